This design comes from an exercise in tuning for small area, a short achievable clock period and few clock cycles per item on the open sky130 flow, not from production work. At most, simulation tests tie the RTL to the original design; equivalence was not proved. Runs are listed by start time; runs that overlapped did not see each other's results, and the first one shown may already differ from the original design. Not every run is shown, and edits may drop behaviour that the tests do not exercise. Only the layout flow was run in runs 2 to 7, 10 to 13, 20, 35, 36 and 39; the RTL was not checked for function there. Power and IR drop assume default switching activity.

## flow/config.mk

```make
export PLATFORM = sky130hd
export DESIGN_NAME = dwibus_codec
export DESIGN_NICKNAME = dwibus_codec
export VERILOG_FILES = /design/flow/design.v
export SDC_FILE = /design/flow/constraint.sdc
export NUM_CORES = 4
export LEC_CHECK = 0
export CAP_MARGIN = 20
export CORE_AREA = 10 10 390 390
export DIE_AREA = 0 0 400 400
export SLEW_MARGIN = 20
```

## flow/constraint.sdc

```tcl
create_clock -name core_clock -period 5.0 [get_ports {clk}]
set_input_delay 1.0000 -clock core_clock [delete_from_list [all_inputs] [get_ports {clk}]]
set_output_delay 1.0000 -clock core_clock [all_outputs]
set_load 0.01 [all_outputs]
```

## flow/design.v

```verilog
module dwibus_codec (
    input  wire         clk,
    input  wire         rst,         
    input  wire         start,       
    input  wire         op,          
    input  wire [7:0]   self_addr,   
    input  wire [479:0] frame_in,
    output wire         ready,
    output reg          done,        
    output reg  [7:0]   status,
    output reg  [7:0]   crc,
    output wire [479:0] frame_out
);
    localparam [7:0] ST_OK       = 8'h00;
    localparam [7:0] E_CHECKSUM  = 8'h11;
    localparam [7:0] E_ADDRESS   = 8'h12;
    localparam [7:0] E_MARKER    = 8'h13;
    localparam [7:0] E_LENGTH    = 8'h14;
    localparam [7:0] E_COUNT     = 8'h15;
    localparam integer CRC_SPAN = 57;
    function [7:0] crc_step;
        input [7:0] acc;
        input [7:0] b;
        integer k;
        reg [7:0] a;
        begin
            a = acc ^ b;
            for (k = 0; k < 8; k = k + 1)
                a = a[7] ? ((a << 1) ^ 8'h07) : (a << 1);
            crc_step = a;
        end
    endfunction
    reg         busy;
    reg         op_q;
    reg [7:0]   self_q;
    reg [479:0] img;
    reg [5:0]   idx;
    reg [7:0]   acc;
    assign ready     = ~busy;
    assign frame_out = img;
    wire [7:0] cur_byte = img[idx*8 +: 8];
    wire [7:0] acc_next = crc_step(acc, cur_byte);
    wire       last     = (idx == CRC_SPAN - 1);
    wire [7:0] f_sync0 = img[0*8 +: 8];
    wire [7:0] f_sync1 = img[1*8 +: 8];
    wire [7:0] f_rcv   = img[2*8 +: 8];
    wire [7:0] f_cnt   = img[5*8 +: 8];
    wire [7:0] f_len   = img[6*8 +: 8];
    wire [7:0] f_crc   = img[57*8 +: 8];
    wire [7:0] f_end0  = img[58*8 +: 8];
    wire [7:0] f_end1  = img[59*8 +: 8];
    wire marker_bad = (f_sync0 != 8'hAA) || (f_sync1 != 8'h55) ||
                      (f_end0 != 8'h0D) || (f_end1 != 8'h0A);
    wire len_bad    = (f_len > 8'd50);
    reg [7:0] status_next;
    always @(*) begin
        if (op_q == 1'b0) begin
            status_next = len_bad ? E_LENGTH : ST_OK;
        end else begin
            if (marker_bad)                status_next = E_MARKER;
            else if (len_bad)              status_next = E_LENGTH;
            else if (acc_next != f_crc)    status_next = E_CHECKSUM;
            else if (f_rcv != self_q)      status_next = E_ADDRESS;
            else if (f_cnt == 8'd0)        status_next = E_COUNT;
            else                           status_next = ST_OK;
        end
    end
    always @(posedge clk) begin
        if (rst) begin
            busy <= 1'b0;
            done <= 1'b0;
        end else begin
            done <= 1'b0;
            if (!busy) begin
                if (start) begin
                    busy   <= 1'b1;
                    op_q   <= op;
                    self_q <= self_addr;
                    idx    <= 6'd0;
                    acc    <= 8'h00;
                    img    <= frame_in;
                    if (op == 1'b0) begin
                        img[0*8 +: 8]  <= 8'hAA;
                        img[1*8 +: 8]  <= 8'h55;
                        img[58*8 +: 8] <= 8'h0D;
                        img[59*8 +: 8] <= 8'h0A;
                    end
                end
            end else begin
                acc <= acc_next;
                idx <= idx + 6'd1;
                if (last) begin
                    busy   <= 1'b0;
                    done   <= 1'b1;
                    crc    <= acc_next;
                    status <= status_next;
                    if (op_q == 1'b0)
                        img[57*8 +: 8] <= acc_next;
                end
            end
        end
    end
endmodule
```

## flow/run.sh

```bash
#!/bin/bash
# synth_recipe.tcl (not shown) runs the flow's synth.tcl, then flattens the netlist and writes it again
# the make line also repeats each setting of config.mk as NAME=value (left out here)
make -C /OpenROAD-flow-scripts/flow DESIGN_CONFIG=/design/flow/config.mk WORK_HOME=/design/flow/orfs CLKGATE_MAP_FILE= SYNTH_SCRIPT=/design/flow/synth_recipe.tcl finish
```

==> results of run 1 <==
==> cells in the mapped netlist, types with 9 or more instances <==
cell	count
a21oi_1	16
a22oi_1	15
and2_1	33
buf_2	13
buf_4	13
buf_6	12
clkbuf_1	14
edfxtp_1	515
mux2i_1	69
mux4_2	77
nand2_1	50
nand2b_1	14
nand3_1	11
nand4_1	9
nor2_1	22
o21ai_0	9
xnor2_1	24
==> state kept, by name, summed over array words and instances, names as in the netlist <==
register / cells
crc: 8
done: 1
idx: 6
img: 480
busy: 1
self_q: 8
status: 4
op_q: 1
acc: 8
==> stage by stage <==
| step | setup TNS (ps) | instance area, um^2 | setup WS, ps |
|---|---|---|---|
| floorplan | -4127550 | 21000 | -8580 |
| global route | 0 | 35700 | 91.6 |
| CTS | 0 | 35700 | 258 |
| finish | 0 | 35800 | 377 |
| detailed placement | 0 | 33400 | 289 |
| global placement | 0 | 33400 | 257 |
==> report_power, final <==
part	leakage (uW)	switching (uW)	internal [uW]
Combinational	0.00597	895	941
Clock	0.00114	2170	3080
Sequential	0.00479	188	5020
==> worst max-delay path by stage <==
stage	from	endpoint
after floorplan	start	img[0]
after CTS	idx[0]	status[0]
after detailed placement	idx[0]	status[0]
final	idx[0]	status[0]
after global placement	idx[0]	status[0]
after global routing	idx[0]	status[0]
==> area by class of cell <==
type | count | area [um^2] | share of cell area
clock inverter | 46 | 551 | 0.0154
multi-input combinational | 508 | 5090 | 0.142
clock buffer | 81 | 1790 | 0.0501
tap | 1903 | 2380 | 0.0666
inverter | 9 | 33.8 | 0.000945
sequential | 517 | 15500 | 0.434
timing repair buffer | 1038 | 10400 | 0.291
antenna | 8 | 20.0 | 0.000560
==> critical path: cells and delay by family (launching register included) <==
family,cells,cell delay (ps)
xor gates and xnor gates,3,870
buffers and inverters,1,290
and+or+nand+nor,1,100
DFF,1,530
muxes,1,610
AOI/OAI and AO/OA,5,1890
==> cells by family (layout without fill, tap and decap cells) <==
kind of cell	Yosys count	after routing	share of synthesized area
DFF	517	517	0.738
and+or+nand+nor	190	190	0.0495
muxes	161	161	0.129
AOI/OAI and AO/OA	114	114	0.0419
buffers and inverters	65	1174	0.0214
xor gates and xnor gates	37	37	0.0186
adders and majority gates	2	2	0.00119
other	1	12	0.000179
==> layer usage <==
| layer | share of wire | track usage | vias up |
|---|---|---|---|
| li1 | - | - | 6574 |
| met1 | 0.39 | 0.201 | 8083 |
| met2 | 0.50 | 0.295 | 802 |
| met3 | 0.085 | 0.0578 | 185 |
| met4 | 0.024 | 0.0425 | 54 |
| met5 | 0.0023 | 0 | - |
==> flow_summary_export.csv, run 1 <==
group,metric,value,unit
sta,setup_viol,0,
synthesis,synth-seq-cells,517,
pwr,power_leakage,0.0119,uW
pwr,fin_total_pwr,12300,uW
sta,fmax,0.216,GHz
setup_path,crit_path_start_kind,"flop",
status,status,"timing/DRC/antenna clean",
synthesis,syn_avg_cell_area,19.3,um^2
floorplanning,num_rows,139,
floorplanning,io_pins,990,
worst_hold_path,hp-class,"flop to flop",
placed_design,numPortBuffers,985,
placed_design,place.gp.congestion,0.901,
route,vias,15700,
setup_path,crit_chain,"buf_12, mux4_2, nand2_1, a21oi_1, a31oi_1, o311ai_1, xnor2_2, xnor3_1, xnor2_1, o211ai_1, o41a_1",
global_routing,grt_start_max_net_pins,130,
worst_hold_path,min_delay_path_depth,1,
synthesis,async_flop_share,0,
global_routing,grt_first_pass_wirelength,178,mm
setup_path,required,5390,ps
synthesis,ys_types,77,
sta,fin_skew,34.7,ps
sta,hold_slack,700,ps
finish,fin_util,0.249,
global_routing,grt_antenna_before_repair,55,
setup_path,slowest_stage,"a31oi_1",
sta,period_needed,4620,ps
worst_hold_path,holdPathEnd,"status[4]",
synthesis,synth_top_area_cell,"edfxtp_1",
synthesis,synth_area_leaders,"edfxtp_1 74%, mux4_2 8.3%, mux2i_1 3.3%",
global_routing,grt_pass1_vias,16500,
finish,syn2layout_area_growth,70.2,%
floorplanning,fp.dieW,400,um
floorplanning,die_h,400,um
route,drt_first_pass_iters,5,
setup_path,ff2ff_path_depth,11,
route,vias_per_cell,3.82,
global_routing,track_usage,0.170,
finish,drive_gt1_frac,0.121,
route,detail_route.wl_per_cell,34.8,um
route,dr.first_iter.drc_count,1135,
cts,htree_num_levels,3,
setup_path,r2r_start,"idx[0]",
job,maxCapViolCount,0,
synthesis,netlist.area_leader.share,0.736,
setup_path,end_kind,"flop",
synthesis,yosys_warnings,1,
setup_path,cp_max_fo,30,
floorplanning,dieArea,160000,um^2
cts,root_buffer,"clkbuf_16",
pwr,power_density,344,nW/um^2
pwr,irDropWorstVdd,0.265,mV
synthesis,netlist_area,21000,um^2
sta,maxSlewHeadroom,0.372,
setup_path,reg2reg_setup_slack,380,ps
cts,cts_num_sinks,517,
route,post-route-drc-count,0,
floorplanning,core_region_area,143000,um^2
synthesis,synth_edf_count,515,
cts,clock_latency,670,ps
synthesis,ys_seq_area_frac,0.738,
cts,clk_pin_slew,60,ps
cts,cts_resized,0,
placed_design,dp_hpwl,121,mm
finish,nets,2637,
route,wl,143,mm
sta,hold_viol,0,
finish,fill_cells,14800,
finish,final_cell_mix,"984 x clkdlybuf4s50_1, 515 x edfxtp_1, 77 x mux4_2",
placed_design,dpl.cell_count,3975,
route,antenna_left,0,
setup_path,arrival,5010,ps
cts,cts_tree,"done",
synthesis,synth_top_flop_cell,"edfxtp_1",
worst_hold_path,holdCritStartpoint,"op_q",
cts,ctsHoldBuffers,0,
setup_path,critical_path_class,"flop to flop",
setup_path,cpPeakStageDelay,640,ps
sta,rsz0062_at_grt,"false",
sta,fin_crit_sh,0.925,
floorplanning,start_util,0.146,
setup_path,r2r-end,"status[0]",
cts,clk_path_buf_depth,3,
global_routing,grt_overflow_total,0,
sta,slew_violations,0,
synthesis,netlist_instances,1087,
cts,cts-buffers-inserted,69,
sta,tightest_slew,933,ps
cts,post_cts_buffers,0,
finish,final_common_cell,"clkdlybuf4s50_1",
finish,fin_cells,4110,
Testbench counts, summed over its fixed seeds: cycles 111,360, frames 1,920.
==> inputs of run 2 (changes only) <==
==> flow/design.v (replaced) <==
module dwibus_codec (
    input  wire         clk,
    input  wire         rst,         
    input  wire         start,       
    input  wire         op,          
    input  wire [7:0]   self_addr,   
    input  wire [479:0] frame_in,
    output wire         ready,
    output reg          done,        
    output wire [7:0]   status,
    output wire [7:0]   crc,
    output wire [479:0] frame_out
);
    wire [479:0] fi = frame_in;
    reg         busy;
    reg [439:0] img;       
    reg [7:0]   c01_q;     
    reg [7:0]   c01s_q;    
    reg         chk_q;     
    reg [3:0]   pre_q;     
    reg [7:0]   crc_q;
    reg         bad_q;     
    assign ready = ~busy;
    wire p0 = fi[7] ^ fi[12];
    wire p1 = fi[14] ^ fi[15];
    wire p2 = p0 ^ fi[9];
    wire p3 = fi[5] ^ fi[10];
    wire p4 = fi[6] ^ fi[11];
    wire p5 = p3 ^ fi[13];
    wire p6 = fi[0] ^ fi[1];
    wire p7 = fi[2] ^ fi[11];
    wire p8 = fi[3] ^ fi[8];
    wire p9 = p4 ^ p1;
    wire p10 = fi[12] ^ p8;
    wire p11 = fi[4] ^ p2;
    wire p12 = fi[14] ^ fi[9];
    wire p13 = fi[4] ^ fi[13];
    wire p14 = fi[15] ^ fi[2];
    wire p15 = fi[10] ^ fi[1];
    wire p16 = fi[3] ^ fi[10];
    wire p17 = p4 ^ p12;
    wire p18 = fi[13] ^ p14;
    wire p19 = fi[8] ^ p0;
    wire p20 = p7 ^ p15;
    wire p21 = p16 ^ p1;
    wire p22 = p5 ^ p10;
    wire p23 = p13 ^ p17;
    wire p24 = p18 ^ p6;
    wire p25 = p6 ^ p19;
    wire p26 = fi[0] ^ p9;
    wire p27 = p21 ^ p2;
    wire p28 = p1 ^ p5;
    wire p29 = p10 ^ p23;
    wire p30 = p2 ^ p24;
    wire p31 = p9 ^ p25;
    wire p32 = p5 ^ p26;
    wire p33 = p20 ^ p11;
    wire p34 = p7 ^ p22;
    wire p35 = p28 ^ p11;
    wire p36 = fi[456] ^ p30;
    wire p37 = fi[457] ^ p27;
    wire p38 = fi[458] ^ p33;
    wire p39 = fi[459] ^ p34;
    wire p40 = fi[460] ^ p29;
    wire p41 = fi[461] ^ p35;
    wire p42 = fi[462] ^ p32;
    wire p43 = fi[463] ^ p31;
    wire [15:0] p01 = {p43, p42, p41, p40, p39, p38, p37, p36, p31, p32, p35, p29, p34, p33, p27, p30};
    wire [15:0] c01_in = op ? p01 : {8'heb ^ fi[57*8 +: 8], 8'heb};
    wire q0 = img[13] ^ img[142];
    wire q1 = img[271] ^ img[384];
    wire q2 = img[76] ^ img[205];
    wire q3 = img[82] ^ img[211];
    wire q4 = img[83] ^ img[212];
    wire q5 = img[84] ^ img[213];
    wire q6 = img[98] ^ img[227];
    wire q7 = img[125] ^ img[254];
    wire q8 = q0 ^ q1;
    wire q9 = img[334] ^ q2;
    wire q10 = img[340] ^ q3;
    wire q11 = img[341] ^ q4;
    wire q12 = img[342] ^ q5;
    wire q13 = img[356] ^ q6;
    wire q14 = img[383] ^ q7;
    wire q15 = q8 ^ q9;
    wire q16 = q10 ^ q11;
    wire q17 = q12 ^ q13;
    wire q18 = img[0] ^ img[129];
    wire q19 = img[258] ^ img[387];
    wire q20 = img[1] ^ img[130];
    wire q21 = img[259] ^ img[388];
    wire q22 = img[8] ^ img[137];
    wire q23 = img[266] ^ img[395];
    wire q24 = img[9] ^ img[138];
    wire q25 = img[267] ^ img[396];
    wire q26 = img[10] ^ img[139];
    wire q27 = img[268] ^ img[397];
    wire q28 = img[11] ^ img[140];
    wire q29 = img[269] ^ img[398];
    wire q30 = img[12] ^ img[141];
    wire q31 = img[270] ^ img[399];
    wire q32 = img[14] ^ img[143];
    wire q33 = img[256] ^ img[385];
    wire q34 = img[15] ^ img[128];
    wire q35 = img[257] ^ img[386];
    wire q36 = img[20] ^ img[149];
    wire q37 = img[278] ^ img[407];
    wire q38 = img[25] ^ img[154];
    wire q39 = img[283] ^ img[412];
    wire q40 = img[26] ^ img[155];
    wire q41 = img[284] ^ img[413];
    wire q42 = img[27] ^ img[156];
    wire q43 = img[285] ^ img[414];
    wire q44 = img[31] ^ img[144];
    wire q45 = img[273] ^ img[402];
    wire q46 = img[41] ^ img[170];
    wire q47 = img[299] ^ img[428];
    wire q48 = img[42] ^ img[171];
    wire q49 = img[300] ^ img[429];
    wire q50 = img[43] ^ img[172];
    wire q51 = img[301] ^ img[430];
    wire q52 = img[44] ^ img[173];
    wire q53 = img[302] ^ img[431];
    wire q54 = img[45] ^ img[174];
    wire q55 = img[303] ^ img[416];
    wire q56 = img[46] ^ img[175];
    wire q57 = img[288] ^ img[417];
    wire q58 = img[47] ^ img[160];
    wire q59 = img[289] ^ img[418];
    wire q60 = img[51] ^ img[180];
    wire q61 = img[309] ^ img[438];
    wire q62 = img[64] ^ img[193];
    wire q63 = img[65] ^ img[194];
    wire q64 = img[72] ^ img[201];
    wire q65 = img[73] ^ img[202];
    wire q66 = img[74] ^ img[203];
    wire q67 = img[75] ^ img[204];
    wire q68 = img[77] ^ img[206];
    wire q69 = img[78] ^ img[207];
    wire q70 = img[79] ^ img[192];
    wire q71 = img[80] ^ img[209];
    wire q72 = img[81] ^ img[210];
    wire q73 = img[85] ^ img[214];
    wire q74 = img[86] ^ img[215];
    wire q75 = img[87] ^ img[200];
    wire q76 = img[88] ^ img[217];
    wire q77 = img[89] ^ img[218];
    wire q78 = img[90] ^ img[219];
    wire q79 = img[95] ^ img[208];
    wire q80 = img[96] ^ img[225];
    wire q81 = img[97] ^ img[226];
    wire q82 = img[99] ^ img[228];
    wire q83 = img[100] ^ img[229];
    wire q84 = img[101] ^ img[230];
    wire q85 = img[102] ^ img[231];
    wire q86 = img[103] ^ img[216];
    wire q87 = img[104] ^ img[233];
    wire q88 = img[110] ^ img[239];
    wire q89 = img[111] ^ img[224];
    wire q90 = img[112] ^ img[241];
    wire q91 = img[122] ^ img[251];
    wire q92 = img[123] ^ img[252];
    wire q93 = img[124] ^ img[253];
    wire q94 = img[126] ^ img[255];
    wire q95 = img[127] ^ img[240];
    wire q96 = q18 ^ q19;
    wire q97 = q20 ^ q21;
    wire q98 = q22 ^ q23;
    wire q99 = q24 ^ q25;
    wire q100 = q26 ^ q27;
    wire q101 = q28 ^ q29;
    wire q102 = q30 ^ q31;
    wire q103 = q32 ^ q33;
    wire q104 = q34 ^ q35;
    wire q105 = q36 ^ q37;
    wire q106 = q38 ^ q39;
    wire q107 = q40 ^ q41;
    wire q108 = q42 ^ q43;
    wire q109 = q44 ^ q45;
    wire q110 = q46 ^ q47;
    wire q111 = q48 ^ q49;
    wire q112 = q50 ^ q51;
    wire q113 = q52 ^ q53;
    wire q114 = q54 ^ q55;
    wire q115 = q56 ^ q57;
    wire q116 = q58 ^ q59;
    wire q117 = q60 ^ q61;
    wire q118 = img[322] ^ q62;
    wire q119 = img[323] ^ q63;
    wire q120 = img[330] ^ q64;
    wire q121 = img[331] ^ q65;
    wire q122 = img[332] ^ q66;
    wire q123 = img[333] ^ q67;
    wire q124 = img[335] ^ q68;
    wire q125 = img[320] ^ q69;
    wire q126 = img[321] ^ q70;
    wire q127 = img[338] ^ q71;
    wire q128 = img[339] ^ q72;
    wire q129 = img[343] ^ q73;
    wire q130 = img[328] ^ q74;
    wire q131 = img[329] ^ q75;
    wire q132 = img[346] ^ q76;
    wire q133 = img[347] ^ q77;
    wire q134 = img[348] ^ q78;
    wire q135 = img[337] ^ q79;
    wire q136 = img[354] ^ q80;
    wire q137 = img[355] ^ q81;
    wire q138 = img[357] ^ q82;
    wire q139 = img[358] ^ q83;
    wire q140 = img[359] ^ q84;
    wire q141 = img[344] ^ q85;
    wire q142 = img[345] ^ q86;
    wire q143 = img[362] ^ q87;
    wire q144 = img[352] ^ q88;
    wire q145 = img[353] ^ q89;
    wire q146 = img[370] ^ q90;
    wire q147 = img[380] ^ q91;
    wire q148 = img[381] ^ q92;
    wire q149 = img[382] ^ q93;
    wire q150 = img[368] ^ q94;
    wire q151 = img[369] ^ q95;
    wire q152 = q99 ^ q14;
    wire q153 = q97 ^ q17;
    wire q154 = q98 ^ q15;
    wire q155 = q101 ^ q16;
    wire q156 = q96 ^ q102;
    wire q157 = q100 ^ q103;
    wire q158 = q104 ^ q106;
    wire q159 = q105 ^ q108;
    wire q160 = q107 ^ q109;
    wire q161 = q110 ^ q112;
    wire q162 = q111 ^ q113;
    wire q163 = q114 ^ q116;
    wire q164 = q115 ^ q117;
    wire q165 = q118 ^ q122;
    wire q166 = q119 ^ q125;
    wire q167 = q120 ^ q121;
    wire q168 = q123 ^ q128;
    wire q169 = q124 ^ q129;
    wire q170 = q126 ^ q130;
    wire q171 = q127 ^ q136;
    wire q172 = q131 ^ q134;
    wire q173 = q132 ^ q146;
    wire q174 = q133 ^ q143;
    wire q175 = q135 ^ q140;
    wire q176 = q137 ^ q138;
    wire q177 = q139 ^ q141;
    wire q178 = q142 ^ q145;
    wire q179 = q144 ^ q147;
    wire q180 = q152 ^ q149;
    wire q181 = q150 ^ q157;
    wire q182 = q156 ^ q176;
    wire q183 = q158 ^ q170;
    wire q184 = q162 ^ q174;
    wire q185 = q153 ^ q151;
    wire q186 = q154 ^ q148;
    wire q187 = img[2] ^ img[131];
    wire q188 = img[260] ^ img[389];
    wire q189 = img[3] ^ img[132];
    wire q190 = img[261] ^ img[390];
    wire q191 = img[4] ^ img[133];
    wire q192 = img[262] ^ img[391];
    wire q193 = img[5] ^ img[134];
    wire q194 = img[263] ^ img[376];
    wire q195 = img[6] ^ img[135];
    wire q196 = img[248] ^ img[377];
    wire q197 = img[7] ^ img[120];
    wire q198 = img[249] ^ img[378];
    wire q199 = img[16] ^ img[145];
    wire q200 = img[274] ^ img[403];
    wire q201 = img[17] ^ img[146];
    wire q202 = img[275] ^ img[404];
    wire q203 = img[18] ^ img[147];
    wire q204 = img[276] ^ img[405];
    wire q205 = img[19] ^ img[148];
    wire q206 = img[277] ^ img[406];
    wire q207 = img[21] ^ img[150];
    wire q208 = img[279] ^ img[392];
    wire q209 = img[22] ^ img[151];
    wire q210 = img[264] ^ img[393];
    wire q211 = img[23] ^ img[136];
    wire q212 = img[265] ^ img[394];
    wire q213 = img[24] ^ img[153];
    wire q214 = img[282] ^ img[411];
    wire q215 = img[28] ^ img[157];
    wire q216 = img[286] ^ img[415];
    wire q217 = img[29] ^ img[158];
    wire q218 = img[287] ^ img[400];
    wire q219 = img[30] ^ img[159];
    wire q220 = img[272] ^ img[401];
    wire q221 = img[32] ^ img[161];
    wire q222 = img[290] ^ img[419];
    wire q223 = img[33] ^ img[162];
    wire q224 = img[291] ^ img[420];
    wire q225 = img[34] ^ img[163];
    wire q226 = img[292] ^ img[421];
    wire q227 = img[35] ^ img[164];
    wire q228 = img[293] ^ img[422];
    wire q229 = img[36] ^ img[165];
    wire q230 = img[294] ^ img[423];
    wire q231 = img[37] ^ img[166];
    wire q232 = img[295] ^ img[408];
    wire q233 = img[38] ^ img[167];
    wire q234 = img[280] ^ img[409];
    wire q235 = img[39] ^ img[152];
    wire q236 = img[281] ^ img[410];
    wire q237 = img[40] ^ img[169];
    wire q238 = img[298] ^ img[427];
    wire q239 = img[48] ^ img[177];
    wire q240 = img[306] ^ img[435];
    wire q241 = img[49] ^ img[178];
    wire q242 = img[307] ^ img[436];
    wire q243 = img[50] ^ img[179];
    wire q244 = img[308] ^ img[437];
    wire q245 = img[52] ^ img[181];
    wire q246 = img[310] ^ img[439];
    wire q247 = img[53] ^ img[182];
    wire q248 = img[311] ^ img[424];
    wire q249 = img[54] ^ img[183];
    wire q250 = img[296] ^ img[425];
    wire q251 = img[55] ^ img[168];
    wire q252 = img[297] ^ img[426];
    wire q253 = img[61] ^ img[190];
    wire q254 = img[319] ^ img[432];
    wire q255 = img[62] ^ img[191];
    wire q256 = img[304] ^ img[433];
    wire q257 = img[63] ^ img[176];
    wire q258 = img[305] ^ img[434];
    wire q259 = img[66] ^ img[195];
    wire q260 = img[67] ^ img[196];
    wire q261 = img[68] ^ img[197];
    wire q262 = img[91] ^ img[220];
    wire q263 = img[92] ^ img[221];
    wire q264 = img[93] ^ img[222];
    wire q265 = img[94] ^ img[223];
    wire q266 = img[105] ^ img[234];
    wire q267 = img[106] ^ img[235];
    wire q268 = img[107] ^ img[236];
    wire q269 = img[108] ^ img[237];
    wire q270 = img[109] ^ img[238];
    wire q271 = img[113] ^ img[242];
    wire q272 = img[114] ^ img[243];
    wire q273 = img[115] ^ img[244];
    wire q274 = img[116] ^ img[245];
    wire q275 = img[117] ^ img[246];
    wire q276 = img[118] ^ img[247];
    wire q277 = img[119] ^ img[232];
    wire q278 = img[121] ^ img[250];
    wire q279 = q187 ^ q188;
    wire q280 = q189 ^ q190;
    wire q281 = q191 ^ q192;
    wire q282 = q193 ^ q194;
    wire q283 = q195 ^ q196;
    wire q284 = q197 ^ q198;
    wire q285 = q199 ^ q200;
    wire q286 = q201 ^ q202;
    wire q287 = q203 ^ q204;
    wire q288 = q205 ^ q206;
    wire q289 = q207 ^ q208;
    wire q290 = q209 ^ q210;
    wire q291 = q211 ^ q212;
    wire q292 = q213 ^ q214;
    wire q293 = q215 ^ q216;
    wire q294 = q217 ^ q218;
    wire q295 = q219 ^ q220;
    wire q296 = q221 ^ q222;
    wire q297 = q223 ^ q224;
    wire q298 = q225 ^ q226;
    wire q299 = q227 ^ q228;
    wire q300 = q229 ^ q230;
    wire q301 = q231 ^ q232;
    wire q302 = q233 ^ q234;
    wire q303 = q235 ^ q236;
    wire q304 = q237 ^ q238;
    wire q305 = q239 ^ q240;
    wire q306 = q241 ^ q242;
    wire q307 = q243 ^ q244;
    wire q308 = q245 ^ q246;
    wire q309 = q247 ^ q248;
    wire q310 = q249 ^ q250;
    wire q311 = q251 ^ q252;
    wire q312 = q253 ^ q254;
    wire q313 = q255 ^ q256;
    wire q314 = q257 ^ q258;
    wire q315 = img[324] ^ q259;
    wire q316 = img[325] ^ q260;
    wire q317 = img[326] ^ q261;
    wire q318 = img[349] ^ q262;
    wire q319 = img[350] ^ q263;
    wire q320 = img[351] ^ q264;
    wire q321 = img[336] ^ q265;
    wire q322 = img[363] ^ q266;
    wire q323 = img[364] ^ q267;
    wire q324 = img[365] ^ q268;
    wire q325 = img[366] ^ q269;
    wire q326 = img[367] ^ q270;
    wire q327 = img[371] ^ q271;
    wire q328 = img[372] ^ q272;
    wire q329 = img[373] ^ q273;
    wire q330 = img[374] ^ q274;
    wire q331 = img[375] ^ q275;
    wire q332 = img[360] ^ q276;
    wire q333 = img[361] ^ q277;
    wire q334 = img[379] ^ q278;
    wire q335 = q279 ^ q166;
    wire q336 = q280 ^ q177;
    wire q337 = q281 ^ q160;
    wire q338 = q282 ^ q159;
    wire q339 = q284 ^ q171;
    wire q340 = q285 ^ q167;
    wire q341 = q286 ^ q178;
    wire q342 = q288 ^ q172;
    wire q343 = q289 ^ q163;
    wire q344 = q290 ^ q161;
    wire q345 = q291 ^ q168;
    wire q346 = q294 ^ q173;
    wire q347 = q295 ^ q164;
    wire q348 = q296 ^ q169;
    wire q349 = q301 ^ q179;
    wire q350 = q302 ^ q175;
    wire q351 = q303 ^ q165;
    wire q352 = q336 ^ q183;
    wire q353 = q283 ^ q155;
    wire q354 = q340 ^ q181;
    wire q355 = q342 ^ q182;
    wire q356 = q345 ^ q184;
    wire q357 = q314 ^ q180;
    wire q358 = q339 ^ q186;
    wire q359 = q344 ^ q185;
    wire q360 = q287 ^ q306;
    wire q361 = q292 ^ q293;
    wire q362 = q297 ^ q299;
    wire q363 = q298 ^ q300;
    wire q364 = q304 ^ q305;
    wire q365 = q307 ^ q315;
    wire q366 = q308 ^ q317;
    wire q367 = q309 ^ q311;
    wire q368 = q310 ^ q313;
    wire q369 = q312 ^ q319;
    wire q370 = q316 ^ q320;
    wire q371 = q318 ^ q321;
    wire q372 = q322 ^ q327;
    wire q373 = q323 ^ q330;
    wire q374 = q324 ^ q14;
    wire q375 = q326 ^ q328;
    wire q376 = q333 ^ q334;
    wire q377 = q325 ^ q370;
    wire q378 = q329 ^ q369;
    wire q379 = q331 ^ q361;
    wire q380 = q332 ^ q360;
    wire q381 = q371 ^ q376;
    wire q382 = q335 ^ q343;
    wire q383 = q337 ^ q362;
    wire q384 = q338 ^ q341;
    wire q385 = q346 ^ q365;
    wire q386 = q347 ^ q375;
    wire q387 = q348 ^ q351;
    wire q388 = q349 ^ q367;
    wire q389 = q350 ^ q364;
    wire q390 = q352 ^ q378;
    wire q391 = q353 ^ q356;
    wire q392 = q354 ^ q357;
    wire q393 = q374 ^ q382;
    wire q394 = q155 ^ q387;
    wire q395 = q380 ^ q385;
    wire q396 = q373 ^ q384;
    wire q397 = q358 ^ q355;
    wire q398 = q359 ^ q394;
    wire q399 = img[56] ^ img[185];
    wire q400 = img[57] ^ img[186];
    wire q401 = img[58] ^ img[187];
    wire q402 = img[59] ^ img[188];
    wire q403 = img[60] ^ img[189];
    wire q404 = img[69] ^ img[198];
    wire q405 = img[70] ^ img[199];
    wire q406 = img[71] ^ img[184];
    wire q407 = img[314] ^ q399;
    wire q408 = img[315] ^ q400;
    wire q409 = img[316] ^ q401;
    wire q410 = img[317] ^ q402;
    wire q411 = img[318] ^ q403;
    wire q412 = img[327] ^ q404;
    wire q413 = img[312] ^ q405;
    wire q414 = img[313] ^ q406;
    wire q415 = q12 ^ q108;
    wire q416 = q112 ^ q111;
    wire q417 = q128 ^ q124;
    wire q418 = q126 ^ q141;
    wire q419 = q144 ^ q300;
    wire q420 = q308 ^ q320;
    wire q421 = q322 ^ q330;
    wire q422 = q326 ^ q334;
    wire q423 = q329 ^ q332;
    wire q424 = q8 ^ q104;
    wire q425 = q113 ^ q115;
    wire q426 = q132 ^ q137;
    wire q427 = q306 ^ q305;
    wire q428 = q9 ^ q122;
    wire q429 = q121 ^ q129;
    wire q430 = q136 ^ q147;
    wire q431 = q151 ^ q148;
    wire q432 = q297 ^ q310;
    wire q433 = q319 ^ q409;
    wire q434 = q107 ^ q114;
    wire q435 = q123 ^ q133;
    wire q436 = q149 ^ q150;
    wire q437 = q298 ^ q311;
    wire q438 = q333 ^ q410;
    wire q439 = q11 ^ q103;
    wire q440 = q116 ^ q118;
    wire q441 = q120 ^ q130;
    wire q442 = q146 ^ q140;
    wire q443 = q139 ^ q142;
    wire q444 = q292 ^ q304;
    wire q445 = q307 ^ q316;
    wire q446 = q327 ^ q323;
    wire q447 = q10 ^ q109;
    wire q448 = q117 ^ q143;
    wire q449 = q138 ^ q293;
    wire q450 = q315 ^ q309;
    wire q451 = q318 ^ q328;
    wire q452 = q96 ^ q100;
    wire q453 = q106 ^ q119;
    wire q454 = q127 ^ q134;
    wire q455 = q135 ^ q317;
    wire q456 = q312 ^ q324;
    wire q457 = q13 ^ q102;
    wire q458 = q105 ^ q110;
    wire q459 = q125 ^ q131;
    wire q460 = q145 ^ q287;
    wire q461 = q299 ^ q313;
    wire q462 = q321 ^ q325;
    wire q463 = q331 ^ q414;
    wire q464 = q407 ^ q16;
    wire q465 = q178 ^ q415;
    wire q466 = q416 ^ q417;
    wire q467 = q418 ^ q419;
    wire q468 = q420 ^ q421;
    wire q469 = q422 ^ q423;
    wire q470 = q408 ^ q166;
    wire q471 = q177 ^ q171;
    wire q472 = q168 ^ q424;
    wire q473 = q425 ^ q426;
    wire q474 = q17 ^ q428;
    wire q475 = q429 ^ q430;
    wire q476 = q431 ^ q432;
    wire q477 = q434 ^ q435;
    wire q478 = q436 ^ q437;
    wire q479 = q438 ^ q372;
    wire q480 = q411 ^ q15;
    wire q481 = q159 ^ q169;
    wire q482 = q439 ^ q440;
    wire q483 = q441 ^ q442;
    wire q484 = q443 ^ q444;
    wire q485 = q445 ^ q446;
    wire q486 = q412 ^ q172;
    wire q487 = q161 ^ q173;
    wire q488 = q179 ^ q175;
    wire q489 = q447 ^ q448;
    wire q490 = q449 ^ q450;
    wire q491 = q451 ^ q372;
    wire q492 = q413 ^ q152;
    wire q493 = q163 ^ q164;
    wire q494 = q165 ^ q452;
    wire q495 = q453 ^ q454;
    wire q496 = q455 ^ q456;
    wire q497 = q160 ^ q167;
    wire q498 = q457 ^ q458;
    wire q499 = q459 ^ q460;
    wire q500 = q461 ^ q462;
    wire q501 = q363 ^ q366;
    wire q502 = q363 ^ q368;
    wire q503 = q368 ^ q343;
    wire q504 = q337 ^ q351;
    wire q505 = q464 ^ q465;
    wire q506 = q466 ^ q467;
    wire q507 = q468 ^ q469;
    wire q508 = q427 ^ q470;
    wire q509 = q471 ^ q472;
    wire q510 = q473 ^ q379;
    wire q511 = q433 ^ q183;
    wire q512 = q181 ^ q182;
    wire q513 = q341 ^ q474;
    wire q514 = q475 ^ q476;
    wire q515 = q347 ^ q477;
    wire q516 = q478 ^ q479;
    wire q517 = q366 ^ q180;
    wire q518 = q335 ^ q480;
    wire q519 = q481 ^ q482;
    wire q520 = q483 ^ q484;
    wire q521 = q485 ^ q381;
    wire q522 = q153 ^ q154;
    wire q523 = q338 ^ q348;
    wire q524 = q486 ^ q487;
    wire q525 = q488 ^ q489;
    wire q526 = q490 ^ q491;
    wire q527 = q184 ^ q346;
    wire q528 = q349 ^ q492;
    wire q529 = q493 ^ q494;
    wire q530 = q495 ^ q496;
    wire q531 = q502 ^ q377;
    wire q532 = q463 ^ q350;
    wire q533 = q497 ^ q498;
    wire q534 = q499 ^ q500;
    wire q535 = q503 ^ q504;
    wire q536 = q505 ^ q506;
    wire q537 = q507 ^ q389;
    wire q538 = q381 ^ q508;
    wire q539 = q509 ^ q510;
    wire q540 = q379 ^ q511;
    wire q541 = q512 ^ q513;
    wire q542 = q514 ^ q389;
    wire q543 = q377 ^ q352;
    wire q544 = q515 ^ q516;
    wire q545 = q185 ^ q356;
    wire q546 = q355 ^ q517;
    wire q547 = q518 ^ q519;
    wire q548 = q520 ^ q521;
    wire q549 = q501 ^ q354;
    wire q550 = q522 ^ q523;
    wire q551 = q524 ^ q525;
    wire q552 = q186 ^ q353;
    wire q553 = q527 ^ q528;
    wire q554 = q529 ^ q530;
    wire q555 = q531 ^ q383;
    wire q556 = q383 ^ q386;
    wire q557 = q357 ^ q532;
    wire q558 = q533 ^ q534;
    wire q559 = q386 ^ q388;
    wire q560 = q535 ^ q536;
    wire q561 = q537 ^ q392;
    wire q562 = q388 ^ q538;
    wire q563 = q539 ^ q392;
    wire q564 = q540 ^ q541;
    wire q565 = q542 ^ q393;
    wire q566 = q543 ^ q544;
    wire q567 = q545 ^ q546;
    wire q568 = q547 ^ q548;
    wire q569 = q526 ^ q549;
    wire q570 = q550 ^ q551;
    wire q571 = q393 ^ q390;
    wire q572 = q359 ^ q552;
    wire q573 = q553 ^ q554;
    wire q574 = q555 ^ q396;
    wire q575 = q358 ^ q557;
    wire q576 = q558 ^ q559;
    wire q577 = q390 ^ q391;
    wire q578 = q391 ^ q395;
    wire q579 = q560 ^ q561;
    wire q580 = q396 ^ q562;
    wire q581 = q563 ^ q398;
    wire q582 = q564 ^ q565;
    wire q583 = q395 ^ q566;
    wire q584 = q398 ^ q397;
    wire q585 = q556 ^ q567;
    wire q586 = q569 ^ q570;
    wire q587 = q572 ^ q573;
    wire q588 = q575 ^ q576;
    wire q589 = q397 ^ q579;
    wire q590 = q580 ^ q581;
    wire q591 = q578 ^ q582;
    wire q592 = q583 ^ q584;
    wire q593 = q568 ^ q585;
    wire q594 = q571 ^ q586;
    wire q595 = q574 ^ q587;
    wire q596 = q577 ^ q588;
    wire q597 = c01_q[0] ^ q594;
    wire q598 = c01_q[1] ^ q595;
    wire q599 = c01_q[2] ^ q596;
    wire q600 = c01_q[3] ^ q589;
    wire q601 = c01_q[4] ^ q590;
    wire q602 = c01_q[5] ^ q591;
    wire q603 = c01_q[6] ^ q592;
    wire q604 = c01_q[7] ^ q593;
    wire q605 = c01s_q[0] ^ q594;
    wire q606 = c01s_q[1] ^ q595;
    wire q607 = c01s_q[2] ^ q596;
    wire q608 = c01s_q[3] ^ q589;
    wire q609 = c01s_q[4] ^ q590;
    wire q610 = c01s_q[5] ^ q591;
    wire q611 = c01s_q[6] ^ q592;
    wire q612 = c01s_q[7] ^ q593;
    wire [15:0] crc_syn = {q612, q611, q610, q609, q608, q607, q606, q605, q604, q603, q602, q601, q600, q599, q598, q597};
    wire marker_bad = (fi[0*8 +: 8] != 8'hAA) || (fi[1*8 +: 8] != 8'h55) ||
                      (fi[58*8 +: 8] != 8'h0D) || (fi[59*8 +: 8] != 8'h0A);
    wire len_bad    = (fi[6*8 +: 8] > 8'd50);
    wire addr_bad   = (fi[2*8 +: 8] != self_addr);
    wire cnt_zero   = (fi[5*8 +: 8] == 8'd0);
    reg [3:0] pre_in;
    always @(*) begin
        if (!op)             pre_in = len_bad ? 4'hC : 4'h0;
        else if (marker_bad) pre_in = 4'hB;
        else if (len_bad)    pre_in = 4'hC;
        else if (addr_bad)   pre_in = 4'hA;
        else if (cnt_zero)   pre_in = 4'hD;
        else                 pre_in = 4'h0;
    end
    wire chk_in = op & ~marker_bad & ~len_bad;
    always @(posedge clk) begin
        if (rst) begin
            busy <= 1'b0;
            done <= 1'b0;
        end else begin
            busy <= ~busy & start;
            done <= busy;
        end
        if (!busy) begin
            img    <= fi[2*8 +: 440];
            c01_q  <= c01_in[7:0];
            c01s_q <= c01_in[15:8];
            chk_q  <= chk_in;
            pre_q  <= pre_in;
        end
        crc_q <= crc_syn[7:0];
        bad_q <= |crc_syn[15:8];
    end
    wire [3:0] st = (chk_q & bad_q) ? 4'h9 : pre_q;
    assign status    = {3'b000, st[3], 1'b0, st[2:0]};
    assign crc       = crc_q;
    assign frame_out = {8'h0A, 8'h0D, crc_q, img, 8'h55, 8'hAA};
endmodule
==> flow_summary_export.csv, run 2 <==
group,metric,value,unit
finish,final_common_cell,"clkdlybuf4s50_1",
setup_path,cpPeakStageDelay,670,ps
placed_design,numPortBuffers,953,
cts,htree_num_levels,2,
finish,syn2layout_area_growth,66.1,%
sta,maxSlewHeadroom,0.299,
sta,hold_viol,0,
worst_hold_path,hp-class,"flop to flop",
synthesis,async_flop_share,0,
cts,clk_path_buf_depth,3,
job,maxCapViolCount,0,
synthesis,synthTopCellsByCount,"461 x edfxtp_1, 337 x xnor2_1, 108 x xnor3_1",
pwr,fin_total_pwr,21300,uW
cts,ctsHoldBuffers,0,
floorplanning,io_pins,990,
global_routing,grt_pass1_vias,14700,
floorplanning,num_rows,139,
setup_path,cp_max_fo,2,
sta,setup_viol,0,
setup_path,crit_chain,"xnor3_1, xnor2_1, xnor2_1, xnor3_1, xnor3_1, xnor3_1, xnor2_2, nand4_1, or4_1",
synthesis,synth_top_area_cell,"edfxtp_1",
sta,tightest_slew,1050,ps
synthesis,netlist_instances,1111,
finish,top_register,"img",
setup_path,path_delay_family,"XOR/XNOR gates",
sta,fmax,0.228,GHz
cts,post_cts_buffers,0,
synthesis,synth_compound_area_frac,0.00208,
floorplanning,die_h,400,um
setup_path,critical_path_class,"flop to flop",
pwr,power_leakage,0.0127,uW
sta,timing.setup.tns,0,ps
global_routing,grt_start_max_net_pins,157,
sta,fin_crit_sh,0.877,
route,dr.first_iter.drc_count,960,
synthesis,netlist_area,21100,um^2
finish,final_cell_mix,"953 x clkdlybuf4s50_1, 461 x edfxtp_1, 337 x xnor2_1",
cts,cts_num_sinks,472,
synthesis,syn_avg_cell_area,19.0,um^2
sta,hold_slack,447,ps
synthesis,ys_seq_area_frac,0.667,
sta,rsz0062_at_grt,"false",
cts,clock_latency,670,ps
finish,register_area,14100,um^2
pwr,combPwrFrac,0.547,
floorplanning,fp.dieW,400,um
route,post-route-drc-count,0,
pwr,power_density,607,nW/um^2
pwr,clkPwrFrac,0.208,
floorplanning,start_util,0.147,
finish,fill_cells,14900,
sta,period_needed,4390,ps
route,vias,13800,
setup_path,crit_buf_inv,0,
status,status,"timing/DRC/antenna clean",
global_routing,grt_overflow_total,0,
floorplanning,core_region_area,143000,um^2
setup_path,required,5510,ps
cts,clk_pin_slew,60,ps
sta,slew_violations,0,
synthesis,synth_top_flop_cell,"edfxtp_1",
sta,fin_skew,24.6,ps
synthesis,synth_area_leaders,"edfxtp_1 66%, xnor2_1 14%, xnor3_1 12%",
pwr,p_int,13300,uW
synthesis,netlist.area_leader.share,0.656,
placed_design,dp_hpwl,109,mm
finish,largest_reg_flops,440,
route,antenna_left,0,
pwr,p_switching,7940,uW
route,detail_route.wl_per_cell,30.8,um
placed_design,place.gp.congestion,0.871,
finish,drive_gt1_frac,0.0598,
pwr,pwr-share-seq,0.245,
pwr,irDropWorstVdd,1.03,mV
setup_path,crit_path_frequent_cell,"xnor3_1",
route,drt_first_pass_iters,5,
cts,cts-buffers-inserted,60,
setup_path,crit_path_start_kind,"flop",
synthesis,synth_fa_ha_area_frac,0.00119,
setup_path,arrival,4900,ps
finish,nets,2635,
cts,root_buffer,"clkbuf_16",
finish,fin_cells,4105,
synthesis,synth.most_common_cell,"edfxtp_1",
synthesis,yosys_warnings,1,
global_routing,track_usage,0.149,
synthesis,yosys.area_share.simple,0.0110,
route,vias_per_cell,3.37,
setup_path,end_kind,"flop",
global_routing,grt_antenna_before_repair,49,
synthesis,synth_xor_area_frac,0.302,
cts,cts_tree,"done",
global_routing,grt_first_pass_wirelength,155,mm
synthesis,synth_edf_count,461,
finish,multi_input_area,6820,um^2
synthesis,synth-seq-cells,472,
route,wl,127,mm
synthesis,synthMuxAreaShare,0,
placed_design,dpl.cell_count,3982,
floorplanning,dieArea,160000,um^2
synthesis,ys_types,30,
synthesis,synth_comb_area_leader,"XOR/XNOR gates",
cts,cts_resized,0,
pwr,switching_share,0.373,
setup_path,slowest_stage,"xnor3_1",
==> run 2: cell types whose count changed in the layout (fill, tap and decap cells not counted), sizes merged, moves of 16 or more <==
cell / change
a21oi: -16
and2: -29
buf: -28
clkdlybuf4s50: -31
conb: +32
edfxtp: -54
mux2i: -69
mux4: -85
nand2: -38
nor2: -19
xnor2: +314
xnor3: +110
xor2: +75
==> run 2: worst reg2reg max path, stage by stage (launching register included) <==
cell	delay, ps
edfxtp_1	410
xnor3_1	670
xnor2_1	220
xnor2_1	450
xnor3_1	550
xnor3_1	550
xnor3_1	520
xnor2_2	200
nand4_1	110
or4_1	560
==> run 2: cell families (layout without fill, tap and decap cells) <==
kind of cell | after synthesis | after routing
xor+xnor | 540 | 540
flops | 472 | 472
buf+inv | 48 | 1093
simple gates | 41 | 41
compound gates | 6 | 6
fa+ha+maj | 2 | 2
other cells | 2 | 48
==> run 2: stage by stage <==
stage | util | cell area, um^2 | worst slack [ps]
final | 0.244 | 35000 | 614
after global routing | 0.244 | 35000 | 497
after CTS | 0.244 | 35000 | 490
after detailed placement | 0.230 | 33000 | 529
after global placement | 0.230 | 33000 | 441
after floorplan | - | 21200 | -2700
==> run 2: routing by layer <==
layer	share of wire	vias up	wire, um	global-route usage
met5	0.0019	-	238	0
met4	0.021	38	2700	0.0356
met3	0.097	139	12300	0.0560
met2	0.47	731	59800	0.244
met1	0.41	6905	51500	0.185
li1	-	6028	-	-
==> run 2: worst paths after layout <==
check / start / to / slack (ps) / cells after the start
hold / removal: busy / busy / 450 / 1
setup reg to reg: img[239] / bad_q / 610 / 9
setup / recovery: img[239] / bad_q / 610 / 9
hold reg to reg: busy / busy / 450 / 1
==> run 2: area by class of cell <==
cell class | count | share of cell area
Inverter | 3 | 0.000428
Clock buffer | 70 | 0.0451
Timing Repair Buffer | 979 | 0.279
Antenna cell | 12 | 0.000857
Sequential cell | 472 | 0.401
Tap cell | 1903 | 0.0679
Clock inverter | 41 | 0.0110
Multi-Input combinational cell | 625 | 0.195
==> run 2: power groups by stage <==
stage / logic [uW] / clock network [uW] / registers [uW]
2_1_floorplan: 7520 / 0 / 5300
3_3_place_gp: 12100 / 0 / 5280
3_5_place_dp: 11900 / 0 / 5280
4_1_cts: 11900 / 4630 / 5200
5_1_grt: 12300 / 4740 / 5230
6_report: 11600 / 4430 / 5200
==> inputs of run 3 (changes only) <==
--- a/flow/design.v
+++ b/flow/design.v
@@ -20,5 +20,5 @@
     reg [3:0]   pre_q;     
     reg [7:0]   crc_q;
-    reg         bad_q;     
+    reg [7:0]   syn_q;     
     assign ready = ~busy;
     wire p0 = fi[7] ^ fi[12];
@@ -713,7 +713,7 @@
         end
         crc_q <= crc_syn[7:0];
-        bad_q <= |crc_syn[15:8];
+        syn_q <= crc_syn[15:8];
     end
-    wire [3:0] st = (chk_q & bad_q) ? 4'h9 : pre_q;
+    wire [3:0] st = (chk_q & (|syn_q)) ? 4'h9 : pre_q;
     assign status    = {3'b000, st[3], 1'b0, st[2:0]};
     assign crc       = crc_q;
--- a/flow/config.mk
+++ b/flow/config.mk
@@ -7,5 +7,7 @@
 export LEC_CHECK = 0
 export CAP_MARGIN = 20
-export CORE_AREA = 10 10 390 390
-export DIE_AREA = 0 0 400 400
+export CORE_AREA = 10 10 290 290
+export DIE_AREA = 0 0 300 300
+export PLACE_DENSITY = 0.6
+export SETUP_SLACK_MARGIN = 2.5
 export SLEW_MARGIN = 20
==> flow_summary_export.csv, run 3 <==
group,metric,value,unit
setup_path,crit_path_frequent_cell,"buf_6",
cts,cts-buffers-inserted,55,
synthesis,netlist.area_leader.share,0.649,
placed_design,dpl.cell_count,3109,
route,post-route-drc-count,0,
sta,fmax,0.330,GHz
route,drt_first_pass_iters,4,
placed_design,place.gp.congestion,0.885,
synthesis,synth.most_common_cell,"edfxtp_1",
finish,largest_reg_flops,440,
synthesis,netlist_area,21300,um^2
cts,clk_pin_slew,60,ps
floorplanning,fp.dieW,300,um
global_routing,grt_first_pass_wirelength,129,mm
placed_design,dp_hpwl,81.9,mm
finish,fin_cells,3274,
global_routing,grt_antenna_before_repair,15,
sta,hold_slack,477,ps
setup_path,crit_path_start_kind,"flop",
worst_hold_path,hp-class,"flop to flop",
setup_path,r2r-end,"crc_q[2]",
setup_path,ff2ff_path_depth,8,
sta,hold_viol,0,
sta,period_needed,3030,ps
finish,register_area,14200,um^2
global_routing,grt_overflow_total,0,
setup_path,crit_chain,"or4_4, o21ai_4, buf_6, and2_4, buf_6",
finish,fin_area,35000,um^2
finish,syn2layout_area_growth,64.2,%
finish,top_register,"img",
setup_path,arrival,2030,ps
finish,drive_gt1_frac,0.159,
setup_path,critical_path_class,"flop to primary output",
pwr,fin_total_pwr,21300,uW
global_routing,grt_start_max_net_pins,163,
floorplanning,dieArea,90000,um^2
route,detail_route.wl_per_cell,29.9,um
pwr,power_leakage,0.0143,uW
global_routing,grt_pass1_vias,15000,
route,vias,13900,
synthesis,synth_top_flop_cell,"edfxtp_1",
setup_path,cp_max_fo,4,
synthesis,netlist_instances,1121,
route,vias_per_cell,4.24,
cts,clock_latency,620,ps
floorplanning,start_util,0.275,
synthesis,synth_top_area_cell,"edfxtp_1",
job,maxCapViolCount,0,
route,dr.first_iter.drc_count,943,
route,wl,97.8,mm
finish,multi_input_area,8120,um^2
floorplanning,die_h,300,um
synthesis,synthTopCellsByCount,"461 x edfxtp_1, 349 x xnor2_1, 119 x xnor3_1",
status,status,"timing/DRC/antenna clean",
floorplanning,io_pins,990,
sta,setup_viol,0,
placed_design,placed_cell_area,32100,um^2
synthesis,synth-seq-cells,479,
finish,fill_cells,7028,
cts,cts_num_sinks,479,
cts,htree_num_levels,2,
setup_path,slowest_stage,"or4_4",
setup_path,end_kind,"primary output",
worst_hold_path,min_delay_path_depth,1,
sta,tightest_slew,1200,ps
sta,slew_violations,0,
synthesis,async_flop_share,0,
sta,fin_skew,30.7,ps
synthesis,yosys_warnings,1,
synthesis,synth_area_leaders,"edfxtp_1 65%, xnor2_1 14%, xnor3_1 13%",
pwr,irDropWorstVdd,0.992,mV
placed_design,place_ws,1590,ps
finish,final_cell_mix,"487 x clkdlybuf4s50_1, 461 x edfxtp_1, 444 x dlygate4sd2_1",
sta,fin_crit_sh,0.607,
synthesis,ys_types,32,
cts,cts_tree,"done",
synthesis,ys_seq_area_frac,0.666,
placed_design,numPortBuffers,953,
synthesis,syn_avg_cell_area,19.0,um^2
route,antenna_left,0,
worst_hold_path,holdCritStartpoint,"busy",
floorplanning,core_region_area,77600,um^2
sta,rsz0062_at_grt,"true",
setup_path,reg2reg_setup_slack,2200,ps
setup_path,r2r_start,"img[104]",
cts,root_buffer,"clkbuf_16",
finish,final_common_cell,"clkdlybuf4s50_1",
global_routing,track_usage,0.207,
sta,setup_slack,1970,ps
finish,nets,2682,
floorplanning,num_rows,102,
worst_hold_path,holdPathEnd,"busy",
sta,maxSlewHeadroom,0.203,
setup_path,cpPeakStageDelay,550,ps
cts,clk_path_buf_depth,3,
setup_path,required,4000,ps
synthesis,synth_edf_count,461,
pwr,power_density,609,nW/um^2
[run 3: how the worst max path moves through the flow]
| stage | startpoint | end | slack (ps) | cells after the start |
|---|---|---|---|---|
| global route | syn_q[6] | status[2] | 1900 | 5 |
| CTS | syn_q[5] | status[2] | 1890 | 5 |
| finish | syn_q[3] | status[2] | 1970 | 5 |
| floorplan | busy | c01_q[0] | -2700 | 1 |
| detailed placement | img[129] | syn_q[1] | 1590 | 7 |
| global placement | frame_in[43] | pre_q[0] | 1450 | 4 |
[run 3: layout make-up]
| type | count | share of cell area |
|---|---|---|
| multi-input cells | 627 | 0.232 |
| clock inverters | 37 | 0.0109 |
| diodes | 5 | 0.000357 |
| clock buffers | 61 | 0.0411 |
| repair buffers | 1020 | 0.273 |
| flip-flops and latches | 479 | 0.406 |
| inverters | 4 | 0.000536 |
| well taps | 1040 | 0.0371 |
| repair inverters | 1 | 0.000143 |
[run 3: routing by layer]
layer | share of wire | track usage
met5 | 0.00051 | 0
met4 | 0.020 | 0.0468
met3 | 0.076 | 0.0568
met2 | 0.53 | 0.378
met1 | 0.37 | 0.237
[run 3: cell families after synthesis]
group | share of synthesized area
other cells | 0.000352
fa+ha+maj | 0.00117
flops | 0.666
xor+xnor | 0.303
compound gates | 0.00246
simple gates | 0.0106
buf+inv | 0.0164
[run 3: power breakdown]
group          internal (uW)  switching, uW  leakage, uW
sequential              5050            308      0.00488
combinational           6720           5090      0.00855
clock                   2470           1710     0.000888
[run 3: per-stage QoR]
step                      utilization  setup TNS [ps]
after floorplan                     -        -1249840
after global placement          0.414               0
after detailed placement        0.414               0
after CTS                       0.447               0
after global routing            0.451               0
final                           0.452               0
[run 3: critical path, delay by kind of cell (launching register included)]
family | cells | cell delay [ps]
simple gates | 2 | 690
flops | 1 | 290
buf+inv | 2 | 230
compound gates | 1 | 230
[run 3: what timing repair did]
item / in CTS / in global routing
resized for setup: 665 / 41
pin swaps: 71 / 26
cloned: 1 / 0
hold buffers: 0 / 0
setup endpoints to repair: 482 / 33
setup buffers: 47 / 14
==> inputs of run 4 (changes only) <==
--- a/flow/config.mk
+++ b/flow/config.mk
@@ -10,4 +10,3 @@
 export DIE_AREA = 0 0 300 300
 export PLACE_DENSITY = 0.6
-export SETUP_SLACK_MARGIN = 2.5
 export SLEW_MARGIN = 20
==> flow_summary_export.csv, run 4 <==
group,metric,value,unit
finish,largest_reg_flops,440,
route,vias_per_cell,4.17,
sta,setup_viol,0,
route,antenna_left,0,
cts,post_cts_buffers,0,
placed_design,dpl.cell_count,3110,
floorplanning,dieArea,90000,um^2
synthesis,synth-seq-cells,479,
sta,period_needed,3890,ps
synthesis,ys_seq_area_frac,0.666,
route,detail_route.wl_per_cell,29.7,um
global_routing,grt_overflow_total,0,
synthesis,netlist.area_leader.share,0.649,
cts,cts_resized,0,
finish,fin_cells,3209,
global_routing,grt_first_pass_wirelength,125,mm
synthesis,yosys_warnings,1,
setup_path,critical_path_class,"flop to primary output",
route,vias,13400,
setup_path,slowest_stage,"o21ai_0",
sta,fmax,0.257,GHz
route,dr.first_iter.drc_count,802,
setup_path,end_kind,"primary output",
setup_path,ff2ff_path_depth,7,
pwr,power_density,582,nW/um^2
cts,htree_num_levels,2,
floorplanning,core_region_area,77600,um^2
setup_path,r2r_start,"img[65]",
synthesis,synth_top_area_cell,"edfxtp_1",
cts,root_buffer,"clkbuf_16",
cts,ctsHoldBuffers,0,
finish,final_common_cell,"clkdlybuf4s50_1",
finish,top_register,"img",
global_routing,track_usage,0.201,
sta,maxSlewHeadroom,0.234,
route,drt_first_pass_iters,5,
global_routing,grt_antenna_before_repair,8,
setup_path,crit_path_start_kind,"flop",
floorplanning,fp.dieW,300,um
finish,nets,2619,
setup_path,path_delay_family,"simple AND/OR/NAND/NOR gates",
synthesis,synth_top_flop_cell,"edfxtp_1",
sta,fin_crit_sh,0.778,
pwr,power_leakage,0.0127,uW
sta,fin_skew,26.0,ps
floorplanning,num_rows,102,
finish,fin_area,33800,um^2
setup_path,crit_chain,"or4_1, o21ai_0, and2_1, clkdlybuf4s50_1",
setup_path,crit_buf_inv,1,
synthesis,synthTopCellsByCount,"461 x edfxtp_1, 349 x xnor2_1, 119 x xnor3_1",
finish,drive_gt1_frac,0.0416,
finish,final_cell_mix,"953 x clkdlybuf4s50_1, 461 x edfxtp_1, 349 x xnor2_1",
worst_hold_path,holdPathEnd,"busy",
setup_path,reg2reg_setup_slack,1260,ps
setup_path,required,4000,ps
floorplanning,io_pins,990,
cts,clock_latency,600,ps
synthesis,synth.most_common_cell,"edfxtp_1",
job,maxCapViolCount,0,
floorplanning,start_util,0.275,
finish,fill_cells,6986,
global_routing,grt_start_max_net_pins,161,
cts,cts_tree,"done",
setup_path,arrival,2890,ps
synthesis,synth_edf_count,461,
setup_path,cpPeakStageDelay,670,ps
status,status,"timing/DRC/antenna clean",
cts,cts-buffers-inserted,53,
cts,clk_pin_slew,60,ps
synthesis,netlist_area,21300,um^2
sta,rsz0062_at_grt,"false",
setup_path,cp_max_fo,4,
synthesis,syn_avg_cell_area,19.0,um^2
placed_design,place.gp.congestion,0.941,
worst_hold_path,holdCritStartpoint,"busy",
route,post-route-drc-count,0,
floorplanning,die_h,300,um
placed_design,numPortBuffers,953,
sta,tightest_slew,1150,ps
synthesis,ys_types,32,
finish,syn2layout_area_growth,58.4,%
worst_hold_path,min_delay_path_depth,1,
synthesis,netlist_instances,1121,
sta,hold_viol,0,
cts,cts_num_sinks,479,
sta,slew_violations,0,
pwr,irDropWorstVdd,0.846,mV
synthesis,synth_area_leaders,"edfxtp_1 65%, xnor2_1 14%, xnor3_1 13%",
worst_hold_path,hp-class,"flop to flop",
route,wl,95.2,mm
global_routing,grt_pass1_vias,14500,
cts,clk_path_buf_depth,3,
setup_path,r2r-end,"crc_q[7]",
placed_design,placed_cell_area,32100,um^2
synthesis,async_flop_share,0,
placed_design,dp_hpwl,81.3,mm
[run 4: area by class of cell]
| class | instances | area [um^2] | area share |
|---|---|---|---|
| diodes | 4 | 10.0 | 0.000296 |
| multi-input cells | 627 | 6920 | 0.205 |
| clock inverters | 29 | 335 | 0.00992 |
| inverters | 4 | 18.8 | 0.000555 |
| clock buffers | 66 | 1400 | 0.0413 |
| repair buffers | 960 | 9620 | 0.284 |
| flip-flops and latches | 479 | 14200 | 0.420 |
| well taps | 1040 | 1300 | 0.0385 |
[run 4: report_power, final]
group	switching [uW]	leakage [uW]	total (uW)	internal (uW)
Clock	1640	0.000843	3970	2340
Sequential	286	0.00488	5330	5040
Combinational	4490	0.00696	10400	5890
[run 4: routing by layer]
| metal | vias up | global-route usage | wire length, um |
|---|---|---|---|
| li1 | 5981 | - | - |
| met1 | 6637 | 0.224 | 34900 |
| met2 | 665 | 0.363 | 49500 |
| met3 | 101 | 0.0655 | 8350 |
| met4 | 2 | 0.0558 | 2360 |
| met5 | - | 0 | 11 |
[run 4: worst max-delay path by stage]
stage | slack [ps] | cells past startpoint | to | startpoint
global placement | 1000 | 7 | syn_q[7] | img[65]
floorplan | -2700 | 1 | c01_q[0] | busy
CTS | 990 | 7 | crc_q[7] | img[65]
finish | 1110 | 4 | status[2] | syn_q[7]
detailed placement | 1030 | 7 | crc_q[7] | img[65]
global route | 940 | 4 | status[2] | syn_q[7]
[run 4: logic make-up after synthesis]
kind of cell               count (synthesis)  synth area share
xor gates and xnor gates                 541             0.303
DFF                                      479             0.666
buffers and inverters                     49            0.0164
and+or+nand+nor                           41            0.0106
AOI/OAI and AO/OA                          7           0.00246
adders and majority gates                  2           0.00117
other                                      2          0.000352
[run 4: through the flow]
step | utilization | setup WS, ps | TNS (ps) | total power (uW) | hold slack [ps]
6_report | 0.436 | 1110 | 0 | 19700 | 443
2_1_floorplan | - | -2700 | -1249840 | 12800 | 416
3_5_place_dp | 0.413 | 1030 | 0 | 15900 | 443
3_3_place_gp | 0.413 | 1000 | 0 | 16000 | 429
4_1_cts | 0.436 | 986 | 0 | 20100 | 451
5_1_grt | 0.436 | 940 | 0 | 20700 | 475
==> inputs of run 5 (changes only) <==
==> flow/design.v (replaced) <==
module dwibus_codec (
    input  wire         clk,
    input  wire         rst,         
    input  wire         start,       
    input  wire         op,          
    input  wire [7:0]   self_addr,   
    input  wire [479:0] frame_in,
    output wire         ready,
    output reg          done,        
    output wire [7:0]   status,
    output wire [7:0]   crc,
    output wire [479:0] frame_out
);
    wire [479:0] fi = frame_in;
    reg         busy;
    reg [439:0] img;       
    reg [7:0]   pc_q;      
    reg [7:0]   ps_q;      
    reg         chk_q;     
    reg [3:0]   pre_q;     
    reg [7:0]   crc_q;
    reg [7:0]   syn_q;     
    wire [15:0] part_in;   
    wire [15:0] crc_syn;   
    assign ready = ~busy;
    wire [15:0] m01 = op ? fi[15:0] : 16'h55AA;
    wire p0;
    dw_xor2 u_p0 (.a(m01[7]), .b(m01[12]), .y(p0));
    wire p1;
    dw_xor2 u_p1 (.a(m01[14]), .b(m01[15]), .y(p1));
    wire p2;
    dw_xor2 u_p2 (.a(p0), .b(m01[9]), .y(p2));
    wire p3;
    dw_xor2 u_p3 (.a(m01[6]), .b(m01[11]), .y(p3));
    wire p4;
    dw_xor2 u_p4 (.a(m01[5]), .b(m01[10]), .y(p4));
    wire p5;
    dw_xor2 u_p5 (.a(p4), .b(m01[13]), .y(p5));
    wire p6;
    dw_xor2 u_p6 (.a(m01[0]), .b(m01[1]), .y(p6));
    wire p7;
    dw_xor2 u_p7 (.a(m01[2]), .b(m01[11]), .y(p7));
    wire p8;
    dw_xor2 u_p8 (.a(m01[3]), .b(m01[8]), .y(p8));
    wire p9;
    dw_xor2 u_p9 (.a(p3), .b(p1), .y(p9));
    wire p10;
    dw_xor2 u_p10 (.a(m01[12]), .b(p8), .y(p10));
    wire p11;
    dw_xor2 u_p11 (.a(p2), .b(m01[10]), .y(p11));
    wire p12;
    dw_xor2 u_p12 (.a(m01[15]), .b(m01[2]), .y(p12));
    wire p13;
    dw_xor2 u_p13 (.a(m01[4]), .b(m01[14]), .y(p13));
    wire p14;
    dw_xor2 u_p14 (.a(m01[9]), .b(m01[13]), .y(p14));
    wire p15;
    dw_xor2 u_p15 (.a(m01[1]), .b(m01[4]), .y(p15));
    wire p16;
    dw_xor2 u_p16 (.a(p3), .b(p13), .y(p16));
    wire p17;
    dw_xor2 u_p17 (.a(m01[13]), .b(p12), .y(p17));
    wire p18;
    dw_xor2 u_p18 (.a(m01[8]), .b(p0), .y(p18));
    wire p19;
    dw_xor2 u_p19 (.a(p7), .b(p15), .y(p19));
    wire p20;
    dw_xor2 u_p20 (.a(m01[3]), .b(p1), .y(p20));
    wire p21;
    dw_xor2 u_p21 (.a(m01[4]), .b(p1), .y(p21));
    wire p22;
    dw_xor2 u_p22 (.a(p5), .b(p9), .y(p22));
    wire p23;
    dw_xor2 u_p23 (.a(p10), .b(p5), .y(p23));
    wire p24;
    dw_xor2 u_p24 (.a(p17), .b(p2), .y(p24));
    wire p25;
    dw_xor2 u_p25 (.a(p18), .b(p9), .y(p25));
    wire p26;
    dw_xor2 u_p26 (.a(p14), .b(p16), .y(p26));
    wire p27;
    dw_xor2 u_p27 (.a(p21), .b(p5), .y(p27));
    wire p28;
    dw_xor2 u_p28 (.a(p10), .b(p26), .y(p28));
    wire p29;
    dw_xor2 u_p29 (.a(p24), .b(p6), .y(p29));
    wire p30;
    dw_xor2 u_p30 (.a(p6), .b(p25), .y(p30));
    wire p31;
    dw_xor2 u_p31 (.a(p11), .b(p19), .y(p31));
    wire p32;
    dw_xor2 u_p32 (.a(m01[0]), .b(p22), .y(p32));
    wire p33;
    dw_xor2 u_p33 (.a(p20), .b(p11), .y(p33));
    wire p34;
    dw_xor2 u_p34 (.a(p2), .b(p27), .y(p34));
    wire p35;
    dw_xor2 u_p35 (.a(p7), .b(p23), .y(p35));
    wire p36;
    dw_xor2 u_p36 (.a(fi[456]), .b(p29), .y(p36));
    wire p37;
    dw_xor2 u_p37 (.a(fi[457]), .b(p33), .y(p37));
    wire p38;
    dw_xor2 u_p38 (.a(fi[458]), .b(p31), .y(p38));
    wire p39;
    dw_xor2 u_p39 (.a(fi[459]), .b(p35), .y(p39));
    wire p40;
    dw_xor2 u_p40 (.a(fi[460]), .b(p28), .y(p40));
    wire p41;
    dw_xor2 u_p41 (.a(fi[461]), .b(p34), .y(p41));
    wire p42;
    dw_xor2 u_p42 (.a(fi[462]), .b(p32), .y(p42));
    wire p43;
    dw_xor2 u_p43 (.a(fi[463]), .b(p30), .y(p43));
    assign part_in = {p43, p42, p41, p40, p39, p38, p37, p36, p30, p32, p34, p28, p35, p31, p33, p29};
    wire q0;
    dw_xor2 u_q0 (.a(img[13]), .b(img[142]), .y(q0));
    wire q1;
    dw_xor2 u_q1 (.a(img[271]), .b(img[384]), .y(q1));
    wire q2;
    dw_xor2 u_q2 (.a(img[76]), .b(img[205]), .y(q2));
    wire q3;
    dw_xor2 u_q3 (.a(img[82]), .b(img[211]), .y(q3));
    wire q4;
    dw_xor2 u_q4 (.a(img[83]), .b(img[212]), .y(q4));
    wire q5;
    dw_xor2 u_q5 (.a(img[84]), .b(img[213]), .y(q5));
    wire q6;
    dw_xor2 u_q6 (.a(img[98]), .b(img[227]), .y(q6));
    wire q7;
    dw_xor2 u_q7 (.a(img[125]), .b(img[254]), .y(q7));
    wire q8;
    dw_xor2 u_q8 (.a(q0), .b(q1), .y(q8));
    wire q9;
    dw_xor2 u_q9 (.a(img[334]), .b(q2), .y(q9));
    wire q10;
    dw_xor2 u_q10 (.a(img[340]), .b(q3), .y(q10));
    wire q11;
    dw_xor2 u_q11 (.a(img[341]), .b(q4), .y(q11));
    wire q12;
    dw_xor2 u_q12 (.a(img[342]), .b(q5), .y(q12));
    wire q13;
    dw_xor2 u_q13 (.a(img[356]), .b(q6), .y(q13));
    wire q14;
    dw_xor2 u_q14 (.a(img[383]), .b(q7), .y(q14));
    wire q15;
    dw_xor2 u_q15 (.a(q8), .b(q9), .y(q15));
    wire q16;
    dw_xor2 u_q16 (.a(q10), .b(q11), .y(q16));
    wire q17;
    dw_xor2 u_q17 (.a(q12), .b(q13), .y(q17));
    wire q18;
    dw_xor2 u_q18 (.a(img[14]), .b(img[143]), .y(q18));
    wire q19;
    dw_xor2 u_q19 (.a(img[256]), .b(img[385]), .y(q19));
    wire q20;
    dw_xor2 u_q20 (.a(img[77]), .b(img[206]), .y(q20));
    wire q21;
    dw_xor2 u_q21 (.a(img[85]), .b(img[214]), .y(q21));
    wire q22;
    dw_xor2 u_q22 (.a(img[97]), .b(img[226]), .y(q22));
    wire q23;
    dw_xor2 u_q23 (.a(img[99]), .b(img[228]), .y(q23));
    wire q24;
    dw_xor2 u_q24 (.a(img[126]), .b(img[255]), .y(q24));
    wire q25;
    dw_xor2 u_q25 (.a(img[12]), .b(img[141]), .y(q25));
    wire q26;
    dw_xor2 u_q26 (.a(img[270]), .b(img[399]), .y(q26));
    wire q27;
    dw_xor2 u_q27 (.a(img[15]), .b(img[128]), .y(q27));
    wire q28;
    dw_xor2 u_q28 (.a(img[257]), .b(img[386]), .y(q28));
    wire q29;
    dw_xor2 u_q29 (.a(img[72]), .b(img[201]), .y(q29));
    wire q30;
    dw_xor2 u_q30 (.a(img[73]), .b(img[202]), .y(q30));
    wire q31;
    dw_xor2 u_q31 (.a(img[75]), .b(img[204]), .y(q31));
    wire q32;
    dw_xor2 u_q32 (.a(img[78]), .b(img[207]), .y(q32));
    wire q33;
    dw_xor2 u_q33 (.a(img[79]), .b(img[192]), .y(q33));
    wire q34;
    dw_xor2 u_q34 (.a(img[81]), .b(img[210]), .y(q34));
    wire q35;
    dw_xor2 u_q35 (.a(img[86]), .b(img[215]), .y(q35));
    wire q36;
    dw_xor2 u_q36 (.a(img[87]), .b(img[200]), .y(q36));
    wire q37;
    dw_xor2 u_q37 (.a(img[96]), .b(img[225]), .y(q37));
    wire q38;
    dw_xor2 u_q38 (.a(img[100]), .b(img[229]), .y(q38));
    wire q39;
    dw_xor2 u_q39 (.a(img[101]), .b(img[230]), .y(q39));
    wire q40;
    dw_xor2 u_q40 (.a(img[102]), .b(img[231]), .y(q40));
    wire q41;
    dw_xor2 u_q41 (.a(img[124]), .b(img[253]), .y(q41));
    wire q42;
    dw_xor2 u_q42 (.a(img[0]), .b(img[129]), .y(q42));
    wire q43;
    dw_xor2 u_q43 (.a(img[258]), .b(img[387]), .y(q43));
    wire q44;
    dw_xor2 u_q44 (.a(img[1]), .b(img[130]), .y(q44));
    wire q45;
    dw_xor2 u_q45 (.a(img[259]), .b(img[388]), .y(q45));
    wire q46;
    dw_xor2 u_q46 (.a(img[8]), .b(img[137]), .y(q46));
    wire q47;
    dw_xor2 u_q47 (.a(img[266]), .b(img[395]), .y(q47));
    wire q48;
    dw_xor2 u_q48 (.a(img[9]), .b(img[138]), .y(q48));
    wire q49;
    dw_xor2 u_q49 (.a(img[267]), .b(img[396]), .y(q49));
    wire q50;
    dw_xor2 u_q50 (.a(img[10]), .b(img[139]), .y(q50));
    wire q51;
    dw_xor2 u_q51 (.a(img[268]), .b(img[397]), .y(q51));
    wire q52;
    dw_xor2 u_q52 (.a(img[11]), .b(img[140]), .y(q52));
    wire q53;
    dw_xor2 u_q53 (.a(img[269]), .b(img[398]), .y(q53));
    wire q54;
    dw_xor2 u_q54 (.a(img[20]), .b(img[149]), .y(q54));
    wire q55;
    dw_xor2 u_q55 (.a(img[278]), .b(img[407]), .y(q55));
    wire q56;
    dw_xor2 u_q56 (.a(img[25]), .b(img[154]), .y(q56));
    wire q57;
    dw_xor2 u_q57 (.a(img[283]), .b(img[412]), .y(q57));
    wire q58;
    dw_xor2 u_q58 (.a(img[26]), .b(img[155]), .y(q58));
    wire q59;
    dw_xor2 u_q59 (.a(img[284]), .b(img[413]), .y(q59));
    wire q60;
    dw_xor2 u_q60 (.a(img[27]), .b(img[156]), .y(q60));
    wire q61;
    dw_xor2 u_q61 (.a(img[285]), .b(img[414]), .y(q61));
    wire q62;
    dw_xor2 u_q62 (.a(img[31]), .b(img[144]), .y(q62));
    wire q63;
    dw_xor2 u_q63 (.a(img[273]), .b(img[402]), .y(q63));
    wire q64;
    dw_xor2 u_q64 (.a(img[41]), .b(img[170]), .y(q64));
    wire q65;
    dw_xor2 u_q65 (.a(img[299]), .b(img[428]), .y(q65));
    wire q66;
    dw_xor2 u_q66 (.a(img[42]), .b(img[171]), .y(q66));
    wire q67;
    dw_xor2 u_q67 (.a(img[300]), .b(img[429]), .y(q67));
    wire q68;
    dw_xor2 u_q68 (.a(img[43]), .b(img[172]), .y(q68));
    wire q69;
    dw_xor2 u_q69 (.a(img[301]), .b(img[430]), .y(q69));
    wire q70;
    dw_xor2 u_q70 (.a(img[44]), .b(img[173]), .y(q70));
    wire q71;
    dw_xor2 u_q71 (.a(img[302]), .b(img[431]), .y(q71));
    wire q72;
    dw_xor2 u_q72 (.a(img[45]), .b(img[174]), .y(q72));
    wire q73;
    dw_xor2 u_q73 (.a(img[303]), .b(img[416]), .y(q73));
    wire q74;
    dw_xor2 u_q74 (.a(img[46]), .b(img[175]), .y(q74));
    wire q75;
    dw_xor2 u_q75 (.a(img[288]), .b(img[417]), .y(q75));
    wire q76;
    dw_xor2 u_q76 (.a(img[47]), .b(img[160]), .y(q76));
    wire q77;
    dw_xor2 u_q77 (.a(img[289]), .b(img[418]), .y(q77));
    wire q78;
    dw_xor2 u_q78 (.a(img[51]), .b(img[180]), .y(q78));
    wire q79;
    dw_xor2 u_q79 (.a(img[309]), .b(img[438]), .y(q79));
    wire q80;
    dw_xor2 u_q80 (.a(img[64]), .b(img[193]), .y(q80));
    wire q81;
    dw_xor2 u_q81 (.a(img[65]), .b(img[194]), .y(q81));
    wire q82;
    dw_xor2 u_q82 (.a(img[74]), .b(img[203]), .y(q82));
    wire q83;
    dw_xor2 u_q83 (.a(img[80]), .b(img[209]), .y(q83));
    wire q84;
    dw_xor2 u_q84 (.a(img[88]), .b(img[217]), .y(q84));
    wire q85;
    dw_xor2 u_q85 (.a(img[89]), .b(img[218]), .y(q85));
    wire q86;
    dw_xor2 u_q86 (.a(img[90]), .b(img[219]), .y(q86));
    wire q87;
    dw_xor2 u_q87 (.a(img[95]), .b(img[208]), .y(q87));
    wire q88;
    dw_xor2 u_q88 (.a(img[103]), .b(img[216]), .y(q88));
    wire q89;
    dw_xor2 u_q89 (.a(img[104]), .b(img[233]), .y(q89));
    wire q90;
    dw_xor2 u_q90 (.a(img[110]), .b(img[239]), .y(q90));
    wire q91;
    dw_xor2 u_q91 (.a(img[111]), .b(img[224]), .y(q91));
    wire q92;
    dw_xor2 u_q92 (.a(img[112]), .b(img[241]), .y(q92));
    wire q93;
    dw_xor2 u_q93 (.a(img[122]), .b(img[251]), .y(q93));
    wire q94;
    dw_xor2 u_q94 (.a(img[123]), .b(img[252]), .y(q94));
    wire q95;
    dw_xor2 u_q95 (.a(img[127]), .b(img[240]), .y(q95));
    wire q96;
    dw_xor2 u_q96 (.a(q18), .b(q19), .y(q96));
    wire q97;
    dw_xor2 u_q97 (.a(q25), .b(q26), .y(q97));
    wire q98;
    dw_xor2 u_q98 (.a(q27), .b(q28), .y(q98));
    wire q99;
    dw_xor2 u_q99 (.a(img[335]), .b(q20), .y(q99));
    wire q100;
    dw_xor2 u_q100 (.a(img[343]), .b(q21), .y(q100));
    wire q101;
    dw_xor2 u_q101 (.a(img[330]), .b(q29), .y(q101));
    wire q102;
    dw_xor2 u_q102 (.a(img[331]), .b(q30), .y(q102));
    wire q103;
    dw_xor2 u_q103 (.a(img[333]), .b(q31), .y(q103));
    wire q104;
    dw_xor2 u_q104 (.a(img[357]), .b(q23), .y(q104));
    wire q105;
    dw_xor2 u_q105 (.a(img[320]), .b(q32), .y(q105));
    wire q106;
    dw_xor2 u_q106 (.a(img[321]), .b(q33), .y(q106));
    wire q107;
    dw_xor2 u_q107 (.a(img[339]), .b(q34), .y(q107));
    wire q108;
    dw_xor2 u_q108 (.a(img[328]), .b(q35), .y(q108));
    wire q109;
    dw_xor2 u_q109 (.a(img[329]), .b(q36), .y(q109));
    wire q110;
    dw_xor2 u_q110 (.a(img[355]), .b(q22), .y(q110));
    wire q111;
    dw_xor2 u_q111 (.a(q42), .b(q43), .y(q111));
    wire q112;
    dw_xor2 u_q112 (.a(q44), .b(q45), .y(q112));
    wire q113;
    dw_xor2 u_q113 (.a(q46), .b(q47), .y(q113));
    wire q114;
    dw_xor2 u_q114 (.a(q48), .b(q49), .y(q114));
    wire q115;
    dw_xor2 u_q115 (.a(q50), .b(q51), .y(q115));
    wire q116;
    dw_xor2 u_q116 (.a(q52), .b(q53), .y(q116));
    wire q117;
    dw_xor2 u_q117 (.a(q54), .b(q55), .y(q117));
    wire q118;
    dw_xor2 u_q118 (.a(q56), .b(q57), .y(q118));
    wire q119;
    dw_xor2 u_q119 (.a(q58), .b(q59), .y(q119));
    wire q120;
    dw_xor2 u_q120 (.a(q60), .b(q61), .y(q120));
    wire q121;
    dw_xor2 u_q121 (.a(q62), .b(q63), .y(q121));
    wire q122;
    dw_xor2 u_q122 (.a(q64), .b(q65), .y(q122));
    wire q123;
    dw_xor2 u_q123 (.a(q66), .b(q67), .y(q123));
    wire q124;
    dw_xor2 u_q124 (.a(q68), .b(q69), .y(q124));
    wire q125;
    dw_xor2 u_q125 (.a(q70), .b(q71), .y(q125));
    wire q126;
    dw_xor2 u_q126 (.a(q72), .b(q73), .y(q126));
    wire q127;
    dw_xor2 u_q127 (.a(q74), .b(q75), .y(q127));
    wire q128;
    dw_xor2 u_q128 (.a(q76), .b(q77), .y(q128));
    wire q129;
    dw_xor2 u_q129 (.a(q78), .b(q79), .y(q129));
    wire q130;
    dw_xor2 u_q130 (.a(img[354]), .b(q37), .y(q130));
    wire q131;
    dw_xor2 u_q131 (.a(img[322]), .b(q80), .y(q131));
    wire q132;
    dw_xor2 u_q132 (.a(img[358]), .b(q38), .y(q132));
    wire q133;
    dw_xor2 u_q133 (.a(img[368]), .b(q24), .y(q133));
    wire q134;
    dw_xor2 u_q134 (.a(img[323]), .b(q81), .y(q134));
    wire q135;
    dw_xor2 u_q135 (.a(img[332]), .b(q82), .y(q135));
    wire q136;
    dw_xor2 u_q136 (.a(img[338]), .b(q83), .y(q136));
    wire q137;
    dw_xor2 u_q137 (.a(img[359]), .b(q39), .y(q137));
    wire q138;
    dw_xor2 u_q138 (.a(img[346]), .b(q84), .y(q138));
    wire q139;
    dw_xor2 u_q139 (.a(img[347]), .b(q85), .y(q139));
    wire q140;
    dw_xor2 u_q140 (.a(img[344]), .b(q40), .y(q140));
    wire q141;
    dw_xor2 u_q141 (.a(img[348]), .b(q86), .y(q141));
    wire q142;
    dw_xor2 u_q142 (.a(img[337]), .b(q87), .y(q142));
    wire q143;
    dw_xor2 u_q143 (.a(img[382]), .b(q41), .y(q143));
    wire q144;
    dw_xor2 u_q144 (.a(img[345]), .b(q88), .y(q144));
    wire q145;
    dw_xor2 u_q145 (.a(img[362]), .b(q89), .y(q145));
    wire q146;
    dw_xor2 u_q146 (.a(img[352]), .b(q90), .y(q146));
    wire q147;
    dw_xor2 u_q147 (.a(img[353]), .b(q91), .y(q147));
    wire q148;
    dw_xor2 u_q148 (.a(img[370]), .b(q92), .y(q148));
    wire q149;
    dw_xor2 u_q149 (.a(img[380]), .b(q93), .y(q149));
    wire q150;
    dw_xor2 u_q150 (.a(img[381]), .b(q94), .y(q150));
    wire q151;
    dw_xor2 u_q151 (.a(img[369]), .b(q95), .y(q151));
    wire q152;
    dw_xor2 u_q152 (.a(q101), .b(q14), .y(q152));
    wire q153;
    dw_xor2 u_q153 (.a(q109), .b(q15), .y(q153));
    wire q154;
    dw_xor2 u_q154 (.a(q100), .b(q17), .y(q154));
    wire q155;
    dw_xor2 u_q155 (.a(q147), .b(q16), .y(q155));
    wire q156;
    dw_xor2 u_q156 (.a(q111), .b(q119), .y(q156));
    wire q157;
    dw_xor2 u_q157 (.a(q112), .b(q117), .y(q157));
    wire q158;
    dw_xor2 u_q158 (.a(q113), .b(q118), .y(q158));
    wire q159;
    dw_xor2 u_q159 (.a(q114), .b(q120), .y(q159));
    wire q160;
    dw_xor2 u_q160 (.a(q115), .b(q124), .y(q160));
    wire q161;
    dw_xor2 u_q161 (.a(q116), .b(q122), .y(q161));
    wire q162;
    dw_xor2 u_q162 (.a(q97), .b(q143), .y(q162));
    wire q163;
    dw_xor2 u_q163 (.a(q96), .b(q99), .y(q163));
    wire q164;
    dw_xor2 u_q164 (.a(q98), .b(q132), .y(q164));
    wire q165;
    dw_xor2 u_q165 (.a(q121), .b(q123), .y(q165));
    wire q166;
    dw_xor2 u_q166 (.a(q125), .b(q127), .y(q166));
    wire q167;
    dw_xor2 u_q167 (.a(q126), .b(q141), .y(q167));
    wire q168;
    dw_xor2 u_q168 (.a(q129), .b(q108), .y(q168));
    wire q169;
    dw_xor2 u_q169 (.a(q131), .b(q135), .y(q169));
    wire q170;
    dw_xor2 u_q170 (.a(q102), .b(q140), .y(q170));
    wire q171;
    dw_xor2 u_q171 (.a(q136), .b(q130), .y(q171));
    wire q172;
    dw_xor2 u_q172 (.a(q142), .b(q146), .y(q172));
    wire q173;
    dw_xor2 u_q173 (.a(q128), .b(q134), .y(q173));
    wire q174;
    dw_xor2 u_q174 (.a(q103), .b(q105), .y(q174));
    wire q175;
    dw_xor2 u_q175 (.a(q106), .b(q104), .y(q175));
    wire q176;
    dw_xor2 u_q176 (.a(q107), .b(q110), .y(q176));
    wire q177;
    dw_xor2 u_q177 (.a(q138), .b(q148), .y(q177));
    wire q178;
    dw_xor2 u_q178 (.a(q139), .b(q145), .y(q178));
    wire q179;
    dw_xor2 u_q179 (.a(q144), .b(q151), .y(q179));
    wire q180;
    dw_xor2 u_q180 (.a(q152), .b(q163), .y(q180));
    wire q181;
    dw_xor2 u_q181 (.a(q133), .b(q175), .y(q181));
    wire q182;
    dw_xor2 u_q182 (.a(q153), .b(q168), .y(q182));
    wire q183;
    dw_xor2 u_q183 (.a(q155), .b(q149), .y(q183));
    wire q184;
    dw_xor2 u_q184 (.a(img[52]), .b(img[181]), .y(q184));
    wire q185;
    dw_xor2 u_q185 (.a(img[310]), .b(img[439]), .y(q185));
    wire q186;
    dw_xor2 u_q186 (.a(img[19]), .b(img[148]), .y(q186));
    wire q187;
    dw_xor2 u_q187 (.a(img[277]), .b(img[406]), .y(q187));
    wire q188;
    dw_xor2 u_q188 (.a(img[105]), .b(img[234]), .y(q188));
    wire q189;
    dw_xor2 u_q189 (.a(img[113]), .b(img[242]), .y(q189));
    wire q190;
    dw_xor2 u_q190 (.a(img[4]), .b(img[133]), .y(q190));
    wire q191;
    dw_xor2 u_q191 (.a(img[262]), .b(img[391]), .y(q191));
    wire q192;
    dw_xor2 u_q192 (.a(img[5]), .b(img[134]), .y(q192));
    wire q193;
    dw_xor2 u_q193 (.a(img[263]), .b(img[376]), .y(q193));
    wire q194;
    dw_xor2 u_q194 (.a(img[16]), .b(img[145]), .y(q194));
    wire q195;
    dw_xor2 u_q195 (.a(img[274]), .b(img[403]), .y(q195));
    wire q196;
    dw_xor2 u_q196 (.a(img[22]), .b(img[151]), .y(q196));
    wire q197;
    dw_xor2 u_q197 (.a(img[264]), .b(img[393]), .y(q197));
    wire q198;
    dw_xor2 u_q198 (.a(img[32]), .b(img[161]), .y(q198));
    wire q199;
    dw_xor2 u_q199 (.a(img[290]), .b(img[419]), .y(q199));
    wire q200;
    dw_xor2 u_q200 (.a(img[34]), .b(img[163]), .y(q200));
    wire q201;
    dw_xor2 u_q201 (.a(img[292]), .b(img[421]), .y(q201));
    wire q202;
    dw_xor2 u_q202 (.a(img[36]), .b(img[165]), .y(q202));
    wire q203;
    dw_xor2 u_q203 (.a(img[294]), .b(img[423]), .y(q203));
    wire q204;
    dw_xor2 u_q204 (.a(img[39]), .b(img[152]), .y(q204));
    wire q205;
    dw_xor2 u_q205 (.a(img[281]), .b(img[410]), .y(q205));
    wire q206;
    dw_xor2 u_q206 (.a(img[67]), .b(img[196]), .y(q206));
    wire q207;
    dw_xor2 u_q207 (.a(img[68]), .b(img[197]), .y(q207));
    wire q208;
    dw_xor2 u_q208 (.a(img[91]), .b(img[220]), .y(q208));
    wire q209;
    dw_xor2 u_q209 (.a(img[93]), .b(img[222]), .y(q209));
    wire q210;
    dw_xor2 u_q210 (.a(img[106]), .b(img[235]), .y(q210));
    wire q211;
    dw_xor2 u_q211 (.a(img[116]), .b(img[245]), .y(q211));
    wire q212;
    dw_xor2 u_q212 (.a(img[119]), .b(img[232]), .y(q212));
    wire q213;
    dw_xor2 u_q213 (.a(img[121]), .b(img[250]), .y(q213));
    wire q214;
    dw_xor2 u_q214 (.a(img[2]), .b(img[131]), .y(q214));
    wire q215;
    dw_xor2 u_q215 (.a(img[260]), .b(img[389]), .y(q215));
    wire q216;
    dw_xor2 u_q216 (.a(img[17]), .b(img[146]), .y(q216));
    wire q217;
    dw_xor2 u_q217 (.a(img[275]), .b(img[404]), .y(q217));
    wire q218;
    dw_xor2 u_q218 (.a(img[21]), .b(img[150]), .y(q218));
    wire q219;
    dw_xor2 u_q219 (.a(img[279]), .b(img[392]), .y(q219));
    wire q220;
    dw_xor2 u_q220 (.a(img[24]), .b(img[153]), .y(q220));
    wire q221;
    dw_xor2 u_q221 (.a(img[282]), .b(img[411]), .y(q221));
    wire q222;
    dw_xor2 u_q222 (.a(img[28]), .b(img[157]), .y(q222));
    wire q223;
    dw_xor2 u_q223 (.a(img[286]), .b(img[415]), .y(q223));
    wire q224;
    dw_xor2 u_q224 (.a(img[29]), .b(img[158]), .y(q224));
    wire q225;
    dw_xor2 u_q225 (.a(img[287]), .b(img[400]), .y(q225));
    wire q226;
    dw_xor2 u_q226 (.a(img[33]), .b(img[162]), .y(q226));
    wire q227;
    dw_xor2 u_q227 (.a(img[291]), .b(img[420]), .y(q227));
    wire q228;
    dw_xor2 u_q228 (.a(img[40]), .b(img[169]), .y(q228));
    wire q229;
    dw_xor2 u_q229 (.a(img[298]), .b(img[427]), .y(q229));
    wire q230;
    dw_xor2 u_q230 (.a(img[48]), .b(img[177]), .y(q230));
    wire q231;
    dw_xor2 u_q231 (.a(img[306]), .b(img[435]), .y(q231));
    wire q232;
    dw_xor2 u_q232 (.a(img[49]), .b(img[178]), .y(q232));
    wire q233;
    dw_xor2 u_q233 (.a(img[307]), .b(img[436]), .y(q233));
    wire q234;
    dw_xor2 u_q234 (.a(img[50]), .b(img[179]), .y(q234));
    wire q235;
    dw_xor2 u_q235 (.a(img[308]), .b(img[437]), .y(q235));
    wire q236;
    dw_xor2 u_q236 (.a(img[54]), .b(img[183]), .y(q236));
    wire q237;
    dw_xor2 u_q237 (.a(img[296]), .b(img[425]), .y(q237));
    wire q238;
    dw_xor2 u_q238 (.a(img[66]), .b(img[195]), .y(q238));
    wire q239;
    dw_xor2 u_q239 (.a(img[107]), .b(img[236]), .y(q239));
    wire q240;
    dw_xor2 u_q240 (.a(img[118]), .b(img[247]), .y(q240));
    wire q241;
    dw_xor2 u_q241 (.a(img[3]), .b(img[132]), .y(q241));
    wire q242;
    dw_xor2 u_q242 (.a(img[261]), .b(img[390]), .y(q242));
    wire q243;
    dw_xor2 u_q243 (.a(img[6]), .b(img[135]), .y(q243));
    wire q244;
    dw_xor2 u_q244 (.a(img[248]), .b(img[377]), .y(q244));
    wire q245;
    dw_xor2 u_q245 (.a(img[7]), .b(img[120]), .y(q245));
    wire q246;
    dw_xor2 u_q246 (.a(img[249]), .b(img[378]), .y(q246));
    wire q247;
    dw_xor2 u_q247 (.a(img[18]), .b(img[147]), .y(q247));
    wire q248;
    dw_xor2 u_q248 (.a(img[276]), .b(img[405]), .y(q248));
    wire q249;
    dw_xor2 u_q249 (.a(img[23]), .b(img[136]), .y(q249));
    wire q250;
    dw_xor2 u_q250 (.a(img[265]), .b(img[394]), .y(q250));
    wire q251;
    dw_xor2 u_q251 (.a(img[30]), .b(img[159]), .y(q251));
    wire q252;
    dw_xor2 u_q252 (.a(img[272]), .b(img[401]), .y(q252));
    wire q253;
    dw_xor2 u_q253 (.a(img[35]), .b(img[164]), .y(q253));
    wire q254;
    dw_xor2 u_q254 (.a(img[293]), .b(img[422]), .y(q254));
    wire q255;
    dw_xor2 u_q255 (.a(img[37]), .b(img[166]), .y(q255));
    wire q256;
    dw_xor2 u_q256 (.a(img[295]), .b(img[408]), .y(q256));
    wire q257;
    dw_xor2 u_q257 (.a(img[38]), .b(img[167]), .y(q257));
    wire q258;
    dw_xor2 u_q258 (.a(img[280]), .b(img[409]), .y(q258));
    wire q259;
    dw_xor2 u_q259 (.a(img[53]), .b(img[182]), .y(q259));
    wire q260;
    dw_xor2 u_q260 (.a(img[311]), .b(img[424]), .y(q260));
    wire q261;
    dw_xor2 u_q261 (.a(img[55]), .b(img[168]), .y(q261));
    wire q262;
    dw_xor2 u_q262 (.a(img[297]), .b(img[426]), .y(q262));
    wire q263;
    dw_xor2 u_q263 (.a(img[61]), .b(img[190]), .y(q263));
    wire q264;
    dw_xor2 u_q264 (.a(img[319]), .b(img[432]), .y(q264));
    wire q265;
    dw_xor2 u_q265 (.a(img[62]), .b(img[191]), .y(q265));
    wire q266;
    dw_xor2 u_q266 (.a(img[304]), .b(img[433]), .y(q266));
    wire q267;
    dw_xor2 u_q267 (.a(img[63]), .b(img[176]), .y(q267));
    wire q268;
    dw_xor2 u_q268 (.a(img[305]), .b(img[434]), .y(q268));
    wire q269;
    dw_xor2 u_q269 (.a(img[92]), .b(img[221]), .y(q269));
    wire q270;
    dw_xor2 u_q270 (.a(img[94]), .b(img[223]), .y(q270));
    wire q271;
    dw_xor2 u_q271 (.a(img[108]), .b(img[237]), .y(q271));
    wire q272;
    dw_xor2 u_q272 (.a(img[109]), .b(img[238]), .y(q272));
    wire q273;
    dw_xor2 u_q273 (.a(img[114]), .b(img[243]), .y(q273));
    wire q274;
    dw_xor2 u_q274 (.a(img[115]), .b(img[244]), .y(q274));
    wire q275;
    dw_xor2 u_q275 (.a(img[117]), .b(img[246]), .y(q275));
    wire q276;
    dw_xor2 u_q276 (.a(q184), .b(q185), .y(q276));
    wire q277;
    dw_xor2 u_q277 (.a(q186), .b(q187), .y(q277));
    wire q278;
    dw_xor2 u_q278 (.a(q190), .b(q191), .y(q278));
    wire q279;
    dw_xor2 u_q279 (.a(q192), .b(q193), .y(q279));
    wire q280;
    dw_xor2 u_q280 (.a(q194), .b(q195), .y(q280));
    wire q281;
    dw_xor2 u_q281 (.a(q196), .b(q197), .y(q281));
    wire q282;
    dw_xor2 u_q282 (.a(q198), .b(q199), .y(q282));
    wire q283;
    dw_xor2 u_q283 (.a(q200), .b(q201), .y(q283));
    wire q284;
    dw_xor2 u_q284 (.a(q202), .b(q203), .y(q284));
    wire q285;
    dw_xor2 u_q285 (.a(q204), .b(q205), .y(q285));
    wire q286;
    dw_xor2 u_q286 (.a(img[363]), .b(q188), .y(q286));
    wire q287;
    dw_xor2 u_q287 (.a(img[325]), .b(q206), .y(q287));
    wire q288;
    dw_xor2 u_q288 (.a(img[349]), .b(q208), .y(q288));
    wire q289;
    dw_xor2 u_q289 (.a(img[326]), .b(q207), .y(q289));
    wire q290;
    dw_xor2 u_q290 (.a(img[371]), .b(q189), .y(q290));
    wire q291;
    dw_xor2 u_q291 (.a(img[379]), .b(q213), .y(q291));
    wire q292;
    dw_xor2 u_q292 (.a(img[351]), .b(q209), .y(q292));
    wire q293;
    dw_xor2 u_q293 (.a(img[364]), .b(q210), .y(q293));
    wire q294;
    dw_xor2 u_q294 (.a(img[361]), .b(q212), .y(q294));
    wire q295;
    dw_xor2 u_q295 (.a(img[374]), .b(q211), .y(q295));
    wire q296;
    dw_xor2 u_q296 (.a(q214), .b(q215), .y(q296));
    wire q297;
    dw_xor2 u_q297 (.a(q216), .b(q217), .y(q297));
    wire q298;
    dw_xor2 u_q298 (.a(q218), .b(q219), .y(q298));
    wire q299;
    dw_xor2 u_q299 (.a(q220), .b(q221), .y(q299));
    wire q300;
    dw_xor2 u_q300 (.a(q222), .b(q223), .y(q300));
    wire q301;
    dw_xor2 u_q301 (.a(q224), .b(q225), .y(q301));
    wire q302;
    dw_xor2 u_q302 (.a(q226), .b(q227), .y(q302));
    wire q303;
    dw_xor2 u_q303 (.a(q228), .b(q229), .y(q303));
    wire q304;
    dw_xor2 u_q304 (.a(q230), .b(q231), .y(q304));
    wire q305;
    dw_xor2 u_q305 (.a(q232), .b(q233), .y(q305));
    wire q306;
    dw_xor2 u_q306 (.a(q234), .b(q235), .y(q306));
    wire q307;
    dw_xor2 u_q307 (.a(q236), .b(q237), .y(q307));
    wire q308;
    dw_xor2 u_q308 (.a(img[324]), .b(q238), .y(q308));
    wire q309;
    dw_xor2 u_q309 (.a(q241), .b(q242), .y(q309));
    wire q310;
    dw_xor2 u_q310 (.a(q243), .b(q244), .y(q310));
    wire q311;
    dw_xor2 u_q311 (.a(q245), .b(q246), .y(q311));
    wire q312;
    dw_xor2 u_q312 (.a(q247), .b(q248), .y(q312));
    wire q313;
    dw_xor2 u_q313 (.a(q249), .b(q250), .y(q313));
    wire q314;
    dw_xor2 u_q314 (.a(q251), .b(q252), .y(q314));
    wire q315;
    dw_xor2 u_q315 (.a(q253), .b(q254), .y(q315));
    wire q316;
    dw_xor2 u_q316 (.a(q255), .b(q256), .y(q316));
    wire q317;
    dw_xor2 u_q317 (.a(q257), .b(q258), .y(q317));
    wire q318;
    dw_xor2 u_q318 (.a(q259), .b(q260), .y(q318));
    wire q319;
    dw_xor2 u_q319 (.a(q261), .b(q262), .y(q319));
    wire q320;
    dw_xor2 u_q320 (.a(q263), .b(q264), .y(q320));
    wire q321;
    dw_xor2 u_q321 (.a(q265), .b(q266), .y(q321));
    wire q322;
    dw_xor2 u_q322 (.a(q267), .b(q268), .y(q322));
    wire q323;
    dw_xor2 u_q323 (.a(img[365]), .b(q239), .y(q323));
    wire q324;
    dw_xor2 u_q324 (.a(img[350]), .b(q269), .y(q324));
    wire q325;
    dw_xor2 u_q325 (.a(img[336]), .b(q270), .y(q325));
    wire q326;
    dw_xor2 u_q326 (.a(img[360]), .b(q240), .y(q326));
    wire q327;
    dw_xor2 u_q327 (.a(img[366]), .b(q271), .y(q327));
    wire q328;
    dw_xor2 u_q328 (.a(img[367]), .b(q272), .y(q328));
    wire q329;
    dw_xor2 u_q329 (.a(img[372]), .b(q273), .y(q329));
    wire q330;
    dw_xor2 u_q330 (.a(img[373]), .b(q274), .y(q330));
    wire q331;
    dw_xor2 u_q331 (.a(img[375]), .b(q275), .y(q331));
    wire q332;
    dw_xor2 u_q332 (.a(q276), .b(q137), .y(q332));
    wire q333;
    dw_xor2 u_q333 (.a(q292), .b(q150), .y(q333));
    wire q334;
    dw_xor2 u_q334 (.a(q333), .b(q156), .y(q334));
    wire q335;
    dw_xor2 u_q335 (.a(q157), .b(q159), .y(q335));
    wire q336;
    dw_xor2 u_q336 (.a(q158), .b(q167), .y(q336));
    wire q337;
    dw_xor2 u_q337 (.a(q160), .b(q169), .y(q337));
    wire q338;
    dw_xor2 u_q338 (.a(q166), .b(q179), .y(q338));
    wire q339;
    dw_xor2 u_q339 (.a(q278), .b(q165), .y(q339));
    wire q340;
    dw_xor2 u_q340 (.a(q280), .b(q170), .y(q340));
    wire q341;
    dw_xor2 u_q341 (.a(q277), .b(q162), .y(q341));
    wire q342;
    dw_xor2 u_q342 (.a(q173), .b(q177), .y(q342));
    wire q343;
    dw_xor2 u_q343 (.a(q174), .b(q176), .y(q343));
    wire q344;
    dw_xor2 u_q344 (.a(q281), .b(q161), .y(q344));
    wire q345;
    dw_xor2 u_q345 (.a(q164), .b(q171), .y(q345));
    wire q346;
    dw_xor2 u_q346 (.a(q310), .b(q178), .y(q346));
    wire q347;
    dw_xor2 u_q347 (.a(q284), .b(q172), .y(q347));
    wire q348;
    dw_xor2 u_q348 (.a(q340), .b(q180), .y(q348));
    wire q349;
    dw_xor2 u_q349 (.a(q154), .b(q181), .y(q349));
    wire q350;
    dw_xor2 u_q350 (.a(q299), .b(q343), .y(q350));
    wire q351;
    dw_xor2 u_q351 (.a(q283), .b(q336), .y(q351));
    wire q352;
    dw_xor2 u_q352 (.a(q319), .b(q345), .y(q352));
    wire q353;
    dw_xor2 u_q353 (.a(q323), .b(q342), .y(q353));
    wire q354;
    dw_xor2 u_q354 (.a(q293), .b(q335), .y(q354));
    wire q355;
    dw_xor2 u_q355 (.a(q295), .b(q337), .y(q355));
    wire q356;
    dw_xor2 u_q356 (.a(q309), .b(q182), .y(q356));
    wire q357;
    dw_xor2 u_q357 (.a(q346), .b(q183), .y(q357));
    wire q358;
    dw_xor2 u_q358 (.a(q308), .b(q349), .y(q358));
    wire q359;
    dw_xor2 u_q359 (.a(q338), .b(q354), .y(q359));
    wire q360;
    dw_xor2 u_q360 (.a(q303), .b(q328), .y(q360));
    wire q361;
    dw_xor2 u_q361 (.a(q311), .b(q317), .y(q361));
    wire q362;
    dw_xor2 u_q362 (.a(q313), .b(q314), .y(q362));
    wire q363;
    dw_xor2 u_q363 (.a(q315), .b(q325), .y(q363));
    wire q364;
    dw_xor2 u_q364 (.a(q321), .b(q322), .y(q364));
    wire q365;
    dw_xor2 u_q365 (.a(q316), .b(q318), .y(q365));
    wire q366;
    dw_xor2 u_q366 (.a(q285), .b(q304), .y(q366));
    wire q367;
    dw_xor2 u_q367 (.a(q288), .b(q294), .y(q367));
    wire q368;
    dw_xor2 u_q368 (.a(q296), .b(q302), .y(q368));
    wire q369;
    dw_xor2 u_q369 (.a(q297), .b(q300), .y(q369));
    wire q370;
    dw_xor2 u_q370 (.a(q312), .b(q324), .y(q370));
    wire q371;
    dw_xor2 u_q371 (.a(q298), .b(q307), .y(q371));
    wire q372;
    dw_xor2 u_q372 (.a(q305), .b(q331), .y(q372));
    wire q373;
    dw_xor2 u_q373 (.a(q137), .b(q150), .y(q373));
    wire q374;
    dw_xor2 u_q374 (.a(q279), .b(q282), .y(q374));
    wire q375;
    dw_xor2 u_q375 (.a(q301), .b(q306), .y(q375));
    wire q376;
    dw_xor2 u_q376 (.a(q320), .b(q329), .y(q376));
    wire q377;
    dw_xor2 u_q377 (.a(q287), .b(q290), .y(q377));
    wire q378;
    dw_xor2 u_q378 (.a(q286), .b(q330), .y(q378));
    wire q379;
    dw_xor2 u_q379 (.a(q332), .b(q360), .y(q379));
    wire q380;
    dw_xor2 u_q380 (.a(q361), .b(q364), .y(q380));
    wire q381;
    dw_xor2 u_q381 (.a(q362), .b(q363), .y(q381));
    wire q382;
    dw_xor2 u_q382 (.a(q291), .b(q367), .y(q382));
    wire q383;
    dw_xor2 u_q383 (.a(q370), .b(q373), .y(q383));
    wire q384;
    dw_xor2 u_q384 (.a(q369), .b(q372), .y(q384));
    wire q385;
    dw_xor2 u_q385 (.a(q326), .b(q371), .y(q385));
    wire q386;
    dw_xor2 u_q386 (.a(q339), .b(q341), .y(q386));
    wire q387;
    dw_xor2 u_q387 (.a(q154), .b(q382), .y(q387));
    wire q388;
    dw_xor2 u_q388 (.a(q344), .b(q334), .y(q388));
    wire q389;
    dw_xor2 u_q389 (.a(q347), .b(q378), .y(q389));
    wire q390;
    dw_xor2 u_q390 (.a(q379), .b(q386), .y(q390));
    wire q391;
    dw_xor2 u_q391 (.a(q348), .b(q355), .y(q391));
    wire q392;
    dw_xor2 u_q392 (.a(q350), .b(q387), .y(q392));
    wire q393;
    dw_xor2 u_q393 (.a(q351), .b(q353), .y(q393));
    wire q394;
    dw_xor2 u_q394 (.a(q352), .b(q365), .y(q394));
    wire q395;
    dw_xor2 u_q395 (.a(q327), .b(q388), .y(q395));
    wire q396;
    dw_xor2 u_q396 (.a(q359), .b(q392), .y(q396));
    wire q397;
    dw_xor2 u_q397 (.a(q356), .b(q358), .y(q397));
    wire q398;
    dw_xor2 u_q398 (.a(q357), .b(q383), .y(q398));
    wire q399;
    dw_xor2 u_q399 (.a(q366), .b(q391), .y(q399));
    wire q400;
    dw_xor2 u_q400 (.a(q289), .b(q393), .y(q400));
    wire q401;
    dw_xor2 u_q401 (.a(img[60]), .b(img[189]), .y(q401));
    wire q402;
    dw_xor2 u_q402 (.a(img[56]), .b(img[185]), .y(q402));
    wire q403;
    dw_xor2 u_q403 (.a(img[59]), .b(img[188]), .y(q403));
    wire q404;
    dw_xor2 u_q404 (.a(img[58]), .b(img[187]), .y(q404));
    wire q405;
    dw_xor2 u_q405 (.a(img[71]), .b(img[184]), .y(q405));
    wire q406;
    dw_xor2 u_q406 (.a(img[57]), .b(img[186]), .y(q406));
    wire q407;
    dw_xor2 u_q407 (.a(img[69]), .b(img[198]), .y(q407));
    wire q408;
    dw_xor2 u_q408 (.a(img[70]), .b(img[199]), .y(q408));
    wire q409;
    dw_xor2 u_q409 (.a(img[318]), .b(q401), .y(q409));
    wire q410;
    dw_xor2 u_q410 (.a(img[314]), .b(q402), .y(q410));
    wire q411;
    dw_xor2 u_q411 (.a(img[317]), .b(q403), .y(q411));
    wire q412;
    dw_xor2 u_q412 (.a(img[316]), .b(q404), .y(q412));
    wire q413;
    dw_xor2 u_q413 (.a(img[313]), .b(q405), .y(q413));
    wire q414;
    dw_xor2 u_q414 (.a(img[315]), .b(q406), .y(q414));
    wire q415;
    dw_xor2 u_q415 (.a(img[327]), .b(q407), .y(q415));
    wire q416;
    dw_xor2 u_q416 (.a(img[312]), .b(q408), .y(q416));
    wire q417;
    dw_xor2 u_q417 (.a(q11), .b(q132), .y(q417));
    wire q418;
    dw_xor2 u_q418 (.a(q141), .b(q131), .y(q418));
    wire q419;
    dw_xor2 u_q419 (.a(q104), .b(q148), .y(q419));
    wire q420;
    dw_xor2 u_q420 (.a(q306), .b(q329), .y(q420));
    wire q421;
    dw_xor2 u_q421 (.a(q289), .b(q409), .y(q421));
    wire q422;
    dw_xor2 u_q422 (.a(q12), .b(q113), .y(q422));
    wire q423;
    dw_xor2 u_q423 (.a(q128), .b(q144), .y(q423));
    wire q424;
    dw_xor2 u_q424 (.a(q291), .b(q410), .y(q424));
    wire q425;
    dw_xor2 u_q425 (.a(q112), .b(q124), .y(q425));
    wire q426;
    dw_xor2 u_q426 (.a(q99), .b(q127), .y(q426));
    wire q427;
    dw_xor2 u_q427 (.a(q140), .b(q103), .y(q427));
    wire q428;
    dw_xor2 u_q428 (.a(q110), .b(q139), .y(q428));
    wire q429;
    dw_xor2 u_q429 (.a(q151), .b(q311), .y(q429));
    wire q430;
    dw_xor2 u_q430 (.a(q314), .b(q285), .y(q430));
    wire q431;
    dw_xor2 u_q431 (.a(q294), .b(q312), .y(q431));
    wire q432;
    dw_xor2 u_q432 (.a(q305), .b(q282), .y(q432));
    wire q433;
    dw_xor2 u_q433 (.a(q286), .b(q326), .y(q433));
    wire q434;
    dw_xor2 u_q434 (.a(q9), .b(q111), .y(q434));
    wire q435;
    dw_xor2 u_q435 (.a(q118), .b(q115), .y(q435));
    wire q436;
    dw_xor2 u_q436 (.a(q116), .b(q97), .y(q436));
    wire q437;
    dw_xor2 u_q437 (.a(q96), .b(q98), .y(q437));
    wire q438;
    dw_xor2 u_q438 (.a(q123), .b(q125), .y(q438));
    wire q439;
    dw_xor2 u_q439 (.a(q126), .b(q108), .y(q439));
    wire q440;
    dw_xor2 u_q440 (.a(q135), .b(q102), .y(q440));
    wire q441;
    dw_xor2 u_q441 (.a(q130), .b(q142), .y(q441));
    wire q442;
    dw_xor2 u_q442 (.a(q303), .b(q317), .y(q442));
    wire q443;
    dw_xor2 u_q443 (.a(q313), .b(q304), .y(q443));
    wire q444;
    dw_xor2 u_q444 (.a(q412), .b(q14), .y(q444));
    wire q445;
    dw_xor2 u_q445 (.a(q13), .b(q119), .y(q445));
    wire q446;
    dw_xor2 u_q446 (.a(q117), .b(q114), .y(q446));
    wire q447;
    dw_xor2 u_q447 (.a(q106), .b(q107), .y(q447));
    wire q448;
    dw_xor2 u_q448 (.a(q328), .b(q331), .y(q448));
    wire q449;
    dw_xor2 u_q449 (.a(q330), .b(q327), .y(q449));
    wire q450;
    dw_xor2 u_q450 (.a(q8), .b(q143), .y(q450));
    wire q451;
    dw_xor2 u_q451 (.a(q146), .b(q134), .y(q451));
    wire q452;
    dw_xor2 u_q452 (.a(q138), .b(q133), .y(q452));
    wire q453;
    dw_xor2 u_q453 (.a(q325), .b(q322), .y(q453));
    wire q454;
    dw_xor2 u_q454 (.a(q10), .b(q120), .y(q454));
    wire q455;
    dw_xor2 u_q455 (.a(q122), .b(q121), .y(q455));
    wire q456;
    dw_xor2 u_q456 (.a(q105), .b(q145), .y(q456));
    wire q457;
    dw_xor2 u_q457 (.a(q149), .b(q318), .y(q457));
    wire q458;
    dw_xor2 u_q458 (.a(q288), .b(q296), .y(q458));
    wire q459;
    dw_xor2 u_q459 (.a(q300), .b(q324), .y(q459));
    wire q460;
    dw_xor2 u_q460 (.a(q298), .b(q290), .y(q460));
    wire q461;
    dw_xor2 u_q461 (.a(q129), .b(q136), .y(q461));
    wire q462;
    dw_xor2 u_q462 (.a(q315), .b(q321), .y(q462));
    wire q463;
    dw_xor2 u_q463 (.a(q316), .b(q302), .y(q463));
    wire q464;
    dw_xor2 u_q464 (.a(q297), .b(q307), .y(q464));
    wire q465;
    dw_xor2 u_q465 (.a(q279), .b(q301), .y(q465));
    wire q466;
    dw_xor2 u_q466 (.a(q320), .b(q287), .y(q466));
    wire q467;
    dw_xor2 u_q467 (.a(q416), .b(q14), .y(q467));
    wire q468;
    dw_xor2 u_q468 (.a(q156), .b(q173), .y(q468));
    wire q469;
    dw_xor2 u_q469 (.a(q178), .b(q417), .y(q469));
    wire q470;
    dw_xor2 u_q470 (.a(q418), .b(q419), .y(q470));
    wire q471;
    dw_xor2 u_q471 (.a(q420), .b(q421), .y(q471));
    wire q472;
    dw_xor2 u_q472 (.a(q368), .b(q377), .y(q472));
    wire q473;
    dw_xor2 u_q473 (.a(q159), .b(q167), .y(q473));
    wire q474;
    dw_xor2 u_q474 (.a(q176), .b(q171), .y(q474));
    wire q475;
    dw_xor2 u_q475 (.a(q422), .b(q423), .y(q475));
    wire q476;
    dw_xor2 u_q476 (.a(q411), .b(q16), .y(q476));
    wire q477;
    dw_xor2 u_q477 (.a(q169), .b(q177), .y(q477));
    wire q478;
    dw_xor2 u_q478 (.a(q425), .b(q426), .y(q478));
    wire q479;
    dw_xor2 u_q479 (.a(q427), .b(q428), .y(q479));
    wire q480;
    dw_xor2 u_q480 (.a(q429), .b(q430), .y(q480));
    wire q481;
    dw_xor2 u_q481 (.a(q431), .b(q432), .y(q481));
    wire q482;
    dw_xor2 u_q482 (.a(q433), .b(q377), .y(q482));
    wire q483;
    dw_xor2 u_q483 (.a(q179), .b(q434), .y(q483));
    wire q484;
    dw_xor2 u_q484 (.a(q435), .b(q436), .y(q484));
    wire q485;
    dw_xor2 u_q485 (.a(q437), .b(q438), .y(q485));
    wire q486;
    dw_xor2 u_q486 (.a(q439), .b(q440), .y(q486));
    wire q487;
    dw_xor2 u_q487 (.a(q441), .b(q442), .y(q487));
    wire q488;
    dw_xor2 u_q488 (.a(q443), .b(q444), .y(q488));
    wire q489;
    dw_xor2 u_q489 (.a(q368), .b(q375), .y(q489));
    wire q490;
    dw_xor2 u_q490 (.a(q413), .b(q152), .y(q490));
    wire q491;
    dw_xor2 u_q491 (.a(q158), .b(q166), .y(q491));
    wire q492;
    dw_xor2 u_q492 (.a(q165), .b(q170), .y(q492));
    wire q493;
    dw_xor2 u_q493 (.a(q162), .b(q174), .y(q493));
    wire q494;
    dw_xor2 u_q494 (.a(q161), .b(q172), .y(q494));
    wire q495;
    dw_xor2 u_q495 (.a(q445), .b(q446), .y(q495));
    wire q496;
    dw_xor2 u_q496 (.a(q447), .b(q448), .y(q496));
    wire q497;
    dw_xor2 u_q497 (.a(q449), .b(q376), .y(q497));
    wire q498;
    dw_xor2 u_q498 (.a(q414), .b(q450), .y(q498));
    wire q499;
    dw_xor2 u_q499 (.a(q451), .b(q452), .y(q499));
    wire q500;
    dw_xor2 u_q500 (.a(q453), .b(q374), .y(q500));
    wire q501;
    dw_xor2 u_q501 (.a(q415), .b(q157), .y(q501));
    wire q502;
    dw_xor2 u_q502 (.a(q160), .b(q164), .y(q502));
    wire q503;
    dw_xor2 u_q503 (.a(q332), .b(q454), .y(q503));
    wire q504;
    dw_xor2 u_q504 (.a(q455), .b(q456), .y(q504));
    wire q505;
    dw_xor2 u_q505 (.a(q457), .b(q458), .y(q505));
    wire q506;
    dw_xor2 u_q506 (.a(q459), .b(q460), .y(q506));
    wire q507;
    dw_xor2 u_q507 (.a(q376), .b(q374), .y(q507));
    wire q508;
    dw_xor2 u_q508 (.a(q15), .b(q17), .y(q508));
    wire q509;
    dw_xor2 u_q509 (.a(q461), .b(q462), .y(q509));
    wire q510;
    dw_xor2 u_q510 (.a(q463), .b(q464), .y(q510));
    wire q511;
    dw_xor2 u_q511 (.a(q465), .b(q466), .y(q511));
    wire q512;
    dw_xor2 u_q512 (.a(q180), .b(q468), .y(q512));
    wire q513;
    dw_xor2 u_q513 (.a(q469), .b(q470), .y(q513));
    wire q514;
    dw_xor2 u_q514 (.a(q471), .b(q472), .y(q514));
    wire q515;
    dw_xor2 u_q515 (.a(q380), .b(q385), .y(q515));
    wire q516;
    dw_xor2 u_q516 (.a(q424), .b(q153), .y(q516));
    wire q517;
    dw_xor2 u_q517 (.a(q155), .b(q181), .y(q517));
    wire q518;
    dw_xor2 u_q518 (.a(q334), .b(q473), .y(q518));
    wire q519;
    dw_xor2 u_q519 (.a(q474), .b(q475), .y(q519));
    wire q520;
    dw_xor2 u_q520 (.a(q483), .b(q484), .y(q520));
    wire q521;
    dw_xor2 u_q521 (.a(q485), .b(q486), .y(q521));
    wire q522;
    dw_xor2 u_q522 (.a(q487), .b(q488), .y(q522));
    wire q523;
    dw_xor2 u_q523 (.a(q489), .b(q385), .y(q523));
    wire q524;
    dw_xor2 u_q524 (.a(q375), .b(q341), .y(q524));
    wire q525;
    dw_xor2 u_q525 (.a(q476), .b(q477), .y(q525));
    wire q526;
    dw_xor2 u_q526 (.a(q478), .b(q479), .y(q526));
    wire q527;
    dw_xor2 u_q527 (.a(q480), .b(q481), .y(q527));
    wire q528;
    dw_xor2 u_q528 (.a(q490), .b(q491), .y(q528));
    wire q529;
    dw_xor2 u_q529 (.a(q492), .b(q493), .y(q529));
    wire q530;
    dw_xor2 u_q530 (.a(q494), .b(q495), .y(q530));
    wire q531;
    dw_xor2 u_q531 (.a(q496), .b(q497), .y(q531));
    wire q532;
    dw_xor2 u_q532 (.a(q380), .b(q381), .y(q532));
    wire q533;
    dw_xor2 u_q533 (.a(q344), .b(q498), .y(q533));
    wire q534;
    dw_xor2 u_q534 (.a(q499), .b(q500), .y(q534));
    wire q535;
    dw_xor2 u_q535 (.a(q501), .b(q502), .y(q535));
    wire q536;
    dw_xor2 u_q536 (.a(q503), .b(q504), .y(q536));
    wire q537;
    dw_xor2 u_q537 (.a(q505), .b(q506), .y(q537));
    wire q538;
    dw_xor2 u_q538 (.a(q467), .b(q339), .y(q538));
    wire q539;
    dw_xor2 u_q539 (.a(q347), .b(q508), .y(q539));
    wire q540;
    dw_xor2 u_q540 (.a(q509), .b(q510), .y(q540));
    wire q541;
    dw_xor2 u_q541 (.a(q381), .b(q182), .y(q541));
    wire q542;
    dw_xor2 u_q542 (.a(q512), .b(q513), .y(q542));
    wire q543;
    dw_xor2 u_q543 (.a(q515), .b(q516), .y(q543));
    wire q544;
    dw_xor2 u_q544 (.a(q517), .b(q518), .y(q544));
    wire q545;
    dw_xor2 u_q545 (.a(q519), .b(q389), .y(q545));
    wire q546;
    dw_xor2 u_q546 (.a(q350), .b(q353), .y(q546));
    wire q547;
    dw_xor2 u_q547 (.a(q520), .b(q521), .y(q547));
    wire q548;
    dw_xor2 u_q548 (.a(q522), .b(q523), .y(q548));
    wire q549;
    dw_xor2 u_q549 (.a(q482), .b(q351), .y(q549));
    wire q550;
    dw_xor2 u_q550 (.a(q352), .b(q524), .y(q550));
    wire q551;
    dw_xor2 u_q551 (.a(q525), .b(q526), .y(q551));
    wire q552;
    dw_xor2 u_q552 (.a(q528), .b(q529), .y(q552));
    wire q553;
    dw_xor2 u_q553 (.a(q530), .b(q531), .y(q553));
    wire q554;
    dw_xor2 u_q554 (.a(q183), .b(q533), .y(q554));
    wire q555;
    dw_xor2 u_q555 (.a(q534), .b(q384), .y(q555));
    wire q556;
    dw_xor2 u_q556 (.a(q507), .b(q348), .y(q556));
    wire q557;
    dw_xor2 u_q557 (.a(q535), .b(q536), .y(q557));
    wire q558;
    dw_xor2 u_q558 (.a(q537), .b(q389), .y(q558));
    wire q559;
    dw_xor2 u_q559 (.a(q511), .b(q355), .y(q559));
    wire q560;
    dw_xor2 u_q560 (.a(q538), .b(q539), .y(q560));
    wire q561;
    dw_xor2 u_q561 (.a(q543), .b(q544), .y(q561));
    wire q562;
    dw_xor2 u_q562 (.a(q545), .b(q390), .y(q562));
    wire q563;
    dw_xor2 u_q563 (.a(q514), .b(q541), .y(q563));
    wire q564;
    dw_xor2 u_q564 (.a(q542), .b(q390), .y(q564));
    wire q565;
    dw_xor2 u_q565 (.a(q554), .b(q555), .y(q565));
    wire q566;
    dw_xor2 u_q566 (.a(q384), .b(q358), .y(q566));
    wire q567;
    dw_xor2 u_q567 (.a(q546), .b(q547), .y(q567));
    wire q568;
    dw_xor2 u_q568 (.a(q527), .b(q549), .y(q568));
    wire q569;
    dw_xor2 u_q569 (.a(q550), .b(q551), .y(q569));
    wire q570;
    dw_xor2 u_q570 (.a(q556), .b(q557), .y(q570));
    wire q571;
    dw_xor2 u_q571 (.a(q532), .b(q356), .y(q571));
    wire q572;
    dw_xor2 u_q572 (.a(q552), .b(q553), .y(q572));
    wire q573;
    dw_xor2 u_q573 (.a(q561), .b(q562), .y(q573));
    wire q574;
    dw_xor2 u_q574 (.a(q563), .b(q564), .y(q574));
    wire q575;
    dw_xor2 u_q575 (.a(q565), .b(q396), .y(q575));
    wire q576;
    dw_xor2 u_q576 (.a(q568), .b(q569), .y(q576));
    wire q577;
    dw_xor2 u_q577 (.a(q571), .b(q572), .y(q577));
    wire q578;
    dw_xor2 u_q578 (.a(q400), .b(q397), .y(q578));
    wire q579;
    dw_xor2 u_q579 (.a(pc_q[0]), .b(q558), .y(q579));
    wire q580;
    dw_xor2 u_q580 (.a(q570), .b(q579), .y(q580));
    wire q581;
    dw_xor2 u_q581 (.a(q578), .b(q580), .y(q581));
    wire q582;
    dw_xor2 u_q582 (.a(pc_q[1]), .b(q540), .y(q582));
    wire q583;
    dw_xor2 u_q583 (.a(q357), .b(q359), .y(q583));
    wire q584;
    dw_xor2 u_q584 (.a(q395), .b(q559), .y(q584));
    wire q585;
    dw_xor2 u_q585 (.a(q560), .b(q582), .y(q585));
    wire q586;
    dw_xor2 u_q586 (.a(q400), .b(q583), .y(q586));
    wire q587;
    dw_xor2 u_q587 (.a(q584), .b(q585), .y(q587));
    wire q588;
    dw_xor2 u_q588 (.a(q586), .b(q587), .y(q588));
    wire q589;
    dw_xor2 u_q589 (.a(pc_q[2]), .b(q394), .y(q589));
    wire q590;
    dw_xor2 u_q590 (.a(q398), .b(q589), .y(q590));
    wire q591;
    dw_xor2 u_q591 (.a(q577), .b(q590), .y(q591));
    wire q592;
    dw_xor2 u_q592 (.a(pc_q[3]), .b(q399), .y(q592));
    wire q593;
    dw_xor2 u_q593 (.a(q573), .b(q592), .y(q593));
    wire q594;
    dw_xor2 u_q594 (.a(pc_q[4]), .b(q394), .y(q594));
    wire q595;
    dw_xor2 u_q595 (.a(q399), .b(q594), .y(q595));
    wire q596;
    dw_xor2 u_q596 (.a(q575), .b(q595), .y(q596));
    wire q597;
    dw_xor2 u_q597 (.a(pc_q[5]), .b(q548), .y(q597));
    wire q598;
    dw_xor2 u_q598 (.a(q398), .b(q566), .y(q598));
    wire q599;
    dw_xor2 u_q599 (.a(q567), .b(q597), .y(q599));
    wire q600;
    dw_xor2 u_q600 (.a(q598), .b(q599), .y(q600));
    wire q601;
    dw_xor2 u_q601 (.a(pc_q[6]), .b(q395), .y(q601));
    wire q602;
    dw_xor2 u_q602 (.a(q397), .b(q601), .y(q602));
    wire q603;
    dw_xor2 u_q603 (.a(q576), .b(q602), .y(q603));
    wire q604;
    dw_xor2 u_q604 (.a(pc_q[7]), .b(q396), .y(q604));
    wire q605;
    dw_xor2 u_q605 (.a(q574), .b(q604), .y(q605));
    wire q606;
    dw_xor2 u_q606 (.a(ps_q[0]), .b(q558), .y(q606));
    wire q607;
    dw_xor2 u_q607 (.a(q570), .b(q606), .y(q607));
    wire q608;
    dw_xor2 u_q608 (.a(q578), .b(q607), .y(q608));
    wire q609;
    dw_xor2 u_q609 (.a(ps_q[1]), .b(q540), .y(q609));
    wire q610;
    dw_xor2 u_q610 (.a(q357), .b(q359), .y(q610));
    wire q611;
    dw_xor2 u_q611 (.a(q395), .b(q559), .y(q611));
    wire q612;
    dw_xor2 u_q612 (.a(q560), .b(q609), .y(q612));
    wire q613;
    dw_xor2 u_q613 (.a(q400), .b(q610), .y(q613));
    wire q614;
    dw_xor2 u_q614 (.a(q611), .b(q612), .y(q614));
    wire q615;
    dw_xor2 u_q615 (.a(q613), .b(q614), .y(q615));
    wire q616;
    dw_xor2 u_q616 (.a(ps_q[2]), .b(q394), .y(q616));
    wire q617;
    dw_xor2 u_q617 (.a(q398), .b(q616), .y(q617));
    wire q618;
    dw_xor2 u_q618 (.a(q577), .b(q617), .y(q618));
    wire q619;
    dw_xor2 u_q619 (.a(ps_q[3]), .b(q399), .y(q619));
    wire q620;
    dw_xor2 u_q620 (.a(q573), .b(q619), .y(q620));
    wire q621;
    dw_xor2 u_q621 (.a(ps_q[4]), .b(q394), .y(q621));
    wire q622;
    dw_xor2 u_q622 (.a(q399), .b(q621), .y(q622));
    wire q623;
    dw_xor2 u_q623 (.a(q575), .b(q622), .y(q623));
    wire q624;
    dw_xor2 u_q624 (.a(ps_q[5]), .b(q548), .y(q624));
    wire q625;
    dw_xor2 u_q625 (.a(q398), .b(q566), .y(q625));
    wire q626;
    dw_xor2 u_q626 (.a(q567), .b(q624), .y(q626));
    wire q627;
    dw_xor2 u_q627 (.a(q625), .b(q626), .y(q627));
    wire q628;
    dw_xor2 u_q628 (.a(ps_q[6]), .b(q395), .y(q628));
    wire q629;
    dw_xor2 u_q629 (.a(q397), .b(q628), .y(q629));
    wire q630;
    dw_xor2 u_q630 (.a(q576), .b(q629), .y(q630));
    wire q631;
    dw_xor2 u_q631 (.a(ps_q[7]), .b(q396), .y(q631));
    wire q632;
    dw_xor2 u_q632 (.a(q574), .b(q631), .y(q632));
    assign crc_syn = {q632, q630, q627, q623, q620, q618, q615, q608, q605, q603, q600, q596, q593, q591, q588, q581};
    wire marker_bad = (fi[0*8 +: 8] != 8'hAA) || (fi[1*8 +: 8] != 8'h55) ||
                      (fi[58*8 +: 8] != 8'h0D) || (fi[59*8 +: 8] != 8'h0A);
    wire len_bad    = (fi[6*8 +: 8] > 8'd50);
    wire addr_bad   = (fi[2*8 +: 8] != self_addr);
    wire cnt_zero   = (fi[5*8 +: 8] == 8'd0);
    reg [3:0] pre_in;
    always @(*) begin
        if (!op)             pre_in = len_bad ? 4'hC : 4'h0;
        else if (marker_bad) pre_in = 4'hB;
        else if (len_bad)    pre_in = 4'hC;
        else if (addr_bad)   pre_in = 4'hA;
        else if (cnt_zero)   pre_in = 4'hD;
        else                 pre_in = 4'h0;
    end
    wire chk_in = op & ~marker_bad & ~len_bad;
    always @(posedge clk) begin
        if (rst) begin
            busy <= 1'b0;
            done <= 1'b0;
        end else begin
            busy <= ~busy & start;
            done <= busy;
        end
        if (!busy) begin
            img   <= fi[2*8 +: 440];
            pc_q  <= part_in[7:0];
            ps_q  <= part_in[15:8];
            chk_q <= chk_in;
            pre_q <= pre_in;
        end
        crc_q <= crc_syn[7:0];
        syn_q <= crc_syn[15:8];
    end
    wire       crc_bad = chk_q & (|syn_q);
    wire [3:0] st      = crc_bad ? 4'h9 : pre_q;
    assign status    = {3'b000, st[3], 1'b0, st[2:0]};
    assign crc       = crc_q;
    assign frame_out = {8'h0A, 8'h0D, crc_q, img, 8'h55, 8'hAA};
endmodule
module dw_xor2 (input wire a, input wire b, output wire y);
    assign y = a ^ b;
endmodule
==> flow/flow/run.sh (new file) <==
#!/bin/bash
# Own layout flow: the standard flow, with each port buffered by the
# smallest buffer (buf_1) instead of the one buffer_ports picks by default.
set -euo pipefail
bash standard.sh "BUFFER_PORTS_ARGS=-buffer_cell sky130_fd_sc_hd__buf_1" finish > standard_flow.log 2>&1
==> flow/standard.sh (new file) <==
#!/bin/bash
# synth_recipe.tcl (not shown) runs the flow's synth.tcl, then flattens the netlist and writes it again
# the make line also repeats each setting of config.mk as NAME=value (left out here)
make -C /OpenROAD-flow-scripts/flow DESIGN_CONFIG=/design/flow/config.mk WORK_HOME=/design/flow/orfs CLKGATE_MAP_FILE= SYNTH_SCRIPT=/design/flow/synth_recipe.tcl "${@:-finish}"
--- a/flow/config.mk
+++ b/flow/config.mk
@@ -10,3 +10,6 @@
 export DIE_AREA = 0 0 300 300
 export PLACE_DENSITY = 0.6
+export SETUP_SLACK_MARGIN = 2.5
 export SLEW_MARGIN = 20
+export SYNTH_HIERARCHICAL = 1
+export SYNTH_MINIMUM_KEEP_SIZE = 0
removed: flow/run.sh
==> flow_summary_export.csv, run 5 <==
group,metric,value,unit
status,status,"timing/DRC/antenna clean",
sta,fin_crit_sh,0.591,
sta,period_needed,2960,ps
finish,fin_util,0.402,
finish,syn2layout_area_growth,48.9,%
placed_design,place.gp.congestion,0.940,
floorplanning,core_region_area,77600,um^2
finish,top_register,"img",
sta,setup_slack,2040,ps
sta,tightest_slew,1150,ps
floorplanning,io_pins,990,
route,drt_first_pass_iters,5,
synthesis,synth.most_common_cell,"xor2_1",
setup_path,required,4000,ps
setup_path,end_kind,"primary output",
sta,hold_viol,0,
cts,cts_num_sinks,479,
synthesis,netlist_instances,1268,
finish,fin_area,31200,um^2
synthesis,synth_top_area_cell,"edfxtp_1",
global_routing,grt_pass1_vias,15700,
finish,drive_gt1_frac,0.210,
synthesis,ys_types,32,
cts,ctsHoldBuffers,0,
synthesis,synth_area_leaders,"edfxtp_1 66%, xor2_1 28%, dfxtp_1 1.7%",
cts,htree_num_levels,2,
global_routing,track_usage,0.200,
global_routing,grt_first_pass_wirelength,126,mm
cts,root_buffer,"clkbuf_16",
pwr,power_density,656,nW/um^2
global_routing,grt_antenna_before_repair,11,
setup_path,reg2reg_setup_slack,2100,ps
finish,fill_cells,7388,
sta,fmax,0.338,GHz
cts,clk_path_buf_depth,3,
pwr,power_leakage,0.0112,uW
synthesis,netlist_area,20900,um^2
finish,fin_cells,3489,
placed_design,numPortBuffers,953,
global_routing,grt_overflow_total,0,
setup_path,critical_path_class,"flop to primary output",
global_routing,grt_start_max_net_pins,162,
placed_design,dp_hpwl,81.0,mm
floorplanning,start_util,0.270,
synthesis,async_flop_share,0,
worst_hold_path,holdCritStartpoint,"busy",
job,maxCapViolCount,0,
synthesis,ys_seq_area_frac,0.678,
floorplanning,num_rows,102,
cts,cts-buffers-inserted,54,
setup_path,r2r_start,"img[125]",
sta,slew_violations,0,
route,detail_route.wl_per_cell,27.3,um
floorplanning,die_h,300,um
route,vias_per_cell,4.12,
cts,clk_pin_slew,60,ps
worst_hold_path,min_delay_path_depth,1,
worst_hold_path,holdPathEnd,"busy",
cts,cts_tree,"done",
placed_design,placed_cell_area,25800,um^2
finish,final_cell_mix,"947 x buf_1, 461 x edfxtp_1, 399 x xor2_1",
route,vias,14400,
setup_path,crit_path_start_kind,"flop",
synthesis,syn_avg_cell_area,16.5,um^2
floorplanning,dieArea,90000,um^2
sta,rsz0062_at_grt,"true",
finish,largest_reg_flops,440,
setup_path,r2r-end,"syn_q[5]",
synthesis,synth_top_flop_cell,"edfxtp_1",
floorplanning,fp.dieW,300,um
setup_path,slowest_stage,"or4_4",
synthesis,synth-seq-cells,479,
route,wl,95.2,mm
sta,fin_skew,22.0,ps
route,antenna_left,0,
synthesis,netlist.area_leader.share,0.661,
setup_path,crit_buf_inv,1,
setup_path,path_delay_family,"simple AND/OR/NAND/NOR gates",
finish,nets,2894,
sta,setup_viol,0,
placed_design,dpl.cell_count,3258,
setup_path,cp_max_fo,4,
placed_design,place_ws,854,ps
synthesis,yosys_warnings,7,
route,post-route-drc-count,0,
finish,final_common_cell,"buf_1",
setup_path,arrival,1960,ps
pwr,irDropWorstVdd,0.620,mV
pwr,fin_total_pwr,20500,uW
setup_path,crit_chain,"or4_4, o21ai_4, and2_4, buf_4",
route,dr.first_iter.drc_count,859,
worst_hold_path,hp-class,"flop to flop",
sta,maxSlewHeadroom,0.233,
setup_path,cpPeakStageDelay,550,ps
synthesis,synth_edf_count,461,
setup_path,ff2ff_path_depth,11,
synthesis,synthTopCellsByCount,"677 x xor2_1, 461 x edfxtp_1, 44 x buf_4",
cts,clock_latency,620,ps
## run 5: routing by layer
layer | vias to the layer above | track usage | routed length (um)
met5 | - | 0 | 80
met3 | 109 | 0.0553 | 6760
met1 | 7242 | 0.211 | 33500
met4 | 14 | 0.0535 | 2260
met2 | 673 | 0.383 | 52600
li1 | 6331 | - | -
## run 5: worst max path at each step
stage / startpoint / endpoint / slack (ps) / cells past startpoint
6_report: syn_q[2] / status[1] / 2040 / 4
3_5_place_dp: img[418] / crc_q[0] / 850 / 9
3_3_place_gp: img[418] / syn_q[0] / 870 / 9
4_1_cts: syn_q[2] / status[1] / 1980 / 4
2_1_floorplan: busy / chk_q / -2700 / 1
5_1_grt: img[125] / syn_q[5] / 1960 / 11
## run 5: through the flow
step                TNS [ps]  hold slack [ps]
floorplan           -1249840              416
detailed placement         0              446
global placement           0              424
CTS                        0              474
finish                     0              468
global route               0              494
## run 5: area by class of cell
type                       instances  area [um^2]  area share
clock inverter                    30          378      0.0121
timing repair buffer            1088         4750       0.152
antenna                            2         5.00    0.000160
tap                             1040         1300      0.0417
timing repair inverter             1         5.00    0.000160
multi-input combinational        776         9060       0.291
sequential                       479        14200       0.456
clock buffer                      71         1470      0.0470
inverter                           2         11.3    0.000361
## run 5: cells by family (layout without fill, tap and decap cells)
kind of cell | count (synthesis) | count (layout) | share of synthesized area
XOR/XNOR | 685 | 685 | 0.286
flip-flops | 479 | 479 | 0.678
buffers and inverters | 47 | 1192 | 0.0163
AND/OR/NAND/NOR | 45 | 45 | 0.0151
AO/OA/AOI/OAI | 10 | 10 | 0.00347
other | 2 | 38 | 0.000359
## run 5: modules after synthesis, one instance, submodules excluded
| module | cells inside | cell area, um^2 |
|---|---|---|
| dw_xor2 | 1 | 8.76 |
| dwibus_codec | 591 | 15000 |
## run 5: repair_timing
action | in CTS | in global routing
gates resized for setup | 258 | 90
setup endpoints to repair | 25 | 20
pin swaps | 133 | 118
setup buffers | 87 | 40
cloned | 1 | 0
## run 5: power breakdown
group | total [uW] | internal, uW | switching [uW] | leakage [uW]
sequential | 5420 | 5070 | 347 | 0.00488
combinational | 10900 | 4550 | 6340 | 0.00543
clock | 4150 | 2480 | 1660 | 0.000906
total | 20500 | 12100 | 8350 | 0.0112
## Run 6: large edit since run 5, in outline
flow/design.v: 1424 -> 1624 lines; modules unchanged: 1
  dwibus_codec: edited, 1421 -> 1621 lines, shown in part
==> module dwibus_codec, changes in run 6, first 45 of 2202 lines <==
@@ -26,92 +26,302 @@
     wire [15:0] m01 = op ? fi[15:0] : 16'h55AA;
     wire p0;
-    dw_xor2 u_p0 (.a(m01[7]), .b(m01[12]), .y(p0));
+    dw_xor2 u_p0 (.a(fi[63]), .b(fi[176]), .y(p0));
     wire p1;
-    dw_xor2 u_p1 (.a(m01[14]), .b(m01[15]), .y(p1));
+    dw_xor2 u_p1 (.a(fi[305]), .b(fi[434]), .y(p1));
     wire p2;
-    dw_xor2 u_p2 (.a(p0), .b(m01[9]), .y(p2));
+    dw_xor2 u_p2 (.a(fi[67]), .b(fi[196]), .y(p2));
     wire p3;
-    dw_xor2 u_p3 (.a(m01[6]), .b(m01[11]), .y(p3));
+    dw_xor2 u_p3 (.a(fi[325]), .b(fi[454]), .y(p3));
     wire p4;
-    dw_xor2 u_p4 (.a(m01[5]), .b(m01[10]), .y(p4));
+    dw_xor2 u_p4 (.a(fi[105]), .b(fi[234]), .y(p4));
     wire p5;
-    dw_xor2 u_p5 (.a(p4), .b(m01[13]), .y(p5));
+    dw_xor2 u_p5 (.a(fi[111]), .b(fi[224]), .y(p5));
     wire p6;
-    dw_xor2 u_p6 (.a(m01[0]), .b(m01[1]), .y(p6));
+    dw_xor2 u_p6 (.a(fi[17]), .b(fi[146]), .y(p6));
     wire p7;
-    dw_xor2 u_p7 (.a(m01[2]), .b(m01[11]), .y(p7));
+    dw_xor2 u_p7 (.a(fi[275]), .b(fi[404]), .y(p7));
     wire p8;
-    dw_xor2 u_p8 (.a(m01[3]), .b(m01[8]), .y(p8));
+    dw_xor2 u_p8 (.a(fi[26]), .b(fi[155]), .y(p8));
     wire p9;
-    dw_xor2 u_p9 (.a(p3), .b(p1), .y(p9));
+    dw_xor2 u_p9 (.a(fi[284]), .b(fi[413]), .y(p9));
     wire p10;
-    dw_xor2 u_p10 (.a(m01[12]), .b(p8), .y(p10));
+    dw_xor2 u_p10 (.a(fi[36]), .b(fi[165]), .y(p10));
     wire p11;
-    dw_xor2 u_p11 (.a(p2), .b(m01[10]), .y(p11));
+    dw_xor2 u_p11 (.a(fi[294]), .b(fi[423]), .y(p11));
     wire p12;
-    dw_xor2 u_p12 (.a(m01[15]), .b(m01[2]), .y(p12));
+    dw_xor2 u_p12 (.a(fi[57]), .b(fi[186]), .y(p12));
     wire p13;
-    dw_xor2 u_p13 (.a(m01[4]), .b(m01[14]), .y(p13));
+    dw_xor2 u_p13 (.a(fi[315]), .b(fi[444]), .y(p13));
     wire p14;
==> flow_summary_export.csv, run 6 <==
group,metric,value,unit
status,status,"timing/DRC/antenna clean",
worst_hold_path,holdPathEnd,"busy",
sta,slew_violations,0,
global_routing,grt_pass1_vias,17100,
worst_hold_path,min_delay_path_depth,1,
cts,htree_num_levels,2,
pwr,combPwrFrac,0.548,
setup_path,critical_path_class,"flop to primary output",
cts,cts_tree,"done",
sta,fin_crit_sh,0.619,
synthesis,synthTopCellsByCount,"777 x xor2_1, 461 x edfxtp_1, 44 x buf_4",
pwr,switching_share,0.407,
synthesis,synth_top_area_cell,"edfxtp_1",
floorplanning,core_region_area,77600,um^2
sta,fmax,0.323,GHz
global_routing,grt_start_max_net_pins,156,
placed_design,dp_hpwl,83.0,mm
cts,clock_latency,610,ps
synthesis,netlist_instances,1368,
route,post-route-drc-count,0,
synthesis,async_flop_share,0,
finish,largest_reg_flops,440,
global_routing,grt_first_pass_wirelength,131,mm
sta,timing.setup.tns,0,ps
synthesis,yosys_warnings,7,
route,dr.first_iter.drc_count,818,
pwr,clkPwrFrac,0.192,
finish,nets,3068,
cts,cts-buffers-inserted,53,
setup_path,reg2reg_setup_slack,2340,ps
cts,ctsHoldBuffers,0,
synthesis,synth_top_flop_cell,"edfxtp_1",
sta,tightest_slew,1100,ps
synthesis,synth.most_common_cell,"xor2_1",
finish,syn2layout_area_growth,54.3,%
route,antenna_left,0,
synthesis,netlist_area,21800,um^2
synthesis,synth-seq-cells,479,
setup_path,ff2ff_path_depth,11,
floorplanning,die_h,300,um
job,maxCapViolCount,0,
finish,top_register,"img",
synthesis,synth_area_leaders,"edfxtp_1 63%, xor2_1 31%, dfxtp_1 1.7%",
global_routing,grt_antenna_before_repair,18,
setup_path,arrival,2100,ps
sta,rsz0062_at_grt,"true",
sta,setup_viol,0,
cts,root_buffer,"clkbuf_16",
worst_hold_path,hp-class,"flop to flop",
setup_path,r2r_start,"img[252]",
pwr,power_leakage,0.0123,uW
finish,final_cell_mix,"924 x buf_1, 461 x edfxtp_1, 409 x xor2_1",
floorplanning,fp.dieW,300,um
floorplanning,start_util,0.281,
floorplanning,io_pins,990,
route,detail_route.wl_per_cell,26.9,um
pwr,p_switching,8630,uW
route,wl,98.6,mm
sta,period_needed,3100,ps
placed_design,place_ws,1460,ps
cts,clk_pin_slew,60,ps
synthesis,ys_types,32,
pwr,irDropWorstVdd,0.535,mV
floorplanning,dieArea,90000,um^2
pwr,power_density,630,nW/um^2
setup_path,r2r-end,"syn_q[1]",
pwr,p_int,12600,uW
floorplanning,num_rows,102,
synthesis,ys_seq_area_frac,0.651,
global_routing,track_usage,0.208,
cts,clk_path_buf_depth,3,
route,drt_first_pass_iters,5,
placed_design,numPortBuffers,953,
pwr,pwr-share-seq,0.260,
setup_path,crit_path_start_kind,"flop",
sta,setup_slack,1900,ps
sta,hold_viol,0,
synthesis,synth_edf_count,461,
sta,fin_skew,20.9,ps
sta,maxSlewHeadroom,0.265,
setup_path,cp_max_fo,4,
placed_design,place.gp.congestion,0.913,
route,vias_per_cell,4.14,
global_routing,grt_overflow_total,0,
finish,drive_gt1_frac,0.268,
setup_path,required,4000,ps
cts,cts_num_sinks,479,
synthesis,netlist.area_leader.share,0.635,
setup_path,end_kind,"primary output",
synthesis,syn_avg_cell_area,15.9,um^2
worst_hold_path,holdCritStartpoint,"busy",
finish,final_common_cell,"buf_1",
route,vias,15200,
-- run 6: area by class of cell --
| class | count | area, um^2 |
|---|---|---|
| inverters | 2 | 11.3 |
| flip-flops and latches | 479 | 14200 |
| well taps | 1040 | 1300 |
| repair buffers | 1164 | 5470 |
| fillers | 7121 | 43900 |
| clock buffers | 58 | 1350 |
| multi-input cells | 876 | 10900 |
| clock inverters | 38 | 435 |
| diodes | 6 | 15.0 |
-- run 6: worst max-delay path by stage --
stage / start / end / cells past startpoint
after CTS: syn_q[2] / status[0] / 5
after global routing: syn_q[5] / status[0] / 5
after detailed placement: op / ps_q[6] / 8
after global placement: frame_in[17] / pc_q[0] / 8
after floorplan: busy / chk_q / 1
final: syn_q[5] / status[1] / 4
-- run 6: layer usage --
layer  part of all wire  vias up  global-route usage
met4              0.034       10              0.0701
li1                   -     6680                   -
met5            0.00063        -                   0
met1               0.35     7657               0.217
met2               0.53      679               0.386
met3              0.086      145              0.0702
-- run 6: what timing repair did --
| action | CTS | global route |
|---|---|---|
| pin swaps | 221 | 101 |
| gates resized for setup | 390 | 96 |
| setup endpoints to repair | 40 | 39 |
| setup buffers | 167 | 37 |
-- run 6: stage by stage --
step                      cell area (um^2)  instances   util  total power [uW]  hold slack [ps]
after detailed placement             26700       3357  0.344             14300              433
after floorplan                      22100       1402      -             11800              416
after global placement               26700       3357  0.344             14200              432
after global routing                 33600       3659  0.434             22400              462
final                                33700       3663  0.434             21200              439
after CTS                            32700       3620  0.422             20900              442
-- run 6: per-module statistics from Yosys (local to each module, per instance) --
module	cells	area, um^2	copies in the design	flip-flops and latches
dw_xor2	1	8.76	777	0
dwibus_codec	591	15000	1	479
-- run 6: critical path: stages, from the launching register on --
cell     delay, ps
dfxtp_1        310
or4_4          550
o21ai_4        260
and2_4         250
buf_6          120
-- run 6: cells by family (layout without fill, tap and decap cells) --
logic type	Yosys count	in the layout	share of synthesized area
flops	479	479	0.651
buf+inv	47	1262	0.0157
xor+xnor	785	785	0.315
simple gates	45	45	0.0145
other cells	2	42	0.000344
compound gates	10	10	0.00333
-- run 6: power by group through the flow --
stage,registers (uW),clock network [uW],logic (uW)
2_1_floorplan,5590,0,6160
3_5_place_dp,5550,0,8770
4_1_cts,5510,4180,11200
3_3_place_gp,5540,0,8660
6_report,5510,4080,11600
5_1_grt,5550,4340,12500
--- run 7: outline of the changes from run 6 ---
flow/design.v: 1624 -> 1445 lines; modules unchanged: 1
  dwibus_codec: edited, 1621 -> 1430 lines, shown in part
  dw_nor2: new, 3 lines
  dw_nand4: new, 3 lines
  dw_ao21: new, 3 lines
  dw_ai21b: new, 3 lines
==> module dwibus_codec, changes in run 7, first 45 of 2231 lines <==
@@ -26,302 +26,92 @@
     wire [15:0] m01 = op ? fi[15:0] : 16'h55AA;
     wire p0;
-    dw_xor2 u_p0 (.a(fi[63]), .b(fi[176]), .y(p0));
+    dw_xor2 u_p0 (.a(m01[7]), .b(m01[12]), .y(p0));
     wire p1;
-    dw_xor2 u_p1 (.a(fi[305]), .b(fi[434]), .y(p1));
+    dw_xor2 u_p1 (.a(m01[14]), .b(m01[15]), .y(p1));
     wire p2;
-    dw_xor2 u_p2 (.a(fi[67]), .b(fi[196]), .y(p2));
+    dw_xor2 u_p2 (.a(p0), .b(m01[9]), .y(p2));
     wire p3;
-    dw_xor2 u_p3 (.a(fi[325]), .b(fi[454]), .y(p3));
+    dw_xor2 u_p3 (.a(m01[6]), .b(m01[11]), .y(p3));
     wire p4;
-    dw_xor2 u_p4 (.a(fi[105]), .b(fi[234]), .y(p4));
+    dw_xor2 u_p4 (.a(m01[5]), .b(m01[10]), .y(p4));
     wire p5;
-    dw_xor2 u_p5 (.a(fi[111]), .b(fi[224]), .y(p5));
+    dw_xor2 u_p5 (.a(p4), .b(m01[13]), .y(p5));
     wire p6;
-    dw_xor2 u_p6 (.a(fi[17]), .b(fi[146]), .y(p6));
+    dw_xor2 u_p6 (.a(m01[0]), .b(m01[1]), .y(p6));
     wire p7;
-    dw_xor2 u_p7 (.a(fi[275]), .b(fi[404]), .y(p7));
+    dw_xor2 u_p7 (.a(m01[2]), .b(m01[11]), .y(p7));
     wire p8;
-    dw_xor2 u_p8 (.a(fi[26]), .b(fi[155]), .y(p8));
+    dw_xor2 u_p8 (.a(m01[3]), .b(m01[8]), .y(p8));
     wire p9;
-    dw_xor2 u_p9 (.a(fi[284]), .b(fi[413]), .y(p9));
+    dw_xor2 u_p9 (.a(p3), .b(p1), .y(p9));
     wire p10;
-    dw_xor2 u_p10 (.a(fi[36]), .b(fi[165]), .y(p10));
+    dw_xor2 u_p10 (.a(m01[12]), .b(p8), .y(p10));
     wire p11;
-    dw_xor2 u_p11 (.a(fi[294]), .b(fi[423]), .y(p11));
+    dw_xor2 u_p11 (.a(p2), .b(m01[10]), .y(p11));
     wire p12;
-    dw_xor2 u_p12 (.a(fi[57]), .b(fi[186]), .y(p12));
+    dw_xor2 u_p12 (.a(m01[15]), .b(m01[2]), .y(p12));
     wire p13;
-    dw_xor2 u_p13 (.a(fi[315]), .b(fi[444]), .y(p13));
+    dw_xor2 u_p13 (.a(m01[4]), .b(m01[14]), .y(p13));
     wire p14;
==> module dw_nor2 as of run 7 <==
module dw_nor2 (input wire a, input wire b, output wire y);
    assign y = ~(a | b);
endmodule
==> module dw_nand4 as of run 7 <==
module dw_nand4 (input wire a, input wire b, input wire c, input wire d, output wire y);
    assign y = ~(a & b & c & d);
endmodule
==> module dw_ao21 as of run 7 <==
module dw_ao21 (input wire a, input wire b, input wire c, output wire y);
    assign y = (a & b) | c;
endmodule
==> module dw_ai21b as of run 7 <==
module dw_ai21b (input wire a, input wire b, input wire c, output wire y);
    assign y = c & ~(a & b);
endmodule
--- a/flow/config.mk
+++ b/flow/config.mk
@@ -10,5 +10,5 @@
 export DIE_AREA = 0 0 300 300
 export PLACE_DENSITY = 0.6
-export SETUP_SLACK_MARGIN = 2.5
+export SETUP_SLACK_MARGIN = 2.3
 export SLEW_MARGIN = 20
 export SYNTH_HIERARCHICAL = 1
==> flow_summary_export.csv, run 7 <==
group,metric,value,unit
status,status,"timing/DRC/antenna clean",
floorplanning,start_util,0.268,
synthesis,synthTopCellsByCount,"677 x xor2_1, 445 x edfxtp_1, 44 x buf_4",
sta,tightest_slew,1120,ps
setup_path,cpPeakStageDelay,410,ps
sta,hold_viol,0,
setup_path,crit_path_start_kind,"flop",
cts,cts-buffers-inserted,54,
synthesis,synth_edf_count,445,
setup_path,slowest_stage,"edfxtp_1",
cts,root_buffer,"clkbuf_16",
finish,register_area,14000,um^2
sta,rsz0062_at_grt,"true",
sta,period_needed,2880,ps
placed_design,placed_cell_area,25600,um^2
synthesis,netlist_area,20800,um^2
floorplanning,dieArea,90000,um^2
synthesis,netlist.area_leader.share,0.643,
pwr,power_density,654,nW/um^2
synthesis,synth_top_flop_cell,"edfxtp_1",
cts,clock_latency,610,ps
sta,setup_slack,2120,ps
setup_path,reg2reg_setup_slack,2120,ps
setup_path,end_kind,"flop",
pwr,irDropWorstVdd,0.625,mV
pwr,fin_total_pwr,19800,uW
global_routing,grt_start_max_net_pins,159,
cts,cts_num_sinks,479,
route,dr.first_iter.drc_count,761,
synthesis,synth.most_common_cell,"xor2_1",
route,wl,94.8,mm
sta,fmax,0.347,GHz
floorplanning,fp.dieW,300,um
route,antenna_left,0,
synthesis,synth-seq-cells,479,
synthesis,yosys_warnings,7,
setup_path,arrival,3420,ps
finish,top_register,"img",
route,post-route-drc-count,0,
worst_hold_path,hp-class,"flop to flop",
placed_design,numPortBuffers,953,
setup_path,crit_chain,"xor2_1, xor2_4, xor2_1, xor2_1, xor2_1, xor2_1, xor2_1, xor2_1, xor2_1",
job,maxCapViolCount,0,
route,vias_per_cell,4.06,
floorplanning,num_rows,102,
setup_path,cp_max_fo,2,
route,vias,14000,
setup_path,critical_path_class,"flop to flop",
cts,clk_path_buf_depth,3,
placed_design,place_ws,1350,ps
floorplanning,io_pins,990,
cts,ctsHoldBuffers,0,
sta,fin_crit_sh,0.576,
global_routing,track_usage,0.200,
setup_path,crit_buf_inv,0,
synthesis,ys_types,30,
setup_path,crit_path_frequent_cell,"xor2_1",
finish,drive_gt1_frac,0.182,
synthesis,ys_seq_area_frac,0.675,
synthesis,netlist_instances,1269,
sta,maxSlewHeadroom,0.248,
route,drt_first_pass_iters,4,
global_routing,grt_pass1_vias,15200,
sta,setup_viol,0,
sta,fin_skew,27.4,ps
synthesis,syn_avg_cell_area,16.4,um^2
placed_design,dp_hpwl,81.8,mm
cts,htree_num_levels,2,
synthesis,synth_area_leaders,"edfxtp_1 64%, xor2_1 29%, dfxtp_1 3.3%",
finish,nets,2866,
floorplanning,die_h,300,um
global_routing,grt_antenna_before_repair,11,
finish,final_common_cell,"buf_1",
setup_path,path_delay_family,"XOR/XNOR gates",
finish,fill_cells,7453,
finish,syn2layout_area_growth,45.4,%
pwr,power_leakage,0.0109,uW
synthesis,async_flop_share,0,
global_routing,grt_first_pass_wirelength,124,mm
placed_design,place.gp.congestion,0.895,
finish,multi_input_area,8610,um^2
finish,largest_reg_flops,440,
route,detail_route.wl_per_cell,27.4,um
sta,slew_violations,0,
cts,clk_pin_slew,60,ps
floorplanning,core_region_area,77600,um^2
finish,final_cell_mix,"948 x buf_1, 445 x edfxtp_1, 440 x xor2_1",
synthesis,synth_top_area_cell,"edfxtp_1",
cts,cts_tree,"done",
setup_path,required,5540,ps
finish,fin_area,30200,um^2
global_routing,grt_overflow_total,0,
run 7: changes by cell type in the layout (fill, tap and decap cells not counted), moves of 5 or more:
cell	before	now
xor2_2	307	211
xor2_1	409	440
buf_4	176	97
diode_2	6	1
clkbuf_2	20	5
nor2_1	3	8
buf_1	924	948
and2_4	5	0
xor2_4	61	26
edfxtp_1	461	445
dfxtp_1	17	33
buf_6	28	4
buf_12	12	5
run 7: repair_timing:
action	4_1_cts	5_1_grt
resized for setup	215	56
cloned	1	0
pin swaps	106	47
endpoints found under the setup margin	21	23
setup buffers	84	15
run 7: through the flow:
| step | std cells | hold slack, ps | util | TNS [ps] |
|---|---|---|---|---|
| final | 3456 | 470 | 0.390 | 0 |
| after floorplan | 1303 | 416 | - | -1098330 |
| after global placement | 3258 | 427 | 0.329 | 0 |
| after global routing | 3455 | 485 | 0.390 | 0 |
| after CTS | 3440 | 478 | 0.383 | 0 |
| after detailed placement | 3258 | 429 | 0.329 | 0 |
run 7: metal layers:
metal	vias to the layer above	wire length (um)	part of all wire	global-route usage
li1	6289	-	-	-
met1	6961	34500	0.36	0.222
met2	661	50400	0.53	0.369
met3	107	7750	0.082	0.0627
met4	14	2040	0.021	0.0456
met5	-	79	0.00083	0
run 7: per-module statistics from Yosys, one instance, submodules excluded:
module,area [um^2],copies in the design,cells,flops+latches
dwibus_codec,14800,1,583,479
dw_ai21b,11.3,2,1,0
dw_xor2,8.76,677,1,0
dw_ao21,7.51,2,1,0
dw_nand4,6.26,1,1,0
dw_nor2,3.75,4,1,0
run 7: final cells by class:
type,count,share of cell area
antenna,1,0.0000828
clock buffer,66,0.0479
clock inverter,31,0.0116
inverter,2,0.000373
multi-input combinational,777,0.285
sequential,479,0.465
tap,1040,0.0430
timing repair buffer,1059,0.147
timing repair inverter,1,0.000166
run 7: kinds of logic after synthesis:
| kind of cell | share of synthesized area |
|---|---|
| and+or+nand+nor | 0.0144 |
| AOI/OAI and AO/OA | 0.00487 |
| DFF | 0.675 |
| other | 0.000361 |
| buffers and inverters | 0.0164 |
| xor gates and xnor gates | 0.289 |
run 7: worst reg2reg max path, cell delays in order (launching register included):
cell	delay [ps]
edfxtp_1	410
xor2_1	380
xor2_4	360
xor2_1	220
xor2_1	200
xor2_1	290
xor2_1	270
xor2_1	260
xor2_1	240
xor2_1	180
run 7: power by group:
group	switching, uW	internal [uW]	total (uW)
combinational	5970	4320	10300
sequential	354	5040	5400
clock	1650	2410	4060
total	7980	11800	19800
run 7: worst paths after layout:
| kind | cells after the start | to | startpoint |
|---|---|---|---|
| worst min register to register | 1 | busy | busy |
| worst max-delay path | 9 | syn_q[0] | img[251] |
| worst max register to register | 9 | syn_q[0] | img[251] |
| worst min-delay path | 1 | busy | busy |
## Run 8: large edit since run 7, in outline
flow/design.v: 1445 -> 1645 lines; modules unchanged: 5
  dwibus_codec: edited, 1430 -> 1630 lines, shown in part
==> module dwibus_codec, changes in run 8, first 45 of 2202 lines <==
@@ -26,92 +26,302 @@
     wire [15:0] m01 = op ? fi[15:0] : 16'h55AA;
     wire p0;
-    dw_xor2 u_p0 (.a(m01[7]), .b(m01[12]), .y(p0));
+    dw_xor2 u_p0 (.a(fi[63]), .b(fi[176]), .y(p0));
     wire p1;
-    dw_xor2 u_p1 (.a(m01[14]), .b(m01[15]), .y(p1));
+    dw_xor2 u_p1 (.a(fi[305]), .b(fi[434]), .y(p1));
     wire p2;
-    dw_xor2 u_p2 (.a(p0), .b(m01[9]), .y(p2));
+    dw_xor2 u_p2 (.a(fi[67]), .b(fi[196]), .y(p2));
     wire p3;
-    dw_xor2 u_p3 (.a(m01[6]), .b(m01[11]), .y(p3));
+    dw_xor2 u_p3 (.a(fi[325]), .b(fi[454]), .y(p3));
     wire p4;
-    dw_xor2 u_p4 (.a(m01[5]), .b(m01[10]), .y(p4));
+    dw_xor2 u_p4 (.a(fi[105]), .b(fi[234]), .y(p4));
     wire p5;
-    dw_xor2 u_p5 (.a(p4), .b(m01[13]), .y(p5));
+    dw_xor2 u_p5 (.a(fi[111]), .b(fi[224]), .y(p5));
     wire p6;
-    dw_xor2 u_p6 (.a(m01[0]), .b(m01[1]), .y(p6));
+    dw_xor2 u_p6 (.a(fi[17]), .b(fi[146]), .y(p6));
     wire p7;
-    dw_xor2 u_p7 (.a(m01[2]), .b(m01[11]), .y(p7));
+    dw_xor2 u_p7 (.a(fi[275]), .b(fi[404]), .y(p7));
     wire p8;
-    dw_xor2 u_p8 (.a(m01[3]), .b(m01[8]), .y(p8));
+    dw_xor2 u_p8 (.a(fi[26]), .b(fi[155]), .y(p8));
     wire p9;
-    dw_xor2 u_p9 (.a(p3), .b(p1), .y(p9));
+    dw_xor2 u_p9 (.a(fi[284]), .b(fi[413]), .y(p9));
     wire p10;
-    dw_xor2 u_p10 (.a(m01[12]), .b(p8), .y(p10));
+    dw_xor2 u_p10 (.a(fi[36]), .b(fi[165]), .y(p10));
     wire p11;
-    dw_xor2 u_p11 (.a(p2), .b(m01[10]), .y(p11));
+    dw_xor2 u_p11 (.a(fi[294]), .b(fi[423]), .y(p11));
     wire p12;
-    dw_xor2 u_p12 (.a(m01[15]), .b(m01[2]), .y(p12));
+    dw_xor2 u_p12 (.a(fi[57]), .b(fi[186]), .y(p12));
     wire p13;
-    dw_xor2 u_p13 (.a(m01[4]), .b(m01[14]), .y(p13));
+    dw_xor2 u_p13 (.a(fi[315]), .b(fi[444]), .y(p13));
     wire p14;
==> flow_summary_export.csv, run 8 <==
group,metric,value,unit
status,status,"timing/DRC/antenna clean",
sta,slew_violations,0,
setup_path,ff2ff_path_depth,10,
synthesis,synth_comb_area_leader,"XOR/XNOR gates",
cts,clock_latency,600,ps
synthesis,synth-seq-cells,479,
cts,cts_num_sinks,479,
cts,cts-buffers-inserted,54,
route,antenna_left,0,
sta,fmax,0.376,GHz
pwr,power_density,632,nW/um^2
pwr,irDropWorstVdd,0.442,mV
global_routing,grt_start_max_net_pins,160,
route,vias,14500,
finish,final_cell_mix,"947 x buf_1, 568 x xor2_1, 445 x edfxtp_1",
floorplanning,io_pins,990,
synthesis,synth.most_common_cell,"xor2_1",
cts,ctsHoldBuffers,0,
finish,fin_util,0.398,
route,post-route-drc-count,0,
synthesis,synth_top_flop_cell,"edfxtp_1",
placed_design,place.gp.congestion,0.882,
setup_path,r2r_start,"img[46]",
placed_design,place_ws,1420,ps
global_routing,grt_antenna_before_repair,14,
global_routing,grt_pass1_vias,15500,
pwr,p_int,11600,uW
floorplanning,start_util,0.279,
synthesis,ys_types,30,
global_routing,track_usage,0.194,
synthesis,netlist.area_leader.share,0.617,
synthesis,yosys_warnings,7,
synthesis,syn_avg_cell_area,15.8,um^2
finish,largest_reg_flops,440,
pwr,fin_total_pwr,19500,uW
floorplanning,num_rows,102,
synthesis,synth_top_area_cell,"edfxtp_1",
cts,htree_num_levels,2,
sta,hold_viol,0,
worst_hold_path,holdCritStartpoint,"busy",
synthesis,netlist_area,21700,um^2
synthesis,synth_edf_count,445,
sta,setup_slack,2340,ps
global_routing,grt_util_met3,0.0575,
pwr,switching_share,0.403,
route,wl,93.0,mm
finish,final_common_cell,"buf_1",
setup_path,cp_max_fo,2,
finish,drive_gt1_frac,0.160,
worst_hold_path,holdPathEnd,"busy",
route,detail_route.wl_per_cell,26.2,um
route,drt_first_pass_iters,5,
worst_hold_path,min_delay_path_depth,1,
placed_design,placed_cell_area,26400,um^2
synthesis,yosys.area_share.simple,0.0138,
pwr,power_leakage,0.0113,uW
synthesis,synth_area_leaders,"edfxtp_1 62%, xor2_1 31%, dfxtp_1 3.1%",
job,maxCapViolCount,0,
setup_path,arrival,3180,ps
sta,timing.setup.tns,0,ps
finish,nets,2953,
setup_path,reg2reg_setup_slack,2340,ps
cts,clk_path_buf_depth,3,
pwr,clkPwrFrac,0.209,
floorplanning,fp.dieW,300,um
sta,period_needed,2660,ps
synthesis,ys_seq_area_frac,0.648,
global_routing,busiest_layer,"met2",
cts,clk_pin_slew,60,ps
route,dr.first_iter.drc_count,931,
placed_design,numPortBuffers,953,
global_routing,use_met1,0.211,
pwr,pwr-share-seq,0.276,
cts,cts_tree,"done",
floorplanning,dieArea,90000,um^2
route,vias_per_cell,4.09,
pwr,combPwrFrac,0.515,
sta,fin_crit_sh,0.531,
synthesis,synth_fa_ha_area_frac,0,
sta,setup_viol,0,
setup_path,end_kind,"flop",
floorplanning,die_h,300,um
synthesis,async_flop_share,0,
setup_path,critical_path_class,"flop to flop",
synthesis,synth_compound_area_frac,0.00468,
sta,rsz0062_at_grt,"true",
global_routing,grt_overflow_total,0,
sta,tightest_slew,1070,ps
synthesis,synthTopCellsByCount,"777 x xor2_1, 445 x edfxtp_1, 44 x buf_4",
finish,fill_cells,7414,
setup_path,required,5520,ps
finish,syn2layout_area_growth,42.5,%
synthesis,netlist_instances,1369,
setup_path,r2r-end,"syn_q[4]",
pwr,p_switching,7860,uW
global_routing,grtUsageMet2,0.366,
cts,root_buffer,"clkbuf_16",
sta,fin_skew,24.3,ps
placed_design,dp_hpwl,79.3,mm
floorplanning,core_region_area,77600,um^2
setup_path,crit_path_start_kind,"flop",
global_routing,grt_first_pass_wirelength,123,mm
synthesis,synthMuxAreaShare,0,
worst_hold_path,hp-class,"flop to flop",
finish,fin_area,30900,um^2
finish,top_register,"img",
sta,maxSlewHeadroom,0.284,
synthesis,synth_xor_area_frac,0.317,
-- run 8: repair_timing --
action	4_1_cts	5_1_grt
setup endpoints to repair	36	31
resized for setup	149	103
pin swaps	34	60
setup buffers	36	53
-- run 8: Yosys stat by module (local to each module, per instance) --
| module | flops+latches | times used | cell area [um^2] |
|---|---|---|---|
| dw_ai21b | 0 | 2 | 11.3 |
| dw_ao21 | 0 | 2 | 7.51 |
| dw_nand4 | 0 | 1 | 6.26 |
| dw_nor2 | 0 | 4 | 3.75 |
| dw_xor2 | 0 | 777 | 8.76 |
| dwibus_codec | 479 | 1 | 14800 |
-- run 8: worst max path at each step --
stage          startpoint  depth (start not counted)  endpoint  slack, ps
2_1_floorplan        busy                          1     chk_q      -2460
3_5_place_dp           op                          8   ps_q[0]       1420
3_3_place_gp           op                          8   pc_q[1]       1440
5_1_grt           img[84]                         10  crc_q[4]       2220
4_1_cts          img[230]                          8  syn_q[5]       2170
6_report          img[46]                         10  syn_q[4]       2340
-- run 8: per-layer routing --
layer / wire length [um] / part of all wire
met4: 1980 / 0.021
met2: 50400 / 0.54
met3: 7230 / 0.078
met5: 104 / 0.0011
met1: 33300 / 0.36
-- run 8: area by class of cell --
type                    instances  area (um^2)  share of cell area
clock buffers                  61         1380              0.0446
multi-input cells             877         9310               0.302
clock inverters                36          405              0.0131
repair buffers               1047         4420               0.143
well taps                    1040         1300              0.0421
diodes                          1         2.50           0.0000811
inverters                       2         11.3            0.000365
flip-flops and latches        479        14000               0.455
-- run 8: logic make-up (layout without fill, tap and decap cells) --
logic type      Yosys count  after routing
compound gates           12             12
xor+xnor                785            785
buf+inv                  47           1146
flops                   479            479
other cells               2             37
simple gates             44             44
-- run 8: critical path, cell delays in order (launching register included) --
cell and delay (ps):
edfxtp_1 460, xor2_1 270, xor2_2 260, xor2_2 290, xor2_2 200, buf_4 150
xor2_2 210, xor2_1 220, xor2_1 240, buf_4 150, xor2_1 130
-- run 8: power by group through the flow --
stage,sequential [uW],clock [uW],combinational (uW)
floorplan,5500,0,6090
finish,5380,4070,10000
CTS,5370,4170,9500
detailed placement,5440,0,8590
global placement,5440,0,8550
global route,5420,4320,11000
-- run 8: through the flow --
stage	hold slack, ps	std cells
finish	458	3543
global placement	460	3356
floorplan	416	1403
global route	484	3542
detailed placement	460	3356
CTS	472	3489
Testbench counts for the RTL of run 8, summed over its fixed seeds: cycles 3,840, frames 1,920.
==> inputs of run 9 (changes only) <==
--- a/flow/config.mk
+++ b/flow/config.mk
@@ -10,5 +10,5 @@
 export DIE_AREA = 0 0 300 300
 export PLACE_DENSITY = 0.6
-export SETUP_SLACK_MARGIN = 2.3
+export SETUP_SLACK_MARGIN = 2.6
 export SLEW_MARGIN = 20
 export SYNTH_HIERARCHICAL = 1
==> flow_summary_export.csv, run 9 <==
group,metric,value,unit
pwr,p_int,11800,uW
worst_hold_path,hp-class,"flop to flop",
floorplanning,fp.dieW,300,um
synthesis,syn_avg_cell_area,15.8,um^2
floorplanning,dieArea,90000,um^2
sta,fmax,0.374,GHz
job,maxCapViolCount,0,
placed_design,place.gp.congestion,0.885,
setup_path,reg2reg_setup_slack,2330,ps
sta,setup_viol,0,
setup_path,r2r-end,"crc_q[1]",
synthesis,synth_area_leaders,"edfxtp_1 62%, xor2_1 31%, dfxtp_1 3.1%",
global_routing,grt_overflow_total,0,
global_routing,grt_antenna_before_repair,21,
route,dr.first_iter.drc_count,844,
synthesis,ys_types,30,
synthesis,yosys_warnings,7,
route,vias,14700,
synthesis,ys_seq_area_frac,0.648,
setup_path,critical_path_class,"flop to flop",
placed_design,dp_hpwl,80.5,mm
pwr,p_switching,8050,uW
status,status,"timing/DRC/antenna clean",
finish,largest_reg_flops,440,
synthesis,netlist.area_leader.share,0.617,
route,wl_met1,35.2,mm
cts,clock_latency,620,ps
route,detail_route.wl_per_cell,26.4,um
setup_path,crit_path_start,"img[203]",
global_routing,track_usage,0.200,
setup_path,crit_end,"crc_q[1]",
synthesis,synth_edf_count,445,
setup_path,ff2ff_path_depth,9,
global_routing,grt_first_pass_wirelength,126,mm
sta,rsz0062_at_grt,"true",
floorplanning,core_region_area,77600,um^2
finish,final_common_cell,"buf_1",
finish,fin_util,0.409,
cts,htree_num_levels,2,
route,dr.max_layer_used,"met5",
sta,fin_skew,24.1,ps
sta,period_needed,2670,ps
synthesis,netlist_area,21700,um^2
finish,final_cell_mix,"926 x buf_1, 523 x xor2_1, 445 x edfxtp_1",
cts,root_buffer,"clkbuf_16",
synthesis,netlist_instances,1369,
setup_path,arrival,3210,ps
setup_path,r2r_start,"img[203]",
cts,clk_path_buf_depth,3,
pwr,power_density,625,nW/um^2
finish,top_register,"img",
sta,tightest_slew,910,ps
placed_design,place_ws,1530,ps
route,wl,94.9,mm
global_routing,grt_start_max_net_pins,158,
route,post-route-drc-count,0,
finish,syn2layout_area_growth,46.5,%
cts,clk_pin_slew,60,ps
synthesis,synth-seq-cells,479,
route,antenna_left,0,
sta,setup_slack,2330,ps
pwr,switching_share,0.406,
route,wl_met3,7.71,mm
pwr,pwr-share-seq,0.272,
route,drt_first_pass_iters,4,
cts,cts_num_sinks,479,
pwr,power_leakage,0.0116,uW
sta,hold_viol,0,
global_routing,grt_pass1_vias,15800,
pwr,combPwrFrac,0.519,
floorplanning,die_h,300,um
setup_path,crit_path_start_kind,"flop",
finish,nets,2993,
synthesis,synthTopCellsByCount,"777 x xor2_1, 445 x edfxtp_1, 44 x buf_4",
route,route.met2.wl,50.2,mm
synthesis,synth_top_flop_cell,"edfxtp_1",
cts,cts_tree,"done",
pwr,irDropWorstVdd,0.412,mV
sta,slew_violations,0,
floorplanning,io_pins,990,
synthesis,synth_top_area_cell,"edfxtp_1",
setup_path,end_kind,"flop",
sta,maxSlewHeadroom,0.393,
finish,drive_gt1_frac,0.201,
pwr,clkPwrFrac,0.209,
placed_design,numPortBuffers,953,
floorplanning,num_rows,102,
setup_path,cp_max_fo,4,
route,vias_per_cell,4.08,
synthesis,synth.most_common_cell,"xor2_1",
synthesis,async_flop_share,0,
sta,fin_crit_sh,0.535,
setup_path,required,5530,ps
floorplanning,start_util,0.279,
cts,cts-buffers-inserted,56,
[run 9: layout make-up]
cell class | count | area (um^2)
fillers | 7419 | 45900
flip-flops and latches | 479 | 14000
multi-input cells | 877 | 9720
repair buffers | 1085 | 4820
clock buffers | 67 | 1440
well taps | 1040 | 1300
clock inverters | 38 | 393
inverters | 2 | 11.3
diodes | 4 | 10.0
[run 9: metal layers]
| layer | vias up | track usage |
|---|---|---|
| met5 | - | 0 |
| met4 | 14 | 0.0447 |
| met3 | 111 | 0.0624 |
| met2 | 674 | 0.365 |
| met1 | 7228 | 0.225 |
| li1 | 6625 | - |
[run 9: cell families after synthesis]
group | synth area share
and+or+nand+nor | 0.0138
xor gates and xnor gates | 0.317
other | 0.000347
DFF | 0.648
AOI/OAI and AO/OA | 0.00468
buffers and inverters | 0.0158
[run 9: worst min path at each step]
stage / startpoint / endpoint / slack (ps) / cells after the start
4_1_cts: busy / busy / 440 / 1
6_report: busy / busy / 430 / 1
2_1_floorplan: busy / busy / 420 / 1
3_5_place_dp: busy / busy / 430 / 1
5_1_grt: busy / busy / 460 / 1
3_3_place_gp: busy / busy / 430 / 1
[run 9: timing repair]
item	CTS	global route
setup buffers	93	32
cloned	0	0
endpoints found under the setup margin	51	40
pin swaps	107	64
hold buffers	0	0
gates resized for setup	248	91
endpoints found under the hold margin	0	0
[run 9: power groups by stage]
stage | Sequential (uW) | Clock (uW) | Combinational, uW
floorplan | 5500 | 0 | 6160
global placement | 5460 | 0 | 8550
detailed placement | 5460 | 0 | 8700
CTS | 5390 | 4260 | 10100
global route | 5440 | 4410 | 11300
finish | 5400 | 4150 | 10300
[run 9: modules after synthesis, one instance, submodules excluded]
module | copies in the design | flip-flops and latches | cells inside | area, um^2
dw_nor2 | 4 | 0 | 1 | 3.75
dwibus_codec | 1 | 479 | 583 | 14800
dw_xor2 | 777 | 0 | 1 | 8.76
dw_nand4 | 1 | 0 | 1 | 6.26
dw_ai21b | 2 | 0 | 1 | 11.3
dw_ao21 | 2 | 0 | 1 | 7.51
[run 9: critical path, stage by stage, from the launching register on]
cell and delay (ps):
edfxtp_1 430, xor2_1 270, xor2_2 340, xor2_2 300
xor2_2 220, xor2_2 140, buf_4 170, xor2_4 250
xor2_1 290, xor2_1 200
[run 9: metrics by stage]
stage	total power [uW]	hold slack (ps)	instance area (um^2)	TNS [ps]	cells
floorplan	11700	416	21900	-1098330	1403
global placement	14000	430	26500	0	3358
detailed placement	14200	428	26500	0	3358
CTS	19700	437	30900	0	3556
global route	21100	457	31700	0	3590
finish	19800	434	31700	0	3592
--- run 10: outline of the changes from run 9 ---
flow/design.v: 1645 -> 1968 lines; modules unchanged: 5
  dwibus_codec: edited, 1630 -> 1953 lines, shown in part
==> module dwibus_codec, changes in run 10, first 45 of 2827 lines <==
@@ -20,344 +20,951 @@
     reg [3:0]   pre_q;     
     reg [7:0]   crc_q;
-    reg [7:0]   syn_q;     
+    reg [3:0]   synz_q;    
     wire [15:0] part_in;   
     wire [15:0] crc_syn;   
+    wire [3:0]  synz;      
+    dw_nor2 u_z0 (.a(crc_syn[8]),  .b(crc_syn[9]),  .y(synz[0]));
+    dw_nor2 u_z1 (.a(crc_syn[10]), .b(crc_syn[11]), .y(synz[1]));
+    dw_nor2 u_z2 (.a(crc_syn[12]), .b(crc_syn[13]), .y(synz[2]));
+    dw_nor2 u_z3 (.a(crc_syn[14]), .b(crc_syn[15]), .y(synz[3]));
     assign ready = ~busy;
     wire [15:0] m01 = op ? fi[15:0] : 16'h55AA;
     wire p0;
-    dw_xor2 u_p0 (.a(fi[63]), .b(fi[176]), .y(p0));
+    dw_xor2 u_p0 (.a(fi[100]), .b(fi[229]), .y(p0));
     wire p1;
-    dw_xor2 u_p1 (.a(fi[305]), .b(fi[434]), .y(p1));
+    dw_xor2 u_p1 (.a(fi[29]), .b(fi[158]), .y(p1));
     wire p2;
-    dw_xor2 u_p2 (.a(fi[67]), .b(fi[196]), .y(p2));
+    dw_xor2 u_p2 (.a(fi[287]), .b(fi[400]), .y(p2));
     wire p3;
-    dw_xor2 u_p3 (.a(fi[325]), .b(fi[454]), .y(p3));
+    dw_xor2 u_p3 (.a(fi[92]), .b(fi[221]), .y(p3));
     wire p4;
-    dw_xor2 u_p4 (.a(fi[105]), .b(fi[234]), .y(p4));
+    dw_xor2 u_p4 (.a(fi[358]), .b(p0), .y(p4));
     wire p5;
-    dw_xor2 u_p5 (.a(fi[111]), .b(fi[224]), .y(p5));
+    dw_xor2 u_p5 (.a(p1), .b(p2), .y(p5));
     wire p6;
-    dw_xor2 u_p6 (.a(fi[17]), .b(fi[146]), .y(p6));
+    dw_xor2 u_p6 (.a(fi[350]), .b(p3), .y(p6));
     wire p7;
-    dw_xor2 u_p7 (.a(fi[275]), .b(fi[404]), .y(p7));
+    dw_xor2 u_p7 (.a(p5), .b(p4), .y(p7));
     wire p8;
-    dw_xor2 u_p8 (.a(fi[26]), .b(fi[155]), .y(p8));
+    dw_xor2 u_p8 (.a(fi[17]), .b(fi[146]), .y(p8));
     wire p9;
-    dw_xor2 u_p9 (.a(fi[284]), .b(fi[413]), .y(p9));
+    dw_xor2 u_p9 (.a(fi[275]), .b(fi[404]), .y(p9));
     wire p10;
--- a/flow/config.mk
+++ b/flow/config.mk
@@ -10,5 +10,5 @@
 export DIE_AREA = 0 0 300 300
 export PLACE_DENSITY = 0.6
-export SETUP_SLACK_MARGIN = 2.6
+export SETUP_SLACK_MARGIN = 2.3
 export SLEW_MARGIN = 20
 export SYNTH_HIERARCHICAL = 1
==> flow_summary_export.csv, run 10 <==
group,metric,value,unit
cts,clock_latency,600,ps
route,detail_route.wl_per_cell,25.8,um
synthesis,ys_seq_area_frac,0.607,
setup_path,crit_buf_inv,2,
setup_path,ff2ff_path_depth,9,
floorplanning,core_region_area,77600,um^2
synthesis,async_flop_share,0,
route,drt_first_pass_iters,5,
synthesis,synth_edf_count,445,
synthesis,netlist.area_leader.share,0.581,
synthesis,netlist_instances,1526,
pwr,switching_share,0.395,
synthesis,synth-seq-cells,475,
global_routing,grt_antenna_before_repair,8,
synthesis,syn_avg_cell_area,15.1,um^2
sta,tightest_slew,987,ps
sta,maxSlewHeadroom,0.342,
worst_hold_path,holdPathEnd,"busy",
global_routing,track_usage,0.197,
placed_design,dpl.cell_count,3517,
global_routing,grt_overflow_total,0,
finish,final_common_cell,"buf_1",
pwr,pwr-share-seq,0.293,
setup_path,end_kind,"flop",
placed_design,numPortBuffers,953,
synthesis,synth.most_common_cell,"xor2_1",
setup_path,cp_max_fo,4,
sta,fin_skew,22.1,ps
cts,clk_pin_slew,60,ps
synthesis,synth_area_leaders,"edfxtp_1 58%, xor2_1 36%, dfxtp_1 2.6%",
pwr,power_density,575,nW/um^2
global_routing,grt_first_pass_wirelength,125,mm
placed_design,place_ws,1210,ps
sta,setup_viol,0,
sta,period_needed,2670,ps
floorplanning,dieArea,90000,um^2
cts,root_buffer,"clkbuf_16",
finish,fin_area,31300,um^2
finish,final_cell_mix,"952 x buf_1, 779 x xor2_1, 445 x edfxtp_1",
sta,slew_violations,0,
pwr,power_leakage,0.0116,uW
setup_path,crit_path_start_kind,"primary input",
floorplanning,num_rows,102,
pwr,combPwrFrac,0.475,
cts,clk_path_buf_depth,3,
setup_path,crit_path_frequent_cell,"xor2_1",
finish,top_register,"img",
floorplanning,start_util,0.296,
finish,largest_reg_flops,440,
sta,fin_crit_sh,0.533,
setup_path,path_delay_family,"XOR/XNOR gates",
floorplanning,fp.dieW,300,um
route,route.met2.wl,49.8,mm
placed_design,place.gp.congestion,0.880,
route,dr.first_iter.drc_count,854,
setup_path,required,5510,ps
pwr,irDropWorstVdd,0.306,mV
finish,syn2layout_area_growth,36.2,%
floorplanning,io_pins,990,
setup_path,slowest_stage,"xor2_2",
finish,nets,3065,
worst_hold_path,min_delay_path_depth,1,
placed_design,dp_hpwl,80.5,mm
route,wl_met1,33.6,mm
route,wl,94.4,mm
route,wl_met3,8.16,mm
cts,cts_tree,"done",
route,dr.max_layer_used,"met5",
setup_path,critical_path_class,"primary input to flop",
route,post-route-drc-count,0,
synthesis,synth_top_area_cell,"edfxtp_1",
setup_path,r2r_start,"img[174]",
cts,cts-buffers-inserted,52,
setup_path,arrival,3180,ps
synthesis,netlist_area,23000,um^2
cts,ctsHoldBuffers,0,
synthesis,synthTopCellsByCount,"938 x xor2_1, 445 x edfxtp_1, 44 x buf_4",
route,antenna_left,0,
floorplanning,die_h,300,um
setup_path,reg2reg_setup_slack,2360,ps
sta,fmax,0.375,GHz
sta,timing.setup.tns,0,ps
route,vias_per_cell,4.19,
job,maxCapViolCount,0,
route,vias,15300,
setup_path,crit_chain,"buf_1, xor2_1, xor2_2, xor2_2, xor2_1, xor2_2, buf_4, xor2_1, xor2_1",
placed_design,placed_cell_area,28100,um^2
worst_hold_path,hp-class,"flop to flop",
setup_path,r2r-end,"synz_q[2]",
cts,htree_num_levels,2,
sta,hold_viol,0,
pwr,clkPwrFrac,0.232,
global_routing,grt_pass1_vias,16200,
synthesis,synth_top_flop_cell,"edfxtp_1",
global_routing,grt_start_max_net_pins,169,
synthesis,yosys_warnings,7,
sta,rsz0062_at_grt,"true",
cts,cts_num_sinks,475,
worst_hold_path,holdCritStartpoint,"busy",
pwr,p_switching,7110,uW
setup_path,cpPeakStageDelay,420,ps
pwr,p_int,10900,uW
finish,drive_gt1_frac,0.116,
finish,fin_cells,3662,
synthesis,ys_types,30,
sta,setup_slack,2330,ps
status,status,"timing/DRC/antenna clean",
-- run 10: changes by cell type in the layout (fill, tap and decap cells not counted), sizes merged, moves of 4 or more --
cell    delta
clkinv     -5
xor2     +161
clkbuf     -9
bufinv     +5
buf       -78
dfxtp      -4
-- run 10: layout make-up --
class	count	area, um^2
clock buffer	61	1360
fill	7443	46300
inverter	2	11.3
clock inverter	37	490
tap	1040	1300
sequential	475	14000
multi-input combinational	1038	10200
timing repair buffer	1004	3990
antenna	5	12.5
-- run 10: layer usage --
| metal | track usage | vias to the layer above |
|---|---|---|
| li1 | - | 7041 |
| met1 | 0.215 | 7439 |
| met2 | 0.361 | 728 |
| met3 | 0.0578 | 112 |
| met4 | 0.0612 | 6 |
| met5 | 0 | - |
-- run 10: worst max-delay path by stage --
stage / endpoint / slack [ps] / start / cells past startpoint
2_1_floorplan: chk_q / -2460 / busy / 1
3_3_place_gp: ps_q[0] / 1290 / frame_in[17] / 8
3_5_place_dp: ps_q[0] / 1210 / frame_in[17] / 8
4_1_cts: synz_q[2] / 2160 / img[37] / 8
5_1_grt: synz_q[2] / 2250 / img[5] / 9
6_report: ps_q[1] / 2330 / frame_in[67] / 9
-- run 10: power groups by stage --
| stage | clock network (uW) | logic (uW) | registers (uW) |
|---|---|---|---|
| 2_1_floorplan | 0 | 5910 | 5380 |
| 3_3_place_gp | 0 | 8030 | 5360 |
| 3_5_place_dp | 0 | 8070 | 5360 |
| 4_1_cts | 4290 | 8390 | 5280 |
| 5_1_grt | 4430 | 9310 | 5320 |
| 6_report | 4180 | 8550 | 5280 |
-- run 10: per-module statistics from Yosys (local to each module, per instance) --
| module | flip-flops and latches | cell area [um^2] | cells inside | times used |
|---|---|---|---|---|
| dw_ao21 | 0 | 7.51 | 1 | 2 |
| dw_nor2 | 0 | 3.75 | 1 | 4 |
| dwibus_codec | 475 | 14700 | 579 | 1 |
| dw_ai21b | 0 | 11.3 | 1 | 2 |
| dw_xor2 | 0 | 8.76 | 1 | 938 |
| dw_nand4 | 0 | 6.26 | 1 | 1 |
-- run 10: logic make-up after synthesis --
group | synth area share
AO/OA/AOI/OAI | 0.00441
XOR/XNOR | 0.360
buffers and inverters | 0.0149
flip-flops | 0.607
other | 0.000327
AND/OR/NAND/NOR | 0.0130
-- run 10: what timing repair did --
item | CTS | global route
gates resized for setup | 68 | 67
endpoints found under the setup margin | 32 | 26
setup buffers | 17 | 25
pin swaps | 9 | 15
hold endpoints to repair | 0 | 0
-- run 10: worst register-to-register path, stage by stage (launching register included) --
cell      delay [ps]
edfxtp_1         430
xor2_1           210
xor2_1           470
xor2_2           180
buf_4            170
xor2_2           360
xor2_1           300
xor2_1           210
xor2_1           150
nor2_1            70
-- run 10: metrics by stage --
step	hold slack (ps)	power [uW]	utilization
2_1_floorplan	416	11300	-
3_3_place_gp	426	13400	0.362
3_5_place_dp	431	13400	0.362
4_1_cts	439	18000	0.394
5_1_grt	448	19100	0.403
6_report	434	18000	0.404
--- run 11: outline of the changes from run 10 ---
flow/design.v: 1968 -> 1646 lines; modules unchanged: 5
  dwibus_codec: edited, 1953 -> 1631 lines, shown in part
==> module dwibus_codec, changes in run 11, first 45 of 2798 lines <==
@@ -31,940 +31,338 @@
     wire [15:0] m01 = op ? fi[15:0] : 16'h55AA;
     wire p0;
-    dw_xor2 u_p0 (.a(fi[100]), .b(fi[229]), .y(p0));
+    dw_xor2 u_p0 (.a(fi[63]), .b(fi[176]), .y(p0));
     wire p1;
-    dw_xor2 u_p1 (.a(fi[29]), .b(fi[158]), .y(p1));
+    dw_xor2 u_p1 (.a(fi[305]), .b(fi[434]), .y(p1));
     wire p2;
-    dw_xor2 u_p2 (.a(fi[287]), .b(fi[400]), .y(p2));
+    dw_xor2 u_p2 (.a(fi[67]), .b(fi[196]), .y(p2));
     wire p3;
-    dw_xor2 u_p3 (.a(fi[92]), .b(fi[221]), .y(p3));
+    dw_xor2 u_p3 (.a(fi[325]), .b(fi[454]), .y(p3));
     wire p4;
-    dw_xor2 u_p4 (.a(fi[358]), .b(p0), .y(p4));
+    dw_xor2 u_p4 (.a(fi[105]), .b(fi[234]), .y(p4));
     wire p5;
-    dw_xor2 u_p5 (.a(p1), .b(p2), .y(p5));
+    dw_xor2 u_p5 (.a(fi[111]), .b(fi[224]), .y(p5));
     wire p6;
-    dw_xor2 u_p6 (.a(fi[350]), .b(p3), .y(p6));
+    dw_xor2 u_p6 (.a(fi[17]), .b(fi[146]), .y(p6));
     wire p7;
-    dw_xor2 u_p7 (.a(p5), .b(p4), .y(p7));
+    dw_xor2 u_p7 (.a(fi[275]), .b(fi[404]), .y(p7));
     wire p8;
-    dw_xor2 u_p8 (.a(fi[17]), .b(fi[146]), .y(p8));
+    dw_xor2 u_p8 (.a(fi[26]), .b(fi[155]), .y(p8));
     wire p9;
-    dw_xor2 u_p9 (.a(fi[275]), .b(fi[404]), .y(p9));
+    dw_xor2 u_p9 (.a(fi[284]), .b(fi[413]), .y(p9));
     wire p10;
-    dw_xor2 u_p10 (.a(fi[106]), .b(fi[235]), .y(p10));
+    dw_xor2 u_p10 (.a(fi[36]), .b(fi[165]), .y(p10));
     wire p11;
-    dw_xor2 u_p11 (.a(fi[26]), .b(fi[155]), .y(p11));
+    dw_xor2 u_p11 (.a(fi[294]), .b(fi[423]), .y(p11));
     wire p12;
-    dw_xor2 u_p12 (.a(fi[284]), .b(fi[413]), .y(p12));
+    dw_xor2 u_p12 (.a(fi[57]), .b(fi[186]), .y(p12));
     wire p13;
-    dw_xor2 u_p13 (.a(fi[30]), .b(fi[159]), .y(p13));
+    dw_xor2 u_p13 (.a(fi[315]), .b(fi[444]), .y(p13));
     wire p14;
==> flow_summary_export.csv, run 11 <==
group,metric,value,unit
synthesis,synth_area_leaders,"edfxtp_1 62%, xor2_1 32%, dfxtp_1 2.8%",
floorplanning,die_h,300,um
route,vias,14400,
cts,clock_latency,620,ps
global_routing,grt_first_pass_wirelength,123,mm
synthesis,synth.most_common_cell,"xor2_1",
synthesis,synth_edf_count,445,
placed_design,place.gp.congestion,0.908,
synthesis,yosys_warnings,7,
status,status,"timing/DRC/antenna clean",
floorplanning,dieArea,90000,um^2
finish,nets,2965,
pwr,pwr-share-seq,0.270,
pwr,combPwrFrac,0.528,
floorplanning,io_pins,990,
finish,final_cell_mix,"951 x buf_1, 537 x xor2_1, 445 x edfxtp_1",
setup_path,required,5510,ps
synthesis,synth_top_flop_cell,"edfxtp_1",
global_routing,track_usage,0.198,
worst_hold_path,hp-class,"flop to flop",
global_routing,grt_pass1_vias,15500,
synthesis,netlist_area,21600,um^2
placed_design,dpl.cell_count,3351,
sta,rsz0062_at_grt,"true",
pwr,power_density,630,nW/um^2
pwr,clkPwrFrac,0.202,
pwr,switching_share,0.411,
worst_hold_path,holdCritStartpoint,"busy",
setup_path,cp_max_fo,2,
cts,htree_num_levels,2,
setup_path,end_kind,"flop",
global_routing,grt_antenna_before_repair,21,
route,post-route-drc-count,0,
cts,clk_pin_slew,70,ps
sta,setup_viol,0,
placed_design,place_ws,1480,ps
finish,fin_cells,3561,
cts,root_buffer,"clkbuf_16",
finish,syn2layout_area_growth,43.5,%
pwr,power_leakage,0.0113,uW
floorplanning,num_rows,102,
sta,fin_skew,18.3,ps
sta,fin_crit_sh,0.539,
synthesis,synth-seq-cells,475,
finish,register_area,14000,um^2
finish,drive_gt1_frac,0.176,
route,vias_per_cell,4.05,
synthesis,ys_seq_area_frac,0.647,
sta,tightest_slew,993,ps
synthesis,async_flop_share,0,
finish,top_register,"img",
finish,largest_reg_flops,440,
sta,slew_violations,0,
synthesis,netlist_instances,1365,
pwr,irDropWorstVdd,0.526,mV
route,detail_route.wl_per_cell,26.4,um
setup_path,crit_path_start,"img[205]",
pwr,p_switching,8020,uW
synthesis,synth_top_area_cell,"edfxtp_1",
sta,hold_slack,439,ps
route,dr.first_iter.drc_count,877,
synthesis,synthTopCellsByCount,"777 x xor2_1, 445 x edfxtp_1, 44 x buf_4",
route,antenna_left,0,
setup_path,r2r_start,"img[205]",
route,drt_first_pass_iters,5,
sta,hold_viol,0,
setup_path,arrival,3200,ps
finish,multi_input_area,9470,um^2
floorplanning,start_util,0.278,
placed_design,dp_hpwl,80.7,mm
sta,setup_slack,2310,ps
finish,fill_cells,7508,
cts,clk_path_buf_depth,3,
synthesis,netlist.area_leader.share,0.619,
setup_path,critical_path_class,"flop to flop",
global_routing,grt_start_max_net_pins,153,
placed_design,numPortBuffers,953,
pwr,p_int,11500,uW
cts,cts-buffers-inserted,54,
global_routing,grt_overflow_total,0,
floorplanning,core_region_area,77600,um^2
sta,period_needed,2690,ps
synthesis,syn_avg_cell_area,15.8,um^2
sta,maxSlewHeadroom,0.338,
route,wl,94.1,mm
synthesis,ys_types,30,
finish,final_common_cell,"buf_1",
floorplanning,fp.dieW,300,um
setup_path,crit_path_start_kind,"flop",
sta,fmax,0.371,GHz
job,maxCapViolCount,0,
cts,cts_tree,"done",
cts,cts_num_sinks,475,
-- run 11: cell types whose count changed after synthesis, sizes merged --
cell	before	now
xor2	938	777
-- run 11: final cells by class --
cell class	instances	area share
Inverter	2	0.000364
Sequential cell	475	0.451
Timing Repair Buffer	1063	0.145
Tap cell	1040	0.0420
Antenna cell	4	0.000323
Multi-Input combinational cell	877	0.306
Clock inverter	35	0.0105
Clock buffer	65	0.0456
-- run 11: power groups by stage --
stage	Combinational, uW	Sequential, uW	Clock (uW)
global route	11200	5310	4200
floorplan	6320	5400	0
finish	10300	5270	3940
global placement	8990	5330	0
detailed placement	8910	5330	0
CTS	9990	5260	4060
-- run 11: kinds of logic (layout without fill, tap and decap cells) --
family,after synthesis,in the layout,share of synthesized area
other,2,40,0.000348
DFF,475,475,0.647
AOI/OAI and AO/OA,12,12,0.00469
xor gates and xnor gates,785,785,0.318
and+or+nand+nor,44,44,0.0139
buffers and inverters,47,1165,0.0158
-- run 11: path summary, 6_finish.rpt --
check / to / slack [ps] / cells past startpoint
setup / recovery: synz_q[3] / 2310 / 10
hold / removal: busy / 440 / 1
setup reg to reg: synz_q[3] / 2310 / 10
hold reg to reg: busy / 440 / 1
-- run 11: stage by stage --
stage	util	power [uW]	instance area (um^2)	setup TNS (ps)
floorplan	-	11700	21800	-1098330
global placement	0.340	14300	26400	0
detailed placement	0.340	14200	26400	0
CTS	0.385	19300	29900	0
global route	0.399	20700	31000	0
finish	0.399	19500	31000	0
-- run 11: timing repair --
item                                    CTS  global route
pin swaps                                47            81
hold buffers                              0             0
resized for setup                       168            91
endpoints found under the setup margin   28            19
setup buffers                            59            47
-- run 11: critical path, stage by stage (launching register included) --
cell	delay, ps
edfxtp_1	450
xor2_2	270
xor2_2	300
xor2_2	310
buf_4	180
xor2_1	150
xor2_1	200
xor2_1	320
xor2_1	200
xor2_1	160
nor2_1	50
-- run 11: modules after synthesis (local to each module, per instance) --
module | cells inside | times used | area, um^2
dw_ai21b | 1 | 2 | 11.3
dw_xor2 | 1 | 777 | 8.76
dwibus_codec | 579 | 1 | 14700
dw_ao21 | 1 | 2 | 7.51
dw_nand4 | 1 | 1 | 6.26
dw_nor2 | 1 | 4 | 3.75
-- run 11: metal layers --
metal	global-route usage	wire [um]	up-vias
li1	-	-	6584
met1	0.219	34500	7018
met2	0.358	49100	658
met3	0.0635	7580	128
met4	0.0586	2710	28
met5	0	177	-
==> inputs of run 12 (changes only) <==
==> flow/design.v: back to that of run 10 <==
--- a/flow/config.mk
+++ b/flow/config.mk
@@ -10,5 +10,5 @@
 export DIE_AREA = 0 0 300 300
 export PLACE_DENSITY = 0.6
-export SETUP_SLACK_MARGIN = 2.3
+export SETUP_SLACK_MARGIN = 2.9
 export SLEW_MARGIN = 20
 export SYNTH_HIERARCHICAL = 1
==> flow_summary_export.csv, run 12 <==
group,metric,value,unit
cts,cts-buffers-inserted,53,
synthesis,netlist_instances,1526,
worst_hold_path,holdCritStartpoint,"busy",
synthesis,synthTopCellsByCount,"938 x xor2_1, 445 x edfxtp_1, 44 x buf_4",
sta,hold_viol,0,
synthesis,synth_area_leaders,"edfxtp_1 58%, xor2_1 36%, dfxtp_1 2.6%",
worst_hold_path,min_delay_path_depth,1,
floorplanning,core_region_area,77600,um^2
finish,final_cell_mix,"485 x xor2_1, 445 x edfxtp_1, 404 x buf_1",
global_routing,grt_pass1_vias,18600,
cts,cts_tree,"done",
worst_hold_path,holdPathEnd,"busy",
floorplanning,fp.dieW,300,um
synthesis,yosys_warnings,7,
finish,final_common_cell,"xor2_1",
finish,drive_gt1_frac,0.491,
sta,fin_skew,18.4,ps
pwr,power_leakage,0.0156,uW
synthesis,synth-seq-cells,475,
global_routing,grt_first_pass_wirelength,136,mm
sta,tightest_slew,795,ps
synthesis,netlist.area_leader.share,0.581,
cts,htree_num_levels,2,
sta,fmax,0.394,GHz
finish,multi_input_area,13900,um^2
route,drt_first_pass_iters,4,
finish,register_area,14000,um^2
status,status,"timing/DRC/antenna clean",
sta,slew_violations,0,
finish,syn2layout_area_growth,71.1,%
route,wl,102,mm
cts,ctsHoldBuffers,0,
cts,root_buffer,"clkbuf_16",
pwr,power_density,526,nW/um^2
placed_design,dp_hpwl,80.6,mm
cts,clk_pin_slew,60,ps
setup_path,ff2ff_path_depth,10,
finish,largest_reg_flops,440,
cts,clk_path_buf_depth,3,
route,antenna_left,0,
sta,maxSlewHeadroom,0.470,
setup_path,required,5500,ps
placed_design,numPortBuffers,953,
route,vias_per_cell,4.30,
finish,top_register,"img",
setup_path,r2r_start,"img[27]",
worst_hold_path,hp-class,"flop to flop",
setup_path,end_kind,"flop",
job,maxCapViolCount,0,
synthesis,ys_seq_area_frac,0.607,
setup_path,critical_path_class,"primary input to flop",
sta,rsz0062_at_grt,"true",
synthesis,synth_top_area_cell,"edfxtp_1",
sta,setup_viol,0,
floorplanning,io_pins,990,
synthesis,synth_edf_count,445,
route,vias,16800,
global_routing,grt_antenna_before_repair,14,
synthesis,netlist_area,23000,um^2
global_routing,grt_start_max_net_pins,129,
synthesis,synth.most_common_cell,"xor2_1",
cts,clock_latency,600,ps
route,dr.first_iter.drc_count,890,
cts,cts_num_sinks,475,
sta,fin_crit_sh,0.507,
pwr,irDropWorstVdd,0.349,mV
setup_path,cp_max_fo,2,
finish,fill_cells,6402,
floorplanning,die_h,300,um
global_routing,grt_overflow_total,0,
setup_path,reg2reg_setup_slack,2470,ps
floorplanning,num_rows,102,
floorplanning,start_util,0.296,
setup_path,r2r-end,"synz_q[1]",
placed_design,placed_cell_area,28300,um^2
route,detail_route.wl_per_cell,26.1,um
route,post-route-drc-count,0,
synthesis,ys_types,30,
floorplanning,dieArea,90000,um^2
setup_path,crit_path_start_kind,"primary input",
setup_path,arrival,3040,ps
placed_design,place.gp.congestion,0.983,
global_routing,track_usage,0.210,
synthesis,async_flop_share,0,
finish,nets,3301,
synthesis,synth_top_flop_cell,"edfxtp_1",
sta,period_needed,2540,ps
sta,timing.setup.tns,0,ps
synthesis,syn_avg_cell_area,15.1,um^2
finish,fin_area,39400,um^2
[run 12: routing by layer]
metal,GRT usage,share of wire,vias up,routed length (um)
li1,-,-,7255,-
met1,0.223,0.34,8524,34800
met2,0.408,0.56,829,57000
met3,0.0531,0.069,141,7070
met4,0.0510,0.029,8,2940
met5,0,0.00049,-,50
[run 12: where the power goes]
group	internal [uW]	switching (uW)	leakage [uW]
logic	5180	6190	0.00988
registers	4950	384	0.00482
clock network	2340	1650	0.000859
total	12500	8220	0.0156
[run 12: layout make-up]
type | count | share of cell area
clock inverters | 31 | 0.00792
clock buffers | 69 | 0.0373
diodes | 2 | 0.000127
flip-flops and latches | 475 | 0.355
repair buffers | 1239 | 0.212
multi-input cells | 1038 | 0.354
inverters | 2 | 0.000286
well taps | 1040 | 0.0331
[run 12: Yosys stat by module (local to each module, per instance)]
module / copies in the design / cells inside / area (um^2) / flip-flops and latches
dw_xor2: 938 / 1 / 8.76 / 0
dw_nand4: 1 / 1 / 6.26 / 0
dw_nor2: 4 / 1 / 3.75 / 0
dwibus_codec: 1 / 579 / 14700 / 475
dw_ai21b: 2 / 1 / 11.3 / 0
dw_ao21: 2 / 1 / 7.51 / 0
[run 12: per-stage QoR]
step | std cells | total power, uW | setup slack, ps | hold slack [ps] | util
after floorplan | 1560 | 11400 | -2460 | 416 | -
after global routing | 3896 | 21800 | 2390 | 463 | 0.507
after global placement | 3514 | 13400 | 1250 | 433 | 0.364
after CTS | 3838 | 19800 | 2450 | 458 | 0.477
after detailed placement | 3514 | 13500 | 1220 | 450 | 0.364
final | 3896 | 20700 | 2460 | 451 | 0.507
[run 12: how the worst max path moves through the flow]
stage / startpoint / end / slack, ps / depth (start not counted)
2_1_floorplan: busy / chk_q / -2460 / 1
3_3_place_gp: op / ps_q[2] / 1250 / 8
3_5_place_dp: op / pc_q[2] / 1220 / 8
4_1_cts: synz_q[0] / status[0] / 2450 / 4
5_1_grt: img[96] / crc_q[6] / 2390 / 9
6_report: frame_in[100] / ps_q[5] / 2460 / 9
[run 12: cell families after synthesis]
kind of cell | after synthesis | share of synthesized area
other cells | 2 | 0.000327
xor+xnor | 946 | 0.360
simple gates | 44 | 0.0130
compound gates | 12 | 0.00441
buf+inv | 47 | 0.0149
flops | 475 | 0.607
[run 12: critical path, stage by stage]
cell	delay (ps)
buf_6	110
xor2_4	200
xor2_4	270
buf_4	190
xor2_1	210
xor2_1	370
xor2_1	230
xor2_1	250
xor2_1	200
[run 12: repair_timing]
item,CTS,global route
endpoints found under the setup margin,645,538
setup buffers,223,56
gates cloned,1,0
pin swaps,288,210
resized for setup,1088,471
==> inputs of run 13 (changes only) <==
--- a/flow/config.mk
+++ b/flow/config.mk
@@ -10,5 +10,5 @@
 export DIE_AREA = 0 0 300 300
 export PLACE_DENSITY = 0.6
-export SETUP_SLACK_MARGIN = 2.9
+export SETUP_SLACK_MARGIN = 2.6
 export SLEW_MARGIN = 20
 export SYNTH_HIERARCHICAL = 1
==> flow_summary_export.csv, run 13 <==
group,metric,value,unit
floorplanning,start_util,0.296,
synthesis,yosys_warnings,7,
cts,clk_path_buf_depth,3,
cts,cts-buffers-inserted,51,
synthesis,ys_types,30,
finish,drive_gt1_frac,0.302,
route,vias,16200,
global_routing,track_usage,0.205,
cts,clk_pin_slew,60,ps
cts,ctsHoldBuffers,0,
cts,htree_num_levels,2,
sta,setup_viol,0,
worst_hold_path,holdPathEnd,"busy",
cts,root_buffer,"clkbuf_16",
finish,final_cell_mix,"832 x buf_1, 535 x xor2_1, 445 x edfxtp_1",
finish,top_register,"img",
finish,largest_reg_flops,440,
placed_design,dpl.cell_count,3515,
finish,final_common_cell,"buf_1",
pwr,power_density,547,nW/um^2
sta,rsz0062_at_grt,"true",
route,antenna_left,0,
sta,fin_skew,17.5,ps
cts,cts_tree,"done",
finish,fin_util,0.464,
floorplanning,fp.dieW,300,um
sta,fmax,0.383,GHz
global_routing,grt_first_pass_wirelength,132,mm
synthesis,synth_area_leaders,"edfxtp_1 58%, xor2_1 36%, dfxtp_1 2.6%",
route,dr.first_iter.drc_count,870,
setup_path,critical_path_class,"flop to flop",
route,post-route-drc-count,0,
synthesis,synth_top_flop_cell,"edfxtp_1",
setup_path,cp_max_fo,4,
sta,fin_crit_sh,0.522,
finish,fill_cells,6856,
setup_path,end_kind,"flop",
setup_path,reg2reg_setup_slack,2390,ps
cts,cts_num_sinks,475,
pwr,power_leakage,0.0134,uW
synthesis,synth_edf_count,445,
synthesis,async_flop_share,0,
floorplanning,die_h,300,um
finish,nets,3237,
sta,setup_slack,2390,ps
route,detail_route.wl_per_cell,25.8,um
sta,period_needed,2610,ps
global_routing,grt_overflow_total,0,
placed_design,place.gp.congestion,0.951,
worst_hold_path,hp-class,"flop to flop",
status,status,"timing/DRC/antenna clean",
floorplanning,core_region_area,77600,um^2
sta,tightest_slew,1070,ps
setup_path,required,5480,ps
finish,register_area,14000,um^2
finish,fin_cells,3831,
placed_design,numPortBuffers,953,
floorplanning,io_pins,990,
route,vias_per_cell,4.23,
synthesis,synth-seq-cells,475,
cts,clock_latency,600,ps
synthesis,netlist_area,23000,um^2
setup_path,crit_path_start_kind,"flop",
placed_design,place_ws,1090,ps
route,wl,98.8,mm
floorplanning,dieArea,90000,um^2
worst_hold_path,min_delay_path_depth,2,
finish,syn2layout_area_growth,56.7,%
placed_design,dp_hpwl,81.5,mm
global_routing,grt_antenna_before_repair,11,
route,drt_first_pass_iters,5,
synthesis,syn_avg_cell_area,15.1,um^2
setup_path,r2r-end,"crc_q[0]",
setup_path,ff2ff_path_depth,8,
job,maxCapViolCount,0,
floorplanning,num_rows,102,
synthesis,synth_top_area_cell,"edfxtp_1",
finish,multi_input_area,13100,um^2
pwr,irDropWorstVdd,0.356,mV
worst_hold_path,holdCritStartpoint,"busy",
synthesis,synthTopCellsByCount,"938 x xor2_1, 445 x edfxtp_1, 44 x buf_4",
synthesis,synth.most_common_cell,"xor2_1",
global_routing,grt_start_max_net_pins,165,
synthesis,ys_seq_area_frac,0.607,
setup_path,r2r_start,"img[356]",
sta,hold_viol,0,
synthesis,netlist.area_leader.share,0.581,
setup_path,arrival,3090,ps
synthesis,netlist_instances,1526,
sta,maxSlewHeadroom,0.289,
sta,slew_violations,0,
global_routing,grt_pass1_vias,17800,
-- run 13: per-stage QoR --
step / TNS [ps] / hold slack [ps] / area (um^2) / total power, uW
finish: 0 / 529 / 36000 / 19700
CTS: 0 / 453 / 33500 / 18700
global placement: 0 / 438 / 28200 / 13400
floorplan: -1098330 / 416 / 23500 / 11300
global route: 0 / 527 / 36000 / 20800
detailed placement: 0 / 445 / 28200 / 13600
-- run 13: modules after synthesis (local to each module, per instance) --
module,area (um^2),times used,cells
dw_nand4,6.26,1,1
dw_ai21b,11.3,2,1
dw_nor2,3.75,4,1
dw_xor2,8.76,938,1
dwibus_codec,14700,1,579
dw_ao21,7.51,2,1
-- run 13: final cells by class --
type / count / share of cell area
Timing Repair Buffer: 1177 / 0.168
Clock inverter: 31 / 0.00736
Antenna cell: 4 / 0.000278
Inverter: 2 / 0.000312
Tap cell: 1040 / 0.0361
Multi-Input combinational cell: 1038 / 0.364
Clock buffer: 64 / 0.0368
Sequential cell: 475 / 0.388
-- run 13: layer usage --
layer  wire length, um  part of all wire  up-vias  track usage
li1                  -                 -     7157            -
met1             32700              0.33     8141        0.204
met2             53800              0.54      759        0.387
met3              8540             0.086      151       0.0720
met4              3740             0.038       10       0.0745
met5                69           0.00070        -            0
-- run 13: cell families after synthesis --
group,share of synthesized area
buffers and inverters,0.0149
and+or+nand+nor,0.0130
other,0.000327
DFF,0.607
AOI/OAI and AO/OA,0.00441
xor gates and xnor gates,0.360
-- run 13: worst max path at each step --
stage / startpoint / endpoint / slack (ps)
final: img[356] / crc_q[0] / 2390
after global routing: img[331] / synz_q[2] / 2340
after CTS: synz_q[3] / status[4] / 2450
after detailed placement: op / pc_q[2] / 1090
after global placement: op / ps_q[0] / 1210
after floorplan: busy / chk_q / -2460
-- run 13: worst max-delay path, stage by stage, from the launching register on --
cell and delay [ps]:
edfxtp_1 530, xor2_4 320, xor2_4 190, buf_12 140, xor2_4 260, xor2_4 220, xor2_1 220, xor2_1 260
xor2_1 320
-- run 13: where the power goes --
group | switching [uW] | leakage [uW] | total, uW | internal (uW)
registers | 349 | 0.00482 | 5290 | 4940
clock network | 1600 | 0.000784 | 3680 | 2090
logic | 6050 | 0.00778 | 10800 | 4700
total | 8000 | 0.0134 | 19700 | 11700
-- run 13: what timing repair did --
item	CTS	global route
setup buffers	152	65
endpoints found under the hold margin	0	0
resized for setup	338	385
endpoints found under the setup margin	47	41
pin swaps	114	183
==> inputs of run 14 (changes only) <==
==> flow/design.v: back to that of run 8 <==
--- a/flow/config.mk
+++ b/flow/config.mk
@@ -8,7 +8,8 @@
 export CAP_MARGIN = 20
 export CORE_AREA = 10 10 290 290
+export CTS_BUF_LIST = sky130_fd_sc_hd__clkbuf_4 sky130_fd_sc_hd__clkbuf_8
 export DIE_AREA = 0 0 300 300
 export PLACE_DENSITY = 0.6
-export SETUP_SLACK_MARGIN = 2.6
+export SETUP_SLACK_MARGIN = 2.3
 export SLEW_MARGIN = 20
 export SYNTH_HIERARCHICAL = 1
==> flow_summary_export.csv, run 14 <==
group,metric,value,unit
status,status,"timing/DRC/antenna clean",
route,vias_per_cell,4.08,
route,dr.first_iter.drc_count,990,
setup_path,crit_chain,"nor2_2, nand4_1, buf_6, a21o_1, buf_6",
pwr,fin_total_pwr,19100,uW
finish,final_cell_mix,"947 x buf_1, 566 x xor2_1, 445 x edfxtp_1",
setup_path,cpPeakStageDelay,300,ps
synthesis,synthTopCellsByCount,"777 x xor2_1, 445 x edfxtp_1, 44 x buf_4",
setup_path,crit_path_start_kind,"flop",
synthesis,async_flop_share,0,
sta,slew_violations,0,
sta,period_needed,2670,ps
synthesis,netlist_instances,1369,
cts,clock_latency,690,ps
floorplanning,dieArea,90000,um^2
placed_design,dpl.cell_count,3356,
route,antenna_left,0,
route,drt_first_pass_iters,5,
pwr,power_density,619,nW/um^2
placed_design,place.gp.congestion,0.882,
floorplanning,core_region_area,77600,um^2
sta,hold_viol,0,
route,detail_route.wl_per_cell,26.0,um
synthesis,synth_top_flop_cell,"edfxtp_1",
sta,timing.setup.tns,0,ps
finish,largest_reg_flops,440,
synthesis,synth_area_leaders,"edfxtp_1 62%, xor2_1 31%, dfxtp_1 3.1%",
setup_path,cp_max_fo,4,
cts,ctsHoldBuffers,0,
synthesis,synth-seq-cells,479,
worst_hold_path,hp-class,"flop to flop",
synthesis,synth.most_common_cell,"xor2_1",
sta,setup_slack,2330,ps
setup_path,crit_path_frequent_cell,"buf_6",
job,maxCapViolCount,0,
global_routing,track_usage,0.196,
sta,tightest_slew,1080,ps
floorplanning,fp.dieW,300,um
placed_design,numPortBuffers,953,
sta,fin_skew,48.6,ps
route,vias,14600,
floorplanning,start_util,0.279,
finish,fin_util,0.397,
pwr,irDropWorstVdd,0.430,mV
sta,setup_viol,0,
synthesis,ys_types,30,
synthesis,syn_avg_cell_area,15.8,um^2
setup_path,critical_path_class,"flop to primary output",
setup_path,arrival,1670,ps
sta,rsz0062_at_grt,"true",
floorplanning,num_rows,102,
cts,root_buffer,"clkbuf_8",
global_routing,grt_antenna_before_repair,16,
global_routing,grt_pass1_vias,15900,
cts,cts_tree,"done",
synthesis,synth_top_area_cell,"edfxtp_1",
synthesis,yosys_warnings,7,
placed_design,dp_hpwl,79.3,mm
global_routing,grt_first_pass_wirelength,123,mm
finish,final_common_cell,"buf_1",
cts,htree_num_levels,3,
finish,syn2layout_area_growth,42.0,%
global_routing,grt_start_max_net_pins,160,
synthesis,netlist_area,21700,um^2
floorplanning,die_h,300,um
placed_design,place_ws,1420,ps
floorplanning,io_pins,990,
finish,fin_cells,3585,
synthesis,netlist.area_leader.share,0.617,
cts,clk_path_buf_depth,3,
cts,cts_num_sinks,479,
pwr,power_leakage,0.0113,uW
synthesis,synth_edf_count,445,
sta,maxSlewHeadroom,0.281,
route,post-route-drc-count,0,
finish,nets,2968,
cts,cts-buffers-inserted,86,
sta,fmax,0.375,GHz
sta,fin_crit_sh,0.533,
setup_path,slowest_stage,"dfxtp_1",
global_routing,grt_overflow_total,0,
cts,clk_pin_slew,60,ps
route,wl,93.1,mm
finish,top_register,"img",
setup_path,required,4000,ps
finish,drive_gt1_frac,0.171,
setup_path,end_kind,"primary output",
synthesis,ys_seq_area_frac,0.648,
## run 14: changes by cell type in the layout (fill, tap and decap cells not counted), moves of 15 or more
cell,delta
buf_4,-116
buf_1,+115
xor2_2,-108
clkbuf_8,+88
xor2_4,-84
clkbuf_2,-62
clkbuf_16,-51
buf_6,-43
xor2_1,+31
buf_2,-20
clkbuf_4,+17
buf_12,-16
clkinv_1,+15
## run 14: modules after synthesis, one instance, submodules excluded
module / copies in the design / flops+latches / area [um^2] / cells
dw_nor2: 4 / 0 / 3.75 / 1
dw_ao21: 2 / 0 / 7.51 / 1
dwibus_codec: 1 / 479 / 14800 / 583
dw_ai21b: 2 / 0 / 11.3 / 1
dw_nand4: 1 / 0 / 6.26 / 1
dw_xor2: 777 / 0 / 8.76 / 1
## run 14: through the flow
step	hold slack (ps)	cell area [um^2]
final	457	30800
after CTS	392	29700
after global routing	422	30800
after global placement	460	26400
after detailed placement	460	26400
after floorplan	416	21800
## run 14: cells by family after synthesis
family	synth area share
flip-flops	0.648
AO/OA/AOI/OAI	0.00468
buffers and inverters	0.0158
AND/OR/NAND/NOR	0.0138
XOR/XNOR	0.317
other	0.000347
## run 14: cell type report
type	count	area [um^2]
tap	1040	1300
timing repair buffer	1030	4340
fill	7457	46800
clock buffer	109	1370
antenna	4	10.0
multi-input combinational	877	9300
sequential	479	14000
inverter	2	11.3
clock inverter	44	394
## run 14: worst max-delay path, delay by kind of cell, from the launching register on
family	cells	cell delay (ps)
and+or+nand+nor	2	240
AOI/OAI and AO/OA	1	170
DFF	1	300
buffers and inverters	2	290
## run 14: path summary, 6_finish.rpt
| path | from | end | slack, ps | cells past startpoint |
|---|---|---|---|---|
| max reg2reg | img[78] | crc_q[4] | 2360 | 9 |
| min reg2reg | busy | busy | 460 | 1 |
| max | syn_q[4] | status[4] | 2330 | 5 |
| min | busy | busy | 460 | 1 |
## run 14: power by group
part | internal [uW] | total [uW] | switching, uW
clock network | 2120 | 3840 | 1720
logic | 4080 | 9840 | 5760
registers | 5040 | 5380 | 340
## run 14: what timing repair did
item,4_1_cts,5_1_grt
pin swaps,46,46
setup buffers,39,33
gates resized for setup,155,102
gates cloned,0,0
setup endpoints to repair,29,26
## run 14: routing by layer
| layer | up-vias | global-route usage | part of all wire |
|---|---|---|---|
| met5 | - | 0 | 0.00095 |
| met4 | 14 | 0.0819 | 0.041 |
| met3 | 163 | 0.0641 | 0.083 |
| met2 | 721 | 0.353 | 0.52 |
| met1 | 7111 | 0.207 | 0.35 |
| li1 | 6634 | - | - |
Testbench counts for the RTL of run 14, summed over its fixed seeds: cycles 3,840, frames 1,920.
==> inputs of run 15 (changes only) <==
--- a/flow/config.mk
+++ b/flow/config.mk
@@ -7,8 +7,8 @@
 export LEC_CHECK = 0
 export CAP_MARGIN = 20
-export CORE_AREA = 10 10 290 290
-export CTS_BUF_LIST = sky130_fd_sc_hd__clkbuf_4 sky130_fd_sc_hd__clkbuf_8
-export DIE_AREA = 0 0 300 300
-export PLACE_DENSITY = 0.6
+export CORE_AREA = 8 8 242 242
+export DIE_AREA = 0 0 250 250
+export GPL_TIMING_DRIVEN = 1
+export PLACE_DENSITY = 0.7
 export SETUP_SLACK_MARGIN = 2.3
 export SLEW_MARGIN = 20
==> flow_summary_export.csv, run 15 <==
group,metric,value,unit
status,status,"aborted with a tool error",
status,haltStage,"I/O pin placement",
status,firstError,"[ERROR PPL-0024] Number of IO pins (990) exceeds maximum number of available positions (900). Increase the die perimeter from 1000.00um to 1346.40um.",
synthesis,synth_area_leaders,"edfxtp_1 62%, xor2_1 31%, dfxtp_1 3.1%",
synthesis,synth-seq-cells,479,
synthesis,netlist.area_leader.share,0.617,
synthesis,netlist_area,21700,um^2
synthesis,synth_xor_area_frac,0.317,
floorplanning,start_util,0.401,
synthesis,synthTopCellsByCount,"777 x xor2_1, 445 x edfxtp_1, 44 x buf_4",
synthesis,synth_comb_area_leader,"XOR/XNOR gates",
synthesis,synth_edf_count,445,
floorplanning,fp.dieW,250,um
synthesis,ys_types,30,
synthesis,synthMuxAreaShare,0,
floorplanning,die_h,250,um
synthesis,yosys_warnings,7,
synthesis,ys_seq_area_frac,0.648,
synthesis,synth_compound_area_frac,0.00468,
synthesis,synth.most_common_cell,"xor2_1",
synthesis,synth_fa_ha_area_frac,0,
synthesis,async_flop_share,0,
synthesis,syn_avg_cell_area,15.8,um^2
synthesis,synth_top_area_cell,"edfxtp_1",
synthesis,yosys.area_share.simple,0.0138,
synthesis,netlist_instances,1369,
synthesis,synth_top_flop_cell,"edfxtp_1",
floorplanning,num_rows,85,
==> run 15: cell counts after synthesis <==
Identical to the previous run, type by type.
==> run 15: modules after synthesis (local to each module, per instance) <==
module,area (um^2),cells inside
dw_ao21,7.51,1
dw_nor2,3.75,1
dwibus_codec,14800,583
dw_xor2,8.76,1
dw_nand4,6.26,1
dw_ai21b,11.3,1
==> run 15: kinds of logic after synthesis <==
logic type / after synthesis
other cells: 2
simple gates: 44
flops: 479
compound gates: 12
xor+xnor: 785
buf+inv: 47
==> inputs of run 16 (changes only) <==
--- a/flow/config.mk
+++ b/flow/config.mk
@@ -7,8 +7,8 @@
 export LEC_CHECK = 0
 export CAP_MARGIN = 20
-export CORE_AREA = 8 8 242 242
-export DIE_AREA = 0 0 250 250
+export CORE_AREA = 10 10 290 290
+export DIE_AREA = 0 0 300 300
 export GPL_TIMING_DRIVEN = 1
-export PLACE_DENSITY = 0.7
+export PLACE_DENSITY = 0.75
 export SETUP_SLACK_MARGIN = 2.3
 export SLEW_MARGIN = 20
==> flow_summary_export.csv, run 16 <==
group,metric,value,unit
status,status,"timing/DRC/antenna clean",
pwr,power_leakage,0.0113,uW
synthesis,synth-seq-cells,479,
sta,fin_crit_sh,0.538,
route,wl,97.9,mm
pwr,p_switching,7910,uW
pwr,switching_share,0.406,
synthesis,ys_types,30,
synthesis,synth_top_area_cell,"edfxtp_1",
global_routing,grt_antenna_before_repair,17,
sta,hold_viol,0,
route,vias_per_cell,4.19,
global_routing,grt_pass1_vias,16000,
finish,final_common_cell,"buf_1",
synthesis,netlist.area_leader.share,0.617,
finish,largest_reg_flops,440,
setup_path,cp_max_fo,4,
pwr,power_density,629,nW/um^2
sta,hold_slack,439,ps
synthesis,synth_top_flop_cell,"edfxtp_1",
synthesis,async_flop_share,0,
sta,slew_violations,0,
global_routing,grt_start_max_net_pins,142,
worst_hold_path,hp-class,"flop to flop",
sta,rsz0062_at_grt,"true",
synthesis,synthTopCellsByCount,"777 x xor2_1, 445 x edfxtp_1, 44 x buf_4",
floorplanning,dieArea,90000,um^2
synthesis,netlist_area,21700,um^2
sta,fmax,0.372,GHz
route,antenna_left,0,
setup_path,arrival,3230,ps
cts,htree_num_levels,2,
setup_path,required,5540,ps
cts,cts_tree,"done",
global_routing,grt_overflow_total,0,
floorplanning,fp.dieW,300,um
synthesis,ys_seq_area_frac,0.648,
synthesis,syn_avg_cell_area,15.8,um^2
cts,cts-buffers-inserted,56,
global_routing,track_usage,0.206,
placed_design,dp_hpwl,83.7,mm
cts,clk_pin_slew,60,ps
floorplanning,io_pins,990,
synthesis,yosys_warnings,7,
sta,maxSlewHeadroom,0.412,
placed_design,numPortBuffers,953,
floorplanning,num_rows,102,
finish,top_register,"img",
synthesis,netlist_instances,1369,
synthesis,synth_fa_ha_area_frac,0,
pwr,fin_total_pwr,19500,uW
route,post-route-drc-count,0,
pwr,clkPwrFrac,0.208,
route,dr.first_iter.drc_count,966,
finish,fill_cells,7364,
cts,cts_num_sinks,479,
synthesis,synthMuxAreaShare,0,
cts,clk_path_buf_depth,3,
synthesis,synth_compound_area_frac,0.00468,
placed_design,place.gp.congestion,0.909,
cts,root_buffer,"clkbuf_16",
setup_path,end_kind,"flop",
pwr,p_int,11600,uW
finish,drive_gt1_frac,0.164,
route,vias,14900,
synthesis,synth.most_common_cell,"xor2_1",
finish,nets,2963,
global_routing,grt_first_pass_wirelength,128,mm
sta,period_needed,2690,ps
finish,syn2layout_area_growth,43.1,%
sta,fin_skew,27.4,ps
finish,final_cell_mix,"947 x buf_1, 560 x xor2_1, 445 x edfxtp_1",
job,maxCapViolCount,0,
cts,clock_latency,610,ps
sta,setup_viol,0,
pwr,irDropWorstVdd,0.502,mV
synthesis,yosys.area_share.simple,0.0138,
setup_path,crit_path_start_kind,"flop",
floorplanning,start_util,0.279,
pwr,pwr-share-seq,0.277,
setup_path,critical_path_class,"flop to flop",
floorplanning,core_region_area,77600,um^2
route,drt_first_pass_iters,5,
pwr,combPwrFrac,0.514,
synthesis,synth_comb_area_leader,"XOR/XNOR gates",
synthesis,synth_xor_area_frac,0.317,
synthesis,synth_edf_count,445,
route,detail_route.wl_per_cell,27.5,um
floorplanning,die_h,300,um
sta,tightest_slew,883,ps
synthesis,synth_area_leaders,"edfxtp_1 62%, xor2_1 31%, dfxtp_1 3.1%",
[run 16: cell counts after synthesis]
No cell type changed its count.
[run 16: layout make-up]
cell class	count	area (um^2)	share of cell area
clock inverter	28	295	0.00952
timing repair buffer	1055	4520	0.146
sequential	479	14000	0.453
multi-input combinational	877	9310	0.300
antenna	3	7.51	0.000242
clock buffer	73	1510	0.0486
inverter	2	11.3	0.000363
tap	1040	1300	0.0420
[run 16: worst paths after layout]
check             end  slack [ps]  cells past startpoint  startpoint
min              busy         440                      1        busy
max          crc_q[7]        2310                      9    img[104]
min reg2reg      busy         440                      1        busy
max reg2reg  crc_q[7]        2310                      9    img[104]
[run 16: through the flow]
stage	cells	utilization	setup WS (ps)	setup TNS, ps	area, um^2
6_report	3557	0.400	2310	0	31000
5_1_grt	3555	0.399	2150	0	31000
4_1_cts	3501	0.382	2240	0	29700
3_5_place_dp	3356	0.341	1370	0	26400
3_3_place_gp	3356	0.341	1450	0	26400
2_1_floorplan	1403	-	-2460	-1098330	21800
[run 16: power groups by stage]
stage	Clock, uW	Sequential [uW]	Combinational (uW)
CTS	4170	5400	9390
floorplan	0	5500	6090
detailed placement	0	5470	8560
global placement	0	5470	8410
finish	4060	5400	10000
global route	4320	5450	10900
[run 16: cell families (layout without fill, tap and decap cells)]
group	Yosys count	after routing
DFF	479	479
xor gates and xnor gates	785	785
buffers and inverters	47	1158
AOI/OAI and AO/OA	12	12
and+or+nand+nor	44	44
other	2	39
[run 16: Yosys stat by module (local to each module, per instance)]
module / flops+latches / cells / cell area (um^2) / times used
dw_nand4: 0 / 1 / 6.26 / 1
dw_ai21b: 0 / 1 / 11.3 / 2
dwibus_codec: 479 / 583 / 14800 / 1
dw_ao21: 0 / 1 / 7.51 / 2
dw_xor2: 0 / 1 / 8.76 / 777
dw_nor2: 0 / 1 / 3.75 / 4
[run 16: critical path, cell delays in order (launching register included)]
cell and delay, ps:
edfxtp_1 500, xor2_2 250, xor2_1 310, xor2_2 270, xor2_1 260, xor2_2 250
buf_4 180, xor2_4 240, xor2_1 220, xor2_1 160
[run 16: layer usage]
metal  GRT usage  vias up  share of wire  routed length, um
met5           0        -        0.00099                 97
met4      0.0566       16          0.028               2740
met3      0.0623      133          0.084               8220
met2       0.372      750           0.52              51100
met1       0.231     7390           0.36              35700
li1            -     6603              -                  -
[run 16: repair_timing]
item / 4_1_cts / 5_1_grt
setup buffers: 44 / 53
pin swaps: 33 / 67
setup endpoints to repair: 37 / 35
endpoints found under the hold margin: 0 / 0
hold buffers: 0 / 0
resized for setup: 142 / 113
==> inputs of run 17 (changes only) <==
--- a/flow/config.mk
+++ b/flow/config.mk
@@ -8,8 +8,8 @@
 export CAP_MARGIN = 20
 export CORE_AREA = 10 10 290 290
+export CTS_BUF_LIST = sky130_fd_sc_hd__clkbuf_4 sky130_fd_sc_hd__clkbuf_8
 export DIE_AREA = 0 0 300 300
-export GPL_TIMING_DRIVEN = 1
-export PLACE_DENSITY = 0.75
-export SETUP_SLACK_MARGIN = 2.3
+export PLACE_DENSITY = 0.6
+export SETUP_SLACK_MARGIN = 2.0
 export SLEW_MARGIN = 20
 export SYNTH_HIERARCHICAL = 1
==> flow_summary_export.csv, run 17 <==
group,metric,value,unit
floorplanning,start_util,0.279,
synthesis,synthTopCellsByCount,"777 x xor2_1, 445 x edfxtp_1, 44 x buf_4",
route,drt_first_pass_iters,5,
floorplanning,die_h,300,um
synthesis,async_flop_share,0,
route,route.met2.wl,48.1,mm
sta,setup_slack,1990,ps
route,vias,14400,
sta,slew_violations,0,
pwr,power_leakage,0.0107,uW
finish,largest_reg_flops,440,
sta,fin_crit_sh,0.602,
sta,hold_slack,438,ps
synthesis,yosys_warnings,7,
placed_design,placed_cell_area,26400,um^2
worst_hold_path,min_delay_path_depth,1,
setup_path,reg2reg_setup_slack,1990,ps
setup_path,r2r_start,"img[178]",
floorplanning,core_region_area,77600,um^2
synthesis,netlist_area,21700,um^2
synthesis,synth_top_flop_cell,"edfxtp_1",
global_routing,grt_first_pass_wirelength,122,mm
route,wl_met1,33.1,mm
status,status,"timing/DRC/antenna clean",
finish,fin_area,28900,um^2
synthesis,ys_types,30,
worst_hold_path,holdPathEnd,"busy",
sta,maxSlewHeadroom,0.362,
route,antenna_left,0,
synthesis,synth_top_area_cell,"edfxtp_1",
synthesis,syn_avg_cell_area,15.8,um^2
cts,root_buffer,"clkbuf_8",
cts,clock_latency,690,ps
setup_path,slowest_stage,"xor2_1",
setup_path,crit_chain,"xor2_1, xor2_1, xor2_1, xor2_1, xor2_1, xor2_1, xor2_1, xor2_1",
sta,setup_viol,0,
global_routing,grt_start_max_net_pins,151,
job,maxCapViolCount,0,
placed_design,numPortBuffers,953,
setup_path,cp_max_fo,2,
cts,cts_num_sinks,479,
sta,fin_skew,55.8,ps
setup_path,required,5610,ps
finish,final_common_cell,"buf_1",
global_routing,track_usage,0.194,
finish,nets,2911,
setup_path,crit_path_frequent_cell,"xor2_1",
cts,clk_path_buf_depth,3,
setup_path,arrival,3620,ps
cts,cts_tree,"done",
route,dr.max_layer_used,"met5",
pwr,power_density,624,nW/um^2
worst_hold_path,hp-class,"flop to flop",
synthesis,synth_area_leaders,"edfxtp_1 62%, xor2_1 31%, dfxtp_1 3.1%",
synthesis,synth.most_common_cell,"xor2_1",
sta,fmax,0.332,GHz
cts,cts-buffers-inserted,86,
floorplanning,dieArea,90000,um^2
setup_path,cpPeakStageDelay,460,ps
setup_path,critical_path_class,"flop to flop",
setup_path,r2r-end,"syn_q[6]",
sta,hold_viol,0,
finish,fin_util,0.373,
sta,timing.setup.tns,0,ps
route,post-route-drc-count,0,
finish,final_cell_mix,"953 x buf_1, 697 x xor2_1, 445 x edfxtp_1",
synthesis,synth-seq-cells,479,
cts,htree_num_levels,3,
global_routing,grt_antenna_before_repair,16,
global_routing,grt_overflow_total,0,
floorplanning,io_pins,990,
synthesis,netlist.area_leader.share,0.617,
sta,period_needed,3010,ps
route,wl_met3,8.09,mm
route,dr.first_iter.drc_count,766,
placed_design,dp_hpwl,79.5,mm
pwr,irDropWorstVdd,0.425,mV
setup_path,end_kind,"flop",
cts,clk_pin_slew,60,ps
route,vias_per_cell,4.07,
floorplanning,fp.dieW,300,um
setup_path,crit_path_start_kind,"flop",
sta,tightest_slew,957,ps
cts,ctsHoldBuffers,0,
setup_path,ff2ff_path_depth,8,
placed_design,place.gp.congestion,0.883,
sta,rsz0062_at_grt,"true",
floorplanning,num_rows,102,
route,detail_route.wl_per_cell,26.1,um
worst_hold_path,holdCritStartpoint,"busy",
synthesis,netlist_instances,1369,
finish,drive_gt1_frac,0.0990,
finish,top_register,"img",
route,wl,92.3,mm
synthesis,synth_edf_count,445,
finish,syn2layout_area_growth,33.5,%
placed_design,place_ws,1530,ps
synthesis,ys_seq_area_frac,0.648,
global_routing,grt_pass1_vias,15700,
==> run 17: cell counts after synthesis <==
No cell type changed its count.
==> run 17: per-module statistics from Yosys (local to each module, per instance) <==
| module | area, um^2 | flip-flops and latches | cells inside | times used |
|---|---|---|---|---|
| dwibus_codec | 14800 | 479 | 583 | 1 |
| dw_ai21b | 11.3 | 0 | 1 | 2 |
| dw_xor2 | 8.76 | 0 | 1 | 777 |
| dw_ao21 | 7.51 | 0 | 1 | 2 |
| dw_nand4 | 6.26 | 0 | 1 | 1 |
| dw_nor2 | 3.75 | 0 | 1 | 4 |
==> run 17: worst max-delay path, delay by kind of cell, from the launching register on <==
family,cells,cell delay [ps]
XOR/XNOR,8,2520
flip-flops,1,430
==> run 17: per-stage QoR <==
step / total power (uW) / cells
global route: 19300 / 3526
detailed placement: 14200 / 3357
finish: 18000 / 3529
floorplan: 11600 / 1403
CTS: 18200 / 3513
global placement: 14100 / 3357
==> run 17: worst max-delay path by stage <==
stage,start,end,slack [ps],depth (start not counted)
global route,img[178],syn_q[6],1970,8
detailed placement,op,ps_q[3],1530,8
floorplan,busy,chk_q,-2460,1
global placement,img[227],crc_q[1],1550,8
CTS,img[129],crc_q[1],1940,8
finish,img[178],syn_q[6],1990,8
==> run 17: per-layer routing <==
metal,track usage,vias to the layer above
li1,-,6652
met1,0.206,6872
met2,0.352,673
met3,0.0699,147
met4,0.0667,20
met5,0,-
==> run 17: logic make-up (layout without fill, tap and decap cells) <==
group	Yosys count	after routing	share of synthesized area
XOR/XNOR	785	785	0.317
flip-flops	479	479	0.648
buffers and inverters	47	1128	0.0158
AND/OR/NAND/NOR	44	44	0.0138
AO/OA/AOI/OAI	12	12	0.00468
other	2	41	0.000347
==> run 17: area by class of cell <==
| type | instances | area, um^2 |
|---|---|---|
| tap | 1040 | 1300 |
| antenna | 5 | 12.5 |
| inverter | 2 | 11.3 |
| clock buffer | 118 | 1440 |
| clock inverter | 35 | 315 |
| timing repair buffer | 973 | 3780 |
| sequential | 479 | 14000 |
| fill | 7727 | 48700 |
| multi-input combinational | 877 | 8030 |
==> run 17: timing repair <==
item / CTS / global route
resized for setup: 33 / 49
setup buffers: 3 / 11
pin swaps: 3 / 7
endpoints found under the setup margin: 20 / 16
==> run 17: power breakdown <==
part           total [uW]  internal (uW)  switching [uW]
sequential           5360           5040             321
combinational        8890           3400            5490
clock                3800           2080            1720
==> inputs of run 18 (changes only) <==
--- a/flow/config.mk
+++ b/flow/config.mk
@@ -11,5 +11,5 @@
 export DIE_AREA = 0 0 300 300
 export PLACE_DENSITY = 0.6
-export SETUP_SLACK_MARGIN = 2.0
+export SETUP_SLACK_MARGIN = 2.4
 export SLEW_MARGIN = 20
 export SYNTH_HIERARCHICAL = 1
==> flow_summary_export.csv, run 18 <==
group,metric,value,unit
floorplanning,die_h,300,um
setup_path,crit_path_start_kind,"flop",
synthesis,ys_seq_area_frac,0.648,
setup_path,crit_chain,"nor2_2, nand4_1, buf_6, a21o_1, buf_6",
cts,htree_num_levels,3,
floorplanning,num_rows,102,
synthesis,netlist.area_leader.share,0.617,
finish,fin_area,31700,um^2
sta,fin_skew,49.6,ps
floorplanning,start_util,0.279,
finish,fill_cells,7480,
sta,hold_slack,453,ps
synthesis,synth-seq-cells,479,
job,maxCapViolCount,0,
setup_path,required,4000,ps
finish,fin_util,0.409,
pwr,pwr-share-seq,0.278,
synthesis,synth_top_flop_cell,"edfxtp_1",
global_routing,grt_util_met3,0.0688,
pwr,switching_share,0.414,
floorplanning,fp.dieW,300,um
floorplanning,core_region_area,77600,um^2
pwr,power_density,614,nW/um^2
pwr,p_int,11400,uW
setup_path,cpPeakStageDelay,310,ps
cts,cts-buffers-inserted,86,
global_routing,grt_antenna_before_repair,20,
sta,fin_crit_sh,0.535,
setup_path,critical_path_class,"flop to primary output",
cts,clock_latency,710,ps
route,drt_first_pass_iters,5,
cts,ctsHoldBuffers,0,
synthesis,synth_top_area_cell,"edfxtp_1",
synthesis,synthTopCellsByCount,"777 x xor2_1, 445 x edfxtp_1, 44 x buf_4",
finish,multi_input_area,9880,um^2
synthesis,netlist_area,21700,um^2
finish,nets,3012,
synthesis,ys_types,30,
global_routing,grt_first_pass_wirelength,123,mm
placed_design,placed_cell_area,26500,um^2
route,post-route-drc-count,0,
finish,final_cell_mix,"945 x buf_1, 507 x xor2_1, 445 x edfxtp_1",
global_routing,use_met1,0.212,
synthesis,yosys_warnings,7,
status,status,"timing/DRC/antenna clean",
global_routing,grt_pass1_vias,16200,
floorplanning,io_pins,990,
route,dr.first_iter.drc_count,707,
finish,largest_reg_flops,440,
route,vias,14800,
placed_design,place.gp.congestion,0.892,
sta,setup_viol,0,
global_routing,busiest_layer,"met2",
synthesis,netlist_instances,1369,
sta,maxSlewHeadroom,0.252,
setup_path,end_kind,"primary output",
cts,clk_pin_slew,60,ps
cts,clk_path_buf_depth,3,
global_routing,grt_start_max_net_pins,166,
finish,final_common_cell,"buf_1",
setup_path,cp_max_fo,4,
setup_path,slowest_stage,"dfxtp_1",
sta,rsz0062_at_grt,"true",
setup_path,crit_buf_inv,2,
placed_design,dp_hpwl,79.0,mm
pwr,p_switching,8060,uW
sta,setup_slack,2320,ps
synthesis,synth_edf_count,445,
setup_path,path_delay_family,"flip-flops",
sta,fmax,0.374,GHz
setup_path,crit_path_frequent_cell,"buf_6",
finish,syn2layout_area_growth,46.3,%
pwr,irDropWorstVdd,0.484,mV
sta,slew_violations,0,
route,vias_per_cell,4.06,
route,detail_route.wl_per_cell,25.7,um
cts,root_buffer,"clkbuf_8",
pwr,clkPwrFrac,0.190,
sta,tightest_slew,1120,ps
worst_hold_path,hp-class,"primary input to flop",
placed_design,numPortBuffers,953,
route,antenna_left,0,
pwr,combPwrFrac,0.532,
pwr,power_leakage,0.0116,uW
sta,period_needed,2680,ps
synthesis,synth.most_common_cell,"xor2_1",
synthesis,syn_avg_cell_area,15.8,um^2
sta,hold_viol,0,
floorplanning,dieArea,90000,um^2
synthesis,async_flop_share,0,
finish,register_area,14000,um^2
global_routing,grt_overflow_total,0,
global_routing,track_usage,0.197,
setup_path,arrival,1680,ps
finish,drive_gt1_frac,0.214,
global_routing,grtUsageMet2,0.355,
placed_design,place_ws,1520,ps
route,wl,93.4,mm
synthesis,synth_area_leaders,"edfxtp_1 62%, xor2_1 31%, dfxtp_1 3.1%",
cts,cts_tree,"done",
finish,top_register,"img",
cts,cts_num_sinks,479,
run 18: worst register-to-register path: stages (launching register included):
cell	delay (ps)
edfxtp_1	460
xor2_1	300
xor2_2	420
xor2_1	300
xor2_1	210
xor2_1	300
xor2_2	250
xor2_1	190
xor2_1	160
run 18: repair_timing:
action                     in CTS  in global routing
pin swaps                      81                 81
setup endpoints to repair      28                 23
setup buffers                  69                 47
gates cloned                    1                  0
resized for setup             245                 92
run 18: metal layers:
layer  vias to the layer above  part of all wire
met5                         -            0.0016
li1                       6665                 -
met1                      7242              0.36
met4                        22             0.031
met2                       700              0.52
met3                       139             0.083
run 18: logic make-up (layout without fill, tap and decap cells):
| family | count (synthesis) | count (layout) | share of synthesized area |
|---|---|---|---|
| AND/OR/NAND/NOR | 44 | 44 | 0.0138 |
| other | 2 | 43 | 0.000347 |
| buffers and inverters | 47 | 1231 | 0.0158 |
| XOR/XNOR | 785 | 785 | 0.317 |
| AO/OA/AOI/OAI | 12 | 12 | 0.00468 |
| flip-flops | 479 | 479 | 0.648 |
run 18: power by group through the flow:
| stage | clock network, uW | registers (uW) | logic, uW |
|---|---|---|---|
| after floorplan | 0 | 5500 | 6130 |
| after global placement | 0 | 5460 | 8500 |
| final | 3710 | 5410 | 10300 |
| after detailed placement | 0 | 5460 | 8640 |
| after global routing | 4010 | 5460 | 11300 |
| after CTS | 3840 | 5410 | 9950 |
run 18: path summary, 6_finish.rpt:
kind         slack, ps    startpoint        end  cells after the start
max               2320      syn_q[1]  status[4]                      5
min                450  frame_in[37]    img[21]                      1
max reg2reg       2330      img[426]   crc_q[6]                      8
min reg2reg        470          busy       busy                      1
run 18: area by class of cell:
class                      count  share of cell area
sequential                   479               0.443
multi-input combinational    877               0.312
timing repair buffer        1073               0.149
clock buffer                 123              0.0465
tap                         1040              0.0410
clock inverter                32             0.00750
antenna                        7            0.000553
inverter                       2            0.000355
timing repair inverter         1            0.000158
run 18: modules after synthesis, one instance, submodules excluded:
| module | copies in the design | area [um^2] | cells |
|---|---|---|---|
| dwibus_codec | 1 | 14800 | 583 |
| dw_nand4 | 1 | 6.26 | 1 |
| dw_xor2 | 777 | 8.76 | 1 |
| dw_ao21 | 2 | 7.51 | 1 |
| dw_ai21b | 2 | 11.3 | 1 |
| dw_nor2 | 4 | 3.75 | 1 |
run 18: per-stage QoR:
stage	setup TNS, ps	std cells	power, uW
final	0	3634	19500
after floorplan	-1098330	1403	11600
after CTS	0	3580	19200
after global routing	0	3629	20800
after global placement	0	3355	14000
after detailed placement	0	3355	14100
==> inputs of run 19 (changes only) <==
--- a/flow/config.mk
+++ b/flow/config.mk
@@ -8,8 +8,9 @@
 export CAP_MARGIN = 20
 export CORE_AREA = 10 10 290 290
-export CTS_BUF_LIST = sky130_fd_sc_hd__clkbuf_4 sky130_fd_sc_hd__clkbuf_8
+export CTS_CLUSTER_DIAMETER = 60
+export CTS_CLUSTER_SIZE = 30
 export DIE_AREA = 0 0 300 300
 export PLACE_DENSITY = 0.6
-export SETUP_SLACK_MARGIN = 2.4
+export SETUP_SLACK_MARGIN = 2.3
 export SLEW_MARGIN = 20
 export SYNTH_HIERARCHICAL = 1
==> flow_summary_export.csv, run 19 <==
group,metric,value,unit
status,status,"timing/DRC/antenna clean",
route,vias,14400,
cts,ctsHoldBuffers,0,
worst_hold_path,hp-class,"flop to flop",
sta,fmax,0.377,GHz
global_routing,grt_antenna_before_repair,14,
setup_path,arrival,1650,ps
finish,syn2layout_area_growth,42.2,%
setup_path,crit_path_frequent_cell,"buf_6",
placed_design,dp_hpwl,79.3,mm
pwr,irDropWorstVdd,0.447,mV
synthesis,netlist_area,21700,um^2
sta,fin_skew,36.1,ps
pwr,pwr-share-seq,0.278,
sta,timing.setup.tns,0,ps
setup_path,cp_max_fo,4,
route,antenna_left,0,
route,wl,92.9,mm
finish,nets,2945,
setup_path,required,4000,ps
pwr,power_density,629,nW/um^2
finish,largest_reg_flops,440,
placed_design,numPortBuffers,953,
finish,top_register,"img",
placed_design,place_ws,1420,ps
synthesis,synth_top_area_cell,"edfxtp_1",
global_routing,grt_start_max_net_pins,160,
synthesis,synth_top_flop_cell,"edfxtp_1",
floorplanning,start_util,0.279,
pwr,p_int,11300,uW
setup_path,crit_chain,"nor2_2, nand4_1, buf_6, a21o_1, buf_6",
synthesis,netlist_instances,1369,
placed_design,place.gp.congestion,0.882,
synthesis,ys_types,30,
route,post-route-drc-count,0,
route,vias_per_cell,4.08,
pwr,p_switching,8040,uW
pwr,switching_share,0.415,
cts,cts_num_sinks,479,
synthesis,synth_edf_count,445,
floorplanning,die_h,300,um
floorplanning,io_pins,990,
setup_path,crit_path_start_kind,"flop",
global_routing,grt_pass1_vias,15500,
finish,fin_util,0.397,
setup_path,critical_path_class,"flop to primary output",
setup_path,cpPeakStageDelay,330,ps
synthesis,yosys_warnings,7,
floorplanning,dieArea,90000,um^2
finish,final_cell_mix,"947 x buf_1, 565 x xor2_1, 445 x edfxtp_1",
sta,tightest_slew,1080,ps
synthesis,synth.most_common_cell,"xor2_1",
floorplanning,core_region_area,77600,um^2
sta,hold_viol,0,
sta,setup_slack,2350,ps
pwr,power_leakage,0.0112,uW
cts,cts_tree,"done",
cts,clk_pin_slew,80,ps
route,detail_route.wl_per_cell,26.3,um
sta,maxSlewHeadroom,0.282,
global_routing,track_usage,0.194,
cts,clk_path_buf_depth,3,
synthesis,synth_area_leaders,"edfxtp_1 62%, xor2_1 31%, dfxtp_1 3.1%",
sta,setup_viol,0,
cts,htree_num_levels,2,
synthesis,synthTopCellsByCount,"777 x xor2_1, 445 x edfxtp_1, 44 x buf_4",
setup_path,end_kind,"primary output",
cts,cts-buffers-inserted,47,
job,maxCapViolCount,0,
sta,slew_violations,0,
pwr,clkPwrFrac,0.200,
synthesis,synth-seq-cells,479,
sta,period_needed,2650,ps
pwr,fin_total_pwr,19400,uW
global_routing,grt_overflow_total,0,
sta,fin_crit_sh,0.530,
floorplanning,num_rows,102,
finish,final_common_cell,"buf_1",
sta,rsz0062_at_grt,"true",
finish,drive_gt1_frac,0.163,
pwr,combPwrFrac,0.523,
route,dr.first_iter.drc_count,1028,
global_routing,grt_first_pass_wirelength,123,mm
synthesis,ys_seq_area_frac,0.648,
route,drt_first_pass_iters,5,
floorplanning,fp.dieW,300,um
synthesis,syn_avg_cell_area,15.8,um^2
finish,fill_cells,7430,
synthesis,netlist.area_leader.share,0.617,
cts,root_buffer,"clkbuf_16",
synthesis,async_flop_share,0,
cts,clock_latency,600,ps
setup_path,slowest_stage,"dfxtp_1",
==> run 19: cell counts after synthesis <==
No cell type changed its count.
==> run 19: per-layer routing <==
layer  track usage  routed length [um]  vias up
met5             0                 104        -
met4        0.0461                2090       14
met3        0.0561                7330      110
met2         0.365               50300      636
met1         0.211               33100     7080
li1              -                   -     6561
==> run 19: cell type report <==
type / instances / area (um^2) / area share
flip-flops and latches: 479 / 14000 / 0.456
well taps: 1040 / 1300 / 0.0422
clock buffers: 51 / 1240 / 0.0404
diodes: 3 / 7.51 / 0.000244
inverters: 2 / 11.3 / 0.000365
clock inverters: 33 / 438 / 0.0142
multi-input cells: 877 / 9320 / 0.302
repair buffers: 1046 / 4450 / 0.144
==> run 19: power by group through the flow <==
stage / registers, uW / logic [uW] / clock network (uW)
floorplan: 5500 / 6090 / 0
global placement: 5440 / 8550 / 0
detailed placement: 5440 / 8590 / 0
CTS: 5360 / 9540 / 3980
global route: 5420 / 11100 / 4110
finish: 5380 / 10100 / 3870
==> run 19: logic make-up after synthesis <==
family	count (synthesis)	synth area share
compound gates	12	0.00468
xor+xnor	785	0.317
buf+inv	47	0.0158
flops	479	0.648
other cells	2	0.000347
simple gates	44	0.0138
==> run 19: per-module statistics from Yosys (local to each module, per instance) <==
module        flip-flops and latches  times used
dwibus_codec                     479           1
dw_ai21b                           0           2
dw_xor2                            0         777
dw_ao21                            0           2
dw_nand4                           0           1
dw_nor2                            0           4
==> run 19: final timing paths <==
kind / start / to / slack (ps) / depth (start not counted)
max: syn_q[3] / status[4] / 2350 / 5
min: busy / busy / 460 / 1
max reg2reg: img[200] / syn_q[0] / 2350 / 8
min reg2reg: busy / busy / 460 / 1
==> run 19: per-stage QoR <==
stage / instance area (um^2) / hold slack, ps / cells
after floorplan: 21800 / 416 / 1403
after global routing: 30800 / 488 / 3528
after detailed placement: 26400 / 460 / 3356
after global placement: 26400 / 460 / 3356
final: 30800 / 461 / 3531
after CTS: 29600 / 475 / 3481
==> run 19: timing repair <==
item	4_1_cts	5_1_grt
resized for setup	150	111
pin swaps	41	57
setup buffers	41	47
endpoints found under the setup margin	36	32
gates cloned	0	0
==> run 19: critical path: cells and delay by family, from the launching register on <==
kind,cells,cell delay [ps]
compound gates,1,170
buf+inv,2,300
simple gates,2,260
flops,1,330
## Run 20: large edit since run 19, in outline
flow/design.v: 1645 -> 1556 lines; modules unchanged: 1
  dwibus_codec: edited, 1630 -> 1541 lines, shown in part
  dw_oai31: new, 3 lines
  dw_oai21: new, 3 lines
  dw_or_nand3: new, 3 lines
  dw_and4: new, 3 lines
  removed: dw_nor2, dw_nand4, dw_ao21, dw_ai21b
==> module dwibus_codec, changes in run 20, first 52 of 2343 lines <==
@@ -20,308 +20,393 @@
     reg [3:0]   pre_q;     
     reg [7:0]   crc_q;
-    reg [7:0]   syn_q;     
+    reg [2:0]   okz_q;     
     wire [15:0] part_in;   
     wire [15:0] crc_syn;   
+    wire [2:0]  okz;       
+    dw_oai31 u_z0 (.a(crc_syn[8]),  .b(crc_syn[9]),  .c(crc_syn[10]), .d(chk_q), .y(okz[0]));
+    dw_oai31 u_z1 (.a(crc_syn[11]), .b(crc_syn[12]), .c(crc_syn[13]), .d(chk_q), .y(okz[1]));
+    dw_oai21 u_z2 (.a(crc_syn[14]), .b(crc_syn[15]), .c(chk_q), .y(okz[2]));
     assign ready = ~busy;
-    wire [15:0] m01 = op ? fi[15:0] : 16'h55AA;
+    wire m0;
+    dw_xor2 u_m0 (.a(fi[7]), .b(fi[12]), .y(m0));
+    wire m1;
+    dw_xor2 u_m1 (.a(fi[14]), .b(fi[15]), .y(m1));
+    wire m2;
+    dw_xor2 u_m2 (.a(m0), .b(fi[9]), .y(m2));
+    wire m3;
+    dw_xor2 u_m3 (.a(fi[6]), .b(fi[11]), .y(m3));
+    wire m4;
+    dw_xor2 u_m4 (.a(fi[5]), .b(fi[10]), .y(m4));
+    wire m5;
+    dw_xor2 u_m5 (.a(m4), .b(fi[13]), .y(m5));
+    wire m6;
+    dw_xor2 u_m6 (.a(fi[0]), .b(fi[1]), .y(m6));
+    wire m7;
+    dw_xor2 u_m7 (.a(fi[2]), .b(fi[11]), .y(m7));
+    wire m8;
+    dw_xor2 u_m8 (.a(fi[3]), .b(fi[8]), .y(m8));
+    wire m9;
+    dw_xor2 u_m9 (.a(m3), .b(m1), .y(m9));
+    wire m10;
+    dw_xor2 u_m10 (.a(fi[12]), .b(m8), .y(m10));
+    wire m11;
+    dw_xor2 u_m11 (.a(m2), .b(fi[10]), .y(m11));
+    wire m12;
+    dw_xor2 u_m12 (.a(fi[13]), .b(fi[15]), .y(m12));
+    wire m13;
+    dw_xor2 u_m13 (.a(fi[2]), .b(m12), .y(m13));
+    wire m14;
+    dw_xor2 u_m14 (.a(m6), .b(m13), .y(m14));
+    wire m15;
+    dw_xor2 u_m15 (.a(m2), .b(m14), .y(m15));
+    wire m16;
+    dw_xor2 u_m16 (.a(fi[3]), .b(m1), .y(m16));
+    wire m17;
+    dw_xor2 u_m17 (.a(m16), .b(m11), .y(m17));
+    wire m18;
+    dw_xor2 u_m18 (.a(fi[1]), .b(fi[4]), .y(m18));
+    wire m19;
==> module dw_oai31 as of run 20 <==
module dw_oai31 (input wire a, input wire b, input wire c, input wire d, output wire y);
    assign y = ~((a | b | c) & d);
endmodule
==> module dw_oai21 as of run 20 <==
module dw_oai21 (input wire a, input wire b, input wire c, output wire y);
    assign y = ~((a | b) & c);
endmodule
==> module dw_or_nand3 as of run 20 <==
module dw_or_nand3 (input wire a, input wire b, input wire c, input wire d, output wire y);
    assign y = a | ~(b & c & d);
endmodule
==> module dw_and4 as of run 20 <==
module dw_and4 (input wire a, input wire b, input wire c, input wire d, output wire y);
    assign y = a & b & c & d;
endmodule
--- a/flow/config.mk
+++ b/flow/config.mk
@@ -8,6 +8,5 @@
 export CAP_MARGIN = 20
 export CORE_AREA = 10 10 290 290
-export CTS_CLUSTER_DIAMETER = 60
-export CTS_CLUSTER_SIZE = 30
+export CTS_BUF_LIST = sky130_fd_sc_hd__clkbuf_4 sky130_fd_sc_hd__clkbuf_8
 export DIE_AREA = 0 0 300 300
 export PLACE_DENSITY = 0.6
==> flow_summary_export.csv, run 20 <==
group,metric,value,unit
synthesis,ys_types,31,
setup_path,cp_max_fo,2,
sta,maxSlewHeadroom,0.167,
sta,period_needed,2770,ps
placed_design,dp_hpwl,77.0,mm
pwr,irDropWorstVdd,0.423,mV
floorplanning,num_rows,102,
finish,fin_cells,3549,
route,wl,91.1,mm
setup_path,crit_path_start_kind,"flop",
synthesis,synth_top_flop_cell,"edfxtp_1",
sta,tightest_slew,1250,ps
floorplanning,die_h,300,um
finish,nets,2932,
global_routing,grt_antenna_before_repair,12,
route,dr.first_iter.drc_count,789,
pwr,combPwrFrac,0.535,
sta,fmax,0.361,GHz
synthesis,synth.most_common_cell,"xor2_1",
route,route.met2.wl,47.0,mm
synthesis,synth_area_leaders,"edfxtp_1 63%, xor2_1 30%, dfxtp_1 2.7%",
sta,setup_slack,2230,ps
floorplanning,fp.dieW,300,um
cts,clk_pin_slew,60,ps
finish,largest_reg_flops,440,
sta,rsz0062_at_grt,"true",
global_routing,grt_first_pass_wirelength,121,mm
route,vias_per_cell,4.03,
route,vias,14300,
pwr,power_leakage,0.0111,uW
pwr,fin_total_pwr,19300,uW
placed_design,dpl.cell_count,3298,
route,dr.max_layer_used,"met5",
finish,drive_gt1_frac,0.191,
pwr,pwr-share-seq,0.273,
sta,fin_skew,50.7,ps
cts,root_buffer,"clkbuf_8",
global_routing,grt_start_max_net_pins,175,
setup_path,path_delay_family,"XOR/XNOR gates",
setup_path,cpPeakStageDelay,430,ps
finish,register_area,13900,um^2
status,status,"timing/DRC/antenna clean",
setup_path,reg2reg_setup_slack,2230,ps
finish,fill_cells,7521,
floorplanning,dieArea,90000,um^2
finish,top_register,"img",
global_routing,grt_overflow_total,0,
sta,hold_viol,0,
setup_path,required,5530,ps
route,antenna_left,0,
pwr,p_int,11200,uW
synthesis,synth_edf_count,445,
sta,setup_viol,0,
setup_path,slowest_stage,"edfxtp_1",
setup_path,arrival,3300,ps
floorplanning,start_util,0.272,
placed_design,numPortBuffers,953,
synthesis,yosys_warnings,7,
pwr,clkPwrFrac,0.193,
cts,cts-buffers-inserted,86,
pwr,switching_share,0.421,
placed_design,place_ws,1390,ps
synthesis,syn_avg_cell_area,16.1,um^2
finish,final_common_cell,"buf_1",
pwr,p_switching,8110,uW
finish,multi_input_area,8980,um^2
route,wl_met1,33.4,mm
synthesis,synth_top_area_cell,"edfxtp_1",
setup_path,end_kind,"flop",
cts,htree_num_levels,3,
synthesis,netlist_area,21100,um^2
sta,fin_crit_sh,0.555,
synthesis,synthTopCellsByCount,"733 x xor2_1, 445 x edfxtp_1, 44 x buf_4",
setup_path,crit_path_frequent_cell,"xor2_1",
synthesis,synth-seq-cells,474,
route,drt_first_pass_iters,7,
global_routing,grt_pass1_vias,15800,
cts,clk_path_buf_depth,3,
job,maxCapViolCount,0,
synthesis,async_flop_share,0,
route,wl_met3,7.94,mm
placed_design,place.gp.congestion,0.908,
floorplanning,core_region_area,77600,um^2
floorplanning,io_pins,990,
worst_hold_path,hp-class,"flop to flop",
setup_path,crit_buf_inv,2,
finish,fin_area,30400,um^2
synthesis,netlist_instances,1310,
global_routing,track_usage,0.192,
synthesis,netlist.area_leader.share,0.632,
pwr,power_density,634,nW/um^2
route,detail_route.wl_per_cell,25.7,um
cts,cts_num_sinks,474,
cts,cts_tree,"done",
route,post-route-drc-count,0,
sta,slew_violations,0,
cts,clock_latency,690,ps
placed_design,placed_cell_area,25900,um^2
setup_path,critical_path_class,"flop to flop",
synthesis,ys_seq_area_frac,0.660,
setup_path,crit_chain,"xor2_2, xor2_2, buf_4, buf_4, xor2_1, xor2_1, xor2_1, xor2_2, xor2_1, xor2_1, o21ai_1",
finish,syn2layout_area_growth,43.9,%
finish,final_cell_mix,"951 x buf_1, 500 x xor2_1, 445 x edfxtp_1",
==> run 20: cell types whose count changed in the layout (fill, tap and decap cells not counted), moves of 7 or more <==
| cell | change |
|---|---|
| clkbuf_16 | -49 |
| buf_4 | +7 |
| xor2_1 | -65 |
| clkbuf_8 | +86 |
| xor2_2 | +26 |
| clkinv_2 | +16 |
| clkinv_1 | +19 |
| clkbuf_4 | +17 |
==> run 20: logic make-up after synthesis <==
logic type / Yosys count / share of synthesized area
other: 2 / 0.000355
and+or+nand+nor: 35 / 0.0121
xor gates and xnor gates: 741 / 0.307
buffers and inverters: 47 / 0.0162
DFF: 474 / 0.660
AOI/OAI and AO/OA: 11 / 0.00444
==> run 20: power groups by stage <==
stage	logic, uW	clock network (uW)	registers [uW]
after floorplan	5620	0	5340
after global placement	8200	0	5330
after detailed placement	8220	0	5330
after CTS	9490	3850	5260
after global routing	11100	4020	5320
final	10300	3720	5260
==> run 20: per-layer routing <==
metal	global-route usage	vias to the layer above
met3	0.0683	130
met1	0.211	6990
met5	0	-
met4	0.0626	10
li1	-	6479
met2	0.340	700
==> run 20: path summary, 6_finish.rpt <==
path,startpoint,end,cells past startpoint
worst max-delay path,img[233],okz_q[2],11
worst min-delay path,busy,busy,1
worst max register to register,img[233],okz_q[2],11
worst min register to register,busy,busy,1
==> run 20: Yosys stat by module (local to each module, per instance) <==
module	cells inside	cell area (um^2)	flops+latches	copies in the design
dwibus_codec	570	14600	474	1
dw_oai31	1	12.5	0	2
dw_and4	1	8.76	0	2
dw_or_nand3	1	8.76	0	2
dw_xor2	1	8.76	0	733
dw_oai21	1	5.00	0	1
==> run 20: final cells by class <==
cell class | count | area share
Timing Repair Buffer | 1053 | 0.147
Sequential cell | 474 | 0.459
Clock inverter | 51 | 0.0127
Clock buffer | 104 | 0.0436
Multi-Input combinational cell | 823 | 0.295
Tap cell | 1040 | 0.0428
Inverter | 2 | 0.000370
Antenna cell | 2 | 0.000165
==> run 20: repair_timing <==
item                       in CTS  in global routing
setup endpoints to repair      14                 18
hold buffers                    0                  0
gates resized for setup       152                111
setup buffers                  62                 32
pin swaps                      68                 63
==> run 20: per-stage QoR <==
step           hold slack, ps   util  TNS [ps]
6_report                  446  0.392         0
4_1_cts                   379  0.378         0
3_5_place_dp              442  0.334         0
3_3_place_gp              437  0.334         0
5_1_grt                   423  0.392         0
2_1_floorplan             416      -  -1098330
==> inputs of run 21 (changes only) <==
--- a/flow/design.v
+++ b/flow/design.v
@@ -20,11 +20,7 @@
     reg [3:0]   pre_q;     
     reg [7:0]   crc_q;
-    reg [2:0]   okz_q;     
+    reg [7:0]   syn_q;     
     wire [15:0] part_in;   
     wire [15:0] crc_syn;   
-    wire [2:0]  okz;       
-    dw_oai31 u_z0 (.a(crc_syn[8]),  .b(crc_syn[9]),  .c(crc_syn[10]), .d(chk_q), .y(okz[0]));
-    dw_oai31 u_z1 (.a(crc_syn[11]), .b(crc_syn[12]), .c(crc_syn[13]), .d(chk_q), .y(okz[1]));
-    dw_oai21 u_z2 (.a(crc_syn[14]), .b(crc_syn[15]), .c(chk_q), .y(okz[2]));
     assign ready = ~busy;
     wire m0;
@@ -1529,26 +1525,32 @@
         end
         crc_q <= crc_syn[7:0];
-        okz_q <= okz;
+        syn_q <= crc_syn[15:8];
     end
+    wire n01, n23, n45, n67, syn_nz;
     wire [3:0] st;
-    dw_or_nand3 u_st0 (.a(pre_q[0]), .b(okz_q[0]), .c(okz_q[1]), .d(okz_q[2]), .y(st[0]));
-    dw_and4     u_st1 (.a(pre_q[1]), .b(okz_q[0]), .c(okz_q[1]), .d(okz_q[2]), .y(st[1]));
-    dw_and4     u_st2 (.a(pre_q[2]), .b(okz_q[0]), .c(okz_q[1]), .d(okz_q[2]), .y(st[2]));
-    dw_or_nand3 u_st3 (.a(pre_q[3]), .b(okz_q[0]), .c(okz_q[1]), .d(okz_q[2]), .y(st[3]));
+    dw_nor2  u_n01 (.a(syn_q[0]), .b(syn_q[1]), .y(n01));
+    dw_nor2  u_n23 (.a(syn_q[2]), .b(syn_q[3]), .y(n23));
+    dw_nor2  u_n45 (.a(syn_q[4]), .b(syn_q[5]), .y(n45));
+    dw_nor2  u_n67 (.a(syn_q[6]), .b(syn_q[7]), .y(n67));
+    dw_nand4 u_nz  (.a(n01), .b(n23), .c(n45), .d(n67), .y(syn_nz));
+    dw_ao21  u_st0 (.a(chk_q), .b(syn_nz), .c(pre_q[0]), .y(st[0]));
+    dw_ai21b u_st1 (.a(chk_q), .b(syn_nz), .c(pre_q[1]), .y(st[1]));
+    dw_ai21b u_st2 (.a(chk_q), .b(syn_nz), .c(pre_q[2]), .y(st[2]));
+    dw_ao21  u_st3 (.a(chk_q), .b(syn_nz), .c(pre_q[3]), .y(st[3]));
     assign status    = {3'b000, st[3], 1'b0, st[2:0]};
     assign crc       = crc_q;
     assign frame_out = {8'h0A, 8'h0D, crc_q, img, 8'h55, 8'hAA};
 endmodule
-module dw_oai31 (input wire a, input wire b, input wire c, input wire d, output wire y);
-    assign y = ~((a | b | c) & d);
+module dw_nor2 (input wire a, input wire b, output wire y);
+    assign y = ~(a | b);
 endmodule
-module dw_oai21 (input wire a, input wire b, input wire c, output wire y);
-    assign y = ~((a | b) & c);
+module dw_nand4 (input wire a, input wire b, input wire c, input wire d, output wire y);
+    assign y = ~(a & b & c & d);
 endmodule
-module dw_or_nand3 (input wire a, input wire b, input wire c, input wire d, output wire y);
-    assign y = a | ~(b & c & d);
+module dw_ao21 (input wire a, input wire b, input wire c, output wire y);
+    assign y = (a & b) | c;
 endmodule
-module dw_and4 (input wire a, input wire b, input wire c, input wire d, output wire y);
-    assign y = a & b & c & d;
+module dw_ai21b (input wire a, input wire b, input wire c, output wire y);
+    assign y = c & ~(a & b);
 endmodule
 module dw_xor2 (input wire a, input wire b, output wire y);
==> flow_summary_export.csv, run 21 <==
group,metric,value,unit
sta,slew_violations,0,
setup_path,cpPeakStageDelay,320,ps
sta,rsz0062_at_grt,"true",
synthesis,synth_area_leaders,"edfxtp_1 63%, xor2_1 30%, dfxtp_1 3.2%",
cts,htree_num_levels,3,
sta,hold_viol,0,
placed_design,place.gp.congestion,0.890,
floorplanning,start_util,0.274,
synthesis,ys_seq_area_frac,0.662,
cts,clk_path_buf_depth,3,
sta,timing.setup.tns,0,ps
route,detail_route.wl_per_cell,25.8,um
sta,maxSlewHeadroom,0.463,
synthesis,synth_edf_count,445,
sta,tightest_slew,805,ps
finish,nets,2932,
pwr,fin_total_pwr,18300,uW
setup_path,end_kind,"primary output",
global_routing,grt_start_max_net_pins,151,
placed_design,placed_cell_area,26000,um^2
synthesis,netlist_area,21200,um^2
finish,fin_util,0.392,
synthesis,synth.most_common_cell,"xor2_1",
synthesis,synth_top_flop_cell,"edfxtp_1",
placed_design,dpl.cell_count,3307,
setup_path,crit_chain,"nor2_2, nand4_1, buf_6, a21o_1, buf_6",
synthesis,netlist_instances,1317,
synthesis,async_flop_share,0,
cts,cts_num_sinks,479,
finish,fin_cells,3554,
job,maxCapViolCount,0,
global_routing,grt_first_pass_wirelength,121,mm
cts,cts_tree,"done",
placed_design,numPortBuffers,953,
worst_hold_path,hp-class,"flop to flop",
cts,clock_latency,690,ps
setup_path,arrival,1700,ps
cts,cts-buffers-inserted,85,
floorplanning,io_pins,990,
setup_path,crit_path_start_kind,"flop",
synthesis,synth-seq-cells,479,
pwr,irDropWorstVdd,0.392,mV
setup_path,path_delay_family,"flip-flops",
finish,drive_gt1_frac,0.181,
setup_path,crit_path_frequent_cell,"buf_6",
synthesis,synthTopCellsByCount,"733 x xor2_1, 445 x edfxtp_1, 44 x buf_4",
finish,largest_reg_flops,440,
placed_design,dp_hpwl,77.1,mm
pwr,power_leakage,0.0112,uW
route,drt_first_pass_iters,5,
sta,setup_viol,0,
route,antenna_left,0,
status,status,"timing/DRC/antenna clean",
sta,fin_skew,40.4,ps
floorplanning,die_h,300,um
synthesis,ys_types,29,
global_routing,grt_antenna_before_repair,16,
floorplanning,num_rows,102,
route,vias,14500,
synthesis,syn_avg_cell_area,16.1,um^2
setup_path,cp_max_fo,4,
finish,syn2layout_area_growth,43.5,%
synthesis,synth_top_area_cell,"edfxtp_1",
finish,final_common_cell,"buf_1",
sta,fin_crit_sh,0.541,
global_routing,grt_pass1_vias,15400,
setup_path,crit_buf_inv,2,
route,post-route-drc-count,0,
sta,period_needed,2700,ps
setup_path,required,4000,ps
global_routing,grt_overflow_total,0,
setup_path,slowest_stage,"dfxtp_2",
floorplanning,dieArea,90000,um^2
finish,top_register,"img",
global_routing,track_usage,0.192,
finish,fin_area,30500,um^2
setup_path,critical_path_class,"flop to primary output",
synthesis,netlist.area_leader.share,0.630,
floorplanning,core_region_area,77600,um^2
cts,root_buffer,"clkbuf_8",
setup_path,reg2reg_setup_slack,2340,ps
route,wl,91.8,mm
synthesis,yosys_warnings,7,
cts,clk_pin_slew,60,ps
floorplanning,fp.dieW,300,um
route,vias_per_cell,4.08,
finish,final_cell_mix,"946 x buf_1, 522 x xor2_1, 445 x edfxtp_1",
pwr,power_density,600,nW/um^2
sta,fmax,0.370,GHz
route,dr.first_iter.drc_count,775,
-- run 21: cells by family (layout without fill, tap and decap cells) --
family / after synthesis / after routing / share of synthesized area
xor+xnor: 741 / 741 / 0.306
flops: 479 / 479 / 0.662
other cells: 2 / 43 / 0.000354
buf+inv: 47 / 1203 / 0.0161
compound gates: 12 / 12 / 0.00477
simple gates: 36 / 36 / 0.0114
-- run 21: modules after synthesis, one instance, submodules excluded --
module        copies in the design  area, um^2
dwibus_codec                     1       14700
dw_ai21b                         2        11.3
dw_xor2                        733        8.76
dw_ao21                          2        7.51
dw_nand4                         1        6.26
dw_nor2                          4        3.75
-- run 21: stage by stage --
stage          hold WS [ps]  worst slack (ps)
2_1_floorplan           416             -2460
3_3_place_gp            432              1640
3_5_place_dp            433              1620
4_1_cts                 379              2220
5_1_grt                 419              2160
6_report                438              2300
-- run 21: repair_timing --
action                     4_1_cts  5_1_grt
setup endpoints to repair       25       22
setup buffers                   38       46
pin swaps                       39       80
cloned                           2        0
hold buffers                     0        0
resized for setup              134      110
-- run 21: worst paths after layout --
| check | cells after the start | to | start |
|---|---|---|---|
| min | 1 | busy | busy |
| max reg2reg | 9 | syn_q[4] | img[152] |
| max | 5 | status[4] | syn_q[6] |
| min reg2reg | 1 | busy | busy |
-- run 21: cell type report --
type                       count  area (um^2)
inverter                       2         11.3
fill                        7494        47100
clock inverter                38          393
multi-input combinational    825         8770
sequential                   479        14000
tap                         1040         1300
clock buffer                 116         1450
antenna                        7         17.5
timing repair buffer        1047         4460
-- run 21: report_power, final --
group          leakage, uW  switching, uW  internal [uW]
Combinational      0.00535           5210           3660
Sequential         0.00485            376           5040
Clock             0.000955           1730           2260
Total               0.0112           7310          11000
-- run 21: metal layers --
layer | GRT usage | vias to the layer above | share of wire
li1 | - | 6518 | -
met1 | 0.214 | 7057 | 0.37
met5 | 0 | - | 0.0012
met4 | 0.0639 | 18 | 0.027
met2 | 0.341 | 772 | 0.52
met3 | 0.0647 | 142 | 0.089
Testbench counts for the RTL of run 21, summed over its fixed seeds: cycles 3,840, frames 1,920.
==> inputs of run 22 (changes only) <==
--- a/flow/config.mk
+++ b/flow/config.mk
@@ -11,5 +11,5 @@
 export DIE_AREA = 0 0 300 300
 export PLACE_DENSITY = 0.6
-export SETUP_SLACK_MARGIN = 2.3
+export SETUP_SLACK_MARGIN = 2.2
 export SLEW_MARGIN = 20
 export SYNTH_HIERARCHICAL = 1
==> flow_summary_export.csv, run 22 <==
group,metric,value,unit
setup_path,r2r_start,"img[154]",
sta,period_needed,2710,ps
setup_path,cp_max_fo,4,
floorplanning,core_region_area,77600,um^2
synthesis,yosys_warnings,7,
floorplanning,dieArea,90000,um^2
route,wl,92.7,mm
setup_path,end_kind,"primary output",
synthesis,synth-seq-cells,479,
finish,register_area,14000,um^2
pwr,power_density,605,nW/um^2
sta,slew_violations,0,
setup_path,crit_path_start_kind,"flop",
route,vias_per_cell,4.11,
finish,drive_gt1_frac,0.133,
synthesis,netlist_area,21200,um^2
setup_path,arrival,1710,ps
placed_design,numPortBuffers,953,
placed_design,place.gp.congestion,0.874,
route,detail_route.wl_per_cell,26.4,um
synthesis,synth.most_common_cell,"xor2_1",
global_routing,grt_pass1_vias,15700,
placed_design,dp_hpwl,79.1,mm
cts,cts-buffers-inserted,86,
route,vias,14400,
synthesis,netlist.area_leader.share,0.630,
status,status,"timing/DRC/antenna clean",
finish,top_register,"img",
synthesis,synth_area_leaders,"edfxtp_1 63%, xor2_1 30%, dfxtp_1 3.2%",
global_routing,grt_antenna_before_repair,21,
sta,fin_crit_sh,0.542,
cts,cts_tree,"done",
global_routing,grt_first_pass_wirelength,123,mm
floorplanning,die_h,300,um
sta,hold_viol,0,
finish,final_cell_mix,"950 x buf_1, 603 x xor2_1, 445 x edfxtp_1",
cts,clock_latency,690,ps
sta,tightest_slew,726,ps
finish,final_common_cell,"buf_1",
setup_path,critical_path_class,"flop to primary output",
cts,clk_path_buf_depth,3,
worst_hold_path,holdCritStartpoint,"frame_in[179]",
sta,maxSlewHeadroom,0.516,
sta,fmax,0.369,GHz
synthesis,ys_seq_area_frac,0.662,
finish,multi_input_area,8080,um^2
synthesis,ys_types,29,
finish,syn2layout_area_growth,38.1,%
cts,clk_pin_slew,60,ps
global_routing,grt_overflow_total,0,
cts,cts_num_sinks,479,
cts,root_buffer,"clkbuf_8",
route,dr.first_iter.drc_count,992,
synthesis,async_flop_share,0,
route,post-route-drc-count,0,
placed_design,place_ws,1550,ps
sta,rsz0062_at_grt,"true",
finish,largest_reg_flops,440,
pwr,power_leakage,0.0108,uW
synthesis,syn_avg_cell_area,16.1,um^2
floorplanning,fp.dieW,300,um
floorplanning,num_rows,102,
job,maxCapViolCount,0,
setup_path,crit_path_start,"syn_q[4]",
synthesis,synth_edf_count,445,
finish,fill_cells,7716,
route,antenna_left,0,
sta,setup_viol,0,
finish,nets,2895,
sta,hold_slack,475,ps
worst_hold_path,hp-class,"primary input to flop",
sta,setup_slack,2290,ps
global_routing,track_usage,0.195,
sta,fin_skew,52.6,ps
synthesis,netlist_instances,1317,
route,drt_first_pass_iters,5,
synthesis,synth_top_area_cell,"edfxtp_1",
floorplanning,io_pins,990,
synthesis,synthTopCellsByCount,"733 x xor2_1, 445 x edfxtp_1, 44 x buf_4",
synthesis,synth_top_flop_cell,"edfxtp_1",
pwr,irDropWorstVdd,0.414,mV
setup_path,required,4000,ps
cts,htree_num_levels,3,
global_routing,grt_start_max_net_pins,120,
floorplanning,start_util,0.274,
-- run 22: cell counts after synthesis --
No cell type changed its count.
-- run 22: power breakdown --
group          internal [uW]  switching, uW
Clock                   2100           1730
Sequential              5040            352
Combinational           3420           5110
Total                  10600           7190
-- run 22: worst max-delay path, cell delays in order, from the launching register on --
cell and delay, ps:
dfxtp_1 310, nor2_1 120, nand4_1 100, buf_4 190, a21o_1 160, clkbuf_2 160
-- run 22: timing repair --
item / CTS / global route
setup buffers: 18 / 26
gates resized for setup: 79 / 65
hold buffers: 0 / 0
pin swaps: 9 / 41
cloned: 1 / 0
setup endpoints to repair: 21 / 19
-- run 22: cell families after synthesis --
group,count (synthesis),synth area share
xor gates and xnor gates,741,0.306
DFF,479,0.662
buffers and inverters,47,0.0161
and+or+nand+nor,36,0.0114
AOI/OAI and AO/OA,12,0.00477
other,2,0.000354
-- run 22: worst paths after layout --
check / to / slack, ps / cells past startpoint
worst min register to register: busy / 480 / 1
worst min-delay path: img[163] / 470 / 1
worst max register to register: crc_q[0] / 2290 / 8
worst max-delay path: status[4] / 2290 / 5
-- run 22: cell type report --
cell class | count | area share
Sequential cell | 479 | 0.479
Multi-Input combinational cell | 825 | 0.276
Timing Repair Buffer | 1008 | 0.140
Clock buffer | 106 | 0.0457
Tap cell | 1040 | 0.0444
Clock inverter | 50 | 0.0144
Inverter | 2 | 0.000384
Antenna cell | 4 | 0.000341
Timing Repair inverter | 1 | 0.000171
-- run 22: routing by layer --
metal  vias up  routed length (um)  track usage  part of all wire
met5         -                 160            0            0.0017
met4        24                2350       0.0554             0.025
met3       130                8060       0.0685             0.087
met2       699               48500        0.353              0.52
met1      7060               33700        0.212              0.36
li1       6523                   -            -                 -
-- run 22: metrics by stage --
stage	utilization	cells	instance area [um^2]	total power [uW]	TNS, ps
after floorplan	-	1351	21400	10900	-1098330
after global placement	0.336	3310	26000	13200	0
after detailed placement	0.336	3310	26000	13300	0
after CTS	0.368	3485	28600	17700	0
after global routing	0.378	3512	29300	19000	0
final	0.378	3515	29300	17700	0
-- run 22: per-module statistics from Yosys (local to each module, per instance) --
module | cell area [um^2] | cells inside | flip-flops and latches
dwibus_codec | 14700 | 575 | 479
dw_ai21b | 11.3 | 1 | 0
dw_xor2 | 8.76 | 1 | 0
dw_ao21 | 7.51 | 1 | 0
dw_nand4 | 6.26 | 1 | 0
dw_nor2 | 3.75 | 1 | 0
==> inputs of run 23 (changes only) <==
--- a/flow/config.mk
+++ b/flow/config.mk
@@ -11,5 +11,5 @@
 export DIE_AREA = 0 0 300 300
 export PLACE_DENSITY = 0.6
-export SETUP_SLACK_MARGIN = 2.2
+export SETUP_SLACK_MARGIN = 2.0
 export SLEW_MARGIN = 20
 export SYNTH_HIERARCHICAL = 1
==> flow_summary_export.csv, run 23 <==
group,metric,value,unit
placed_design,numPortBuffers,953,
placed_design,place_ws,1630,ps
cts,htree_num_levels,3,
pwr,power_density,604,nW/um^2
synthesis,netlist_area,21200,um^2
route,wl,89.8,mm
finish,fin_area,28100,um^2
setup_path,r2r-end,"syn_q[3]",
finish,fill_cells,7755,
floorplanning,core_region_area,77600,um^2
synthesis,synth_area_leaders,"edfxtp_1 63%, xor2_1 30%, dfxtp_1 3.2%",
placed_design,dp_hpwl,77.3,mm
sta,hold_viol,0,
global_routing,track_usage,0.190,
synthesis,netlist.area_leader.share,0.630,
synthesis,syn_avg_cell_area,16.1,um^2
finish,register_area,14000,um^2
setup_path,reg2reg_setup_slack,2160,ps
worst_hold_path,min_delay_path_depth,1,
pwr,combPwrFrac,0.454,
route,drt_first_pass_iters,4,
global_routing,use_met1,0.208,
setup_path,arrival,3430,ps
route,detail_route.wl_per_cell,25.9,um
synthesis,synth.most_common_cell,"xor2_1",
sta,period_needed,2840,ps
cts,root_buffer,"clkbuf_8",
route,vias_per_cell,4.06,
setup_path,required,5590,ps
cts,ctsHoldBuffers,0,
synthesis,netlist_instances,1317,
setup_path,crit_path_start_kind,"flop",
sta,tightest_slew,1060,ps
finish,top_register,"img",
placed_design,placed_cell_area,26000,um^2
cts,clk_pin_slew,60,ps
finish,final_cell_mix,"953 x buf_1, 693 x xor2_1, 445 x edfxtp_1",
floorplanning,die_h,300,um
global_routing,grt_start_max_net_pins,151,
finish,syn2layout_area_growth,32.6,%
global_routing,grt_pass1_vias,15300,
global_routing,busiest_layer,"met2",
floorplanning,start_util,0.274,
route,dr.first_iter.drc_count,768,
cts,clock_latency,700,ps
sta,setup_viol,0,
pwr,clkPwrFrac,0.228,
pwr,pwr-share-seq,0.318,
worst_hold_path,holdCritStartpoint,"busy",
sta,maxSlewHeadroom,0.289,
pwr,p_switching,6850,uW
sta,fmax,0.352,GHz
worst_hold_path,holdPathEnd,"busy",
pwr,irDropWorstVdd,0.404,mV
synthesis,yosys_warnings,7,
synthesis,synth_edf_count,445,
finish,drive_gt1_frac,0.0797,
floorplanning,num_rows,102,
setup_path,cp_max_fo,4,
finish,final_common_cell,"buf_1",
sta,fin_crit_sh,0.569,
setup_path,ff2ff_path_depth,8,
setup_path,end_kind,"flop",
global_routing,grt_overflow_total,0,
synthesis,synth_top_area_cell,"edfxtp_1",
finish,largest_reg_flops,440,
sta,rsz0062_at_grt,"false",
synthesis,ys_types,29,
synthesis,ys_seq_area_frac,0.662,
route,vias,14100,
setup_path,critical_path_class,"flop to flop",
placed_design,dpl.cell_count,3306,
floorplanning,fp.dieW,300,um
sta,setup_slack,2160,ps
finish,multi_input_area,7280,um^2
status,status,"timing/DRC/antenna clean",
cts,cts_num_sinks,479,
cts,cts_tree,"done",
route,antenna_left,0,
cts,clk_path_buf_depth,3,
finish,fin_cells,3467,
worst_hold_path,hp-class,"flop to flop",
route,post-route-drc-count,0,
pwr,p_int,10100,uW
sta,fin_skew,72.2,ps
synthesis,async_flop_share,0,
placed_design,place.gp.congestion,0.871,
global_routing,grtUsageMet2,0.340,
floorplanning,dieArea,90000,um^2
finish,nets,2855,
cts,cts-buffers-inserted,87,
global_routing,grt_first_pass_wirelength,119,mm
synthesis,synthTopCellsByCount,"733 x xor2_1, 445 x edfxtp_1, 44 x buf_4",
synthesis,synth_top_flop_cell,"edfxtp_1",
synthesis,synth-seq-cells,479,
pwr,switching_share,0.403,
global_routing,grt_util_met3,0.0698,
sta,slew_violations,0,
global_routing,grt_antenna_before_repair,22,
pwr,power_leakage,0.0104,uW
job,maxCapViolCount,0,
setup_path,r2r_start,"img[384]",
floorplanning,io_pins,990,
[run 23: cell counts after synthesis]
Identical to the previous run, type by type.
[run 23: critical path: stages (launching register included)]
cell,delay (ps)
edfxtp_1,510
xor2_1,230
xor2_1,330
xor2_1,420
xor2_2,300
xor2_2,290
xor2_1,250
xor2_1,270
xor2_1,160
[run 23: worst max-delay path by stage]
stage | start | end | slack (ps)
after floorplan | busy | chk_q | -2460
after global placement | img[160] | syn_q[5] | 1590
after detailed placement | frame_in[99] | pc_q[4] | 1630
after CTS | img[421] | crc_q[6] | 2000
after global routing | img[90] | syn_q[3] | 1990
final | img[384] | syn_q[3] | 2160
[run 23: power by group through the flow]
stage / logic, uW / clock network (uW) / registers (uW)
detailed placement: 7780 / 0 / 5490
finish: 7720 / 3880 / 5400
floorplan: 5410 / 0 / 5490
global route: 8560 / 4190 / 5440
global placement: 7680 / 0 / 5490
CTS: 7880 / 4020 / 5410
[run 23: routing by layer]
layer | part of all wire | vias up
met5 | 0.0017 | -
met4 | 0.024 | 22
met3 | 0.093 | 134
met2 | 0.52 | 701
met1 | 0.36 | 6726
li1 | - | 6508
[run 23: what timing repair did]
action                                  4_1_cts  5_1_grt
pin swaps                                     2        2
gates resized for setup                      14       26
setup buffers                                 3        5
gates cloned                                  0        0
endpoints found under the setup margin       19       16
[run 23: area by class of cell]
cell class              instances  area share
flip-flops and latches        479       0.499
clock inverters                38      0.0139
clock buffers                 109      0.0486
inverters                       2    0.000400
multi-input cells             825       0.258
repair buffers                968       0.133
well taps                    1040      0.0462
diodes                          6    0.000533
[run 23: metrics by stage]
| stage | TNS [ps] | total power (uW) | hold slack, ps | util |
|---|---|---|---|---|
| floorplan | -1098330 | 10900 | 416 | - |
| global placement | 0 | 13200 | 430 | 0.335 |
| detailed placement | 0 | 13300 | 444 | 0.335 |
| CTS | 0 | 17300 | 367 | 0.360 |
| global route | 0 | 18200 | 405 | 0.363 |
| finish | 0 | 17000 | 444 | 0.363 |
[run 23: kinds of logic (layout without fill, tap and decap cells)]
family,count (synthesis),after routing,synth area share
and+or+nand+nor,36,36,0.0114
DFF,479,479,0.662
other,2,42,0.000354
xor gates and xnor gates,741,741,0.306
AOI/OAI and AO/OA,12,12,0.00477
buffers and inverters,47,1117,0.0161
[run 23: per-module statistics from Yosys, one instance, submodules excluded]
module        times used  flops+latches
dwibus_codec           1            479
dw_nor2                4              0
dw_ai21b               2              0
dw_nand4               1              0
dw_xor2              733              0
dw_ao21                2              0
==> inputs of run 24 (changes only) <==
--- a/flow/config.mk
+++ b/flow/config.mk
@@ -11,5 +11,5 @@
 export DIE_AREA = 0 0 300 300
 export PLACE_DENSITY = 0.6
-export SETUP_SLACK_MARGIN = 2.0
+export SETUP_SLACK_MARGIN = 1.9
 export SLEW_MARGIN = 20
 export SYNTH_HIERARCHICAL = 1
==> flow_summary_export.csv, run 24 <==
group,metric,value,unit
status,status,"timing/DRC/antenna clean",
global_routing,grt_start_max_net_pins,151,
worst_hold_path,min_delay_path_depth,1,
pwr,combPwrFrac,0.451,
finish,nets,2852,
sta,fmax,0.343,GHz
finish,syn2layout_area_growth,31.8,%
synthesis,netlist_instances,1317,
global_routing,grt_first_pass_wirelength,119,mm
global_routing,grt_pass1_vias,15300,
sta,period_needed,2920,ps
worst_hold_path,hp-class,"flop to flop",
synthesis,yosys_warnings,7,
synthesis,async_flop_share,0,
setup_path,crit_path_start_kind,"flop",
synthesis,netlist_area,21200,um^2
pwr,switching_share,0.403,
floorplanning,start_util,0.274,
setup_path,ff2ff_path_depth,8,
worst_hold_path,holdPathEnd,"busy",
synthesis,synth_top_flop_cell,"edfxtp_1",
placed_design,dp_hpwl,77.3,mm
sta,tightest_slew,993,ps
route,detail_route.wl_per_cell,25.9,um
setup_path,critical_path_class,"flop to flop",
pwr,power_density,604,nW/um^2
setup_path,r2r_start,"img[130]",
pwr,power_leakage,0.0104,uW
cts,clk_path_buf_depth,3,
sta,slew_violations,0,
setup_path,required,5530,ps
synthesis,synth.most_common_cell,"xor2_1",
route,antenna_left,0,
synthesis,netlist.area_leader.share,0.630,
placed_design,placed_cell_area,26000,um^2
route,wl,89.8,mm
synthesis,syn_avg_cell_area,16.1,um^2
synthesis,synth_area_leaders,"edfxtp_1 63%, xor2_1 30%, dfxtp_1 3.2%",
sta,setup_viol,0,
cts,root_buffer,"clkbuf_8",
synthesis,synth-seq-cells,479,
floorplanning,fp.dieW,300,um
finish,fill_cells,7763,
route,vias_per_cell,4.08,
setup_path,arrival,3450,ps
global_routing,grt_overflow_total,0,
pwr,p_switching,6810,uW
route,dr.first_iter.drc_count,726,
cts,htree_num_levels,3,
sta,fin_skew,74.1,ps
finish,drive_gt1_frac,0.0703,
pwr,irDropWorstVdd,0.402,mV
sta,maxSlewHeadroom,0.338,
cts,clk_pin_slew,60,ps
finish,top_register,"img",
floorplanning,dieArea,90000,um^2
cts,cts-buffers-inserted,87,
setup_path,end_kind,"flop",
synthesis,synthTopCellsByCount,"733 x xor2_1, 445 x edfxtp_1, 44 x buf_4",
placed_design,place_ws,1630,ps
finish,fin_area,28000,um^2
finish,final_cell_mix,"953 x buf_1, 713 x xor2_1, 445 x edfxtp_1",
sta,setup_slack,2080,ps
pwr,clkPwrFrac,0.230,
sta,rsz0062_at_grt,"true",
placed_design,place.gp.congestion,0.871,
setup_path,reg2reg_setup_slack,2080,ps
route,drt_first_pass_iters,5,
finish,final_common_cell,"buf_1",
floorplanning,die_h,300,um
finish,largest_reg_flops,440,
cts,cts_tree,"done",
cts,cts_num_sinks,479,
sta,fin_crit_sh,0.583,
job,maxCapViolCount,0,
route,vias,14100,
pwr,pwr-share-seq,0.320,
synthesis,ys_types,29,
setup_path,cp_max_fo,4,
global_routing,grt_antenna_before_repair,22,
cts,ctsHoldBuffers,0,
worst_hold_path,holdCritStartpoint,"busy",
floorplanning,io_pins,990,
sta,timing.setup.tns,0,ps
cts,clock_latency,700,ps
sta,hold_viol,0,
setup_path,r2r-end,"crc_q[4]",
synthesis,ys_seq_area_frac,0.662,
pwr,p_int,10100,uW
floorplanning,num_rows,102,
route,post-route-drc-count,0,
floorplanning,core_region_area,77600,um^2
synthesis,synth_edf_count,445,
placed_design,numPortBuffers,953,
global_routing,track_usage,0.190,
synthesis,synth_top_area_cell,"edfxtp_1",
-- run 24: cell type report --
class                      count  area [um^2]  area share
clock buffer                 109         1370      0.0489
timing repair buffer         965         3720       0.133
clock inverter                38          392      0.0140
sequential                   479        14000       0.502
tap                         1040         1300      0.0465
inverter                       2         11.3    0.000403
multi-input combinational    825         7130       0.255
antenna                        5         12.5    0.000447
-- run 24: worst max-delay path by stage --
stage / start / end / slack (ps)
detailed placement: frame_in[99] / pc_q[4] / 1630
global placement: img[160] / syn_q[5] / 1590
global route: img[211] / syn_q[3] / 1890
CTS: img[29] / crc_q[5] / 1900
floorplan: busy / chk_q / -2460
finish: img[130] / crc_q[4] / 2080
-- run 24: metrics by stage --
step                power (uW)  hold slack [ps]  utilization  std cells
CTS                      17300              367        0.359       3454
global placement         13200              430        0.335       3306
global route             18100              405        0.360       3459
detailed placement       13300              444        0.335       3306
floorplan                10900              416            -       1351
finish                   16900              444        0.361       3463
-- run 24: metal layers --
metal	wire, um	track usage	vias to the layer above
li1	-	-	6521
met1	32600	0.207	6722
met2	46200	0.340	716
met3	8550	0.0710	141
met4	2230	0.0525	22
met5	151	0	-
-- run 24: worst max-delay path, cell delays in order (launching register included) --
cell      delay (ps)
edfxtp_1         420
xor2_1           240
xor2_1           500
xor2_1           230
xor2_1           270
xor2_1           430
xor2_2           370
xor2_1           130
xor2_1           180
-- run 24: kinds of logic (layout without fill, tap and decap cells) --
family,count (synthesis),count (layout),share of synthesized area
AOI/OAI and AO/OA,12,12,0.00477
xor gates and xnor gates,741,741,0.306
and+or+nand+nor,36,36,0.0114
other,2,41,0.000354
buffers and inverters,47,1114,0.0161
DFF,479,479,0.662
-- run 24: what timing repair did --
action                     4_1_cts  5_1_grt
pin swaps                        2        1
setup buffers                    1        4
setup endpoints to repair       15       15
gates resized for setup          8       12
cloned                           0        0
-- run 24: per-module statistics from Yosys, one instance, submodules excluded --
module	cells inside	flip-flops and latches	times used	area (um^2)
dw_ai21b	1	0	2	11.3
dwibus_codec	575	479	1	14700
dw_xor2	1	0	733	8.76
dw_nand4	1	0	1	6.26
dw_ao21	1	0	2	7.51
dw_nor2	1	0	4	3.75
-- run 24: power groups by stage --
stage / Combinational [uW] / Sequential [uW] / Clock, uW
after global placement: 7680 / 5490 / 0
final: 7620 / 5400 / 3880
after global routing: 8460 / 5440 / 4190
after detailed placement: 7780 / 5490 / 0
after CTS: 7840 / 5410 / 4020
after floorplan: 5410 / 5490 / 0
==> inputs of run 25 (changes only) <==
--- a/flow/config.mk
+++ b/flow/config.mk
@@ -8,8 +8,9 @@
 export CAP_MARGIN = 20
 export CORE_AREA = 10 10 290 290
-export CTS_BUF_LIST = sky130_fd_sc_hd__clkbuf_4 sky130_fd_sc_hd__clkbuf_8
+export CTS_CLUSTER_DIAMETER = 60
+export CTS_CLUSTER_SIZE = 30
 export DIE_AREA = 0 0 300 300
 export PLACE_DENSITY = 0.6
-export SETUP_SLACK_MARGIN = 1.9
+export SETUP_SLACK_MARGIN = 2.1
 export SLEW_MARGIN = 20
 export SYNTH_HIERARCHICAL = 1
==> flow_summary_export.csv, run 25 <==
group,metric,value,unit
status,status,"timing/DRC/antenna clean",
synthesis,synth-seq-cells,479,
sta,period_needed,2790,ps
placed_design,place.gp.congestion,0.871,
cts,clk_pin_slew,90,ps
setup_path,required,5530,ps
synthesis,synthTopCellsByCount,"733 x xor2_1, 445 x edfxtp_1, 44 x buf_4",
global_routing,grt_antenna_before_repair,21,
sta,fmax,0.358,GHz
cts,htree_num_levels,2,
cts,cts-buffers-inserted,47,
finish,top_register,"img",
cts,cts_tree,"done",
cts,root_buffer,"clkbuf_16",
cts,clock_latency,610,ps
synthesis,synth_top_flop_cell,"edfxtp_1",
sta,fin_crit_sh,0.559,
pwr,power_leakage,0.0104,uW
finish,syn2layout_area_growth,33.6,%
placed_design,numPortBuffers,953,
route,detail_route.wl_per_cell,26.2,um
cts,ctsHoldBuffers,0,
synthesis,synth_edf_count,445,
synthesis,yosys_warnings,7,
synthesis,netlist_instances,1317,
floorplanning,dieArea,90000,um^2
setup_path,cp_max_fo,2,
global_routing,grt_overflow_total,0,
worst_hold_path,hp-class,"flop to flop",
route,vias_per_cell,4.05,
synthesis,netlist.area_leader.share,0.630,
sta,tightest_slew,1090,ps
setup_path,cpPeakStageDelay,460,ps
sta,setup_slack,2210,ps
floorplanning,start_util,0.274,
synthesis,syn_avg_cell_area,16.1,um^2
setup_path,arrival,3320,ps
global_routing,grt_start_max_net_pins,151,
setup_path,critical_path_class,"flop to flop",
finish,nets,2815,
setup_path,crit_chain,"xor2_1, xor2_1, xor2_1, xor2_1, xor2_1, xor2_1, xor2_1, xor2_1",
floorplanning,io_pins,990,
global_routing,grt_pass1_vias,15000,
sta,fin_skew,41.0,ps
synthesis,netlist_area,21200,um^2
global_routing,grt_first_pass_wirelength,118,mm
sta,rsz0062_at_grt,"true",
job,maxCapViolCount,0,
setup_path,crit_path_start_kind,"flop",
synthesis,synthMuxAreaShare,0,
sta,setup_viol,0,
finish,largest_reg_flops,440,
route,vias,13800,
cts,clk_path_buf_depth,3,
synthesis,synth_fa_ha_area_frac,0,
pwr,power_density,605,nW/um^2
floorplanning,core_region_area,77600,um^2
cts,cts_num_sinks,479,
route,wl,89.1,mm
finish,fin_util,0.365,
setup_path,end_kind,"flop",
finish,final_cell_mix,"953 x buf_1, 663 x xor2_1, 445 x edfxtp_1",
placed_design,place_ws,1630,ps
sta,maxSlewHeadroom,0.268,
synthesis,synth_area_leaders,"edfxtp_1 63%, xor2_1 30%, dfxtp_1 3.2%",
synthesis,synth_top_area_cell,"edfxtp_1",
sta,slew_violations,0,
synthesis,ys_types,29,
pwr,fin_total_pwr,17100,uW
route,antenna_left,0,
synthesis,async_flop_share,0,
synthesis,yosys.area_share.simple,0.0114,
global_routing,track_usage,0.187,
pwr,irDropWorstVdd,0.404,mV
route,post-route-drc-count,0,
placed_design,dp_hpwl,77.3,mm
synthesis,synth_xor_area_frac,0.306,
setup_path,slowest_stage,"xor2_1",
synthesis,synth_compound_area_frac,0.00477,
finish,drive_gt1_frac,0.0745,
synthesis,synth.most_common_cell,"xor2_1",
floorplanning,die_h,300,um
route,dr.first_iter.drc_count,730,
finish,final_common_cell,"buf_1",
setup_path,crit_path_frequent_cell,"xor2_1",
route,drt_first_pass_iters,5,
synthesis,ys_seq_area_frac,0.662,
floorplanning,fp.dieW,300,um
floorplanning,num_rows,102,
sta,hold_viol,0,
synthesis,synth_comb_area_leader,"XOR/XNOR gates",
==> run 25: Yosys stat by module (local to each module, per instance) <==
module / times used / flops+latches / area [um^2]
dwibus_codec: 1 / 479 / 14700
dw_ao21: 2 / 0 / 7.51
dw_nor2: 4 / 0 / 3.75
dw_xor2: 733 / 0 / 8.76
dw_ai21b: 2 / 0 / 11.3
dw_nand4: 1 / 0 / 6.26
==> run 25: worst max-delay path, delay by kind of cell (launching register included) <==
kind                      cells  cell delay (ps)
DFF                           1              400
xor gates and xnor gates      8             2320
==> run 25: cell type report <==
type / count / area (um^2)
clock inverter: 38 / 493
sequential: 479 / 14000
inverter: 2 / 11.3
tap: 1040 / 1300
multi-input combinational: 825 / 7520
timing repair buffer: 968 / 3740
clock buffer: 50 / 1230
fill: 7686 / 49200
antenna: 3 / 7.51
==> run 25: per-stage QoR <==
stage | hold slack [ps] | TNS [ps] | area (um^2) | instances
after floorplan | 416 | -1098330 | 21400 | 1351
after global placement | 430 | 0 | 26000 | 3306
after detailed placement | 444 | 0 | 26000 | 3306
after CTS | 456 | 0 | 28000 | 3398
after global routing | 470 | 0 | 28300 | 3402
final | 450 | 0 | 28400 | 3405
==> run 25: repair_timing <==
item                       CTS  global route
pin swaps                    3             6
setup buffers                4             4
setup endpoints to repair   20            16
gates resized for setup     35            37
==> run 25: power by group <==
part | total, uW | internal [uW] | leakage [uW] | switching [uW]
logic | 7820 | 2990 | 0.00467 | 4830
clock network | 3930 | 2050 | 0.000829 | 1890
registers | 5390 | 5030 | 0.00485 | 366
total | 17100 | 10100 | 0.0104 | 7080
==> run 25: routing by layer <==
| layer | wire length, um | track usage | part of all wire | vias up |
|---|---|---|---|---|
| li1 | - | - | - | 6405 |
| met1 | 33000 | 0.209 | 0.37 | 6629 |
| met2 | 46700 | 0.341 | 0.52 | 632 |
| met3 | 7740 | 0.0653 | 0.087 | 99 |
| met4 | 1510 | 0.0372 | 0.017 | 22 |
| met5 | 144 | 0 | 0.0016 | - |
==> run 25: path summary, 6_finish.rpt <==
kind	startpoint	end	slack, ps	depth (start not counted)
setup reg to reg	img[404]	syn_q[5]	2210	8
setup / recovery	img[404]	syn_q[5]	2210	8
hold / removal	busy	busy	450	1
hold reg to reg	busy	busy	450	1
==> run 25: cells by family after synthesis <==
family	after synthesis
xor+xnor	741
simple gates	36
compound gates	12
buf+inv	47
other cells	2
flops	479
==> inputs of run 26 (changes only) <==
--- a/flow/config.mk
+++ b/flow/config.mk
@@ -8,6 +8,5 @@
 export CAP_MARGIN = 20
 export CORE_AREA = 10 10 290 290
-export CTS_CLUSTER_DIAMETER = 60
-export CTS_CLUSTER_SIZE = 30
+export CTS_BUF_LIST = sky130_fd_sc_hd__clkbuf_4
 export DIE_AREA = 0 0 300 300
 export PLACE_DENSITY = 0.6
==> flow_summary_export.csv, run 26 <==
group,metric,value,unit
setup_path,end_kind,"primary output",
synthesis,synth_xor_area_frac,0.306,
setup_path,r2r_start,"img[404]",
setup_path,arrival,1940,ps
finish,final_common_cell,"buf_1",
synthesis,synth-seq-cells,479,
sta,hold_viol,0,
setup_path,path_delay_family,"flip-flops",
worst_hold_path,holdCritStartpoint,"frame_in[167]",
pwr,power_leakage,0.0106,uW
cts,clock_latency,970,ps
setup_path,crit_path_start_kind,"flop",
global_routing,grt_antenna_before_repair,18,
synthesis,yosys.area_share.simple,0.0114,
global_routing,grt_start_max_net_pins,151,
cts,root_buffer,"clkbuf_4",
sta,period_needed,2940,ps
floorplanning,num_rows,102,
sta,tightest_slew,1020,ps
synthesis,synth.most_common_cell,"xor2_1",
cts,clk_pin_slew,70,ps
synthesis,synthTopCellsByCount,"733 x xor2_1, 445 x edfxtp_1, 44 x buf_4",
route,wl,90.8,mm
synthesis,netlist.area_leader.share,0.630,
setup_path,slowest_stage,"dfxtp_2",
setup_path,required,4000,ps
pwr,power_density,597,nW/um^2
cts,cts_tree,"done",
setup_path,cp_max_fo,4,
synthesis,yosys_warnings,7,
job,maxCapViolCount,0,
cts,ctsHoldBuffers,0,
status,status,"timing/DRC/antenna clean",
route,drt_first_pass_iters,4,
route,detail_route.wl_per_cell,25.5,um
sta,rsz0062_at_grt,"true",
floorplanning,dieArea,90000,um^2
setup_path,crit_chain,"nor2_2, nand4_1, buf_6, a21o_1, buf_6",
finish,final_cell_mix,"949 x buf_1, 660 x xor2_1, 445 x edfxtp_1",
finish,fin_area,28500,um^2
global_routing,grt_overflow_total,0,
synthesis,syn_avg_cell_area,16.1,um^2
sta,slew_violations,0,
finish,top_register,"img",
synthesis,synth_area_leaders,"edfxtp_1 63%, xor2_1 30%, dfxtp_1 3.2%",
route,post-route-drc-count,0,
synthesis,ys_types,29,
setup_path,crit_path_frequent_cell,"buf_6",
cts,clk_path_buf_depth,3,
floorplanning,io_pins,990,
worst_hold_path,hp-class,"primary input to flop",
floorplanning,die_h,300,um
cts,htree_num_levels,4,
finish,nets,2911,
synthesis,ys_seq_area_frac,0.662,
sta,maxSlewHeadroom,0.320,
sta,fmax,0.340,GHz
pwr,irDropWorstVdd,0.404,mV
placed_design,place_ws,1630,ps
finish,syn2layout_area_growth,34.0,%
floorplanning,start_util,0.274,
synthesis,synthMuxAreaShare,0,
global_routing,track_usage,0.193,
synthesis,synth_comb_area_leader,"XOR/XNOR gates",
route,vias,14500,
global_routing,grt_pass1_vias,15800,
placed_design,numPortBuffers,953,
synthesis,netlist_instances,1317,
setup_path,crit_path_start,"syn_q[4]",
sta,setup_slack,2060,ps
setup_path,crit_buf_inv,2,
synthesis,synth_fa_ha_area_frac,0,
floorplanning,fp.dieW,300,um
sta,setup_viol,0,
placed_design,placed_cell_area,26000,um^2
cts,cts-buffers-inserted,136,
floorplanning,core_region_area,77600,um^2
sta,fin_skew,72.2,ps
synthesis,netlist_area,21200,um^2
synthesis,synth_edf_count,445,
synthesis,async_flop_share,0,
sta,hold_slack,196,ps
synthesis,synth_top_area_cell,"edfxtp_1",
finish,largest_reg_flops,440,
setup_path,critical_path_class,"flop to primary output",
route,vias_per_cell,4.07,
placed_design,dp_hpwl,77.3,mm
setup_path,cpPeakStageDelay,320,ps
synthesis,synth_compound_area_frac,0.00477,
finish,drive_gt1_frac,0.128,
cts,cts_num_sinks,479,
global_routing,grt_first_pass_wirelength,121,mm
route,dr.first_iter.drc_count,713,
sta,fin_crit_sh,0.588,
synthesis,synth_top_flop_cell,"edfxtp_1",
placed_design,place.gp.congestion,0.871,
route,antenna_left,0,
## run 26: cell types whose count changed in the layout (fill, tap and decap cells not counted), moves of 6 or more
cell,before,now
clkbuf_4,0,189
clkbuf_16,49,0
clkinv_1,3,20
inv_12,9,0
clkinv_2,1,9
buf_4,11,17
## run 26: area by class of cell
class,instances,area (um^2)
fill,7755,49100
sequential,479,14000
multi-input combinational,825,7550
timing repair buffer,975,3830
clock buffer,189,1420
tap,1040,1300
clock inverter,44,288
inverter,2,11.3
antenna,4,10.0
## run 26: worst register-to-register path: stages (launching register included)
cell and delay (ps):
edfxtp_1 400, xor2_1 210, xor2_1 390, xor2_1 230, xor2_1 480, xor2_1 230
xor2_1 340, xor2_1 310, xor2_1 160
## run 26: cells by family (layout without fill, tap and decap cells)
family / Yosys count / in the layout
buf+inv: 47 / 1210
xor+xnor: 741 / 741
simple gates: 36 / 36
flops: 479 / 479
other cells: 2 / 40
compound gates: 12 / 12
## run 26: repair_timing
| action | in CTS | in global routing |
|---|---|---|
| resized for setup | 53 | 36 |
| pin swaps | 4 | 19 |
| endpoints found under the hold margin | 0 | 0 |
| setup endpoints to repair | 22 | 20 |
| setup buffers | 5 | 10 |
| gates cloned | 0 | 0 |
## run 26: final timing paths
check	to	slack, ps	cells after the start
worst min-delay path	img[151]	200	1
worst min register to register	busy	450	1
worst max-delay path	status[4]	2060	5
worst max register to register	crc_q[5]	2160	8
## run 26: modules after synthesis, one instance, submodules excluded
module        copies in the design  cells inside  area (um^2)
dw_xor2                        733             1         8.76
dwibus_codec                     1           575        14700
dw_nand4                         1             1         6.26
dw_ao21                          2             1         7.51
dw_ai21b                         2             1         11.3
dw_nor2                          4             1         3.75
## run 26: routing by layer
layer | vias to the layer above | part of all wire | track usage
met2 | 728 | 0.52 | 0.345
met5 | - | 0.0013 | 0
met4 | 18 | 0.020 | 0.0526
met1 | 6920 | 0.37 | 0.212
li1 | 6659 | - | -
met3 | 146 | 0.089 | 0.0716
## run 26: power by group
part	switching [uW]	internal [uW]	total [uW]
combinational	4860	3070	7920
sequential	365	5030	5400
clock	1800	1870	3670
## run 26: per-stage QoR
stage | setup TNS [ps] | total power [uW] | utilization | cells
2_1_floorplan | -1098330 | 10900 | - | 1351
3_3_place_gp | 0 | 13200 | 0.335 | 3306
3_5_place_dp | 0 | 13300 | 0.335 | 3306
4_1_cts | 0 | 17300 | 0.362 | 3544
5_1_grt | 0 | 18200 | 0.367 | 3555
6_report | 0 | 17000 | 0.367 | 3558
==> inputs of run 27 (changes only) <==
--- a/flow/config.mk
+++ b/flow/config.mk
@@ -8,5 +8,5 @@
 export CAP_MARGIN = 20
 export CORE_AREA = 10 10 290 290
-export CTS_BUF_LIST = sky130_fd_sc_hd__clkbuf_4
+export CTS_BUF_LIST = sky130_fd_sc_hd__clkbuf_4 sky130_fd_sc_hd__clkbuf_8
 export DIE_AREA = 0 0 300 300
 export PLACE_DENSITY = 0.6
==> flow_summary_export.csv, run 27 <==
group,metric,value,unit
status,status,"timing/DRC/antenna clean",
floorplanning,start_util,0.274,
synthesis,synthTopCellsByCount,"733 x xor2_1, 445 x edfxtp_1, 44 x buf_4",
cts,root_buffer,"clkbuf_8",
setup_path,r2r_start,"img[17]",
worst_hold_path,holdPathEnd,"busy",
cts,htree_num_levels,3,
finish,register_area,14000,um^2
synthesis,synth_top_area_cell,"edfxtp_1",
finish,nets,2861,
global_routing,grt_antenna_before_repair,22,
synthesis,synth-seq-cells,479,
route,vias_per_cell,4.07,
cts,cts_tree,"done",
route,vias,14100,
cts,clock_latency,700,ps
finish,final_common_cell,"buf_1",
sta,setup_viol,0,
setup_path,cp_max_fo,2,
synthesis,yosys_warnings,7,
finish,top_register,"img",
finish,multi_input_area,7540,um^2
job,maxCapViolCount,0,
sta,tightest_slew,1080,ps
floorplanning,die_h,300,um
pwr,power_leakage,0.0105,uW
worst_hold_path,min_delay_path_depth,1,
setup_path,arrival,3360,ps
cts,clk_path_buf_depth,3,
synthesis,netlist_area,21200,um^2
floorplanning,core_region_area,77600,um^2
cts,cts_num_sinks,479,
sta,maxSlewHeadroom,0.276,
route,dr.first_iter.drc_count,746,
pwr,fin_total_pwr,17200,uW
synthesis,synth_edf_count,445,
setup_path,r2r-end,"crc_q[5]",
global_routing,grt_first_pass_wirelength,119,mm
synthesis,synth_area_leaders,"edfxtp_1 63%, xor2_1 30%, dfxtp_1 3.2%",
cts,cts-buffers-inserted,87,
global_routing,grt_pass1_vias,15400,
sta,period_needed,2770,ps
global_routing,track_usage,0.190,
sta,slew_violations,0,
placed_design,numPortBuffers,953,
synthesis,ys_seq_area_frac,0.662,
route,wl,90.0,mm
sta,hold_viol,0,
finish,drive_gt1_frac,0.0948,
sta,fmax,0.361,GHz
floorplanning,io_pins,990,
synthesis,synth_top_flop_cell,"edfxtp_1",
synthesis,async_flop_share,0,
synthesis,syn_avg_cell_area,16.1,um^2
finish,final_cell_mix,"953 x buf_1, 662 x xor2_1, 445 x edfxtp_1",
floorplanning,dieArea,90000,um^2
placed_design,dp_hpwl,77.3,mm
route,drt_first_pass_iters,4,
worst_hold_path,hp-class,"flop to flop",
synthesis,netlist_instances,1317,
setup_path,critical_path_class,"flop to flop",
setup_path,crit_path_start_kind,"flop",
pwr,power_density,603,nW/um^2
floorplanning,fp.dieW,300,um
setup_path,end_kind,"flop",
cts,clk_pin_slew,60,ps
finish,syn2layout_area_growth,34.1,%
global_routing,grt_overflow_total,0,
placed_design,place.gp.congestion,0.871,
synthesis,synth.most_common_cell,"xor2_1",
sta,fin_crit_sh,0.554,
setup_path,reg2reg_setup_slack,2230,ps
route,antenna_left,0,
pwr,irDropWorstVdd,0.404,mV
route,detail_route.wl_per_cell,25.9,um
floorplanning,num_rows,102,
setup_path,ff2ff_path_depth,8,
synthesis,netlist.area_leader.share,0.630,
synthesis,ys_types,29,
worst_hold_path,holdCritStartpoint,"busy",
sta,rsz0062_at_grt,"true",
route,post-route-drc-count,0,
sta,hold_slack,444,ps
finish,largest_reg_flops,440,
finish,fill_cells,7733,
setup_path,required,5590,ps
global_routing,grt_start_max_net_pins,151,
sta,fin_skew,72.2,ps
## run 27: cell counts after synthesis
Identical to the previous run, type by type.
## run 27: per-module statistics from Yosys (local to each module, per instance)
| module | flops+latches | copies in the design |
|---|---|---|
| dw_nor2 | 0 | 4 |
| dwibus_codec | 479 | 1 |
| dw_nand4 | 0 | 1 |
| dw_ai21b | 0 | 2 |
| dw_xor2 | 0 | 733 |
| dw_ao21 | 0 | 2 |
## run 27: metrics by stage
step / cells / cell area (um^2) / TNS (ps) / util / setup slack (ps)
global route: 3468 / 28400 / 0 / 0.367 / 2080
CTS: 3460 / 28100 / 0 / 0.362 / 2000
finish: 3472 / 28500 / 0 / 0.367 / 2230
detailed placement: 3306 / 26000 / 0 / 0.335 / 1630
floorplan: 1351 / 21400 / -1098330 / - / -2460
global placement: 3306 / 26000 / 0 / 0.335 / 1590
## run 27: how the worst max path moves through the flow
stage | startpoint | end | slack [ps] | cells past startpoint
after floorplan | busy | chk_q | -2460 | 1
after global placement | img[160] | syn_q[5] | 1590 | 8
after detailed placement | frame_in[99] | pc_q[4] | 1630 | 8
after CTS | img[253] | crc_q[4] | 2000 | 8
after global routing | img[253] | syn_q[6] | 2080 | 8
final | img[17] | crc_q[5] | 2230 | 8
## run 27: logic make-up (layout without fill, tap and decap cells)
family	count (synthesis)	after routing	share of synthesized area
AO/OA/AOI/OAI	12	12	0.00477
XOR/XNOR	741	741	0.306
buffers and inverters	47	1123	0.0161
flip-flops	479	479	0.662
other	2	41	0.000354
AND/OR/NAND/NOR	36	36	0.0114
## run 27: layer usage
| layer | global-route usage | routed length, um |
|---|---|---|
| met5 | 0 | 151 |
| met1 | 0.208 | 32700 |
| met2 | 0.341 | 46700 |
| met3 | 0.0698 | 8320 |
| met4 | 0.0520 | 2140 |
## run 27: what timing repair did
action | CTS | global route
endpoints found under the setup margin | 20 | 16
pin swaps | 4 | 8
hold endpoints to repair | 0 | 0
hold buffers | 0 | 0
gates resized for setup | 36 | 38
setup buffers | 7 | 7
## run 27: worst max-delay path, cell delays in order, from the launching register on
cell and delay (ps):
edfxtp_1 430, xor2_1 190, xor2_1 360, xor2_1 220
xor2_1 450, xor2_1 230, xor2_1 340, xor2_1 310
xor2_1 170
## run 27: power breakdown
part	switching [uW]	total (uW)	internal (uW)	leakage [uW]
logic	4830	7870	3040	0.00470
registers	364	5400	5040	0.00485
clock network	1720	3880	2160	0.000912
total	6910	17200	10200	0.0105
## run 27: layout make-up
type	count	share of cell area
Antenna cell	5	0.000440
Clock buffer	109	0.0481
Clock inverter	38	0.0138
Inverter	2	0.000396
Multi-Input combinational cell	825	0.265
Sequential cell	479	0.494
Tap cell	1040	0.0457
Timing Repair Buffer	974	0.133
==> inputs of run 28 (changes only) <==
--- a/flow/config.mk
+++ b/flow/config.mk
@@ -6,5 +6,5 @@
 export NUM_CORES = 4
 export LEC_CHECK = 0
-export CAP_MARGIN = 20
+export CAP_MARGIN = 5
 export CORE_AREA = 10 10 290 290
 export CTS_BUF_LIST = sky130_fd_sc_hd__clkbuf_4 sky130_fd_sc_hd__clkbuf_8
@@ -12,5 +12,5 @@
 export PLACE_DENSITY = 0.6
 export SETUP_SLACK_MARGIN = 2.1
-export SLEW_MARGIN = 20
+export SLEW_MARGIN = 5
 export SYNTH_HIERARCHICAL = 1
 export SYNTH_MINIMUM_KEEP_SIZE = 0
==> flow_summary_export.csv, run 28 <==
group,metric,value,unit
setup_path,required,5590,ps
synthesis,synth.most_common_cell,"xor2_1",
sta,hold_slack,444,ps
finish,syn2layout_area_growth,34.1,%
global_routing,grt_overflow_total,0,
floorplanning,fp.dieW,300,um
route,antenna_left,0,
global_routing,grt_start_max_net_pins,151,
synthesis,synth_edf_count,445,
route,dr.first_iter.drc_count,746,
sta,maxSlewHeadroom,0.276,
synthesis,netlist_instances,1317,
sta,fmax,0.361,GHz
pwr,clkPwrFrac,0.226,
status,status,"timing/DRC/antenna clean",
pwr,fin_total_pwr,17200,uW
floorplanning,dieArea,90000,um^2
floorplanning,die_h,300,um
setup_path,critical_path_class,"flop to flop",
sta,setup_slack,2230,ps
floorplanning,core_region_area,77600,um^2
synthesis,netlist.area_leader.share,0.630,
synthesis,async_flop_share,0,
setup_path,cp_max_fo,2,
setup_path,crit_path_start_kind,"flop",
synthesis,ys_types,29,
sta,tightest_slew,1080,ps
synthesis,synthTopCellsByCount,"733 x xor2_1, 445 x edfxtp_1, 44 x buf_4",
pwr,power_density,603,nW/um^2
pwr,irDropWorstVdd,0.404,mV
pwr,p_switching,6910,uW
finish,largest_reg_flops,440,
synthesis,synth_top_flop_cell,"edfxtp_1",
cts,clock_latency,700,ps
global_routing,grt_first_pass_wirelength,119,mm
sta,slew_violations,0,
cts,root_buffer,"clkbuf_8",
floorplanning,start_util,0.274,
route,wl,90.0,mm
cts,htree_num_levels,3,
setup_path,end_kind,"flop",
synthesis,syn_avg_cell_area,16.1,um^2
synthesis,ys_seq_area_frac,0.662,
floorplanning,num_rows,102,
placed_design,place.gp.congestion,0.871,
pwr,switching_share,0.403,
setup_path,arrival,3360,ps
finish,nets,2861,
finish,final_cell_mix,"953 x buf_1, 662 x xor2_1, 445 x edfxtp_1",
synthesis,synth_top_area_cell,"edfxtp_1",
sta,rsz0062_at_grt,"true",
route,drt_first_pass_iters,4,
pwr,pwr-share-seq,0.315,
pwr,p_int,10200,uW
synthesis,synth-seq-cells,479,
sta,setup_viol,0,
pwr,power_leakage,0.0105,uW
finish,top_register,"img",
floorplanning,io_pins,990,
cts,cts_num_sinks,479,
placed_design,dp_hpwl,77.3,mm
pwr,combPwrFrac,0.459,
route,vias,14100,
synthesis,synth_area_leaders,"edfxtp_1 63%, xor2_1 30%, dfxtp_1 3.2%",
worst_hold_path,hp-class,"flop to flop",
sta,period_needed,2770,ps
cts,clk_path_buf_depth,3,
synthesis,yosys_warnings,7,
global_routing,grt_antenna_before_repair,22,
finish,final_common_cell,"buf_1",
sta,hold_viol,0,
route,post-route-drc-count,0,
synthesis,netlist_area,21200,um^2
route,detail_route.wl_per_cell,25.9,um
sta,fin_crit_sh,0.554,
finish,drive_gt1_frac,0.0948,
route,vias_per_cell,4.07,
job,maxCapViolCount,0,
global_routing,track_usage,0.190,
cts,cts_tree,"done",
global_routing,grt_pass1_vias,15400,
placed_design,numPortBuffers,953,
sta,fin_skew,72.2,ps
placed_design,place_ws,1630,ps
cts,clk_pin_slew,60,ps
cts,cts-buffers-inserted,87,
## run 28: per-module statistics from Yosys (local to each module, per instance)
module,cell area (um^2),copies in the design,flip-flops and latches,cells
dw_ai21b,11.3,2,0,1
dw_ao21,7.51,2,0,1
dw_nand4,6.26,1,0,1
dw_nor2,3.75,4,0,1
dw_xor2,8.76,733,0,1
dwibus_codec,14700,1,479,575
## run 28: final timing paths
kind / slack, ps / cells after the start / endpoint / startpoint
setup reg to reg: 2230 / 8 / crc_q[5] / img[17]
hold / removal: 440 / 1 / busy / busy
setup / recovery: 2230 / 8 / crc_q[5] / img[17]
hold reg to reg: 440 / 1 / busy / busy
## run 28: logic make-up after synthesis
| kind of cell | share of synthesized area |
|---|---|
| AOI/OAI and AO/OA | 0.00477 |
| xor gates and xnor gates | 0.306 |
| buffers and inverters | 0.0161 |
| DFF | 0.662 |
| other | 0.000354 |
| and+or+nand+nor | 0.0114 |
## run 28: area by class of cell
class / count / area (um^2)
Fill cell: 7733 / 49100
Clock buffer: 109 / 1370
Tap cell: 1040 / 1300
Inverter: 2 / 11.3
Multi-Input combinational cell: 825 / 7540
Antenna cell: 5 / 12.5
Timing Repair Buffer: 974 / 3780
Clock inverter: 38 / 392
Sequential cell: 479 / 14000
## run 28: power by group through the flow
stage	sequential, uW	combinational [uW]	clock (uW)
after floorplan	5490	5410	0
after global placement	5490	7680	0
after detailed placement	5490	7780	0
after CTS	5410	7980	4020
after global routing	5440	8720	4190
final	5400	7870	3880
## run 28: repair_timing
action / 4_1_cts / 5_1_grt
setup buffers: 7 / 7
pin swaps: 4 / 8
setup endpoints to repair: 20 / 16
gates resized for setup: 36 / 38
hold buffers: 0 / 0
## run 28: worst max-delay path: stages (launching register included)
cell and delay (ps):
edfxtp_1 430, xor2_1 190, xor2_1 360, xor2_1 220, xor2_1 450, xor2_1 230
xor2_1 340, xor2_1 310, xor2_1 170
## run 28: stage by stage
stage                     cell area, um^2  instances  utilization   TNS, ps
after floorplan                     21400       1351            -  -1098330
after detailed placement            26000       3306        0.335         0
after global routing                28400       3468        0.367         0
after CTS                           28100       3460        0.362         0
final                               28500       3472        0.367         0
after global placement              26000       3306        0.335         0
## run 28: per-layer routing
layer / routed length, um / track usage
met1: 32700 / 0.208
met3: 8320 / 0.0698
met4: 2140 / 0.0520
met5: 151 / 0
met2: 46700 / 0.341
==> inputs of run 29 (changes only) <==
--- a/flow/config.mk
+++ b/flow/config.mk
@@ -6,5 +6,5 @@
 export NUM_CORES = 4
 export LEC_CHECK = 0
-export CAP_MARGIN = 5
+export CAP_MARGIN = 20
 export CORE_AREA = 10 10 290 290
 export CTS_BUF_LIST = sky130_fd_sc_hd__clkbuf_4 sky130_fd_sc_hd__clkbuf_8
@@ -12,5 +12,6 @@
 export PLACE_DENSITY = 0.6
 export SETUP_SLACK_MARGIN = 2.1
-export SLEW_MARGIN = 5
+export SLEW_MARGIN = 20
 export SYNTH_HIERARCHICAL = 1
 export SYNTH_MINIMUM_KEEP_SIZE = 0
+export TNS_END_PERCENT = 20
==> flow_summary_export.csv, run 29 <==
group,metric,value,unit
status,status,"timing/DRC/antenna clean",
sta,timing.setup.tns,0,ps
synthesis,synth_area_leaders,"edfxtp_1 63%, xor2_1 30%, dfxtp_1 3.2%",
setup_path,crit_path_frequent_cell,"xor2_1",
sta,setup_slack,2200,ps
route,drt_first_pass_iters,5,
setup_path,cp_max_fo,4,
setup_path,end_kind,"flop",
setup_path,slowest_stage,"edfxtp_1",
cts,cts_num_sinks,479,
route,dr.first_iter.drc_count,842,
floorplanning,fp.dieW,300,um
synthesis,yosys_warnings,7,
global_routing,track_usage,0.189,
sta,fin_crit_sh,0.559,
cts,htree_num_levels,3,
floorplanning,die_h,300,um
synthesis,synth_top_flop_cell,"edfxtp_1",
cts,cts-buffers-inserted,87,
global_routing,grt_first_pass_wirelength,119,mm
sta,maxSlewHeadroom,0.253,
placed_design,dp_hpwl,77.0,mm
floorplanning,core_region_area,77600,um^2
synthesis,synth_xor_area_frac,0.306,
pwr,power_density,604,nW/um^2
route,post-route-drc-count,0,
cts,clk_path_buf_depth,3,
setup_path,crit_path_start_kind,"flop",
synthesis,synth_edf_count,445,
route,detail_route.wl_per_cell,26.0,um
finish,fill_cells,7732,
sta,hold_viol,0,
floorplanning,start_util,0.274,
synthesis,yosys.area_share.simple,0.0114,
global_routing,grt_pass1_vias,15300,
setup_path,crit_chain,"xor2_1, xor2_2, xor2_2, xor2_1, xor2_2, xor2_1, xor2_1, xor2_1",
setup_path,cpPeakStageDelay,410,ps
finish,syn2layout_area_growth,33.7,%
cts,clock_latency,680,ps
finish,final_cell_mix,"953 x buf_1, 668 x xor2_1, 445 x edfxtp_1",
job,maxCapViolCount,0,
setup_path,crit_buf_inv,0,
synthesis,synth_compound_area_frac,0.00477,
floorplanning,dieArea,90000,um^2
cts,root_buffer,"clkbuf_8",
synthesis,netlist_instances,1317,
synthesis,netlist_area,21200,um^2
setup_path,arrival,3380,ps
synthesis,synth_fa_ha_area_frac,0,
route,wl,90.3,mm
synthesis,async_flop_share,0,
setup_path,path_delay_family,"XOR/XNOR gates",
route,vias,14100,
pwr,irDropWorstVdd,0.377,mV
route,vias_per_cell,4.06,
finish,top_register,"img",
worst_hold_path,hp-class,"flop to flop",
setup_path,critical_path_class,"flop to flop",
route,antenna_left,0,
placed_design,place_ws,1560,ps
finish,largest_reg_flops,440,
cts,cts_tree,"done",
sta,setup_viol,0,
placed_design,numPortBuffers,953,
pwr,power_leakage,0.0104,uW
synthesis,synthMuxAreaShare,0,
synthesis,synth_comb_area_leader,"XOR/XNOR gates",
synthesis,ys_types,29,
finish,drive_gt1_frac,0.0916,
global_routing,grt_antenna_before_repair,25,
global_routing,grt_overflow_total,0,
sta,rsz0062_at_grt,"true",
sta,fin_skew,64.8,ps
sta,tightest_slew,1120,ps
finish,nets,2851,
sta,period_needed,2800,ps
synthesis,synth.most_common_cell,"xor2_1",
placed_design,place.gp.congestion,0.874,
finish,final_common_cell,"buf_1",
synthesis,netlist.area_leader.share,0.630,
synthesis,syn_avg_cell_area,16.1,um^2
synthesis,ys_seq_area_frac,0.662,
cts,clk_pin_slew,60,ps
synthesis,synth-seq-cells,479,
sta,slew_violations,0,
setup_path,required,5590,ps
synthesis,synthTopCellsByCount,"733 x xor2_1, 445 x edfxtp_1, 44 x buf_4",
floorplanning,num_rows,102,
global_routing,grt_start_max_net_pins,163,
synthesis,synth_top_area_cell,"edfxtp_1",
sta,fmax,0.358,GHz
floorplanning,io_pins,990,
run 29: final timing paths:
path	startpoint	slack, ps	endpoint	depth (start not counted)
worst min-delay path	busy	440	busy	1
worst max-delay path	img[384]	2200	syn_q[3]	8
worst min register to register	busy	440	busy	1
worst max register to register	img[384]	2200	syn_q[3]	8
run 29: per-module statistics from Yosys (local to each module, per instance):
module	cell area (um^2)	flops+latches
dwibus_codec	14700	479
dw_ai21b	11.3	0
dw_xor2	8.76	0
dw_ao21	7.51	0
dw_nand4	6.26	0
dw_nor2	3.75	0
run 29: kinds of logic after synthesis:
| family | after synthesis |
|---|---|
| AOI/OAI and AO/OA | 12 |
| and+or+nand+nor | 36 |
| other | 2 |
| DFF | 479 |
| buffers and inverters | 47 |
| xor gates and xnor gates | 741 |
run 29: worst reg2reg max path, cell delays in order, from the launching register on:
cell and delay, ps:
edfxtp_1 410, xor2_1 290, xor2_2 300, xor2_2 320
xor2_1 410, xor2_2 310, xor2_1 250, xor2_1 270
xor2_1 170
run 29: per-stage QoR:
stage               power (uW)  hold WS (ps)  instance area (um^2)  instances   util
floorplan                10900           416                 21400       1351      -
global placement         13100           431                 26000       3305  0.335
detailed placement       13200           429                 26000       3305  0.335
CTS                      17300           386                 28000       3460  0.360
global route             18300           421                 28400       3465  0.366
finish                   17200           436                 28400       3469  0.366
run 29: final cells by class:
cell class,count,area (um^2),area share
sequential,479,14000,0.495
multi-input combinational,825,7500,0.264
timing repair buffer,964,3700,0.130
clock buffer,114,1410,0.0495
tap,1040,1300,0.0458
clock inverter,39,405,0.0143
antenna,6,15.0,0.000529
inverter,2,11.3,0.000397
run 29: routing by layer:
layer	global-route usage	share of wire	up-vias
met5	0	0.0014	-
met3	0.0724	0.095	131
met2	0.334	0.51	713
met4	0.0493	0.022	20
li1	-	-	6482
met1	0.211	0.37	6727
run 29: power by group:
part / switching (uW) / internal, uW
combinational: 4840 / 2980
clock: 1720 / 2210
sequential: 353 / 5040
run 29: repair_timing:
action                     4_1_cts  5_1_grt
setup endpoints to repair       20       16
hold buffers                     0        0
pin swaps                        3        5
setup buffers                    2        3
resized for setup               20       49
==> inputs of run 30 (changes only) <==
--- a/flow/config.mk
+++ b/flow/config.mk
@@ -10,8 +10,7 @@
 export CTS_BUF_LIST = sky130_fd_sc_hd__clkbuf_4 sky130_fd_sc_hd__clkbuf_8
 export DIE_AREA = 0 0 300 300
-export PLACE_DENSITY = 0.6
+export PLACE_DENSITY = 0.5
 export SETUP_SLACK_MARGIN = 2.1
 export SLEW_MARGIN = 20
 export SYNTH_HIERARCHICAL = 1
 export SYNTH_MINIMUM_KEEP_SIZE = 0
-export TNS_END_PERCENT = 20
==> flow_summary_export.csv, run 30 <==
group,metric,value,unit
status,status,"timing/DRC/antenna clean",
sta,fin_crit_sh,0.563,
sta,tightest_slew,1090,ps
sta,setup_slack,2180,ps
cts,cts_num_sinks,479,
synthesis,synth.most_common_cell,"xor2_1",
finish,drive_gt1_frac,0.103,
setup_path,ff2ff_path_depth,9,
synthesis,netlist_area,21200,um^2
placed_design,dp_hpwl,80.2,mm
global_routing,grt_start_max_net_pins,177,
route,detail_route.wl_per_cell,27.0,um
setup_path,required,5580,ps
sta,fin_skew,40.6,ps
cts,cts-buffers-inserted,86,
pwr,fin_total_pwr,17400,uW
worst_hold_path,hp-class,"flop to flop",
setup_path,cp_max_fo,2,
finish,nets,2864,
global_routing,grt_first_pass_wirelength,125,mm
cts,cts_tree,"done",
sta,slew_violations,0,
finish,syn2layout_area_growth,35.1,%
synthesis,synth-seq-cells,479,
finish,fin_area,28700,um^2
synthesis,ys_types,29,
job,maxCapViolCount,0,
floorplanning,core_region_area,77600,um^2
floorplanning,num_rows,102,
worst_hold_path,min_delay_path_depth,1,
setup_path,crit_buf_inv,1,
global_routing,grt_overflow_total,0,
route,antenna_left,0,
finish,top_register,"img",
setup_path,crit_path_start_kind,"flop",
synthesis,netlist_instances,1317,
setup_path,crit_chain,"xor2_1, xor2_2, buf_4, xor2_4, xor2_1, xor2_1, xor2_2, xor2_1, xor2_1",
setup_path,end_kind,"flop",
placed_design,place.gp.congestion,0.930,
sta,hold_viol,0,
route,dr.first_iter.drc_count,833,
floorplanning,fp.dieW,300,um
sta,setup_viol,0,
pwr,power_density,607,nW/um^2
setup_path,r2r-end,"syn_q[5]",
floorplanning,die_h,300,um
synthesis,syn_avg_cell_area,16.1,um^2
synthesis,ys_seq_area_frac,0.662,
placed_design,place_ws,1570,ps
sta,fmax,0.355,GHz
route,post-route-drc-count,0,
sta,maxSlewHeadroom,0.274,
finish,largest_reg_flops,440,
synthesis,synth_area_leaders,"edfxtp_1 63%, xor2_1 30%, dfxtp_1 3.2%",
finish,final_cell_mix,"951 x buf_1, 647 x xor2_1, 445 x edfxtp_1",
pwr,irDropWorstVdd,0.435,mV
worst_hold_path,holdPathEnd,"busy",
synthesis,synth_top_flop_cell,"edfxtp_1",
setup_path,cp.depth,9,
setup_path,crit_path_frequent_cell,"xor2_1",
finish,fin_util,0.370,
setup_path,cpPeakStageDelay,430,ps
setup_path,arrival,3390,ps
floorplanning,dieArea,90000,um^2
pwr,power_leakage,0.0105,uW
cts,root_buffer,"clkbuf_8",
setup_path,r2r_start,"img[143]",
route,drt_first_pass_iters,5,
synthesis,synth_top_area_cell,"edfxtp_1",
sta,hold_slack,442,ps
synthesis,yosys_warnings,7,
synthesis,async_flop_share,0,
setup_path,slowest_stage,"edfxtp_1",
setup_path,path_delay_family,"XOR/XNOR gates",
floorplanning,io_pins,990,
global_routing,grt_antenna_before_repair,14,
cts,clk_path_buf_depth,3,
sta,period_needed,2820,ps
route,vias,14400,
finish,final_common_cell,"buf_1",
cts,clock_latency,680,ps
setup_path,critical_path_class,"flop to flop",
cts,htree_num_levels,3,
synthesis,synthTopCellsByCount,"733 x xor2_1, 445 x edfxtp_1, 44 x buf_4",
placed_design,placed_cell_area,26000,um^2
sta,rsz0062_at_grt,"true",
cts,clk_pin_slew,60,ps
global_routing,grt_pass1_vias,15900,
setup_path,reg2reg_setup_slack,2180,ps
finish,fill_cells,7726,
worst_hold_path,holdCritStartpoint,"busy",
route,vias_per_cell,4.13,
floorplanning,start_util,0.274,
synthesis,synth_edf_count,445,
synthesis,netlist.area_leader.share,0.630,
placed_design,numPortBuffers,953,
global_routing,track_usage,0.198,
route,wl,94.1,mm
## run 30: metal layers
| metal | track usage | vias up | wire length, um |
|---|---|---|---|
| met2 | 0.355 | 689 | 49000 |
| met1 | 0.218 | 7076 | 35000 |
| li1 | - | 6502 | - |
| met3 | 0.0629 | 127 | 7680 |
| met4 | 0.0631 | 4 | 2440 |
| met5 | 0 | - | 31 |
## run 30: area by class of cell
type / count / area [um^2] / area share
inverter: 2 / 11.3 / 0.000393
timing repair buffer: 978 / 3830 / 0.134
clock inverter: 54 / 444 / 0.0155
sequential: 479 / 14000 / 0.490
tap: 1040 / 1300 / 0.0454
clock buffer: 104 / 1330 / 0.0462
antenna: 6 / 15.0 / 0.000524
multi-input combinational: 825 / 7700 / 0.269
## run 30: kinds of logic (layout without fill, tap and decap cells)
family                 Yosys count  in the layout  share of synthesized area
XOR/XNOR                       741            741                      0.306
flip-flops                     479            479                      0.662
buffers and inverters           47           1138                     0.0161
AND/OR/NAND/NOR                 36             36                     0.0114
AO/OA/AOI/OAI                   12             12                    0.00477
other                            2             42                   0.000354
## run 30: power breakdown
part | internal, uW | leakage [uW] | switching (uW) | total (uW)
clock | 2090 | 0.000917 | 1760 | 3850
combinational | 3160 | 0.00477 | 5020 | 8180
sequential | 5040 | 0.00485 | 358 | 5390
## run 30: through the flow
step                cells  setup TNS [ps]
floorplan            1351        -1098330
global placement     3305               0
detailed placement   3305               0
CTS                  3467               0
global route         3485               0
finish               3488               0
## run 30: how the worst max path moves through the flow
stage	from	end	slack, ps
6_report	img[143]	syn_q[5]	2180
3_5_place_dp	frame_in[99]	ps_q[4]	1570
3_3_place_gp	img[82]	crc_q[3]	1510
4_1_cts	img[244]	crc_q[3]	2060
2_1_floorplan	busy	chk_q	-2460
5_1_grt	img[152]	crc_q[3]	2040
## run 30: worst register-to-register path: cells and delay by family, from the launching register on
kind | cells | cell delay, ps
flip-flops | 1 | 430
XOR/XNOR | 8 | 2090
buffers and inverters | 1 | 220
## run 30: modules after synthesis, one instance, submodules excluded
module	cells inside	cell area, um^2	flops+latches
dw_ai21b	1	11.3	0
dw_ao21	1	7.51	0
dw_nand4	1	6.26	0
dw_nor2	1	3.75	0
dw_xor2	1	8.76	0
dwibus_codec	575	14700	479
## run 30: repair_timing
item | 4_1_cts | 5_1_grt
pin swaps | 5 | 14
setup buffers | 4 | 14
hold buffers | 0 | 0
gates resized for setup | 49 | 48
cloned | 0 | 1
endpoints found under the setup margin | 87 | 84
==> inputs of run 31 (changes only) <==
--- a/flow/config.mk
+++ b/flow/config.mk
@@ -10,5 +10,5 @@
 export CTS_BUF_LIST = sky130_fd_sc_hd__clkbuf_4 sky130_fd_sc_hd__clkbuf_8
 export DIE_AREA = 0 0 300 300
-export PLACE_DENSITY = 0.5
+export PLACE_DENSITY = 0.7
 export SETUP_SLACK_MARGIN = 2.1
 export SLEW_MARGIN = 20
==> flow_summary_export.csv, run 31 <==
group,metric,value,unit
status,status,"timing/DRC/antenna clean",
cts,ctsHoldBuffers,0,
global_routing,grt_start_max_net_pins,121,
cts,root_buffer,"clkbuf_8",
setup_path,end_kind,"flop",
setup_path,required,5590,ps
sta,tightest_slew,800,ps
placed_design,numPortBuffers,953,
finish,fill_cells,7545,
global_routing,track_usage,0.195,
route,vias,14500,
sta,slew_violations,0,
cts,clock_latency,670,ps
global_routing,grt_first_pass_wirelength,124,mm
finish,top_register,"img",
placed_design,place_ws,1410,ps
worst_hold_path,hp-class,"flop to flop",
sta,maxSlewHeadroom,0.467,
worst_hold_path,holdCritStartpoint,"busy",
pwr,irDropWorstVdd,0.513,mV
sta,period_needed,2760,ps
synthesis,synth_area_leaders,"edfxtp_1 63%, xor2_1 30%, dfxtp_1 3.2%",
synthesis,synthTopCellsByCount,"733 x xor2_1, 445 x edfxtp_1, 44 x buf_4",
floorplanning,core_region_area,77600,um^2
cts,htree_num_levels,3,
synthesis,synth.most_common_cell,"xor2_1",
synthesis,synthMuxAreaShare,0,
finish,drive_gt1_frac,0.103,
synthesis,synth_top_flop_cell,"edfxtp_1",
synthesis,synth_xor_area_frac,0.306,
setup_path,critical_path_class,"flop to flop",
route,wl,92.9,mm
placed_design,placed_cell_area,26000,um^2
synthesis,synth_compound_area_frac,0.00477,
finish,nets,2860,
floorplanning,io_pins,990,
synthesis,synth_edf_count,445,
route,antenna_left,0,
floorplanning,dieArea,90000,um^2
synthesis,synth_top_area_cell,"edfxtp_1",
cts,clk_pin_slew,60,ps
placed_design,dp_hpwl,79.3,mm
pwr,power_leakage,0.0105,uW
global_routing,grt_pass1_vias,15600,
route,drt_first_pass_iters,5,
setup_path,reg2reg_setup_slack,2240,ps
global_routing,grt_overflow_total,0,
job,maxCapViolCount,0,
finish,largest_reg_flops,440,
sta,setup_slack,2240,ps
synthesis,netlist_area,21200,um^2
floorplanning,fp.dieW,300,um
sta,rsz0062_at_grt,"true",
route,vias_per_cell,4.18,
cts,cts_tree,"done",
sta,fmax,0.362,GHz
synthesis,netlist.area_leader.share,0.630,
placed_design,place.gp.congestion,0.907,
route,detail_route.wl_per_cell,26.7,um
setup_path,crit_path_start_kind,"flop",
cts,cts_num_sinks,479,
sta,hold_viol,0,
setup_path,r2r_start,"img[203]",
synthesis,yosys.area_share.simple,0.0114,
setup_path,cp_max_fo,2,
finish,syn2layout_area_growth,34.5,%
sta,fin_crit_sh,0.553,
sta,setup_viol,0,
cts,cts-buffers-inserted,85,
synthesis,ys_seq_area_frac,0.662,
floorplanning,die_h,300,um
synthesis,synth-seq-cells,479,
synthesis,ys_types,29,
finish,final_cell_mix,"951 x buf_1, 648 x xor2_1, 445 x edfxtp_1",
synthesis,syn_avg_cell_area,16.1,um^2
route,dr.first_iter.drc_count,1052,
pwr,power_density,607,nW/um^2
sta,fin_skew,40.8,ps
floorplanning,num_rows,102,
floorplanning,start_util,0.274,
finish,final_common_cell,"buf_1",
synthesis,async_flop_share,0,
synthesis,netlist_instances,1317,
route,post-route-drc-count,0,
synthesis,yosys_warnings,7,
synthesis,synth_comb_area_leader,"XOR/XNOR gates",
setup_path,crit_path_start,"img[203]",
synthesis,synth_fa_ha_area_frac,0,
global_routing,grt_antenna_before_repair,15,
finish,fin_area,28500,um^2
cts,clk_path_buf_depth,3,
setup_path,arrival,3350,ps
-- run 31: cell types whose count changed in the layout (fill, tap and decap cells not counted), moves of 3 or more --
cell	delta
bufinv_16	-4
clkbuf_4	+5
clkinv_1	-9
buf_12	+3
diode_2	-5
buf_4	-3
-- run 31: kinds of logic (layout without fill, tap and decap cells) --
family	Yosys count	count (layout)
XOR/XNOR	741	741
flip-flops	479	479
buffers and inverters	47	1130
AND/OR/NAND/NOR	36	36
AO/OA/AOI/OAI	12	12
other	2	37
-- run 31: layout make-up --
cell class | instances | area, um^2 | share of cell area
flip-flops and latches | 479 | 14000 | 0.492
repair buffers | 975 | 3810 | 0.133
clock inverters | 44 | 315 | 0.0110
inverters | 2 | 11.3 | 0.000395
clock buffers | 109 | 1360 | 0.0477
diodes | 1 | 2.50 | 0.0000877
multi-input cells | 825 | 7700 | 0.270
well taps | 1040 | 1300 | 0.0456
-- run 31: power by group --
part | internal [uW] | switching (uW)
logic | 3150 | 5100
clock network | 1920 | 1750
registers | 5040 | 365
total | 10100 | 7220
-- run 31: metal layers --
layer / vias up / GRT usage / part of all wire
li1: 6478 / - / -
met1: 7073 / 0.221 / 0.37
met2: 826 / 0.350 / 0.52
met3: 137 / 0.0660 / 0.094
met4: 20 / 0.0456 / 0.020
met5: - / 0 / 0.0014
-- run 31: per-module statistics from Yosys (local to each module, per instance) --
module,copies in the design,cells,area [um^2]
dwibus_codec,1,575,14700
dw_xor2,733,1,8.76
dw_ao21,2,1,7.51
dw_nor2,4,1,3.75
dw_nand4,1,1,6.26
dw_ai21b,2,1,11.3
-- run 31: path summary, 6_finish.rpt --
check	end	depth (start not counted)
worst max-delay path	crc_q[3]	8
worst min-delay path	busy	1
worst max register to register	crc_q[3]	8
worst min register to register	busy	1
-- run 31: repair_timing --
| action | in CTS | in global routing |
|---|---|---|
| setup buffers | 6 | 8 |
| resized for setup | 43 | 51 |
| endpoints found under the setup margin | 21 | 18 |
| cloned | 0 | 0 |
| pin swaps | 5 | 13 |
-- run 31: per-stage QoR --
step,total power (uW),util,std cells,setup TNS (ps),hold WS (ps)
after floorplan,10900,-,1351,-1098330,416
after global placement,13400,0.335,3307,0,427
after global routing,18500,0.368,3474,0,417
after detailed placement,13400,0.335,3307,0,433
after CTS,17400,0.362,3466,0,394
final,17300,0.368,3475,0,443
-- run 31: worst max-delay path, cell delays in order, from the launching register on --
cell	delay, ps
edfxtp_1	400
xor2_1	260
xor2_1	280
xor2_1	480
xor2_2	320
xor2_1	250
xor2_1	210
xor2_1	270
xor2_1	190
--- run 32: outline of the changes from run 31 ---
flow/design.v: 1558 -> 1652 lines; modules unchanged: 5
  dwibus_codec: edited, 1543 -> 1637 lines, shown in part
==> module dwibus_codec, changes in run 32, first 50 of 2365 lines <==
@@ -17,4 +17,6 @@
     reg [7:0]   pc_q;      
     reg [7:0]   ps_q;      
+    reg [7:0]   pc2_q;     
+    reg [7:0]   ps2_q;     
     reg         chk_q;     
     reg [3:0]   pre_q;     
@@ -22,4 +24,5 @@
     reg [7:0]   syn_q;     
     wire [15:0] part_in;   
+    wire [15:0] part2_in;  
     wire [15:0] crc_syn;   
     assign ready = ~busy;
@@ -99,1399 +102,1488 @@
     wire [7:0] m01 = op ? l01 : 8'heb;
     wire p0;
-    dw_xor2 u_p0 (.a(fi[99]), .b(fi[228]), .y(p0));
+    dw_xor2 u_p0 (.a(fi[29]), .b(fi[158]), .y(p0));
     wire p1;
-    dw_xor2 u_p1 (.a(fi[141]), .b(fi[270]), .y(p1));
+    dw_xor2 u_p1 (.a(fi[287]), .b(fi[400]), .y(p1));
     wire p2;
-    dw_xor2 u_p2 (.a(fi[357]), .b(p0), .y(p2));
+    dw_xor2 u_p2 (.a(p0), .b(p1), .y(p2));
     wire p3;
-    dw_xor2 u_p3 (.a(fi[399]), .b(p1), .y(p3));
+    dw_xor2 u_p3 (.a(fi[17]), .b(fi[146]), .y(p3));
     wire p4;
-    dw_xor2 u_p4 (.a(p2), .b(p3), .y(p4));
+    dw_xor2 u_p4 (.a(fi[275]), .b(fi[404]), .y(p4));
     wire p5;
-    dw_xor2 u_p5 (.a(fi[57]), .b(fi[186]), .y(p5));
+    dw_xor2 u_p5 (.a(fi[26]), .b(fi[155]), .y(p5));
     wire p6;
-    dw_xor2 u_p6 (.a(fi[315]), .b(fi[444]), .y(p6));
+    dw_xor2 u_p6 (.a(fi[284]), .b(fi[413]), .y(p6));
     wire p7;
-    dw_xor2 u_p7 (.a(fi[81]), .b(fi[210]), .y(p7));
+    dw_xor2 u_p7 (.a(fi[63]), .b(fi[176]), .y(p7));
     wire p8;
-    dw_xor2 u_p8 (.a(fi[94]), .b(fi[223]), .y(p8));
+    dw_xor2 u_p8 (.a(fi[305]), .b(fi[434]), .y(p8));
     wire p9;
-    dw_xor2 u_p9 (.a(fi[102]), .b(fi[231]), .y(p9));
+    dw_xor2 u_p9 (.a(fi[81]), .b(fi[210]), .y(p9));
     wire p10;
-    dw_xor2 u_p10 (.a(fi[105]), .b(fi[234]), .y(p10));
+    dw_xor2 u_p10 (.a(fi[36]), .b(fi[165]), .y(p10));
     wire p11;
-    dw_xor2 u_p11 (.a(fi[113]), .b(fi[242]), .y(p11));
--- a/flow/config.mk
+++ b/flow/config.mk
@@ -10,5 +10,5 @@
 export CTS_BUF_LIST = sky130_fd_sc_hd__clkbuf_4 sky130_fd_sc_hd__clkbuf_8
 export DIE_AREA = 0 0 300 300
-export PLACE_DENSITY = 0.7
+export PLACE_DENSITY = 0.6
 export SETUP_SLACK_MARGIN = 2.1
 export SLEW_MARGIN = 20
==> flow_summary_export.csv, run 32 <==
group,metric,value,unit
synthesis,ys_seq_area_frac,0.652,
setup_path,critical_path_class,"primary input to flop",
global_routing,track_usage,0.189,
global_routing,grt_util_met3,0.0608,
synthesis,netlist.area_leader.share,0.614,
global_routing,grtUsageMet2,0.346,
synthesis,synth_edf_count,445,
placed_design,place.gp.congestion,0.875,
cts,htree_num_levels,3,
setup_path,cpPeakStageDelay,420,ps
pwr,irDropWorstVdd,0.283,mV
synthesis,synth_top_area_cell,"edfxtp_1",
setup_path,crit_buf_inv,1,
synthesis,ys_types,29,
synthesis,synth-seq-cells,487,
setup_path,cp_max_fo,4,
synthesis,synthMuxAreaShare,0,
floorplanning,core_region_area,77600,um^2
finish,drive_gt1_frac,0.0778,
sta,maxSlewHeadroom,0.381,
synthesis,async_flop_share,0,
setup_path,end_kind,"flop",
cts,cts_tree,"done",
floorplanning,io_pins,990,
synthesis,synth.most_common_cell,"xor2_1",
sta,tightest_slew,928,ps
finish,nets,2901,
cts,clk_path_buf_depth,3,
cts,root_buffer,"clkbuf_8",
synthesis,yosys_warnings,7,
setup_path,path_delay_family,"XOR/XNOR gates",
global_routing,busiest_layer,"met2",
route,vias_per_cell,4.12,
finish,syn2layout_area_growth,31.5,%
synthesis,synthTopCellsByCount,"777 x xor2_1, 445 x edfxtp_1, 44 x buf_4",
route,post-route-drc-count,0,
sta,fmax,0.361,GHz
placed_design,placed_cell_area,26500,um^2
synthesis,synth_compound_area_frac,0.00465,
placed_design,dp_hpwl,76.9,mm
pwr,fin_total_pwr,15700,uW
route,drt_first_pass_iters,4,
finish,final_common_cell,"buf_1",
finish,multi_input_area,7620,um^2
floorplanning,dieArea,90000,um^2
route,detail_route.wl_per_cell,25.6,um
cts,clk_pin_slew,60,ps
global_routing,grt_pass1_vias,15600,
pwr,power_leakage,0.0106,uW
synthesis,netlist_instances,1369,
cts,cts_num_sinks,487,
synthesis,syn_avg_cell_area,15.9,um^2
finish,final_cell_mix,"953 x buf_1, 745 x xor2_1, 445 x edfxtp_1",
finish,largest_reg_flops,440,
sta,rsz0062_at_grt,"false",
finish,fill_cells,7741,
setup_path,crit_path_frequent_cell,"xor2_1",
synthesis,synth_top_flop_cell,"edfxtp_1",
synthesis,netlist_area,21800,um^2
placed_design,numPortBuffers,953,
status,status,"timing/DRC/antenna clean",
global_routing,grt_start_max_net_pins,145,
sta,setup_viol,0,
setup_path,slowest_stage,"xor2_1",
route,antenna_left,0,
sta,fin_skew,43.8,ps
setup_path,crit_path_start_kind,"primary input",
synthesis,synth_xor_area_frac,0.316,
synthesis,synth_fa_ha_area_frac,0,
synthesis,synth_comb_area_leader,"XOR/XNOR gates",
pwr,power_density,548,nW/um^2
sta,hold_viol,0,
finish,fin_area,28600,um^2
cts,cts-buffers-inserted,85,
floorplanning,die_h,300,um
floorplanning,fp.dieW,300,um
setup_path,required,5560,ps
sta,fin_crit_sh,0.555,
synthesis,synth_area_leaders,"edfxtp_1 61%, xor2_1 31%, dfxtp_1 3.9%",
route,wl,90.2,mm
floorplanning,num_rows,102,
global_routing,grt_overflow_total,0,
synthesis,yosys.area_share.simple,0.0111,
finish,register_area,14200,um^2
route,dr.first_iter.drc_count,886,
job,maxCapViolCount,0,
worst_hold_path,hp-class,"primary input to flop",
cts,clock_latency,690,ps
sta,period_needed,2770,ps
route,vias,14500,
global_routing,use_met1,0.211,
cts,ctsHoldBuffers,0,
sta,slew_violations,0,
finish,top_register,"img",
global_routing,grt_first_pass_wirelength,120,mm
sta,timing.setup.tns,0,ps
floorplanning,start_util,0.281,
global_routing,grt_antenna_before_repair,20,
setup_path,crit_chain,"buf_1, xor2_1, xor2_1, xor2_1, xor2_1, xor2_2, xor2_1, xor2_1",
setup_path,arrival,3340,ps
[run 32: cell count changes in the layout (fill, tap and decap cells not counted), moves of 2 or more]
cell,previous run,this run
xor2_1,648,745
clkinv_2,15,4
diode_2,1,6
clkbuf_4,22,39
buf_1,951,953
clkbuf_8,87,89
xor2_4,8,2
dfxtp_1,33,41
buf_4,17,6
clkbuf_2,2,0
clkinv_1,17,15
xor2_2,77,30
[run 32: final timing paths]
| check | from | endpoint | slack, ps | cells past startpoint |
|---|---|---|---|---|
| setup reg to reg | img[137] | crc_q[6] | 2230 | 7 |
| setup / recovery | frame_in[146] | ps_q[1] | 2230 | 8 |
| hold reg to reg | busy | busy | 500 | 1 |
| hold / removal | frame_in[359] | img[343] | 480 | 1 |
[run 32: cell families (layout without fill, tap and decap cells)]
family | count (synthesis) | in the layout
xor+xnor | 785 | 785
other cells | 2 | 42
buf+inv | 47 | 1125
compound gates | 12 | 12
simple gates | 36 | 36
flops | 487 | 487
[run 32: routing by layer]
layer / share of wire / vias to the layer above
li1: - / 6682
met1: 0.37 / 6979
met2: 0.52 / 745
met3: 0.086 / 116
met4: 0.019 / 10
met5: 0.00065 / -
[run 32: timing repair]
item / 4_1_cts / 5_1_grt
pin swaps: 1 / 1
gates cloned: 1 / 0
setup endpoints to repair: 17 / 14
gates resized for setup: 12 / 22
setup buffers: 1 / 3
[run 32: per-stage QoR]
stage	instances	setup slack [ps]	hold WS, ps	utilization
after detailed placement	3357	1450	435	0.342
after global routing	3524	2100	423	0.369
final	3527	2230	482	0.369
after global placement	3357	1400	428	0.342
after CTS	3518	1890	378	0.366
after floorplan	1403	-2460	416	-
[run 32: area by class of cell]
type                    count  area share
clock inverters            31     0.00922
repair inverters            1    0.000175
flip-flops and latches    487       0.496
clock buffers             128      0.0530
diodes                      6    0.000524
inverters                   2    0.000393
multi-input cells         869       0.266
well taps                1040      0.0454
repair buffers            963       0.129
[run 32: power by group]
group	internal (uW)	total [uW]	switching, uW
Combinational	2510	6480	3970
Clock	2120	3830	1710
Sequential	5090	5370	284
[run 32: modules after synthesis, one instance, submodules excluded]
| module | cell area (um^2) | times used |
|---|---|---|
| dw_ai21b | 11.3 | 2 |
| dw_nor2 | 3.75 | 4 |
| dw_ao21 | 7.51 | 2 |
| dwibus_codec | 14900 | 1 |
| dw_xor2 | 8.76 | 777 |
| dw_nand4 | 6.26 | 1 |
Testbench counts for the RTL of run 32, summed over its fixed seeds: cycles 3,840, frames 1,920.
==> inputs of run 33 (changes only) <==
--- a/flow/config.mk
+++ b/flow/config.mk
@@ -11,5 +11,5 @@
 export DIE_AREA = 0 0 300 300
 export PLACE_DENSITY = 0.6
-export SETUP_SLACK_MARGIN = 2.1
+export SETUP_SLACK_MARGIN = 2.5
 export SLEW_MARGIN = 20
 export SYNTH_HIERARCHICAL = 1
==> flow_summary_export.csv, run 33 <==
group,metric,value,unit
route,antenna_left,0,
global_routing,grt_overflow_total,0,
finish,fin_cells,3586,
cts,clock_latency,670,ps
cts,cts-buffers-inserted,88,
floorplanning,num_rows,102,
finish,final_common_cell,"buf_1",
cts,cts_tree,"done",
setup_path,crit_path_start,"syn_q[7]",
cts,ctsHoldBuffers,0,
pwr,power_density,551,nW/um^2
setup_path,crit_end,"status[0]",
synthesis,synth_area_leaders,"edfxtp_1 61%, xor2_1 31%, dfxtp_1 3.9%",
synthesis,netlist.area_leader.share,0.614,
sta,fmax,0.380,GHz
cts,cts_num_sinks,487,
synthesis,yosys.area_share.simple,0.0111,
synthesis,synth_fa_ha_area_frac,0,
sta,timing.setup.tns,0,ps
pwr,switching_share,0.382,
synthesis,synthTopCellsByCount,"777 x xor2_1, 445 x edfxtp_1, 44 x buf_4",
sta,fin_crit_sh,0.526,
route,dr.first_iter.drc_count,878,
synthesis,synth_top_area_cell,"edfxtp_1",
synthesis,syn_avg_cell_area,15.9,um^2
synthesis,netlist_instances,1369,
sta,slew_violations,0,
sta,fin_skew,34.3,ps
setup_path,crit_path_start_kind,"flop",
pwr,clkPwrFrac,0.239,
sta,period_needed,2630,ps
setup_path,critical_path_class,"flop to primary output",
sta,setup_viol,0,
global_routing,busiest_layer,"met2",
placed_design,place_ws,1560,ps
setup_path,required,4000,ps
global_routing,grt_first_pass_wirelength,120,mm
setup_path,cp_max_fo,4,
route,detail_route.wl_per_cell,25.2,um
synthesis,netlist_area,21800,um^2
global_routing,grtUsageMet2,0.340,
synthesis,async_flop_share,0,
global_routing,grt_antenna_before_repair,15,
sta,hold_viol,0,
global_routing,grt_util_met3,0.0629,
route,vias,14700,
synthesis,ys_types,29,
synthesis,synth.most_common_cell,"xor2_1",
global_routing,grt_start_max_net_pins,150,
pwr,p_switching,6350,uW
finish,nets,2966,
global_routing,track_usage,0.189,
finish,top_register,"img",
floorplanning,io_pins,990,
floorplanning,dieArea,90000,um^2
synthesis,synth_top_flop_cell,"edfxtp_1",
sta,rsz0062_at_grt,"true",
floorplanning,start_util,0.281,
synthesis,synthMuxAreaShare,0,
setup_path,ff2ff_path_depth,10,
synthesis,synth-seq-cells,487,
cts,clk_path_buf_depth,3,
global_routing,use_met1,0.214,
pwr,combPwrFrac,0.435,
cts,clk_pin_slew,70,ps
placed_design,dp_hpwl,75.6,mm
sta,setup_slack,2370,ps
route,vias_per_cell,4.09,
global_routing,grt_pass1_vias,15900,
floorplanning,core_region_area,77600,um^2
placed_design,numPortBuffers,953,
synthesis,ys_seq_area_frac,0.652,
sta,maxSlewHeadroom,0.333,
setup_path,arrival,1630,ps
setup_path,end_kind,"primary output",
floorplanning,die_h,300,um
cts,htree_num_levels,3,
route,post-route-drc-count,0,
synthesis,synth_compound_area_frac,0.00465,
pwr,p_int,10300,uW
finish,fill_cells,7597,
route,drt_first_pass_iters,5,
synthesis,synth_comb_area_leader,"XOR/XNOR gates",
job,maxCapViolCount,0,
finish,final_cell_mix,"941 x buf_1, 648 x xor2_1, 445 x edfxtp_1",
synthesis,synth_xor_area_frac,0.316,
setup_path,r2r_start,"img[129]",
pwr,irDropWorstVdd,0.303,mV
setup_path,reg2reg_setup_slack,2550,ps
finish,syn2layout_area_growth,38.5,%
pwr,power_leakage,0.0112,uW
placed_design,place.gp.congestion,0.902,
pwr,pwr-share-seq,0.325,
worst_hold_path,hp-class,"flop to flop",
floorplanning,fp.dieW,300,um
sta,tightest_slew,1000,ps
finish,drive_gt1_frac,0.143,
cts,root_buffer,"clkbuf_8",
sta,hold_slack,436,ps
status,status,"timing/DRC/antenna clean",
synthesis,synth_edf_count,445,
finish,largest_reg_flops,440,
placed_design,dpl.cell_count,3359,
finish,fin_util,0.389,
synthesis,yosys_warnings,7,
setup_path,r2r-end,"crc_q[6]",
route,wl,90.3,mm
==> run 33: worst min-delay path by stage <==
stage / from / cells past startpoint / slack [ps] / to
after floorplan: busy / 1 / 420 / busy
after CTS: frame_in[130] / 1 / 390 / img[114]
after detailed placement: busy / 1 / 430 / busy
after global routing: frame_in[130] / 1 / 420 / img[114]
final: busy / 1 / 440 / busy
after global placement: busy / 1 / 420 / busy
==> run 33: kinds of logic (layout without fill, tap and decap cells) <==
logic type,count (synthesis),count (layout)
other,2,38
xor gates and xnor gates,785,785
AOI/OAI and AO/OA,12,12
buffers and inverters,47,1188
and+or+nand+nor,36,36
DFF,487,487
==> run 33: power by group through the flow <==
stage,Sequential (uW),Combinational (uW),Clock (uW)
floorplan,5550,4620,0
global placement,5490,6560,0
detailed placement,5490,6600,0
CTS,5420,7080,4110
global route,5450,7930,4290
finish,5410,7230,3980
==> run 33: metrics by stage <==
stage / power, uW / cell area (um^2)
floorplan: 10200 / 21900
global placement: 12000 / 26600
detailed placement: 12100 / 26600
CTS: 16600 / 29500
global route: 17700 / 30100
finish: 16600 / 30200
==> run 33: cell type report <==
class | count | area [um^2] | area share
Multi-Input combinational cell | 869 | 8540 | 0.283
Timing Repair Buffer | 1026 | 4250 | 0.141
Tap cell | 1040 | 1300 | 0.0432
Antenna cell | 2 | 5.00 | 0.000166
Clock inverter | 43 | 400 | 0.0133
Clock buffer | 117 | 1440 | 0.0478
Sequential cell | 487 | 14200 | 0.471
Inverter | 2 | 11.3 | 0.000373
==> run 33: Yosys stat by module (local to each module, per instance) <==
module        cells  copies in the design
dwibus_codec    583                     1
dw_ai21b          1                     2
dw_xor2           1                   777
dw_ao21           1                     2
dw_nand4          1                     1
dw_nor2           1                     4
==> run 33: layer usage <==
metal / up-vias / part of all wire
met4: 12 / 0.019
met2: 707 / 0.52
met1: 7131 / 0.37
li1: 6716 / -
met3: 113 / 0.087
met5: - / 0.00089
==> run 33: critical path: stages (launching register included) <==
cell     delay [ps]
dfxtp_1         300
nor2_1          120
nand4_1         120
buf_6           150
a21o_1          170
buf_6           120
==> run 33: what timing repair did <==
action | 4_1_cts | 5_1_grt
setup buffers | 40 | 25
resized for setup | 104 | 61
pin swaps | 30 | 33
gates cloned | 0 | 0
endpoints found under the hold margin | 0 | 0
endpoints found under the setup margin | 39 | 37
==> inputs of run 34 (changes only) <==
--- a/flow/config.mk
+++ b/flow/config.mk
@@ -11,5 +11,5 @@
 export DIE_AREA = 0 0 300 300
 export PLACE_DENSITY = 0.6
-export SETUP_SLACK_MARGIN = 2.5
+export SETUP_SLACK_MARGIN = 2.7
 export SLEW_MARGIN = 20
 export SYNTH_HIERARCHICAL = 1
==> flow_summary_export.csv, run 34 <==
group,metric,value,unit
status,status,"timing/DRC/antenna clean",
job,maxCapViolCount,0,
sta,tightest_slew,739,ps
finish,syn2layout_area_growth,55.5,%
synthesis,async_flop_share,0,
cts,cts_num_sinks,487,
setup_path,cp_max_fo,3,
cts,clock_latency,680,ps
synthesis,ys_types,29,
setup_path,crit_path_start_kind,"flop",
synthesis,netlist.area_leader.share,0.614,
synthesis,synth_top_flop_cell,"edfxtp_1",
global_routing,grt_overflow_total,0,
synthesis,synthTopCellsByCount,"777 x xor2_1, 445 x edfxtp_1, 44 x buf_4",
sta,timing.setup.tns,0,ps
worst_hold_path,min_delay_path_depth,1,
sta,fin_crit_sh,0.553,
setup_path,ff2ff_path_depth,8,
synthesis,netlist_area,21800,um^2
cts,htree_num_levels,3,
route,wl,95.5,mm
sta,rsz0062_at_grt,"true",
pwr,power_leakage,0.0132,uW
route,drt_first_pass_iters,5,
route,detail_route.wl_per_cell,25.6,um
route,dr.first_iter.drc_count,816,
synthesis,synth-seq-cells,487,
synthesis,netlist_instances,1369,
setup_path,arrival,1770,ps
route,vias_per_cell,4.17,
sta,period_needed,2770,ps
pwr,irDropWorstVdd,0.367,mV
sta,slew_violations,0,
floorplanning,core_region_area,77600,um^2
global_routing,track_usage,0.198,
finish,final_cell_mix,"650 x buf_1, 492 x xor2_1, 445 x edfxtp_1",
placed_design,place.gp.congestion,1.01,
setup_path,critical_path_class,"flop to primary output",
finish,fill_cells,7069,
setup_path,required,4000,ps
route,vias,15500,
synthesis,synth_top_area_cell,"edfxtp_1",
pwr,fin_total_pwr,18100,uW
floorplanning,dieArea,90000,um^2
cts,cts-buffers-inserted,87,
route,post-route-drc-count,0,
finish,top_register,"img",
cts,root_buffer,"clkbuf_8",
finish,drive_gt1_frac,0.354,
finish,nets,3114,
placed_design,dp_hpwl,77.5,mm
finish,final_common_cell,"buf_1",
synthesis,yosys_warnings,7,
cts,cts_tree,"done",
global_routing,grt_start_max_net_pins,144,
global_routing,grt_first_pass_wirelength,128,mm
worst_hold_path,hp-class,"primary input to flop",
sta,fin_skew,47.4,ps
global_routing,grt_antenna_before_repair,15,
sta,setup_viol,0,
cts,clk_path_buf_depth,3,
sta,maxSlewHeadroom,0.508,
setup_path,end_kind,"primary output",
sta,fmax,0.362,GHz
synthesis,synth.most_common_cell,"xor2_1",
synthesis,ys_seq_area_frac,0.652,
synthesis,synth_area_leaders,"edfxtp_1 61%, xor2_1 31%, dfxtp_1 3.9%",
floorplanning,start_util,0.281,
pwr,power_density,536,nW/um^2
floorplanning,io_pins,990,
placed_design,numPortBuffers,953,
floorplanning,fp.dieW,300,um
setup_path,reg2reg_setup_slack,2520,ps
sta,hold_viol,0,
synthesis,syn_avg_cell_area,15.9,um^2
finish,largest_reg_flops,440,
route,antenna_left,0,
floorplanning,num_rows,102,
cts,clk_pin_slew,70,ps
global_routing,grt_pass1_vias,17400,
synthesis,synth_edf_count,445,
floorplanning,die_h,300,um
==> run 34: cell counts after synthesis <==
No cell type changed its count.
==> run 34: layer usage <==
layer	part of all wire	GRT usage	routed length, um	vias up
met2	0.54	0.369	51400	760
met5	0.0010	0	96	-
li1	-	-	-	6863
met1	0.35	0.211	33700	7754
met4	0.028	0.0617	2710	14
met3	0.079	0.0616	7530	154
==> run 34: final cells by class <==
class                      count  area (um^2)  area share
antenna                        2         5.00    0.000148
sequential                   487        14200       0.420
timing repair buffer        1175         6600       0.195
clock buffer                 109         1390      0.0410
multi-input combinational    869         9980       0.295
inverter                       2         11.3    0.000333
clock inverter                47          364      0.0108
tap                         1040         1300      0.0384
==> run 34: worst max-delay path: stages (launching register included) <==
cell,delay [ps]
dfxtp_1,300
nor2_1,110
nand4_1,120
buf_6,150
buf_6,110
a21o_1,160
buf_6,120
==> run 34: per-module statistics from Yosys (local to each module, per instance) <==
module        area (um^2)  copies in the design  cells  flops+latches
dw_nor2              3.75                     4      1              0
dw_xor2              8.76                   777      1              0
dw_ai21b             11.3                     2      1              0
dw_nand4             6.26                     1      1              0
dwibus_codec        14900                     1    583            487
dw_ao21              7.51                     2      1              0
==> run 34: final timing paths <==
check	start	to
worst max-delay path	syn_q[5]	status[4]
worst min-delay path	frame_in[359]	img[343]
worst max register to register	img[29]	syn_q[1]
worst min register to register	busy	busy
==> run 34: cells by family (layout without fill, tap and decap cells) <==
logic type                Yosys count  count (layout)  share of synthesized area
buffers and inverters              47            1333                     0.0157
and+or+nand+nor                    36              36                     0.0111
AOI/OAI and AO/OA                  12              12                    0.00465
other                               2              38                   0.000345
xor gates and xnor gates          785             785                      0.316
DFF                               487             487                      0.652
==> run 34: per-stage QoR <==
step	setup WS [ps]	hold WS [ps]	util	area, um^2	instances
final	2230	494	0.436	33900	3731
after global routing	2110	434	0.436	33900	3730
after CTS	2130	394	0.409	31800	3677
after detailed placement	1500	438	0.343	26600	3358
after global placement	1530	437	0.343	26600	3358
after floorplan	-2460	416	-	22000	1403
==> run 34: power by group <==
group	leakage, uW	internal [uW]	switching [uW]
registers	0.00492	5090	297
clock network	0.000915	2050	1760
logic	0.00739	3920	5030
==> run 34: timing repair <==
item                                    4_1_cts  5_1_grt
resized for setup                           510      331
pin swaps                                    93      136
endpoints found under the setup margin      368      393
cloned                                        0        1
setup buffers                               163       51
hold buffers                                  0        0
==> inputs of run 35 (changes only) <==
--- a/flow/design.v
+++ b/flow/design.v
@@ -1621,30 +1621,28 @@
         syn_q <= crc_syn[15:8];
     end
-    wire n01, n23, n45, n67, syn_nz;
+    wire [2:0] okz;
     wire [3:0] st;
-    dw_nor2  u_n01 (.a(syn_q[0]), .b(syn_q[1]), .y(n01));
-    dw_nor2  u_n23 (.a(syn_q[2]), .b(syn_q[3]), .y(n23));
-    dw_nor2  u_n45 (.a(syn_q[4]), .b(syn_q[5]), .y(n45));
-    dw_nor2  u_n67 (.a(syn_q[6]), .b(syn_q[7]), .y(n67));
-    dw_nand4 u_nz  (.a(n01), .b(n23), .c(n45), .d(n67), .y(syn_nz));
-    dw_ao21  u_st0 (.a(chk_q), .b(syn_nz), .c(pre_q[0]), .y(st[0]));
-    dw_ai21b u_st1 (.a(chk_q), .b(syn_nz), .c(pre_q[1]), .y(st[1]));
-    dw_ai21b u_st2 (.a(chk_q), .b(syn_nz), .c(pre_q[2]), .y(st[2]));
-    dw_ao21  u_st3 (.a(chk_q), .b(syn_nz), .c(pre_q[3]), .y(st[3]));
+    dw_oai31 u_z0 (.a(syn_q[0]), .b(syn_q[1]), .c(syn_q[2]), .d(chk_q), .y(okz[0]));
+    dw_oai31 u_z1 (.a(syn_q[3]), .b(syn_q[4]), .c(syn_q[5]), .d(chk_q), .y(okz[1]));
+    dw_oai21 u_z2 (.a(syn_q[6]), .b(syn_q[7]), .c(chk_q), .y(okz[2]));
+    dw_or_nand3 u_st0 (.a(pre_q[0]), .b(okz[0]), .c(okz[1]), .d(okz[2]), .y(st[0]));
+    dw_and4     u_st1 (.a(pre_q[1]), .b(okz[0]), .c(okz[1]), .d(okz[2]), .y(st[1]));
+    dw_and4     u_st2 (.a(pre_q[2]), .b(okz[0]), .c(okz[1]), .d(okz[2]), .y(st[2]));
+    dw_or_nand3 u_st3 (.a(pre_q[3]), .b(okz[0]), .c(okz[1]), .d(okz[2]), .y(st[3]));
     assign status    = {3'b000, st[3], 1'b0, st[2:0]};
     assign crc       = crc_q;
     assign frame_out = {8'h0A, 8'h0D, crc_q, img, 8'h55, 8'hAA};
 endmodule
-module dw_nor2 (input wire a, input wire b, output wire y);
-    assign y = ~(a | b);
+module dw_oai31 (input wire a, input wire b, input wire c, input wire d, output wire y);
+    assign y = ~((a | b | c) & d);
 endmodule
-module dw_nand4 (input wire a, input wire b, input wire c, input wire d, output wire y);
-    assign y = ~(a & b & c & d);
+module dw_oai21 (input wire a, input wire b, input wire c, output wire y);
+    assign y = ~((a | b) & c);
 endmodule
-module dw_ao21 (input wire a, input wire b, input wire c, output wire y);
-    assign y = (a & b) | c;
+module dw_or_nand3 (input wire a, input wire b, input wire c, input wire d, output wire y);
+    assign y = a | ~(b & c & d);
 endmodule
-module dw_ai21b (input wire a, input wire b, input wire c, output wire y);
-    assign y = c & ~(a & b);
+module dw_and4 (input wire a, input wire b, input wire c, input wire d, output wire y);
+    assign y = a & b & c & d;
 endmodule
 module dw_xor2 (input wire a, input wire b, output wire y);
--- a/flow/config.mk
+++ b/flow/config.mk
@@ -11,5 +11,5 @@
 export DIE_AREA = 0 0 300 300
 export PLACE_DENSITY = 0.6
-export SETUP_SLACK_MARGIN = 2.7
+export SETUP_SLACK_MARGIN = 2.4
 export SLEW_MARGIN = 20
 export SYNTH_HIERARCHICAL = 1
==> flow_summary_export.csv, run 35 <==
group,metric,value,unit
status,status,"timing/DRC/antenna clean",
synthesis,synthMuxAreaShare,0,
route,vias,15000,
synthesis,synth_xor_area_frac,0.316,
synthesis,synth_area_leaders,"edfxtp_1 61%, xor2_1 31%, dfxtp_1 3.9%",
synthesis,synth_comb_area_leader,"XOR/XNOR gates",
synthesis,synth_edf_count,445,
setup_path,cp.depth,3,
sta,period_needed,2730,ps
synthesis,yosys.area_share.simple,0.0118,
floorplanning,dieArea,90000,um^2
global_routing,grt_overflow_total,0,
pwr,irDropWorstVdd,0.284,mV
setup_path,slowest_stage,"o31ai_4",
finish,fin_util,0.382,
sta,fin_skew,56.6,ps
synthesis,synthTopCellsByCount,"777 x xor2_1, 445 x edfxtp_1, 44 x buf_4",
synthesis,synth.most_common_cell,"xor2_1",
sta,fmax,0.367,GHz
sta,rsz0062_at_grt,"true",
worst_hold_path,hp-class,"flop to flop",
floorplanning,die_h,300,um
synthesis,netlist.area_leader.share,0.614,
floorplanning,fp.dieW,300,um
floorplanning,num_rows,102,
synthesis,netlist_area,21800,um^2
placed_design,place.gp.congestion,0.986,
setup_path,cp_max_fo,4,
finish,largest_reg_flops,440,
route,drt_first_pass_iters,5,
synthesis,netlist_instances,1367,
setup_path,required,4000,ps
route,post-route-drc-count,0,
cts,htree_num_levels,3,
worst_hold_path,holdPathEnd,"busy",
cts,clock_latency,700,ps
placed_design,numPortBuffers,953,
setup_path,path_delay_family,"compound AO/OA/AOI/OAI gates",
floorplanning,start_util,0.281,
sta,fin_crit_sh,0.545,
sta,hold_viol,0,
finish,final_common_cell,"buf_1",
global_routing,grt_start_max_net_pins,156,
finish,fill_cells,7643,
synthesis,synth_fa_ha_area_frac,0,
setup_path,critical_path_class,"flop to primary output",
synthesis,ys_seq_area_frac,0.652,
job,maxCapViolCount,0,
placed_design,dp_hpwl,79.2,mm
setup_path,arrival,1730,ps
global_routing,grt_pass1_vias,16300,
synthesis,ys_types,31,
route,wl,93.8,mm
setup_path,end_kind,"primary output",
sta,hold_slack,446,ps
pwr,power_density,547,nW/um^2
finish,nets,2941,
cts,clk_path_buf_depth,3,
synthesis,async_flop_share,0,
route,antenna_left,0,
pwr,fin_total_pwr,16200,uW
floorplanning,core_region_area,77600,um^2
sta,timing.setup.tns,0,ps
finish,drive_gt1_frac,0.123,
cts,cts_num_sinks,487,
setup_path,crit_chain,"o31ai_4, nand4b_1, buf_6",
setup_path,crit_buf_inv,1,
route,detail_route.wl_per_cell,26.3,um
setup_path,cpPeakStageDelay,340,ps
floorplanning,io_pins,990,
finish,syn2layout_area_growth,36.2,%
worst_hold_path,holdCritStartpoint,"busy",
cts,cts_tree,"done",
cts,clk_pin_slew,60,ps
pwr,power_leakage,0.0110,uW
setup_path,crit_path_start_kind,"flop",
route,vias_per_cell,4.20,
setup_path,reg2reg_setup_slack,2490,ps
cts,root_buffer,"clkbuf_8",
setup_path,r2r_start,"img[0]",
setup_path,ff2ff_path_depth,8,
worst_hold_path,min_delay_path_depth,1,
global_routing,grt_antenna_before_repair,25,
finish,register_area,14200,um^2
sta,slew_violations,0,
synthesis,syn_avg_cell_area,15.9,um^2
synthesis,synth-seq-cells,487,
finish,top_register,"img",
sta,tightest_slew,834,ps
finish,multi_input_area,8280,um^2
setup_path,r2r-end,"crc_q[5]",
synthesis,synth_top_area_cell,"edfxtp_1",
global_routing,track_usage,0.198,
sta,maxSlewHeadroom,0.444,
global_routing,grt_first_pass_wirelength,125,mm
route,dr.first_iter.drc_count,944,
synthesis,synth_top_flop_cell,"edfxtp_1",
synthesis,synth_compound_area_frac,0.00431,
synthesis,yosys_warnings,7,
finish,final_cell_mix,"945 x buf_1, 680 x xor2_1, 445 x edfxtp_1",
sta,setup_viol,0,
cts,cts-buffers-inserted,87,
[run 35: cell types whose count changed in the layout (fill, tap and decap cells not counted), moves of 7 or more]
| cell | change |
|---|---|
| clkbuf_2 | -104 |
| buf_6 | -131 |
| buf_2 | -81 |
| xor2_1 | +188 |
| xor2_2 | -160 |
| clkbuf_4 | +13 |
| xor2_4 | -28 |
| buf_4 | -140 |
| buf_1 | +295 |
| clkinv_1 | -7 |
[run 35: through the flow]
step	area [um^2]	worst slack, ps	cells
2_1_floorplan	21900	-2460	1401
4_1_cts	29200	2190	3539
3_3_place_gp	26600	1430	3355
6_report	29700	2270	3568
3_5_place_dp	26600	1470	3355
5_1_grt	29700	2160	3563
[run 35: cell type report]
class / count / area share
flip-flops and latches: 487 / 0.479
multi-input cells: 867 / 0.279
repair buffers: 1004 / 0.137
clock buffers: 124 / 0.0508
well taps: 1040 / 0.0439
clock inverters: 37 / 0.00903
diodes: 7 / 0.000590
inverters: 2 / 0.000380
[run 35: worst register-to-register path, stage by stage (launching register included)]
cell	delay (ps)
edfxtp_1	500
xor2_1	270
xor2_2	150
buf_4	170
xor2_2	330
xor2_4	320
xor2_2	270
xor2_1	200
xor2_1	210
[run 35: worst max path at each step]
| stage | startpoint | endpoint | slack, ps |
|---|---|---|---|
| 2_1_floorplan | busy | chk_q | -2460 |
| 3_3_place_gp | frame_in[20] | pc_q[1] | 1430 |
| 3_5_place_dp | frame_in[20] | pc_q[1] | 1470 |
| 4_1_cts | syn_q[2] | status[4] | 2190 |
| 5_1_grt | chk_q | status[4] | 2160 |
| 6_report | syn_q[2] | status[4] | 2270 |
[run 35: power breakdown]
group / internal (uW) / leakage [uW] / switching, uW
sequential: 5090 / 0.00492 / 307
clock: 2070 / 0.000940 / 1760
combinational: 2760 / 0.00513 / 4220
total: 9920 / 0.0110 / 6290
[run 35: kinds of logic after synthesis]
family          count (synthesis)
buf+inv                        47
other cells                     2
compound gates                 11
simple gates                   35
flops                         487
xor+xnor                      785
[run 35: metal layers]
| metal | global-route usage | up-vias | routed length, um |
|---|---|---|---|
| li1 | - | 6710 | - |
| met1 | 0.215 | 7306 | 33400 |
| met2 | 0.344 | 825 | 47600 |
| met3 | 0.0749 | 144 | 9410 |
| met4 | 0.0778 | 8 | 3350 |
| met5 | 0 | - | 44 |
[run 35: repair_timing]
item	in CTS	in global routing
setup buffers	23	22
pin swaps	25	21
cloned	0	0
hold buffers	0	0
endpoints found under the setup margin	32	48
resized for setup	82	44
[run 35: Yosys stat by module (local to each module, per instance)]
| module | cell area (um^2) | flip-flops and latches | copies in the design | cells |
|---|---|---|---|---|
| dw_and4 | 8.76 | 0 | 2 | 1 |
| dw_oai21 | 5.00 | 0 | 1 | 1 |
| dw_oai31 | 12.5 | 0 | 2 | 1 |
| dw_or_nand3 | 8.76 | 0 | 2 | 1 |
| dw_xor2 | 8.76 | 0 | 777 | 1 |
| dwibus_codec | 14900 | 487 | 1 | 583 |
==> inputs of run 36 (changes only) <==
--- a/flow/config.mk
+++ b/flow/config.mk
@@ -11,5 +11,5 @@
 export DIE_AREA = 0 0 300 300
 export PLACE_DENSITY = 0.6
-export SETUP_SLACK_MARGIN = 2.4
+export SETUP_SLACK_MARGIN = 2.3
 export SLEW_MARGIN = 20
 export SYNTH_HIERARCHICAL = 1
==> flow_summary_export.csv, run 36 <==
group,metric,value,unit
setup_path,cp_max_fo,4,
route,route.met2.wl,46.3,mm
route,wl_met3,8.05,mm
synthesis,syn_avg_cell_area,15.9,um^2
finish,largest_reg_flops,440,
pwr,power_leakage,0.0108,uW
synthesis,synth_compound_area_frac,0.00431,
cts,cts-buffers-inserted,87,
global_routing,grt_first_pass_wirelength,120,mm
pwr,irDropWorstVdd,0.308,mV
synthesis,synth_top_flop_cell,"edfxtp_1",
synthesis,async_flop_share,0,
pwr,combPwrFrac,0.418,
sta,fin_skew,49.6,ps
cts,htree_num_levels,3,
route,vias_per_cell,4.13,
setup_path,critical_path_class,"flop to primary output",
synthesis,synth_fa_ha_area_frac,0,
synthesis,synth.most_common_cell,"xor2_1",
synthesis,synth-seq-cells,487,
global_routing,grt_pass1_vias,15700,
worst_hold_path,hp-class,"flop to flop",
finish,fill_cells,7693,
floorplanning,die_h,300,um
floorplanning,dieArea,90000,um^2
route,vias,14600,
cts,cts_num_sinks,487,
sta,fin_crit_sh,0.531,
status,status,"timing/DRC/antenna clean",
floorplanning,fp.dieW,300,um
synthesis,yosys.area_share.simple,0.0118,
setup_path,crit_path_start_kind,"flop",
route,detail_route.wl_per_cell,25.4,um
floorplanning,core_region_area,77600,um^2
cts,root_buffer,"clkbuf_8",
job,maxCapViolCount,0,
route,antenna_left,0,
sta,rsz0062_at_grt,"true",
global_routing,grt_start_max_net_pins,148,
finish,top_register,"img",
cts,clock_latency,680,ps
pwr,fin_total_pwr,16000,uW
synthesis,ys_seq_area_frac,0.652,
setup_path,required,4000,ps
sta,period_needed,2650,ps
floorplanning,start_util,0.281,
route,post-route-drc-count,0,
pwr,switching_share,0.381,
sta,hold_viol,0,
sta,slew_violations,0,
synthesis,synth_xor_area_frac,0.316,
global_routing,track_usage,0.188,
pwr,power_density,551,nW/um^2
synthesis,yosys_warnings,7,
route,wl,89.8,mm
finish,fin_util,0.375,
setup_path,end_kind,"primary output",
synthesis,netlist_instances,1367,
setup_path,arrival,1650,ps
route,drt_first_pass_iters,5,
finish,final_cell_mix,"950 x buf_1, 724 x xor2_1, 445 x edfxtp_1",
pwr,pwr-share-seq,0.337,
synthesis,ys_types,31,
floorplanning,num_rows,102,
pwr,clkPwrFrac,0.245,
finish,final_common_cell,"buf_1",
finish,syn2layout_area_growth,33.5,%
placed_design,place.gp.congestion,0.900,
synthesis,synth_area_leaders,"edfxtp_1 61%, xor2_1 31%, dfxtp_1 3.9%",
sta,fmax,0.377,GHz
cts,ctsHoldBuffers,0,
route,dr.max_layer_used,"met5",
sta,maxSlewHeadroom,0.387,
global_routing,grt_overflow_total,0,
cts,clk_pin_slew,60,ps
route,wl_met1,33.2,mm
pwr,p_int,9920,uW
global_routing,grt_antenna_before_repair,18,
placed_design,numPortBuffers,953,
sta,setup_viol,0,
floorplanning,io_pins,990,
cts,cts_tree,"done",
route,dr.first_iter.drc_count,809,
synthesis,synth_comb_area_leader,"XOR/XNOR gates",
finish,nets,2920,
synthesis,synth_edf_count,445,
pwr,p_switching,6110,uW
finish,drive_gt1_frac,0.0970,
synthesis,synth_top_area_cell,"edfxtp_1",
synthesis,synthMuxAreaShare,0,
synthesis,synthTopCellsByCount,"777 x xor2_1, 445 x edfxtp_1, 44 x buf_4",
cts,clk_path_buf_depth,3,
sta,tightest_slew,920,ps
placed_design,dp_hpwl,76.5,mm
synthesis,netlist.area_leader.share,0.614,
synthesis,netlist_area,21800,um^2
==> run 36: cell counts after synthesis <==
Identical to the previous run, type by type.
==> run 36: area by class of cell <==
| type | count | area [um^2] | share of cell area |
|---|---|---|---|
| multi-input combinational | 867 | 7860 | 0.270 |
| timing repair buffer | 983 | 3870 | 0.133 |
| inverter | 2 | 11.3 | 0.000387 |
| antenna | 5 | 12.5 | 0.000430 |
| tap | 1040 | 1300 | 0.0447 |
| clock inverter | 32 | 334 | 0.0115 |
| sequential | 487 | 14200 | 0.489 |
| clock buffer | 124 | 1490 | 0.0512 |
==> run 36: worst max-delay path: stages (launching register included) <==
cell     delay (ps)
dfxtp_2         320
o31ai_4         290
and4_1          260
buf_6           110
==> run 36: modules after synthesis, one instance, submodules excluded <==
module	copies in the design	cell area, um^2	cells inside	flops+latches
dw_and4	2	8.76	1	0
dw_oai21	1	5.00	1	0
dw_oai31	2	12.5	1	0
dw_or_nand3	2	8.76	1	0
dw_xor2	777	8.76	1	0
dwibus_codec	1	14900	583	487
==> run 36: through the flow <==
step | setup WS, ps | setup TNS [ps] | area [um^2] | hold slack (ps) | instances
4_1_cts | 2250 | 0 | 28700 | 391 | 3517
3_5_place_dp | 1420 | 0 | 26500 | 459 | 3355
6_report | 2350 | 0 | 29100 | 457 | 3540
3_3_place_gp | 1440 | 0 | 26500 | 447 | 3355
5_1_grt | 2240 | 0 | 29100 | 418 | 3536
2_1_floorplan | -2460 | -1098330 | 21900 | 416 | 1401
==> run 36: what timing repair did <==
item / CTS / global route
resized for setup: 45 / 25
pin swaps: 10 / 10
setup buffers: 6 / 18
endpoints found under the setup margin: 25 / 24
==> run 36: layer usage <==
| metal | up-vias | GRT usage |
|---|---|---|
| met5 | - | 0 |
| met4 | 14 | 0.0530 |
| met3 | 126 | 0.0627 |
| met2 | 741 | 0.335 |
| met1 | 7033 | 0.212 |
| li1 | 6691 | - |
==> run 36: kinds of logic after synthesis <==
kind of cell,Yosys count
buf+inv,47
other cells,2
flops,487
xor+xnor,785
compound gates,11
simple gates,35
==> run 36: path summary, 6_finish.rpt <==
kind	depth (start not counted)	slack, ps	start	endpoint
min reg2reg	1	460	busy	busy
max	3	2350	syn_q[1]	status[1]
min	1	460	busy	busy
max reg2reg	7	2420	img[162]	crc_q[1]
==> run 36: power groups by stage <==
stage	Sequential, uW	Combinational (uW)	Clock, uW
2_1_floorplan	5550	4600	0
3_3_place_gp	5490	6550	0
3_5_place_dp	5490	6580	0
4_1_cts	5430	6730	4050
5_1_grt	5450	7420	4210
6_report	5400	6710	3920
==> inputs of run 37 (changes only) <==
==> flow/design.v: back to that of run 32 <==
==> flow_summary_export.csv, run 37 <==
group,metric,value,unit
setup_path,cpPeakStageDelay,310,ps
synthesis,ys_types,29,
cts,cts_tree,"done",
synthesis,netlist_instances,1369,
global_routing,grt_pass1_vias,15700,
finish,fin_area,29000,um^2
synthesis,yosys_warnings,7,
synthesis,netlist.area_leader.share,0.614,
finish,fin_cells,3531,
setup_path,crit_chain,"nor2_2, nand4_1, buf_6, a21o_1, buf_6",
finish,fill_cells,7741,
synthesis,async_flop_share,0,
synthesis,synth_top_area_cell,"edfxtp_1",
synthesis,synth.most_common_cell,"xor2_1",
route,vias,14600,
placed_design,placed_cell_area,26500,um^2
sta,fin_crit_sh,0.530,
sta,tightest_slew,872,ps
floorplanning,io_pins,990,
finish,drive_gt1_frac,0.0920,
global_routing,grt_antenna_before_repair,15,
placed_design,place.gp.congestion,0.892,
pwr,switching_share,0.384,
floorplanning,core_region_area,77600,um^2
setup_path,crit_path_frequent_cell,"buf_6",
synthesis,synth_edf_count,445,
setup_path,slowest_stage,"dfxtp_1",
global_routing,grt_first_pass_wirelength,121,mm
cts,cts-buffers-inserted,87,
finish,register_area,14200,um^2
placed_design,dp_hpwl,76.9,mm
placed_design,dpl.cell_count,3358,
floorplanning,start_util,0.281,
synthesis,synth_area_leaders,"edfxtp_1 61%, xor2_1 31%, dfxtp_1 3.9%",
pwr,p_switching,6120,uW
pwr,power_leakage,0.0108,uW
setup_path,cp_max_fo,4,
setup_path,required,4000,ps
route,drt_first_pass_iters,5,
cts,root_buffer,"clkbuf_8",
sta,maxSlewHeadroom,0.419,
finish,largest_reg_flops,440,
route,detail_route.wl_per_cell,25.7,um
synthesis,synth_top_flop_cell,"edfxtp_1",
synthesis,synth-seq-cells,487,
synthesis,synthTopCellsByCount,"777 x xor2_1, 445 x edfxtp_1, 44 x buf_4",
placed_design,numPortBuffers,953,
floorplanning,dieArea,90000,um^2
cts,clk_path_buf_depth,3,
pwr,pwr-share-seq,0.337,
worst_hold_path,hp-class,"flop to flop",
finish,nets,2913,
synthesis,syn_avg_cell_area,15.9,um^2
setup_path,crit_path_start_kind,"flop",
global_routing,grt_overflow_total,0,
job,maxCapViolCount,0,
pwr,power_density,551,nW/um^2
setup_path,r2r_start,"img[431]",
worst_hold_path,holdCritStartpoint,"busy",
pwr,irDropWorstVdd,0.274,mV
status,status,"timing/DRC/antenna clean",
sta,setup_viol,0,
pwr,combPwrFrac,0.416,
route,antenna_left,0,
setup_path,critical_path_class,"flop to primary output",
pwr,clkPwrFrac,0.247,
sta,slew_violations,0,
finish,final_cell_mix,"948 x buf_1, 722 x xor2_1, 445 x edfxtp_1",
finish,syn2layout_area_growth,33.0,%
cts,cts_num_sinks,487,
floorplanning,fp.dieW,300,um
sta,setup_slack,2350,ps
pwr,p_int,9840,uW
cts,clock_latency,710,ps
synthesis,ys_seq_area_frac,0.652,
cts,clk_pin_slew,60,ps
sta,hold_viol,0,
pwr,fin_total_pwr,16000,uW
floorplanning,num_rows,102,
sta,hold_slack,448,ps
synthesis,netlist_area,21800,um^2
global_routing,track_usage,0.191,
floorplanning,die_h,300,um
worst_hold_path,min_delay_path_depth,1,
sta,rsz0062_at_grt,"true",
setup_path,arrival,1650,ps
sta,fin_skew,55.6,ps
route,post-route-drc-count,0,
cts,htree_num_levels,3,
setup_path,ff2ff_path_depth,7,
sta,fmax,0.377,GHz
setup_path,crit_path_start,"syn_q[2]",
placed_design,place_ws,1500,ps
global_routing,grt_start_max_net_pins,141,
finish,multi_input_area,7820,um^2
setup_path,end_kind,"primary output",
route,vias_per_cell,4.14,
finish,final_common_cell,"buf_1",
finish,top_register,"img",
route,dr.first_iter.drc_count,862,
route,wl,90.7,mm
setup_path,reg2reg_setup_slack,2420,ps
sta,period_needed,2650,ps
-- run 37: worst max-delay path, delay by kind of cell (launching register included) --
family	cells	cell delay, ps
AO/OA/AOI/OAI	1	170
buffers and inverters	2	280
flip-flops	1	310
AND/OR/NAND/NOR	2	220
-- run 37: per-stage QoR --
stage	setup TNS [ps]	utilization
finish	0	0.373
global route	0	0.373
CTS	0	0.370
detailed placement	0	0.342
global placement	0	0.342
floorplan	-1098330	-
-- run 37: routing by layer --
metal | share of wire | vias up | GRT usage | wire (um)
met5 | 0.00071 | - | 0 | 64
met4 | 0.024 | 10 | 0.0557 | 2190
met3 | 0.080 | 115 | 0.0571 | 7270
met2 | 0.52 | 721 | 0.342 | 46900
met1 | 0.38 | 7095 | 0.216 | 34300
li1 | - | 6683 | - | -
-- run 37: power groups by stage --
stage          Clock, uW  Sequential [uW]  Combinational [uW]
2_1_floorplan          0             5550                4600
3_3_place_gp           0             5480                6530
3_5_place_dp           0             5480                6580
4_1_cts             4080             5400                6730
5_1_grt             4250             5430                7330
6_report            3940             5380                6640
-- run 37: final timing paths --
path,endpoint
min,busy
max,status[4]
min reg2reg,busy
max reg2reg,crc_q[1]
-- run 37: layout make-up --
cell class | instances | area share
clock buffer | 117 | 0.0491
clock inverter | 40 | 0.0134
sequential | 487 | 0.491
timing repair buffer | 974 | 0.132
tap | 1040 | 0.0449
multi-input combinational | 869 | 0.270
inverter | 2 | 0.000389
antenna | 2 | 0.000173
-- run 37: kinds of logic (layout without fill, tap and decap cells) --
family                    after synthesis  count (layout)  share of synthesized area
AOI/OAI and AO/OA                      12              12                    0.00465
xor gates and xnor gates              785             785                      0.316
buffers and inverters                  47            1133                     0.0157
other                                   2              38                   0.000345
and+or+nand+nor                        36              36                     0.0111
DFF                                   487             487                      0.652
-- run 37: modules after synthesis (local to each module, per instance) --
module	copies in the design	cells	area, um^2	flip-flops and latches
dwibus_codec	1	583	14900	487
dw_ai21b	2	1	11.3	0
dw_xor2	777	1	8.76	0
dw_ao21	2	1	7.51	0
dw_nand4	1	1	6.26	0
dw_nor2	4	1	3.75	0
-- run 37: timing repair --
| action | in CTS | in global routing |
|---|---|---|
| hold buffers | 0 | 0 |
| setup buffers | 5 | 9 |
| setup endpoints to repair | 23 | 23 |
| pin swaps | 3 | 9 |
| gates resized for setup | 46 | 25 |
Testbench counts for the RTL of run 37, summed over its fixed seeds: cycles 3,840, frames 1,920.
==> inputs of run 38 (changes only) <==
--- a/flow/config.mk
+++ b/flow/config.mk
@@ -11,5 +11,5 @@
 export DIE_AREA = 0 0 300 300
 export PLACE_DENSITY = 0.6
-export SETUP_SLACK_MARGIN = 2.3
+export SETUP_SLACK_MARGIN = 2.2
 export SLEW_MARGIN = 20
 export SYNTH_HIERARCHICAL = 1
==> flow_summary_export.csv, run 38 <==
group,metric,value,unit
status,status,"timing/DRC/antenna clean",
synthesis,ys_seq_area_frac,0.652,
route,antenna_left,0,
sta,maxSlewHeadroom,0.378,
synthesis,synth_top_flop_cell,"edfxtp_1",
setup_path,cp_max_fo,4,
sta,period_needed,2680,ps
sta,hold_slack,483,ps
route,post-route-drc-count,0,
sta,fmax,0.373,GHz
finish,largest_reg_flops,440,
pwr,pwr-share-seq,0.342,
synthesis,synth_top_area_cell,"edfxtp_1",
pwr,power_density,547,nW/um^2
sta,timing.setup.tns,0,ps
pwr,p_int,9750,uW
cts,root_buffer,"clkbuf_8",
finish,final_cell_mix,"951 x buf_1, 732 x xor2_1, 445 x edfxtp_1",
cts,cts_num_sinks,487,
floorplanning,dieArea,90000,um^2
global_routing,track_usage,0.189,
sta,setup_viol,0,
worst_hold_path,min_delay_path_depth,1,
worst_hold_path,hp-class,"primary input to flop",
route,vias,14600,
global_routing,grt_overflow_total,0,
finish,drive_gt1_frac,0.0860,
setup_path,crit_path_start,"syn_q[3]",
sta,fin_crit_sh,0.537,
finish,fin_area,28800,um^2
synthesis,synth.most_common_cell,"xor2_1",
synthesis,synthTopCellsByCount,"777 x xor2_1, 445 x edfxtp_1, 44 x buf_4",
sta,hold_viol,0,
synthesis,netlist_area,21800,um^2
placed_design,numPortBuffers,953,
pwr,clkPwrFrac,0.243,
global_routing,grt_pass1_vias,15600,
finish,top_register,"img",
sta,slew_violations,0,
route,drt_first_pass_iters,5,
placed_design,dp_hpwl,76.9,mm
placed_design,place.gp.congestion,0.875,
setup_path,required,4000,ps
setup_path,ff2ff_path_depth,7,
finish,fill_cells,7717,
setup_path,cpPeakStageDelay,300,ps
cts,cts-buffers-inserted,85,
worst_hold_path,holdCritStartpoint,"frame_in[424]",
setup_path,crit_chain,"nor2_1, nand4_1, buf_4, a21boi_2, buf_1",
finish,nets,2907,
cts,ctsHoldBuffers,0,
cts,htree_num_levels,3,
sta,fin_skew,41.9,ps
pwr,power_leakage,0.0107,uW
placed_design,placed_cell_area,26500,um^2
setup_path,end_kind,"primary output",
sta,rsz0062_at_grt,"false",
setup_path,crit_buf_inv,2,
global_routing,grt_first_pass_wirelength,120,mm
synthesis,ys_types,29,
global_routing,grt_antenna_before_repair,20,
setup_path,cp.depth,5,
floorplanning,start_util,0.281,
setup_path,r2r_start,"img[302]",
synthesis,yosys_warnings,7,
job,maxCapViolCount,0,
setup_path,crit_path_start_kind,"flop",
synthesis,synth_edf_count,445,
cts,clk_path_buf_depth,3,
route,detail_route.wl_per_cell,25.5,um
finish,fin_util,0.371,
route,vias_per_cell,4.15,
floorplanning,core_region_area,77600,um^2
route,dr.first_iter.drc_count,906,
synthesis,netlist_instances,1369,
floorplanning,io_pins,990,
route,wl,90.2,mm
pwr,combPwrFrac,0.415,
floorplanning,die_h,300,um
setup_path,path_delay_family,"buffers and inverters",
cts,clk_pin_slew,60,ps
finish,final_common_cell,"buf_1",
sta,tightest_slew,932,ps
pwr,irDropWorstVdd,0.284,mV
cts,clock_latency,690,ps
synthesis,netlist.area_leader.share,0.614,
finish,syn2layout_area_growth,32.3,%
synthesis,async_flop_share,0,
setup_path,arrival,1680,ps
pwr,switching_share,0.381,
synthesis,synth_area_leaders,"edfxtp_1 61%, xor2_1 31%, dfxtp_1 3.9%",
global_routing,grt_start_max_net_pins,145,
floorplanning,num_rows,102,
synthesis,synth-seq-cells,487,
setup_path,critical_path_class,"flop to primary output",
floorplanning,fp.dieW,300,um
cts,cts_tree,"done",
pwr,p_switching,6000,uW
setup_path,slowest_stage,"dfxtp_1",
synthesis,syn_avg_cell_area,15.9,um^2
## run 38: stage by stage
step,worst slack [ps],total power (uW),instances
detailed placement,1450,12100,3357
floorplan,-2460,10100,1403
global placement,1400,12000,3357
CTS,1890,16100,3518
global route,2180,16800,3530
finish,2320,15700,3533
## run 38: area by class of cell
cell class              count  area (um^2)  share of cell area
clock inverters            31          264             0.00917
flip-flops and latches    487        14200               0.493
diodes                      6         15.0            0.000521
clock buffers             128         1520              0.0527
inverters                   2         11.3            0.000391
multi-input cells         869         7730               0.268
repair inverters            1         5.00            0.000174
well taps                1040         1300              0.0452
repair buffers            969         3750               0.130
## run 38: per-layer routing
metal  part of all wire  global-route usage
met1               0.37               0.212
met2               0.53               0.346
met3              0.085              0.0603
met4              0.019              0.0419
met5            0.00065                   0
## run 38: kinds of logic after synthesis
kind of cell / after synthesis / share of synthesized area
AO/OA/AOI/OAI: 12 / 0.00465
XOR/XNOR: 785 / 0.316
buffers and inverters: 47 / 0.0157
flip-flops: 487 / 0.652
other: 2 / 0.000345
AND/OR/NAND/NOR: 36 / 0.0111
## run 38: power by group through the flow
| stage | Sequential [uW] | Combinational, uW | Clock (uW) |
|---|---|---|---|
| 2_1_floorplan | 5550 | 4600 | 0 |
| 3_3_place_gp | 5470 | 6530 | 0 |
| 3_5_place_dp | 5480 | 6580 | 0 |
| 4_1_cts | 5400 | 6700 | 3960 |
| 5_1_grt | 5430 | 7290 | 4120 |
| 6_report | 5380 | 6540 | 3830 |
## run 38: repair_timing
action                     4_1_cts  5_1_grt
pin swaps                        3        7
setup buffers                    1        9
gates cloned                     1        0
setup endpoints to repair       32       18
resized for setup               30       20
## run 38: final timing paths
kind,end,slack (ps)
worst max-delay path,status[2],2320
worst min-delay path,img[408],480
worst max register to register,crc_q[1],2360
worst min register to register,busy,500
## run 38: Yosys stat by module, one instance, submodules excluded
module / flops+latches / cell area [um^2] / cells inside / copies in the design
dw_ao21: 0 / 7.51 / 1 / 2
dw_xor2: 0 / 8.76 / 1 / 777
dw_ai21b: 0 / 11.3 / 1 / 2
dw_nor2: 0 / 3.75 / 1 / 4
dwibus_codec: 487 / 14900 / 583 / 1
dw_nand4: 0 / 6.26 / 1 / 1
==> inputs of run 39 (changes only) <==
--- a/flow/design.v
+++ b/flow/design.v
@@ -1621,5 +1621,6 @@
         syn_q <= crc_syn[15:8];
     end
-    wire n01, n23, n45, n67, syn_nz;
+    wire n01, n23, n45, n67;
+    wire [3:0] syn_nz;
     wire [3:0] st;
     dw_nor2  u_n01 (.a(syn_q[0]), .b(syn_q[1]), .y(n01));
@@ -1627,9 +1628,12 @@
     dw_nor2  u_n45 (.a(syn_q[4]), .b(syn_q[5]), .y(n45));
     dw_nor2  u_n67 (.a(syn_q[6]), .b(syn_q[7]), .y(n67));
-    dw_nand4 u_nz  (.a(n01), .b(n23), .c(n45), .d(n67), .y(syn_nz));
-    dw_ao21  u_st0 (.a(chk_q), .b(syn_nz), .c(pre_q[0]), .y(st[0]));
-    dw_ai21b u_st1 (.a(chk_q), .b(syn_nz), .c(pre_q[1]), .y(st[1]));
-    dw_ai21b u_st2 (.a(chk_q), .b(syn_nz), .c(pre_q[2]), .y(st[2]));
-    dw_ao21  u_st3 (.a(chk_q), .b(syn_nz), .c(pre_q[3]), .y(st[3]));
+    dw_nand4 u_nz0 (.a(n01), .b(n23), .c(n45), .d(n67), .y(syn_nz[0]));
+    dw_nand4 u_nz1 (.a(n01), .b(n23), .c(n45), .d(n67), .y(syn_nz[1]));
+    dw_nand4 u_nz2 (.a(n01), .b(n23), .c(n45), .d(n67), .y(syn_nz[2]));
+    dw_nand4 u_nz3 (.a(n01), .b(n23), .c(n45), .d(n67), .y(syn_nz[3]));
+    dw_ao21  u_st0 (.a(chk_q), .b(syn_nz[0]), .c(pre_q[0]), .y(st[0]));
+    dw_ai21b u_st1 (.a(chk_q), .b(syn_nz[1]), .c(pre_q[1]), .y(st[1]));
+    dw_ai21b u_st2 (.a(chk_q), .b(syn_nz[2]), .c(pre_q[2]), .y(st[2]));
+    dw_ao21  u_st3 (.a(chk_q), .b(syn_nz[3]), .c(pre_q[3]), .y(st[3]));
     assign status    = {3'b000, st[3], 1'b0, st[2:0]};
     assign crc       = crc_q;
--- a/flow/config.mk
+++ b/flow/config.mk
@@ -11,5 +11,5 @@
 export DIE_AREA = 0 0 300 300
 export PLACE_DENSITY = 0.6
-export SETUP_SLACK_MARGIN = 2.2
+export SETUP_SLACK_MARGIN = 2.3
 export SLEW_MARGIN = 20
 export SYNTH_HIERARCHICAL = 1
==> flow_summary_export.csv, run 39 <==
group,metric,value,unit
synthesis,synth_top_flop_cell,"edfxtp_1",
sta,setup_viol,0,
synthesis,yosys_warnings,7,
route,detail_route.wl_per_cell,25.4,um
sta,fin_skew,50.5,ps
pwr,power_leakage,0.0107,uW
setup_path,required,5590,ps
finish,largest_reg_flops,440,
global_routing,track_usage,0.188,
finish,final_cell_mix,"946 x buf_1, 724 x xor2_1, 445 x edfxtp_1",
global_routing,grt_antenna_before_repair,17,
setup_path,crit_chain,"xor2_2, xor2_2, xor2_1, xor2_1, xor2_1, xor2_1, xor2_1",
setup_path,cp_max_fo,3,
placed_design,place.gp.congestion,0.898,
floorplanning,dieArea,90000,um^2
pwr,irDropWorstVdd,0.295,mV
global_routing,grt_start_max_net_pins,175,
synthesis,async_flop_share,0,
setup_path,crit_buf_inv,0,
setup_path,ff2ff_path_depth,7,
finish,fin_cells,3526,
synthesis,ys_types,29,
synthesis,synth_area_leaders,"edfxtp_1 61%, xor2_1 31%, dfxtp_1 3.9%",
cts,clk_path_buf_depth,3,
pwr,fin_total_pwr,16000,uW
finish,drive_gt1_frac,0.0922,
synthesis,synth_top_area_cell,"edfxtp_1",
setup_path,end_kind,"flop",
route,dr.first_iter.drc_count,780,
cts,htree_num_levels,3,
setup_path,crit_path_frequent_cell,"xor2_1",
pwr,power_density,555,nW/um^2
status,status,"timing/DRC/antenna clean",
worst_hold_path,hp-class,"flop to flop",
cts,cts_num_sinks,487,
cts,cts-buffers-inserted,89,
synthesis,synthTopCellsByCount,"777 x xor2_1, 445 x edfxtp_1, 44 x buf_4",
sta,slew_violations,0,
setup_path,r2r_start,"img[412]",
global_routing,grt_overflow_total,0,
sta,period_needed,2640,ps
placed_design,place_ws,1310,ps
route,post-route-drc-count,0,
setup_path,reg2reg_setup_slack,2360,ps
synthesis,ys_seq_area_frac,0.652,
job,maxCapViolCount,0,
sta,maxSlewHeadroom,0.294,
synthesis,synth-seq-cells,487,
synthesis,netlist_instances,1372,
placed_design,dp_hpwl,76.3,mm
setup_path,arrival,3230,ps
route,vias,14500,
cts,cts_tree,"done",
synthesis,syn_avg_cell_area,15.9,um^2
placed_design,dpl.cell_count,3360,
sta,setup_slack,2360,ps
synthesis,synth_edf_count,445,
sta,fmax,0.378,GHz
synthesis,netlist_area,21800,um^2
sta,fin_crit_sh,0.529,
route,wl,89.6,mm
setup_path,slowest_stage,"edfxtp_1",
global_routing,grt_first_pass_wirelength,119,mm
sta,hold_viol,0,
cts,clock_latency,680,ps
sta,timing.setup.tns,0,ps
route,antenna_left,0,
floorplanning,fp.dieW,300,um
floorplanning,die_h,300,um
setup_path,r2r-end,"crc_q[1]",
worst_hold_path,holdCritStartpoint,"busy",
setup_path,cpPeakStageDelay,510,ps
cts,clk_pin_slew,60,ps
setup_path,critical_path_class,"flop to flop",
setup_path,crit_path_start_kind,"flop",
route,drt_first_pass_iters,4,
floorplanning,io_pins,990,
worst_hold_path,min_delay_path_depth,1,
floorplanning,num_rows,102,
synthesis,netlist.area_leader.share,0.613,
sta,tightest_slew,1060,ps
placed_design,numPortBuffers,953,
synthesis,synth.most_common_cell,"xor2_1",
cts,root_buffer,"clkbuf_8",
floorplanning,start_util,0.281,
setup_path,path_delay_family,"XOR/XNOR gates",
route,vias_per_cell,4.12,
finish,syn2layout_area_growth,32.7,%
sta,rsz0062_at_grt,"true",
global_routing,grt_pass1_vias,15500,
finish,top_register,"img",
finish,nets,2909,
finish,fill_cells,7781,
finish,final_common_cell,"buf_1",
worst_hold_path,holdPathEnd,"busy",
floorplanning,core_region_area,77600,um^2
## run 39: cell count changes after synthesis
| cell | before | now |
|---|---|---|
| nand4_1 | 4 | 7 |
## run 39: kinds of logic after synthesis
group / after synthesis / share of synthesized area
XOR/XNOR: 785 / 0.316
flip-flops: 487 / 0.652
buffers and inverters: 47 / 0.0157
AND/OR/NAND/NOR: 39 / 0.0120
AO/OA/AOI/OAI: 12 / 0.00465
other: 2 / 0.000345
## run 39: metal layers
layer | wire (um) | GRT usage | up-vias
li1 | - | - | 6672
met1 | 32700 | 0.206 | 6981
met2 | 45600 | 0.328 | 705
met3 | 8540 | 0.0757 | 149
met4 | 2680 | 0.0589 | 20
met5 | 129 | 0 | -
## run 39: report_power, final
group | switching (uW) | internal (uW) | leakage [uW]
combinational | 4090 | 2580 | 0.00484
clock | 1710 | 2240 | 0.000975
sequential | 319 | 5100 | 0.00492
## run 39: per-stage QoR
step	hold slack (ps)	cell area, um^2	util
2_1_floorplan	416	21900	-
3_3_place_gp	424	26600	0.342
3_5_place_dp	435	26600	0.342
4_1_cts	390	28700	0.370
5_1_grt	417	28900	0.373
6_report	439	28900	0.373
## run 39: timing repair
item                       4_1_cts  5_1_grt
resized for setup               46       28
cloned                           0        0
pin swaps                        5        8
setup endpoints to repair       28       27
hold buffers                     0        0
setup buffers                    2        4
## run 39: worst max path at each step
stage / depth (start not counted) / slack [ps] / startpoint / endpoint
2_1_floorplan: 1 / -2460 / busy / chk_q
3_3_place_gp: 8 / 1350 / frame_in[20] / pc_q[1]
3_5_place_dp: 8 / 1310 / frame_in[17] / ps_q[1]
4_1_cts: 4 / 2300 / syn_q[5] / status[0]
5_1_grt: 8 / 2260 / frame_in[17] / ps_q[0]
6_report: 7 / 2360 / img[412] / crc_q[1]
## run 39: per-module statistics from Yosys (local to each module, per instance)
module        flip-flops and latches  cells
dw_ao21                            0      1
dw_nor2                            0      1
dw_ai21b                           0      1
dwibus_codec                     487    583
dw_xor2                            0      1
dw_nand4                           0      1
## run 39: cell type report
type / instances / area (um^2) / share of cell area
Antenna cell: 2 / 5.00 / 0.000173
Clock buffer: 128 / 1570 / 0.0544
Clock inverter: 30 / 283 / 0.00978
Inverter: 2 / 11.3 / 0.000389
Multi-Input combinational cell: 872 / 7810 / 0.270
Sequential cell: 487 / 14200 / 0.491
Tap cell: 1040 / 1300 / 0.0450
Timing Repair Buffer: 965 / 3720 / 0.129
==> inputs of run 40 (changes only) <==
--- a/flow/design.v
+++ b/flow/design.v
@@ -1621,6 +1621,5 @@
         syn_q <= crc_syn[15:8];
     end
-    wire n01, n23, n45, n67;
-    wire [3:0] syn_nz;
+    wire n01, n23, n45, n67, syn_nz;
     wire [3:0] st;
     dw_nor2  u_n01 (.a(syn_q[0]), .b(syn_q[1]), .y(n01));
@@ -1628,12 +1627,9 @@
     dw_nor2  u_n45 (.a(syn_q[4]), .b(syn_q[5]), .y(n45));
     dw_nor2  u_n67 (.a(syn_q[6]), .b(syn_q[7]), .y(n67));
-    dw_nand4 u_nz0 (.a(n01), .b(n23), .c(n45), .d(n67), .y(syn_nz[0]));
-    dw_nand4 u_nz1 (.a(n01), .b(n23), .c(n45), .d(n67), .y(syn_nz[1]));
-    dw_nand4 u_nz2 (.a(n01), .b(n23), .c(n45), .d(n67), .y(syn_nz[2]));
-    dw_nand4 u_nz3 (.a(n01), .b(n23), .c(n45), .d(n67), .y(syn_nz[3]));
-    dw_ao21  u_st0 (.a(chk_q), .b(syn_nz[0]), .c(pre_q[0]), .y(st[0]));
-    dw_ai21b u_st1 (.a(chk_q), .b(syn_nz[1]), .c(pre_q[1]), .y(st[1]));
-    dw_ai21b u_st2 (.a(chk_q), .b(syn_nz[2]), .c(pre_q[2]), .y(st[2]));
-    dw_ao21  u_st3 (.a(chk_q), .b(syn_nz[3]), .c(pre_q[3]), .y(st[3]));
+    dw_nand4 u_nz  (.a(n01), .b(n23), .c(n45), .d(n67), .y(syn_nz));
+    dw_ao21  u_st0 (.a(chk_q), .b(syn_nz), .c(pre_q[0]), .y(st[0]));
+    dw_ai21b u_st1 (.a(chk_q), .b(syn_nz), .c(pre_q[1]), .y(st[1]));
+    dw_ai21b u_st2 (.a(chk_q), .b(syn_nz), .c(pre_q[2]), .y(st[2]));
+    dw_ao21  u_st3 (.a(chk_q), .b(syn_nz), .c(pre_q[3]), .y(st[3]));
     assign status    = {3'b000, st[3], 1'b0, st[2:0]};
     assign crc       = crc_q;
--- a/flow/config.mk
+++ b/flow/config.mk
@@ -11,5 +11,5 @@
 export DIE_AREA = 0 0 300 300
 export PLACE_DENSITY = 0.6
-export SETUP_SLACK_MARGIN = 2.3
+export SETUP_SLACK_MARGIN = 2.4
 export SLEW_MARGIN = 20
 export SYNTH_HIERARCHICAL = 1
==> flow_summary_export.csv, run 40 <==
group,metric,value,unit
sta,fmax,0.364,GHz
synthesis,syn_avg_cell_area,15.9,um^2
finish,largest_reg_flops,440,
cts,cts_tree,"done",
sta,maxSlewHeadroom,0.542,
sta,timing.setup.tns,0,ps
global_routing,grt_overflow_total,0,
floorplanning,io_pins,990,
cts,root_buffer,"clkbuf_8",
route,post-route-drc-count,0,
floorplanning,fp.dieW,300,um
synthesis,synth_edf_count,445,
sta,fin_crit_sh,0.550,
cts,clock_latency,680,ps
global_routing,track_usage,0.188,
synthesis,yosys_warnings,7,
global_routing,grt_pass1_vias,15700,
synthesis,synth_fa_ha_area_frac,0,
finish,fin_util,0.380,
setup_path,crit_end,"status[1]",
floorplanning,die_h,300,um
job,maxCapViolCount,0,
pwr,irDropWorstVdd,0.355,mV
global_routing,grt_start_max_net_pins,177,
pwr,power_density,553,nW/um^2
floorplanning,dieArea,90000,um^2
synthesis,yosys.area_share.simple,0.0111,
setup_path,arrival,1750,ps
cts,clk_pin_slew,60,ps
finish,final_cell_mix,"943 x buf_1, 702 x xor2_1, 445 x edfxtp_1",
synthesis,synth_top_flop_cell,"edfxtp_1",
finish,final_common_cell,"buf_1",
cts,clk_path_buf_depth,3,
synthesis,netlist.area_leader.share,0.614,
sta,fin_skew,37.8,ps
floorplanning,core_region_area,77600,um^2
placed_design,dp_hpwl,75.1,mm
route,vias,14600,
synthesis,ys_types,29,
synthesis,synth_comb_area_leader,"XOR/XNOR gates",
worst_hold_path,hp-class,"flop to flop",
synthesis,synthMuxAreaShare,0,
cts,htree_num_levels,3,
setup_path,crit_path_start_kind,"flop",
synthesis,synth-seq-cells,487,
placed_design,place.gp.congestion,0.897,
synthesis,synth_compound_area_frac,0.00465,
setup_path,r2r-end,"syn_q[4]",
pwr,power_leakage,0.0110,uW
worst_hold_path,holdCritStartpoint,"busy",
sta,setup_viol,0,
sta,period_needed,2750,ps
setup_path,reg2reg_setup_slack,2440,ps
cts,cts-buffers-inserted,86,
synthesis,synth_top_area_cell,"edfxtp_1",
sta,tightest_slew,684,ps
route,antenna_left,0,
setup_path,required,4000,ps
route,vias_per_cell,4.12,
finish,drive_gt1_frac,0.107,
finish,multi_input_area,8050,um^2
sta,rsz0062_at_grt,"true",
placed_design,numPortBuffers,953,
placed_design,placed_cell_area,26600,um^2
cts,ctsHoldBuffers,0,
cts,cts_num_sinks,487,
global_routing,grt_antenna_before_repair,19,
setup_path,r2r_start,"img[254]",
route,wl,89.8,mm
synthesis,synth_xor_area_frac,0.316,
synthesis,netlist_area,21800,um^2
floorplanning,num_rows,102,
synthesis,synthTopCellsByCount,"777 x xor2_1, 445 x edfxtp_1, 44 x buf_4",
floorplanning,start_util,0.281,
synthesis,synth_area_leaders,"edfxtp_1 61%, xor2_1 31%, dfxtp_1 3.9%",
finish,register_area,14200,um^2
synthesis,synth.most_common_cell,"xor2_1",
setup_path,critical_path_class,"flop to primary output",
finish,fill_cells,7610,
route,drt_first_pass_iters,5,
status,status,"timing/DRC/antenna clean",
sta,hold_viol,0,
synthesis,async_flop_share,0,
finish,syn2layout_area_growth,35.3,%
sta,slew_violations,0,
global_routing,grt_first_pass_wirelength,119,mm
route,detail_route.wl_per_cell,25.4,um
route,dr.first_iter.drc_count,906,
pwr,fin_total_pwr,16300,uW
synthesis,netlist_instances,1369,
setup_path,cp_max_fo,4,
setup_path,crit_path_start,"syn_q[6]",
finish,nets,2920,
finish,fin_area,29500,um^2
setup_path,end_kind,"primary output",
setup_path,ff2ff_path_depth,8,
finish,top_register,"img",
synthesis,ys_seq_area_frac,0.652,
==> run 40: worst min-delay path by stage <==
stage	end	slack, ps	cells after the start
5_1_grt	img[320]	420	1
2_1_floorplan	busy	420	1
3_3_place_gp	busy	430	1
4_1_cts	img[168]	400	1
6_report	busy	430	1
3_5_place_dp	busy	430	1
==> run 40: stage by stage <==
step / setup WS [ps] / std cells / hold WS, ps
6_report: 2250 / 3542 / 434
5_1_grt: 2120 / 3540 / 416
4_1_cts: 2190 / 3526 / 395
3_5_place_dp: 1510 / 3357 / 428
3_3_place_gp: 1500 / 3357 / 425
2_1_floorplan: -2460 / 1403 / 416
==> run 40: worst max-delay path, stage by stage, from the launching register on <==
cell and delay, ps:
dfxtp_1 300, nor2_2 110, nand4_1 120, buf_6 170, a21boi_4 230, buf_6 140
==> run 40: layout make-up <==
cell class              instances  area share
inverters                       2    0.000382
diodes                          6    0.000510
multi-input cells             869       0.273
repair buffers                982       0.135
clock inverters                41      0.0160
well taps                    1040      0.0442
clock buffers                 115      0.0484
flip-flops and latches        487       0.482
==> run 40: cell families (layout without fill, tap and decap cells) <==
logic type / after synthesis / in the layout
xor+xnor: 785 / 785
flops: 487 / 487
buf+inv: 47 / 1140
simple gates: 36 / 36
compound gates: 12 / 12
other cells: 2 / 42
==> run 40: modules after synthesis (local to each module, per instance) <==
module | flip-flops and latches | times used
dw_nor2 | 0 | 4
dwibus_codec | 487 | 1
dw_xor2 | 0 | 777
dw_nand4 | 0 | 1
dw_ai21b | 0 | 2
dw_ao21 | 0 | 2
==> run 40: power breakdown <==
group          leakage, uW  internal, uW  switching, uW
sequential         0.00492          5090            295
clock             0.000986          2350           1740
combinational      0.00505          2680           4140
==> run 40: metal layers <==
metal  up-vias  part of all wire  track usage
met5         -           0.00063            0
met4        10             0.037       0.0724
met3       145             0.092       0.0697
met2       732              0.50        0.323
met1      7012              0.37        0.210
li1       6692                 -            -
==> run 40: timing repair <==
action,CTS,global route
endpoints found under the hold margin,0,0
setup buffers,11,9
gates resized for setup,70,33
gates cloned,2,1
pin swaps,12,15
setup endpoints to repair,28,203
Testbench counts for the RTL of run 40, summed over its fixed seeds: cycles 3,840, frames 1,920.
==> inputs of run 41 (changes only) <==
--- a/flow/config.mk
+++ b/flow/config.mk
@@ -7,9 +7,9 @@
 export LEC_CHECK = 0
 export CAP_MARGIN = 20
-export CORE_AREA = 10 10 290 290
+export CORE_AREA = 8 8 274 274
 export CTS_BUF_LIST = sky130_fd_sc_hd__clkbuf_4 sky130_fd_sc_hd__clkbuf_8
-export DIE_AREA = 0 0 300 300
+export DIE_AREA = 0 0 282 282
 export PLACE_DENSITY = 0.6
-export SETUP_SLACK_MARGIN = 2.4
+export SETUP_SLACK_MARGIN = 2.3
 export SLEW_MARGIN = 20
 export SYNTH_HIERARCHICAL = 1
==> flow_summary_export.csv, run 41 <==
group,metric,value,unit
floorplanning,die_h,282,um
route,antenna_left,0,
synthesis,synth_compound_area_frac,0.00465,
route,vias,14800,
placed_design,dp_hpwl,77.3,mm
placed_design,placed_cell_area,26400,um^2
route,wl,91.1,mm
synthesis,synth_area_leaders,"edfxtp_1 61%, xor2_1 31%, dfxtp_1 3.9%",
synthesis,netlist_area,21800,um^2
global_routing,track_usage,0.214,
synthesis,synthMuxAreaShare,0,
route,detail_route.wl_per_cell,26.4,um
synthesis,synth_xor_area_frac,0.316,
worst_hold_path,hp-class,"flop to flop",
finish,top_register,"img",
setup_path,critical_path_class,"flop to primary output",
setup_path,end_kind,"primary output",
synthesis,async_flop_share,0,
sta,setup_viol,0,
cts,cts_tree,"done",
cts,cts_num_sinks,487,
synthesis,synth_top_area_cell,"edfxtp_1",
cts,htree_num_levels,3,
worst_hold_path,holdCritStartpoint,"busy",
cts,clock_latency,670,ps
route,post-route-drc-count,0,
cts,clk_pin_slew,60,ps
synthesis,synth_top_flop_cell,"edfxtp_1",
finish,syn2layout_area_growth,32.6,%
finish,largest_reg_flops,440,
placed_design,numPortBuffers,953,
sta,hold_slack,484,ps
worst_hold_path,holdPathEnd,"busy",
setup_path,arrival,1640,ps
pwr,power_leakage,0.0108,uW
synthesis,synthTopCellsByCount,"777 x xor2_1, 445 x edfxtp_1, 44 x buf_4",
sta,fin_crit_sh,0.527,
route,drt_first_pass_iters,5,
cts,root_buffer,"clkbuf_8",
pwr,irDropWorstVdd,0.294,mV
synthesis,synth_edf_count,445,
floorplanning,start_util,0.311,
setup_path,required,4000,ps
finish,final_cell_mix,"948 x buf_1, 717 x xor2_1, 445 x edfxtp_1",
setup_path,cp_max_fo,4,
synthesis,syn_avg_cell_area,15.9,um^2
synthesis,ys_types,29,
floorplanning,num_rows,97,
global_routing,grt_first_pass_wirelength,120,mm
setup_path,r2r-end,"crc_q[7]",
global_routing,grt_antenna_before_repair,15,
setup_path,crit_path_start_kind,"flop",
pwr,power_density,550,nW/um^2
sta,slew_violations,0,
synthesis,netlist.area_leader.share,0.614,
sta,fin_skew,41.3,ps
synthesis,synth.most_common_cell,"xor2_1",
sta,hold_viol,0,
sta,period_needed,2640,ps
floorplanning,core_region_area,70000,um^2
global_routing,grt_pass1_vias,15900,
route,vias_per_cell,4.31,
sta,timing.setup.tns,0,ps
setup_path,r2r_start,"img[85]",
synthesis,synth-seq-cells,487,
floorplanning,io_pins,990,
job,maxCapViolCount,0,
cts,clk_path_buf_depth,3,
worst_hold_path,min_delay_path_depth,1,
finish,final_common_cell,"buf_1",
cts,cts-buffers-inserted,86,
synthesis,synth_fa_ha_area_frac,0,
global_routing,grt_start_max_net_pins,168,
setup_path,ff2ff_path_depth,7,
placed_design,place.gp.congestion,0.953,
synthesis,netlist_instances,1369,
synthesis,yosys_warnings,7,
finish,fin_area,28900,um^2
finish,nets,2916,
sta,tightest_slew,922,ps
synthesis,ys_seq_area_frac,0.652,
global_routing,grt_overflow_total,0,
floorplanning,fp.dieW,282,um
sta,maxSlewHeadroom,0.386,
sta,rsz0062_at_grt,"true",
sta,fmax,0.379,GHz
floorplanning,dieArea,79500,um^2
status,status,"timing/DRC/antenna clean",
synthesis,synth_comb_area_leader,"XOR/XNOR gates",
route,dr.first_iter.drc_count,900,
setup_path,reg2reg_setup_slack,2380,ps
synthesis,yosys.area_share.simple,0.0111,
finish,drive_gt1_frac,0.0949,
-- run 41: cell types whose count changed in the layout (fill, tap and decap cells not counted), moves of 3 or more --
cell	before	now
buf_1	943	948
buf_6	6	3
bufinv_16	9	2
clkbuf_2	4	0
clkbuf_4	25	32
clkinv_1	11	25
clkinv_2	12	7
xor2_1	702	717
xor2_2	65	52
-- run 41: final cells by class --
cell class | count | area, um^2
diodes | 8 | 20.0
clock buffers | 120 | 1450
clock inverters | 42 | 279
fillers | 6784 | 41200
inverters | 2 | 11.3
multi-input cells | 869 | 7900
flip-flops and latches | 487 | 14200
well taps | 940 | 1180
repair buffers | 978 | 3830
-- run 41: kinds of logic (layout without fill, tap and decap cells) --
| group | after synthesis | after routing |
|---|---|---|
| AND/OR/NAND/NOR | 36 | 36 |
| XOR/XNOR | 785 | 785 |
| other | 2 | 44 |
| AO/OA/AOI/OAI | 12 | 12 |
| buffers and inverters | 47 | 1142 |
| flip-flops | 487 | 487 |
-- run 41: per-layer routing --
metal  share of wire  vias up  track usage
met4           0.023        6       0.0609
met1            0.37     7305        0.246
li1                -     6687            -
met5         0.00045        -            0
met3           0.085      117       0.0602
met2            0.52      733        0.387
-- run 41: what timing repair did --
item / in CTS / in global routing
setup buffers: 3 / 15
endpoints found under the setup margin: 23 / 18
pin swaps: 4 / 11
gates resized for setup: 55 / 28
hold buffers: 0 / 0
-- run 41: how the worst max path moves through the flow --
stage                       startpoint   endpoint  depth (start not counted)
after global placement    frame_in[20]    pc_q[1]                          8
after global routing          syn_q[6]  status[0]                          5
after floorplan                   busy      chk_q                          1
final                         syn_q[6]  status[0]                          5
after detailed placement  frame_in[20]    pc_q[1]                          8
after CTS                      img[85]   crc_q[7]                          7
-- run 41: worst max-delay path, stage by stage (launching register included) --
cell,delay [ps]
dfxtp_2,310
nor2_2,100
nand4_1,120
buf_6,160
a21o_1,170
buf_6,130
-- run 41: Yosys stat by module (local to each module, per instance) --
module | copies in the design | cells inside | flops+latches | cell area [um^2]
dw_ao21 | 2 | 1 | 0 | 7.51
dw_nor2 | 4 | 1 | 0 | 3.75
dw_nand4 | 1 | 1 | 0 | 6.26
dwibus_codec | 1 | 583 | 487 | 14900
dw_xor2 | 777 | 1 | 0 | 8.76
dw_ai21b | 2 | 1 | 0 | 11.3
-- run 41: through the flow --
stage,std cells,power (uW),utilization,setup slack (ps)
detailed placement,3258,12100,0.377,1390
global placement,3258,12000,0.377,1350
CTS,3423,16000,0.407,2210
global route,3438,16900,0.412,2240
floorplan,1403,10200,-,-2460
finish,3446,15900,0.412,2360
-- run 41: power breakdown --
group          switching, uW  internal [uW]  leakage [uW]  total, uW
registers                285           5090       0.00492       5380
clock network           1710           2000      0.000910       3720
logic                   4180           2620       0.00493       6800
total                   6180           9710        0.0108      15900
==> inputs of run 42 (changes only) <==
--- a/flow/config.mk
+++ b/flow/config.mk
@@ -7,7 +7,8 @@
 export LEC_CHECK = 0
 export CAP_MARGIN = 20
-export CORE_AREA = 8 8 274 274
+export CORE_AREA = 10 10 290 290
 export CTS_BUF_LIST = sky130_fd_sc_hd__clkbuf_4 sky130_fd_sc_hd__clkbuf_8
-export DIE_AREA = 0 0 282 282
+export DIE_AREA = 0 0 300 300
+export GPL_ROUTABILITY_DRIVEN = 0
 export PLACE_DENSITY = 0.6
 export SETUP_SLACK_MARGIN = 2.3
==> flow_summary_export.csv, run 42 <==
group,metric,value,unit
synthesis,yosys.area_share.simple,0.0111,
global_routing,track_usage,0.191,
floorplanning,fp.dieW,300,um
synthesis,ys_seq_area_frac,0.652,
synthesis,yosys_warnings,7,
synthesis,netlist_area,21800,um^2
floorplanning,core_region_area,77600,um^2
route,detail_route.wl_per_cell,25.6,um
synthesis,synthMuxAreaShare,0,
finish,fill_cells,7647,
synthesis,ys_types,29,
floorplanning,io_pins,990,
pwr,power_leakage,0.0108,uW
cts,cts_num_sinks,487,
sta,slew_violations,0,
sta,setup_slack,2370,ps
sta,tightest_slew,961,ps
sta,rsz0062_at_grt,"true",
sta,hold_slack,434,ps
synthesis,netlist.area_leader.share,0.614,
cts,htree_num_levels,3,
sta,period_needed,2630,ps
synthesis,synth_edf_count,445,
setup_path,end_kind,"primary output",
finish,final_common_cell,"buf_1",
route,antenna_left,0,
sta,hold_viol,0,
route,vias,14600,
synthesis,synth-seq-cells,487,
placed_design,dpl.cell_count,3356,
synthesis,async_flop_share,0,
global_routing,grt_antenna_before_repair,17,
worst_hold_path,hp-class,"flop to flop",
setup_path,required,4000,ps
sta,maxSlewHeadroom,0.359,
pwr,power_density,546,nW/um^2
sta,fmax,0.381,GHz
job,maxCapViolCount,0,
cts,clk_pin_slew,60,ps
route,drt_first_pass_iters,5,
global_routing,grt_overflow_total,0,
status,status,"timing/DRC/antenna clean",
floorplanning,num_rows,102,
floorplanning,start_util,0.281,
synthesis,synth_fa_ha_area_frac,0,
cts,clock_latency,700,ps
placed_design,numPortBuffers,953,
synthesis,synth_top_flop_cell,"edfxtp_1",
cts,cts_tree,"done",
setup_path,critical_path_class,"flop to primary output",
global_routing,grt_pass1_vias,15700,
synthesis,synth_xor_area_frac,0.316,
finish,drive_gt1_frac,0.0911,
synthesis,syn_avg_cell_area,15.9,um^2
floorplanning,dieArea,90000,um^2
sta,fin_skew,53.7,ps
finish,fin_cells,3535,
synthesis,synth_top_area_cell,"edfxtp_1",
setup_path,arrival,1630,ps
cts,clk_path_buf_depth,3,
synthesis,synth.most_common_cell,"xor2_1",
route,vias_per_cell,4.13,
cts,root_buffer,"clkbuf_8",
floorplanning,die_h,300,um
finish,nets,2911,
placed_design,place_ws,1560,ps
synthesis,synth_compound_area_frac,0.00465,
route,dr.first_iter.drc_count,808,
setup_path,crit_path_start_kind,"flop",
placed_design,dp_hpwl,76.7,mm
sta,fin_crit_sh,0.525,
finish,fin_area,29000,um^2
route,wl,90.7,mm
synthesis,synthTopCellsByCount,"777 x xor2_1, 445 x edfxtp_1, 44 x buf_4",
pwr,irDropWorstVdd,0.257,mV
cts,ctsHoldBuffers,0,
finish,largest_reg_flops,440,
placed_design,placed_cell_area,26500,um^2
finish,syn2layout_area_growth,33.1,%
finish,top_register,"img",
synthesis,netlist_instances,1369,
global_routing,grt_first_pass_wirelength,121,mm
global_routing,grt_start_max_net_pins,149,
sta,setup_viol,0,
synthesis,synth_comb_area_leader,"XOR/XNOR gates",
route,post-route-drc-count,0,
setup_path,cp_max_fo,4,
synthesis,synth_area_leaders,"edfxtp_1 61%, xor2_1 31%, dfxtp_1 3.9%",
cts,cts-buffers-inserted,86,
sta,timing.setup.tns,0,ps
finish,final_cell_mix,"948 x buf_1, 720 x xor2_1, 445 x edfxtp_1",
-- run 42: cell count changes in the layout (fill, tap and decap cells not counted), sizes merged --
cell,change
clkinv,-3
buf,-8
bufbuf,+2
diode,-4
clkbuf,+3
clkinvlp,-1
-- run 42: per-module statistics from Yosys (local to each module, per instance) --
module	cells inside	flops+latches	cell area, um^2	copies in the design
dw_ai21b	1	0	11.3	2
dw_ao21	1	0	7.51	2
dw_nand4	1	0	6.26	1
dw_nor2	1	0	3.75	4
dw_xor2	1	0	8.76	777
dwibus_codec	583	487	14900	1
-- run 42: worst max-delay path: stages, from the launching register on --
cell,delay (ps)
dfxtp_1,300
nor2_2,110
nand4_1,100
buf_6,160
a21o_1,170
buf_6,120
-- run 42: timing repair --
action                                  in CTS  in global routing
pin swaps                                    5                  9
setup buffers                                6                  7
endpoints found under the setup margin      22                 27
gates cloned                                 2                  0
resized for setup                           46                 27
-- run 42: final timing paths --
kind / start / end / slack, ps / cells after the start
worst min-delay path: busy / busy / 430 / 1
worst min register to register: busy / busy / 430 / 1
worst max-delay path: syn_q[3] / status[4] / 2370 / 5
worst max register to register: img[200] / syn_q[3] / 2420 / 7
-- run 42: metal layers --
layer,vias up,share of wire,track usage
li1,6692,-,-
met1,6982,0.36,0.206
met2,752,0.50,0.331
met3,147,0.098,0.0740
met4,16,0.038,0.0814
met5,-,0.0012,0
-- run 42: layout make-up --
type                       instances  area [um^2]  share of cell area
clock buffer                     122         1500              0.0517
antenna                            4         10.0            0.000345
multi-input combinational        869         7840               0.271
tap                             1040         1300              0.0449
inverter                           2         11.3            0.000388
clock inverter                    38          263             0.00906
sequential                       487        14200               0.490
timing repair buffer             973         3860               0.133
-- run 42: logic make-up after synthesis --
| kind of cell | count (synthesis) |
|---|---|
| other | 2 |
| DFF | 487 |
| buffers and inverters | 47 |
| and+or+nand+nor | 36 |
| AOI/OAI and AO/OA | 12 |
| xor gates and xnor gates | 785 |
-- run 42: per-stage QoR --
| stage | util | power (uW) |
|---|---|---|
| 2_1_floorplan | - | 10200 |
| 3_3_place_gp | 0.342 | 12000 |
| 3_5_place_dp | 0.342 | 12000 |
| 4_1_cts | 0.370 | 16100 |
| 5_1_grt | 0.374 | 16900 |
| 6_report | 0.374 | 15800 |
-- run 42: report_power, final --
group          internal [uW]  leakage, uW  switching [uW]  total, uW
logic                   2600      0.00493            4030       6640
clock network           2060     0.000929            1740       3800
registers               5090      0.00492             298       5390
total                   9750       0.0108            6070      15800

static timing again, ports no longer ideal:
In the flow no input, the clock included, has a driving cell. The finished layouts below were timed again as built, in two steps.
Step 1 (the two cells are an assumption about what drives the block):
set clk [get_ports {clk}]
set_driving_cell -lib_cell sky130_fd_sc_hd__clkbuf_16 $clk
set_driving_cell -lib_cell sky130_fd_sc_hd__buf_2 [delete_from_list [all_inputs] $clk]
Step 2 adds t to the input delays and takes it off the output delays; t is the mean of the earliest and latest rising clock arrival at the registers after step 1. Input paths then give back, and output paths get back, about the clock's delay inside the block.
Three values: ideal, step 1, step 2; two values: the first two.
| run | t, ns | setup WS [ns] | hold slack, ns | worst register clock-pin slew, ns |
|---|---|---|---|---|
| run 1 | 0.738 | 0.377 / 0.377 / 0.377 | 0.700 / 0.700 / 0.700 | 0.07 / 0.07 |
| run 2 | 0.751 | 0.614 / 0.614 / 0.614 | 0.447 / 0.447 / 0.447 | 0.07 / 0.07 |
| run 3 | 0.666 | 1.965 / 1.900 / 1.933 | 0.477 / 0.477 / 0.477 | 0.07 / 0.07 |
| run 4 | 0.649 | 1.109 / 1.045 / 1.260 | 0.443 / 0.443 / 0.443 | 0.07 / 0.07 |
| run 5 | 0.673 | 2.043 / 1.975 / 2.050 | 0.468 / 0.468 / 0.468 | 0.06 / 0.06 |
| run 6 | 0.665 | 1.904 / 1.836 / 1.946 | 0.439 / 0.439 / 0.439 | 0.07 / 0.07 |
| run 7 | 0.671 | 2.118 / 2.118 / 1.992 | 0.470 / 0.470 / 0.470 | 0.06 / 0.06 |
| run 8 | 0.659 | 2.343 / 2.321 / 1.835 | 0.458 / 0.458 / 0.458 | 0.06 / 0.06 |
| run 9 | 0.685 | 2.326 / 2.293 / 1.955 | 0.434 / 0.434 / 0.434 | 0.07 / 0.07 |
| run 10 | 0.649 | 2.333 / 2.339 / 1.691 | 0.434 / 0.434 / 0.434 | 0.07 / 0.07 |
| run 11 | 0.677 | 2.306 / 2.306 / 1.749 | 0.439 / 0.439 / 0.439 | 0.07 / 0.07 |
| run 12 | 0.645 | 2.463 / 2.415 / 1.839 | 0.451 / 0.451 / 0.451 | 0.07 / 0.07 |
| run 13 | 0.655 | 2.392 / 2.392 / 1.922 | 0.529 / 0.528 / 0.529 | 0.07 / 0.07 |
| run 14 | 0.733 | 2.333 / 2.266 / 1.720 | 0.457 / 0.439 / 0.457 | 0.07 / 0.07 |
| run 16 | 0.665 | 2.310 / 2.293 / 1.816 | 0.439 / 0.439 / 0.439 | 0.06 / 0.06 |
| run 17 | 0.728 | 1.988 / 1.988 / 1.501 | 0.438 / 0.438 / 0.438 | 0.07 / 0.07 |
| run 18 | 0.751 | 2.324 / 2.258 / 1.799 | 0.453 / 0.421 / 0.473 | 0.06 / 0.06 |
| run 19 | 0.651 | 2.351 / 2.286 / 1.822 | 0.461 / 0.461 / 0.461 | 0.09 / 0.09 |
| run 20 | 0.724 | 2.227 / 2.227 / 1.707 | 0.446 / 0.446 / 0.446 | 0.07 / 0.07 |
| run 21 | 0.726 | 2.296 / 2.240 / 1.695 | 0.438 / 0.438 / 0.438 | 0.07 / 0.07 |
| run 22 | 0.726 | 2.289 / 2.231 / 1.766 | 0.475 / 0.450 / 0.483 | 0.07 / 0.07 |
| run 23 | 0.732 | 2.155 / 2.155 / 1.608 | 0.444 / 0.428 / 0.444 | 0.07 / 0.07 |
| run 24 | 0.730 | 2.083 / 2.083 / 1.611 | 0.444 / 0.428 / 0.444 | 0.07 / 0.07 |
| run 25 | 0.651 | 2.207 / 2.207 / 1.625 | 0.450 / 0.450 / 0.450 | 0.09 / 0.09 |
| run 26 | 0.973 | 2.058 / 2.000 / 1.595 | 0.196 / 0.171 / 0.448 | 0.07 / 0.07 |
| run 27 | 0.730 | 2.228 / 2.211 / 1.610 | 0.444 / 0.429 / 0.444 | 0.07 / 0.07 |
| run 28 | 0.730 | 2.228 / 2.211 / 1.610 | 0.444 / 0.429 / 0.444 | 0.07 / 0.07 |
| run 29 | 0.705 | 2.204 / 2.204 / 1.584 | 0.436 / 0.436 / 0.436 | 0.06 / 0.06 |
| run 30 | 0.726 | 2.184 / 2.150 / 1.619 | 0.442 / 0.442 / 0.442 | 0.07 / 0.07 |
| run 31 | 0.709 | 2.237 / 2.199 / 1.629 | 0.443 / 0.443 / 0.443 | 0.07 / 0.07 |
| run 32 | 0.733 | 2.227 / 2.228 / 1.526 | 0.482 / 0.449 / 0.496 | 0.06 / 0.06 |
| run 33 | 0.714 | 2.372 / 2.312 / 1.872 | 0.436 / 0.436 / 0.436 | 0.07 / 0.07 |
| run 34 | 0.726 | 2.235 / 2.177 / 2.020 | 0.494 / 0.473 / 0.534 | 0.07 / 0.07 |
| run 35 | 0.728 | 2.273 / 2.217 / 1.747 | 0.446 / 0.432 / 0.446 | 0.07 / 0.07 |
| run 36 | 0.713 | 2.346 / 2.290 / 1.694 | 0.457 / 0.456 / 0.457 | 0.07 / 0.07 |
| run 37 | 0.742 | 2.348 / 2.292 / 1.698 | 0.448 / 0.426 / 0.448 | 0.07 / 0.07 |
| run 38 | 0.734 | 2.317 / 2.249 / 1.665 | 0.483 / 0.450 / 0.495 | 0.07 / 0.07 |
| run 39 | 0.708 | 2.356 / 2.335 / 1.724 | 0.439 / 0.439 / 0.439 | 0.07 / 0.07 |
| run 40 | 0.720 | 2.252 / 2.195 / 1.760 | 0.434 / 0.434 / 0.434 | 0.07 / 0.07 |
| run 41 | 0.709 | 2.365 / 2.312 / 1.628 | 0.484 / 0.469 / 0.484 | 0.07 / 0.07 |
| run 42 | 0.722 | 2.373 / 2.317 / 1.755 | 0.434 / 0.434 / 0.434 | 0.07 / 0.07 |
After both steps setup and hold are still met in every run listed. The setup slack of run 41, which loses most, moves by -0.053 ns with the drivers and by -0.737 ns with both steps.
